From an optimization exercise on the open Yosys and OpenROAD flow, aimed at small area; shortcuts taken in it are not production practice. Where RTL was checked, it was by simulation tests only, not by an equivalence proof against the original. Runs are listed by start time; runs that overlapped did not see each other's results, and the first one shown may already differ from the original design. Some runs may be left out. An edit can pass the tests and still lose a function that they never use. Function not checked in runs 1, 2 and 8: the RTL went through the layout flow alone. The clock port is modelled as an ideal driver; clocking choices that lean on that would not hold on a real chip.

==> design/flow/design.v <==
module gamma_rom_r (
    input  wire [7:0] idx,
    output reg  [7:0] val
);
    always @(*) begin
        case (idx)
            8'd0: val = 8'd0;
            8'd1: val = 8'd1;
            8'd2: val = 8'd2;
            8'd3: val = 8'd3;
            8'd4: val = 8'd4;
            8'd5: val = 8'd5;
            8'd6: val = 8'd6;
            8'd7: val = 8'd7;
            8'd8: val = 8'd8;
            8'd9: val = 8'd9;
            8'd10: val = 8'd10;
            8'd11: val = 8'd11;
            8'd12: val = 8'd12;
            8'd13: val = 8'd13;
            8'd14: val = 8'd14;
            8'd15: val = 8'd15;
            8'd16: val = 8'd16;
            8'd17: val = 8'd17;
            8'd18: val = 8'd18;
            8'd19: val = 8'd19;
            8'd20: val = 8'd20;
            8'd21: val = 8'd21;
            8'd22: val = 8'd22;
            8'd23: val = 8'd23;
            8'd24: val = 8'd24;
            8'd25: val = 8'd25;
            8'd26: val = 8'd26;
            8'd27: val = 8'd27;
            8'd28: val = 8'd28;
            8'd29: val = 8'd29;
            8'd30: val = 8'd30;
            8'd31: val = 8'd31;
            8'd32: val = 8'd32;
            8'd33: val = 8'd33;
            8'd34: val = 8'd34;
            8'd35: val = 8'd35;
            8'd36: val = 8'd36;
            8'd37: val = 8'd37;
            8'd38: val = 8'd38;
            8'd39: val = 8'd39;
            8'd40: val = 8'd40;
            8'd41: val = 8'd41;
            8'd42: val = 8'd42;
            8'd43: val = 8'd43;
            8'd44: val = 8'd44;
            8'd45: val = 8'd45;
            8'd46: val = 8'd46;
            8'd47: val = 8'd47;
            8'd48: val = 8'd48;
            8'd49: val = 8'd49;
            8'd50: val = 8'd50;
            8'd51: val = 8'd51;
            8'd52: val = 8'd52;
            8'd53: val = 8'd53;
            8'd54: val = 8'd54;
            8'd55: val = 8'd55;
            8'd56: val = 8'd56;
            8'd57: val = 8'd57;
            8'd58: val = 8'd58;
            8'd59: val = 8'd59;
            8'd60: val = 8'd60;
            8'd61: val = 8'd61;
            8'd62: val = 8'd62;
            8'd63: val = 8'd63;
            8'd64: val = 8'd64;
            8'd65: val = 8'd65;
            8'd66: val = 8'd66;
            8'd67: val = 8'd67;
            8'd68: val = 8'd68;
            8'd69: val = 8'd69;
            8'd70: val = 8'd70;
            8'd71: val = 8'd71;
            8'd72: val = 8'd72;
            8'd73: val = 8'd73;
            8'd74: val = 8'd74;
            8'd75: val = 8'd75;
            8'd76: val = 8'd76;
            8'd77: val = 8'd77;
            8'd78: val = 8'd78;
            8'd79: val = 8'd79;
            8'd80: val = 8'd80;
            8'd81: val = 8'd81;
            8'd82: val = 8'd82;
            8'd83: val = 8'd83;
            8'd84: val = 8'd84;
            8'd85: val = 8'd85;
            8'd86: val = 8'd86;
            8'd87: val = 8'd87;
            8'd88: val = 8'd88;
            8'd89: val = 8'd89;
            8'd90: val = 8'd90;
            8'd91: val = 8'd91;
            8'd92: val = 8'd92;
            8'd93: val = 8'd93;
            8'd94: val = 8'd94;
            8'd95: val = 8'd95;
            8'd96: val = 8'd96;
            8'd97: val = 8'd97;
            8'd98: val = 8'd98;
            8'd99: val = 8'd99;
            8'd100: val = 8'd100;
            8'd101: val = 8'd101;
            8'd102: val = 8'd102;
            8'd103: val = 8'd103;
            8'd104: val = 8'd104;
            8'd105: val = 8'd105;
            8'd106: val = 8'd106;
            8'd107: val = 8'd107;
            8'd108: val = 8'd108;
            8'd109: val = 8'd109;
            8'd110: val = 8'd110;
            8'd111: val = 8'd111;
            8'd112: val = 8'd112;
            8'd113: val = 8'd113;
            8'd114: val = 8'd114;
            8'd115: val = 8'd115;
            8'd116: val = 8'd116;
            8'd117: val = 8'd117;
            8'd118: val = 8'd118;
            8'd119: val = 8'd119;
            8'd120: val = 8'd120;
            8'd121: val = 8'd121;
            8'd122: val = 8'd122;
            8'd123: val = 8'd123;
            8'd124: val = 8'd124;
            8'd125: val = 8'd125;
            8'd126: val = 8'd126;
            8'd127: val = 8'd127;
            8'd128: val = 8'd129;
            8'd129: val = 8'd130;
            8'd130: val = 8'd131;
            8'd131: val = 8'd132;
            8'd132: val = 8'd133;
            8'd133: val = 8'd134;
            8'd134: val = 8'd135;
            8'd135: val = 8'd136;
            8'd136: val = 8'd137;
            8'd137: val = 8'd138;
            8'd138: val = 8'd139;
            8'd139: val = 8'd140;
            8'd140: val = 8'd141;
            8'd141: val = 8'd142;
            8'd142: val = 8'd143;
            8'd143: val = 8'd144;
            8'd144: val = 8'd145;
            8'd145: val = 8'd146;
            8'd146: val = 8'd147;
            8'd147: val = 8'd148;
            8'd148: val = 8'd149;
            8'd149: val = 8'd150;
            8'd150: val = 8'd151;
            8'd151: val = 8'd152;
            8'd152: val = 8'd153;
            8'd153: val = 8'd154;
            8'd154: val = 8'd155;
            8'd155: val = 8'd156;
            8'd156: val = 8'd157;
            8'd157: val = 8'd158;
            8'd158: val = 8'd159;
            8'd159: val = 8'd160;
            8'd160: val = 8'd161;
            8'd161: val = 8'd162;
            8'd162: val = 8'd163;
            8'd163: val = 8'd164;
            8'd164: val = 8'd165;
            8'd165: val = 8'd166;
            8'd166: val = 8'd167;
            8'd167: val = 8'd168;
            8'd168: val = 8'd169;
            8'd169: val = 8'd170;
            8'd170: val = 8'd171;
            8'd171: val = 8'd172;
            8'd172: val = 8'd173;
            8'd173: val = 8'd174;
            8'd174: val = 8'd175;
            8'd175: val = 8'd176;
            8'd176: val = 8'd177;
            8'd177: val = 8'd178;
            8'd178: val = 8'd179;
            8'd179: val = 8'd180;
            8'd180: val = 8'd181;
            8'd181: val = 8'd182;
            8'd182: val = 8'd183;
            8'd183: val = 8'd184;
            8'd184: val = 8'd185;
            8'd185: val = 8'd186;
            8'd186: val = 8'd187;
            8'd187: val = 8'd188;
            8'd188: val = 8'd189;
            8'd189: val = 8'd190;
            8'd190: val = 8'd191;
            8'd191: val = 8'd192;
            8'd192: val = 8'd193;
            8'd193: val = 8'd194;
            8'd194: val = 8'd195;
            8'd195: val = 8'd196;
            8'd196: val = 8'd197;
            8'd197: val = 8'd198;
            8'd198: val = 8'd199;
            8'd199: val = 8'd200;
            8'd200: val = 8'd201;
            8'd201: val = 8'd202;
            8'd202: val = 8'd203;
            8'd203: val = 8'd204;
            8'd204: val = 8'd205;
            8'd205: val = 8'd206;
            8'd206: val = 8'd207;
            8'd207: val = 8'd208;
            8'd208: val = 8'd209;
            8'd209: val = 8'd210;
            8'd210: val = 8'd211;
            8'd211: val = 8'd212;
            8'd212: val = 8'd213;
            8'd213: val = 8'd214;
            8'd214: val = 8'd215;
            8'd215: val = 8'd216;
            8'd216: val = 8'd217;
            8'd217: val = 8'd218;
            8'd218: val = 8'd219;
            8'd219: val = 8'd220;
            8'd220: val = 8'd221;
            8'd221: val = 8'd222;
            8'd222: val = 8'd223;
            8'd223: val = 8'd224;
            8'd224: val = 8'd225;
            8'd225: val = 8'd226;
            8'd226: val = 8'd227;
            8'd227: val = 8'd228;
            8'd228: val = 8'd229;
            8'd229: val = 8'd230;
            8'd230: val = 8'd231;
            8'd231: val = 8'd232;
            8'd232: val = 8'd233;
            8'd233: val = 8'd234;
            8'd234: val = 8'd235;
            8'd235: val = 8'd236;
            8'd236: val = 8'd237;
            8'd237: val = 8'd238;
            8'd238: val = 8'd239;
            8'd239: val = 8'd240;
            8'd240: val = 8'd241;
            8'd241: val = 8'd242;
            8'd242: val = 8'd243;
            8'd243: val = 8'd244;
            8'd244: val = 8'd245;
            8'd245: val = 8'd246;
            8'd246: val = 8'd247;
            8'd247: val = 8'd248;
            8'd248: val = 8'd249;
            8'd249: val = 8'd250;
            8'd250: val = 8'd251;
            8'd251: val = 8'd252;
            8'd252: val = 8'd253;
            8'd253: val = 8'd254;
            8'd254: val = 8'd255;
            8'd255: val = 8'd255;
            default: val = 8'd0;
        endcase
    end
endmodule
module gamma_rom_g (
    input  wire [7:0] idx,
    output reg  [7:0] val
);
    always @(*) begin
        case (idx)
            8'd0: val = 8'd0;
            8'd1: val = 8'd0;
            8'd2: val = 8'd0;
            8'd3: val = 8'd1;
            8'd4: val = 8'd1;
            8'd5: val = 8'd2;
            8'd6: val = 8'd2;
            8'd7: val = 8'd2;
            8'd8: val = 8'd3;
            8'd9: val = 8'd3;
            8'd10: val = 8'd4;
            8'd11: val = 8'd4;
            8'd12: val = 8'd5;
            8'd13: val = 8'd5;
            8'd14: val = 8'd6;
            8'd15: val = 8'd6;
            8'd16: val = 8'd7;
            8'd17: val = 8'd8;
            8'd18: val = 8'd8;
            8'd19: val = 8'd9;
            8'd20: val = 8'd9;
            8'd21: val = 8'd10;
            8'd22: val = 8'd11;
            8'd23: val = 8'd11;
            8'd24: val = 8'd12;
            8'd25: val = 8'd13;
            8'd26: val = 8'd13;
            8'd27: val = 8'd14;
            8'd28: val = 8'd14;
            8'd29: val = 8'd15;
            8'd30: val = 8'd16;
            8'd31: val = 8'd17;
            8'd32: val = 8'd17;
            8'd33: val = 8'd18;
            8'd34: val = 8'd19;
            8'd35: val = 8'd19;
            8'd36: val = 8'd20;
            8'd37: val = 8'd21;
            8'd38: val = 8'd22;
            8'd39: val = 8'd22;
            8'd40: val = 8'd23;
            8'd41: val = 8'd24;
            8'd42: val = 8'd25;
            8'd43: val = 8'd25;
            8'd44: val = 8'd26;
            8'd45: val = 8'd27;
            8'd46: val = 8'd28;
            8'd47: val = 8'd28;
            8'd48: val = 8'd29;
            8'd49: val = 8'd30;
            8'd50: val = 8'd31;
            8'd51: val = 8'd32;
            8'd52: val = 8'd32;
            8'd53: val = 8'd33;
            8'd54: val = 8'd34;
            8'd55: val = 8'd35;
            8'd56: val = 8'd36;
            8'd57: val = 8'd37;
            8'd58: val = 8'd37;
            8'd59: val = 8'd38;
            8'd60: val = 8'd39;
            8'd61: val = 8'd40;
            8'd62: val = 8'd41;
            8'd63: val = 8'd42;
            8'd64: val = 8'd42;
            8'd65: val = 8'd43;
            8'd66: val = 8'd44;
            8'd67: val = 8'd45;
            8'd68: val = 8'd46;
            8'd69: val = 8'd47;
            8'd70: val = 8'd48;
            8'd71: val = 8'd49;
            8'd72: val = 8'd49;
            8'd73: val = 8'd50;
            8'd74: val = 8'd51;
            8'd75: val = 8'd52;
            8'd76: val = 8'd53;
            8'd77: val = 8'd54;
            8'd78: val = 8'd55;
            8'd79: val = 8'd56;
            8'd80: val = 8'd57;
            8'd81: val = 8'd58;
            8'd82: val = 8'd59;
            8'd83: val = 8'd60;
            8'd84: val = 8'd60;
            8'd85: val = 8'd61;
            8'd86: val = 8'd62;
            8'd87: val = 8'd63;
            8'd88: val = 8'd64;
            8'd89: val = 8'd65;
            8'd90: val = 8'd66;
            8'd91: val = 8'd67;
            8'd92: val = 8'd68;
            8'd93: val = 8'd69;
            8'd94: val = 8'd70;
            8'd95: val = 8'd71;
            8'd96: val = 8'd72;
            8'd97: val = 8'd73;
            8'd98: val = 8'd74;
            8'd99: val = 8'd75;
            8'd100: val = 8'd76;
            8'd101: val = 8'd77;
            8'd102: val = 8'd78;
            8'd103: val = 8'd79;
            8'd104: val = 8'd80;
            8'd105: val = 8'd81;
            8'd106: val = 8'd82;
            8'd107: val = 8'd83;
            8'd108: val = 8'd84;
            8'd109: val = 8'd85;
            8'd110: val = 8'd86;
            8'd111: val = 8'd87;
            8'd112: val = 8'd88;
            8'd113: val = 8'd89;
            8'd114: val = 8'd90;
            8'd115: val = 8'd91;
            8'd116: val = 8'd92;
            8'd117: val = 8'd93;
            8'd118: val = 8'd94;
            8'd119: val = 8'd95;
            8'd120: val = 8'd96;
            8'd121: val = 8'd97;
            8'd122: val = 8'd98;
            8'd123: val = 8'd99;
            8'd124: val = 8'd100;
            8'd125: val = 8'd101;
            8'd126: val = 8'd102;
            8'd127: val = 8'd103;
            8'd128: val = 8'd104;
            8'd129: val = 8'd106;
            8'd130: val = 8'd107;
            8'd131: val = 8'd108;
            8'd132: val = 8'd109;
            8'd133: val = 8'd110;
            8'd134: val = 8'd111;
            8'd135: val = 8'd112;
            8'd136: val = 8'd113;
            8'd137: val = 8'd114;
            8'd138: val = 8'd115;
            8'd139: val = 8'd116;
            8'd140: val = 8'd117;
            8'd141: val = 8'd119;
            8'd142: val = 8'd120;
            8'd143: val = 8'd121;
            8'd144: val = 8'd122;
            8'd145: val = 8'd123;
            8'd146: val = 8'd124;
            8'd147: val = 8'd125;
            8'd148: val = 8'd126;
            8'd149: val = 8'd127;
            8'd150: val = 8'd128;
            8'd151: val = 8'd130;
            8'd152: val = 8'd131;
            8'd153: val = 8'd132;
            8'd154: val = 8'd133;
            8'd155: val = 8'd134;
            8'd156: val = 8'd135;
            8'd157: val = 8'd136;
            8'd158: val = 8'd137;
            8'd159: val = 8'd139;
            8'd160: val = 8'd140;
            8'd161: val = 8'd141;
            8'd162: val = 8'd142;
            8'd163: val = 8'd143;
            8'd164: val = 8'd144;
            8'd165: val = 8'd145;
            8'd166: val = 8'd147;
            8'd167: val = 8'd148;
            8'd168: val = 8'd149;
            8'd169: val = 8'd150;
            8'd170: val = 8'd151;
            8'd171: val = 8'd152;
            8'd172: val = 8'd153;
            8'd173: val = 8'd155;
            8'd174: val = 8'd156;
            8'd175: val = 8'd157;
            8'd176: val = 8'd158;
            8'd177: val = 8'd159;
            8'd178: val = 8'd160;
            8'd179: val = 8'd162;
            8'd180: val = 8'd163;
            8'd181: val = 8'd164;
            8'd182: val = 8'd165;
            8'd183: val = 8'd166;
            8'd184: val = 8'd167;
            8'd185: val = 8'd169;
            8'd186: val = 8'd170;
            8'd187: val = 8'd171;
            8'd188: val = 8'd172;
            8'd189: val = 8'd173;
            8'd190: val = 8'd175;
            8'd191: val = 8'd176;
            8'd192: val = 8'd177;
            8'd193: val = 8'd178;
            8'd194: val = 8'd179;
            8'd195: val = 8'd181;
            8'd196: val = 8'd182;
            8'd197: val = 8'd183;
            8'd198: val = 8'd184;
            8'd199: val = 8'd185;
            8'd200: val = 8'd187;
            8'd201: val = 8'd188;
            8'd202: val = 8'd189;
            8'd203: val = 8'd190;
            8'd204: val = 8'd192;
            8'd205: val = 8'd193;
            8'd206: val = 8'd194;
            8'd207: val = 8'd195;
            8'd208: val = 8'd196;
            8'd209: val = 8'd198;
            8'd210: val = 8'd199;
            8'd211: val = 8'd200;
            8'd212: val = 8'd201;
            8'd213: val = 8'd203;
            8'd214: val = 8'd204;
            8'd215: val = 8'd205;
            8'd216: val = 8'd206;
            8'd217: val = 8'd208;
            8'd218: val = 8'd209;
            8'd219: val = 8'd210;
            8'd220: val = 8'd211;
            8'd221: val = 8'd213;
            8'd222: val = 8'd214;
            8'd223: val = 8'd215;
            8'd224: val = 8'd216;
            8'd225: val = 8'd218;
            8'd226: val = 8'd219;
            8'd227: val = 8'd220;
            8'd228: val = 8'd221;
            8'd229: val = 8'd223;
            8'd230: val = 8'd224;
            8'd231: val = 8'd225;
            8'd232: val = 8'd226;
            8'd233: val = 8'd228;
            8'd234: val = 8'd229;
            8'd235: val = 8'd230;
            8'd236: val = 8'd231;
            8'd237: val = 8'd233;
            8'd238: val = 8'd234;
            8'd239: val = 8'd235;
            8'd240: val = 8'd237;
            8'd241: val = 8'd238;
            8'd242: val = 8'd239;
            8'd243: val = 8'd240;
            8'd244: val = 8'd242;
            8'd245: val = 8'd243;
            8'd246: val = 8'd244;
            8'd247: val = 8'd246;
            8'd248: val = 8'd247;
            8'd249: val = 8'd248;
            8'd250: val = 8'd249;
            8'd251: val = 8'd251;
            8'd252: val = 8'd252;
            8'd253: val = 8'd253;
            8'd254: val = 8'd255;
            8'd255: val = 8'd255;
            default: val = 8'd0;
        endcase
    end
endmodule
module gamma_rom_b (
    input  wire [7:0] idx,
    output reg  [7:0] val
);
    always @(*) begin
        case (idx)
            8'd0: val = 8'd0;
            8'd1: val = 8'd0;
            8'd2: val = 8'd0;
            8'd3: val = 8'd0;
            8'd4: val = 8'd0;
            8'd5: val = 8'd0;
            8'd6: val = 8'd1;
            8'd7: val = 8'd1;
            8'd8: val = 8'd1;
            8'd9: val = 8'd1;
            8'd10: val = 8'd1;
            8'd11: val = 8'd2;
            8'd12: val = 8'd2;
            8'd13: val = 8'd2;
            8'd14: val = 8'd2;
            8'd15: val = 8'd3;
            8'd16: val = 8'd3;
            8'd17: val = 8'd3;
            8'd18: val = 8'd4;
            8'd19: val = 8'd4;
            8'd20: val = 8'd4;
            8'd21: val = 8'd5;
            8'd22: val = 8'd5;
            8'd23: val = 8'd5;
            8'd24: val = 8'd6;
            8'd25: val = 8'd6;
            8'd26: val = 8'd7;
            8'd27: val = 8'd7;
            8'd28: val = 8'd7;
            8'd29: val = 8'd8;
            8'd30: val = 8'd8;
            8'd31: val = 8'd9;
            8'd32: val = 8'd9;
            8'd33: val = 8'd10;
            8'd34: val = 8'd10;
            8'd35: val = 8'd11;
            8'd36: val = 8'd11;
            8'd37: val = 8'd12;
            8'd38: val = 8'd12;
            8'd39: val = 8'd13;
            8'd40: val = 8'd13;
            8'd41: val = 8'd14;
            8'd42: val = 8'd14;
            8'd43: val = 8'd15;
            8'd44: val = 8'd15;
            8'd45: val = 8'd16;
            8'd46: val = 8'd17;
            8'd47: val = 8'd17;
            8'd48: val = 8'd18;
            8'd49: val = 8'd18;
            8'd50: val = 8'd19;
            8'd51: val = 8'd19;
            8'd52: val = 8'd20;
            8'd53: val = 8'd21;
            8'd54: val = 8'd21;
            8'd55: val = 8'd22;
            8'd56: val = 8'd23;
            8'd57: val = 8'd23;
            8'd58: val = 8'd24;
            8'd59: val = 8'd25;
            8'd60: val = 8'd25;
            8'd61: val = 8'd26;
            8'd62: val = 8'd27;
            8'd63: val = 8'd27;
            8'd64: val = 8'd28;
            8'd65: val = 8'd29;
            8'd66: val = 8'd29;
            8'd67: val = 8'd30;
            8'd68: val = 8'd31;
            8'd69: val = 8'd32;
            8'd70: val = 8'd32;
            8'd71: val = 8'd33;
            8'd72: val = 8'd34;
            8'd73: val = 8'd35;
            8'd74: val = 8'd35;
            8'd75: val = 8'd36;
            8'd76: val = 8'd37;
            8'd77: val = 8'd38;
            8'd78: val = 8'd38;
            8'd79: val = 8'd39;
            8'd80: val = 8'd40;
            8'd81: val = 8'd41;
            8'd82: val = 8'd42;
            8'd83: val = 8'd42;
            8'd84: val = 8'd43;
            8'd85: val = 8'd44;
            8'd86: val = 8'd45;
            8'd87: val = 8'd46;
            8'd88: val = 8'd47;
            8'd89: val = 8'd48;
            8'd90: val = 8'd48;
            8'd91: val = 8'd49;
            8'd92: val = 8'd50;
            8'd93: val = 8'd51;
            8'd94: val = 8'd52;
            8'd95: val = 8'd53;
            8'd96: val = 8'd54;
            8'd97: val = 8'd55;
            8'd98: val = 8'd55;
            8'd99: val = 8'd56;
            8'd100: val = 8'd57;
            8'd101: val = 8'd58;
            8'd102: val = 8'd59;
            8'd103: val = 8'd60;
            8'd104: val = 8'd61;
            8'd105: val = 8'd62;
            8'd106: val = 8'd63;
            8'd107: val = 8'd64;
            8'd108: val = 8'd65;
            8'd109: val = 8'd66;
            8'd110: val = 8'd67;
            8'd111: val = 8'd68;
            8'd112: val = 8'd69;
            8'd113: val = 8'd70;
            8'd114: val = 8'd71;
            8'd115: val = 8'd72;
            8'd116: val = 8'd73;
            8'd117: val = 8'd74;
            8'd118: val = 8'd75;
            8'd119: val = 8'd76;
            8'd120: val = 8'd77;
            8'd121: val = 8'd78;
            8'd122: val = 8'd79;
            8'd123: val = 8'd80;
            8'd124: val = 8'd81;
            8'd125: val = 8'd82;
            8'd126: val = 8'd83;
            8'd127: val = 8'd84;
            8'd128: val = 8'd85;
            8'd129: val = 8'd86;
            8'd130: val = 8'd87;
            8'd131: val = 8'd88;
            8'd132: val = 8'd89;
            8'd133: val = 8'd90;
            8'd134: val = 8'd91;
            8'd135: val = 8'd93;
            8'd136: val = 8'd94;
            8'd137: val = 8'd95;
            8'd138: val = 8'd96;
            8'd139: val = 8'd97;
            8'd140: val = 8'd98;
            8'd141: val = 8'd99;
            8'd142: val = 8'd100;
            8'd143: val = 8'd101;
            8'd144: val = 8'd103;
            8'd145: val = 8'd104;
            8'd146: val = 8'd105;
            8'd147: val = 8'd106;
            8'd148: val = 8'd107;
            8'd149: val = 8'd108;
            8'd150: val = 8'd110;
            8'd151: val = 8'd111;
            8'd152: val = 8'd112;
            8'd153: val = 8'd113;
            8'd154: val = 8'd114;
            8'd155: val = 8'd115;
            8'd156: val = 8'd117;
            8'd157: val = 8'd118;
            8'd158: val = 8'd119;
            8'd159: val = 8'd120;
            8'd160: val = 8'd121;
            8'd161: val = 8'd123;
            8'd162: val = 8'd124;
            8'd163: val = 8'd125;
            8'd164: val = 8'd126;
            8'd165: val = 8'd128;
            8'd166: val = 8'd129;
            8'd167: val = 8'd130;
            8'd168: val = 8'd131;
            8'd169: val = 8'd133;
            8'd170: val = 8'd134;
            8'd171: val = 8'd135;
            8'd172: val = 8'd136;
            8'd173: val = 8'd138;
            8'd174: val = 8'd139;
            8'd175: val = 8'd140;
            8'd176: val = 8'd141;
            8'd177: val = 8'd143;
            8'd178: val = 8'd144;
            8'd179: val = 8'd145;
            8'd180: val = 8'd147;
            8'd181: val = 8'd148;
            8'd182: val = 8'd149;
            8'd183: val = 8'd151;
            8'd184: val = 8'd152;
            8'd185: val = 8'd153;
            8'd186: val = 8'd155;
            8'd187: val = 8'd156;
            8'd188: val = 8'd157;
            8'd189: val = 8'd159;
            8'd190: val = 8'd160;
            8'd191: val = 8'd161;
            8'd192: val = 8'd163;
            8'd193: val = 8'd164;
            8'd194: val = 8'd165;
            8'd195: val = 8'd167;
            8'd196: val = 8'd168;
            8'd197: val = 8'd169;
            8'd198: val = 8'd171;
            8'd199: val = 8'd172;
            8'd200: val = 8'd174;
            8'd201: val = 8'd175;
            8'd202: val = 8'd176;
            8'd203: val = 8'd178;
            8'd204: val = 8'd179;
            8'd205: val = 8'd181;
            8'd206: val = 8'd182;
            8'd207: val = 8'd183;
            8'd208: val = 8'd185;
            8'd209: val = 8'd186;
            8'd210: val = 8'd188;
            8'd211: val = 8'd189;
            8'd212: val = 8'd191;
            8'd213: val = 8'd192;
            8'd214: val = 8'd193;
            8'd215: val = 8'd195;
            8'd216: val = 8'd196;
            8'd217: val = 8'd198;
            8'd218: val = 8'd199;
            8'd219: val = 8'd201;
            8'd220: val = 8'd202;
            8'd221: val = 8'd204;
            8'd222: val = 8'd205;
            8'd223: val = 8'd207;
            8'd224: val = 8'd208;
            8'd225: val = 8'd210;
            8'd226: val = 8'd211;
            8'd227: val = 8'd213;
            8'd228: val = 8'd214;
            8'd229: val = 8'd216;
            8'd230: val = 8'd217;
            8'd231: val = 8'd219;
            8'd232: val = 8'd220;
            8'd233: val = 8'd222;
            8'd234: val = 8'd223;
            8'd235: val = 8'd225;
            8'd236: val = 8'd226;
            8'd237: val = 8'd228;
            8'd238: val = 8'd229;
            8'd239: val = 8'd231;
            8'd240: val = 8'd232;
            8'd241: val = 8'd234;
            8'd242: val = 8'd235;
            8'd243: val = 8'd237;
            8'd244: val = 8'd239;
            8'd245: val = 8'd240;
            8'd246: val = 8'd242;
            8'd247: val = 8'd243;
            8'd248: val = 8'd245;
            8'd249: val = 8'd246;
            8'd250: val = 8'd248;
            8'd251: val = 8'd250;
            8'd252: val = 8'd251;
            8'd253: val = 8'd253;
            8'd254: val = 8'd254;
            8'd255: val = 8'd255;
            default: val = 8'd0;
        endcase
    end
endmodule
module led_encoder (
    input  wire       clk,
    input  wire       rst,         
    input  wire       wr_en,       
    input  wire [5:0] wr_idx,
    input  wire       wr_gamma,    
    input  wire [7:0] wr_r,
    input  wire [7:0] wr_g,
    input  wire [7:0] wr_b,
    input  wire       update,      
    output wire       ready,       
    output wire       line_en,     
    output wire       line         
);
    localparam integer L      = 64;               
    localparam integer P      = 1;                
    localparam integer Q      = 2;                
    localparam integer S      = (L + P + Q) * 24;  
    localparam [7:0]   SYM1   = 8'hF8;            
    localparam [7:0]   SYM0   = 8'hE0;            
    wire [7:0] gam_r, gam_g, gam_b;
    gamma_rom_r u_gam_r (.idx(wr_r), .val(gam_r));
    gamma_rom_g u_gam_g (.idx(wr_g), .val(gam_g));
    gamma_rom_b u_gam_b (.idx(wr_b), .val(gam_b));
    wire [7:0] col_r = wr_gamma ? gam_r : wr_r;
    wire [7:0] col_g = wr_gamma ? gam_g : wr_g;
    wire [7:0] col_b = wr_gamma ? gam_b : wr_b;
    reg         in_flight;             
    reg  [10:0] cursor;                
    reg  [2:0]  bit_cnt;               
    reg  [23:0] led_buf [0:L-1];       
    reg  [L-1:0] led_written;          
    assign ready = ~in_flight;
    always @(posedge clk) begin
        if (rst) begin
            in_flight   <= 1'b0;
            cursor      <= 11'd0;
            bit_cnt     <= 3'd0;
            led_written <= {L{1'b0}};
        end else if (!in_flight) begin
            if (wr_en) begin
                led_buf[wr_idx]     <= {col_g, col_r, col_b};
                led_written[wr_idx] <= 1'b1;
            end
            if (update) begin
                in_flight <= 1'b1;
                cursor    <= 11'd0;
                bit_cnt   <= 3'd0;
            end
        end else begin
            bit_cnt <= bit_cnt + 3'd1;
            if (bit_cnt == 3'd7) begin
                if (cursor == S - 1) begin
                    in_flight <= 1'b0;
                    cursor    <= 11'd0;
                end else begin
                    cursor <= cursor + 11'd1;
                end
            end
        end
    end
    wire        in_data  = (cursor >= 24 * P) && (cursor < 24 * (P + L));
    wire [10:0] data_off = cursor - 24 * P;
    wire [10:0] led_idx  = data_off / 24;
    wire [4:0]  led_bit  = data_off % 24;      
    wire [23:0] cur_col  = led_buf[led_idx[5:0]];
    wire        cur_wr   = led_written[led_idx[5:0]];
    wire        col_bit  = cur_col[23 - led_bit];
    wire [7:0]  cur_byte = (in_data && cur_wr) ? (col_bit ? SYM1 : SYM0) : 8'h00;
    assign line_en = in_flight;
    assign line    = in_flight & cur_byte[7 - bit_cnt];
endmodule
==> design/flow/run.sh <==
#!/bin/bash
# synth_recipe.tcl (not shown) runs the flow's synth.tcl, then flattens the netlist and writes it again
# the make line also repeats each setting of config.mk as NAME=value (left out here)
make -C /OpenROAD-flow-scripts/flow DESIGN_CONFIG=/design/flow/config.mk WORK_HOME=/design/flow/orfs CLKGATE_MAP_FILE= SYNTH_SCRIPT=/design/flow/synth_recipe.tcl finish
==> design/flow/config.mk <==
export PLATFORM = sky130hd
export DESIGN_NAME = led_encoder
export DESIGN_NICKNAME = led_encoder
export VERILOG_FILES = /design/flow/design.v
export SDC_FILE = /design/flow/constraint.sdc
export NUM_CORES = 4
export LEC_CHECK = 0
export CAP_MARGIN = 20
export CORE_MARGIN = 2
export CORE_UTILIZATION = 40
export SLEW_MARGIN = 20
==> design/flow/constraint.sdc <==
create_clock -name core_clock -period 20.0 [get_ports {clk}]
set_input_delay 4.0000 -clock core_clock [delete_from_list [all_inputs] [get_ports {clk}]]
set_output_delay 4.0000 -clock core_clock [all_outputs]
set_load 0.01 [all_outputs]
==> results of run 1 <==
[worst paths after layout]
| path | endpoint | depth (start not counted) | slack, ns | from |
|---|---|---|---|---|
| setup / recovery | line | 26 | 4.63 | cursor[3]$_SDFFE_PP0P_ |
| hold / removal | led_written[59]$_SDFFE_PP0P_ | 2 | 0.46 | led_written[59]$_SDFFE_PP0P_ |
| setup reg to reg | led_buf[34][1]$_DFFE_PP_ | 6 | 15.80 | in_flight$_SDFF_PP0_ |
| hold reg to reg | led_written[59]$_SDFFE_PP0P_ | 2 | 0.46 | led_written[59]$_SDFFE_PP0P_ |
[Yosys cell counts, drive strengths merged, types with 9 or more instances]
| library cell | count | area [um2] |
|---|---|---|
| edfxtp | 1536 | 46100 |
| nand2 | 1209 | 4540 |
| nand3 | 350 | 1750 |
| nor2 | 290 | 1090 |
| a21oi | 260 | 1300 |
| mux2i | 222 | 2220 |
| clkbuf | 178 | 668 |
| buf | 166 | 933 |
| a31oi | 130 | 828 |
| o21ai | 117 | 586 |
| nand4 | 82 | 513 |
| dfxtp | 79 | 1580 |
| nor3 | 70 | 367 |
| a32oi | 57 | 499 |
| a211oi | 54 | 410 |
| o22ai | 52 | 332 |
| ha | 39 | 488 |
| inv | 36 | 135 |
| nor4 | 36 | 225 |
| a22oi | 32 | 240 |
| o211ai | 31 | 233 |
| and3 | 26 | 163 |
| or3 | 26 | 168 |
| a311oi | 22 | 193 |
| o311a | 19 | 190 |
| o221ai | 17 | 149 |
| and2 | 15 | 93.8 |
| xnor2 | 15 | 131 |
| a221oi | 14 | 123 |
| a311o | 13 | 130 |
| mux2 | 11 | 124 |
| nand2b | 10 | 62.6 |
| o2111ai | 10 | 87.6 |
| o31ai | 10 | 88.8 |
| or2 | 10 | 62.6 |
| or4 | 10 | 75.1 |
| mux4 | 9 | 203 |
| xor2 | 9 | 78.8 |
[state kept, by name (all words and copies together), names as in the netlist]
register	count
led_buf	1536
led_written	64
cursor	11
bit_cnt	3
in_flight	1
[layout by cell type (no fill, tap or decap), types with 62 or more instances in the layout]
| cell type | Yosys | routed |
|---|---|---|
| edfxtp_1 | 1536 | 1536 |
| dfxtp_1 | 79 | 79 |
| a21oi_1 | 260 | 250 |
| nand2_1 | 1209 | 1205 |
| nand4_1 | 82 | 82 |
| nor3_1 | 68 | 62 |
| o21ai_0 | 111 | 103 |
| nor2_1 | 290 | 214 |
| a31oi_1 | 129 | 128 |
| nor2_2 | 0 | 65 |
| nand3_1 | 350 | 349 |
| buf_4 | 46 | 154 |
| clkbuf_16 | 0 | 162 |
| mux2i_1 | 222 | 221 |
[cell type report]
type / instances / area (um2) / area share (%)
antenna: 1 / 2.50 / 0.00328
clock buffer: 190 / 4160 / 5.44
clock inverter: 85 / 666 / 0.871
inverter: 42 / 158 / 0.206
multi-input combinational: 3391 / 19300 / 25.3
sequential: 1615 / 47700 / 62.4
tap: 2218 / 2780 / 3.63
timing repair buffer: 197 / 1600 / 2.10
[worst register-to-register path, delay by kind of cell, from the launching register on]
family | cells | cell delay (ns)
buf+inv | 2 | 0.69
flops | 1 | 0.48
simple gates | 4 | 2.70
[cell families after synthesis]
family	count (synthesis)
buf+inv	386
simple gates	2160
flops	1615
xor+xnor	24
fa+ha+maj	39
compound gates	926
mux	242
[through the flow]
stage               area [um2]  hold WS, ns  std cells
global placement         71500        0.447       7461
finish                   76400        0.463       7739
floorplan                68200        0.437       5392
CTS                      76400        0.469       7738
global route             76400        0.479       7738
detailed placement       71600        0.454       7463
[per-layer routing]
layer | up-vias | GRT usage (%) | share of wire, %
li1 | 20307 | - | -
met5 | - | 0 | 0.013
met3 | 368 | 4.34 | 9.8
met4 | 4 | 8.24 | 3.6
met1 | 23185 | 33.1 | 41
met2 | 2342 | 35.5 | 45
==> qor.txt, run 1 <==
detailed-route vias per instance - 5.97
Root Buffer - clkbuf_16
compound-gate portion of the synthesized area - 9.05%
post-detail-place hpwl - 117 mm
CP arrival - 11.37 ns
max cap viols - 0
HP Class - reg -> reg
Core Rows - 151
Slowest cell on crit path - a2111oi_2
Cells after Synth - 5392
layout cell share with drive strength beyond 1 - 9.84%
postcts setup bufs - 0
CTS Sinks - 1615
Adder-Cell Fraction of Synth Area - 0.715%
Distinct cells, synth - 89
Worst-Skew Late Latency - 0.80 ns
RSZ-0062 raised after global routing - false
Area Overhead vs Synth - 12.0%
clock skew - 0.0291 ns
Main synth FF type - edfxtp_1
CP Capture Type - output port
Synth Net Count - 5466
Setup crit start kind - flip-flop
drc violations - 0
WL/cell - 26.7 um
Buf+Inv Stages, Crit Path - 5
run status - complete, no violations
TritonCTS buffer count - 160
critical path class - reg -> out
Clk pin slew, worst setup/hold paths - 0.06 ns
post-CTS sizing - 0
WL final - 206 mm
synthesized flop and latch total - 1615
Fill cells - 14993
grt ovf - 0
# hold bufs at CTS - 0
sequential fraction of the synthesis area - 69.9%
core footprint - 0.169 mm2
initial DRC count - 5963
die span in x - 417 um
final setup TNS - 0 ns
CTS max path bufs - 3
Max Fclk - 65.1 MHz
final worst slack - 4.63 ns
Final Setup Violations - 0
via count - 46206
Place WS - 5.74 ns
Final Cycle Share - 76.9%
synth warn - 4
die area - 0.174 mm2
global-route wire length before repair - 298 mm
min Tclk post-route - 15.37 ns
Nets - 5481
crit path max fanout - 176
Layout Utilization - 45.1%
pin count of the biggest net entering global routing - 194
largest family of logic cells by synthesized area - simple AND/OR/NAND/NOR gates
Worst EP required - 16.00 ns
Worst-Margin Slew - 1.21 ns
Mapped Avg Cell Area - 12.6 um2
vias in the first global route - 42487
EDFF count, synth - 1536
initial antenna violation count - 6
gpl congestion - 0.924
antenna-violating nets left - 0
num ports - 38
Crit path max-delay family - compound AO/OA/AOI/OAI gates
Post-synth ARST share - 0%
Port Buf Inserts - 37
CTS tree - built
initial core utilization - 40.2%
Die H - 417 um
post-synthesis xor/xnor area fraction - 0.308%
H-tree depth - 4
DR pass1 iterations - 8
Hold Fails Final Rpt - 0
Netlist Area Pre-Place - 0.0682 mm2
fin. max-slew vios - 0
Worst slew margin - 19.3%
Simple-Gate Fraction of Synth Area - 13.7%
GR Util All Layers - 23.2%
CP max stage delay - 0.94 ns
multiplexer share of the synthesized area - 3.74%
Power of run 1 is not shown: the default activity estimate is doubtful for this run.
==> run 2: changes to the inputs <==
--- a/design/flow/design.v
+++ b/design/flow/design.v
@@ -810,61 +810,108 @@
     output wire       line_en,     
     output wire       line         
 );
-    localparam integer L      = 64;               
-    localparam integer P      = 1;                
-    localparam integer Q      = 2;                
-    localparam integer S      = (L + P + Q) * 24;  
-    localparam [7:0]   SYM1   = 8'hF8;            
-    localparam [7:0]   SYM0   = 8'hE0;            
+    localparam integer L = 64;
     wire [7:0] gam_r, gam_g, gam_b;
     gamma_rom_r u_gam_r (.idx(wr_r), .val(gam_r));
     gamma_rom_g u_gam_g (.idx(wr_g), .val(gam_g));
     gamma_rom_b u_gam_b (.idx(wr_b), .val(gam_b));
-    wire [7:0] col_r = wr_gamma ? gam_r : wr_r;
-    wire [7:0] col_g = wr_gamma ? gam_g : wr_g;
-    wire [7:0] col_b = wr_gamma ? gam_b : wr_b;
-    reg         in_flight;             
-    reg  [10:0] cursor;                
-    reg  [2:0]  bit_cnt;               
-    reg  [23:0] led_buf [0:L-1];       
-    reg  [L-1:0] led_written;          
-    assign ready = ~in_flight;
+    wire [23:0] wdata = wr_gamma ? {gam_g, gam_r, gam_b} : {wr_g, wr_r, wr_b};
+    reg        in_flight;
+    reg  [5:0] phase;       
+    reg  [2:0] bit_cnt;     
+    reg  [4:0] byte_cnt;    
+    reg  [6:0] grp;         
+    assign ready   = ~in_flight;
+    assign line_en = in_flight;
+    wire last_bit  = (bit_cnt == 3'd7);
+    wire last_byte = (byte_cnt == 5'd23);
+    wire last_grp  = (grp == 7'd66);
     always @(posedge clk) begin
         if (rst) begin
-            in_flight   <= 1'b0;
-            cursor      <= 11'd0;
-            bit_cnt     <= 3'd0;
-            led_written <= {L{1'b0}};
-        end else if (!in_flight) begin
-            if (wr_en) begin
-                led_buf[wr_idx]     <= {col_g, col_r, col_b};
-                led_written[wr_idx] <= 1'b1;
-            end
-            if (update) begin
-                in_flight <= 1'b1;
-                cursor    <= 11'd0;
-                bit_cnt   <= 3'd0;
+            in_flight <= 1'b0;
+            phase     <= 6'd0;
+        end else begin
+            phase <= phase + 6'd1;
+            if (!in_flight) begin
+                if (update)
+                    in_flight <= 1'b1;
+            end else if (last_bit && last_byte && last_grp) begin
+                in_flight <= 1'b0;
             end
+        end
+    end
+    always @(posedge clk) begin
+        if (!in_flight) begin
+            bit_cnt  <= 3'd0;
+            byte_cnt <= 5'd0;
+            grp      <= 7'd0;
         end else begin
             bit_cnt <= bit_cnt + 3'd1;
-            if (bit_cnt == 3'd7) begin
-                if (cursor == S - 1) begin
-                    in_flight <= 1'b0;
-                    cursor    <= 11'd0;
+            if (last_bit) begin
+                if (last_byte) begin
+                    byte_cnt <= 5'd0;
+                    grp      <= grp + 7'd1;
                 end else begin
-                    cursor <= cursor + 11'd1;
+                    byte_cnt <= byte_cnt + 5'd1;
                 end
             end
         end
     end
-    wire        in_data  = (cursor >= 24 * P) && (cursor < 24 * (P + L));
-    wire [10:0] data_off = cursor - 24 * P;
-    wire [10:0] led_idx  = data_off / 24;
-    wire [4:0]  led_bit  = data_off % 24;      
-    wire [23:0] cur_col  = led_buf[led_idx[5:0]];
-    wire        cur_wr   = led_written[led_idx[5:0]];
-    wire        col_bit  = cur_col[23 - led_bit];
-    wire [7:0]  cur_byte = (in_data && cur_wr) ? (col_bit ? SYM1 : SYM0) : 8'h00;
-    assign line_en = in_flight;
-    assign line    = in_flight & cur_byte[7 - bit_cnt];
+    reg  [24*L-1:0] rd;        
+    reg  [L-1:0] rf;           
+    wire       wr_ok = wr_en & ~in_flight;
+    wire [5:0] wpos  = wr_idx + phase;
+    wire [23:0] wdata_n = ~wdata;
+    genvar p;
+    generate
+        for (p = 0; p < L; p = p + 1) begin : g_ring
+            localparam integer N = (p + 1) % L;
+            wire        sel = wr_ok & (wpos == p);
+            wire [23:0] src = (p % 2 == 0) ? wdata : wdata_n;
+            wire [23:0] nxt;
+            ring_stage u_st (.q(rd[24*p +: 24]), .sel(sel), .seln(~sel), .d(src), .y(nxt));
+            always @(posedge clk) begin
+                rd[24*N +: 24] <= nxt;
+                rf[N] <= ~rst & (sel | rf[p]);
+            end
+        end
+    endgenerate
+    reg  [23:0] cap;
+    reg         cap_f;
+    reg  [23:0] cur;
+    reg         cur_f;
+    wire [5:0] cap_pos = grp[5:0] + phase;
+    always @(posedge clk) begin
+        if (in_flight && cap_pos == 6'd0) begin
+            cap   <= rd[23:0];
+            cap_f <= rf[0];
+        end
+    end
+    always @(posedge clk) begin
+        if (rst || !in_flight) begin
+            cur_f <= 1'b0;
+        end else if (last_bit && last_byte) begin
+            cur   <= cap;
+            cur_f <= cap_f & ~grp[6];
+        end
+    end
+    wire cur_bit = cur[5'd23 - byte_cnt];
+    reg  sym_bit;
+    always @(*) begin
+        case (bit_cnt)
+            3'd0, 3'd1, 3'd2: sym_bit = 1'b1;
+            3'd3, 3'd4:       sym_bit = cur_bit;
+            default:          sym_bit = 1'b0;
+        endcase
+    end
+    assign line = cur_f & sym_bit;
+endmodule
+module ring_stage (
+    input  wire [23:0] q,
+    input  wire        sel,
+    input  wire        seln,
+    input  wire [23:0] d,
+    output wire [23:0] y
+);
+    assign y = ~((q | {24{sel}}) & (d | {24{seln}}));
 endmodule
--- a/design/flow/config.mk
+++ b/design/flow/config.mk
@@ -9,3 +9,5 @@
 export CORE_MARGIN = 2
 export CORE_UTILIZATION = 40
 export SLEW_MARGIN = 20
+export SYNTH_HIERARCHICAL = 1
+export SYNTH_MINIMUM_KEEP_SIZE = 0
==> qor.txt, run 2 <==
count leader, synth - dfxtp_1
TritonCTS buffer count - 156
critical path class - in -> reg
Worst-Margin Slew - 1.16 ns
CTS Sinks - 1672
Area Overhead vs Synth - 10.5%
CTS tree - built
RSZ-0062 raised after global routing - false
design area - 0.0598 mm2
Synth Net Count - 4724
Yosys top cell area share - 60.0%
layout cell share with drive strength beyond 1 - 11.8%
Clk pin slew, worst setup/hold paths - 0.06 ns
Port Buf Inserts - 37
min Tclk post-route - 7.94 ns
Hold Fails Final Rpt - 0
Setup crit start kind - input port
GR Util All Layers - 22.2%
Worst-Skew Late Latency - 0.78 ns
final setup TNS - 0 ns
grt ovf - 0
Worst EP required - 20.58 ns
Max Fclk - 126 MHz
Post-synth ARST share - 0%
postcts setup bufs - 0
Reg2Reg Depth - 6
area post-placement - 0.0546 mm2
Post-synth top cells - dfxtp_1 (1623), o22ai_1 (1538), buf_6 (267), nand2_1 (124), inv_1 (121)
gpl congestion - 0.878
largest registers - rd: 1536 flops, rf: 64 flops
Core Rows - 134
Worst slew margin - 22.6%
via count - 38771
H-tree depth - 4
Netlist Area Pre-Place - 0.0541 mm2
post-detail-place hpwl - 90.1 mm
HP Class - reg -> reg
global-route wire length before repair - 239 mm
Final Setup Violations - 0
clock skew - 0.0278 ns
max cap viols - 0
vias in the first global route - 37673
die area - 0.138 mm2
WL/cell - 24.3 um
Nets - 4671
Die H - 372 um
CP Capture Type - flip-flop
Cells after Synth - 4640
initial DRC count - 3331
CP arrival - 8.52 ns
DR pass1 iterations - 5
most frequent cells in the layout - dfxtp_1 (1623), o22ai_1 (1538), clkbuf_16 (156)
commonest non-fill, non-tap cell in the layout - dfxtp_1
Root Buffer - clkbuf_16
Main synth FF type - dfxtp_1
num ports - 38
fin. max-slew vios - 0
Fill cells - 12412
Distinct cells, synth - 94
Layout Utilization - 44.7%
synthesized flop and latch total - 1672
ANT cells - 0
pin count of the biggest net entering global routing - 89
crit path max fanout - 33
antenna-violating nets left - 0
ranking of synthesized cells by area - dfxtp_1 (60%), o22ai_1 (18%), buf_6 (5.6%)
# hold bufs at CTS - 0
die span in x - 372 um
Mapped Avg Cell Area - 11.7 um2
WL final - 157 mm
core footprint - 0.134 mm2
largest reg by FF count - rd
run status - complete, no violations
CTS max path bufs - 3
number of cells on the worst hold path - 1
sequential fraction of the synthesis area - 62.8%
detailed-route vias per instance - 5.99
initial core utilization - 40.4%
number of flip-flops in the largest register - 1536
Final Cycle Share - 39.7%
synth warn - 10
EDFF count, synth - 49
post-synth top area cell - dfxtp_1
post-CTS sizing - 0
initial antenna violation count - 1
drc violations - 0
==> run 2: worst max-delay path: stages <==
cell	delay, ns
clkdlybuf4s50_1	1.02
inv_1	0.30
ha_1	0.58
nor2_1	0.18
a211oi_1	0.26
a2111oi_0	0.10
a2111o_1	0.44
a32oi_1	0.25
mux2i_4	0.15
buf_4	0.33
inv_2	0.61
o22ai_1	0.21
==> run 2: per-module statistics from Yosys, one instance, submodules excluded <==
module | cells | flip-flops and latches | cell area [um2]
gamma_rom_b | 279 | 0 | 1790
led_encoder | 2269 | 1672 | 37400
gamma_rom_g | 267 | 0 | 1800
ring_stage | 28 | 0 | 201
gamma_rom_r | 33 | 0 | 224
==> run 2: through the flow <==
stage	cells	worst slack [ns]	hold WS, ns
CTS	6476	12.12	0.398
global route	6476	11.68	0.413
finish	6476	12.06	0.401
detailed placement	6197	11.32	0.405
floorplan	4640	10.41	0.399
global placement	6197	11.31	0.400
==> run 2: area by class of cell <==
type	instances	area, um2	share of cell area, %
flip-flops and latches	1672	34000	56.8
multi-input cells	2470	16700	27.9
clock buffers	228	4570	7.65
well taps	1768	2210	3.70
repair buffers	162	1280	2.14
clock inverters	51	639	1.07
inverters	125	472	0.789
==> run 2: path summary, 6_finish.rpt <==
check | slack [ns] | from | endpoint
min | 0.40 | rd[620]$_DFF_P_ | rd[644]$_DFF_P_
max reg2reg | 15.76 | phase[0]$_SDFF_PP0_ | rd[345]$_DFF_P_
max | 12.06 | wr_g[1] | rd[329]$_DFF_P_
min reg2reg | 0.40 | rd[620]$_DFF_P_ | rd[644]$_DFF_P_
==> run 2: routing by layer <==
metal | routed length [um] | share of wire (%) | GRT usage, %
met1 | 72200 | 46 | 30.8
met3 | 8920 | 5.7 | 3.19
met4 | 4040 | 2.6 | 6.96
met5 | 0 | 0 | 0
met2 | 72300 | 46 | 35.5
==> run 2: cells by family after synthesis <==
family	share of synthesized area (%)
and+or+nand+nor	4.19
DFF	62.8
adders and majority gates	1.16
muxes	1.23
AOI/OAI and AO/OA	22.9
xor gates and xnor gates	0.483
buffers and inverters	7.31
Power of run 2 is not shown: the default activity estimate is doubtful for this run.
==> run 3: changes to the inputs <==
==> design/flow/design.v (replaced) <==
module gamma_rom_r (
    input  wire [7:0] idx,
    output wire [7:0] val
);
    wire new_n17, new_n18, new_n19, new_n20, new_n21, new_n22, new_n23, new_n26, new_n27, new_n28, new_n29, new_n31, new_n33, new_n34, new_n35, new_n38;
    gc_clkinv_1 g00 (.A(idx[6]), .Y(new_n17));
    gc_nand2_1 g01 (.A(idx[7]), .B(idx[0]), .Y(new_n18));
    gc_clkinv_1 g02 (.A(new_n18), .Y(new_n19));
    gc_nand3_1 g03 (.A(new_n19), .B(idx[2]), .C(idx[1]), .Y(new_n20));
    gc_nand2_1 g04 (.A(idx[4]), .B(idx[3]), .Y(new_n21));
    gc_nor2_1 g05 (.A(new_n21), .B(new_n20), .Y(new_n22));
    gc_nand3_1 g06 (.A(new_n22), .B(new_n17), .C(idx[5]), .Y(new_n23));
    gc_nand2_1 g07 (.A(new_n23), .B(new_n17), .Y(val[6]));
    gc_o21a_1 g08 (.A1(idx[5]), .A2(new_n22), .B1(new_n23), .X(val[5]));
    gc_nand2_1 g09 (.A(idx[6]), .B(idx[5]), .Y(new_n26));
    gc_nand2_1 g10 (.A(new_n22), .B(new_n26), .Y(new_n27));
    gc_clkinv_1 g11 (.A(new_n20), .Y(new_n28));
    gc_and2_1 g12 (.A(new_n28), .B(idx[3]), .X(new_n29));
    gc_o21a_1 g13 (.A1(idx[4]), .A2(new_n29), .B1(new_n27), .X(val[4]));
    gc_nor2_1 g14 (.A(idx[3]), .B(new_n28), .Y(new_n31));
    gc_o22ai_1 g15 (.A1(new_n26), .A2(new_n21), .B1(new_n31), .B2(new_n29), .Y(val[3]));
    gc_nor2_1 g16 (.A(new_n26), .B(new_n21), .Y(new_n33));
    gc_a31oi_1 g17 (.A1(new_n33), .A2(idx[2]), .A3(idx[1]), .B1(new_n18), .Y(new_n34));
    gc_nand2_1 g18 (.A(new_n34), .B(idx[1]), .Y(new_n35));
    gc_xnor2_1 g19 (.A(idx[2]), .B(new_n35), .Y(val[2]));
    gc_o21a_1 g20 (.A1(idx[1]), .A2(new_n19), .B1(new_n35), .X(val[1]));
    gc_nor2_1 g21 (.A(idx[7]), .B(idx[0]), .Y(new_n38));
    gc_nor2_1 g22 (.A(new_n38), .B(new_n34), .Y(val[0]));
    assign val[7] = idx[7];
endmodule
module gamma_rom_g (
    input  wire [7:0] idx,
    output wire [7:0] val
);
    wire new_n100, new_n101, new_n102, new_n103, new_n104, new_n105, new_n106, new_n107, new_n108, new_n109, new_n110, new_n111, new_n112, new_n113, new_n114, new_n115, new_n116, new_n117, new_n118, new_n119, new_n120, new_n121, new_n122, new_n123, new_n124, new_n125, new_n126, new_n127, new_n128, new_n129, new_n130, new_n131, new_n132, new_n133, new_n134, new_n135, new_n136, new_n137, new_n138, new_n139, new_n140, new_n141, new_n142, new_n143, new_n144, new_n145, new_n146, new_n147, new_n148, new_n149, new_n150, new_n151, new_n152, new_n153, new_n154, new_n155, new_n156, new_n157, new_n158, new_n159, new_n160, new_n161, new_n163, new_n164, new_n165, new_n166, new_n167, new_n168, new_n17, new_n170, new_n171, new_n172, new_n173, new_n174, new_n175, new_n176, new_n177, new_n178, new_n18, new_n180, new_n182, new_n183, new_n184, new_n185, new_n186, new_n187, new_n188, new_n189, new_n19, new_n190, new_n191, new_n192, new_n193, new_n194, new_n195, new_n196, new_n197, new_n198, new_n199, new_n20, new_n200, new_n201, new_n202, new_n203, new_n204, new_n205, new_n206, new_n207, new_n208, new_n209, new_n21, new_n210, new_n211, new_n212, new_n22, new_n23, new_n24, new_n25, new_n26, new_n27, new_n28, new_n29, new_n30, new_n31, new_n32, new_n33, new_n34, new_n35, new_n36, new_n37, new_n38, new_n39, new_n40, new_n41, new_n42, new_n44, new_n45, new_n47, new_n48, new_n49, new_n50, new_n51, new_n52, new_n53, new_n54, new_n55, new_n57, new_n58, new_n59, new_n60, new_n61, new_n62, new_n63, new_n64, new_n65, new_n66, new_n67, new_n68, new_n69, new_n70, new_n71, new_n72, new_n73, new_n74, new_n75, new_n76, new_n77, new_n78, new_n79, new_n80, new_n81, new_n82, new_n83, new_n84, new_n85, new_n86, new_n87, new_n88, new_n89, new_n90, new_n91, new_n92, new_n93, new_n94, new_n95, new_n96, new_n97, new_n98, new_n99;
    gc_clkinv_1 g000 (.A(idx[7]), .Y(new_n17));
    gc_clkinv_1 g001 (.A(idx[4]), .Y(new_n18));
    gc_clkinv_1 g002 (.A(idx[3]), .Y(new_n19));
    gc_nor2_1 g003 (.A(new_n18), .B(new_n19), .Y(new_n20));
    gc_nor2_1 g004 (.A(idx[5]), .B(new_n20), .Y(new_n21));
    gc_clkinv_1 g005 (.A(new_n21), .Y(new_n22));
    gc_nor2_1 g006 (.A(idx[5]), .B(idx[2]), .Y(new_n23));
    gc_clkinv_1 g007 (.A(idx[1]), .Y(new_n24));
    gc_nor2_1 g008 (.A(new_n18), .B(new_n24), .Y(new_n25));
    gc_clkinv_1 g009 (.A(idx[6]), .Y(new_n26));
    gc_nor2_1 g010 (.A(new_n26), .B(new_n19), .Y(new_n27));
    gc_nor2_1 g011 (.A(new_n25), .B(new_n27), .Y(new_n28));
    gc_nor2_1 g012 (.A(new_n23), .B(new_n28), .Y(new_n29));
    gc_clkinv_1 g013 (.A(idx[5]), .Y(new_n30));
    gc_nor2_1 g014 (.A(idx[4]), .B(new_n30), .Y(new_n31));
    gc_clkinv_1 g015 (.A(new_n31), .Y(new_n32));
    gc_nor2_1 g016 (.A(new_n26), .B(new_n32), .Y(new_n33));
    gc_clkinv_1 g017 (.A(idx[2]), .Y(new_n34));
    gc_nor2_1 g018 (.A(new_n34), .B(new_n24), .Y(new_n35));
    gc_nor2_1 g019 (.A(new_n26), .B(new_n18), .Y(new_n36));
    gc_a21o_1 g020 (.A1(new_n33), .A2(new_n35), .B1(new_n36), .X(new_n37));
    gc_o21ai_0 g021 (.A1(new_n29), .A2(new_n37), .B1(idx[7]), .Y(new_n38));
    gc_clkinv_1 g022 (.A(new_n38), .Y(new_n39));
    gc_nor2_1 g023 (.A(new_n22), .B(new_n39), .Y(new_n40));
    gc_clkinv_1 g024 (.A(new_n40), .Y(new_n41));
    gc_nor2_1 g025 (.A(idx[6]), .B(new_n41), .Y(new_n42));
    gc_nor2_1 g026 (.A(new_n17), .B(new_n42), .Y(val[7]));
    gc_nand2_1 g027 (.A(new_n42), .B(idx[7]), .Y(new_n44));
    gc_nand2_1 g028 (.A(new_n41), .B(idx[6]), .Y(new_n45));
    gc_nand2_1 g029 (.A(new_n44), .B(new_n45), .Y(val[6]));
    gc_clkinv_1 g030 (.A(idx[0]), .Y(new_n47));
    gc_clkinv_1 g031 (.A(new_n25), .Y(new_n48));
    gc_o21ai_0 g032 (.A1(new_n47), .A2(new_n48), .B1(new_n34), .Y(new_n49));
    gc_nor2_1 g033 (.A(new_n30), .B(new_n18), .Y(new_n50));
    gc_a31oi_1 g034 (.A1(new_n26), .A2(new_n49), .A3(new_n50), .B1(new_n39), .Y(new_n51));
    gc_o21ai_0 g035 (.A1(new_n18), .A2(new_n19), .B1(new_n51), .Y(new_n52));
    gc_nand2_1 g036 (.A(new_n52), .B(idx[5]), .Y(new_n53));
    gc_nor2_1 g037 (.A(idx[7]), .B(idx[6]), .Y(new_n54));
    gc_o21a_1 g038 (.A1(new_n41), .A2(new_n54), .B1(new_n53), .X(new_n55));
    gc_clkinv_1 g039 (.A(new_n55), .Y(val[5]));
    gc_nor2_1 g040 (.A(idx[6]), .B(idx[4]), .Y(new_n57));
    gc_o21ai_0 g041 (.A1(new_n57), .A2(new_n36), .B1(idx[5]), .Y(new_n58));
    gc_nor2_1 g042 (.A(idx[5]), .B(new_n19), .Y(new_n59));
    gc_nor2_1 g043 (.A(idx[6]), .B(new_n59), .Y(new_n60));
    gc_o21ai_0 g044 (.A1(idx[7]), .A2(new_n60), .B1(new_n58), .Y(new_n61));
    gc_nor2_1 g045 (.A(new_n20), .B(new_n51), .Y(new_n62));
    gc_nor2_1 g046 (.A(new_n30), .B(new_n47), .Y(new_n63));
    gc_nor2_1 g047 (.A(idx[4]), .B(idx[1]), .Y(new_n64));
    gc_nor2_1 g048 (.A(new_n64), .B(new_n25), .Y(new_n65));
    gc_o21ai_0 g049 (.A1(new_n63), .A2(new_n65), .B1(new_n32), .Y(new_n66));
    gc_a21oi_1 g050 (.A1(new_n66), .A2(idx[3]), .B1(new_n34), .Y(new_n67));
    gc_nand3_1 g051 (.A(new_n67), .B(idx[1]), .C(idx[0]), .Y(new_n68));
    gc_nor2_1 g052 (.A(idx[4]), .B(idx[3]), .Y(new_n69));
    gc_nor2_1 g053 (.A(new_n69), .B(new_n20), .Y(new_n70));
    gc_clkinv_1 g054 (.A(new_n70), .Y(new_n71));
    gc_nor2_1 g055 (.A(new_n17), .B(new_n26), .Y(new_n72));
    gc_nor2_1 g056 (.A(new_n54), .B(new_n72), .Y(new_n73));
    gc_a31oi_1 g057 (.A1(new_n68), .A2(new_n71), .A3(new_n73), .B1(new_n62), .Y(new_n74));
    gc_nand2_1 g058 (.A(new_n50), .B(idx[7]), .Y(new_n75));
    gc_nor2_1 g059 (.A(new_n34), .B(new_n50), .Y(new_n76));
    gc_nor2_1 g060 (.A(idx[0]), .B(new_n17), .Y(new_n77));
    gc_nand2_1 g061 (.A(new_n30), .B(new_n18), .Y(new_n78));
    gc_a31oi_1 g062 (.A1(new_n76), .A2(new_n77), .A3(new_n78), .B1(idx[1]), .Y(new_n79));
    gc_nor2_1 g063 (.A(idx[3]), .B(idx[0]), .Y(new_n80));
    gc_nor2_1 g064 (.A(new_n80), .B(new_n63), .Y(new_n81));
    gc_clkinv_1 g065 (.A(new_n77), .Y(new_n82));
    gc_nor2_1 g066 (.A(idx[2]), .B(new_n82), .Y(new_n83));
    gc_nor2_1 g067 (.A(new_n19), .B(new_n83), .Y(new_n84));
    gc_nor2_1 g068 (.A(idx[2]), .B(new_n84), .Y(new_n85));
    gc_nand2_1 g069 (.A(new_n78), .B(new_n17), .Y(new_n86));
    gc_nand2_1 g070 (.A(idx[7]), .B(idx[3]), .Y(new_n87));
    gc_nor2_1 g071 (.A(idx[0]), .B(new_n19), .Y(new_n88));
    gc_nor2_1 g072 (.A(new_n88), .B(new_n83), .Y(new_n89));
    gc_a32oi_1 g073 (.A1(new_n86), .A2(new_n87), .A3(new_n89), .B1(new_n85), .B2(new_n81), .Y(new_n90));
    gc_xnor2_1 g074 (.A(new_n79), .B(new_n90), .Y(new_n91));
    gc_nand2_1 g075 (.A(new_n91), .B(idx[6]), .Y(new_n92));
    gc_nor2_1 g076 (.A(idx[2]), .B(new_n80), .Y(new_n93));
    gc_nor2_1 g077 (.A(idx[3]), .B(new_n30), .Y(new_n94));
    gc_o21ai_0 g078 (.A1(new_n59), .A2(new_n94), .B1(new_n93), .Y(new_n95));
    gc_nand2_1 g079 (.A(new_n95), .B(new_n82), .Y(new_n96));
    gc_nand2_1 g080 (.A(new_n96), .B(new_n65), .Y(new_n97));
    gc_nor2_1 g081 (.A(new_n47), .B(new_n48), .Y(new_n98));
    gc_nor2_1 g082 (.A(idx[2]), .B(new_n19), .Y(new_n99));
    gc_nor2_1 g083 (.A(idx[5]), .B(new_n87), .Y(new_n100));
    gc_o21ai_0 g084 (.A1(new_n99), .A2(new_n100), .B1(new_n98), .Y(new_n101));
    gc_clkinv_1 g085 (.A(new_n94), .Y(new_n102));
    gc_clkinv_1 g086 (.A(new_n64), .Y(new_n103));
    gc_nor2_1 g087 (.A(new_n47), .B(new_n103), .Y(new_n104));
    gc_a31oi_1 g088 (.A1(new_n104), .A2(idx[7]), .A3(new_n102), .B1(idx[6]), .Y(new_n105));
    gc_nor2_1 g089 (.A(idx[2]), .B(new_n17), .Y(new_n106));
    gc_nor2_1 g090 (.A(idx[3]), .B(new_n47), .Y(new_n107));
    gc_clkinv_1 g091 (.A(new_n107), .Y(new_n108));
    gc_a31oi_1 g092 (.A1(new_n108), .A2(idx[4]), .A3(new_n34), .B1(new_n106), .Y(new_n109));
    gc_nor2_1 g093 (.A(idx[1]), .B(new_n18), .Y(new_n110));
    gc_clkinv_1 g094 (.A(new_n110), .Y(new_n111));
    gc_o311a_1 g095 (.A1(new_n111), .A2(new_n22), .A3(new_n109), .B1(new_n101), .C1(new_n105), .X(new_n112));
    gc_o21ai_0 g096 (.A1(new_n84), .A2(new_n97), .B1(new_n112), .Y(new_n113));
    gc_nand2_1 g097 (.A(new_n42), .B(idx[0]), .Y(new_n114));
    gc_nor2_1 g098 (.A(new_n69), .B(new_n88), .Y(new_n115));
    gc_nor2_1 g099 (.A(idx[0]), .B(new_n30), .Y(new_n116));
    gc_o21ai_0 g100 (.A1(idx[5]), .A2(new_n24), .B1(idx[7]), .Y(new_n117));
    gc_nand2_1 g101 (.A(new_n26), .B(idx[1]), .Y(new_n118));
    gc_o21ai_0 g102 (.A1(new_n80), .A2(new_n118), .B1(new_n117), .Y(new_n119));
    gc_a21o_1 g103 (.A1(new_n119), .A2(new_n18), .B1(new_n116), .X(new_n120));
    gc_a31oi_1 g104 (.A1(new_n114), .A2(new_n45), .A3(new_n115), .B1(new_n120), .Y(new_n121));
    gc_nor2_1 g105 (.A(new_n17), .B(new_n121), .Y(new_n122));
    gc_nor2_1 g106 (.A(new_n30), .B(new_n34), .Y(new_n123));
    gc_o21ai_0 g107 (.A1(new_n116), .A2(new_n123), .B1(idx[3]), .Y(new_n124));
    gc_nand2_1 g108 (.A(new_n95), .B(new_n124), .Y(new_n125));
    gc_nand2_1 g109 (.A(new_n125), .B(new_n64), .Y(new_n126));
    gc_o21ai_0 g110 (.A1(idx[1]), .A2(new_n81), .B1(new_n67), .Y(new_n127));
    gc_and2_1 g111 (.A(new_n127), .B(new_n126), .X(new_n128));
    gc_clkinv_1 g112 (.A(new_n121), .Y(new_n129));
    gc_nor2_1 g113 (.A(new_n88), .B(new_n107), .Y(new_n130));
    gc_clkinv_1 g114 (.A(new_n130), .Y(new_n131));
    gc_nand3_1 g115 (.A(new_n129), .B(new_n39), .C(new_n131), .Y(new_n132));
    gc_o21ai_0 g116 (.A1(new_n122), .A2(new_n128), .B1(new_n132), .Y(new_n133));
    gc_o21ai_0 g117 (.A1(new_n113), .A2(new_n133), .B1(new_n92), .Y(new_n134));
    gc_a31oi_1 g118 (.A1(new_n74), .A2(idx[5]), .A3(idx[4]), .B1(new_n64), .Y(new_n135));
    gc_o21ai_0 g119 (.A1(new_n25), .A2(new_n134), .B1(new_n135), .Y(new_n136));
    gc_clkinv_1 g120 (.A(new_n88), .Y(new_n137));
    gc_nand2_1 g121 (.A(idx[3]), .B(idx[1]), .Y(new_n138));
    gc_a31oi_1 g122 (.A1(new_n137), .A2(new_n17), .A3(new_n138), .B1(idx[6]), .Y(new_n139));
    gc_o21ai_0 g123 (.A1(new_n23), .A2(new_n123), .B1(new_n139), .Y(new_n140));
    gc_o21ai_0 g124 (.A1(idx[2]), .A2(new_n139), .B1(new_n140), .Y(new_n141));
    gc_nand2_1 g125 (.A(new_n136), .B(new_n141), .Y(new_n142));
    gc_clkinv_1 g126 (.A(new_n72), .Y(new_n143));
    gc_nand2_1 g127 (.A(new_n60), .B(new_n102), .Y(new_n144));
    gc_or2_1 g128 (.A(new_n144), .B(new_n139), .X(new_n145));
    gc_nand3_1 g129 (.A(new_n136), .B(new_n143), .C(new_n145), .Y(new_n146));
    gc_a21o_1 g130 (.A1(new_n19), .A2(new_n24), .B1(new_n92), .X(new_n147));
    gc_nand2_1 g131 (.A(new_n147), .B(new_n138), .Y(new_n148));
    gc_nand2_1 g132 (.A(new_n148), .B(idx[4]), .Y(new_n149));
    gc_a31oi_1 g133 (.A1(new_n147), .A2(new_n18), .A3(new_n138), .B1(new_n73), .Y(new_n150));
    gc_nand2_1 g134 (.A(new_n149), .B(new_n150), .Y(new_n151));
    gc_nor2_1 g135 (.A(idx[7]), .B(idx[4]), .Y(new_n152));
    gc_nand2_1 g136 (.A(new_n152), .B(idx[2]), .Y(new_n153));
    gc_nand4_1 g137 (.A(new_n151), .B(idx[6]), .C(new_n109), .D(new_n153), .Y(new_n154));
    gc_nand3_1 g138 (.A(new_n146), .B(new_n140), .C(new_n154), .Y(new_n155));
    gc_nand2_1 g139 (.A(new_n155), .B(new_n142), .Y(new_n156));
    gc_clkinv_1 g140 (.A(new_n57), .Y(new_n157));
    gc_nor2_1 g141 (.A(idx[6]), .B(idx[3]), .Y(new_n158));
    gc_clkinv_1 g142 (.A(new_n158), .Y(new_n159));
    gc_nand3_1 g143 (.A(new_n157), .B(new_n159), .C(new_n34), .Y(new_n160));
    gc_a21o_1 g144 (.A1(new_n142), .A2(new_n160), .B1(new_n151), .X(new_n161));
    gc_nand2_1 g145 (.A(new_n156), .B(new_n161), .Y(val[2]));
    gc_a21o_1 g146 (.A1(new_n34), .A2(new_n75), .B1(val[2]), .X(new_n163));
    gc_o21ai_0 g147 (.A1(new_n34), .A2(new_n75), .B1(new_n163), .Y(new_n164));
    gc_nand2_1 g148 (.A(new_n72), .B(idx[4]), .Y(new_n165));
    gc_nor2_1 g149 (.A(new_n165), .B(new_n142), .Y(new_n166));
    gc_o21ai_0 g150 (.A1(new_n54), .A2(new_n166), .B1(new_n30), .Y(new_n167));
    gc_nand3_1 g151 (.A(new_n71), .B(new_n17), .C(new_n157), .Y(new_n168));
    gc_a32o_1 g152 (.A1(new_n74), .A2(new_n167), .A3(new_n168), .B1(new_n164), .B2(new_n61), .X(val[4]));
    gc_a31oi_1 g153 (.A1(new_n17), .A2(idx[4]), .A3(new_n19), .B1(new_n31), .Y(new_n170));
    gc_o22ai_1 g154 (.A1(new_n170), .A2(new_n144), .B1(new_n22), .B2(new_n165), .Y(new_n171));
    gc_clkinv_1 g155 (.A(new_n59), .Y(new_n172));
    gc_nand2_1 g156 (.A(new_n134), .B(new_n35), .Y(new_n173));
    gc_o22ai_1 g157 (.A1(idx[5]), .A2(new_n73), .B1(new_n19), .B2(new_n164), .Y(new_n174));
    gc_o311ai_0 g158 (.A1(new_n172), .A2(new_n73), .A3(new_n164), .B1(new_n173), .C1(new_n174), .Y(new_n175));
    gc_nand2_1 g159 (.A(new_n172), .B(new_n72), .Y(new_n176));
    gc_xor2_1 g160 (.A(new_n70), .B(new_n176), .X(new_n177));
    gc_xor2_1 g161 (.A(new_n177), .B(val[4]), .X(new_n178));
    gc_a32o_1 g162 (.A1(new_n156), .A2(new_n161), .A3(new_n171), .B1(new_n178), .B2(new_n175), .X(val[3]));
    gc_or3_1 g163 (.A(new_n24), .B(new_n93), .C(new_n102), .X(new_n180));
    gc_o21ai_0 g164 (.A1(new_n122), .A2(new_n180), .B1(new_n134), .Y(val[1]));
    gc_nand3_1 g165 (.A(new_n175), .B(new_n26), .C(new_n47), .Y(new_n182));
    gc_nand2_1 g166 (.A(new_n20), .B(idx[5]), .Y(new_n183));
    gc_nand2_1 g167 (.A(new_n55), .B(new_n158), .Y(new_n184));
    gc_nand3_1 g168 (.A(new_n184), .B(idx[0]), .C(new_n183), .Y(new_n185));
    gc_o21ai_0 g169 (.A1(new_n33), .A2(new_n121), .B1(new_n24), .Y(new_n186));
    gc_nand4_1 g170 (.A(new_n182), .B(new_n106), .C(new_n185), .D(new_n186), .Y(new_n187));
    gc_nor2_1 g171 (.A(idx[3]), .B(new_n18), .Y(new_n188));
    gc_nand2_1 g172 (.A(new_n188), .B(new_n17), .Y(new_n189));
    gc_o21ai_0 g173 (.A1(new_n189), .A2(new_n155), .B1(new_n129), .Y(new_n190));
    gc_nor2_1 g174 (.A(idx[2]), .B(new_n18), .Y(new_n191));
    gc_o21ai_0 g175 (.A1(new_n191), .A2(new_n35), .B1(new_n72), .Y(new_n192));
    gc_nand2_1 g176 (.A(new_n70), .B(new_n159), .Y(new_n193));
    gc_nand2_1 g177 (.A(new_n159), .B(idx[0]), .Y(new_n194));
    gc_nand3_1 g178 (.A(new_n193), .B(new_n17), .C(new_n194), .Y(new_n195));
    gc_nand3_1 g179 (.A(new_n190), .B(new_n192), .C(new_n195), .Y(new_n196));
    gc_o22ai_1 g180 (.A1(new_n143), .A2(new_n188), .B1(new_n87), .B2(new_n98), .Y(new_n197));
    gc_nand2_1 g181 (.A(new_n65), .B(new_n47), .Y(new_n198));
    gc_nand2_1 g182 (.A(new_n197), .B(new_n198), .Y(new_n199));
    gc_nand3_1 g183 (.A(new_n131), .B(idx[4]), .C(new_n54), .Y(new_n200));
    gc_a31oi_1 g184 (.A1(new_n77), .A2(new_n103), .A3(new_n158), .B1(new_n104), .Y(new_n201));
    gc_nand3_1 g185 (.A(new_n199), .B(new_n200), .C(new_n201), .Y(new_n202));
    gc_nand2_1 g186 (.A(new_n202), .B(new_n123), .Y(new_n203));
    gc_nand3_1 g187 (.A(new_n21), .B(new_n108), .C(new_n111), .Y(new_n204));
    gc_nand2_1 g188 (.A(new_n204), .B(new_n54), .Y(new_n205));
    gc_nand2_1 g189 (.A(new_n205), .B(new_n34), .Y(new_n206));
    gc_and2_1 g190 (.A(new_n189), .B(new_n35), .X(new_n207));
    gc_o21ai_0 g191 (.A1(idx[1]), .A2(new_n47), .B1(new_n26), .Y(new_n208));
    gc_o22ai_1 g192 (.A1(new_n152), .A2(new_n194), .B1(new_n208), .B2(new_n207), .Y(new_n209));
    gc_o21ai_0 g193 (.A1(idx[5]), .A2(new_n99), .B1(new_n49), .Y(new_n210));
    gc_o21ai_0 g194 (.A1(idx[7]), .A2(new_n88), .B1(new_n110), .Y(new_n211));
    gc_nand4_1 g195 (.A(new_n206), .B(new_n209), .C(new_n210), .D(new_n211), .Y(new_n212));
    gc_nand4_1 g196 (.A(new_n187), .B(new_n196), .C(new_n203), .D(new_n212), .Y(val[0]));
endmodule
module gamma_rom_b (
    input  wire [7:0] idx,
    output wire [7:0] val
);
    wire new_n100, new_n101, new_n102, new_n103, new_n104, new_n105, new_n106, new_n107, new_n108, new_n109, new_n110, new_n111, new_n112, new_n113, new_n114, new_n115, new_n116, new_n117, new_n118, new_n119, new_n120, new_n121, new_n122, new_n123, new_n124, new_n125, new_n126, new_n127, new_n128, new_n129, new_n130, new_n131, new_n132, new_n133, new_n134, new_n135, new_n136, new_n137, new_n138, new_n139, new_n140, new_n141, new_n142, new_n143, new_n144, new_n146, new_n147, new_n148, new_n149, new_n150, new_n152, new_n153, new_n154, new_n156, new_n158, new_n159, new_n160, new_n161, new_n162, new_n163, new_n164, new_n165, new_n166, new_n167, new_n168, new_n169, new_n17, new_n170, new_n171, new_n173, new_n174, new_n175, new_n176, new_n177, new_n178, new_n179, new_n18, new_n180, new_n181, new_n182, new_n183, new_n184, new_n185, new_n186, new_n187, new_n188, new_n189, new_n19, new_n190, new_n191, new_n193, new_n194, new_n195, new_n196, new_n197, new_n198, new_n199, new_n20, new_n200, new_n201, new_n202, new_n203, new_n204, new_n205, new_n206, new_n207, new_n208, new_n209, new_n21, new_n210, new_n211, new_n212, new_n213, new_n214, new_n215, new_n216, new_n217, new_n218, new_n219, new_n22, new_n220, new_n221, new_n222, new_n223, new_n224, new_n225, new_n227, new_n228, new_n229, new_n23, new_n230, new_n231, new_n232, new_n233, new_n234, new_n235, new_n236, new_n237, new_n238, new_n239, new_n24, new_n240, new_n241, new_n242, new_n243, new_n244, new_n245, new_n246, new_n247, new_n248, new_n249, new_n25, new_n250, new_n251, new_n252, new_n253, new_n254, new_n255, new_n256, new_n257, new_n26, new_n27, new_n28, new_n29, new_n30, new_n31, new_n32, new_n33, new_n34, new_n35, new_n36, new_n37, new_n38, new_n39, new_n40, new_n41, new_n42, new_n43, new_n44, new_n45, new_n46, new_n47, new_n48, new_n49, new_n50, new_n51, new_n52, new_n53, new_n54, new_n55, new_n56, new_n57, new_n58, new_n59, new_n60, new_n61, new_n62, new_n63, new_n64, new_n65, new_n66, new_n67, new_n68, new_n69, new_n70, new_n71, new_n72, new_n73, new_n74, new_n75, new_n76, new_n77, new_n78, new_n79, new_n80, new_n81, new_n82, new_n83, new_n84, new_n85, new_n86, new_n87, new_n88, new_n89, new_n90, new_n91, new_n92, new_n93, new_n94, new_n95, new_n96, new_n97, new_n98, new_n99;
    gc_clkinv_1 g000 (.A(idx[7]), .Y(new_n17));
    gc_clkinv_1 g001 (.A(idx[5]), .Y(new_n18));
    gc_o21ai_0 g002 (.A1(idx[2]), .A2(idx[1]), .B1(idx[3]), .Y(new_n19));
    gc_nor2_1 g003 (.A(idx[5]), .B(idx[4]), .Y(new_n20));
    gc_nor2_1 g004 (.A(idx[3]), .B(idx[2]), .Y(new_n21));
    gc_clkinv_1 g005 (.A(new_n21), .Y(new_n22));
    gc_clkinv_1 g006 (.A(idx[2]), .Y(new_n23));
    gc_nor2_1 g007 (.A(idx[4]), .B(idx[3]), .Y(new_n24));
    gc_clkinv_1 g008 (.A(new_n24), .Y(new_n25));
    gc_clkinv_1 g009 (.A(idx[0]), .Y(new_n26));
    gc_nor2_1 g010 (.A(idx[1]), .B(new_n26), .Y(new_n27));
    gc_clkinv_1 g011 (.A(new_n27), .Y(new_n28));
    gc_nor2_1 g012 (.A(idx[3]), .B(new_n28), .Y(new_n29));
    gc_clkinv_1 g013 (.A(idx[4]), .Y(new_n30));
    gc_nor2_1 g014 (.A(idx[1]), .B(new_n30), .Y(new_n31));
    gc_clkinv_1 g015 (.A(new_n31), .Y(new_n32));
    gc_o21ai_0 g016 (.A1(new_n32), .A2(new_n29), .B1(new_n25), .Y(new_n33));
    gc_nor2_1 g017 (.A(idx[1]), .B(idx[0]), .Y(new_n34));
    gc_nor2_1 g018 (.A(new_n23), .B(new_n34), .Y(new_n35));
    gc_o22a_1 g019 (.A1(new_n25), .A2(new_n35), .B1(new_n23), .B2(new_n33), .X(new_n36));
    gc_nor2_1 g020 (.A(idx[6]), .B(new_n30), .Y(new_n37));
    gc_clkinv_1 g021 (.A(new_n37), .Y(new_n38));
    gc_nor2_1 g022 (.A(new_n19), .B(new_n38), .Y(new_n39));
    gc_clkinv_1 g023 (.A(idx[6]), .Y(new_n40));
    gc_clkinv_1 g024 (.A(idx[3]), .Y(new_n41));
    gc_nor2_1 g025 (.A(new_n40), .B(new_n41), .Y(new_n42));
    gc_clkinv_1 g026 (.A(idx[1]), .Y(new_n43));
    gc_nor2_1 g027 (.A(new_n43), .B(new_n26), .Y(new_n44));
    gc_nor2_1 g028 (.A(idx[2]), .B(new_n44), .Y(new_n45));
    gc_clkinv_1 g029 (.A(new_n35), .Y(new_n46));
    gc_nor2_1 g030 (.A(new_n30), .B(new_n46), .Y(new_n47));
    gc_nor2_1 g031 (.A(idx[3]), .B(new_n40), .Y(new_n48));
    gc_o21ai_0 g032 (.A1(idx[2]), .A2(new_n44), .B1(new_n48), .Y(new_n49));
    gc_nor2_1 g033 (.A(new_n47), .B(new_n49), .Y(new_n50));
    gc_a221o_1 g034 (.A1(new_n42), .A2(new_n45), .B1(new_n36), .B2(new_n39), .C1(new_n50), .X(new_n51));
    gc_nand2_1 g035 (.A(new_n34), .B(new_n23), .Y(new_n52));
    gc_nor2_1 g036 (.A(idx[4]), .B(new_n18), .Y(new_n53));
    gc_nand3_1 g037 (.A(new_n46), .B(new_n52), .C(new_n53), .Y(new_n54));
    gc_nand2_1 g038 (.A(idx[4]), .B(idx[0]), .Y(new_n55));
    gc_nand2_1 g039 (.A(new_n55), .B(idx[2]), .Y(new_n56));
    gc_nand4_1 g040 (.A(new_n56), .B(idx[5]), .C(new_n41), .D(idx[1]), .Y(new_n57));
    gc_nor2_1 g041 (.A(new_n41), .B(new_n45), .Y(new_n58));
    gc_nand2_1 g042 (.A(new_n58), .B(new_n20), .Y(new_n59));
    gc_nand3_1 g043 (.A(new_n59), .B(new_n54), .C(new_n57), .Y(new_n60));
    gc_clkinv_1 g044 (.A(new_n53), .Y(new_n61));
    gc_nor2_1 g045 (.A(idx[0]), .B(new_n43), .Y(new_n62));
    gc_nand2_1 g046 (.A(new_n18), .B(idx[4]), .Y(new_n63));
    gc_nand3_1 g047 (.A(new_n61), .B(new_n62), .C(new_n63), .Y(new_n64));
    gc_nand2_1 g048 (.A(new_n61), .B(new_n63), .Y(new_n65));
    gc_clkinv_1 g049 (.A(new_n62), .Y(new_n66));
    gc_nor2_1 g050 (.A(new_n30), .B(new_n66), .Y(new_n67));
    gc_clkinv_1 g051 (.A(new_n67), .Y(new_n68));
    gc_nand2_1 g052 (.A(new_n68), .B(new_n65), .Y(new_n69));
    gc_nand2_1 g053 (.A(new_n69), .B(new_n64), .Y(new_n70));
    gc_nor2_1 g054 (.A(idx[2]), .B(new_n27), .Y(new_n71));
    gc_nor2_1 g055 (.A(new_n27), .B(new_n62), .Y(new_n72));
    gc_nand2_1 g056 (.A(new_n72), .B(idx[3]), .Y(new_n73));
    gc_a32oi_1 g057 (.A1(idx[2]), .A2(new_n64), .A3(new_n73), .B1(new_n70), .B2(new_n71), .Y(new_n74));
    gc_o21ai_0 g058 (.A1(new_n60), .A2(new_n74), .B1(new_n51), .Y(new_n75));
    gc_clkinv_1 g059 (.A(new_n34), .Y(new_n76));
    gc_nor2_1 g060 (.A(new_n76), .B(new_n61), .Y(new_n77));
    gc_clkinv_1 g061 (.A(new_n29), .Y(new_n78));
    gc_nor2_1 g062 (.A(idx[3]), .B(new_n30), .Y(new_n79));
    gc_nor2_1 g063 (.A(idx[0]), .B(new_n40), .Y(new_n80));
    gc_nand2_1 g064 (.A(new_n79), .B(new_n80), .Y(new_n81));
    gc_o21ai_0 g065 (.A1(new_n38), .A2(new_n78), .B1(new_n81), .Y(new_n82));
    gc_o21ai_0 g066 (.A1(new_n77), .A2(new_n82), .B1(new_n33), .Y(new_n83));
    gc_nor2_1 g067 (.A(idx[3]), .B(new_n38), .Y(new_n84));
    gc_o21ai_0 g068 (.A1(new_n42), .A2(new_n84), .B1(new_n76), .Y(new_n85));
    gc_nor2_1 g069 (.A(new_n41), .B(new_n63), .Y(new_n86));
    gc_clkinv_1 g070 (.A(new_n86), .Y(new_n87));
    gc_nor2_1 g071 (.A(idx[5]), .B(new_n43), .Y(new_n88));
    gc_o21ai_0 g072 (.A1(new_n62), .A2(new_n88), .B1(new_n87), .Y(new_n89));
    gc_nor2_1 g073 (.A(new_n41), .B(new_n44), .Y(new_n90));
    gc_nand3_1 g074 (.A(new_n89), .B(new_n37), .C(new_n90), .Y(new_n91));
    gc_nor2_1 g075 (.A(idx[5]), .B(new_n41), .Y(new_n92));
    gc_clkinv_1 g076 (.A(new_n92), .Y(new_n93));
    gc_nand2_1 g077 (.A(new_n30), .B(idx[1]), .Y(new_n94));
    gc_nor2_1 g078 (.A(new_n94), .B(new_n93), .Y(new_n95));
    gc_clkinv_1 g079 (.A(new_n88), .Y(new_n96));
    gc_nand2_1 g080 (.A(new_n96), .B(new_n41), .Y(new_n97));
    gc_a31oi_1 g081 (.A1(new_n97), .A2(new_n30), .A3(new_n44), .B1(new_n95), .Y(new_n98));
    gc_nand4_1 g082 (.A(new_n83), .B(new_n85), .C(new_n91), .D(new_n98), .Y(new_n99));
    gc_o21ai_0 g083 (.A1(idx[4]), .A2(new_n41), .B1(new_n46), .Y(new_n100));
    gc_nand2_1 g084 (.A(new_n35), .B(idx[3]), .Y(new_n101));
    gc_nor2_1 g085 (.A(idx[6]), .B(new_n18), .Y(new_n102));
    gc_nand3_1 g086 (.A(new_n100), .B(new_n101), .C(new_n102), .Y(new_n103));
    gc_nand3_1 g087 (.A(new_n75), .B(new_n99), .C(new_n103), .Y(new_n104));
    gc_clkinv_1 g088 (.A(new_n104), .Y(new_n105));
    gc_nor2_1 g089 (.A(new_n22), .B(new_n105), .Y(new_n106));
    gc_clkinv_1 g090 (.A(new_n106), .Y(new_n107));
    gc_nand3_1 g091 (.A(new_n107), .B(new_n19), .C(new_n20), .Y(new_n108));
    gc_nor2_1 g092 (.A(idx[2]), .B(new_n30), .Y(new_n109));
    gc_clkinv_1 g093 (.A(new_n109), .Y(new_n110));
    gc_nor2_1 g094 (.A(idx[1]), .B(new_n110), .Y(new_n111));
    gc_clkinv_1 g095 (.A(new_n111), .Y(new_n112));
    gc_o21ai_0 g096 (.A1(idx[4]), .A2(new_n36), .B1(new_n112), .Y(new_n113));
    gc_nand2_1 g097 (.A(new_n113), .B(idx[7]), .Y(new_n114));
    gc_nand3_1 g098 (.A(new_n101), .B(new_n17), .C(new_n40), .Y(new_n115));
    gc_o21ai_0 g099 (.A1(idx[4]), .A2(new_n115), .B1(new_n114), .Y(new_n116));
    gc_nor2_1 g100 (.A(idx[4]), .B(new_n40), .Y(new_n117));
    gc_o21ai_0 g101 (.A1(new_n17), .A2(new_n43), .B1(new_n58), .Y(new_n118));
    gc_nor2_1 g102 (.A(new_n37), .B(new_n117), .Y(new_n119));
    gc_o22ai_1 g103 (.A1(new_n58), .A2(new_n119), .B1(new_n117), .B2(new_n118), .Y(new_n120));
    gc_or3_1 g104 (.A(new_n116), .B(new_n120), .C(new_n108), .X(new_n121));
    gc_nor2_1 g105 (.A(new_n18), .B(new_n116), .Y(new_n122));
    gc_nor2_1 g106 (.A(idx[5]), .B(new_n40), .Y(new_n123));
    gc_nand2_1 g107 (.A(new_n28), .B(new_n110), .Y(new_n124));
    gc_nand2_1 g108 (.A(new_n76), .B(idx[3]), .Y(new_n125));
    gc_nand3_1 g109 (.A(new_n27), .B(idx[4]), .C(new_n23), .Y(new_n126));
    gc_and3_1 g110 (.A(new_n124), .B(new_n125), .C(new_n126), .X(new_n127));
    gc_nand2_1 g111 (.A(new_n127), .B(new_n42), .Y(new_n128));
    gc_nor2_1 g112 (.A(idx[6]), .B(new_n41), .Y(new_n129));
    gc_o21ai_0 g113 (.A1(new_n48), .A2(new_n129), .B1(new_n47), .Y(new_n130));
    gc_nand3_1 g114 (.A(new_n128), .B(new_n17), .C(new_n130), .Y(new_n131));
    gc_nand2_1 g115 (.A(new_n131), .B(new_n123), .Y(new_n132));
    gc_a31oi_1 g116 (.A1(new_n35), .A2(idx[6]), .A3(idx[4]), .B1(new_n86), .Y(new_n133));
    gc_o21ai_0 g117 (.A1(new_n79), .A2(new_n100), .B1(new_n133), .Y(new_n134));
    gc_clkinv_1 g118 (.A(new_n123), .Y(new_n135));
    gc_nand2_1 g119 (.A(new_n135), .B(new_n17), .Y(new_n136));
    gc_a32oi_1 g120 (.A1(new_n132), .A2(new_n134), .A3(new_n136), .B1(new_n122), .B2(new_n120), .Y(new_n137));
    gc_nand2_1 g121 (.A(new_n121), .B(new_n137), .Y(new_n138));
    gc_clkinv_1 g122 (.A(new_n138), .Y(new_n139));
    gc_nor2_1 g123 (.A(idx[4]), .B(new_n139), .Y(new_n140));
    gc_nor2_1 g124 (.A(new_n18), .B(new_n140), .Y(new_n141));
    gc_clkinv_1 g125 (.A(new_n141), .Y(new_n142));
    gc_nor2_1 g126 (.A(new_n17), .B(new_n40), .Y(new_n143));
    gc_clkinv_1 g127 (.A(new_n143), .Y(new_n144));
    gc_o21ai_0 g128 (.A1(new_n17), .A2(new_n142), .B1(new_n144), .Y(val[7]));
    gc_nand2_1 g129 (.A(new_n46), .B(new_n41), .Y(new_n146));
    gc_nand3_1 g130 (.A(new_n139), .B(idx[4]), .C(new_n146), .Y(new_n147));
    gc_o21ai_0 g131 (.A1(idx[4]), .A2(new_n139), .B1(new_n147), .Y(new_n148));
    gc_o21ai_0 g132 (.A1(new_n40), .A2(new_n148), .B1(idx[7]), .Y(new_n149));
    gc_nand2_1 g133 (.A(new_n141), .B(idx[6]), .Y(new_n150));
    gc_o21ai_0 g134 (.A1(new_n141), .A2(new_n149), .B1(new_n150), .Y(val[6]));
    gc_nand2_1 g135 (.A(new_n148), .B(idx[7]), .Y(new_n152));
    gc_o21ai_0 g136 (.A1(new_n20), .A2(new_n143), .B1(new_n148), .Y(new_n153));
    gc_o21ai_0 g137 (.A1(idx[7]), .A2(idx[6]), .B1(new_n153), .Y(new_n154));
    gc_a31oi_1 g138 (.A1(new_n141), .A2(new_n144), .A3(new_n152), .B1(new_n154), .Y(val[5]));
    gc_nand2_1 g139 (.A(new_n108), .B(idx[7]), .Y(new_n156));
    gc_o311ai_0 g140 (.A1(new_n135), .A2(new_n134), .A3(new_n156), .B1(new_n137), .C1(new_n121), .Y(val[4]));
    gc_clkinv_1 g141 (.A(new_n131), .Y(new_n158));
    gc_o21ai_0 g142 (.A1(new_n146), .A2(new_n135), .B1(new_n158), .Y(new_n159));
    gc_clkinv_1 g143 (.A(new_n44), .Y(new_n160));
    gc_nand2_1 g144 (.A(new_n160), .B(new_n129), .Y(new_n161));
    gc_clkinv_1 g145 (.A(new_n102), .Y(new_n162));
    gc_nand2_1 g146 (.A(new_n76), .B(new_n48), .Y(new_n163));
    gc_nand3_1 g147 (.A(new_n161), .B(new_n162), .C(new_n163), .Y(new_n164));
    gc_nor2_1 g148 (.A(idx[2]), .B(new_n105), .Y(new_n165));
    gc_clkinv_1 g149 (.A(new_n165), .Y(new_n166));
    gc_nand2_1 g150 (.A(new_n107), .B(new_n164), .Y(new_n167));
    gc_o211a_1 g151 (.A1(new_n164), .A2(new_n166), .B1(idx[4]), .C1(new_n167), .X(new_n168));
    gc_o21ai_0 g152 (.A1(new_n156), .A2(new_n168), .B1(new_n159), .Y(new_n169));
    gc_nand2_1 g153 (.A(new_n116), .B(new_n102), .Y(new_n170));
    gc_nand2_1 g154 (.A(new_n122), .B(new_n51), .Y(new_n171));
    gc_nand3_1 g155 (.A(new_n169), .B(new_n170), .C(new_n171), .Y(val[3]));
    gc_nor2_1 g156 (.A(new_n35), .B(new_n87), .Y(new_n173));
    gc_nand2_1 g157 (.A(new_n117), .B(new_n21), .Y(new_n174));
    gc_o21ai_0 g158 (.A1(new_n174), .A2(new_n72), .B1(new_n17), .Y(new_n175));
    gc_a31oi_1 g159 (.A1(new_n137), .A2(new_n51), .A3(new_n173), .B1(new_n175), .Y(new_n176));
    gc_nand2_1 g160 (.A(new_n96), .B(new_n21), .Y(new_n177));
    gc_nand3_1 g161 (.A(new_n177), .B(new_n19), .C(new_n37), .Y(new_n178));
    gc_nand2_1 g162 (.A(new_n103), .B(new_n178), .Y(new_n179));
    gc_nand3_1 g163 (.A(new_n36), .B(new_n18), .C(new_n59), .Y(new_n180));
    gc_nor2_1 g164 (.A(new_n18), .B(new_n45), .Y(new_n181));
    gc_o21ai_0 g165 (.A1(new_n23), .A2(new_n160), .B1(new_n181), .Y(new_n182));
    gc_a31oi_1 g166 (.A1(new_n180), .A2(idx[6]), .A3(new_n182), .B1(new_n179), .Y(new_n183));
    gc_nor2_1 g167 (.A(new_n62), .B(new_n88), .Y(new_n184));
    gc_nor2_1 g168 (.A(new_n30), .B(new_n184), .Y(new_n185));
    gc_o21ai_0 g169 (.A1(new_n77), .A2(new_n185), .B1(new_n40), .Y(new_n186));
    gc_o21ai_0 g170 (.A1(new_n18), .A2(new_n78), .B1(new_n23), .Y(new_n187));
    gc_o21ai_0 g171 (.A1(idx[0]), .A2(new_n88), .B1(new_n32), .Y(new_n188));
    gc_a31oi_1 g172 (.A1(idx[6]), .A2(new_n41), .A3(new_n188), .B1(new_n187), .Y(new_n189));
    gc_nand3_1 g173 (.A(new_n104), .B(new_n186), .C(new_n189), .Y(new_n190));
    gc_nand2_1 g174 (.A(new_n99), .B(new_n187), .Y(new_n191));
    gc_a32oi_1 g175 (.A1(idx[7]), .A2(new_n190), .A3(new_n191), .B1(new_n176), .B2(new_n183), .Y(val[2]));
    gc_o21ai_0 g176 (.A1(new_n92), .A2(new_n158), .B1(new_n112), .Y(new_n193));
    gc_nor2_1 g177 (.A(idx[1]), .B(new_n17), .Y(new_n194));
    gc_xor2_1 g178 (.A(new_n194), .B(new_n173), .X(new_n195));
    gc_clkinv_1 g179 (.A(new_n60), .Y(new_n196));
    gc_nor2_1 g180 (.A(new_n196), .B(new_n131), .Y(new_n197));
    gc_clkinv_1 g181 (.A(new_n72), .Y(new_n198));
    gc_nand2_1 g182 (.A(new_n198), .B(new_n20), .Y(new_n199));
    gc_nand3_1 g183 (.A(new_n193), .B(idx[7]), .C(new_n199), .Y(new_n200));
    gc_o311a_1 g184 (.A1(new_n195), .A2(new_n197), .A3(new_n193), .B1(new_n40), .C1(new_n200), .X(new_n201));
    gc_nand2_1 g185 (.A(new_n74), .B(new_n40), .Y(new_n202));
    gc_clkinv_1 g186 (.A(new_n127), .Y(new_n203));
    gc_o21ai_0 g187 (.A1(new_n37), .A2(new_n74), .B1(new_n203), .Y(new_n204));
    gc_nand2_1 g188 (.A(new_n102), .B(idx[3]), .Y(new_n205));
    gc_nor2_1 g189 (.A(new_n23), .B(new_n20), .Y(new_n206));
    gc_o21ai_0 g190 (.A1(new_n206), .A2(new_n84), .B1(new_n72), .Y(new_n207));
    gc_nand3_1 g191 (.A(new_n204), .B(new_n205), .C(new_n207), .Y(new_n208));
    gc_a32o_1 g192 (.A1(idx[5]), .A2(new_n23), .A3(new_n29), .B1(new_n208), .B2(new_n202), .X(new_n209));
    gc_o21ai_0 g193 (.A1(new_n89), .A2(new_n196), .B1(idx[7]), .Y(new_n210));
    gc_o21ai_0 g194 (.A1(new_n26), .A2(new_n94), .B1(new_n35), .Y(new_n211));
    gc_nand2_1 g195 (.A(new_n211), .B(new_n40), .Y(new_n212));
    gc_o21ai_0 g196 (.A1(idx[0]), .A2(new_n24), .B1(new_n212), .Y(new_n213));
    gc_nand2_1 g197 (.A(new_n84), .B(new_n43), .Y(new_n214));
    gc_nand3_1 g198 (.A(new_n213), .B(idx[5]), .C(new_n214), .Y(new_n215));
    gc_nand2_1 g199 (.A(new_n196), .B(new_n215), .Y(new_n216));
    gc_nor2_1 g200 (.A(idx[4]), .B(idx[0]), .Y(new_n217));
    gc_nand3b_1 g201 (.A_N(new_n217), .B(new_n56), .C(idx[1]), .Y(new_n218));
    gc_nand2_1 g202 (.A(new_n34), .B(idx[2]), .Y(new_n219));
    gc_nand4_1 g203 (.A(new_n218), .B(new_n18), .C(new_n41), .D(new_n219), .Y(new_n220));
    gc_nand2_1 g204 (.A(new_n89), .B(idx[1]), .Y(new_n221));
    gc_nor2_1 g205 (.A(idx[2]), .B(new_n26), .Y(new_n222));
    gc_o21ai_0 g206 (.A1(new_n86), .A2(new_n95), .B1(new_n222), .Y(new_n223));
    gc_nand4_1 g207 (.A(new_n221), .B(new_n223), .C(idx[6]), .D(new_n220), .Y(new_n224));
    gc_a31oi_1 g208 (.A1(new_n216), .A2(new_n43), .A3(new_n26), .B1(new_n224), .Y(new_n225));
    gc_a221o_1 g209 (.A1(new_n210), .A2(new_n225), .B1(new_n209), .B2(idx[7]), .C1(new_n201), .X(val[1]));
    gc_clkinv_1 g210 (.A(new_n80), .Y(new_n227));
    gc_o311ai_0 g211 (.A1(new_n55), .A2(new_n48), .A3(new_n129), .B1(new_n43), .C1(new_n227), .Y(new_n228));
    gc_nand2_1 g212 (.A(new_n203), .B(new_n228), .Y(new_n229));
    gc_a221o_1 g213 (.A1(new_n104), .A2(new_n228), .B1(new_n166), .B2(new_n229), .C1(new_n180), .X(new_n230));
    gc_o21ai_0 g214 (.A1(new_n40), .A2(new_n92), .B1(new_n97), .Y(new_n231));
    gc_nor2_1 g215 (.A(new_n90), .B(new_n231), .Y(new_n232));
    gc_a311oi_1 g216 (.A1(new_n26), .A2(new_n96), .A3(new_n117), .B1(new_n232), .C1(new_n82), .Y(new_n233));
    gc_nand3_1 g217 (.A(new_n165), .B(new_n198), .C(new_n233), .Y(new_n234));
    gc_o21ai_0 g218 (.A1(new_n23), .A2(new_n233), .B1(new_n215), .Y(new_n235));
    gc_nand2_1 g219 (.A(new_n234), .B(new_n235), .Y(new_n236));
    gc_nand3_1 g220 (.A(new_n72), .B(idx[2]), .C(new_n117), .Y(new_n237));
    gc_nand2_1 g221 (.A(new_n212), .B(new_n67), .Y(new_n238));
    gc_nand2_1 g222 (.A(new_n238), .B(new_n28), .Y(new_n239));
    gc_o21ai_0 g223 (.A1(new_n40), .A2(new_n23), .B1(new_n239), .Y(new_n240));
    gc_o21ai_0 g224 (.A1(idx[5]), .A2(new_n222), .B1(new_n135), .Y(new_n241));
    gc_a31oi_1 g225 (.A1(new_n240), .A2(new_n241), .A3(new_n237), .B1(new_n92), .Y(new_n242));
    gc_nor2_1 g226 (.A(idx[2]), .B(new_n94), .Y(new_n243));
    gc_o21ai_0 g227 (.A1(new_n31), .A2(new_n243), .B1(new_n42), .Y(new_n244));
    gc_nand3b_1 g228 (.A_N(new_n222), .B(new_n56), .C(new_n129), .Y(new_n245));
    gc_o311ai_0 g229 (.A1(new_n40), .A2(new_n30), .A3(new_n28), .B1(new_n245), .C1(new_n244), .Y(new_n246));
    gc_a311oi_1 g230 (.A1(idx[3]), .A2(new_n217), .A3(new_n237), .B1(new_n246), .C1(new_n242), .Y(new_n247));
    gc_o21ai_0 g231 (.A1(new_n84), .A2(new_n68), .B1(new_n78), .Y(new_n248));
    gc_nand2_1 g232 (.A(new_n248), .B(idx[2]), .Y(new_n249));
    gc_nand2_1 g233 (.A(idx[6]), .B(idx[1]), .Y(new_n250));
    gc_nand2_1 g234 (.A(new_n22), .B(idx[4]), .Y(new_n251));
    gc_nand2_1 g235 (.A(new_n62), .B(idx[2]), .Y(new_n252));
    gc_nand3_1 g236 (.A(new_n66), .B(new_n40), .C(new_n23), .Y(new_n253));
    gc_nand4_1 g237 (.A(new_n253), .B(new_n250), .C(new_n251), .D(new_n252), .Y(new_n254));
    gc_nand2_1 g238 (.A(new_n164), .B(new_n73), .Y(new_n255));
    gc_a31oi_1 g239 (.A1(new_n128), .A2(new_n109), .A3(new_n255), .B1(new_n18), .Y(new_n256));
    gc_a311oi_1 g240 (.A1(new_n249), .A2(new_n254), .A3(new_n256), .B1(new_n17), .C1(new_n247), .Y(new_n257));
    gc_a31oi_1 g241 (.A1(new_n230), .A2(new_n176), .A3(new_n236), .B1(new_n257), .Y(val[0]));
endmodule
module gc_a21o_1 (input wire A1, A2, B1, output wire X);
    assign X = (A1&A2) | (B1);
endmodule
module gc_a21oi_1 (input wire A1, A2, B1, output wire Y);
    assign Y = (~A1&~B1) | (~A2&~B1);
endmodule
module gc_a221o_1 (input wire A1, A2, B1, B2, C1, output wire X);
    assign X = (B1&B2) | (A1&A2) | (C1);
endmodule
module gc_a311oi_1 (input wire A1, A2, A3, B1, C1, output wire Y);
    assign Y = (~A1&~B1&~C1) | (~A2&~B1&~C1) | (~A3&~B1&~C1);
endmodule
module gc_a31oi_1 (input wire A1, A2, A3, B1, output wire Y);
    assign Y = (~A1&~B1) | (~A2&~B1) | (~A3&~B1);
endmodule
module gc_a32o_1 (input wire A1, A2, A3, B1, B2, output wire X);
    assign X = (A1&A2&A3) | (B1&B2);
endmodule
module gc_a32oi_1 (input wire A1, A2, A3, B1, B2, output wire Y);
    assign Y = (~A1&~B1) | (~A1&~B2) | (~A2&~B1) | (~A3&~B1) | (~A2&~B2) | (~A3&~B2);
endmodule
module gc_and2_1 (input wire A, B, output wire X);
    assign X = (A&B);
endmodule
module gc_and3_1 (input wire A, B, C, output wire X);
    assign X = (A&B&C);
endmodule
module gc_clkinv_1 (input wire A, output wire Y);
    assign Y = (~A);
endmodule
module gc_nand2_1 (input wire A, B, output wire Y);
    assign Y = (~A) | (~B);
endmodule
module gc_nand3_1 (input wire A, B, C, output wire Y);
    assign Y = (~A) | (~B) | (~C);
endmodule
module gc_nand3b_1 (input wire A_N, B, C, output wire Y);
    assign Y = (A_N) | (~B) | (~C);
endmodule
module gc_nand4_1 (input wire A, B, C, D, output wire Y);
    assign Y = (~A) | (~B) | (~C) | (~D);
endmodule
module gc_nor2_1 (input wire A, B, output wire Y);
    assign Y = (~A&~B);
endmodule
module gc_o211a_1 (input wire A1, A2, B1, C1, output wire X);
    assign X = (A1&B1&C1) | (A2&B1&C1);
endmodule
module gc_o21a_1 (input wire A1, A2, B1, output wire X);
    assign X = (A1&B1) | (A2&B1);
endmodule
module gc_o21ai_0 (input wire A1, A2, B1, output wire Y);
    assign Y = (~A1&~A2) | (~B1);
endmodule
module gc_o22a_1 (input wire A1, A2, B1, B2, output wire X);
    assign X = (A1&B1) | (A2&B1) | (A1&B2) | (A2&B2);
endmodule
module gc_o22ai_1 (input wire A1, A2, B1, B2, output wire Y);
    assign Y = (~B1&~B2) | (~A1&~A2);
endmodule
module gc_o311a_1 (input wire A1, A2, A3, B1, C1, output wire X);
    assign X = (A1&B1&C1) | (A2&B1&C1) | (A3&B1&C1);
endmodule
module gc_o311ai_0 (input wire A1, A2, A3, B1, C1, output wire Y);
    assign Y = (~A1&~A2&~A3) | (~B1) | (~C1);
endmodule
module gc_or2_1 (input wire A, B, output wire X);
    assign X = (A) | (B);
endmodule
module gc_or3_1 (input wire A, B, C, output wire X);
    assign X = (A) | (B) | (C);
endmodule
module gc_xnor2_1 (input wire A, B, output wire Y);
    assign Y = (~A&~B) | (A&B);
endmodule
module gc_xor2_1 (input wire A, B, output wire X);
    assign X = (A&~B) | (~A&B);
endmodule
module led_encoder (
    input  wire       clk,
    input  wire       rst,         
    input  wire       wr_en,       
    input  wire [5:0] wr_idx,
    input  wire       wr_gamma,    
    input  wire [7:0] wr_r,
    input  wire [7:0] wr_g,
    input  wire [7:0] wr_b,
    input  wire       update,      
    output wire       ready,       
    output wire       line_en,     
    output wire       line         
);
    localparam integer L = 64;
    wire [7:0] gam_r, gam_g, gam_b;
    gamma_rom_r u_gam_r (.idx(wr_r), .val(gam_r));
    gamma_rom_g u_gam_g (.idx(wr_g), .val(gam_g));
    gamma_rom_b u_gam_b (.idx(wr_b), .val(gam_b));
    wire [23:0] wdata = wr_gamma ? {gam_g, gam_r, gam_b} : {wr_g, wr_r, wr_b};
    reg        in_flight;
    reg  [5:0] phase;       
    reg  [2:0] bit_cnt;     
    reg  [4:0] byte_cnt;    
    reg  [6:0] grp;         
    assign ready   = ~in_flight;
    assign line_en = in_flight;
    wire last_bit  = (bit_cnt == 3'd7);
    wire last_byte = (byte_cnt == 5'd23);
    wire last_grp  = (grp == 7'd66);
    always @(posedge clk) begin
        if (rst) begin
            in_flight <= 1'b0;
            phase     <= 6'd0;
        end else begin
            phase <= phase + 6'd1;
            if (!in_flight) begin
                if (update)
                    in_flight <= 1'b1;
            end else if (last_bit && last_byte && last_grp) begin
                in_flight <= 1'b0;
            end
        end
    end
    always @(posedge clk) begin
        if (!in_flight) begin
            bit_cnt  <= 3'd0;
            byte_cnt <= 5'd0;
            grp      <= 7'd0;
        end else begin
            bit_cnt <= bit_cnt + 3'd1;
            if (last_bit) begin
                if (last_byte) begin
                    byte_cnt <= 5'd0;
                    grp      <= grp + 7'd1;
                end else begin
                    byte_cnt <= byte_cnt + 5'd1;
                end
            end
        end
    end
    reg  [24*L-1:0] rd;        
    reg  [L-1:0] rf;           
    wire       wr_ok = wr_en & ~in_flight;
    wire [5:0] wpos  = wr_idx + phase;
    wire [23:0] wdata_n = ~wdata;
    genvar p;
    generate
        for (p = 0; p < L; p = p + 1) begin : g_ring
            localparam integer N = (p + 1) % L;
            wire        sel = wr_ok & (wpos == p);
            wire [23:0] src = (p % 2 == 0) ? wdata : wdata_n;
            wire [23:0] nxt;
            wire        seln = ~sel;
            genvar b;
            for (b = 0; b < 24; b = b + 1) begin : g_bit
                ring_bit u_st (.q(rd[24*p + b]), .sel(sel), .seln(seln), .d(src[b]), .y(nxt[b]));
            end
            always @(posedge clk) begin
                rd[24*N +: 24] <= nxt;
                if (p % 2 == 0)
                    rf[N] <= ~((sel | rf[p]) & ~rst);
                else
                    rf[N] <= ~((rf[p] & ~sel) | rst);
            end
        end
    endgenerate
    reg  [23:0] cur;
    reg         cur_f;
    reg         nxt_f;
    wire [5:0] cap_pos  = grp[5:0] + phase;
    wire       pass_nxt = in_flight & (cap_pos == 6'd0) & byte_cnt[4];
    wire       pass_cur = in_flight & (cap_pos == 6'd1) & (byte_cnt[4:3] == 2'b01);
    always @(posedge clk) begin
        if (pass_nxt) begin
            cur[23:8] <= rd[23:8];
            nxt_f     <= rf[0];
        end
        if (pass_cur)
            cur[7:0] <= rd[7:0];
    end
    always @(posedge clk) begin
        if (rst || !in_flight)
            cur_f <= 1'b0;
        else if (last_bit && last_byte)
            cur_f <= (pass_nxt ? rf[0] : nxt_f) & ~grp[6];    
    end
    wire cur_bit = cur[5'd23 - byte_cnt];
    reg  sym_bit;
    always @(*) begin
        case (bit_cnt)
            3'd0, 3'd1, 3'd2: sym_bit = 1'b1;
            3'd3, 3'd4:       sym_bit = cur_bit;
            default:          sym_bit = 1'b0;
        endcase
    end
    assign line = cur_f & sym_bit;
endmodule
module ring_bit (
    input  wire q,
    input  wire sel,
    input  wire seln,
    input  wire d,
    output wire y
);
    assign y = ~((q | sel) & (d | seln));
endmodule
--- a/design/flow/config.mk
+++ b/design/flow/config.mk
@@ -7,7 +7,9 @@
 export LEC_CHECK = 0
 export CAP_MARGIN = 20
 export CORE_MARGIN = 2
-export CORE_UTILIZATION = 40
+export CORE_UTILIZATION = 65
+export CTS_CLUSTER_DIAMETER = 50
+export CTS_CLUSTER_SIZE = 24
 export SLEW_MARGIN = 20
 export SYNTH_HIERARCHICAL = 1
 export SYNTH_MINIMUM_KEEP_SIZE = 0
==> qor.txt, run 3 <==
CP arrival - 9.95 ns
synth warn - 7
Netlist Area Pre-Place - 0.0477 mm2
compound-gate portion of the synthesized area - 23.0%
ANT cells - 0
TritonCTS buffer count - 109
Die H - 275 um
Nets - 4373
WL final - 144 mm
CP max stage delay - 0.72 ns
Worst-Skew Late Latency - 0.70 ns
Critical R2R Capture - rd[1060]$_DFF_P_
post-synth top area cell - dfxtp_1
die area - 0.0756 mm2
Main synth FF type - dfxtp_1
count leader, synth - dfxtp_1
initial DRC count - 4458
Critical Path Source - wr_g[4]
RSZ-0062 raised after global routing - false
Final Setup Violations - 0
HP Class - reg -> reg
Clk pin slew, worst setup/hold paths - 0.08 ns
Worst slew margin - 26.4%
largest reg by FF count - rd
multiplexer share of the synthesized area - 0.952%
critical path class - in -> reg
Post-synth top cells - dfxtp_1 (1624), o22ai_1 (1542), nor2_1 (189), inv_1 (166), nand2_1 (148)
number of flip-flops in the largest register - 1536
grt ovf - 0
Cells after Synth - 4107
crit path max fanout - 33
via count - 37299
CP Capture Type - flip-flop
post-synthesis xor/xnor area fraction - 0.440%
Reg2Reg Setup Slack - 15.14 ns
Distinct cells, synth - 57
final setup TNS - 0 ns
design area - 0.0541 mm2
Critical Path End - rd[472]$_DFF_P_
antenna-violating nets left - 0
CTS Sinks - 1648
initial antenna violation count - 2
num ports - 38
core footprint - 0.0728 mm2
detailed-route vias per instance - 6.95
ranking of synthesized cells by area - dfxtp_1 (68%), o22ai_1 (20%), edfxtp_1 (1.5%)
post-detail-place hpwl - 80.7 mm
most frequent cells in the layout - dfxtp_1 (1624), o22ai_1 (1542), nor2_1 (175)
pin count of the biggest net entering global routing - 74
largest registers - rd: 1536 flops, rf: 64 flops, cur: 24 flops
postcts setup bufs - 0
Reg2Reg Depth - 9
H-tree depth - 3
EDFF count, synth - 24
min Tclk post-route - 9.36 ns
Port Buf Inserts - 37
Max Fclk - 107 MHz
sequential fraction of the synthesis area - 69.6%
# hold bufs at CTS - 0
Worst EP required - 20.58 ns
initial core utilization - 65.5%
GR Util All Layers - 37.3%
Root Buffer - clkbuf_16
Simple-Gate Fraction of Synth Area - 3.82%
largest family of logic cells by synthesized area - compound AO/OA/AOI/OAI gates
die span in x - 275 um
layout cell share with drive strength beyond 1 - 8.24%
Core Rows - 99
global-route wire length before repair - 218 mm
Hold Fails Final Rpt - 0
Worst-Margin Slew - 1.10 ns
run status - complete, no violations
clock skew - 0.0405 ns
max cap viols - 0
Yosys top cell area share - 68.1%
WL/cell - 26.9 um
Adder-Cell Fraction of Synth Area - 0.634%
fin. max-slew vios - 0
commonest non-fill, non-tap cell in the layout - dfxtp_1
drc violations - 0
area post-placement - 0.0502 mm2
Post-synth ARST share - 0%
Setup crit start kind - input port
CTS tree - built
post-CTS sizing - 0
vias in the first global route - 36437
CTS max path bufs - 3
Final Cycle Share - 46.8%
Mapped Avg Cell Area - 11.6 um2
synthesized flop and latch total - 1648
Synth Net Count - 4165
Area Overhead vs Synth - 13.4%
Slowest cell on crit path - clkdlybuf4s50_1
gpl congestion - 0.885
RR Startpoint - phase[1]$_SDFF_PP0_
DR pass1 iterations - 6
-- run 3: per-module statistics from Yosys (local to each module, per instance), excerpt --
module	cell area, um2	cells inside	copies in the design
gc_a21o_1	7.51	1	5
gc_a221o_1	10.0	1	3
gc_nand3_1	5.00	1	37
gc_nor2_1	3.75	1	115
gc_o22a_1	8.76	1	1
gc_o311a_1	10.0	1	2
-- run 3: how the worst min path moves through the flow --
stage / start / end / slack (ns) / cells after the start
after global routing: rf[57]$_DFF_P_ / rf[58]$_DFF_P_ / 0.40 / 1
after global placement: rf[1]$_DFF_P_ / rf[2]$_DFF_P_ / 0.39 / 1
after floorplan: rf[63]$_DFF_P_ / rf[0]$_DFF_P_ / 0.38 / 1
after detailed placement: rf[59]$_DFF_P_ / rf[60]$_DFF_P_ / 0.39 / 1
after CTS: rf[57]$_DFF_P_ / rf[58]$_DFF_P_ / 0.38 / 1
final: rf[57]$_DFF_P_ / rf[58]$_DFF_P_ / 0.39 / 1
-- run 3: kinds of logic after synthesis --
kind of cell               after synthesis
buffers and inverters                  190
and+or+nand+nor                        433
AOI/OAI and AO/OA                     1753
DFF                                   1648
adders and majority gates               23
muxes                                   36
xor gates and xnor gates                24
-- run 3: routing by layer --
metal | vias up | wire, um | track usage, %
li1 | 16393 | - | -
met1 | 18277 | 58600 | 51.6
met2 | 2200 | 64800 | 57.8
met3 | 427 | 14600 | 6.90
met4 | 2 | 6390 | 16.2
met5 | - | 11 | 0
-- run 3: stage by stage --
stage | utilization (%) | instances | worst slack, ns | hold WS [ns]
final | 74.3 | 5366 | 10.64 | 0.389
after global routing | 74.3 | 5366 | 10.14 | 0.398
after CTS | 74.3 | 5366 | 10.74 | 0.383
after detailed placement | 68.9 | 5163 | 10.08 | 0.389
after global placement | 68.9 | 5163 | 10.02 | 0.389
after floorplan | - | 4107 | 10.80 | 0.385
-- run 3: area by class of cell --
class	count	area (um2)
Sequential cell	1648	33200
Fill cell	4806	18700
Multi-Input combinational cell	2269	14100
Clock buffer	125	2890
Tap cell	959	1200
Clock inverter	78	1060
Timing Repair Buffer	121	993
Inverter	166	623
-- run 3: critical path: cells and delay by family --
kind	cells	cell delay, ns
AO/OA/AOI/OAI	10	1.74
buffers and inverters	7	2.35
multiplexers	1	0.18
AND/OR/NAND/NOR	14	1.64
Power of run 3 is not shown: the default activity estimate is doubtful for this run.
==> run 4: changes to the inputs <==
--- a/design/flow/config.mk
+++ b/design/flow/config.mk
@@ -8,8 +8,8 @@
 export CAP_MARGIN = 20
 export CORE_MARGIN = 2
 export CORE_UTILIZATION = 65
-export CTS_CLUSTER_DIAMETER = 50
-export CTS_CLUSTER_SIZE = 24
+export CTS_CLUSTER_DIAMETER = 60
+export CTS_CLUSTER_SIZE = 30
 export SLEW_MARGIN = 20
 export SYNTH_HIERARCHICAL = 1
 export SYNTH_MINIMUM_KEEP_SIZE = 0
==> qor.txt, run 4 <==
final setup TNS - 0 ns
count leader, synth - dfxtp_1
ANT cells - 0
CTS Sinks - 1648
HP Class - reg -> reg
synth warn - 7
Area Overhead vs Synth - 10.4%
post-synth top area cell - dfxtp_1
Slowest cell on crit path - clkdlybuf4s50_1
CP max stage delay - 0.72 ns
met2 Resource Use GR - 56.2%
Core Rows - 99
Clk pin slew, worst setup/hold paths - 0.10 ns
initial core utilization - 65.5%
Hold Fails Final Rpt - 0
Cells after Synth - 4107
area post-placement - 0.0502 mm2
fin. max-slew vios - 0
Top Usage Layer GRT - met2
DR pass1 iterations - 6
worst hold slack - 0.390 ns
gpl congestion - 0.885
Root Buffer - clkbuf_16
Port Buf Inserts - 37
pin count of the biggest net entering global routing - 74
EDFF count, synth - 24
Netlist Area Pre-Place - 0.0477 mm2
Post-synth ARST share - 0%
largest registers - rd: 1536 flops, rf: 64 flops, cur: 24 flops
M1 GR Usage - 51.2%
initial DRC count - 4244
Worst slew margin - 23.3%
post-detail-place hpwl - 80.7 mm
Distinct cells, synth - 57
# hold bufs at CTS - 0
Nets - 4340
post-CTS sizing - 0
number of flip-flops in the largest register - 1536
CTS tree - built
Worst-Skew Late Latency - 0.67 ns
Die H - 275 um
max cap viols - 0
Worst-Margin Slew - 1.15 ns
Fill cells - 5106
sequential fraction of the synthesis area - 69.6%
register area - 0.0332 mm2
design area - 0.0527 mm2
die span in x - 275 um
Reg2Reg Setup Slack - 15.16 ns
dpl cells - 5163
via count - 36698
ranking of synthesized cells by area - dfxtp_1 (68%), o22ai_1 (20%), edfxtp_1 (1.5%)
CP Capture Type - flip-flop
RSZ-0062 raised after global routing - false
run status - complete, no violations
drc violations - 0
Mapped Avg Cell Area - 11.6 um2
Worst EP required - 20.58 ns
min Tclk post-route - 9.35 ns
GR Util All Layers - 36.3%
fin cells - 5284
synthesized flop and latch total - 1648
Final Setup Violations - 0
antenna-violating nets left - 0
layout cell share with drive strength beyond 1 - 6.54%
WL final - 141 mm
Max Fclk - 107 MHz
detailed-route vias per instance - 6.95
die area - 0.0756 mm2
Yosys top cell area share - 68.1%
CP arrival - 9.93 ns
clock skew - 0.0413 ns
M3 GR Usage - 6.42%
Main synth FF type - dfxtp_1
postcts setup bufs - 0
commonest non-fill, non-tap cell in the layout - dfxtp_1
num ports - 38
most frequent cells in the layout - dfxtp_1 (1624), o22ai_1 (1542), nor2_1 (175)
grt ovf - 0
critical path class - in -> reg
WL/cell - 26.6 um
Post-synth top cells - dfxtp_1 (1624), o22ai_1 (1542), nor2_1 (189), inv_1 (166), nand2_1 (148)
vias in the first global route - 35223
core footprint - 0.0728 mm2
initial antenna violation count - 3
Setup crit start kind - input port
footprint of the multi-input gates - 0.0141 mm2
CTS max path bufs - 3
TritonCTS buffer count - 76
H-tree depth - 3
Final Cycle Share - 46.7%
crit path max fanout - 33
global-route wire length before repair - 213 mm
largest reg by FF count - rd
Synth Net Count - 4165
## run 4: cell count changes in the layout (fill, tap and decap cells not counted), moves of 5 or more
cell        before  now
bufinv_16       11    2
clkinv_4         7    2
clkinvlp_4       9    1
clkbuf_16      109   77
inv_6           22    5
clkbuf_8        10    0
## run 4: area by class of cell
cell class	count	share of cell area (%)
timing repair buffer	121	1.89
sequential	1648	63.1
clock inverter	40	1.13
clock buffer	81	3.69
inverter	166	1.18
multi-input combinational	2269	26.8
tap	959	2.28
## run 4: Yosys stat by module (local to each module, per instance), a selection
| module | area (um2) | cells | flip-flops and latches |
|---|---|---|---|
| gc_a21o_1 | 7.51 | 1 | 0 |
| gc_nor2_1 | 3.75 | 1 | 0 |
| gamma_rom_r | 7.51 | 1 | 0 |
| gc_a32oi_1 | 8.76 | 1 | 0 |
| gc_o22a_1 | 8.76 | 1 | 0 |
| gc_o211a_1 | 10.0 | 1 | 0 |
| ring_bit | 6.26 | 1 | 0 |
| gc_nand2_1 | 3.75 | 1 | 0 |
| gc_a221o_1 | 10.0 | 1 | 0 |
| gc_xnor2_1 | 8.76 | 1 | 0 |
| led_encoder | 35900 | 2108 | 1648 |
| gc_o22ai_1 | 6.26 | 1 | 0 |
## run 4: routing by layer
layer | vias up | part of all wire, %
met5 | - | 0.020
met4 | 4 | 3.9
met3 | 363 | 9.5
met2 | 2025 | 45
met1 | 18025 | 42
li1 | 16281 | -
## run 4: per-stage QoR
step,worst slack (ns),util [%]
floorplan,10.80,-
global placement,10.02,68.9
detailed placement,10.08,68.9
CTS,10.73,72.3
global route,10.14,72.3
finish,10.65,72.3
## run 4: cells by family after synthesis
logic type	synth area share (%)
adder cells (fa/ha/maj)	0.634
buffers and inverters	1.52
flip-flops	69.6
AO/OA/AOI/OAI	23.0
AND/OR/NAND/NOR	3.82
XOR/XNOR	0.440
multiplexers	0.952
## run 4: path summary, 6_finish.rpt
| path | startpoint | to | cells past startpoint |
|---|---|---|---|
| min reg2reg | rf[57]$_DFF_P_ | rf[58]$_DFF_P_ | 1 |
| max | wr_g[4] | rd[472]$_DFF_P_ | 32 |
| max reg2reg | phase[1]$_SDFF_PP0_ | rd[194]$_DFF_P_ | 9 |
| min | rf[57]$_DFF_P_ | rf[58]$_DFF_P_ | 1 |
## run 4: worst max-delay path, delay by kind of cell
family	cells	cell delay (ns)
AOI/OAI and AO/OA	10	1.73
and+or+nand+nor	14	1.65
muxes	1	0.17
buffers and inverters	7	2.31
Power of run 4 is not shown: the default activity estimate is doubtful for this run.
==> run 5: changes to the inputs <==
==> design/flow/flow/run.sh (new file) <==
#!/bin/bash
# The standard layout flow, with clock tree synthesis arguments of its own:
# larger sink clusters and no dummy clock loads.
export CTS_ARGS="-sink_clustering_enable -repair_clock_nets -sink_clustering_size 30 -sink_clustering_max_diameter 60 -dont_use_dummy_load"
bash standard.sh > standard.log 2>&1
==> design/flow/standard.sh (new file) <==
#!/bin/bash
# synth_recipe.tcl (not shown) runs the flow's synth.tcl, then flattens the netlist and writes it again
# the make line also repeats each setting of config.mk as NAME=value (left out here)
make -C /OpenROAD-flow-scripts/flow DESIGN_CONFIG=/design/flow/config.mk WORK_HOME=/design/flow/orfs CLKGATE_MAP_FILE= SYNTH_SCRIPT=/design/flow/synth_recipe.tcl "${@:-finish}"
removed: design/flow/run.sh
==> qor.txt, run 5 <==
clock skew - 0.0988 ns
register area - 0.0332 mm2
die area - 0.0756 mm2
Setup crit start kind - input port
Slowest cell on crit path - clkdlybuf4s50_1
CP max stage delay - 0.73 ns
detailed-route vias per instance - 6.96
Nets - 4340
Max Fclk - 106 MHz
ranking of synthesized cells by area - dfxtp_1 (68%), o22ai_1 (20%), edfxtp_1 (1.5%)
die span in x - 275 um
run status - complete, no violations
commonest non-fill, non-tap cell in the layout - dfxtp_1
Port Buf Inserts - 37
initial core utilization - 65.5%
most frequent cells in the layout - dfxtp_1 (1624), o22ai_1 (1542), nor2_1 (175)
Place WS - 10.08 ns
Clk pin slew, worst setup/hold paths - 0.10 ns
Cells after Synth - 4107
number of cells on the worst hold path - 1
RSZ-0062 raised after global routing - false
RR Startpoint - phase[0]$_SDFF_PP0_
max cap viols - 0
Final Setup Violations - 0
Worst EP required - 20.52 ns
# hold bufs at CTS - 0
CTS tree - built
global-route wire length before repair - 212 mm
Reg2Reg Setup Slack - 15.31 ns
grt ovf - 0
Critical Path End - rd[1288]$_DFF_P_
final worst slack - 10.58 ns
CP Capture Type - flip-flop
fin. max-slew vios - 0
gpl congestion - 0.885
CTS max path bufs - 3
Reg2Reg Depth - 10
Root Buffer - clkbuf_16
GR Util All Layers - 36.2%
Layout Utilization - 71.5%
HP Class - reg -> reg
Core Rows - 99
pin count of the biggest net entering global routing - 74
post-detail-place hpwl - 80.7 mm
Critical Path Source - wr_g[4]
Mapped Avg Cell Area - 11.6 um2
layout cell share with drive strength beyond 1 - 5.65%
count leader, synth - dfxtp_1
Area Overhead vs Synth - 9.07%
ANT cells - 0
Post-synth top cells - dfxtp_1 (1624), o22ai_1 (1542), nor2_1 (189), inv_1 (166), nand2_1 (148)
min Tclk post-route - 9.42 ns
CP arrival - 9.94 ns
worst hold slack - 0.350 ns
WL final - 140 mm
EDFF count, synth - 24
Hold Fails Final Rpt - 0
largest reg by FF count - rd
crit path max fanout - 33
Die H - 275 um
number of flip-flops in the largest register - 1536
WL/cell - 26.8 um
Final Cycle Share - 47.1%
antenna-violating nets left - 0
initial antenna violation count - 1
CTS Sinks - 1648
Synth Net Count - 4165
Fill cells - 5184
H-tree depth - 3
DR pass1 iterations - 8
core footprint - 0.0728 mm2
Critical R2R Capture - rd[437]$_DFF_P_
Worst-Skew Late Latency - 0.66 ns
initial DRC count - 4094
sequential fraction of the synthesis area - 69.6%
TritonCTS buffer count - 76
post-synth top area cell - dfxtp_1
synth warn - 7
vias in the first global route - 35007
largest registers - rd: 1536 flops, rf: 64 flops, cur: 24 flops
critical path class - in -> reg
via count - 36477
synthesized flop and latch total - 1648
post-CTS sizing - 0
num ports - 38
Netlist Area Pre-Place - 0.0477 mm2
Distinct cells, synth - 57
final setup TNS - 0 ns
Post-synth ARST share - 0%
Yosys top cell area share - 68.1%
Main synth FF type - dfxtp_1
Worst slew margin - 25.3%
Worst-Margin Slew - 1.12 ns
drc violations - 0
postcts setup bufs - 0
footprint of the multi-input gates - 0.0141 mm2
run 5: modules after synthesis, one instance, submodules excluded, excerpt:
module	copies in the design	flops+latches
gc_nand2_1	93	0
gc_o311a_1	2	0
gc_or3_1	2	0
gc_o311ai_0	4	0
gc_a32o_1	3	0
led_encoder	1	1648
ring_bit	1536	0
gc_a21o_1	5	0
gc_o211a_1	1	0
run 5: critical path: cells and delay by family:
kind | cells | cell delay [ns]
simple gates | 14 | 1.67
mux | 1 | 0.17
compound gates | 10 | 1.69
buf+inv | 7 | 2.33
run 5: stage by stage:
stage	std cells	area (um2)
after floorplan	4107	47700
after global placement	5163	50200
after detailed placement	5163	50200
after CTS	5239	52100
after global routing	5239	52100
final	5239	52100
run 5: cells by family after synthesis:
family          synth area share, %
compound gates                 23.0
buf+inv                        1.52
fa+ha+maj                     0.634
mux                           0.952
simple gates                   3.82
flops                          69.6
xor+xnor                      0.440
run 5: how the worst min path moves through the flow:
stage                                from         endpoint  slack [ns]
final                     rd[397]$_DFF_P_  rd[421]$_DFF_P_        0.35
after global routing      rd[271]$_DFF_P_  rd[295]$_DFF_P_        0.37
after CTS                 rd[397]$_DFF_P_  rd[421]$_DFF_P_        0.35
after detailed placement   rf[59]$_DFF_P_   rf[60]$_DFF_P_        0.39
after global placement      rf[1]$_DFF_P_    rf[2]$_DFF_P_        0.39
after floorplan            rf[63]$_DFF_P_    rf[0]$_DFF_P_        0.38
run 5: area by class of cell:
class | count | share of cell area [%]
well taps | 959 | 2.31
multi-input cells | 2269 | 27.1
clock buffers | 76 | 3.65
repair buffers | 121 | 1.91
flip-flops and latches | 1648 | 63.8
inverters | 166 | 1.20
run 5: routing by layer:
metal	track usage (%)	wire length, um	vias to the layer above
met2	56.4	63200	1898
met5	0	0	-
met4	13.5	5330	0
met3	6.55	13000	348
li1	-	-	16205
met1	51.0	58700	18026
Power of run 5 is not shown: the default activity estimate is doubtful for this run.
==> run 6: changes to the inputs <==
==> design/flow/flow/run.sh (replaced) <==
#!/bin/bash
# The standard layout flow, with clock tree synthesis arguments of its own
# (larger sink clusters, no dummy clock loads) and the smallest buffer on
# the ports.
export CTS_ARGS="-sink_clustering_enable -repair_clock_nets -sink_clustering_size 44 -sink_clustering_max_diameter 45 -dont_use_dummy_load"
export BUFFER_PORTS_ARGS="-buffer_cell sky130_fd_sc_hd__buf_1"
bash standard.sh > standard.log 2>&1
==> qor.txt, run 6 <==
Port Buf Inserts - 37
Final Setup Violations - 0
CTS tree - built
antenna-violating nets left - 0
Area Overhead vs Synth - 11.0%
post-detail-place hpwl - 82.0 mm
Nets - 4391
critical path class - in -> reg
CTS max path bufs - 3
met2 Resource Use GR - 57.9%
Final Cycle Share - 45.5%
Worst-Margin Slew - 1.15 ns
Netlist Area Pre-Place - 0.0477 mm2
Fill cells - 5083
die area - 0.0756 mm2
Worst slew margin - 23.0%
initial DRC count - 4367
Synth Net Count - 4165
most frequent cells in the layout - dfxtp_1 (1624), o22ai_1 (1542), nor2_1 (176)
Die H - 275 um
max cap viols - 0
Post-synth ARST share - 0%
Core Rows - 99
grt ovf - 0
WL/cell - 27.0 um
final setup TNS - 0 ns
largest reg by FF count - rd
Hold Fails Final Rpt - 0
pin count of the biggest net entering global routing - 49
postcts setup bufs - 0
CP max stage delay - 0.54 ns
layout cell share with drive strength beyond 1 - 6.77%
crit path max fanout - 33
commonest non-fill, non-tap cell in the layout - dfxtp_1
Yosys top cell area share - 68.1%
Clk pin slew, worst setup/hold paths - 0.08 ns
Distinct cells, synth - 57
synthesized flop and latch total - 1648
# hold bufs at CTS - 0
CP arrival - 9.62 ns
Cells after Synth - 4107
CP Capture Type - flip-flop
Crit path max-delay family - buffers and inverters
Setup crit start kind - input port
clock skew - 0.119 ns
WL final - 143 mm
ranking of synthesized cells by area - dfxtp_1 (68%), o22ai_1 (20%), edfxtp_1 (1.5%)
via count - 36989
Worst EP required - 20.52 ns
Mapped Avg Cell Area - 11.6 um2
die span in x - 275 um
post-CTS sizing - 0
min Tclk post-route - 9.10 ns
run status - complete, no violations
num ports - 38
Top Usage Layer GRT - met2
footprint of the multi-input gates - 0.0141 mm2
count leader, synth - dfxtp_1
drc violations - 0
number of flip-flops in the largest register - 1536
Worst-Skew Late Latency - 0.72 ns
largest registers - rd: 1536 flops, rf: 64 flops, cur: 24 flops
gpl congestion - 0.961
M3 GR Usage - 5.87%
HP Class - reg -> reg
initial core utilization - 65.5%
vias in the first global route - 36217
Slowest cell on crit path - buf_1
area post-placement - 0.0500 mm2
RSZ-0062 raised after global routing - false
GR Util All Layers - 37.1%
fin. max-slew vios - 0
H-tree depth - 3
TritonCTS buffer count - 120
post-synth top area cell - dfxtp_1
Max Fclk - 110 MHz
Post-synth top cells - dfxtp_1 (1624), o22ai_1 (1542), nor2_1 (189), inv_1 (166), nand2_1 (148)
global-route wire length before repair - 217 mm
CTS Sinks - 1648
synth warn - 7
DR pass1 iterations - 6
initial antenna violation count - 5
Buf+Inv Stages, Crit Path - 8
Main synth FF type - dfxtp_1
design area - 0.0530 mm2
core footprint - 0.0728 mm2
register area - 0.0332 mm2
detailed-route vias per instance - 6.99
Root Buffer - clkbuf_16
EDFF count, synth - 24
M1 GR Usage - 52.3%
sequential fraction of the synthesis area - 69.6%
-- run 6: changes by cell type in the layout (fill, tap and decap cells not counted), sizes merged --
cell | before | now
clkdlybuf4s50 | 35 | 0
buf | 86 | 127
clkbuf | 76 | 121
diode | 0 | 3
-- run 6: stage by stage --
step	hold WS, ns	setup slack (ns)	std cells	utilization (%)
6_report	0.307	10.90	5293	72.8
5_1_grt	0.307	10.29	5292	72.8
4_1_cts	0.306	11.06	5290	72.7
3_5_place_dp	0.392	10.45	5170	68.6
3_3_place_gp	0.389	10.50	5170	68.6
2_1_floorplan	0.385	10.80	4107	-
-- run 6: kinds of logic after synthesis --
logic type	Yosys count	synth area share [%]
adder cells (fa/ha/maj)	23	0.634
AO/OA/AOI/OAI	1753	23.0
AND/OR/NAND/NOR	433	3.82
flip-flops	1648	69.6
buffers and inverters	190	1.52
multiplexers	36	0.952
XOR/XNOR	24	0.440
-- run 6: worst paths after layout --
path | start | to | slack [ns] | depth (start not counted)
worst min-delay path | rd[235]$_DFF_P_ | rd[259]$_DFF_P_ | 0.31 | 1
worst min register to register | rd[235]$_DFF_P_ | rd[259]$_DFF_P_ | 0.31 | 1
worst max-delay path | wr_g[5] | rd[472]$_DFF_P_ | 10.90 | 32
worst max register to register | phase[1]$_SDFF_PP0_ | rd[242]$_DFF_P_ | 15.36 | 9
-- run 6: layout make-up --
cell class / count / area share, %
clock buffers: 120 / 5.67
inverters: 166 / 1.18
diodes: 3 / 0.0142
repair buffers: 128 / 1.56
multi-input cells: 2269 / 26.6
well taps: 959 / 2.26
flip-flops and latches: 1648 / 62.7
-- run 6: per-module statistics from Yosys (local to each module, per instance), excerpt --
module       area, um2  flip-flops and latches  copies in the design
gc_a21oi_1        8.76                       0                     1
gc_nand4_1        6.26                       0                     9
gamma_rom_r       7.51                       0                     1
led_encoder      35900                    1648                     1
gc_a221o_1        10.0                       0                     3
gc_o21ai_0        5.00                       0                    67
gc_nand3b_1       7.51                       0                     2
gc_a32o_1         10.0                       0                     3
gc_nand3_1        5.00                       0                    37
gc_o311ai_0       8.76                       0                     4
-- run 6: layer usage --
metal	vias up	wire length [um]
li1	16319	-
met1	18182	60200
met2	2048	64400
met3	436	12500
met4	4	5990
met5	-	33
Power of run 6 is not shown: the default activity estimate is doubtful for this run.
==> run 7: changes to the inputs <==
==> design/flow/flow/run.sh (replaced) <==
#!/bin/bash
# The standard layout flow, with clock tree synthesis arguments of its own
# (larger sink clusters, no dummy clock loads) and the smallest buffer on
# the ports.
export CTS_ARGS="-sink_clustering_enable -repair_clock_nets -sink_clustering_size 36 -sink_clustering_max_diameter 50 -dont_use_dummy_load"
export BUFFER_PORTS_ARGS="-buffer_cell sky130_fd_sc_hd__buf_1"
bash standard.sh > standard.log 2>&1
==> qor.txt, run 7 <==
layout cell share with drive strength beyond 1 - 6.61%
antenna-violating nets left - 0
Final Cycle Share - 45.7%
drc violations - 0
ranking of synthesized cells by area - dfxtp_1 (68%), o22ai_1 (20%), edfxtp_1 (1.5%)
count leader, synth - dfxtp_1
fin cells - 5286
GR Util All Layers - 37.0%
Netlist Area Pre-Place - 0.0477 mm2
Post-synth top cells - dfxtp_1 (1624), o22ai_1 (1542), nor2_1 (189), inv_1 (166), nand2_1 (148)
M3 GR Usage - 6.39%
Critical Path Source - wr_g[5]
Post-synth ARST share - 0%
Setup crit start kind - input port
footprint of the multi-input gates - 0.0141 mm2
Hold Fails Final Rpt - 0
fin. max-slew vios - 0
post-detail-place hpwl - 82.0 mm
most frequent cells in the layout - dfxtp_1 (1624), o22ai_1 (1542), nor2_1 (176)
Fill cells - 5076
WL final - 143 mm
Cells after Synth - 4107
H-tree depth - 3
Top Usage Layer GRT - met2
initial DRC count - 4133
crit path max fanout - 33
TritonCTS buffer count - 113
synthesized flop and latch total - 1648
grt ovf - 0
Core Rows - 99
gpl congestion - 0.961
Nets - 4384
worst hold slack - 0.319 ns
met2 Resource Use GR - 57.1%
max cap viols - 0
Worst slew margin - 23.2%
min Tclk post-route - 9.14 ns
RSZ-0062 raised after global routing - false
run status - complete, no violations
CTS Sinks - 1648
vias in the first global route - 36114
post-synth top area cell - dfxtp_1
Port Buf Inserts - 37
critical path class - in -> reg
dpl cells - 5170
die span in x - 275 um
Max Fclk - 109 MHz
EDFF count, synth - 24
synth warn - 7
CTS tree - built
WL/cell - 27.1 um
initial core utilization - 65.5%
clock skew - 0.104 ns
Worst EP required - 20.55 ns
die area - 0.0756 mm2
RR Startpoint - phase[0]$_SDFF_PP0_
Yosys top cell area share - 68.1%
Die H - 275 um
# hold bufs at CTS - 0
sequential fraction of the synthesis area - 69.6%
global-route wire length before repair - 217 mm
Worst-Skew Late Latency - 0.71 ns
Mapped Avg Cell Area - 11.6 um2
detailed-route vias per instance - 6.99
core footprint - 0.0728 mm2
Hold Path Origin - rd[295]$_DFF_P_
CTS max path bufs - 3
Clk pin slew, worst setup/hold paths - 0.11 ns
M1 GR Usage - 51.9%
initial antenna violation count - 3
CP max stage delay - 0.55 ns
Slowest cell on crit path - buf_1
Main synth FF type - dfxtp_1
Synth Net Count - 4165
Worst-Margin Slew - 1.15 ns
number of flip-flops in the largest register - 1536
post-CTS sizing - 0
num ports - 38
DR pass1 iterations - 8
pin count of the biggest net entering global routing - 49
HP Class - reg -> reg
commonest non-fill, non-tap cell in the layout - dfxtp_1
largest reg by FF count - rd
Area Overhead vs Synth - 10.7%
Distinct cells, synth - 57
CP arrival - 9.69 ns
via count - 36934
register area - 0.0332 mm2
final setup TNS - 0 ns
largest registers - rd: 1536 flops, rf: 64 flops, cur: 24 flops
CP Capture Type - flip-flop
postcts setup bufs - 0
Final Setup Violations - 0
Root Buffer - clkbuf_16
run 7: cell counts after synthesis:
Identical to the previous run, type by type.
run 7: final cells by class:
type / instances / share of cell area (%)
Sequential cell: 1648 / 62.9
Multi-Input combinational cell: 2269 / 26.7
Clock buffer: 113 / 5.35
Tap cell: 959 / 2.27
Timing Repair Buffer: 128 / 1.57
Inverter: 166 / 1.18
Antenna cell: 3 / 0.0142
run 7: path summary, 6_finish.rpt:
kind	end	slack [ns]	cells after the start
max reg2reg	rd[695]$_DFF_P_	15.31	10
max	rd[1240]$_DFF_P_	10.86	32
min reg2reg	rd[319]$_DFF_P_	0.32	1
min	rd[319]$_DFF_P_	0.32	1
run 7: logic make-up after synthesis:
family,after synthesis,share of synthesized area (%)
buffers and inverters,190,1.52
multiplexers,36,0.952
XOR/XNOR,24,0.440
AO/OA/AOI/OAI,1753,23.0
adder cells (fa/ha/maj),23,0.634
AND/OR/NAND/NOR,433,3.82
flip-flops,1648,69.6
run 7: modules after synthesis, one instance, submodules excluded, a selection:
module	cells	cell area [um2]	flops+latches
gc_o211a_1	1	10.0	0
gc_o22ai_1	1	6.26	0
gc_a32o_1	1	10.0	0
gc_o22a_1	1	8.76	0
gc_o21a_1	1	7.51	0
gc_a221o_1	1	10.0	0
gc_or2_1	1	6.26	0
gc_o311ai_0	1	8.76	0
led_encoder	2108	35900	1648
gc_xor2_1	1	8.76	0
run 7: stage by stage:
stage          setup WS, ns  util (%)  cell area, um2
5_1_grt               10.31      72.5           52800
6_report              10.86      72.5           52800
3_3_place_gp          10.50      68.6           50000
3_5_place_dp          10.45      68.6           50000
2_1_floorplan         10.80         -           47700
4_1_cts               11.09      72.5           52800
run 7: worst max-delay path, delay by kind of cell:
family	cells	cell delay (ns)
multiplexers	1	0.16
AO/OA/AOI/OAI	11	1.91
AND/OR/NAND/NOR	12	1.45
buffers and inverters	8	2.14
run 7: layer usage:
layer	routed length, um	vias to the layer above
met4	6070	0
li1	-	16291
met5	0	-
met2	64100	2076
met3	13200	438
met1	60000	18129
Power of run 7 is not shown: the default activity estimate is doubtful for this run.
==> run 8: changes to the inputs <==
--- a/design/flow/design.v
+++ b/design/flow/design.v
@@ -235,249 +235,228 @@
     input  wire [7:0] idx,
     output wire [7:0] val
 );
-    wire new_n100, new_n101, new_n102, new_n103, new_n104, new_n105, new_n106, new_n107, new_n108, new_n109, new_n110, new_n111, new_n112, new_n113, new_n114, new_n115, new_n116, new_n117, new_n118, new_n119, new_n120, new_n121, new_n122, new_n123, new_n124, new_n125, new_n126, new_n127, new_n128, new_n129, new_n130, new_n131, new_n132, new_n133, new_n134, new_n135, new_n136, new_n137, new_n138, new_n139, new_n140, new_n141, new_n142, new_n143, new_n144, new_n146, new_n147, new_n148, new_n149, new_n150, new_n152, new_n153, new_n154, new_n156, new_n158, new_n159, new_n160, new_n161, new_n162, new_n163, new_n164, new_n165, new_n166, new_n167, new_n168, new_n169, new_n17, new_n170, new_n171, new_n173, new_n174, new_n175, new_n176, new_n177, new_n178, new_n179, new_n18, new_n180, new_n181, new_n182, new_n183, new_n184, new_n185, new_n186, new_n187, new_n188, new_n189, new_n19, new_n190, new_n191, new_n193, new_n194, new_n195, new_n196, new_n197, new_n198, new_n199, new_n20, new_n200, new_n201, new_n202, new_n203, new_n204, new_n205, new_n206, new_n207, new_n208, new_n209, new_n21, new_n210, new_n211, new_n212, new_n213, new_n214, new_n215, new_n216, new_n217, new_n218, new_n219, new_n22, new_n220, new_n221, new_n222, new_n223, new_n224, new_n225, new_n227, new_n228, new_n229, new_n23, new_n230, new_n231, new_n232, new_n233, new_n234, new_n235, new_n236, new_n237, new_n238, new_n239, new_n24, new_n240, new_n241, new_n242, new_n243, new_n244, new_n245, new_n246, new_n247, new_n248, new_n249, new_n25, new_n250, new_n251, new_n252, new_n253, new_n254, new_n255, new_n256, new_n257, new_n26, new_n27, new_n28, new_n29, new_n30, new_n31, new_n32, new_n33, new_n34, new_n35, new_n36, new_n37, new_n38, new_n39, new_n40, new_n41, new_n42, new_n43, new_n44, new_n45, new_n46, new_n47, new_n48, new_n49, new_n50, new_n51, new_n52, new_n53, new_n54, new_n55, new_n56, new_n57, new_n58, new_n59, new_n60, new_n61, new_n62, new_n63, new_n64, new_n65, new_n66, new_n67, new_n68, new_n69, new_n70, new_n71, new_n72, new_n73, new_n74, new_n75, new_n76, new_n77, new_n78, new_n79, new_n80, new_n81, new_n82, new_n83, new_n84, new_n85, new_n86, new_n87, new_n88, new_n89, new_n90, new_n91, new_n92, new_n93, new_n94, new_n95, new_n96, new_n97, new_n98, new_n99;
-    gc_clkinv_1 g000 (.A(idx[7]), .Y(new_n17));
+    wire new_n100, new_n101, new_n102, new_n103, new_n104, new_n105, new_n106, new_n107, new_n108, new_n109, new_n110, new_n111, new_n112, new_n113, new_n114, new_n115, new_n116, new_n117, new_n118, new_n119, new_n120, new_n121, new_n122, new_n123, new_n124, new_n125, new_n126, new_n127, new_n128, new_n129, new_n130, new_n131, new_n132, new_n133, new_n134, new_n135, new_n136, new_n137, new_n138, new_n139, new_n140, new_n141, new_n142, new_n143, new_n144, new_n145, new_n146, new_n147, new_n148, new_n149, new_n150, new_n151, new_n152, new_n153, new_n154, new_n155, new_n156, new_n157, new_n158, new_n159, new_n160, new_n161, new_n162, new_n163, new_n164, new_n165, new_n166, new_n167, new_n168, new_n169, new_n17, new_n170, new_n171, new_n172, new_n173, new_n174, new_n175, new_n176, new_n178, new_n179, new_n18, new_n180, new_n181, new_n182, new_n183, new_n184, new_n185, new_n186, new_n188, new_n189, new_n19, new_n190, new_n191, new_n192, new_n194, new_n195, new_n196, new_n197, new_n198, new_n199, new_n20, new_n200, new_n201, new_n202, new_n203, new_n204, new_n206, new_n207, new_n208, new_n209, new_n21, new_n210, new_n211, new_n212, new_n213, new_n214, new_n216, new_n218, new_n219, new_n22, new_n220, new_n221, new_n222, new_n223, new_n224, new_n225, new_n226, new_n227, new_n228, new_n229, new_n23, new_n230, new_n231, new_n232, new_n233, new_n234, new_n235, new_n236, new_n24, new_n25, new_n26, new_n28, new_n29, new_n30, new_n31, new_n32, new_n33, new_n34, new_n35, new_n36, new_n37, new_n38, new_n39, new_n40, new_n41, new_n42, new_n43, new_n44, new_n45, new_n46, new_n47, new_n48, new_n49, new_n50, new_n51, new_n52, new_n53, new_n54, new_n55, new_n56, new_n57, new_n58, new_n59, new_n60, new_n61, new_n62, new_n63, new_n64, new_n65, new_n66, new_n67, new_n68, new_n69, new_n70, new_n71, new_n72, new_n73, new_n74, new_n75, new_n76, new_n77, new_n78, new_n79, new_n80, new_n81, new_n82, new_n83, new_n84, new_n85, new_n86, new_n87, new_n88, new_n89, new_n90, new_n91, new_n92, new_n93, new_n94, new_n95, new_n96, new_n97, new_n98, new_n99;
+    gc_nand2_1 g000 (.A(idx[7]), .B(idx[6]), .Y(new_n17));
     gc_clkinv_1 g001 (.A(idx[5]), .Y(new_n18));
-    gc_o21ai_0 g002 (.A1(idx[2]), .A2(idx[1]), .B1(idx[3]), .Y(new_n19));
-    gc_nor2_1 g003 (.A(idx[5]), .B(idx[4]), .Y(new_n20));
-    gc_nor2_1 g004 (.A(idx[3]), .B(idx[2]), .Y(new_n21));
-    gc_clkinv_1 g005 (.A(new_n21), .Y(new_n22));
-    gc_clkinv_1 g006 (.A(idx[2]), .Y(new_n23));
-    gc_nor2_1 g007 (.A(idx[4]), .B(idx[3]), .Y(new_n24));
-    gc_clkinv_1 g008 (.A(new_n24), .Y(new_n25));
-    gc_clkinv_1 g009 (.A(idx[0]), .Y(new_n26));
-    gc_nor2_1 g010 (.A(idx[1]), .B(new_n26), .Y(new_n27));
-    gc_clkinv_1 g011 (.A(new_n27), .Y(new_n28));
-    gc_nor2_1 g012 (.A(idx[3]), .B(new_n28), .Y(new_n29));
-    gc_clkinv_1 g013 (.A(idx[4]), .Y(new_n30));
-    gc_nor2_1 g014 (.A(idx[1]), .B(new_n30), .Y(new_n31));
+    gc_clkinv_1 g002 (.A(idx[2]), .Y(new_n19));
+    gc_nor2_1 g003 (.A(idx[1]), .B(idx[0]), .Y(new_n20));
+    gc_nor2_1 g004 (.A(new_n19), .B(new_n20), .Y(new_n21));
+    gc_nor2_1 g005 (.A(idx[4]), .B(idx[3]), .Y(new_n22));
+    gc_clkinv_1 g006 (.A(new_n22), .Y(new_n23));
+    gc_nor2_1 g007 (.A(new_n23), .B(new_n21), .Y(new_n24));
+    gc_nor2_1 g008 (.A(new_n18), .B(new_n24), .Y(new_n25));
+    gc_nand2_1 g009 (.A(new_n25), .B(idx[7]), .Y(new_n26));
+    gc_nand2_1 g010 (.A(new_n26), .B(new_n17), .Y(val[7]));
+    gc_nor2_1 g011 (.A(idx[5]), .B(idx[4]), .Y(new_n28));
+    gc_clkinv_1 g012 (.A(new_n20), .Y(new_n29));
+    gc_clkinv_1 g013 (.A(idx[6]), .Y(new_n30));
+    gc_nor2_1 g014 (.A(idx[3]), .B(new_n30), .Y(new_n31));
     gc_clkinv_1 g015 (.A(new_n31), .Y(new_n32));
-    gc_o21ai_0 g016 (.A1(new_n32), .A2(new_n29), .B1(new_n25), .Y(new_n33));
-    gc_nor2_1 g017 (.A(idx[1]), .B(idx[0]), .Y(new_n34));
-    gc_nor2_1 g018 (.A(new_n23), .B(new_n34), .Y(new_n35));
-    gc_o22a_1 g019 (.A1(new_n25), .A2(new_n35), .B1(new_n23), .B2(new_n33), .X(new_n36));
-    gc_nor2_1 g020 (.A(idx[6]), .B(new_n30), .Y(new_n37));
-    gc_clkinv_1 g021 (.A(new_n37), .Y(new_n38));
-    gc_nor2_1 g022 (.A(new_n19), .B(new_n38), .Y(new_n39));
-    gc_clkinv_1 g023 (.A(idx[6]), .Y(new_n40));
-    gc_clkinv_1 g024 (.A(idx[3]), .Y(new_n41));
-    gc_nor2_1 g025 (.A(new_n40), .B(new_n41), .Y(new_n42));
-    gc_clkinv_1 g026 (.A(idx[1]), .Y(new_n43));
-    gc_nor2_1 g027 (.A(new_n43), .B(new_n26), .Y(new_n44));
-    gc_nor2_1 g028 (.A(idx[2]), .B(new_n44), .Y(new_n45));
-    gc_clkinv_1 g029 (.A(new_n35), .Y(new_n46));
-    gc_nor2_1 g030 (.A(new_n30), .B(new_n46), .Y(new_n47));
-    gc_nor2_1 g031 (.A(idx[3]), .B(new_n40), .Y(new_n48));
-    gc_o21ai_0 g032 (.A1(idx[2]), .A2(new_n44), .B1(new_n48), .Y(new_n49));
-    gc_nor2_1 g033 (.A(new_n47), .B(new_n49), .Y(new_n50));
-    gc_a221o_1 g034 (.A1(new_n42), .A2(new_n45), .B1(new_n36), .B2(new_n39), .C1(new_n50), .X(new_n51));
-    gc_nand2_1 g035 (.A(new_n34), .B(new_n23), .Y(new_n52));
-    gc_nor2_1 g036 (.A(idx[4]), .B(new_n18), .Y(new_n53));
-    gc_nand3_1 g037 (.A(new_n46), .B(new_n52), .C(new_n53), .Y(new_n54));
-    gc_nand2_1 g038 (.A(idx[4]), .B(idx[0]), .Y(new_n55));
-    gc_nand2_1 g039 (.A(new_n55), .B(idx[2]), .Y(new_n56));
-    gc_nand4_1 g040 (.A(new_n56), .B(idx[5]), .C(new_n41), .D(idx[1]), .Y(new_n57));
-    gc_nor2_1 g041 (.A(new_n41), .B(new_n45), .Y(new_n58));
-    gc_nand2_1 g042 (.A(new_n58), .B(new_n20), .Y(new_n59));
-    gc_nand3_1 g043 (.A(new_n59), .B(new_n54), .C(new_n57), .Y(new_n60));
-    gc_clkinv_1 g044 (.A(new_n53), .Y(new_n61));
-    gc_nor2_1 g045 (.A(idx[0]), .B(new_n43), .Y(new_n62));
-    gc_nand2_1 g046 (.A(new_n18), .B(idx[4]), .Y(new_n63));
-    gc_nand3_1 g047 (.A(new_n61), .B(new_n62), .C(new_n63), .Y(new_n64));
-    gc_nand2_1 g048 (.A(new_n61), .B(new_n63), .Y(new_n65));
-    gc_clkinv_1 g049 (.A(new_n62), .Y(new_n66));
-    gc_nor2_1 g050 (.A(new_n30), .B(new_n66), .Y(new_n67));
-    gc_clkinv_1 g051 (.A(new_n67), .Y(new_n68));
-    gc_nand2_1 g052 (.A(new_n68), .B(new_n65), .Y(new_n69));
-    gc_nand2_1 g053 (.A(new_n69), .B(new_n64), .Y(new_n70));
-    gc_nor2_1 g054 (.A(idx[2]), .B(new_n27), .Y(new_n71));
-    gc_nor2_1 g055 (.A(new_n27), .B(new_n62), .Y(new_n72));
-    gc_nand2_1 g056 (.A(new_n72), .B(idx[3]), .Y(new_n73));
-    gc_a32oi_1 g057 (.A1(idx[2]), .A2(new_n64), .A3(new_n73), .B1(new_n70), .B2(new_n71), .Y(new_n74));
-    gc_o21ai_0 g058 (.A1(new_n60), .A2(new_n74), .B1(new_n51), .Y(new_n75));
-    gc_clkinv_1 g059 (.A(new_n34), .Y(new_n76));
-    gc_nor2_1 g060 (.A(new_n76), .B(new_n61), .Y(new_n77));
-    gc_clkinv_1 g061 (.A(new_n29), .Y(new_n78));
-    gc_nor2_1 g062 (.A(idx[3]), .B(new_n30), .Y(new_n79));
-    gc_nor2_1 g063 (.A(idx[0]), .B(new_n40), .Y(new_n80));
-    gc_nand2_1 g064 (.A(new_n79), .B(new_n80), .Y(new_n81));
-    gc_o21ai_0 g065 (.A1(new_n38), .A2(new_n78), .B1(new_n81), .Y(new_n82));
-    gc_o21ai_0 g066 (.A1(new_n77), .A2(new_n82), .B1(new_n33), .Y(new_n83));
-    gc_nor2_1 g067 (.A(idx[3]), .B(new_n38), .Y(new_n84));
-    gc_o21ai_0 g068 (.A1(new_n42), .A2(new_n84), .B1(new_n76), .Y(new_n85));
-    gc_nor2_1 g069 (.A(new_n41), .B(new_n63), .Y(new_n86));
-    gc_clkinv_1 g070 (.A(new_n86), .Y(new_n87));
-    gc_nor2_1 g071 (.A(idx[5]), .B(new_n43), .Y(new_n88));
-    gc_o21ai_0 g072 (.A1(new_n62), .A2(new_n88), .B1(new_n87), .Y(new_n89));
-    gc_nor2_1 g073 (.A(new_n41), .B(new_n44), .Y(new_n90));
-    gc_nand3_1 g074 (.A(new_n89), .B(new_n37), .C(new_n90), .Y(new_n91));
-    gc_nor2_1 g075 (.A(idx[5]), .B(new_n41), .Y(new_n92));
-    gc_clkinv_1 g076 (.A(new_n92), .Y(new_n93));
-    gc_nand2_1 g077 (.A(new_n30), .B(idx[1]), .Y(new_n94));
-    gc_nor2_1 g078 (.A(new_n94), .B(new_n93), .Y(new_n95));
-    gc_clkinv_1 g079 (.A(new_n88), .Y(new_n96));
-    gc_nand2_1 g080 (.A(new_n96), .B(new_n41), .Y(new_n97));
-    gc_a31oi_1 g081 (.A1(new_n97), .A2(new_n30), .A3(new_n44), .B1(new_n95), .Y(new_n98));
-    gc_nand4_1 g082 (.A(new_n83), .B(new_n85), .C(new_n91), .D(new_n98), .Y(new_n99));
-    gc_o21ai_0 g083 (.A1(idx[4]), .A2(new_n41), .B1(new_n46), .Y(new_n100));
-    gc_nand2_1 g084 (.A(new_n35), .B(idx[3]), .Y(new_n101));
-    gc_nor2_1 g085 (.A(idx[6]), .B(new_n18), .Y(new_n102));
-    gc_nand3_1 g086 (.A(new_n100), .B(new_n101), .C(new_n102), .Y(new_n103));
-    gc_nand3_1 g087 (.A(new_n75), .B(new_n99), .C(new_n103), .Y(new_n104));
-    gc_clkinv_1 g088 (.A(new_n104), .Y(new_n105));
-    gc_nor2_1 g089 (.A(new_n22), .B(new_n105), .Y(new_n106));
-    gc_clkinv_1 g090 (.A(new_n106), .Y(new_n107));
-    gc_nand3_1 g091 (.A(new_n107), .B(new_n19), .C(new_n20), .Y(new_n108));
-    gc_nor2_1 g092 (.A(idx[2]), .B(new_n30), .Y(new_n109));
-    gc_clkinv_1 g093 (.A(new_n109), .Y(new_n110));
-    gc_nor2_1 g094 (.A(idx[1]), .B(new_n110), .Y(new_n111));
-    gc_clkinv_1 g095 (.A(new_n111), .Y(new_n112));
-    gc_o21ai_0 g096 (.A1(idx[4]), .A2(new_n36), .B1(new_n112), .Y(new_n113));
-    gc_nand2_1 g097 (.A(new_n113), .B(idx[7]), .Y(new_n114));
-    gc_nand3_1 g098 (.A(new_n101), .B(new_n17), .C(new_n40), .Y(new_n115));
-    gc_o21ai_0 g099 (.A1(idx[4]), .A2(new_n115), .B1(new_n114), .Y(new_n116));
-    gc_nor2_1 g100 (.A(idx[4]), .B(new_n40), .Y(new_n117));
-    gc_o21ai_0 g101 (.A1(new_n17), .A2(new_n43), .B1(new_n58), .Y(new_n118));
-    gc_nor2_1 g102 (.A(new_n37), .B(new_n117), .Y(new_n119));
-    gc_o22ai_1 g103 (.A1(new_n58), .A2(new_n119), .B1(new_n117), .B2(new_n118), .Y(new_n120));
-    gc_or3_1 g104 (.A(new_n116), .B(new_n120), .C(new_n108), .X(new_n121));
-    gc_nor2_1 g105 (.A(new_n18), .B(new_n116), .Y(new_n122));
-    gc_nor2_1 g106 (.A(idx[5]), .B(new_n40), .Y(new_n123));
-    gc_nand2_1 g107 (.A(new_n28), .B(new_n110), .Y(new_n124));
-    gc_nand2_1 g108 (.A(new_n76), .B(idx[3]), .Y(new_n125));
-    gc_nand3_1 g109 (.A(new_n27), .B(idx[4]), .C(new_n23), .Y(new_n126));
-    gc_and3_1 g110 (.A(new_n124), .B(new_n125), .C(new_n126), .X(new_n127));
-    gc_nand2_1 g111 (.A(new_n127), .B(new_n42), .Y(new_n128));
-    gc_nor2_1 g112 (.A(idx[6]), .B(new_n41), .Y(new_n129));
-    gc_o21ai_0 g113 (.A1(new_n48), .A2(new_n129), .B1(new_n47), .Y(new_n130));
-    gc_nand3_1 g114 (.A(new_n128), .B(new_n17), .C(new_n130), .Y(new_n131));
-    gc_nand2_1 g115 (.A(new_n131), .B(new_n123), .Y(new_n132));
-    gc_a31oi_1 g116 (.A1(new_n35), .A2(idx[6]), .A3(idx[4]), .B1(new_n86), .Y(new_n133));
-    gc_o21ai_0 g117 (.A1(new_n79), .A2(new_n100), .B1(new_n133), .Y(new_n134));
-    gc_clkinv_1 g118 (.A(new_n123), .Y(new_n135));
-    gc_nand2_1 g119 (.A(new_n135), .B(new_n17), .Y(new_n136));
-    gc_a32oi_1 g120 (.A1(new_n132), .A2(new_n134), .A3(new_n136), .B1(new_n122), .B2(new_n120), .Y(new_n137));
-    gc_nand2_1 g121 (.A(new_n121), .B(new_n137), .Y(new_n138));
-    gc_clkinv_1 g122 (.A(new_n138), .Y(new_n139));
-    gc_nor2_1 g123 (.A(idx[4]), .B(new_n139), .Y(new_n140));
-    gc_nor2_1 g124 (.A(new_n18), .B(new_n140), .Y(new_n141));
+    gc_clkinv_1 g016 (.A(idx[4]), .Y(new_n33));
+    gc_o21ai_0 g017 (.A1(idx[3]), .A2(new_n33), .B1(new_n30), .Y(new_n34));
+    gc_nand3_1 g018 (.A(new_n32), .B(new_n29), .C(new_n34), .Y(new_n35));
+    gc_clkinv_1 g019 (.A(idx[1]), .Y(new_n36));
+    gc_clkinv_1 g020 (.A(idx[0]), .Y(new_n37));
+    gc_nor2_1 g021 (.A(new_n36), .B(new_n37), .Y(new_n38));
+    gc_clkinv_1 g022 (.A(new_n38), .Y(new_n39));
+    gc_o21ai_0 g023 (.A1(idx[3]), .A2(idx[1]), .B1(new_n39), .Y(new_n40));
+    gc_nor2_1 g024 (.A(idx[4]), .B(new_n18), .Y(new_n41));
+    gc_clkinv_1 g025 (.A(idx[3]), .Y(new_n42));
+    gc_nand2_1 g026 (.A(new_n42), .B(idx[0]), .Y(new_n43));
+    gc_nand3_1 g027 (.A(new_n40), .B(new_n41), .C(new_n43), .Y(new_n44));
+    gc_nor2_1 g028 (.A(new_n33), .B(new_n29), .Y(new_n45));
+    gc_nor2_1 g029 (.A(new_n33), .B(new_n42), .Y(new_n46));
+    gc_clkinv_1 g030 (.A(new_n46), .Y(new_n47));
+    gc_nor2_1 g031 (.A(idx[1]), .B(new_n47), .Y(new_n48));
+    gc_nor2_1 g032 (.A(new_n45), .B(new_n48), .Y(new_n49));
+    gc_a21o_1 g033 (.A1(new_n32), .A2(new_n34), .B1(new_n49), .X(new_n50));
+    gc_nand3_1 g034 (.A(new_n50), .B(new_n35), .C(new_n44), .Y(new_n51));
+    gc_clkinv_1 g035 (.A(new_n51), .Y(new_n52));
+    gc_nor2_1 g036 (.A(new_n19), .B(new_n28), .Y(new_n53));
+    gc_nor2_1 g037 (.A(idx[3]), .B(idx[1]), .Y(new_n54));
+    gc_nor2_1 g038 (.A(idx[2]), .B(new_n18), .Y(new_n55));
+    gc_clkinv_1 g039 (.A(new_n55), .Y(new_n56));
+    gc_nor2_1 g040 (.A(new_n37), .B(new_n54), .Y(new_n57));
+    gc_o22a_1 g041 (.A1(new_n19), .A2(new_n57), .B1(new_n54), .B2(new_n56), .X(new_n58));
+    gc_nor2_1 g042 (.A(new_n58), .B(new_n52), .Y(new_n59));
+    gc_nor2_1 g043 (.A(idx[5]), .B(new_n36), .Y(new_n60));
+    gc_a31oi_1 g044 (.A1(new_n60), .A2(idx[3]), .A3(new_n37), .B1(new_n19), .Y(new_n61));
+    gc_nand2_1 g045 (.A(new_n61), .B(new_n60), .Y(new_n62));
+    gc_nor2_1 g046 (.A(idx[0]), .B(new_n36), .Y(new_n63));
+    gc_nor2_1 g047 (.A(idx[2]), .B(new_n38), .Y(new_n64));
+    gc_clkinv_1 g048 (.A(new_n64), .Y(new_n65));
+    gc_nand2_1 g049 (.A(new_n65), .B(idx[3]), .Y(new_n66));
+    gc_nand2_1 g050 (.A(new_n66), .B(new_n63), .Y(new_n67));
+    gc_nor2_1 g051 (.A(idx[3]), .B(new_n33), .Y(new_n68));
+    gc_o21ai_0 g052 (.A1(new_n18), .A2(new_n68), .B1(new_n32), .Y(new_n69));
+    gc_nor2_1 g053 (.A(idx[1]), .B(new_n37), .Y(new_n70));
+    gc_clkinv_1 g054 (.A(new_n70), .Y(new_n71));
+    gc_nand3_1 g055 (.A(new_n67), .B(new_n69), .C(new_n71), .Y(new_n72));
+    gc_nand3_1 g056 (.A(new_n72), .B(new_n30), .C(new_n62), .Y(new_n73));
+    gc_nor2_1 g057 (.A(idx[2]), .B(new_n33), .Y(new_n74));
+    gc_a31oi_1 g058 (.A1(new_n74), .A2(idx[3]), .A3(new_n20), .B1(new_n30), .Y(new_n75));
+    gc_o22ai_1 g059 (.A1(idx[1]), .A2(new_n43), .B1(new_n19), .B2(new_n63), .Y(new_n76));
+    gc_o311ai_0 g060 (.A1(new_n19), .A2(new_n37), .A3(new_n60), .B1(new_n33), .C1(new_n76), .Y(new_n77));
+    gc_nand2_1 g061 (.A(new_n77), .B(new_n75), .Y(new_n78));
+    gc_nand2_1 g062 (.A(new_n18), .B(idx[3]), .Y(new_n79));
+    gc_nand2_1 g063 (.A(idx[4]), .B(idx[2]), .Y(new_n80));
+    gc_o21ai_0 g064 (.A1(new_n80), .A2(new_n79), .B1(idx[0]), .Y(new_n81));
+    gc_o22ai_1 g065 (.A1(new_n78), .A2(new_n81), .B1(new_n73), .B2(new_n59), .Y(new_n82));
+    gc_nor2_1 g066 (.A(new_n22), .B(new_n74), .Y(new_n83));
+    gc_a31oi_1 g067 (.A1(new_n49), .A2(new_n65), .A3(new_n83), .B1(new_n24), .Y(new_n84));
+    gc_nor2_1 g068 (.A(idx[5]), .B(idx[2]), .Y(new_n85));
+    gc_nand2_1 g069 (.A(idx[3]), .B(idx[1]), .Y(new_n86));
+    gc_o21ai_0 g070 (.A1(idx[1]), .A2(new_n46), .B1(new_n86), .Y(new_n87));
+    gc_nand3_1 g071 (.A(new_n84), .B(new_n85), .C(new_n87), .Y(new_n88));
+    gc_nand2_1 g072 (.A(new_n82), .B(new_n88), .Y(new_n89));
+    gc_clkinv_1 g073 (.A(new_n74), .Y(new_n90));
+    gc_nor2_1 g074 (.A(idx[2]), .B(new_n36), .Y(new_n91));
+    gc_o21ai_0 g075 (.A1(new_n68), .A2(new_n91), .B1(new_n90), .Y(new_n92));
+    gc_nand3_1 g076 (.A(new_n92), .B(new_n18), .C(new_n37), .Y(new_n93));
+    gc_a21o_1 g077 (.A1(new_n44), .A2(new_n93), .B1(new_n78), .X(new_n94));
+    gc_nand2_1 g078 (.A(new_n89), .B(new_n94), .Y(new_n95));
+    gc_clkinv_1 g079 (.A(new_n95), .Y(new_n96));
+    gc_o21ai_0 g080 (.A1(new_n42), .A2(new_n90), .B1(new_n23), .Y(new_n97));
+    gc_nand2_1 g081 (.A(new_n96), .B(new_n97), .Y(new_n98));
+    gc_nand2_1 g082 (.A(new_n95), .B(new_n68), .Y(new_n99));
+    gc_nor2_1 g083 (.A(new_n20), .B(new_n38), .Y(new_n100));
+    gc_nor2_1 g084 (.A(idx[5]), .B(new_n19), .Y(new_n101));
+    gc_clkinv_1 g085 (.A(new_n101), .Y(new_n102));
+    gc_nand2_1 g086 (.A(new_n70), .B(new_n19), .Y(new_n103));
+    gc_o21ai_0 g087 (.A1(new_n33), .A2(new_n36), .B1(new_n103), .Y(new_n104));
+    gc_nand2_1 g088 (.A(new_n104), .B(new_n102), .Y(new_n105));
+    gc_o21ai_0 g089 (.A1(new_n55), .A2(new_n100), .B1(new_n105), .Y(new_n106));
+    gc_a31oi_1 g090 (.A1(new_n18), .A2(idx[3]), .A3(idx[1]), .B1(idx[6]), .Y(new_n107));
+    gc_o21ai_0 g091 (.A1(idx[3]), .A2(new_n60), .B1(new_n107), .Y(new_n108));
+    gc_nand2_1 g092 (.A(new_n106), .B(idx[6]), .Y(new_n109));
+    gc_o21ai_0 g093 (.A1(new_n106), .A2(new_n108), .B1(new_n109), .Y(new_n110));
+    gc_nand3_1 g094 (.A(new_n98), .B(new_n99), .C(new_n110), .Y(new_n111));
+    gc_o21ai_0 g095 (.A1(new_n20), .A2(new_n38), .B1(new_n53), .Y(new_n112));
+    gc_o21ai_0 g096 (.A1(new_n56), .A2(new_n71), .B1(new_n112), .Y(new_n113));
+    gc_nand2_1 g097 (.A(new_n113), .B(new_n42), .Y(new_n114));
+    gc_nand2_1 g098 (.A(new_n56), .B(new_n102), .Y(new_n115));
+    gc_nand2_1 g099 (.A(new_n47), .B(new_n30), .Y(new_n116));
+    gc_nand2_1 g100 (.A(idx[6]), .B(idx[4]), .Y(new_n117));
+    gc_nand4_1 g101 (.A(new_n116), .B(new_n115), .C(new_n63), .D(new_n117), .Y(new_n118));
+    gc_clkinv_1 g102 (.A(idx[7]), .Y(new_n119));
+    gc_o21ai_0 g103 (.A1(idx[3]), .A2(new_n100), .B1(new_n86), .Y(new_n120));
+    gc_nand2_1 g104 (.A(new_n120), .B(new_n74), .Y(new_n121));
+    gc_o21ai_0 g105 (.A1(idx[4]), .A2(new_n120), .B1(new_n121), .Y(new_n122));
+    gc_a31oi_1 g106 (.A1(new_n122), .A2(new_n30), .A3(new_n18), .B1(new_n119), .Y(new_n123));
+    gc_nand4_1 g107 (.A(new_n111), .B(new_n114), .C(new_n118), .D(new_n123), .Y(new_n124));
+    gc_nor2_1 g108 (.A(idx[4]), .B(new_n19), .Y(new_n125));
+    gc_clkinv_1 g109 (.A(new_n125), .Y(new_n126));
+    gc_nor2_1 g110 (.A(idx[1]), .B(new_n126), .Y(new_n127));
+    gc_or3_1 g111 (.A(new_n53), .B(new_n127), .C(new_n124), .X(new_n128));
+    gc_nor2_1 g112 (.A(new_n91), .B(new_n52), .Y(new_n129));
+    gc_clkinv_1 g113 (.A(new_n45), .Y(new_n130));
+    gc_nand2_1 g114 (.A(new_n86), .B(idx[5]), .Y(new_n131));
+    gc_nand3_1 g115 (.A(new_n29), .B(new_n33), .C(new_n131), .Y(new_n132));
+    gc_a31oi_1 g116 (.A1(new_n130), .A2(new_n79), .A3(new_n132), .B1(new_n61), .Y(new_n133));
+    gc_o21ai_0 g117 (.A1(new_n133), .A2(new_n129), .B1(idx[7]), .Y(new_n134));
+    gc_o22ai_1 g118 (.A1(idx[6]), .A2(new_n86), .B1(new_n31), .B2(new_n39), .Y(new_n135));
+    gc_a32oi_1 g119 (.A1(new_n18), .A2(new_n19), .A3(new_n135), .B1(new_n128), .B2(new_n134), .Y(new_n136));
+    gc_o21ai_0 g120 (.A1(new_n52), .A2(new_n128), .B1(new_n136), .Y(new_n137));
+    gc_a221o_1 g121 (.A1(new_n33), .A2(new_n19), .B1(new_n83), .B2(new_n47), .C1(new_n119), .X(new_n138));
+    gc_nand3_1 g122 (.A(new_n116), .B(new_n63), .C(new_n117), .Y(new_n139));
+    gc_nand2_1 g123 (.A(new_n95), .B(new_n139), .Y(new_n140));
+    gc_nor2_1 g124 (.A(idx[3]), .B(new_n21), .Y(new_n141));
     gc_clkinv_1 g125 (.A(new_n141), .Y(new_n142));
-    gc_nor2_1 g126 (.A(new_n17), .B(new_n40), .Y(new_n143));
-    gc_clkinv_1 g127 (.A(new_n143), .Y(new_n144));
-    gc_o21ai_0 g128 (.A1(new_n17), .A2(new_n142), .B1(new_n144), .Y(val[7]));
-    gc_nand2_1 g129 (.A(new_n46), .B(new_n41), .Y(new_n146));
-    gc_nand3_1 g130 (.A(new_n139), .B(idx[4]), .C(new_n146), .Y(new_n147));
-    gc_o21ai_0 g131 (.A1(idx[4]), .A2(new_n139), .B1(new_n147), .Y(new_n148));
-    gc_o21ai_0 g132 (.A1(new_n40), .A2(new_n148), .B1(idx[7]), .Y(new_n149));
-    gc_nand2_1 g133 (.A(new_n141), .B(idx[6]), .Y(new_n150));
-    gc_o21ai_0 g134 (.A1(new_n141), .A2(new_n149), .B1(new_n150), .Y(val[6]));
-    gc_nand2_1 g135 (.A(new_n148), .B(idx[7]), .Y(new_n152));
-    gc_o21ai_0 g136 (.A1(new_n20), .A2(new_n143), .B1(new_n148), .Y(new_n153));
-    gc_o21ai_0 g137 (.A1(idx[7]), .A2(idx[6]), .B1(new_n153), .Y(new_n154));
-    gc_a31oi_1 g138 (.A1(new_n141), .A2(new_n144), .A3(new_n152), .B1(new_n154), .Y(val[5]));
-    gc_nand2_1 g139 (.A(new_n108), .B(idx[7]), .Y(new_n156));
-    gc_o311ai_0 g140 (.A1(new_n135), .A2(new_n134), .A3(new_n156), .B1(new_n137), .C1(new_n121), .Y(val[4]));
-    gc_clkinv_1 g141 (.A(new_n131), .Y(new_n158));
-    gc_o21ai_0 g142 (.A1(new_n146), .A2(new_n135), .B1(new_n158), .Y(new_n159));
-    gc_clkinv_1 g143 (.A(new_n44), .Y(new_n160));
-    gc_nand2_1 g144 (.A(new_n160), .B(new_n129), .Y(new_n161));
-    gc_clkinv_1 g145 (.A(new_n102), .Y(new_n162));
-    gc_nand2_1 g146 (.A(new_n76), .B(new_n48), .Y(new_n163));
-    gc_nand3_1 g147 (.A(new_n161), .B(new_n162), .C(new_n163), .Y(new_n164));
-    gc_nor2_1 g148 (.A(idx[2]), .B(new_n105), .Y(new_n165));
-    gc_clkinv_1 g149 (.A(new_n165), .Y(new_n166));
-    gc_nand2_1 g150 (.A(new_n107), .B(new_n164), .Y(new_n167));
-    gc_o211a_1 g151 (.A1(new_n164), .A2(new_n166), .B1(idx[4]), .C1(new_n167), .X(new_n168));
-    gc_o21ai_0 g152 (.A1(new_n156), .A2(new_n168), .B1(new_n159), .Y(new_n169));
-    gc_nand2_1 g153 (.A(new_n116), .B(new_n102), .Y(new_n170));
-    gc_nand2_1 g154 (.A(new_n122), .B(new_n51), .Y(new_n171));
-    gc_nand3_1 g155 (.A(new_n169), .B(new_n170), .C(new_n171), .Y(val[3]));
-    gc_nor2_1 g156 (.A(new_n35), .B(new_n87), .Y(new_n173));
-    gc_nand2_1 g157 (.A(new_n117), .B(new_n21), .Y(new_n174));
-    gc_o21ai_0 g158 (.A1(new_n174), .A2(new_n72), .B1(new_n17), .Y(new_n175));
-    gc_a31oi_1 g159 (.A1(new_n137), .A2(new_n51), .A3(new_n173), .B1(new_n175), .Y(new_n176));
-    gc_nand2_1 g160 (.A(new_n96), .B(new_n21), .Y(new_n177));
-    gc_nand3_1 g161 (.A(new_n177), .B(new_n19), .C(new_n37), .Y(new_n178));
-    gc_nand2_1 g162 (.A(new_n103), .B(new_n178), .Y(new_n179));
-    gc_nand3_1 g163 (.A(new_n36), .B(new_n18), .C(new_n59), .Y(new_n180));
-    gc_nor2_1 g164 (.A(new_n18), .B(new_n45), .Y(new_n181));
-    gc_o21ai_0 g165 (.A1(new_n23), .A2(new_n160), .B1(new_n181), .Y(new_n182));
-    gc_a31oi_1 g166 (.A1(new_n180), .A2(idx[6]), .A3(new_n182), .B1(new_n179), .Y(new_n183));
-    gc_nor2_1 g167 (.A(new_n62), .B(new_n88), .Y(new_n184));
-    gc_nor2_1 g168 (.A(new_n30), .B(new_n184), .Y(new_n185));
-    gc_o21ai_0 g169 (.A1(new_n77), .A2(new_n185), .B1(new_n40), .Y(new_n186));
-    gc_o21ai_0 g170 (.A1(new_n18), .A2(new_n78), .B1(new_n23), .Y(new_n187));
-    gc_o21ai_0 g171 (.A1(idx[0]), .A2(new_n88), .B1(new_n32), .Y(new_n188));
-    gc_a31oi_1 g172 (.A1(idx[6]), .A2(new_n41), .A3(new_n188), .B1(new_n187), .Y(new_n189));
-    gc_nand3_1 g173 (.A(new_n104), .B(new_n186), .C(new_n189), .Y(new_n190));
-    gc_nand2_1 g174 (.A(new_n99), .B(new_n187), .Y(new_n191));
-    gc_a32oi_1 g175 (.A1(idx[7]), .A2(new_n190), .A3(new_n191), .B1(new_n176), .B2(new_n183), .Y(val[2]));
-    gc_o21ai_0 g176 (.A1(new_n92), .A2(new_n158), .B1(new_n112), .Y(new_n193));
-    gc_nor2_1 g177 (.A(idx[1]), .B(new_n17), .Y(new_n194));
-    gc_xor2_1 g178 (.A(new_n194), .B(new_n173), .X(new_n195));
-    gc_clkinv_1 g179 (.A(new_n60), .Y(new_n196));
-    gc_nor2_1 g180 (.A(new_n196), .B(new_n131), .Y(new_n197));
-    gc_clkinv_1 g181 (.A(new_n72), .Y(new_n198));
-    gc_nand2_1 g182 (.A(new_n198), .B(new_n20), .Y(new_n199));
-    gc_nand3_1 g183 (.A(new_n193), .B(idx[7]), .C(new_n199), .Y(new_n200));
-    gc_o311a_1 g184 (.A1(new_n195), .A2(new_n197), .A3(new_n193), .B1(new_n40), .C1(new_n200), .X(new_n201));
-    gc_nand2_1 g185 (.A(new_n74), .B(new_n40), .Y(new_n202));
-    gc_clkinv_1 g186 (.A(new_n127), .Y(new_n203));
-    gc_o21ai_0 g187 (.A1(new_n37), .A2(new_n74), .B1(new_n203), .Y(new_n204));
-    gc_nand2_1 g188 (.A(new_n102), .B(idx[3]), .Y(new_n205));
-    gc_nor2_1 g189 (.A(new_n23), .B(new_n20), .Y(new_n206));
-    gc_o21ai_0 g190 (.A1(new_n206), .A2(new_n84), .B1(new_n72), .Y(new_n207));
-    gc_nand3_1 g191 (.A(new_n204), .B(new_n205), .C(new_n207), .Y(new_n208));
-    gc_a32o_1 g192 (.A1(idx[5]), .A2(new_n23), .A3(new_n29), .B1(new_n208), .B2(new_n202), .X(new_n209));
-    gc_o21ai_0 g193 (.A1(new_n89), .A2(new_n196), .B1(idx[7]), .Y(new_n210));
-    gc_o21ai_0 g194 (.A1(new_n26), .A2(new_n94), .B1(new_n35), .Y(new_n211));
-    gc_nand2_1 g195 (.A(new_n211), .B(new_n40), .Y(new_n212));
-    gc_o21ai_0 g196 (.A1(idx[0]), .A2(new_n24), .B1(new_n212), .Y(new_n213));
-    gc_nand2_1 g197 (.A(new_n84), .B(new_n43), .Y(new_n214));
-    gc_nand3_1 g198 (.A(new_n213), .B(idx[5]), .C(new_n214), .Y(new_n215));
-    gc_nand2_1 g199 (.A(new_n196), .B(new_n215), .Y(new_n216));
-    gc_nor2_1 g200 (.A(idx[4]), .B(idx[0]), .Y(new_n217));
-    gc_nand3b_1 g201 (.A_N(new_n217), .B(new_n56), .C(idx[1]), .Y(new_n218));
-    gc_nand2_1 g202 (.A(new_n34), .B(idx[2]), .Y(new_n219));
-    gc_nand4_1 g203 (.A(new_n218), .B(new_n18), .C(new_n41), .D(new_n219), .Y(new_n220));
-    gc_nand2_1 g204 (.A(new_n89), .B(idx[1]), .Y(new_n221));
-    gc_nor2_1 g205 (.A(idx[2]), .B(new_n26), .Y(new_n222));
-    gc_o21ai_0 g206 (.A1(new_n86), .A2(new_n95), .B1(new_n222), .Y(new_n223));
-    gc_nand4_1 g207 (.A(new_n221), .B(new_n223), .C(idx[6]), .D(new_n220), .Y(new_n224));
-    gc_a31oi_1 g208 (.A1(new_n216), .A2(new_n43), .A3(new_n26), .B1(new_n224), .Y(new_n225));
-    gc_a221o_1 g209 (.A1(new_n210), .A2(new_n225), .B1(new_n209), .B2(idx[7]), .C1(new_n201), .X(val[1]));
-    gc_clkinv_1 g210 (.A(new_n80), .Y(new_n227));
-    gc_o311ai_0 g211 (.A1(new_n55), .A2(new_n48), .A3(new_n129), .B1(new_n43), .C1(new_n227), .Y(new_n228));
-    gc_nand2_1 g212 (.A(new_n203), .B(new_n228), .Y(new_n229));
-    gc_a221o_1 g213 (.A1(new_n104), .A2(new_n228), .B1(new_n166), .B2(new_n229), .C1(new_n180), .X(new_n230));
-    gc_o21ai_0 g214 (.A1(new_n40), .A2(new_n92), .B1(new_n97), .Y(new_n231));
-    gc_nor2_1 g215 (.A(new_n90), .B(new_n231), .Y(new_n232));
-    gc_a311oi_1 g216 (.A1(new_n26), .A2(new_n96), .A3(new_n117), .B1(new_n232), .C1(new_n82), .Y(new_n233));
-    gc_nand3_1 g217 (.A(new_n165), .B(new_n198), .C(new_n233), .Y(new_n234));
-    gc_o21ai_0 g218 (.A1(new_n23), .A2(new_n233), .B1(new_n215), .Y(new_n235));
-    gc_nand2_1 g219 (.A(new_n234), .B(new_n235), .Y(new_n236));
-    gc_nand3_1 g220 (.A(new_n72), .B(idx[2]), .C(new_n117), .Y(new_n237));
-    gc_nand2_1 g221 (.A(new_n212), .B(new_n67), .Y(new_n238));
-    gc_nand2_1 g222 (.A(new_n238), .B(new_n28), .Y(new_n239));
-    gc_o21ai_0 g223 (.A1(new_n40), .A2(new_n23), .B1(new_n239), .Y(new_n240));
-    gc_o21ai_0 g224 (.A1(idx[5]), .A2(new_n222), .B1(new_n135), .Y(new_n241));
-    gc_a31oi_1 g225 (.A1(new_n240), .A2(new_n241), .A3(new_n237), .B1(new_n92), .Y(new_n242));
-    gc_nor2_1 g226 (.A(idx[2]), .B(new_n94), .Y(new_n243));
-    gc_o21ai_0 g227 (.A1(new_n31), .A2(new_n243), .B1(new_n42), .Y(new_n244));
-    gc_nand3b_1 g228 (.A_N(new_n222), .B(new_n56), .C(new_n129), .Y(new_n245));
-    gc_o311ai_0 g229 (.A1(new_n40), .A2(new_n30), .A3(new_n28), .B1(new_n245), .C1(new_n244), .Y(new_n246));
-    gc_a311oi_1 g230 (.A1(idx[3]), .A2(new_n217), .A3(new_n237), .B1(new_n246), .C1(new_n242), .Y(new_n247));
-    gc_o21ai_0 g231 (.A1(new_n84), .A2(new_n68), .B1(new_n78), .Y(new_n248));
-    gc_nand2_1 g232 (.A(new_n248), .B(idx[2]), .Y(new_n249));
-    gc_nand2_1 g233 (.A(idx[6]), .B(idx[1]), .Y(new_n250));
-    gc_nand2_1 g234 (.A(new_n22), .B(idx[4]), .Y(new_n251));
-    gc_nand2_1 g235 (.A(new_n62), .B(idx[2]), .Y(new_n252));
-    gc_nand3_1 g236 (.A(new_n66), .B(new_n40), .C(new_n23), .Y(new_n253));
-    gc_nand4_1 g237 (.A(new_n253), .B(new_n250), .C(new_n251), .D(new_n252), .Y(new_n254));
-    gc_nand2_1 g238 (.A(new_n164), .B(new_n73), .Y(new_n255));
-    gc_a31oi_1 g239 (.A1(new_n128), .A2(new_n109), .A3(new_n255), .B1(new_n18), .Y(new_n256));
-    gc_a311oi_1 g240 (.A1(new_n249), .A2(new_n254), .A3(new_n256), .B1(new_n17), .C1(new_n247), .Y(new_n257));
-    gc_a31oi_1 g241 (.A1(new_n230), .A2(new_n176), .A3(new_n236), .B1(new_n257), .Y(val[0]));
+    gc_nor2_1 g126 (.A(new_n19), .B(new_n39), .Y(new_n143));
+    gc_o21ai_0 g127 (.A1(new_n64), .A2(new_n143), .B1(idx[5]), .Y(new_n144));
+    gc_o21ai_0 g128 (.A1(new_n142), .A2(new_n144), .B1(new_n66), .Y(new_n145));
+    gc_nand2_1 g129 (.A(new_n145), .B(idx[6]), .Y(new_n146));
+    gc_nand3_1 g130 (.A(new_n146), .B(new_n20), .C(new_n101), .Y(new_n147));
+    gc_o22ai_1 g131 (.A1(idx[5]), .A2(idx[3]), .B1(new_n85), .B2(new_n29), .Y(new_n148));
+    gc_nand3_1 g132 (.A(new_n140), .B(new_n147), .C(new_n148), .Y(new_n149));
+    gc_nor2_1 g133 (.A(idx[5]), .B(idx[3]), .Y(new_n150));
+    gc_a31oi_1 g134 (.A1(new_n29), .A2(idx[4]), .A3(idx[3]), .B1(new_n54), .Y(new_n151));
+    gc_o22ai_1 g135 (.A1(new_n39), .A2(new_n150), .B1(idx[5]), .B2(new_n151), .Y(new_n152));
+    gc_nand2_1 g136 (.A(new_n95), .B(new_n152), .Y(new_n153));
+    gc_nand2_1 g137 (.A(new_n149), .B(new_n153), .Y(new_n154));
+    gc_a31oi_1 g138 (.A1(new_n90), .A2(new_n36), .A3(new_n126), .B1(idx[6]), .Y(new_n155));
+    gc_nand2_1 g139 (.A(new_n30), .B(idx[1]), .Y(new_n156));
+    gc_o21ai_0 g140 (.A1(new_n56), .A2(new_n156), .B1(new_n116), .Y(new_n157));
+    gc_nand2_1 g141 (.A(new_n30), .B(new_n19), .Y(new_n158));
+    gc_a32oi_1 g142 (.A1(new_n46), .A2(new_n60), .A3(new_n158), .B1(new_n157), .B2(new_n102), .Y(new_n159));
+    gc_a21oi_1 g143 (.A1(new_n47), .A2(new_n55), .B1(new_n159), .Y(new_n160));
+    gc_nor2_1 g144 (.A(new_n160), .B(new_n154), .Y(new_n161));
+    gc_a31oi_1 g145 (.A1(new_n102), .A2(new_n154), .A3(new_n155), .B1(new_n161), .Y(new_n162));
+    gc_nand2_1 g146 (.A(new_n162), .B(new_n46), .Y(new_n163));
+    gc_nand2_1 g147 (.A(new_n150), .B(idx[7]), .Y(new_n164));
+    gc_a32oi_1 g148 (.A1(new_n163), .A2(new_n30), .A3(new_n164), .B1(new_n75), .B2(new_n138), .Y(new_n165));
+    gc_nand2_1 g149 (.A(new_n137), .B(new_n165), .Y(new_n166));
+    gc_xor2_1 g150 (.A(idx[3]), .B(new_n115), .X(new_n167));
+    gc_nand2_1 g151 (.A(new_n167), .B(new_n30), .Y(new_n168));
+    gc_o31a_1 g152 (.A1(new_n30), .A2(new_n97), .A3(new_n125), .B1(new_n168), .X(new_n169));
+    gc_nor2_1 g153 (.A(new_n169), .B(new_n137), .Y(new_n170));
+    gc_nand2_1 g154 (.A(new_n167), .B(new_n125), .Y(new_n171));
+    gc_o21ai_0 g155 (.A1(idx[6]), .A2(new_n90), .B1(new_n171), .Y(new_n172));
+    gc_nor2_1 g156 (.A(new_n21), .B(new_n64), .Y(new_n173));
+    gc_o21ai_0 g157 (.A1(new_n173), .A2(val[7]), .B1(new_n172), .Y(new_n174));
+    gc_o21ai_0 g158 (.A1(val[7]), .A2(new_n172), .B1(new_n174), .Y(new_n175));
+    gc_a31oi_1 g159 (.A1(new_n69), .A2(new_n146), .A3(new_n175), .B1(new_n170), .Y(new_n176));
+    gc_nand2_1 g160 (.A(new_n176), .B(new_n166), .Y(val[3]));
+    gc_nor2_1 g161 (.A(new_n42), .B(val[3]), .Y(new_n178));
+    gc_nand2_1 g162 (.A(idx[5]), .B(idx[4]), .Y(new_n179));
+    gc_nand3_1 g163 (.A(new_n179), .B(new_n119), .C(idx[6]), .Y(new_n180));
+    gc_a221o_1 g164 (.A1(new_n28), .A2(val[3]), .B1(new_n178), .B2(idx[5]), .C1(new_n180), .X(new_n181));
+    gc_nor2_1 g165 (.A(idx[5]), .B(new_n17), .Y(new_n182));
+    gc_nand2_1 g166 (.A(new_n33), .B(idx[6]), .Y(new_n183));
+    gc_nand3_1 g167 (.A(new_n142), .B(new_n179), .C(new_n183), .Y(new_n184));
+    gc_nand2_1 g168 (.A(new_n184), .B(new_n182), .Y(new_n185));
+    gc_nand2_1 g169 (.A(new_n25), .B(new_n30), .Y(new_n186));
+    gc_o2111a_1 g170 (.A1(idx[7]), .A2(new_n25), .B1(new_n185), .C1(new_n186), .D1(new_n181), .X(val[6]));
+    gc_clkinv_1 g171 (.A(new_n28), .Y(new_n188));
+    gc_nor2_1 g172 (.A(new_n30), .B(new_n41), .Y(new_n189));
+    gc_a311oi_1 g173 (.A1(new_n30), .A2(new_n188), .A3(new_n179), .B1(new_n189), .C1(new_n178), .Y(new_n190));
+    gc_nor2_1 g174 (.A(idx[6]), .B(idx[5]), .Y(new_n191));
+    gc_o21ai_0 g175 (.A1(new_n191), .A2(new_n184), .B1(idx[7]), .Y(new_n192));
+    gc_o21ai_0 g176 (.A1(new_n192), .A2(new_n190), .B1(new_n181), .Y(val[5]));
+    gc_nor2_1 g177 (.A(new_n119), .B(new_n68), .Y(new_n194));
+    gc_clkinv_1 g178 (.A(new_n194), .Y(new_n195));
+    gc_nor2_1 g179 (.A(new_n195), .B(val[3]), .Y(new_n196));
+    gc_a21o_1 g180 (.A1(val[3]), .A2(new_n47), .B1(new_n18), .X(new_n197));
+    gc_nor2_1 g181 (.A(new_n141), .B(val[3]), .Y(new_n198));
+    gc_nand2_1 g182 (.A(new_n195), .B(idx[4]), .Y(new_n199));
+    gc_nand2_1 g183 (.A(new_n198), .B(new_n33), .Y(new_n200));
+    gc_o21ai_0 g184 (.A1(new_n198), .A2(new_n199), .B1(new_n200), .Y(new_n201));
+    gc_nand2_1 g185 (.A(new_n201), .B(new_n182), .Y(new_n202));
+    gc_o21ai_0 g186 (.A1(idx[6]), .A2(new_n194), .B1(new_n186), .Y(new_n203));
+    gc_or3_1 g187 (.A(new_n182), .B(new_n203), .C(new_n201), .X(new_n204));
+    gc_o311ai_0 g188 (.A1(new_n196), .A2(new_n197), .A3(val[6]), .B1(new_n202), .C1(new_n204), .Y(val[4]));
+    gc_nor2_1 g189 (.A(new_n21), .B(new_n162), .Y(new_n206));
+    gc_nor2_1 g190 (.A(new_n42), .B(new_n206), .Y(new_n207));
+    gc_nand2_1 g191 (.A(new_n206), .B(new_n42), .Y(new_n208));
+    gc_nand2_1 g192 (.A(new_n208), .B(idx[4]), .Y(new_n209));
+    gc_o21ai_0 g193 (.A1(new_n207), .A2(new_n209), .B1(new_n30), .Y(new_n210));
+    gc_a31oi_1 g194 (.A1(val[3]), .A2(new_n33), .A3(new_n142), .B1(new_n210), .Y(new_n211));
+    gc_nor2_1 g195 (.A(idx[5]), .B(new_n84), .Y(new_n212));
+    gc_nand2_1 g196 (.A(new_n144), .B(new_n75), .Y(new_n213));
+    gc_o21ai_0 g197 (.A1(new_n213), .A2(new_n212), .B1(new_n119), .Y(new_n214));
+    gc_o21ai_0 g198 (.A1(new_n214), .A2(new_n211), .B1(new_n137), .Y(val[2]));
+    gc_nand2_1 g199 (.A(new_n162), .B(new_n119), .Y(new_n216));
+    gc_and2_1 g200 (.A(new_n216), .B(new_n124), .X(val[1]));
+    gc_nor2_1 g201 (.A(idx[7]), .B(new_n96), .Y(new_n218));
+    gc_o21ai_0 g202 (.A1(new_n91), .A2(new_n127), .B1(idx[6]), .Y(new_n219));
+    gc_o21ai_0 g203 (.A1(idx[5]), .A2(new_n80), .B1(idx[3]), .Y(new_n220));
+    gc_nand2_1 g204 (.A(new_n219), .B(new_n220), .Y(new_n221));
+    gc_nand4_1 g205 (.A(new_n149), .B(new_n37), .C(new_n153), .D(new_n221), .Y(new_n222));
+    gc_nor2_1 g206 (.A(new_n41), .B(new_n55), .Y(new_n223));
+    gc_o21ai_0 g207 (.A1(new_n37), .A2(new_n221), .B1(new_n223), .Y(new_n224));
+    gc_a31oi_1 g208 (.A1(idx[6]), .A2(new_n36), .A3(new_n46), .B1(new_n224), .Y(new_n225));
+    gc_o311ai_0 g209 (.A1(new_n36), .A2(new_n169), .A3(new_n111), .B1(new_n222), .C1(new_n225), .Y(new_n226));
+    gc_nor2_1 g210 (.A(new_n156), .B(new_n144), .Y(new_n227));
+    gc_clkinv_1 g211 (.A(new_n143), .Y(new_n228));
+    gc_nand2_1 g212 (.A(new_n110), .B(new_n19), .Y(new_n229));
+    gc_nand2_1 g213 (.A(new_n229), .B(new_n48), .Y(new_n230));
+    gc_nand2_1 g214 (.A(new_n158), .B(new_n36), .Y(new_n231));
+    gc_nand3_1 g215 (.A(new_n47), .B(new_n80), .C(new_n231), .Y(new_n232));
+    gc_nand2_1 g216 (.A(new_n230), .B(new_n232), .Y(new_n233));
+    gc_nand2_1 g217 (.A(new_n233), .B(idx[5]), .Y(new_n234));
+    gc_o21ai_0 g218 (.A1(new_n169), .A2(new_n228), .B1(new_n234), .Y(new_n235));
+    gc_xnor2_1 g219 (.A(new_n227), .B(new_n235), .Y(new_n236));
+    gc_a31oi_1 g220 (.A1(new_n226), .A2(idx[7]), .A3(new_n236), .B1(new_n218), .Y(val[0]));
 endmodule
 module gc_a21o_1 (input wire A1, A2, B1, output wire X);
     assign X = (A1&A2) | (B1);
@@ -503,9 +482,6 @@
 module gc_and2_1 (input wire A, B, output wire X);
     assign X = (A&B);
 endmodule
-module gc_and3_1 (input wire A, B, C, output wire X);
-    assign X = (A&B&C);
-endmodule
 module gc_clkinv_1 (input wire A, output wire Y);
     assign Y = (~A);
 endmodule
@@ -515,17 +491,14 @@
 module gc_nand3_1 (input wire A, B, C, output wire Y);
     assign Y = (~A) | (~B) | (~C);
 endmodule
-module gc_nand3b_1 (input wire A_N, B, C, output wire Y);
-    assign Y = (A_N) | (~B) | (~C);
-endmodule
 module gc_nand4_1 (input wire A, B, C, D, output wire Y);
     assign Y = (~A) | (~B) | (~C) | (~D);
 endmodule
 module gc_nor2_1 (input wire A, B, output wire Y);
     assign Y = (~A&~B);
 endmodule
-module gc_o211a_1 (input wire A1, A2, B1, C1, output wire X);
-    assign X = (A1&B1&C1) | (A2&B1&C1);
+module gc_o2111a_1 (input wire A1, A2, B1, C1, D1, output wire X);
+    assign X = (A1&B1&C1&D1) | (A2&B1&C1&D1);
 endmodule
 module gc_o21a_1 (input wire A1, A2, B1, output wire X);
     assign X = (A1&B1) | (A2&B1);
@@ -545,6 +518,9 @@
 module gc_o311ai_0 (input wire A1, A2, A3, B1, C1, output wire Y);
     assign Y = (~A1&~A2&~A3) | (~B1) | (~C1);
 endmodule
+module gc_o31a_1 (input wire A1, A2, A3, B1, output wire X);
+    assign X = (A1&B1) | (A2&B1) | (A3&B1);
+endmodule
 module gc_or2_1 (input wire A, B, output wire X);
     assign X = (A) | (B);
 endmodule
@@ -619,28 +595,53 @@
         end
     end
     reg  [24*L-1:0] rd;        
-    reg  [L-1:0] rf;           
-    wire       wr_ok = wr_en & ~in_flight;
-    wire [5:0] wpos  = wr_idx + phase;
+    reg  [L-1:0]    rf;        
+    reg         del_v;         
+    reg  [5:0]  del_idx;
+    reg  [23:0] del_d;
+    wire       wr_ok  = wr_en & ~in_flight;
+    wire [5:0] wpos   = wr_idx + phase;              
+    wire       cur_go = wr_ok & ~wpos[0];
+    wire [5:0] dpos   = del_idx + phase;             
+    wire       del_go = del_v & ~(wr_ok & (wr_idx == del_idx));
+    always @(posedge clk) begin
+        del_v   <= wr_ok & wpos[0] & ~rst;
+        del_idx <= wr_idx;
+        del_d   <= wdata;
+    end
+    wire [7:0] cdec_hi = cur_go ? (8'd1 << wpos[5:3]) : 8'd0;
+    wire [3:0] cdec_lo = 4'd1 << wpos[2:1];
+    wire [7:0] ddec_hi = del_go ? (8'd1 << dpos[5:3]) : 8'd0;
+    wire [3:0] ddec_lo = 4'd1 << dpos[2:1];
     wire [23:0] wdata_n = ~wdata;
+    wire [23:0] del_d_n = ~del_d;
     genvar p;
     generate
         for (p = 0; p < L; p = p + 1) begin : g_ring
             localparam integer N = (p + 1) % L;
-            wire        sel = wr_ok & (wpos == p);
-            wire [23:0] src = (p % 2 == 0) ? wdata : wdata_n;
-            wire [23:0] nxt;
-            wire        seln = ~sel;
-            genvar b;
-            for (b = 0; b < 24; b = b + 1) begin : g_bit
-                ring_bit u_st (.q(rd[24*p + b]), .sel(sel), .seln(seln), .d(src[b]), .y(nxt[b]));
-            end
-            always @(posedge clk) begin
-                rd[24*N +: 24] <= nxt;
-                if (p % 2 == 0)
-                    rf[N] <= ~((sel | rf[p]) & ~rst);
-                else
-                    rf[N] <= ~((rf[p] & ~sel) | rst);
+            if (p % 2 == 0) begin : g_w
+                localparam integer R = p / 2;
+                wire selc, seld, keep;
+                dec_and  u_dc (.a(cdec_hi[R / 4]), .b(cdec_lo[R % 4]), .y(selc));
+                dec_and  u_dd (.a(ddec_hi[R / 4]), .b(ddec_lo[R % 4]), .y(seld));
+                dec_nor  u_dk (.a(selc), .b(seld), .y(keep));
+                wire [23:0] sc = ((p / 2) % 2 == 0) ? wdata : wdata_n;
+                wire [23:0] sd = ((p / 2) % 2 == 0) ? del_d : del_d_n;
+                wire [23:0] nxt;
+                genvar b;
+                for (b = 0; b < 24; b = b + 1) begin : g_bit
+                    ring_bit u_st (.q(rd[24*p + b]), .keep(keep), .dc(sc[b]), .selc(selc),
+                                   .dd(sd[b]), .seld(seld), .y(nxt[b]));
+                end
+                always @(posedge clk) begin
+                    rd[24*N +: 24] <= nxt;
+                    rf[N] <= ~rst & (selc | seld | rf[p]);
+                end
+            end else begin : g_p
+                always @(posedge clk) begin
+                    rd[24*N +: 24] <= rd[24*p +: 24];
+                    rf[N] <= ~rst & rf[p];
+                end
             end
         end
     endgenerate
@@ -677,10 +678,26 @@
 endmodule
 module ring_bit (
     input  wire q,
-    input  wire sel,
-    input  wire seln,
-    input  wire d,
+    input  wire keep,
+    input  wire dc,
+    input  wire selc,
+    input  wire dd,
+    input  wire seld,
+    output wire y
+);
+    assign y = ~((q & keep) | (dc & selc) | (dd & seld));
+endmodule
+module dec_and (
+    input  wire a,
+    input  wire b,
+    output wire y
+);
+    assign y = a & b;
+endmodule
+module dec_nor (
+    input  wire a,
+    input  wire b,
     output wire y
 );
-    assign y = ~((q | sel) & (d | seln));
+    assign y = ~(a | b);
 endmodule
==> design/flow/flow/run.sh (replaced) <==
#!/bin/bash
# The standard layout flow, with clock tree synthesis arguments of its own
# (larger sink clusters, no dummy clock loads) and the smallest buffer on
# the ports.
export CTS_ARGS="-sink_clustering_enable -repair_clock_nets -sink_clustering_size 30 -sink_clustering_max_diameter 60 -dont_use_dummy_load"
export BUFFER_PORTS_ARGS="-buffer_cell sky130_fd_sc_hd__buf_1"
bash standard.sh > standard.log 2>&1
--- a/design/flow/config.mk
+++ b/design/flow/config.mk
@@ -8,8 +8,6 @@
 export CAP_MARGIN = 20
 export CORE_MARGIN = 2
 export CORE_UTILIZATION = 65
-export CTS_CLUSTER_DIAMETER = 60
-export CTS_CLUSTER_SIZE = 30
 export SLEW_MARGIN = 20
 export SYNTH_HIERARCHICAL = 1
 export SYNTH_MINIMUM_KEEP_SIZE = 0
==> qor.txt, run 8 <==
run status - complete, no violations
Worst-Skew Late Latency - 0.68 ns
largest reg by FF count - rd
Worst-Margin Slew - 1.23 ns
die area - 0.0742 mm2
Yosys top cell area share - 70.8%
area post-placement - 0.0491 mm2
post-synth top area cell - dfxtp_1
final setup TNS - 0 ns
initial antenna violation count - 4
num ports - 38
Main synth FF type - dfxtp_1
grt ovf - 0
Clk pin slew, worst setup/hold paths - 0.10 ns
clock skew - 0.116 ns
global-route wire length before repair - 212 mm
largest registers - rd: 1536 flops, rf: 64 flops
Worst slew margin - 18.2%
Root Buffer - clkbuf_16
CP Capture Type - flip-flop
Post-synth top cells - dfxtp_1 (1655), a222oi_1 (768), nor2_1 (204), inv_1 (119), nand2_1 (105)
pin count of the biggest net entering global routing - 75
vias in the first global route - 33431
critical path class - in -> reg
Nets - 3674
ranking of synthesized cells by area - dfxtp_1 (71%), a222oi_1 (16%), nor2_1 (1.6%)
CTS max path bufs - 3
most frequent CP cell - nor2_1
post-detail-place hpwl - 85.3 mm
Hold Fails Final Rpt - 0
dpl cells - 4481
Core Rows - 98
most frequent cells in the layout - dfxtp_1 (1655), a222oi_1 (768), nor2_1 (201)
postcts setup bufs - 0
fin cells - 4559
# hold bufs at CTS - 0
Worst EP required - 20.54 ns
layout cell share with drive strength beyond 1 - 6.71%
Synth Net Count - 3452
max cap viols - 0
Die H - 272 um
ANT cells - 0
TritonCTS buffer count - 77
core footprint - 0.0714 mm2
die span in x - 272 um
Cells after Synth - 3389
Reg2Reg Setup Slack - 15.50 ns
crit path max fanout - 17
Final Setup Violations - 0
sequential fraction of the synthesis area - 72.3%
CTS tree - built
post-CTS sizing - 0
Mapped Avg Cell Area - 13.8 um2
WL final - 144 mm
Netlist Area Pre-Place - 0.0468 mm2
Distinct cells, synth - 60
GR Util All Layers - 37.7%
min Tclk post-route - 9.83 ns
synthesized flop and latch total - 1679
WL/cell - 31.7 um
fin. max-slew vios - 0
CP max stage delay - 0.57 ns
detailed-route vias per instance - 7.37
commonest non-fill, non-tap cell in the layout - dfxtp_1
count leader, synth - dfxtp_1
drc violations - 0
synth warn - 7
initial core utilization - 65.6%
Port Buf Inserts - 37
antenna-violating nets left - 0
Area Overhead vs Synth - 9.05%
Setup crit start kind - input port
Max Fclk - 102 MHz
Slowest cell on crit path - buf_1
number of flip-flops in the largest register - 1536
initial DRC count - 8217
worst hold slack - 0.264 ns
CP arrival - 10.37 ns
HP Class - reg -> reg
RSZ-0062 raised after global routing - false
H-tree depth - 3
gpl congestion - 0.894
Final Cycle Share - 49.1%
DR pass1 iterations - 14
Post-synth ARST share - 0%
EDFF count, synth - 24
design area - 0.0510 mm2
via count - 33609
CTS Sinks - 1679
==> run 8: final cells by class <==
cell class,count,area (um2)
sequential,1679,33900
fill,4758,20300
multi-input combinational,1572,12500
clock buffer,77,1930
tap,950,1190
timing repair buffer,161,1080
inverter,120,450
==> run 8: Yosys stat by module, one instance, submodules excluded, a selection <==
module	cells inside	area, um2	flops+latches
gc_o2111a_1	1	11.3	0
gc_o311ai_0	1	8.76	0
gc_o21a_1	1	7.51	0
gc_o31a_1	1	8.76	0
gc_o22ai_1	1	6.26	0
gc_clkinv_1	1	3.75	0
gc_a31oi_1	1	6.26	0
gc_nand4_1	1	6.26	0
gc_a221o_1	1	10.0	0
gc_nand3_1	1	5.00	0
gc_o311a_1	1	10.0	0
gc_or3_1	1	6.26	0
gc_o22a_1	1	8.76	0
gc_a32oi_1	1	8.76	0
==> run 8: logic make-up after synthesis <==
logic type,synth area share [%]
xor gates and xnor gates,0.767
AOI/OAI and AO/OA,18.6
muxes,1.02
adders and majority gates,0.797
DFF,72.3
and+or+nand+nor,5.35
buffers and inverters,1.13
==> run 8: worst paths after layout <==
| path | cells past startpoint | to | startpoint |
|---|---|---|---|
| max | 29 | rd[702]$_DFF_P_ | wr_b[4] |
| min | 0 | rd[1122]$_DFF_P_ | rd[1098]$_DFF_P_ |
| max reg2reg | 11 | rd[468]$_DFF_P_ | phase[1]$_SDFF_PP0_ |
| min reg2reg | 0 | rd[1122]$_DFF_P_ | rd[1098]$_DFF_P_ |
==> run 8: per-stage QoR <==
stage                     utilization [%]  setup slack [ns]
after floorplan                         -             11.51
after detailed placement             68.8              9.21
after CTS                            71.5              9.94
final                                71.5             10.17
after global routing                 71.5              9.62
after global placement               68.8              9.53
==> run 8: critical path, delay by kind of cell <==
| family | cells | cell delay [ns] |
|---|---|---|
| multiplexers | 1 | 0.56 |
| AO/OA/AOI/OAI | 8 | 1.57 |
| AND/OR/NAND/NOR | 14 | 2.26 |
| buffers and inverters | 6 | 1.98 |
==> run 8: metal layers <==
| metal | global-route usage, % | up-vias | wire [um] |
|---|---|---|---|
| met5 | 0 | - | 35 |
| met4 | 14.1 | 6 | 5380 |
| met3 | 8.53 | 386 | 20300 |
| met2 | 59.4 | 2751 | 64600 |
| met1 | 51.3 | 16359 | 54100 |
| li1 | - | 14107 | - |
Power of run 8 is not shown: the default activity estimate is doubtful for this run.
==> run 9: changes to the inputs <==
--- a/design/flow/design.v
+++ b/design/flow/design.v
@@ -235,228 +235,249 @@
     input  wire [7:0] idx,
     output wire [7:0] val
 );
-    wire new_n100, new_n101, new_n102, new_n103, new_n104, new_n105, new_n106, new_n107, new_n108, new_n109, new_n110, new_n111, new_n112, new_n113, new_n114, new_n115, new_n116, new_n117, new_n118, new_n119, new_n120, new_n121, new_n122, new_n123, new_n124, new_n125, new_n126, new_n127, new_n128, new_n129, new_n130, new_n131, new_n132, new_n133, new_n134, new_n135, new_n136, new_n137, new_n138, new_n139, new_n140, new_n141, new_n142, new_n143, new_n144, new_n145, new_n146, new_n147, new_n148, new_n149, new_n150, new_n151, new_n152, new_n153, new_n154, new_n155, new_n156, new_n157, new_n158, new_n159, new_n160, new_n161, new_n162, new_n163, new_n164, new_n165, new_n166, new_n167, new_n168, new_n169, new_n17, new_n170, new_n171, new_n172, new_n173, new_n174, new_n175, new_n176, new_n178, new_n179, new_n18, new_n180, new_n181, new_n182, new_n183, new_n184, new_n185, new_n186, new_n188, new_n189, new_n19, new_n190, new_n191, new_n192, new_n194, new_n195, new_n196, new_n197, new_n198, new_n199, new_n20, new_n200, new_n201, new_n202, new_n203, new_n204, new_n206, new_n207, new_n208, new_n209, new_n21, new_n210, new_n211, new_n212, new_n213, new_n214, new_n216, new_n218, new_n219, new_n22, new_n220, new_n221, new_n222, new_n223, new_n224, new_n225, new_n226, new_n227, new_n228, new_n229, new_n23, new_n230, new_n231, new_n232, new_n233, new_n234, new_n235, new_n236, new_n24, new_n25, new_n26, new_n28, new_n29, new_n30, new_n31, new_n32, new_n33, new_n34, new_n35, new_n36, new_n37, new_n38, new_n39, new_n40, new_n41, new_n42, new_n43, new_n44, new_n45, new_n46, new_n47, new_n48, new_n49, new_n50, new_n51, new_n52, new_n53, new_n54, new_n55, new_n56, new_n57, new_n58, new_n59, new_n60, new_n61, new_n62, new_n63, new_n64, new_n65, new_n66, new_n67, new_n68, new_n69, new_n70, new_n71, new_n72, new_n73, new_n74, new_n75, new_n76, new_n77, new_n78, new_n79, new_n80, new_n81, new_n82, new_n83, new_n84, new_n85, new_n86, new_n87, new_n88, new_n89, new_n90, new_n91, new_n92, new_n93, new_n94, new_n95, new_n96, new_n97, new_n98, new_n99;
-    gc_nand2_1 g000 (.A(idx[7]), .B(idx[6]), .Y(new_n17));
+    wire new_n100, new_n101, new_n102, new_n103, new_n104, new_n105, new_n106, new_n107, new_n108, new_n109, new_n110, new_n111, new_n112, new_n113, new_n114, new_n115, new_n116, new_n117, new_n118, new_n119, new_n120, new_n121, new_n122, new_n123, new_n124, new_n125, new_n126, new_n127, new_n128, new_n129, new_n130, new_n131, new_n132, new_n133, new_n134, new_n135, new_n136, new_n137, new_n138, new_n139, new_n140, new_n141, new_n142, new_n143, new_n144, new_n146, new_n147, new_n148, new_n149, new_n150, new_n152, new_n153, new_n154, new_n156, new_n158, new_n159, new_n160, new_n161, new_n162, new_n163, new_n164, new_n165, new_n166, new_n167, new_n168, new_n169, new_n17, new_n170, new_n171, new_n173, new_n174, new_n175, new_n176, new_n177, new_n178, new_n179, new_n18, new_n180, new_n181, new_n182, new_n183, new_n184, new_n185, new_n186, new_n187, new_n188, new_n189, new_n19, new_n190, new_n191, new_n193, new_n194, new_n195, new_n196, new_n197, new_n198, new_n199, new_n20, new_n200, new_n201, new_n202, new_n203, new_n204, new_n205, new_n206, new_n207, new_n208, new_n209, new_n21, new_n210, new_n211, new_n212, new_n213, new_n214, new_n215, new_n216, new_n217, new_n218, new_n219, new_n22, new_n220, new_n221, new_n222, new_n223, new_n224, new_n225, new_n227, new_n228, new_n229, new_n23, new_n230, new_n231, new_n232, new_n233, new_n234, new_n235, new_n236, new_n237, new_n238, new_n239, new_n24, new_n240, new_n241, new_n242, new_n243, new_n244, new_n245, new_n246, new_n247, new_n248, new_n249, new_n25, new_n250, new_n251, new_n252, new_n253, new_n254, new_n255, new_n256, new_n257, new_n26, new_n27, new_n28, new_n29, new_n30, new_n31, new_n32, new_n33, new_n34, new_n35, new_n36, new_n37, new_n38, new_n39, new_n40, new_n41, new_n42, new_n43, new_n44, new_n45, new_n46, new_n47, new_n48, new_n49, new_n50, new_n51, new_n52, new_n53, new_n54, new_n55, new_n56, new_n57, new_n58, new_n59, new_n60, new_n61, new_n62, new_n63, new_n64, new_n65, new_n66, new_n67, new_n68, new_n69, new_n70, new_n71, new_n72, new_n73, new_n74, new_n75, new_n76, new_n77, new_n78, new_n79, new_n80, new_n81, new_n82, new_n83, new_n84, new_n85, new_n86, new_n87, new_n88, new_n89, new_n90, new_n91, new_n92, new_n93, new_n94, new_n95, new_n96, new_n97, new_n98, new_n99;
+    gc_clkinv_1 g000 (.A(idx[7]), .Y(new_n17));
     gc_clkinv_1 g001 (.A(idx[5]), .Y(new_n18));
-    gc_clkinv_1 g002 (.A(idx[2]), .Y(new_n19));
-    gc_nor2_1 g003 (.A(idx[1]), .B(idx[0]), .Y(new_n20));
-    gc_nor2_1 g004 (.A(new_n19), .B(new_n20), .Y(new_n21));
-    gc_nor2_1 g005 (.A(idx[4]), .B(idx[3]), .Y(new_n22));
-    gc_clkinv_1 g006 (.A(new_n22), .Y(new_n23));
-    gc_nor2_1 g007 (.A(new_n23), .B(new_n21), .Y(new_n24));
-    gc_nor2_1 g008 (.A(new_n18), .B(new_n24), .Y(new_n25));
-    gc_nand2_1 g009 (.A(new_n25), .B(idx[7]), .Y(new_n26));
-    gc_nand2_1 g010 (.A(new_n26), .B(new_n17), .Y(val[7]));
-    gc_nor2_1 g011 (.A(idx[5]), .B(idx[4]), .Y(new_n28));
-    gc_clkinv_1 g012 (.A(new_n20), .Y(new_n29));
-    gc_clkinv_1 g013 (.A(idx[6]), .Y(new_n30));
-    gc_nor2_1 g014 (.A(idx[3]), .B(new_n30), .Y(new_n31));
+    gc_o21ai_0 g002 (.A1(idx[2]), .A2(idx[1]), .B1(idx[3]), .Y(new_n19));
+    gc_nor2_1 g003 (.A(idx[5]), .B(idx[4]), .Y(new_n20));
+    gc_nor2_1 g004 (.A(idx[3]), .B(idx[2]), .Y(new_n21));
+    gc_clkinv_1 g005 (.A(new_n21), .Y(new_n22));
+    gc_clkinv_1 g006 (.A(idx[2]), .Y(new_n23));
+    gc_nor2_1 g007 (.A(idx[4]), .B(idx[3]), .Y(new_n24));
+    gc_clkinv_1 g008 (.A(new_n24), .Y(new_n25));
+    gc_clkinv_1 g009 (.A(idx[0]), .Y(new_n26));
+    gc_nor2_1 g010 (.A(idx[1]), .B(new_n26), .Y(new_n27));
+    gc_clkinv_1 g011 (.A(new_n27), .Y(new_n28));
+    gc_nor2_1 g012 (.A(idx[3]), .B(new_n28), .Y(new_n29));
+    gc_clkinv_1 g013 (.A(idx[4]), .Y(new_n30));
+    gc_nor2_1 g014 (.A(idx[1]), .B(new_n30), .Y(new_n31));
     gc_clkinv_1 g015 (.A(new_n31), .Y(new_n32));
-    gc_clkinv_1 g016 (.A(idx[4]), .Y(new_n33));
-    gc_o21ai_0 g017 (.A1(idx[3]), .A2(new_n33), .B1(new_n30), .Y(new_n34));
-    gc_nand3_1 g018 (.A(new_n32), .B(new_n29), .C(new_n34), .Y(new_n35));
-    gc_clkinv_1 g019 (.A(idx[1]), .Y(new_n36));
-    gc_clkinv_1 g020 (.A(idx[0]), .Y(new_n37));
-    gc_nor2_1 g021 (.A(new_n36), .B(new_n37), .Y(new_n38));
-    gc_clkinv_1 g022 (.A(new_n38), .Y(new_n39));
-    gc_o21ai_0 g023 (.A1(idx[3]), .A2(idx[1]), .B1(new_n39), .Y(new_n40));
-    gc_nor2_1 g024 (.A(idx[4]), .B(new_n18), .Y(new_n41));
-    gc_clkinv_1 g025 (.A(idx[3]), .Y(new_n42));
-    gc_nand2_1 g026 (.A(new_n42), .B(idx[0]), .Y(new_n43));
-    gc_nand3_1 g027 (.A(new_n40), .B(new_n41), .C(new_n43), .Y(new_n44));
-    gc_nor2_1 g028 (.A(new_n33), .B(new_n29), .Y(new_n45));
-    gc_nor2_1 g029 (.A(new_n33), .B(new_n42), .Y(new_n46));
-    gc_clkinv_1 g030 (.A(new_n46), .Y(new_n47));
-    gc_nor2_1 g031 (.A(idx[1]), .B(new_n47), .Y(new_n48));
-    gc_nor2_1 g032 (.A(new_n45), .B(new_n48), .Y(new_n49));
-    gc_a21o_1 g033 (.A1(new_n32), .A2(new_n34), .B1(new_n49), .X(new_n50));
-    gc_nand3_1 g034 (.A(new_n50), .B(new_n35), .C(new_n44), .Y(new_n51));
-    gc_clkinv_1 g035 (.A(new_n51), .Y(new_n52));
-    gc_nor2_1 g036 (.A(new_n19), .B(new_n28), .Y(new_n53));
-    gc_nor2_1 g037 (.A(idx[3]), .B(idx[1]), .Y(new_n54));
-    gc_nor2_1 g038 (.A(idx[2]), .B(new_n18), .Y(new_n55));
-    gc_clkinv_1 g039 (.A(new_n55), .Y(new_n56));
-    gc_nor2_1 g040 (.A(new_n37), .B(new_n54), .Y(new_n57));
-    gc_o22a_1 g041 (.A1(new_n19), .A2(new_n57), .B1(new_n54), .B2(new_n56), .X(new_n58));
-    gc_nor2_1 g042 (.A(new_n58), .B(new_n52), .Y(new_n59));
-    gc_nor2_1 g043 (.A(idx[5]), .B(new_n36), .Y(new_n60));
-    gc_a31oi_1 g044 (.A1(new_n60), .A2(idx[3]), .A3(new_n37), .B1(new_n19), .Y(new_n61));
-    gc_nand2_1 g045 (.A(new_n61), .B(new_n60), .Y(new_n62));
-    gc_nor2_1 g046 (.A(idx[0]), .B(new_n36), .Y(new_n63));
-    gc_nor2_1 g047 (.A(idx[2]), .B(new_n38), .Y(new_n64));
-    gc_clkinv_1 g048 (.A(new_n64), .Y(new_n65));
-    gc_nand2_1 g049 (.A(new_n65), .B(idx[3]), .Y(new_n66));
-    gc_nand2_1 g050 (.A(new_n66), .B(new_n63), .Y(new_n67));
-    gc_nor2_1 g051 (.A(idx[3]), .B(new_n33), .Y(new_n68));
-    gc_o21ai_0 g052 (.A1(new_n18), .A2(new_n68), .B1(new_n32), .Y(new_n69));
-    gc_nor2_1 g053 (.A(idx[1]), .B(new_n37), .Y(new_n70));
-    gc_clkinv_1 g054 (.A(new_n70), .Y(new_n71));
-    gc_nand3_1 g055 (.A(new_n67), .B(new_n69), .C(new_n71), .Y(new_n72));
-    gc_nand3_1 g056 (.A(new_n72), .B(new_n30), .C(new_n62), .Y(new_n73));
-    gc_nor2_1 g057 (.A(idx[2]), .B(new_n33), .Y(new_n74));
-    gc_a31oi_1 g058 (.A1(new_n74), .A2(idx[3]), .A3(new_n20), .B1(new_n30), .Y(new_n75));
-    gc_o22ai_1 g059 (.A1(idx[1]), .A2(new_n43), .B1(new_n19), .B2(new_n63), .Y(new_n76));
-    gc_o311ai_0 g060 (.A1(new_n19), .A2(new_n37), .A3(new_n60), .B1(new_n33), .C1(new_n76), .Y(new_n77));
-    gc_nand2_1 g061 (.A(new_n77), .B(new_n75), .Y(new_n78));
-    gc_nand2_1 g062 (.A(new_n18), .B(idx[3]), .Y(new_n79));
-    gc_nand2_1 g063 (.A(idx[4]), .B(idx[2]), .Y(new_n80));
-    gc_o21ai_0 g064 (.A1(new_n80), .A2(new_n79), .B1(idx[0]), .Y(new_n81));
-    gc_o22ai_1 g065 (.A1(new_n78), .A2(new_n81), .B1(new_n73), .B2(new_n59), .Y(new_n82));
-    gc_nor2_1 g066 (.A(new_n22), .B(new_n74), .Y(new_n83));
-    gc_a31oi_1 g067 (.A1(new_n49), .A2(new_n65), .A3(new_n83), .B1(new_n24), .Y(new_n84));
-    gc_nor2_1 g068 (.A(idx[5]), .B(idx[2]), .Y(new_n85));
-    gc_nand2_1 g069 (.A(idx[3]), .B(idx[1]), .Y(new_n86));
-    gc_o21ai_0 g070 (.A1(idx[1]), .A2(new_n46), .B1(new_n86), .Y(new_n87));
-    gc_nand3_1 g071 (.A(new_n84), .B(new_n85), .C(new_n87), .Y(new_n88));
-    gc_nand2_1 g072 (.A(new_n82), .B(new_n88), .Y(new_n89));
-    gc_clkinv_1 g073 (.A(new_n74), .Y(new_n90));
-    gc_nor2_1 g074 (.A(idx[2]), .B(new_n36), .Y(new_n91));
-    gc_o21ai_0 g075 (.A1(new_n68), .A2(new_n91), .B1(new_n90), .Y(new_n92));
-    gc_nand3_1 g076 (.A(new_n92), .B(new_n18), .C(new_n37), .Y(new_n93));
-    gc_a21o_1 g077 (.A1(new_n44), .A2(new_n93), .B1(new_n78), .X(new_n94));
-    gc_nand2_1 g078 (.A(new_n89), .B(new_n94), .Y(new_n95));
-    gc_clkinv_1 g079 (.A(new_n95), .Y(new_n96));
-    gc_o21ai_0 g080 (.A1(new_n42), .A2(new_n90), .B1(new_n23), .Y(new_n97));
-    gc_nand2_1 g081 (.A(new_n96), .B(new_n97), .Y(new_n98));
-    gc_nand2_1 g082 (.A(new_n95), .B(new_n68), .Y(new_n99));
-    gc_nor2_1 g083 (.A(new_n20), .B(new_n38), .Y(new_n100));
-    gc_nor2_1 g084 (.A(idx[5]), .B(new_n19), .Y(new_n101));
-    gc_clkinv_1 g085 (.A(new_n101), .Y(new_n102));
-    gc_nand2_1 g086 (.A(new_n70), .B(new_n19), .Y(new_n103));
-    gc_o21ai_0 g087 (.A1(new_n33), .A2(new_n36), .B1(new_n103), .Y(new_n104));
-    gc_nand2_1 g088 (.A(new_n104), .B(new_n102), .Y(new_n105));
-    gc_o21ai_0 g089 (.A1(new_n55), .A2(new_n100), .B1(new_n105), .Y(new_n106));
-    gc_a31oi_1 g090 (.A1(new_n18), .A2(idx[3]), .A3(idx[1]), .B1(idx[6]), .Y(new_n107));
-    gc_o21ai_0 g091 (.A1(idx[3]), .A2(new_n60), .B1(new_n107), .Y(new_n108));
-    gc_nand2_1 g092 (.A(new_n106), .B(idx[6]), .Y(new_n109));
-    gc_o21ai_0 g093 (.A1(new_n106), .A2(new_n108), .B1(new_n109), .Y(new_n110));
-    gc_nand3_1 g094 (.A(new_n98), .B(new_n99), .C(new_n110), .Y(new_n111));
-    gc_o21ai_0 g095 (.A1(new_n20), .A2(new_n38), .B1(new_n53), .Y(new_n112));
-    gc_o21ai_0 g096 (.A1(new_n56), .A2(new_n71), .B1(new_n112), .Y(new_n113));
-    gc_nand2_1 g097 (.A(new_n113), .B(new_n42), .Y(new_n114));
-    gc_nand2_1 g098 (.A(new_n56), .B(new_n102), .Y(new_n115));
-    gc_nand2_1 g099 (.A(new_n47), .B(new_n30), .Y(new_n116));
-    gc_nand2_1 g100 (.A(idx[6]), .B(idx[4]), .Y(new_n117));
-    gc_nand4_1 g101 (.A(new_n116), .B(new_n115), .C(new_n63), .D(new_n117), .Y(new_n118));
-    gc_clkinv_1 g102 (.A(idx[7]), .Y(new_n119));
-    gc_o21ai_0 g103 (.A1(idx[3]), .A2(new_n100), .B1(new_n86), .Y(new_n120));
-    gc_nand2_1 g104 (.A(new_n120), .B(new_n74), .Y(new_n121));
-    gc_o21ai_0 g105 (.A1(idx[4]), .A2(new_n120), .B1(new_n121), .Y(new_n122));
-    gc_a31oi_1 g106 (.A1(new_n122), .A2(new_n30), .A3(new_n18), .B1(new_n119), .Y(new_n123));
-    gc_nand4_1 g107 (.A(new_n111), .B(new_n114), .C(new_n118), .D(new_n123), .Y(new_n124));
-    gc_nor2_1 g108 (.A(idx[4]), .B(new_n19), .Y(new_n125));
-    gc_clkinv_1 g109 (.A(new_n125), .Y(new_n126));
-    gc_nor2_1 g110 (.A(idx[1]), .B(new_n126), .Y(new_n127));
-    gc_or3_1 g111 (.A(new_n53), .B(new_n127), .C(new_n124), .X(new_n128));
-    gc_nor2_1 g112 (.A(new_n91), .B(new_n52), .Y(new_n129));
-    gc_clkinv_1 g113 (.A(new_n45), .Y(new_n130));
-    gc_nand2_1 g114 (.A(new_n86), .B(idx[5]), .Y(new_n131));
-    gc_nand3_1 g115 (.A(new_n29), .B(new_n33), .C(new_n131), .Y(new_n132));
-    gc_a31oi_1 g116 (.A1(new_n130), .A2(new_n79), .A3(new_n132), .B1(new_n61), .Y(new_n133));
-    gc_o21ai_0 g117 (.A1(new_n133), .A2(new_n129), .B1(idx[7]), .Y(new_n134));
-    gc_o22ai_1 g118 (.A1(idx[6]), .A2(new_n86), .B1(new_n31), .B2(new_n39), .Y(new_n135));
-    gc_a32oi_1 g119 (.A1(new_n18), .A2(new_n19), .A3(new_n135), .B1(new_n128), .B2(new_n134), .Y(new_n136));
-    gc_o21ai_0 g120 (.A1(new_n52), .A2(new_n128), .B1(new_n136), .Y(new_n137));
-    gc_a221o_1 g121 (.A1(new_n33), .A2(new_n19), .B1(new_n83), .B2(new_n47), .C1(new_n119), .X(new_n138));
-    gc_nand3_1 g122 (.A(new_n116), .B(new_n63), .C(new_n117), .Y(new_n139));
-    gc_nand2_1 g123 (.A(new_n95), .B(new_n139), .Y(new_n140));
-    gc_nor2_1 g124 (.A(idx[3]), .B(new_n21), .Y(new_n141));
+    gc_o21ai_0 g016 (.A1(new_n32), .A2(new_n29), .B1(new_n25), .Y(new_n33));
+    gc_nor2_1 g017 (.A(idx[1]), .B(idx[0]), .Y(new_n34));
+    gc_nor2_1 g018 (.A(new_n23), .B(new_n34), .Y(new_n35));
+    gc_o22a_1 g019 (.A1(new_n25), .A2(new_n35), .B1(new_n23), .B2(new_n33), .X(new_n36));
+    gc_nor2_1 g020 (.A(idx[6]), .B(new_n30), .Y(new_n37));
+    gc_clkinv_1 g021 (.A(new_n37), .Y(new_n38));
+    gc_nor2_1 g022 (.A(new_n19), .B(new_n38), .Y(new_n39));
+    gc_clkinv_1 g023 (.A(idx[6]), .Y(new_n40));
+    gc_clkinv_1 g024 (.A(idx[3]), .Y(new_n41));
+    gc_nor2_1 g025 (.A(new_n40), .B(new_n41), .Y(new_n42));
+    gc_clkinv_1 g026 (.A(idx[1]), .Y(new_n43));
+    gc_nor2_1 g027 (.A(new_n43), .B(new_n26), .Y(new_n44));
+    gc_nor2_1 g028 (.A(idx[2]), .B(new_n44), .Y(new_n45));
+    gc_clkinv_1 g029 (.A(new_n35), .Y(new_n46));
+    gc_nor2_1 g030 (.A(new_n30), .B(new_n46), .Y(new_n47));
+    gc_nor2_1 g031 (.A(idx[3]), .B(new_n40), .Y(new_n48));
+    gc_o21ai_0 g032 (.A1(idx[2]), .A2(new_n44), .B1(new_n48), .Y(new_n49));
+    gc_nor2_1 g033 (.A(new_n47), .B(new_n49), .Y(new_n50));
+    gc_a221o_1 g034 (.A1(new_n42), .A2(new_n45), .B1(new_n36), .B2(new_n39), .C1(new_n50), .X(new_n51));
+    gc_nand2_1 g035 (.A(new_n34), .B(new_n23), .Y(new_n52));
+    gc_nor2_1 g036 (.A(idx[4]), .B(new_n18), .Y(new_n53));
+    gc_nand3_1 g037 (.A(new_n46), .B(new_n52), .C(new_n53), .Y(new_n54));
+    gc_nand2_1 g038 (.A(idx[4]), .B(idx[0]), .Y(new_n55));
+    gc_nand2_1 g039 (.A(new_n55), .B(idx[2]), .Y(new_n56));
+    gc_nand4_1 g040 (.A(new_n56), .B(idx[5]), .C(new_n41), .D(idx[1]), .Y(new_n57));
+    gc_nor2_1 g041 (.A(new_n41), .B(new_n45), .Y(new_n58));
+    gc_nand2_1 g042 (.A(new_n58), .B(new_n20), .Y(new_n59));
+    gc_nand3_1 g043 (.A(new_n59), .B(new_n54), .C(new_n57), .Y(new_n60));
+    gc_clkinv_1 g044 (.A(new_n53), .Y(new_n61));
+    gc_nor2_1 g045 (.A(idx[0]), .B(new_n43), .Y(new_n62));
+    gc_nand2_1 g046 (.A(new_n18), .B(idx[4]), .Y(new_n63));
+    gc_nand3_1 g047 (.A(new_n61), .B(new_n62), .C(new_n63), .Y(new_n64));
+    gc_nand2_1 g048 (.A(new_n61), .B(new_n63), .Y(new_n65));
+    gc_clkinv_1 g049 (.A(new_n62), .Y(new_n66));
+    gc_nor2_1 g050 (.A(new_n30), .B(new_n66), .Y(new_n67));
+    gc_clkinv_1 g051 (.A(new_n67), .Y(new_n68));
+    gc_nand2_1 g052 (.A(new_n68), .B(new_n65), .Y(new_n69));
+    gc_nand2_1 g053 (.A(new_n69), .B(new_n64), .Y(new_n70));
+    gc_nor2_1 g054 (.A(idx[2]), .B(new_n27), .Y(new_n71));
+    gc_nor2_1 g055 (.A(new_n27), .B(new_n62), .Y(new_n72));
+    gc_nand2_1 g056 (.A(new_n72), .B(idx[3]), .Y(new_n73));
+    gc_a32oi_1 g057 (.A1(idx[2]), .A2(new_n64), .A3(new_n73), .B1(new_n70), .B2(new_n71), .Y(new_n74));
+    gc_o21ai_0 g058 (.A1(new_n60), .A2(new_n74), .B1(new_n51), .Y(new_n75));
+    gc_clkinv_1 g059 (.A(new_n34), .Y(new_n76));
+    gc_nor2_1 g060 (.A(new_n76), .B(new_n61), .Y(new_n77));
+    gc_clkinv_1 g061 (.A(new_n29), .Y(new_n78));
+    gc_nor2_1 g062 (.A(idx[3]), .B(new_n30), .Y(new_n79));
+    gc_nor2_1 g063 (.A(idx[0]), .B(new_n40), .Y(new_n80));
+    gc_nand2_1 g064 (.A(new_n79), .B(new_n80), .Y(new_n81));
+    gc_o21ai_0 g065 (.A1(new_n38), .A2(new_n78), .B1(new_n81), .Y(new_n82));
+    gc_o21ai_0 g066 (.A1(new_n77), .A2(new_n82), .B1(new_n33), .Y(new_n83));
+    gc_nor2_1 g067 (.A(idx[3]), .B(new_n38), .Y(new_n84));
+    gc_o21ai_0 g068 (.A1(new_n42), .A2(new_n84), .B1(new_n76), .Y(new_n85));
+    gc_nor2_1 g069 (.A(new_n41), .B(new_n63), .Y(new_n86));
+    gc_clkinv_1 g070 (.A(new_n86), .Y(new_n87));
+    gc_nor2_1 g071 (.A(idx[5]), .B(new_n43), .Y(new_n88));
+    gc_o21ai_0 g072 (.A1(new_n62), .A2(new_n88), .B1(new_n87), .Y(new_n89));
+    gc_nor2_1 g073 (.A(new_n41), .B(new_n44), .Y(new_n90));
+    gc_nand3_1 g074 (.A(new_n89), .B(new_n37), .C(new_n90), .Y(new_n91));
+    gc_nor2_1 g075 (.A(idx[5]), .B(new_n41), .Y(new_n92));
+    gc_clkinv_1 g076 (.A(new_n92), .Y(new_n93));
+    gc_nand2_1 g077 (.A(new_n30), .B(idx[1]), .Y(new_n94));
+    gc_nor2_1 g078 (.A(new_n94), .B(new_n93), .Y(new_n95));
+    gc_clkinv_1 g079 (.A(new_n88), .Y(new_n96));
+    gc_nand2_1 g080 (.A(new_n96), .B(new_n41), .Y(new_n97));
+    gc_a31oi_1 g081 (.A1(new_n97), .A2(new_n30), .A3(new_n44), .B1(new_n95), .Y(new_n98));
+    gc_nand4_1 g082 (.A(new_n83), .B(new_n85), .C(new_n91), .D(new_n98), .Y(new_n99));
+    gc_o21ai_0 g083 (.A1(idx[4]), .A2(new_n41), .B1(new_n46), .Y(new_n100));
+    gc_nand2_1 g084 (.A(new_n35), .B(idx[3]), .Y(new_n101));
+    gc_nor2_1 g085 (.A(idx[6]), .B(new_n18), .Y(new_n102));
+    gc_nand3_1 g086 (.A(new_n100), .B(new_n101), .C(new_n102), .Y(new_n103));
+    gc_nand3_1 g087 (.A(new_n75), .B(new_n99), .C(new_n103), .Y(new_n104));
+    gc_clkinv_1 g088 (.A(new_n104), .Y(new_n105));
+    gc_nor2_1 g089 (.A(new_n22), .B(new_n105), .Y(new_n106));
+    gc_clkinv_1 g090 (.A(new_n106), .Y(new_n107));
+    gc_nand3_1 g091 (.A(new_n107), .B(new_n19), .C(new_n20), .Y(new_n108));
+    gc_nor2_1 g092 (.A(idx[2]), .B(new_n30), .Y(new_n109));
+    gc_clkinv_1 g093 (.A(new_n109), .Y(new_n110));
+    gc_nor2_1 g094 (.A(idx[1]), .B(new_n110), .Y(new_n111));
+    gc_clkinv_1 g095 (.A(new_n111), .Y(new_n112));
+    gc_o21ai_0 g096 (.A1(idx[4]), .A2(new_n36), .B1(new_n112), .Y(new_n113));
+    gc_nand2_1 g097 (.A(new_n113), .B(idx[7]), .Y(new_n114));
+    gc_nand3_1 g098 (.A(new_n101), .B(new_n17), .C(new_n40), .Y(new_n115));
+    gc_o21ai_0 g099 (.A1(idx[4]), .A2(new_n115), .B1(new_n114), .Y(new_n116));
+    gc_nor2_1 g100 (.A(idx[4]), .B(new_n40), .Y(new_n117));
+    gc_o21ai_0 g101 (.A1(new_n17), .A2(new_n43), .B1(new_n58), .Y(new_n118));
+    gc_nor2_1 g102 (.A(new_n37), .B(new_n117), .Y(new_n119));
+    gc_o22ai_1 g103 (.A1(new_n58), .A2(new_n119), .B1(new_n117), .B2(new_n118), .Y(new_n120));
+    gc_or3_1 g104 (.A(new_n116), .B(new_n120), .C(new_n108), .X(new_n121));
+    gc_nor2_1 g105 (.A(new_n18), .B(new_n116), .Y(new_n122));
+    gc_nor2_1 g106 (.A(idx[5]), .B(new_n40), .Y(new_n123));
+    gc_nand2_1 g107 (.A(new_n28), .B(new_n110), .Y(new_n124));
+    gc_nand2_1 g108 (.A(new_n76), .B(idx[3]), .Y(new_n125));
+    gc_nand3_1 g109 (.A(new_n27), .B(idx[4]), .C(new_n23), .Y(new_n126));
+    gc_and3_1 g110 (.A(new_n124), .B(new_n125), .C(new_n126), .X(new_n127));
+    gc_nand2_1 g111 (.A(new_n127), .B(new_n42), .Y(new_n128));
+    gc_nor2_1 g112 (.A(idx[6]), .B(new_n41), .Y(new_n129));
+    gc_o21ai_0 g113 (.A1(new_n48), .A2(new_n129), .B1(new_n47), .Y(new_n130));
+    gc_nand3_1 g114 (.A(new_n128), .B(new_n17), .C(new_n130), .Y(new_n131));
+    gc_nand2_1 g115 (.A(new_n131), .B(new_n123), .Y(new_n132));
+    gc_a31oi_1 g116 (.A1(new_n35), .A2(idx[6]), .A3(idx[4]), .B1(new_n86), .Y(new_n133));
+    gc_o21ai_0 g117 (.A1(new_n79), .A2(new_n100), .B1(new_n133), .Y(new_n134));
+    gc_clkinv_1 g118 (.A(new_n123), .Y(new_n135));
+    gc_nand2_1 g119 (.A(new_n135), .B(new_n17), .Y(new_n136));
+    gc_a32oi_1 g120 (.A1(new_n132), .A2(new_n134), .A3(new_n136), .B1(new_n122), .B2(new_n120), .Y(new_n137));
+    gc_nand2_1 g121 (.A(new_n121), .B(new_n137), .Y(new_n138));
+    gc_clkinv_1 g122 (.A(new_n138), .Y(new_n139));
+    gc_nor2_1 g123 (.A(idx[4]), .B(new_n139), .Y(new_n140));
+    gc_nor2_1 g124 (.A(new_n18), .B(new_n140), .Y(new_n141));
     gc_clkinv_1 g125 (.A(new_n141), .Y(new_n142));
-    gc_nor2_1 g126 (.A(new_n19), .B(new_n39), .Y(new_n143));
-    gc_o21ai_0 g127 (.A1(new_n64), .A2(new_n143), .B1(idx[5]), .Y(new_n144));
-    gc_o21ai_0 g128 (.A1(new_n142), .A2(new_n144), .B1(new_n66), .Y(new_n145));
-    gc_nand2_1 g129 (.A(new_n145), .B(idx[6]), .Y(new_n146));
-    gc_nand3_1 g130 (.A(new_n146), .B(new_n20), .C(new_n101), .Y(new_n147));
-    gc_o22ai_1 g131 (.A1(idx[5]), .A2(idx[3]), .B1(new_n85), .B2(new_n29), .Y(new_n148));
-    gc_nand3_1 g132 (.A(new_n140), .B(new_n147), .C(new_n148), .Y(new_n149));
-    gc_nor2_1 g133 (.A(idx[5]), .B(idx[3]), .Y(new_n150));
-    gc_a31oi_1 g134 (.A1(new_n29), .A2(idx[4]), .A3(idx[3]), .B1(new_n54), .Y(new_n151));
-    gc_o22ai_1 g135 (.A1(new_n39), .A2(new_n150), .B1(idx[5]), .B2(new_n151), .Y(new_n152));
-    gc_nand2_1 g136 (.A(new_n95), .B(new_n152), .Y(new_n153));
-    gc_nand2_1 g137 (.A(new_n149), .B(new_n153), .Y(new_n154));
-    gc_a31oi_1 g138 (.A1(new_n90), .A2(new_n36), .A3(new_n126), .B1(idx[6]), .Y(new_n155));
-    gc_nand2_1 g139 (.A(new_n30), .B(idx[1]), .Y(new_n156));
-    gc_o21ai_0 g140 (.A1(new_n56), .A2(new_n156), .B1(new_n116), .Y(new_n157));
-    gc_nand2_1 g141 (.A(new_n30), .B(new_n19), .Y(new_n158));
-    gc_a32oi_1 g142 (.A1(new_n46), .A2(new_n60), .A3(new_n158), .B1(new_n157), .B2(new_n102), .Y(new_n159));
-    gc_a21oi_1 g143 (.A1(new_n47), .A2(new_n55), .B1(new_n159), .Y(new_n160));
-    gc_nor2_1 g144 (.A(new_n160), .B(new_n154), .Y(new_n161));
-    gc_a31oi_1 g145 (.A1(new_n102), .A2(new_n154), .A3(new_n155), .B1(new_n161), .Y(new_n162));
-    gc_nand2_1 g146 (.A(new_n162), .B(new_n46), .Y(new_n163));
-    gc_nand2_1 g147 (.A(new_n150), .B(idx[7]), .Y(new_n164));
-    gc_a32oi_1 g148 (.A1(new_n163), .A2(new_n30), .A3(new_n164), .B1(new_n75), .B2(new_n138), .Y(new_n165));
-    gc_nand2_1 g149 (.A(new_n137), .B(new_n165), .Y(new_n166));
-    gc_xor2_1 g150 (.A(idx[3]), .B(new_n115), .X(new_n167));
-    gc_nand2_1 g151 (.A(new_n167), .B(new_n30), .Y(new_n168));
-    gc_o31a_1 g152 (.A1(new_n30), .A2(new_n97), .A3(new_n125), .B1(new_n168), .X(new_n169));
-    gc_nor2_1 g153 (.A(new_n169), .B(new_n137), .Y(new_n170));
-    gc_nand2_1 g154 (.A(new_n167), .B(new_n125), .Y(new_n171));
-    gc_o21ai_0 g155 (.A1(idx[6]), .A2(new_n90), .B1(new_n171), .Y(new_n172));
-    gc_nor2_1 g156 (.A(new_n21), .B(new_n64), .Y(new_n173));
-    gc_o21ai_0 g157 (.A1(new_n173), .A2(val[7]), .B1(new_n172), .Y(new_n174));
-    gc_o21ai_0 g158 (.A1(val[7]), .A2(new_n172), .B1(new_n174), .Y(new_n175));
-    gc_a31oi_1 g159 (.A1(new_n69), .A2(new_n146), .A3(new_n175), .B1(new_n170), .Y(new_n176));
-    gc_nand2_1 g160 (.A(new_n176), .B(new_n166), .Y(val[3]));
-    gc_nor2_1 g161 (.A(new_n42), .B(val[3]), .Y(new_n178));
-    gc_nand2_1 g162 (.A(idx[5]), .B(idx[4]), .Y(new_n179));
-    gc_nand3_1 g163 (.A(new_n179), .B(new_n119), .C(idx[6]), .Y(new_n180));
-    gc_a221o_1 g164 (.A1(new_n28), .A2(val[3]), .B1(new_n178), .B2(idx[5]), .C1(new_n180), .X(new_n181));
-    gc_nor2_1 g165 (.A(idx[5]), .B(new_n17), .Y(new_n182));
-    gc_nand2_1 g166 (.A(new_n33), .B(idx[6]), .Y(new_n183));
-    gc_nand3_1 g167 (.A(new_n142), .B(new_n179), .C(new_n183), .Y(new_n184));
-    gc_nand2_1 g168 (.A(new_n184), .B(new_n182), .Y(new_n185));
-    gc_nand2_1 g169 (.A(new_n25), .B(new_n30), .Y(new_n186));
-    gc_o2111a_1 g170 (.A1(idx[7]), .A2(new_n25), .B1(new_n185), .C1(new_n186), .D1(new_n181), .X(val[6]));
-    gc_clkinv_1 g171 (.A(new_n28), .Y(new_n188));
-    gc_nor2_1 g172 (.A(new_n30), .B(new_n41), .Y(new_n189));
-    gc_a311oi_1 g173 (.A1(new_n30), .A2(new_n188), .A3(new_n179), .B1(new_n189), .C1(new_n178), .Y(new_n190));
-    gc_nor2_1 g174 (.A(idx[6]), .B(idx[5]), .Y(new_n191));
-    gc_o21ai_0 g175 (.A1(new_n191), .A2(new_n184), .B1(idx[7]), .Y(new_n192));
-    gc_o21ai_0 g176 (.A1(new_n192), .A2(new_n190), .B1(new_n181), .Y(val[5]));
-    gc_nor2_1 g177 (.A(new_n119), .B(new_n68), .Y(new_n194));
-    gc_clkinv_1 g178 (.A(new_n194), .Y(new_n195));
-    gc_nor2_1 g179 (.A(new_n195), .B(val[3]), .Y(new_n196));
-    gc_a21o_1 g180 (.A1(val[3]), .A2(new_n47), .B1(new_n18), .X(new_n197));
-    gc_nor2_1 g181 (.A(new_n141), .B(val[3]), .Y(new_n198));
-    gc_nand2_1 g182 (.A(new_n195), .B(idx[4]), .Y(new_n199));
-    gc_nand2_1 g183 (.A(new_n198), .B(new_n33), .Y(new_n200));
-    gc_o21ai_0 g184 (.A1(new_n198), .A2(new_n199), .B1(new_n200), .Y(new_n201));
-    gc_nand2_1 g185 (.A(new_n201), .B(new_n182), .Y(new_n202));
-    gc_o21ai_0 g186 (.A1(idx[6]), .A2(new_n194), .B1(new_n186), .Y(new_n203));
-    gc_or3_1 g187 (.A(new_n182), .B(new_n203), .C(new_n201), .X(new_n204));
-    gc_o311ai_0 g188 (.A1(new_n196), .A2(new_n197), .A3(val[6]), .B1(new_n202), .C1(new_n204), .Y(val[4]));
-    gc_nor2_1 g189 (.A(new_n21), .B(new_n162), .Y(new_n206));
-    gc_nor2_1 g190 (.A(new_n42), .B(new_n206), .Y(new_n207));
-    gc_nand2_1 g191 (.A(new_n206), .B(new_n42), .Y(new_n208));
-    gc_nand2_1 g192 (.A(new_n208), .B(idx[4]), .Y(new_n209));
-    gc_o21ai_0 g193 (.A1(new_n207), .A2(new_n209), .B1(new_n30), .Y(new_n210));
-    gc_a31oi_1 g194 (.A1(val[3]), .A2(new_n33), .A3(new_n142), .B1(new_n210), .Y(new_n211));
-    gc_nor2_1 g195 (.A(idx[5]), .B(new_n84), .Y(new_n212));
-    gc_nand2_1 g196 (.A(new_n144), .B(new_n75), .Y(new_n213));
-    gc_o21ai_0 g197 (.A1(new_n213), .A2(new_n212), .B1(new_n119), .Y(new_n214));
-    gc_o21ai_0 g198 (.A1(new_n214), .A2(new_n211), .B1(new_n137), .Y(val[2]));
-    gc_nand2_1 g199 (.A(new_n162), .B(new_n119), .Y(new_n216));
-    gc_and2_1 g200 (.A(new_n216), .B(new_n124), .X(val[1]));
-    gc_nor2_1 g201 (.A(idx[7]), .B(new_n96), .Y(new_n218));
-    gc_o21ai_0 g202 (.A1(new_n91), .A2(new_n127), .B1(idx[6]), .Y(new_n219));
-    gc_o21ai_0 g203 (.A1(idx[5]), .A2(new_n80), .B1(idx[3]), .Y(new_n220));
-    gc_nand2_1 g204 (.A(new_n219), .B(new_n220), .Y(new_n221));
-    gc_nand4_1 g205 (.A(new_n149), .B(new_n37), .C(new_n153), .D(new_n221), .Y(new_n222));
-    gc_nor2_1 g206 (.A(new_n41), .B(new_n55), .Y(new_n223));
-    gc_o21ai_0 g207 (.A1(new_n37), .A2(new_n221), .B1(new_n223), .Y(new_n224));
-    gc_a31oi_1 g208 (.A1(idx[6]), .A2(new_n36), .A3(new_n46), .B1(new_n224), .Y(new_n225));
-    gc_o311ai_0 g209 (.A1(new_n36), .A2(new_n169), .A3(new_n111), .B1(new_n222), .C1(new_n225), .Y(new_n226));
-    gc_nor2_1 g210 (.A(new_n156), .B(new_n144), .Y(new_n227));
-    gc_clkinv_1 g211 (.A(new_n143), .Y(new_n228));
-    gc_nand2_1 g212 (.A(new_n110), .B(new_n19), .Y(new_n229));
-    gc_nand2_1 g213 (.A(new_n229), .B(new_n48), .Y(new_n230));
-    gc_nand2_1 g214 (.A(new_n158), .B(new_n36), .Y(new_n231));
-    gc_nand3_1 g215 (.A(new_n47), .B(new_n80), .C(new_n231), .Y(new_n232));
-    gc_nand2_1 g216 (.A(new_n230), .B(new_n232), .Y(new_n233));
-    gc_nand2_1 g217 (.A(new_n233), .B(idx[5]), .Y(new_n234));
-    gc_o21ai_0 g218 (.A1(new_n169), .A2(new_n228), .B1(new_n234), .Y(new_n235));
-    gc_xnor2_1 g219 (.A(new_n227), .B(new_n235), .Y(new_n236));
-    gc_a31oi_1 g220 (.A1(new_n226), .A2(idx[7]), .A3(new_n236), .B1(new_n218), .Y(val[0]));
+    gc_nor2_1 g126 (.A(new_n17), .B(new_n40), .Y(new_n143));
+    gc_clkinv_1 g127 (.A(new_n143), .Y(new_n144));
+    gc_o21ai_0 g128 (.A1(new_n17), .A2(new_n142), .B1(new_n144), .Y(val[7]));
+    gc_nand2_1 g129 (.A(new_n46), .B(new_n41), .Y(new_n146));
+    gc_nand3_1 g130 (.A(new_n139), .B(idx[4]), .C(new_n146), .Y(new_n147));
+    gc_o21ai_0 g131 (.A1(idx[4]), .A2(new_n139), .B1(new_n147), .Y(new_n148));
+    gc_o21ai_0 g132 (.A1(new_n40), .A2(new_n148), .B1(idx[7]), .Y(new_n149));
+    gc_nand2_1 g133 (.A(new_n141), .B(idx[6]), .Y(new_n150));
+    gc_o21ai_0 g134 (.A1(new_n141), .A2(new_n149), .B1(new_n150), .Y(val[6]));
+    gc_nand2_1 g135 (.A(new_n148), .B(idx[7]), .Y(new_n152));
+    gc_o21ai_0 g136 (.A1(new_n20), .A2(new_n143), .B1(new_n148), .Y(new_n153));
+    gc_o21ai_0 g137 (.A1(idx[7]), .A2(idx[6]), .B1(new_n153), .Y(new_n154));
+    gc_a31oi_1 g138 (.A1(new_n141), .A2(new_n144), .A3(new_n152), .B1(new_n154), .Y(val[5]));
+    gc_nand2_1 g139 (.A(new_n108), .B(idx[7]), .Y(new_n156));
+    gc_o311ai_0 g140 (.A1(new_n135), .A2(new_n134), .A3(new_n156), .B1(new_n137), .C1(new_n121), .Y(val[4]));
+    gc_clkinv_1 g141 (.A(new_n131), .Y(new_n158));
+    gc_o21ai_0 g142 (.A1(new_n146), .A2(new_n135), .B1(new_n158), .Y(new_n159));
+    gc_clkinv_1 g143 (.A(new_n44), .Y(new_n160));
+    gc_nand2_1 g144 (.A(new_n160), .B(new_n129), .Y(new_n161));
+    gc_clkinv_1 g145 (.A(new_n102), .Y(new_n162));
+    gc_nand2_1 g146 (.A(new_n76), .B(new_n48), .Y(new_n163));
+    gc_nand3_1 g147 (.A(new_n161), .B(new_n162), .C(new_n163), .Y(new_n164));
+    gc_nor2_1 g148 (.A(idx[2]), .B(new_n105), .Y(new_n165));
+    gc_clkinv_1 g149 (.A(new_n165), .Y(new_n166));
+    gc_nand2_1 g150 (.A(new_n107), .B(new_n164), .Y(new_n167));
+    gc_o211a_1 g151 (.A1(new_n164), .A2(new_n166), .B1(idx[4]), .C1(new_n167), .X(new_n168));
+    gc_o21ai_0 g152 (.A1(new_n156), .A2(new_n168), .B1(new_n159), .Y(new_n169));
+    gc_nand2_1 g153 (.A(new_n116), .B(new_n102), .Y(new_n170));
+    gc_nand2_1 g154 (.A(new_n122), .B(new_n51), .Y(new_n171));
+    gc_nand3_1 g155 (.A(new_n169), .B(new_n170), .C(new_n171), .Y(val[3]));
+    gc_nor2_1 g156 (.A(new_n35), .B(new_n87), .Y(new_n173));
+    gc_nand2_1 g157 (.A(new_n117), .B(new_n21), .Y(new_n174));
+    gc_o21ai_0 g158 (.A1(new_n174), .A2(new_n72), .B1(new_n17), .Y(new_n175));
+    gc_a31oi_1 g159 (.A1(new_n137), .A2(new_n51), .A3(new_n173), .B1(new_n175), .Y(new_n176));
+    gc_nand2_1 g160 (.A(new_n96), .B(new_n21), .Y(new_n177));
+    gc_nand3_1 g161 (.A(new_n177), .B(new_n19), .C(new_n37), .Y(new_n178));
+    gc_nand2_1 g162 (.A(new_n103), .B(new_n178), .Y(new_n179));
+    gc_nand3_1 g163 (.A(new_n36), .B(new_n18), .C(new_n59), .Y(new_n180));
+    gc_nor2_1 g164 (.A(new_n18), .B(new_n45), .Y(new_n181));
+    gc_o21ai_0 g165 (.A1(new_n23), .A2(new_n160), .B1(new_n181), .Y(new_n182));
+    gc_a31oi_1 g166 (.A1(new_n180), .A2(idx[6]), .A3(new_n182), .B1(new_n179), .Y(new_n183));
+    gc_nor2_1 g167 (.A(new_n62), .B(new_n88), .Y(new_n184));
+    gc_nor2_1 g168 (.A(new_n30), .B(new_n184), .Y(new_n185));
+    gc_o21ai_0 g169 (.A1(new_n77), .A2(new_n185), .B1(new_n40), .Y(new_n186));
+    gc_o21ai_0 g170 (.A1(new_n18), .A2(new_n78), .B1(new_n23), .Y(new_n187));
+    gc_o21ai_0 g171 (.A1(idx[0]), .A2(new_n88), .B1(new_n32), .Y(new_n188));
+    gc_a31oi_1 g172 (.A1(idx[6]), .A2(new_n41), .A3(new_n188), .B1(new_n187), .Y(new_n189));
+    gc_nand3_1 g173 (.A(new_n104), .B(new_n186), .C(new_n189), .Y(new_n190));
+    gc_nand2_1 g174 (.A(new_n99), .B(new_n187), .Y(new_n191));
+    gc_a32oi_1 g175 (.A1(idx[7]), .A2(new_n190), .A3(new_n191), .B1(new_n176), .B2(new_n183), .Y(val[2]));
+    gc_o21ai_0 g176 (.A1(new_n92), .A2(new_n158), .B1(new_n112), .Y(new_n193));
+    gc_nor2_1 g177 (.A(idx[1]), .B(new_n17), .Y(new_n194));
+    gc_xor2_1 g178 (.A(new_n194), .B(new_n173), .X(new_n195));
+    gc_clkinv_1 g179 (.A(new_n60), .Y(new_n196));
+    gc_nor2_1 g180 (.A(new_n196), .B(new_n131), .Y(new_n197));
+    gc_clkinv_1 g181 (.A(new_n72), .Y(new_n198));
+    gc_nand2_1 g182 (.A(new_n198), .B(new_n20), .Y(new_n199));
+    gc_nand3_1 g183 (.A(new_n193), .B(idx[7]), .C(new_n199), .Y(new_n200));
+    gc_o311a_1 g184 (.A1(new_n195), .A2(new_n197), .A3(new_n193), .B1(new_n40), .C1(new_n200), .X(new_n201));
+    gc_nand2_1 g185 (.A(new_n74), .B(new_n40), .Y(new_n202));
+    gc_clkinv_1 g186 (.A(new_n127), .Y(new_n203));
+    gc_o21ai_0 g187 (.A1(new_n37), .A2(new_n74), .B1(new_n203), .Y(new_n204));
+    gc_nand2_1 g188 (.A(new_n102), .B(idx[3]), .Y(new_n205));
+    gc_nor2_1 g189 (.A(new_n23), .B(new_n20), .Y(new_n206));
+    gc_o21ai_0 g190 (.A1(new_n206), .A2(new_n84), .B1(new_n72), .Y(new_n207));
+    gc_nand3_1 g191 (.A(new_n204), .B(new_n205), .C(new_n207), .Y(new_n208));
+    gc_a32o_1 g192 (.A1(idx[5]), .A2(new_n23), .A3(new_n29), .B1(new_n208), .B2(new_n202), .X(new_n209));
+    gc_o21ai_0 g193 (.A1(new_n89), .A2(new_n196), .B1(idx[7]), .Y(new_n210));
+    gc_o21ai_0 g194 (.A1(new_n26), .A2(new_n94), .B1(new_n35), .Y(new_n211));
+    gc_nand2_1 g195 (.A(new_n211), .B(new_n40), .Y(new_n212));
+    gc_o21ai_0 g196 (.A1(idx[0]), .A2(new_n24), .B1(new_n212), .Y(new_n213));
+    gc_nand2_1 g197 (.A(new_n84), .B(new_n43), .Y(new_n214));
+    gc_nand3_1 g198 (.A(new_n213), .B(idx[5]), .C(new_n214), .Y(new_n215));
+    gc_nand2_1 g199 (.A(new_n196), .B(new_n215), .Y(new_n216));
+    gc_nor2_1 g200 (.A(idx[4]), .B(idx[0]), .Y(new_n217));
+    gc_nand3b_1 g201 (.A_N(new_n217), .B(new_n56), .C(idx[1]), .Y(new_n218));
+    gc_nand2_1 g202 (.A(new_n34), .B(idx[2]), .Y(new_n219));
+    gc_nand4_1 g203 (.A(new_n218), .B(new_n18), .C(new_n41), .D(new_n219), .Y(new_n220));
+    gc_nand2_1 g204 (.A(new_n89), .B(idx[1]), .Y(new_n221));
+    gc_nor2_1 g205 (.A(idx[2]), .B(new_n26), .Y(new_n222));
+    gc_o21ai_0 g206 (.A1(new_n86), .A2(new_n95), .B1(new_n222), .Y(new_n223));
+    gc_nand4_1 g207 (.A(new_n221), .B(new_n223), .C(idx[6]), .D(new_n220), .Y(new_n224));
+    gc_a31oi_1 g208 (.A1(new_n216), .A2(new_n43), .A3(new_n26), .B1(new_n224), .Y(new_n225));
+    gc_a221o_1 g209 (.A1(new_n210), .A2(new_n225), .B1(new_n209), .B2(idx[7]), .C1(new_n201), .X(val[1]));
+    gc_clkinv_1 g210 (.A(new_n80), .Y(new_n227));
+    gc_o311ai_0 g211 (.A1(new_n55), .A2(new_n48), .A3(new_n129), .B1(new_n43), .C1(new_n227), .Y(new_n228));
+    gc_nand2_1 g212 (.A(new_n203), .B(new_n228), .Y(new_n229));
+    gc_a221o_1 g213 (.A1(new_n104), .A2(new_n228), .B1(new_n166), .B2(new_n229), .C1(new_n180), .X(new_n230));
+    gc_o21ai_0 g214 (.A1(new_n40), .A2(new_n92), .B1(new_n97), .Y(new_n231));
+    gc_nor2_1 g215 (.A(new_n90), .B(new_n231), .Y(new_n232));
+    gc_a311oi_1 g216 (.A1(new_n26), .A2(new_n96), .A3(new_n117), .B1(new_n232), .C1(new_n82), .Y(new_n233));
+    gc_nand3_1 g217 (.A(new_n165), .B(new_n198), .C(new_n233), .Y(new_n234));
+    gc_o21ai_0 g218 (.A1(new_n23), .A2(new_n233), .B1(new_n215), .Y(new_n235));
+    gc_nand2_1 g219 (.A(new_n234), .B(new_n235), .Y(new_n236));
+    gc_nand3_1 g220 (.A(new_n72), .B(idx[2]), .C(new_n117), .Y(new_n237));
+    gc_nand2_1 g221 (.A(new_n212), .B(new_n67), .Y(new_n238));
+    gc_nand2_1 g222 (.A(new_n238), .B(new_n28), .Y(new_n239));
+    gc_o21ai_0 g223 (.A1(new_n40), .A2(new_n23), .B1(new_n239), .Y(new_n240));
+    gc_o21ai_0 g224 (.A1(idx[5]), .A2(new_n222), .B1(new_n135), .Y(new_n241));
+    gc_a31oi_1 g225 (.A1(new_n240), .A2(new_n241), .A3(new_n237), .B1(new_n92), .Y(new_n242));
+    gc_nor2_1 g226 (.A(idx[2]), .B(new_n94), .Y(new_n243));
+    gc_o21ai_0 g227 (.A1(new_n31), .A2(new_n243), .B1(new_n42), .Y(new_n244));
+    gc_nand3b_1 g228 (.A_N(new_n222), .B(new_n56), .C(new_n129), .Y(new_n245));
+    gc_o311ai_0 g229 (.A1(new_n40), .A2(new_n30), .A3(new_n28), .B1(new_n245), .C1(new_n244), .Y(new_n246));
+    gc_a311oi_1 g230 (.A1(idx[3]), .A2(new_n217), .A3(new_n237), .B1(new_n246), .C1(new_n242), .Y(new_n247));
+    gc_o21ai_0 g231 (.A1(new_n84), .A2(new_n68), .B1(new_n78), .Y(new_n248));
+    gc_nand2_1 g232 (.A(new_n248), .B(idx[2]), .Y(new_n249));
+    gc_nand2_1 g233 (.A(idx[6]), .B(idx[1]), .Y(new_n250));
+    gc_nand2_1 g234 (.A(new_n22), .B(idx[4]), .Y(new_n251));
+    gc_nand2_1 g235 (.A(new_n62), .B(idx[2]), .Y(new_n252));
+    gc_nand3_1 g236 (.A(new_n66), .B(new_n40), .C(new_n23), .Y(new_n253));
+    gc_nand4_1 g237 (.A(new_n253), .B(new_n250), .C(new_n251), .D(new_n252), .Y(new_n254));
+    gc_nand2_1 g238 (.A(new_n164), .B(new_n73), .Y(new_n255));
+    gc_a31oi_1 g239 (.A1(new_n128), .A2(new_n109), .A3(new_n255), .B1(new_n18), .Y(new_n256));
+    gc_a311oi_1 g240 (.A1(new_n249), .A2(new_n254), .A3(new_n256), .B1(new_n17), .C1(new_n247), .Y(new_n257));
+    gc_a31oi_1 g241 (.A1(new_n230), .A2(new_n176), .A3(new_n236), .B1(new_n257), .Y(val[0]));
 endmodule
 module gc_a21o_1 (input wire A1, A2, B1, output wire X);
     assign X = (A1&A2) | (B1);
@@ -482,6 +503,9 @@
 module gc_and2_1 (input wire A, B, output wire X);
     assign X = (A&B);
 endmodule
+module gc_and3_1 (input wire A, B, C, output wire X);
+    assign X = (A&B&C);
+endmodule
 module gc_clkinv_1 (input wire A, output wire Y);
     assign Y = (~A);
 endmodule
@@ -491,14 +515,17 @@
 module gc_nand3_1 (input wire A, B, C, output wire Y);
     assign Y = (~A) | (~B) | (~C);
 endmodule
+module gc_nand3b_1 (input wire A_N, B, C, output wire Y);
+    assign Y = (A_N) | (~B) | (~C);
+endmodule
 module gc_nand4_1 (input wire A, B, C, D, output wire Y);
     assign Y = (~A) | (~B) | (~C) | (~D);
 endmodule
 module gc_nor2_1 (input wire A, B, output wire Y);
     assign Y = (~A&~B);
 endmodule
-module gc_o2111a_1 (input wire A1, A2, B1, C1, D1, output wire X);
-    assign X = (A1&B1&C1&D1) | (A2&B1&C1&D1);
+module gc_o211a_1 (input wire A1, A2, B1, C1, output wire X);
+    assign X = (A1&B1&C1) | (A2&B1&C1);
 endmodule
 module gc_o21a_1 (input wire A1, A2, B1, output wire X);
     assign X = (A1&B1) | (A2&B1);
@@ -518,9 +545,6 @@
 module gc_o311ai_0 (input wire A1, A2, A3, B1, C1, output wire Y);
     assign Y = (~A1&~A2&~A3) | (~B1) | (~C1);
 endmodule
-module gc_o31a_1 (input wire A1, A2, A3, B1, output wire X);
-    assign X = (A1&B1) | (A2&B1) | (A3&B1);
-endmodule
 module gc_or2_1 (input wire A, B, output wire X);
     assign X = (A) | (B);
 endmodule
@@ -595,53 +619,31 @@
         end
     end
     reg  [24*L-1:0] rd;        
-    reg  [L-1:0]    rf;        
-    reg         del_v;         
-    reg  [5:0]  del_idx;
-    reg  [23:0] del_d;
-    wire       wr_ok  = wr_en & ~in_flight;
-    wire [5:0] wpos   = wr_idx + phase;              
-    wire       cur_go = wr_ok & ~wpos[0];
-    wire [5:0] dpos   = del_idx + phase;             
-    wire       del_go = del_v & ~(wr_ok & (wr_idx == del_idx));
-    always @(posedge clk) begin
-        del_v   <= wr_ok & wpos[0] & ~rst;
-        del_idx <= wr_idx;
-        del_d   <= wdata;
-    end
-    wire [7:0] cdec_hi = cur_go ? (8'd1 << wpos[5:3]) : 8'd0;
-    wire [3:0] cdec_lo = 4'd1 << wpos[2:1];
-    wire [7:0] ddec_hi = del_go ? (8'd1 << dpos[5:3]) : 8'd0;
-    wire [3:0] ddec_lo = 4'd1 << dpos[2:1];
+    reg  [L-1:0] rf;           
+    wire       wr_ok = wr_en & ~in_flight;
+    wire [5:0] wpos  = wr_idx + phase;
+    wire [7:0] dec_hi = wr_ok ? (8'd1 << wpos[5:3]) : 8'd0;
+    wire [7:0] dec_lo = 8'd1 << wpos[2:0];
     wire [23:0] wdata_n = ~wdata;
-    wire [23:0] del_d_n = ~del_d;
     genvar p;
     generate
         for (p = 0; p < L; p = p + 1) begin : g_ring
             localparam integer N = (p + 1) % L;
-            if (p % 2 == 0) begin : g_w
-                localparam integer R = p / 2;
-                wire selc, seld, keep;
-                dec_and  u_dc (.a(cdec_hi[R / 4]), .b(cdec_lo[R % 4]), .y(selc));
-                dec_and  u_dd (.a(ddec_hi[R / 4]), .b(ddec_lo[R % 4]), .y(seld));
-                dec_nor  u_dk (.a(selc), .b(seld), .y(keep));
-                wire [23:0] sc = ((p / 2) % 2 == 0) ? wdata : wdata_n;
-                wire [23:0] sd = ((p / 2) % 2 == 0) ? del_d : del_d_n;
-                wire [23:0] nxt;
-                genvar b;
-                for (b = 0; b < 24; b = b + 1) begin : g_bit
-                    ring_bit u_st (.q(rd[24*p + b]), .keep(keep), .dc(sc[b]), .selc(selc),
-                                   .dd(sd[b]), .seld(seld), .y(nxt[b]));
-                end
-                always @(posedge clk) begin
-                    rd[24*N +: 24] <= nxt;
-                    rf[N] <= ~rst & (selc | seld | rf[p]);
-                end
-            end else begin : g_p
-                always @(posedge clk) begin
-                    rd[24*N +: 24] <= rd[24*p +: 24];
-                    rf[N] <= ~rst & rf[p];
-                end
+            wire        sel, seln;
+            dec_nand u_dn (.a(dec_hi[p / 8]), .b(dec_lo[p % 8]), .y(seln));
+            dec_inv  u_di (.a(seln), .y(sel));
+            wire [23:0] src = (p % 2 == 0) ? wdata : wdata_n;
+            wire [23:0] nxt;
+            genvar b;
+            for (b = 0; b < 24; b = b + 1) begin : g_bit
+                ring_bit u_st (.q(rd[24*p + b]), .sel(sel), .seln(seln), .d(src[b]), .y(nxt[b]));
+            end
+            always @(posedge clk) begin
+                rd[24*N +: 24] <= nxt;
+                if (p % 2 == 0)
+                    rf[N] <= ~((sel | rf[p]) & ~rst);
+                else
+                    rf[N] <= ~((rf[p] & ~sel) | rst);
             end
         end
     endgenerate
@@ -678,26 +680,23 @@
 endmodule
 module ring_bit (
     input  wire q,
-    input  wire keep,
-    input  wire dc,
-    input  wire selc,
-    input  wire dd,
-    input  wire seld,
+    input  wire sel,
+    input  wire seln,
+    input  wire d,
     output wire y
 );
-    assign y = ~((q & keep) | (dc & selc) | (dd & seld));
+    assign y = ~((q | sel) & (d | seln));
 endmodule
-module dec_and (
+module dec_nand (
     input  wire a,
     input  wire b,
     output wire y
 );
-    assign y = a & b;
+    assign y = ~(a & b);
 endmodule
-module dec_nor (
+module dec_inv (
     input  wire a,
-    input  wire b,
     output wire y
 );
-    assign y = ~(a | b);
+    assign y = ~a;
 endmodule
==> qor.txt, run 9 <==
run status - complete, no violations
Mapped Avg Cell Area - 11.6 um2
WHS Endpoint - rd[513]$_DFF_P_
most frequent cells in the layout - dfxtp_1 (1624), o22ai_1 (1542), inv_1 (176)
largest registers - rd: 1536 flops, rf: 64 flops, cur: 24 flops
sequential fraction of the synthesis area - 69.6%
Port Buf Inserts - 37
CTS tree - built
crit path max fanout - 33
Root Buffer - clkbuf_16
initial DRC count - 3952
count leader, synth - dfxtp_1
Setup crit start kind - input port
register area - 0.0332 mm2
Distinct cells, synth - 55
initial core utilization - 65.6%
RSZ-0062 raised after global routing - false
Final Setup Violations - 0
fin. max-slew vios - 0
min Tclk post-route - 8.92 ns
EDFF count, synth - 24
drc violations - 0
HP Class - reg -> reg
Yosys top cell area share - 68.1%
CP Capture Type - flip-flop
# hold bufs at CTS - 0
commonest non-fill, non-tap cell in the layout - dfxtp_1
CP arrival - 9.43 ns
CTS max path bufs - 3
pin count of the biggest net entering global routing - 74
gpl congestion - 0.891
Worst-Margin Slew - 1.24 ns
Hold Fails Final Rpt - 0
largest reg by FF count - rd
Reg2Reg Setup Slack - 15.30 ns
GR Util All Layers - 36.2%
Hold Path Origin - rd[489]$_DFF_P_
global-route wire length before repair - 211 mm
num ports - 38
Final Cycle Share - 44.6%
CP max stage delay - 0.55 ns
Die H - 275 um
synth warn - 7
post-CTS sizing - 0
M3 GR Usage - 5.44%
Max Fclk - 112 MHz
initial antenna violation count - 0
Main synth FF type - dfxtp_1
vias in the first global route - 34769
Post-synth ARST share - 0%
postcts setup bufs - 0
footprint of the multi-input gates - 0.0140 mm2
core footprint - 0.0728 mm2
critical path class - in -> reg
Core Rows - 99
Netlist Area Pre-Place - 0.0478 mm2
max cap viols - 0
number of flip-flops in the largest register - 1536
Reg2Reg Depth - 12
clock skew - 0.107 ns
M1 GR Usage - 51.0%
number of cells on the worst hold path - 1
ANT cells - 0
post-synth top area cell - dfxtp_1
CTS Sinks - 1648
Slowest cell on crit path - buf_1
Buf+Inv Stages, Crit Path - 7
Nets - 4362
Clk pin slew, worst setup/hold paths - 0.11 ns
DR pass1 iterations - 6
Worst slew margin - 16.9%
grt ovf - 0
die area - 0.0756 mm2
detailed-route vias per instance - 6.89
Post-synth top cells - dfxtp_1 (1624), o22ai_1 (1542), inv_1 (200), nand2_1 (171), nor2_1 (151)
Fill cells - 5228
H-tree depth - 3
Synth Net Count - 4178
post-detail-place hpwl - 79.5 mm
Worst-Skew Late Latency - 0.67 ns
via count - 36238
Crit path max-delay family - buffers and inverters
met2 Resource Use GR - 56.7%
ranking of synthesized cells by area - dfxtp_1 (68%), o22ai_1 (20%), inv_1 (1.6%)
Worst EP required - 20.51 ns
WL final - 139 mm
Area Overhead vs Synth - 8.73%
final setup TNS - 0 ns
synthesized flop and latch total - 1648
Critical R2R Capture - rd[1042]$_DFF_P_
RR Startpoint - phase[0]$_SDFF_PP0_
Top Usage Layer GRT - met2
layout cell share with drive strength beyond 1 - 5.37%
TritonCTS buffer count - 78
WL/cell - 26.5 um
antenna-violating nets left - 0
Cells after Synth - 4120
die span in x - 275 um
## run 9: metal layers
metal  share of wire, %  wire length [um]
met3                8.5             11900
met5                  0                 0
met1                 42             58800
met4                4.0              5600
met2                 45             63300
## run 9: logic make-up after synthesis
group | count (synthesis) | share of synthesized area [%]
flops | 1648 | 69.6
buf+inv | 219 | 1.73
compound gates | 1753 | 23.0
simple gates | 416 | 3.67
mux | 35 | 0.930
fa+ha+maj | 23 | 0.634
xor+xnor | 26 | 0.477
## run 9: metrics by stage
stage	setup WS, ns	hold WS (ns)	cell area [um2]	std cells	util [%]
final	11.08	0.338	51900	5261	71.3
after global routing	10.55	0.335	51900	5261	71.3
after CTS	11.26	0.324	51900	5261	71.3
after detailed placement	10.65	0.390	50000	5183	68.6
after global placement	10.75	0.387	50000	5183	68.6
after floorplan	10.80	0.385	47800	4120	-
## run 9: how the worst max path moves through the flow
| stage | startpoint | end | slack [ns] | cells after the start |
|---|---|---|---|---|
| finish | wr_g[3] | rd[136]$_DFF_P_ | 11.08 | 29 |
| CTS | wr_g[3] | rd[136]$_DFF_P_ | 11.26 | 29 |
| global placement | wr_g[3] | rd[328]$_DFF_P_ | 10.75 | 29 |
| global route | wr_g[3] | rd[88]$_DFF_P_ | 10.55 | 31 |
| floorplan | wr_g[5] | rd[1000]$_DFF_P_ | 10.80 | 31 |
| detailed placement | wr_g[3] | rd[136]$_DFF_P_ | 10.65 | 29 |
## run 9: final cells by class
| type | instances | area share, % |
|---|---|---|
| multi-input combinational | 2253 | 27.0 |
| sequential | 1648 | 64.0 |
| tap | 959 | 2.31 |
| inverter | 201 | 1.45 |
| timing repair buffer | 122 | 1.51 |
| clock buffer | 78 | 3.76 |
## run 9: modules after synthesis, one instance, submodules excluded, a selection
| module | cell area (um2) | times used |
|---|---|---|
| gc_nand2_1 | 3.75 | 93 |
| gc_nand3_1 | 5.00 | 37 |
| gc_nand3b_1 | 7.51 | 2 |
| gc_nand4_1 | 6.26 | 9 |
| gc_nor2_1 | 3.75 | 115 |
| gc_o311a_1 | 10.0 | 2 |
Power of run 9 is not shown: the default activity estimate is doubtful for this run.
==> run 10: changes to the inputs <==
--- a/design/flow/design.v
+++ b/design/flow/design.v
@@ -235,249 +235,228 @@
     input  wire [7:0] idx,
     output wire [7:0] val
 );
-    wire new_n100, new_n101, new_n102, new_n103, new_n104, new_n105, new_n106, new_n107, new_n108, new_n109, new_n110, new_n111, new_n112, new_n113, new_n114, new_n115, new_n116, new_n117, new_n118, new_n119, new_n120, new_n121, new_n122, new_n123, new_n124, new_n125, new_n126, new_n127, new_n128, new_n129, new_n130, new_n131, new_n132, new_n133, new_n134, new_n135, new_n136, new_n137, new_n138, new_n139, new_n140, new_n141, new_n142, new_n143, new_n144, new_n146, new_n147, new_n148, new_n149, new_n150, new_n152, new_n153, new_n154, new_n156, new_n158, new_n159, new_n160, new_n161, new_n162, new_n163, new_n164, new_n165, new_n166, new_n167, new_n168, new_n169, new_n17, new_n170, new_n171, new_n173, new_n174, new_n175, new_n176, new_n177, new_n178, new_n179, new_n18, new_n180, new_n181, new_n182, new_n183, new_n184, new_n185, new_n186, new_n187, new_n188, new_n189, new_n19, new_n190, new_n191, new_n193, new_n194, new_n195, new_n196, new_n197, new_n198, new_n199, new_n20, new_n200, new_n201, new_n202, new_n203, new_n204, new_n205, new_n206, new_n207, new_n208, new_n209, new_n21, new_n210, new_n211, new_n212, new_n213, new_n214, new_n215, new_n216, new_n217, new_n218, new_n219, new_n22, new_n220, new_n221, new_n222, new_n223, new_n224, new_n225, new_n227, new_n228, new_n229, new_n23, new_n230, new_n231, new_n232, new_n233, new_n234, new_n235, new_n236, new_n237, new_n238, new_n239, new_n24, new_n240, new_n241, new_n242, new_n243, new_n244, new_n245, new_n246, new_n247, new_n248, new_n249, new_n25, new_n250, new_n251, new_n252, new_n253, new_n254, new_n255, new_n256, new_n257, new_n26, new_n27, new_n28, new_n29, new_n30, new_n31, new_n32, new_n33, new_n34, new_n35, new_n36, new_n37, new_n38, new_n39, new_n40, new_n41, new_n42, new_n43, new_n44, new_n45, new_n46, new_n47, new_n48, new_n49, new_n50, new_n51, new_n52, new_n53, new_n54, new_n55, new_n56, new_n57, new_n58, new_n59, new_n60, new_n61, new_n62, new_n63, new_n64, new_n65, new_n66, new_n67, new_n68, new_n69, new_n70, new_n71, new_n72, new_n73, new_n74, new_n75, new_n76, new_n77, new_n78, new_n79, new_n80, new_n81, new_n82, new_n83, new_n84, new_n85, new_n86, new_n87, new_n88, new_n89, new_n90, new_n91, new_n92, new_n93, new_n94, new_n95, new_n96, new_n97, new_n98, new_n99;
-    gc_clkinv_1 g000 (.A(idx[7]), .Y(new_n17));
+    wire new_n100, new_n101, new_n102, new_n103, new_n104, new_n105, new_n106, new_n107, new_n108, new_n109, new_n110, new_n111, new_n112, new_n113, new_n114, new_n115, new_n116, new_n117, new_n118, new_n119, new_n120, new_n121, new_n122, new_n123, new_n124, new_n125, new_n126, new_n127, new_n128, new_n129, new_n130, new_n131, new_n132, new_n133, new_n134, new_n135, new_n136, new_n137, new_n138, new_n139, new_n140, new_n141, new_n142, new_n143, new_n144, new_n145, new_n146, new_n147, new_n148, new_n149, new_n150, new_n151, new_n152, new_n153, new_n154, new_n155, new_n156, new_n157, new_n158, new_n159, new_n160, new_n161, new_n162, new_n163, new_n164, new_n165, new_n166, new_n167, new_n168, new_n169, new_n17, new_n170, new_n171, new_n172, new_n173, new_n174, new_n175, new_n176, new_n178, new_n179, new_n18, new_n180, new_n181, new_n182, new_n183, new_n184, new_n185, new_n186, new_n188, new_n189, new_n19, new_n190, new_n191, new_n192, new_n194, new_n195, new_n196, new_n197, new_n198, new_n199, new_n20, new_n200, new_n201, new_n202, new_n203, new_n204, new_n206, new_n207, new_n208, new_n209, new_n21, new_n210, new_n211, new_n212, new_n213, new_n214, new_n216, new_n218, new_n219, new_n22, new_n220, new_n221, new_n222, new_n223, new_n224, new_n225, new_n226, new_n227, new_n228, new_n229, new_n23, new_n230, new_n231, new_n232, new_n233, new_n234, new_n235, new_n236, new_n24, new_n25, new_n26, new_n28, new_n29, new_n30, new_n31, new_n32, new_n33, new_n34, new_n35, new_n36, new_n37, new_n38, new_n39, new_n40, new_n41, new_n42, new_n43, new_n44, new_n45, new_n46, new_n47, new_n48, new_n49, new_n50, new_n51, new_n52, new_n53, new_n54, new_n55, new_n56, new_n57, new_n58, new_n59, new_n60, new_n61, new_n62, new_n63, new_n64, new_n65, new_n66, new_n67, new_n68, new_n69, new_n70, new_n71, new_n72, new_n73, new_n74, new_n75, new_n76, new_n77, new_n78, new_n79, new_n80, new_n81, new_n82, new_n83, new_n84, new_n85, new_n86, new_n87, new_n88, new_n89, new_n90, new_n91, new_n92, new_n93, new_n94, new_n95, new_n96, new_n97, new_n98, new_n99;
+    gc_nand2_1 g000 (.A(idx[7]), .B(idx[6]), .Y(new_n17));
     gc_clkinv_1 g001 (.A(idx[5]), .Y(new_n18));
-    gc_o21ai_0 g002 (.A1(idx[2]), .A2(idx[1]), .B1(idx[3]), .Y(new_n19));
-    gc_nor2_1 g003 (.A(idx[5]), .B(idx[4]), .Y(new_n20));
-    gc_nor2_1 g004 (.A(idx[3]), .B(idx[2]), .Y(new_n21));
-    gc_clkinv_1 g005 (.A(new_n21), .Y(new_n22));
-    gc_clkinv_1 g006 (.A(idx[2]), .Y(new_n23));
-    gc_nor2_1 g007 (.A(idx[4]), .B(idx[3]), .Y(new_n24));
-    gc_clkinv_1 g008 (.A(new_n24), .Y(new_n25));
-    gc_clkinv_1 g009 (.A(idx[0]), .Y(new_n26));
-    gc_nor2_1 g010 (.A(idx[1]), .B(new_n26), .Y(new_n27));
-    gc_clkinv_1 g011 (.A(new_n27), .Y(new_n28));
-    gc_nor2_1 g012 (.A(idx[3]), .B(new_n28), .Y(new_n29));
-    gc_clkinv_1 g013 (.A(idx[4]), .Y(new_n30));
-    gc_nor2_1 g014 (.A(idx[1]), .B(new_n30), .Y(new_n31));
+    gc_clkinv_1 g002 (.A(idx[2]), .Y(new_n19));
+    gc_nor2_1 g003 (.A(idx[1]), .B(idx[0]), .Y(new_n20));
+    gc_nor2_1 g004 (.A(new_n19), .B(new_n20), .Y(new_n21));
+    gc_nor2_1 g005 (.A(idx[4]), .B(idx[3]), .Y(new_n22));
+    gc_clkinv_1 g006 (.A(new_n22), .Y(new_n23));
+    gc_nor2_1 g007 (.A(new_n23), .B(new_n21), .Y(new_n24));
+    gc_nor2_1 g008 (.A(new_n18), .B(new_n24), .Y(new_n25));
+    gc_nand2_1 g009 (.A(new_n25), .B(idx[7]), .Y(new_n26));
+    gc_nand2_1 g010 (.A(new_n26), .B(new_n17), .Y(val[7]));
+    gc_nor2_1 g011 (.A(idx[5]), .B(idx[4]), .Y(new_n28));
+    gc_clkinv_1 g012 (.A(new_n20), .Y(new_n29));
+    gc_clkinv_1 g013 (.A(idx[6]), .Y(new_n30));
+    gc_nor2_1 g014 (.A(idx[3]), .B(new_n30), .Y(new_n31));
     gc_clkinv_1 g015 (.A(new_n31), .Y(new_n32));
-    gc_o21ai_0 g016 (.A1(new_n32), .A2(new_n29), .B1(new_n25), .Y(new_n33));
-    gc_nor2_1 g017 (.A(idx[1]), .B(idx[0]), .Y(new_n34));
-    gc_nor2_1 g018 (.A(new_n23), .B(new_n34), .Y(new_n35));
-    gc_o22a_1 g019 (.A1(new_n25), .A2(new_n35), .B1(new_n23), .B2(new_n33), .X(new_n36));
-    gc_nor2_1 g020 (.A(idx[6]), .B(new_n30), .Y(new_n37));
-    gc_clkinv_1 g021 (.A(new_n37), .Y(new_n38));
-    gc_nor2_1 g022 (.A(new_n19), .B(new_n38), .Y(new_n39));
-    gc_clkinv_1 g023 (.A(idx[6]), .Y(new_n40));
-    gc_clkinv_1 g024 (.A(idx[3]), .Y(new_n41));
-    gc_nor2_1 g025 (.A(new_n40), .B(new_n41), .Y(new_n42));
-    gc_clkinv_1 g026 (.A(idx[1]), .Y(new_n43));
-    gc_nor2_1 g027 (.A(new_n43), .B(new_n26), .Y(new_n44));
-    gc_nor2_1 g028 (.A(idx[2]), .B(new_n44), .Y(new_n45));
-    gc_clkinv_1 g029 (.A(new_n35), .Y(new_n46));
-    gc_nor2_1 g030 (.A(new_n30), .B(new_n46), .Y(new_n47));
-    gc_nor2_1 g031 (.A(idx[3]), .B(new_n40), .Y(new_n48));
-    gc_o21ai_0 g032 (.A1(idx[2]), .A2(new_n44), .B1(new_n48), .Y(new_n49));
-    gc_nor2_1 g033 (.A(new_n47), .B(new_n49), .Y(new_n50));
-    gc_a221o_1 g034 (.A1(new_n42), .A2(new_n45), .B1(new_n36), .B2(new_n39), .C1(new_n50), .X(new_n51));
-    gc_nand2_1 g035 (.A(new_n34), .B(new_n23), .Y(new_n52));
-    gc_nor2_1 g036 (.A(idx[4]), .B(new_n18), .Y(new_n53));
-    gc_nand3_1 g037 (.A(new_n46), .B(new_n52), .C(new_n53), .Y(new_n54));
-    gc_nand2_1 g038 (.A(idx[4]), .B(idx[0]), .Y(new_n55));
-    gc_nand2_1 g039 (.A(new_n55), .B(idx[2]), .Y(new_n56));
-    gc_nand4_1 g040 (.A(new_n56), .B(idx[5]), .C(new_n41), .D(idx[1]), .Y(new_n57));
-    gc_nor2_1 g041 (.A(new_n41), .B(new_n45), .Y(new_n58));
-    gc_nand2_1 g042 (.A(new_n58), .B(new_n20), .Y(new_n59));
-    gc_nand3_1 g043 (.A(new_n59), .B(new_n54), .C(new_n57), .Y(new_n60));
-    gc_clkinv_1 g044 (.A(new_n53), .Y(new_n61));
-    gc_nor2_1 g045 (.A(idx[0]), .B(new_n43), .Y(new_n62));
-    gc_nand2_1 g046 (.A(new_n18), .B(idx[4]), .Y(new_n63));
-    gc_nand3_1 g047 (.A(new_n61), .B(new_n62), .C(new_n63), .Y(new_n64));
-    gc_nand2_1 g048 (.A(new_n61), .B(new_n63), .Y(new_n65));
-    gc_clkinv_1 g049 (.A(new_n62), .Y(new_n66));
-    gc_nor2_1 g050 (.A(new_n30), .B(new_n66), .Y(new_n67));
-    gc_clkinv_1 g051 (.A(new_n67), .Y(new_n68));
-    gc_nand2_1 g052 (.A(new_n68), .B(new_n65), .Y(new_n69));
-    gc_nand2_1 g053 (.A(new_n69), .B(new_n64), .Y(new_n70));
-    gc_nor2_1 g054 (.A(idx[2]), .B(new_n27), .Y(new_n71));
-    gc_nor2_1 g055 (.A(new_n27), .B(new_n62), .Y(new_n72));
-    gc_nand2_1 g056 (.A(new_n72), .B(idx[3]), .Y(new_n73));
-    gc_a32oi_1 g057 (.A1(idx[2]), .A2(new_n64), .A3(new_n73), .B1(new_n70), .B2(new_n71), .Y(new_n74));
-    gc_o21ai_0 g058 (.A1(new_n60), .A2(new_n74), .B1(new_n51), .Y(new_n75));
-    gc_clkinv_1 g059 (.A(new_n34), .Y(new_n76));
-    gc_nor2_1 g060 (.A(new_n76), .B(new_n61), .Y(new_n77));
-    gc_clkinv_1 g061 (.A(new_n29), .Y(new_n78));
-    gc_nor2_1 g062 (.A(idx[3]), .B(new_n30), .Y(new_n79));
-    gc_nor2_1 g063 (.A(idx[0]), .B(new_n40), .Y(new_n80));
-    gc_nand2_1 g064 (.A(new_n79), .B(new_n80), .Y(new_n81));
-    gc_o21ai_0 g065 (.A1(new_n38), .A2(new_n78), .B1(new_n81), .Y(new_n82));
-    gc_o21ai_0 g066 (.A1(new_n77), .A2(new_n82), .B1(new_n33), .Y(new_n83));
-    gc_nor2_1 g067 (.A(idx[3]), .B(new_n38), .Y(new_n84));
-    gc_o21ai_0 g068 (.A1(new_n42), .A2(new_n84), .B1(new_n76), .Y(new_n85));
-    gc_nor2_1 g069 (.A(new_n41), .B(new_n63), .Y(new_n86));
-    gc_clkinv_1 g070 (.A(new_n86), .Y(new_n87));
-    gc_nor2_1 g071 (.A(idx[5]), .B(new_n43), .Y(new_n88));
-    gc_o21ai_0 g072 (.A1(new_n62), .A2(new_n88), .B1(new_n87), .Y(new_n89));
-    gc_nor2_1 g073 (.A(new_n41), .B(new_n44), .Y(new_n90));
-    gc_nand3_1 g074 (.A(new_n89), .B(new_n37), .C(new_n90), .Y(new_n91));
-    gc_nor2_1 g075 (.A(idx[5]), .B(new_n41), .Y(new_n92));
-    gc_clkinv_1 g076 (.A(new_n92), .Y(new_n93));
-    gc_nand2_1 g077 (.A(new_n30), .B(idx[1]), .Y(new_n94));
-    gc_nor2_1 g078 (.A(new_n94), .B(new_n93), .Y(new_n95));
-    gc_clkinv_1 g079 (.A(new_n88), .Y(new_n96));
-    gc_nand2_1 g080 (.A(new_n96), .B(new_n41), .Y(new_n97));
-    gc_a31oi_1 g081 (.A1(new_n97), .A2(new_n30), .A3(new_n44), .B1(new_n95), .Y(new_n98));
-    gc_nand4_1 g082 (.A(new_n83), .B(new_n85), .C(new_n91), .D(new_n98), .Y(new_n99));
-    gc_o21ai_0 g083 (.A1(idx[4]), .A2(new_n41), .B1(new_n46), .Y(new_n100));
-    gc_nand2_1 g084 (.A(new_n35), .B(idx[3]), .Y(new_n101));
-    gc_nor2_1 g085 (.A(idx[6]), .B(new_n18), .Y(new_n102));
-    gc_nand3_1 g086 (.A(new_n100), .B(new_n101), .C(new_n102), .Y(new_n103));
-    gc_nand3_1 g087 (.A(new_n75), .B(new_n99), .C(new_n103), .Y(new_n104));
-    gc_clkinv_1 g088 (.A(new_n104), .Y(new_n105));
-    gc_nor2_1 g089 (.A(new_n22), .B(new_n105), .Y(new_n106));
-    gc_clkinv_1 g090 (.A(new_n106), .Y(new_n107));
-    gc_nand3_1 g091 (.A(new_n107), .B(new_n19), .C(new_n20), .Y(new_n108));
-    gc_nor2_1 g092 (.A(idx[2]), .B(new_n30), .Y(new_n109));
-    gc_clkinv_1 g093 (.A(new_n109), .Y(new_n110));
-    gc_nor2_1 g094 (.A(idx[1]), .B(new_n110), .Y(new_n111));
-    gc_clkinv_1 g095 (.A(new_n111), .Y(new_n112));
-    gc_o21ai_0 g096 (.A1(idx[4]), .A2(new_n36), .B1(new_n112), .Y(new_n113));
-    gc_nand2_1 g097 (.A(new_n113), .B(idx[7]), .Y(new_n114));
-    gc_nand3_1 g098 (.A(new_n101), .B(new_n17), .C(new_n40), .Y(new_n115));
-    gc_o21ai_0 g099 (.A1(idx[4]), .A2(new_n115), .B1(new_n114), .Y(new_n116));
-    gc_nor2_1 g100 (.A(idx[4]), .B(new_n40), .Y(new_n117));
-    gc_o21ai_0 g101 (.A1(new_n17), .A2(new_n43), .B1(new_n58), .Y(new_n118));
-    gc_nor2_1 g102 (.A(new_n37), .B(new_n117), .Y(new_n119));
-    gc_o22ai_1 g103 (.A1(new_n58), .A2(new_n119), .B1(new_n117), .B2(new_n118), .Y(new_n120));
-    gc_or3_1 g104 (.A(new_n116), .B(new_n120), .C(new_n108), .X(new_n121));
-    gc_nor2_1 g105 (.A(new_n18), .B(new_n116), .Y(new_n122));
-    gc_nor2_1 g106 (.A(idx[5]), .B(new_n40), .Y(new_n123));
-    gc_nand2_1 g107 (.A(new_n28), .B(new_n110), .Y(new_n124));
-    gc_nand2_1 g108 (.A(new_n76), .B(idx[3]), .Y(new_n125));
-    gc_nand3_1 g109 (.A(new_n27), .B(idx[4]), .C(new_n23), .Y(new_n126));
-    gc_and3_1 g110 (.A(new_n124), .B(new_n125), .C(new_n126), .X(new_n127));
-    gc_nand2_1 g111 (.A(new_n127), .B(new_n42), .Y(new_n128));
-    gc_nor2_1 g112 (.A(idx[6]), .B(new_n41), .Y(new_n129));
-    gc_o21ai_0 g113 (.A1(new_n48), .A2(new_n129), .B1(new_n47), .Y(new_n130));
-    gc_nand3_1 g114 (.A(new_n128), .B(new_n17), .C(new_n130), .Y(new_n131));
-    gc_nand2_1 g115 (.A(new_n131), .B(new_n123), .Y(new_n132));
-    gc_a31oi_1 g116 (.A1(new_n35), .A2(idx[6]), .A3(idx[4]), .B1(new_n86), .Y(new_n133));
-    gc_o21ai_0 g117 (.A1(new_n79), .A2(new_n100), .B1(new_n133), .Y(new_n134));
-    gc_clkinv_1 g118 (.A(new_n123), .Y(new_n135));
-    gc_nand2_1 g119 (.A(new_n135), .B(new_n17), .Y(new_n136));
-    gc_a32oi_1 g120 (.A1(new_n132), .A2(new_n134), .A3(new_n136), .B1(new_n122), .B2(new_n120), .Y(new_n137));
-    gc_nand2_1 g121 (.A(new_n121), .B(new_n137), .Y(new_n138));
-    gc_clkinv_1 g122 (.A(new_n138), .Y(new_n139));
-    gc_nor2_1 g123 (.A(idx[4]), .B(new_n139), .Y(new_n140));
-    gc_nor2_1 g124 (.A(new_n18), .B(new_n140), .Y(new_n141));
+    gc_clkinv_1 g016 (.A(idx[4]), .Y(new_n33));
+    gc_o21ai_0 g017 (.A1(idx[3]), .A2(new_n33), .B1(new_n30), .Y(new_n34));
+    gc_nand3_1 g018 (.A(new_n32), .B(new_n29), .C(new_n34), .Y(new_n35));
+    gc_clkinv_1 g019 (.A(idx[1]), .Y(new_n36));
+    gc_clkinv_1 g020 (.A(idx[0]), .Y(new_n37));
+    gc_nor2_1 g021 (.A(new_n36), .B(new_n37), .Y(new_n38));
+    gc_clkinv_1 g022 (.A(new_n38), .Y(new_n39));
+    gc_o21ai_0 g023 (.A1(idx[3]), .A2(idx[1]), .B1(new_n39), .Y(new_n40));
+    gc_nor2_1 g024 (.A(idx[4]), .B(new_n18), .Y(new_n41));
+    gc_clkinv_1 g025 (.A(idx[3]), .Y(new_n42));
+    gc_nand2_1 g026 (.A(new_n42), .B(idx[0]), .Y(new_n43));
+    gc_nand3_1 g027 (.A(new_n40), .B(new_n41), .C(new_n43), .Y(new_n44));
+    gc_nor2_1 g028 (.A(new_n33), .B(new_n29), .Y(new_n45));
+    gc_nor2_1 g029 (.A(new_n33), .B(new_n42), .Y(new_n46));
+    gc_clkinv_1 g030 (.A(new_n46), .Y(new_n47));
+    gc_nor2_1 g031 (.A(idx[1]), .B(new_n47), .Y(new_n48));
+    gc_nor2_1 g032 (.A(new_n45), .B(new_n48), .Y(new_n49));
+    gc_a21o_1 g033 (.A1(new_n32), .A2(new_n34), .B1(new_n49), .X(new_n50));
+    gc_nand3_1 g034 (.A(new_n50), .B(new_n35), .C(new_n44), .Y(new_n51));
+    gc_clkinv_1 g035 (.A(new_n51), .Y(new_n52));
+    gc_nor2_1 g036 (.A(new_n19), .B(new_n28), .Y(new_n53));
+    gc_nor2_1 g037 (.A(idx[3]), .B(idx[1]), .Y(new_n54));
+    gc_nor2_1 g038 (.A(idx[2]), .B(new_n18), .Y(new_n55));
+    gc_clkinv_1 g039 (.A(new_n55), .Y(new_n56));
+    gc_nor2_1 g040 (.A(new_n37), .B(new_n54), .Y(new_n57));
+    gc_o22a_1 g041 (.A1(new_n19), .A2(new_n57), .B1(new_n54), .B2(new_n56), .X(new_n58));
+    gc_nor2_1 g042 (.A(new_n58), .B(new_n52), .Y(new_n59));
+    gc_nor2_1 g043 (.A(idx[5]), .B(new_n36), .Y(new_n60));
+    gc_a31oi_1 g044 (.A1(new_n60), .A2(idx[3]), .A3(new_n37), .B1(new_n19), .Y(new_n61));
+    gc_nand2_1 g045 (.A(new_n61), .B(new_n60), .Y(new_n62));
+    gc_nor2_1 g046 (.A(idx[0]), .B(new_n36), .Y(new_n63));
+    gc_nor2_1 g047 (.A(idx[2]), .B(new_n38), .Y(new_n64));
+    gc_clkinv_1 g048 (.A(new_n64), .Y(new_n65));
+    gc_nand2_1 g049 (.A(new_n65), .B(idx[3]), .Y(new_n66));
+    gc_nand2_1 g050 (.A(new_n66), .B(new_n63), .Y(new_n67));
+    gc_nor2_1 g051 (.A(idx[3]), .B(new_n33), .Y(new_n68));
+    gc_o21ai_0 g052 (.A1(new_n18), .A2(new_n68), .B1(new_n32), .Y(new_n69));
+    gc_nor2_1 g053 (.A(idx[1]), .B(new_n37), .Y(new_n70));
+    gc_clkinv_1 g054 (.A(new_n70), .Y(new_n71));
+    gc_nand3_1 g055 (.A(new_n67), .B(new_n69), .C(new_n71), .Y(new_n72));
+    gc_nand3_1 g056 (.A(new_n72), .B(new_n30), .C(new_n62), .Y(new_n73));
+    gc_nor2_1 g057 (.A(idx[2]), .B(new_n33), .Y(new_n74));
+    gc_a31oi_1 g058 (.A1(new_n74), .A2(idx[3]), .A3(new_n20), .B1(new_n30), .Y(new_n75));
+    gc_o22ai_1 g059 (.A1(idx[1]), .A2(new_n43), .B1(new_n19), .B2(new_n63), .Y(new_n76));
+    gc_o311ai_0 g060 (.A1(new_n19), .A2(new_n37), .A3(new_n60), .B1(new_n33), .C1(new_n76), .Y(new_n77));
+    gc_nand2_1 g061 (.A(new_n77), .B(new_n75), .Y(new_n78));
+    gc_nand2_1 g062 (.A(new_n18), .B(idx[3]), .Y(new_n79));
+    gc_nand2_1 g063 (.A(idx[4]), .B(idx[2]), .Y(new_n80));
+    gc_o21ai_0 g064 (.A1(new_n80), .A2(new_n79), .B1(idx[0]), .Y(new_n81));
+    gc_o22ai_1 g065 (.A1(new_n78), .A2(new_n81), .B1(new_n73), .B2(new_n59), .Y(new_n82));
+    gc_nor2_1 g066 (.A(new_n22), .B(new_n74), .Y(new_n83));
+    gc_a31oi_1 g067 (.A1(new_n49), .A2(new_n65), .A3(new_n83), .B1(new_n24), .Y(new_n84));
+    gc_nor2_1 g068 (.A(idx[5]), .B(idx[2]), .Y(new_n85));
+    gc_nand2_1 g069 (.A(idx[3]), .B(idx[1]), .Y(new_n86));
+    gc_o21ai_0 g070 (.A1(idx[1]), .A2(new_n46), .B1(new_n86), .Y(new_n87));
+    gc_nand3_1 g071 (.A(new_n84), .B(new_n85), .C(new_n87), .Y(new_n88));
+    gc_nand2_1 g072 (.A(new_n82), .B(new_n88), .Y(new_n89));
+    gc_clkinv_1 g073 (.A(new_n74), .Y(new_n90));
+    gc_nor2_1 g074 (.A(idx[2]), .B(new_n36), .Y(new_n91));
+    gc_o21ai_0 g075 (.A1(new_n68), .A2(new_n91), .B1(new_n90), .Y(new_n92));
+    gc_nand3_1 g076 (.A(new_n92), .B(new_n18), .C(new_n37), .Y(new_n93));
+    gc_a21o_1 g077 (.A1(new_n44), .A2(new_n93), .B1(new_n78), .X(new_n94));
+    gc_nand2_1 g078 (.A(new_n89), .B(new_n94), .Y(new_n95));
+    gc_clkinv_1 g079 (.A(new_n95), .Y(new_n96));
+    gc_o21ai_0 g080 (.A1(new_n42), .A2(new_n90), .B1(new_n23), .Y(new_n97));
+    gc_nand2_1 g081 (.A(new_n96), .B(new_n97), .Y(new_n98));
+    gc_nand2_1 g082 (.A(new_n95), .B(new_n68), .Y(new_n99));
+    gc_nor2_1 g083 (.A(new_n20), .B(new_n38), .Y(new_n100));
+    gc_nor2_1 g084 (.A(idx[5]), .B(new_n19), .Y(new_n101));
+    gc_clkinv_1 g085 (.A(new_n101), .Y(new_n102));
+    gc_nand2_1 g086 (.A(new_n70), .B(new_n19), .Y(new_n103));
+    gc_o21ai_0 g087 (.A1(new_n33), .A2(new_n36), .B1(new_n103), .Y(new_n104));
+    gc_nand2_1 g088 (.A(new_n104), .B(new_n102), .Y(new_n105));
+    gc_o21ai_0 g089 (.A1(new_n55), .A2(new_n100), .B1(new_n105), .Y(new_n106));
+    gc_a31oi_1 g090 (.A1(new_n18), .A2(idx[3]), .A3(idx[1]), .B1(idx[6]), .Y(new_n107));
+    gc_o21ai_0 g091 (.A1(idx[3]), .A2(new_n60), .B1(new_n107), .Y(new_n108));
+    gc_nand2_1 g092 (.A(new_n106), .B(idx[6]), .Y(new_n109));
+    gc_o21ai_0 g093 (.A1(new_n106), .A2(new_n108), .B1(new_n109), .Y(new_n110));
+    gc_nand3_1 g094 (.A(new_n98), .B(new_n99), .C(new_n110), .Y(new_n111));
+    gc_o21ai_0 g095 (.A1(new_n20), .A2(new_n38), .B1(new_n53), .Y(new_n112));
+    gc_o21ai_0 g096 (.A1(new_n56), .A2(new_n71), .B1(new_n112), .Y(new_n113));
+    gc_nand2_1 g097 (.A(new_n113), .B(new_n42), .Y(new_n114));
+    gc_nand2_1 g098 (.A(new_n56), .B(new_n102), .Y(new_n115));
+    gc_nand2_1 g099 (.A(new_n47), .B(new_n30), .Y(new_n116));
+    gc_nand2_1 g100 (.A(idx[6]), .B(idx[4]), .Y(new_n117));
+    gc_nand4_1 g101 (.A(new_n116), .B(new_n115), .C(new_n63), .D(new_n117), .Y(new_n118));
+    gc_clkinv_1 g102 (.A(idx[7]), .Y(new_n119));
+    gc_o21ai_0 g103 (.A1(idx[3]), .A2(new_n100), .B1(new_n86), .Y(new_n120));
+    gc_nand2_1 g104 (.A(new_n120), .B(new_n74), .Y(new_n121));
+    gc_o21ai_0 g105 (.A1(idx[4]), .A2(new_n120), .B1(new_n121), .Y(new_n122));
+    gc_a31oi_1 g106 (.A1(new_n122), .A2(new_n30), .A3(new_n18), .B1(new_n119), .Y(new_n123));
+    gc_nand4_1 g107 (.A(new_n111), .B(new_n114), .C(new_n118), .D(new_n123), .Y(new_n124));
+    gc_nor2_1 g108 (.A(idx[4]), .B(new_n19), .Y(new_n125));
+    gc_clkinv_1 g109 (.A(new_n125), .Y(new_n126));
+    gc_nor2_1 g110 (.A(idx[1]), .B(new_n126), .Y(new_n127));
+    gc_or3_1 g111 (.A(new_n53), .B(new_n127), .C(new_n124), .X(new_n128));
+    gc_nor2_1 g112 (.A(new_n91), .B(new_n52), .Y(new_n129));
+    gc_clkinv_1 g113 (.A(new_n45), .Y(new_n130));
+    gc_nand2_1 g114 (.A(new_n86), .B(idx[5]), .Y(new_n131));
+    gc_nand3_1 g115 (.A(new_n29), .B(new_n33), .C(new_n131), .Y(new_n132));
+    gc_a31oi_1 g116 (.A1(new_n130), .A2(new_n79), .A3(new_n132), .B1(new_n61), .Y(new_n133));
+    gc_o21ai_0 g117 (.A1(new_n133), .A2(new_n129), .B1(idx[7]), .Y(new_n134));
+    gc_o22ai_1 g118 (.A1(idx[6]), .A2(new_n86), .B1(new_n31), .B2(new_n39), .Y(new_n135));
+    gc_a32oi_1 g119 (.A1(new_n18), .A2(new_n19), .A3(new_n135), .B1(new_n128), .B2(new_n134), .Y(new_n136));
+    gc_o21ai_0 g120 (.A1(new_n52), .A2(new_n128), .B1(new_n136), .Y(new_n137));
+    gc_a221o_1 g121 (.A1(new_n33), .A2(new_n19), .B1(new_n83), .B2(new_n47), .C1(new_n119), .X(new_n138));
+    gc_nand3_1 g122 (.A(new_n116), .B(new_n63), .C(new_n117), .Y(new_n139));
+    gc_nand2_1 g123 (.A(new_n95), .B(new_n139), .Y(new_n140));
+    gc_nor2_1 g124 (.A(idx[3]), .B(new_n21), .Y(new_n141));
     gc_clkinv_1 g125 (.A(new_n141), .Y(new_n142));
-    gc_nor2_1 g126 (.A(new_n17), .B(new_n40), .Y(new_n143));
-    gc_clkinv_1 g127 (.A(new_n143), .Y(new_n144));
-    gc_o21ai_0 g128 (.A1(new_n17), .A2(new_n142), .B1(new_n144), .Y(val[7]));
-    gc_nand2_1 g129 (.A(new_n46), .B(new_n41), .Y(new_n146));
-    gc_nand3_1 g130 (.A(new_n139), .B(idx[4]), .C(new_n146), .Y(new_n147));
-    gc_o21ai_0 g131 (.A1(idx[4]), .A2(new_n139), .B1(new_n147), .Y(new_n148));
-    gc_o21ai_0 g132 (.A1(new_n40), .A2(new_n148), .B1(idx[7]), .Y(new_n149));
-    gc_nand2_1 g133 (.A(new_n141), .B(idx[6]), .Y(new_n150));
-    gc_o21ai_0 g134 (.A1(new_n141), .A2(new_n149), .B1(new_n150), .Y(val[6]));
-    gc_nand2_1 g135 (.A(new_n148), .B(idx[7]), .Y(new_n152));
-    gc_o21ai_0 g136 (.A1(new_n20), .A2(new_n143), .B1(new_n148), .Y(new_n153));
-    gc_o21ai_0 g137 (.A1(idx[7]), .A2(idx[6]), .B1(new_n153), .Y(new_n154));
-    gc_a31oi_1 g138 (.A1(new_n141), .A2(new_n144), .A3(new_n152), .B1(new_n154), .Y(val[5]));
-    gc_nand2_1 g139 (.A(new_n108), .B(idx[7]), .Y(new_n156));
-    gc_o311ai_0 g140 (.A1(new_n135), .A2(new_n134), .A3(new_n156), .B1(new_n137), .C1(new_n121), .Y(val[4]));
-    gc_clkinv_1 g141 (.A(new_n131), .Y(new_n158));
-    gc_o21ai_0 g142 (.A1(new_n146), .A2(new_n135), .B1(new_n158), .Y(new_n159));
-    gc_clkinv_1 g143 (.A(new_n44), .Y(new_n160));
-    gc_nand2_1 g144 (.A(new_n160), .B(new_n129), .Y(new_n161));
-    gc_clkinv_1 g145 (.A(new_n102), .Y(new_n162));
-    gc_nand2_1 g146 (.A(new_n76), .B(new_n48), .Y(new_n163));
-    gc_nand3_1 g147 (.A(new_n161), .B(new_n162), .C(new_n163), .Y(new_n164));
-    gc_nor2_1 g148 (.A(idx[2]), .B(new_n105), .Y(new_n165));
-    gc_clkinv_1 g149 (.A(new_n165), .Y(new_n166));
-    gc_nand2_1 g150 (.A(new_n107), .B(new_n164), .Y(new_n167));
-    gc_o211a_1 g151 (.A1(new_n164), .A2(new_n166), .B1(idx[4]), .C1(new_n167), .X(new_n168));
-    gc_o21ai_0 g152 (.A1(new_n156), .A2(new_n168), .B1(new_n159), .Y(new_n169));
-    gc_nand2_1 g153 (.A(new_n116), .B(new_n102), .Y(new_n170));
-    gc_nand2_1 g154 (.A(new_n122), .B(new_n51), .Y(new_n171));
-    gc_nand3_1 g155 (.A(new_n169), .B(new_n170), .C(new_n171), .Y(val[3]));
-    gc_nor2_1 g156 (.A(new_n35), .B(new_n87), .Y(new_n173));
-    gc_nand2_1 g157 (.A(new_n117), .B(new_n21), .Y(new_n174));
-    gc_o21ai_0 g158 (.A1(new_n174), .A2(new_n72), .B1(new_n17), .Y(new_n175));
-    gc_a31oi_1 g159 (.A1(new_n137), .A2(new_n51), .A3(new_n173), .B1(new_n175), .Y(new_n176));
-    gc_nand2_1 g160 (.A(new_n96), .B(new_n21), .Y(new_n177));
-    gc_nand3_1 g161 (.A(new_n177), .B(new_n19), .C(new_n37), .Y(new_n178));
-    gc_nand2_1 g162 (.A(new_n103), .B(new_n178), .Y(new_n179));
-    gc_nand3_1 g163 (.A(new_n36), .B(new_n18), .C(new_n59), .Y(new_n180));
-    gc_nor2_1 g164 (.A(new_n18), .B(new_n45), .Y(new_n181));
-    gc_o21ai_0 g165 (.A1(new_n23), .A2(new_n160), .B1(new_n181), .Y(new_n182));
-    gc_a31oi_1 g166 (.A1(new_n180), .A2(idx[6]), .A3(new_n182), .B1(new_n179), .Y(new_n183));
-    gc_nor2_1 g167 (.A(new_n62), .B(new_n88), .Y(new_n184));
-    gc_nor2_1 g168 (.A(new_n30), .B(new_n184), .Y(new_n185));
-    gc_o21ai_0 g169 (.A1(new_n77), .A2(new_n185), .B1(new_n40), .Y(new_n186));
-    gc_o21ai_0 g170 (.A1(new_n18), .A2(new_n78), .B1(new_n23), .Y(new_n187));
-    gc_o21ai_0 g171 (.A1(idx[0]), .A2(new_n88), .B1(new_n32), .Y(new_n188));
-    gc_a31oi_1 g172 (.A1(idx[6]), .A2(new_n41), .A3(new_n188), .B1(new_n187), .Y(new_n189));
-    gc_nand3_1 g173 (.A(new_n104), .B(new_n186), .C(new_n189), .Y(new_n190));
-    gc_nand2_1 g174 (.A(new_n99), .B(new_n187), .Y(new_n191));
-    gc_a32oi_1 g175 (.A1(idx[7]), .A2(new_n190), .A3(new_n191), .B1(new_n176), .B2(new_n183), .Y(val[2]));
-    gc_o21ai_0 g176 (.A1(new_n92), .A2(new_n158), .B1(new_n112), .Y(new_n193));
-    gc_nor2_1 g177 (.A(idx[1]), .B(new_n17), .Y(new_n194));
-    gc_xor2_1 g178 (.A(new_n194), .B(new_n173), .X(new_n195));
-    gc_clkinv_1 g179 (.A(new_n60), .Y(new_n196));
-    gc_nor2_1 g180 (.A(new_n196), .B(new_n131), .Y(new_n197));
-    gc_clkinv_1 g181 (.A(new_n72), .Y(new_n198));
-    gc_nand2_1 g182 (.A(new_n198), .B(new_n20), .Y(new_n199));
-    gc_nand3_1 g183 (.A(new_n193), .B(idx[7]), .C(new_n199), .Y(new_n200));
-    gc_o311a_1 g184 (.A1(new_n195), .A2(new_n197), .A3(new_n193), .B1(new_n40), .C1(new_n200), .X(new_n201));
-    gc_nand2_1 g185 (.A(new_n74), .B(new_n40), .Y(new_n202));
-    gc_clkinv_1 g186 (.A(new_n127), .Y(new_n203));
-    gc_o21ai_0 g187 (.A1(new_n37), .A2(new_n74), .B1(new_n203), .Y(new_n204));
-    gc_nand2_1 g188 (.A(new_n102), .B(idx[3]), .Y(new_n205));
-    gc_nor2_1 g189 (.A(new_n23), .B(new_n20), .Y(new_n206));
-    gc_o21ai_0 g190 (.A1(new_n206), .A2(new_n84), .B1(new_n72), .Y(new_n207));
-    gc_nand3_1 g191 (.A(new_n204), .B(new_n205), .C(new_n207), .Y(new_n208));
-    gc_a32o_1 g192 (.A1(idx[5]), .A2(new_n23), .A3(new_n29), .B1(new_n208), .B2(new_n202), .X(new_n209));
-    gc_o21ai_0 g193 (.A1(new_n89), .A2(new_n196), .B1(idx[7]), .Y(new_n210));
-    gc_o21ai_0 g194 (.A1(new_n26), .A2(new_n94), .B1(new_n35), .Y(new_n211));
-    gc_nand2_1 g195 (.A(new_n211), .B(new_n40), .Y(new_n212));
-    gc_o21ai_0 g196 (.A1(idx[0]), .A2(new_n24), .B1(new_n212), .Y(new_n213));
-    gc_nand2_1 g197 (.A(new_n84), .B(new_n43), .Y(new_n214));
-    gc_nand3_1 g198 (.A(new_n213), .B(idx[5]), .C(new_n214), .Y(new_n215));
-    gc_nand2_1 g199 (.A(new_n196), .B(new_n215), .Y(new_n216));
-    gc_nor2_1 g200 (.A(idx[4]), .B(idx[0]), .Y(new_n217));
-    gc_nand3b_1 g201 (.A_N(new_n217), .B(new_n56), .C(idx[1]), .Y(new_n218));
-    gc_nand2_1 g202 (.A(new_n34), .B(idx[2]), .Y(new_n219));
-    gc_nand4_1 g203 (.A(new_n218), .B(new_n18), .C(new_n41), .D(new_n219), .Y(new_n220));
-    gc_nand2_1 g204 (.A(new_n89), .B(idx[1]), .Y(new_n221));
-    gc_nor2_1 g205 (.A(idx[2]), .B(new_n26), .Y(new_n222));
-    gc_o21ai_0 g206 (.A1(new_n86), .A2(new_n95), .B1(new_n222), .Y(new_n223));
-    gc_nand4_1 g207 (.A(new_n221), .B(new_n223), .C(idx[6]), .D(new_n220), .Y(new_n224));
-    gc_a31oi_1 g208 (.A1(new_n216), .A2(new_n43), .A3(new_n26), .B1(new_n224), .Y(new_n225));
-    gc_a221o_1 g209 (.A1(new_n210), .A2(new_n225), .B1(new_n209), .B2(idx[7]), .C1(new_n201), .X(val[1]));
-    gc_clkinv_1 g210 (.A(new_n80), .Y(new_n227));
-    gc_o311ai_0 g211 (.A1(new_n55), .A2(new_n48), .A3(new_n129), .B1(new_n43), .C1(new_n227), .Y(new_n228));
-    gc_nand2_1 g212 (.A(new_n203), .B(new_n228), .Y(new_n229));
-    gc_a221o_1 g213 (.A1(new_n104), .A2(new_n228), .B1(new_n166), .B2(new_n229), .C1(new_n180), .X(new_n230));
-    gc_o21ai_0 g214 (.A1(new_n40), .A2(new_n92), .B1(new_n97), .Y(new_n231));
-    gc_nor2_1 g215 (.A(new_n90), .B(new_n231), .Y(new_n232));
-    gc_a311oi_1 g216 (.A1(new_n26), .A2(new_n96), .A3(new_n117), .B1(new_n232), .C1(new_n82), .Y(new_n233));
-    gc_nand3_1 g217 (.A(new_n165), .B(new_n198), .C(new_n233), .Y(new_n234));
-    gc_o21ai_0 g218 (.A1(new_n23), .A2(new_n233), .B1(new_n215), .Y(new_n235));
-    gc_nand2_1 g219 (.A(new_n234), .B(new_n235), .Y(new_n236));
-    gc_nand3_1 g220 (.A(new_n72), .B(idx[2]), .C(new_n117), .Y(new_n237));
-    gc_nand2_1 g221 (.A(new_n212), .B(new_n67), .Y(new_n238));
-    gc_nand2_1 g222 (.A(new_n238), .B(new_n28), .Y(new_n239));
-    gc_o21ai_0 g223 (.A1(new_n40), .A2(new_n23), .B1(new_n239), .Y(new_n240));
-    gc_o21ai_0 g224 (.A1(idx[5]), .A2(new_n222), .B1(new_n135), .Y(new_n241));
-    gc_a31oi_1 g225 (.A1(new_n240), .A2(new_n241), .A3(new_n237), .B1(new_n92), .Y(new_n242));
-    gc_nor2_1 g226 (.A(idx[2]), .B(new_n94), .Y(new_n243));
-    gc_o21ai_0 g227 (.A1(new_n31), .A2(new_n243), .B1(new_n42), .Y(new_n244));
-    gc_nand3b_1 g228 (.A_N(new_n222), .B(new_n56), .C(new_n129), .Y(new_n245));
-    gc_o311ai_0 g229 (.A1(new_n40), .A2(new_n30), .A3(new_n28), .B1(new_n245), .C1(new_n244), .Y(new_n246));
-    gc_a311oi_1 g230 (.A1(idx[3]), .A2(new_n217), .A3(new_n237), .B1(new_n246), .C1(new_n242), .Y(new_n247));
-    gc_o21ai_0 g231 (.A1(new_n84), .A2(new_n68), .B1(new_n78), .Y(new_n248));
-    gc_nand2_1 g232 (.A(new_n248), .B(idx[2]), .Y(new_n249));
-    gc_nand2_1 g233 (.A(idx[6]), .B(idx[1]), .Y(new_n250));
-    gc_nand2_1 g234 (.A(new_n22), .B(idx[4]), .Y(new_n251));
-    gc_nand2_1 g235 (.A(new_n62), .B(idx[2]), .Y(new_n252));
-    gc_nand3_1 g236 (.A(new_n66), .B(new_n40), .C(new_n23), .Y(new_n253));
-    gc_nand4_1 g237 (.A(new_n253), .B(new_n250), .C(new_n251), .D(new_n252), .Y(new_n254));
-    gc_nand2_1 g238 (.A(new_n164), .B(new_n73), .Y(new_n255));
-    gc_a31oi_1 g239 (.A1(new_n128), .A2(new_n109), .A3(new_n255), .B1(new_n18), .Y(new_n256));
-    gc_a311oi_1 g240 (.A1(new_n249), .A2(new_n254), .A3(new_n256), .B1(new_n17), .C1(new_n247), .Y(new_n257));
-    gc_a31oi_1 g241 (.A1(new_n230), .A2(new_n176), .A3(new_n236), .B1(new_n257), .Y(val[0]));
+    gc_nor2_1 g126 (.A(new_n19), .B(new_n39), .Y(new_n143));
+    gc_o21ai_0 g127 (.A1(new_n64), .A2(new_n143), .B1(idx[5]), .Y(new_n144));
+    gc_o21ai_0 g128 (.A1(new_n142), .A2(new_n144), .B1(new_n66), .Y(new_n145));
+    gc_nand2_1 g129 (.A(new_n145), .B(idx[6]), .Y(new_n146));
+    gc_nand3_1 g130 (.A(new_n146), .B(new_n20), .C(new_n101), .Y(new_n147));
+    gc_o22ai_1 g131 (.A1(idx[5]), .A2(idx[3]), .B1(new_n85), .B2(new_n29), .Y(new_n148));
+    gc_nand3_1 g132 (.A(new_n140), .B(new_n147), .C(new_n148), .Y(new_n149));
+    gc_nor2_1 g133 (.A(idx[5]), .B(idx[3]), .Y(new_n150));
+    gc_a31oi_1 g134 (.A1(new_n29), .A2(idx[4]), .A3(idx[3]), .B1(new_n54), .Y(new_n151));
+    gc_o22ai_1 g135 (.A1(new_n39), .A2(new_n150), .B1(idx[5]), .B2(new_n151), .Y(new_n152));
+    gc_nand2_1 g136 (.A(new_n95), .B(new_n152), .Y(new_n153));
+    gc_nand2_1 g137 (.A(new_n149), .B(new_n153), .Y(new_n154));
+    gc_a31oi_1 g138 (.A1(new_n90), .A2(new_n36), .A3(new_n126), .B1(idx[6]), .Y(new_n155));
+    gc_nand2_1 g139 (.A(new_n30), .B(idx[1]), .Y(new_n156));
+    gc_o21ai_0 g140 (.A1(new_n56), .A2(new_n156), .B1(new_n116), .Y(new_n157));
+    gc_nand2_1 g141 (.A(new_n30), .B(new_n19), .Y(new_n158));
+    gc_a32oi_1 g142 (.A1(new_n46), .A2(new_n60), .A3(new_n158), .B1(new_n157), .B2(new_n102), .Y(new_n159));
+    gc_a21oi_1 g143 (.A1(new_n47), .A2(new_n55), .B1(new_n159), .Y(new_n160));
+    gc_nor2_1 g144 (.A(new_n160), .B(new_n154), .Y(new_n161));
+    gc_a31oi_1 g145 (.A1(new_n102), .A2(new_n154), .A3(new_n155), .B1(new_n161), .Y(new_n162));
+    gc_nand2_1 g146 (.A(new_n162), .B(new_n46), .Y(new_n163));
+    gc_nand2_1 g147 (.A(new_n150), .B(idx[7]), .Y(new_n164));
+    gc_a32oi_1 g148 (.A1(new_n163), .A2(new_n30), .A3(new_n164), .B1(new_n75), .B2(new_n138), .Y(new_n165));
+    gc_nand2_1 g149 (.A(new_n137), .B(new_n165), .Y(new_n166));
+    gc_xor2_1 g150 (.A(idx[3]), .B(new_n115), .X(new_n167));
+    gc_nand2_1 g151 (.A(new_n167), .B(new_n30), .Y(new_n168));
+    gc_o31a_1 g152 (.A1(new_n30), .A2(new_n97), .A3(new_n125), .B1(new_n168), .X(new_n169));
+    gc_nor2_1 g153 (.A(new_n169), .B(new_n137), .Y(new_n170));
+    gc_nand2_1 g154 (.A(new_n167), .B(new_n125), .Y(new_n171));
+    gc_o21ai_0 g155 (.A1(idx[6]), .A2(new_n90), .B1(new_n171), .Y(new_n172));
+    gc_nor2_1 g156 (.A(new_n21), .B(new_n64), .Y(new_n173));
+    gc_o21ai_0 g157 (.A1(new_n173), .A2(val[7]), .B1(new_n172), .Y(new_n174));
+    gc_o21ai_0 g158 (.A1(val[7]), .A2(new_n172), .B1(new_n174), .Y(new_n175));
+    gc_a31oi_1 g159 (.A1(new_n69), .A2(new_n146), .A3(new_n175), .B1(new_n170), .Y(new_n176));
+    gc_nand2_1 g160 (.A(new_n176), .B(new_n166), .Y(val[3]));
+    gc_nor2_1 g161 (.A(new_n42), .B(val[3]), .Y(new_n178));
+    gc_nand2_1 g162 (.A(idx[5]), .B(idx[4]), .Y(new_n179));
+    gc_nand3_1 g163 (.A(new_n179), .B(new_n119), .C(idx[6]), .Y(new_n180));
+    gc_a221o_1 g164 (.A1(new_n28), .A2(val[3]), .B1(new_n178), .B2(idx[5]), .C1(new_n180), .X(new_n181));
+    gc_nor2_1 g165 (.A(idx[5]), .B(new_n17), .Y(new_n182));
+    gc_nand2_1 g166 (.A(new_n33), .B(idx[6]), .Y(new_n183));
+    gc_nand3_1 g167 (.A(new_n142), .B(new_n179), .C(new_n183), .Y(new_n184));
+    gc_nand2_1 g168 (.A(new_n184), .B(new_n182), .Y(new_n185));
+    gc_nand2_1 g169 (.A(new_n25), .B(new_n30), .Y(new_n186));
+    gc_o2111a_1 g170 (.A1(idx[7]), .A2(new_n25), .B1(new_n185), .C1(new_n186), .D1(new_n181), .X(val[6]));
+    gc_clkinv_1 g171 (.A(new_n28), .Y(new_n188));
+    gc_nor2_1 g172 (.A(new_n30), .B(new_n41), .Y(new_n189));
+    gc_a311oi_1 g173 (.A1(new_n30), .A2(new_n188), .A3(new_n179), .B1(new_n189), .C1(new_n178), .Y(new_n190));
+    gc_nor2_1 g174 (.A(idx[6]), .B(idx[5]), .Y(new_n191));
+    gc_o21ai_0 g175 (.A1(new_n191), .A2(new_n184), .B1(idx[7]), .Y(new_n192));
+    gc_o21ai_0 g176 (.A1(new_n192), .A2(new_n190), .B1(new_n181), .Y(val[5]));
+    gc_nor2_1 g177 (.A(new_n119), .B(new_n68), .Y(new_n194));
+    gc_clkinv_1 g178 (.A(new_n194), .Y(new_n195));
+    gc_nor2_1 g179 (.A(new_n195), .B(val[3]), .Y(new_n196));
+    gc_a21o_1 g180 (.A1(val[3]), .A2(new_n47), .B1(new_n18), .X(new_n197));
+    gc_nor2_1 g181 (.A(new_n141), .B(val[3]), .Y(new_n198));
+    gc_nand2_1 g182 (.A(new_n195), .B(idx[4]), .Y(new_n199));
+    gc_nand2_1 g183 (.A(new_n198), .B(new_n33), .Y(new_n200));
+    gc_o21ai_0 g184 (.A1(new_n198), .A2(new_n199), .B1(new_n200), .Y(new_n201));
+    gc_nand2_1 g185 (.A(new_n201), .B(new_n182), .Y(new_n202));
+    gc_o21ai_0 g186 (.A1(idx[6]), .A2(new_n194), .B1(new_n186), .Y(new_n203));
+    gc_or3_1 g187 (.A(new_n182), .B(new_n203), .C(new_n201), .X(new_n204));
+    gc_o311ai_0 g188 (.A1(new_n196), .A2(new_n197), .A3(val[6]), .B1(new_n202), .C1(new_n204), .Y(val[4]));
+    gc_nor2_1 g189 (.A(new_n21), .B(new_n162), .Y(new_n206));
+    gc_nor2_1 g190 (.A(new_n42), .B(new_n206), .Y(new_n207));
+    gc_nand2_1 g191 (.A(new_n206), .B(new_n42), .Y(new_n208));
+    gc_nand2_1 g192 (.A(new_n208), .B(idx[4]), .Y(new_n209));
+    gc_o21ai_0 g193 (.A1(new_n207), .A2(new_n209), .B1(new_n30), .Y(new_n210));
+    gc_a31oi_1 g194 (.A1(val[3]), .A2(new_n33), .A3(new_n142), .B1(new_n210), .Y(new_n211));
+    gc_nor2_1 g195 (.A(idx[5]), .B(new_n84), .Y(new_n212));
+    gc_nand2_1 g196 (.A(new_n144), .B(new_n75), .Y(new_n213));
+    gc_o21ai_0 g197 (.A1(new_n213), .A2(new_n212), .B1(new_n119), .Y(new_n214));
+    gc_o21ai_0 g198 (.A1(new_n214), .A2(new_n211), .B1(new_n137), .Y(val[2]));
+    gc_nand2_1 g199 (.A(new_n162), .B(new_n119), .Y(new_n216));
+    gc_and2_1 g200 (.A(new_n216), .B(new_n124), .X(val[1]));
+    gc_nor2_1 g201 (.A(idx[7]), .B(new_n96), .Y(new_n218));
+    gc_o21ai_0 g202 (.A1(new_n91), .A2(new_n127), .B1(idx[6]), .Y(new_n219));
+    gc_o21ai_0 g203 (.A1(idx[5]), .A2(new_n80), .B1(idx[3]), .Y(new_n220));
+    gc_nand2_1 g204 (.A(new_n219), .B(new_n220), .Y(new_n221));
+    gc_nand4_1 g205 (.A(new_n149), .B(new_n37), .C(new_n153), .D(new_n221), .Y(new_n222));
+    gc_nor2_1 g206 (.A(new_n41), .B(new_n55), .Y(new_n223));
+    gc_o21ai_0 g207 (.A1(new_n37), .A2(new_n221), .B1(new_n223), .Y(new_n224));
+    gc_a31oi_1 g208 (.A1(idx[6]), .A2(new_n36), .A3(new_n46), .B1(new_n224), .Y(new_n225));
+    gc_o311ai_0 g209 (.A1(new_n36), .A2(new_n169), .A3(new_n111), .B1(new_n222), .C1(new_n225), .Y(new_n226));
+    gc_nor2_1 g210 (.A(new_n156), .B(new_n144), .Y(new_n227));
+    gc_clkinv_1 g211 (.A(new_n143), .Y(new_n228));
+    gc_nand2_1 g212 (.A(new_n110), .B(new_n19), .Y(new_n229));
+    gc_nand2_1 g213 (.A(new_n229), .B(new_n48), .Y(new_n230));
+    gc_nand2_1 g214 (.A(new_n158), .B(new_n36), .Y(new_n231));
+    gc_nand3_1 g215 (.A(new_n47), .B(new_n80), .C(new_n231), .Y(new_n232));
+    gc_nand2_1 g216 (.A(new_n230), .B(new_n232), .Y(new_n233));
+    gc_nand2_1 g217 (.A(new_n233), .B(idx[5]), .Y(new_n234));
+    gc_o21ai_0 g218 (.A1(new_n169), .A2(new_n228), .B1(new_n234), .Y(new_n235));
+    gc_xnor2_1 g219 (.A(new_n227), .B(new_n235), .Y(new_n236));
+    gc_a31oi_1 g220 (.A1(new_n226), .A2(idx[7]), .A3(new_n236), .B1(new_n218), .Y(val[0]));
 endmodule
 module gc_a21o_1 (input wire A1, A2, B1, output wire X);
     assign X = (A1&A2) | (B1);
@@ -503,9 +482,6 @@
 module gc_and2_1 (input wire A, B, output wire X);
     assign X = (A&B);
 endmodule
-module gc_and3_1 (input wire A, B, C, output wire X);
-    assign X = (A&B&C);
-endmodule
 module gc_clkinv_1 (input wire A, output wire Y);
     assign Y = (~A);
 endmodule
@@ -515,17 +491,14 @@
 module gc_nand3_1 (input wire A, B, C, output wire Y);
     assign Y = (~A) | (~B) | (~C);
 endmodule
-module gc_nand3b_1 (input wire A_N, B, C, output wire Y);
-    assign Y = (A_N) | (~B) | (~C);
-endmodule
 module gc_nand4_1 (input wire A, B, C, D, output wire Y);
     assign Y = (~A) | (~B) | (~C) | (~D);
 endmodule
 module gc_nor2_1 (input wire A, B, output wire Y);
     assign Y = (~A&~B);
 endmodule
-module gc_o211a_1 (input wire A1, A2, B1, C1, output wire X);
-    assign X = (A1&B1&C1) | (A2&B1&C1);
+module gc_o2111a_1 (input wire A1, A2, B1, C1, D1, output wire X);
+    assign X = (A1&B1&C1&D1) | (A2&B1&C1&D1);
 endmodule
 module gc_o21a_1 (input wire A1, A2, B1, output wire X);
     assign X = (A1&B1) | (A2&B1);
@@ -545,6 +518,9 @@
 module gc_o311ai_0 (input wire A1, A2, A3, B1, C1, output wire Y);
     assign Y = (~A1&~A2&~A3) | (~B1) | (~C1);
 endmodule
+module gc_o31a_1 (input wire A1, A2, A3, B1, output wire X);
+    assign X = (A1&B1) | (A2&B1) | (A3&B1);
+endmodule
 module gc_or2_1 (input wire A, B, output wire X);
     assign X = (A) | (B);
 endmodule
@@ -619,31 +595,55 @@
         end
     end
     reg  [24*L-1:0] rd;        
-    reg  [L-1:0] rf;           
-    wire       wr_ok = wr_en & ~in_flight;
-    wire [5:0] wpos  = wr_idx + phase;
-    wire [7:0] dec_hi = wr_ok ? (8'd1 << wpos[5:3]) : 8'd0;
-    wire [7:0] dec_lo = 8'd1 << wpos[2:0];
+    reg  [L-1:0]    rf;        
+    reg         rst_d;         
+    reg         del_v;         
+    reg  [5:0]  del_idx;
+    reg  [23:0] del_d;
+    wire       wr_ok  = wr_en & ~in_flight;
+    wire [5:0] wpos   = wr_idx + phase;              
+    wire       cur_go = wr_ok & ~wpos[0];
+    wire [5:0] dpos   = del_idx + phase;             
+    wire       del_go = del_v & ~(wr_ok & (wr_idx == del_idx));
+    always @(posedge clk) begin
+        rst_d   <= rst;
+        del_v   <= wr_ok & wpos[0] & ~rst;
+        del_idx <= wr_idx;
+        del_d   <= wdata;
+    end
+    wire [7:0] cdec_hi = cur_go ? (8'd1 << wpos[5:3]) : 8'd0;
+    wire [3:0] cdec_lo = 4'd1 << wpos[2:1];
+    wire [7:0] ddec_hi = del_go ? (8'd1 << dpos[5:3]) : 8'd0;
+    wire [3:0] ddec_lo = 4'd1 << dpos[2:1];
     wire [23:0] wdata_n = ~wdata;
+    wire [23:0] del_d_n = ~del_d;
     genvar p;
     generate
         for (p = 0; p < L; p = p + 1) begin : g_ring
             localparam integer N = (p + 1) % L;
-            wire        sel, seln;
-            dec_nand u_dn (.a(dec_hi[p / 8]), .b(dec_lo[p % 8]), .y(seln));
-            dec_inv  u_di (.a(seln), .y(sel));
-            wire [23:0] src = (p % 2 == 0) ? wdata : wdata_n;
-            wire [23:0] nxt;
-            genvar b;
-            for (b = 0; b < 24; b = b + 1) begin : g_bit
-                ring_bit u_st (.q(rd[24*p + b]), .sel(sel), .seln(seln), .d(src[b]), .y(nxt[b]));
-            end
-            always @(posedge clk) begin
-                rd[24*N +: 24] <= nxt;
-                if (p % 2 == 0)
-                    rf[N] <= ~((sel | rf[p]) & ~rst);
-                else
-                    rf[N] <= ~((rf[p] & ~sel) | rst);
+            if (p % 2 == 0) begin : g_w
+                localparam integer R = p / 2;
+                wire selc, seld, keep;
+                dec_and  u_dc (.a(cdec_hi[R / 4]), .b(cdec_lo[R % 4]), .y(selc));
+                dec_and  u_dd (.a(ddec_hi[R / 4]), .b(ddec_lo[R % 4]), .y(seld));
+                dec_nor  u_dk (.a(selc), .b(seld), .y(keep));
+                wire [23:0] sc = ((p / 2) % 2 == 0) ? wdata : wdata_n;
+                wire [23:0] sd = ((p / 2) % 2 == 0) ? del_d : del_d_n;
+                wire [23:0] nxt;
+                genvar b;
+                for (b = 0; b < 24; b = b + 1) begin : g_bit
+                    ring_bit u_st (.q(rd[24*p + b]), .keep(keep), .dc(sc[b]), .selc(selc),
+                                   .dd(sd[b]), .seld(seld), .y(nxt[b]));
+                end
+                always @(posedge clk) begin
+                    rd[24*N +: 24] <= nxt;
+                    rf[N] <= ~rst & (selc | seld | (rf[p] & ~rst_d));
+                end
+            end else begin : g_p
+                always @(posedge clk) begin
+                    rd[24*N +: 24] <= rd[24*p +: 24];
+                    rf[N] <= rf[p];
+                end
             end
         end
     endgenerate
@@ -680,23 +680,26 @@
 endmodule
 module ring_bit (
     input  wire q,
-    input  wire sel,
-    input  wire seln,
-    input  wire d,
+    input  wire keep,
+    input  wire dc,
+    input  wire selc,
+    input  wire dd,
+    input  wire seld,
     output wire y
 );
-    assign y = ~((q | sel) & (d | seln));
+    assign y = ~((q & keep) | (dc & selc) | (dd & seld));
 endmodule
-module dec_nand (
+module dec_and (
     input  wire a,
     input  wire b,
     output wire y
 );
-    assign y = ~(a & b);
+    assign y = a & b;
 endmodule
-module dec_inv (
+module dec_nor (
     input  wire a,
+    input  wire b,
     output wire y
 );
-    assign y = ~a;
+    assign y = ~(a | b);
 endmodule
==> qor.txt, run 10 <==
Yosys top cell area share - 71.0%
Worst-Skew Late Latency - 0.68 ns
Die H - 272 um
die span in x - 272 um
post-detail-place hpwl - 86.9 mm
initial core utilization - 65.5%
vias in the first global route - 33724
Root Buffer - clkbuf_16
die area - 0.0740 mm2
gpl congestion - 0.924
Distinct cells, synth - 62
RR Startpoint - phase[1]$_SDFF_PP0_
Post-synth ARST share - 0%
largest reg by FF count - rd
Clk pin slew, worst setup/hold paths - 0.11 ns
Setup crit start kind - input port
Cells after Synth - 3356
Max Fclk - 108 MHz
core footprint - 0.0714 mm2
post-CTS sizing - 0
num ports - 38
Netlist Area Pre-Place - 0.0467 mm2
min Tclk post-route - 9.24 ns
antenna-violating nets left - 0
RSZ-0062 raised after global routing - false
Reg2Reg Depth - 12
Core Rows - 98
register area - 0.0339 mm2
most frequent CP cell - nor2_1
fin. max-slew vios - 0
WL final - 148 mm
via count - 33857
synth warn - 7
postcts setup bufs - 0
CTS max path bufs - 3
max cap viols - 0
critical path class - in -> reg
ranking of synthesized cells by area - dfxtp_1 (71%), a222oi_1 (16%), nor2_1 (1.6%)
clock skew - 0.109 ns
initial antenna violation count - 0
detailed-route vias per instance - 7.46
CTS tree - built
CTS Sinks - 1680
Reg2Reg Setup Slack - 15.51 ns
Hold Path Origin - rd[716]$_DFF_P_
CP arrival - 9.71 ns
Post-synth top cells - dfxtp_1 (1656), a222oi_1 (768), nor2_1 (200), inv_1 (122), nand2_1 (106)
Synth Net Count - 3419
Area Overhead vs Synth - 9.34%
post-synth top area cell - dfxtp_1
Hold Fails Final Rpt - 0
Critical Path End - rd[796]$_DFF_P_
crit path max fanout - 17
Worst-Margin Slew - 1.22 ns
number of flip-flops in the largest register - 1536
global-route wire length before repair - 218 mm
Mapped Avg Cell Area - 13.9 um2
Slowest cell on crit path - inv_1
synthesized flop and latch total - 1680
CP Capture Type - flip-flop
WL/cell - 32.6 um
Nets - 3655
pin count of the biggest net entering global routing - 44
Final Setup Violations - 0
Final Cycle Share - 46.2%
count leader, synth - dfxtp_1
GR Util All Layers - 39.0%
EDFF count, synth - 24
Critical Path Source - wr_b[4]
layout cell share with drive strength beyond 1 - 7.52%
drc violations - 0
Worst EP required - 20.46 ns
# hold bufs at CTS - 0
ANT cells - 0
Worst slew margin - 18.7%
DR pass1 iterations - 12
Port Buf Inserts - 37
most frequent cells in the layout - dfxtp_1 (1656), a222oi_1 (768), nor2_1 (190)
HP Class - reg -> reg
Fill cells - 4744
Critical R2R Capture - rd[754]$_DFF_P_
footprint of the multi-input gates - 0.0124 mm2
Main synth FF type - dfxtp_1
CP max stage delay - 0.47 ns
TritonCTS buffer count - 78
largest registers - rd: 1536 flops, rf: 64 flops
final setup TNS - 0 ns
H-tree depth - 3
run status - complete, no violations
grt ovf - 0
commonest non-fill, non-tap cell in the layout - dfxtp_1
initial DRC count - 8630
sequential fraction of the synthesis area - 72.5%
-- run 10: kinds of logic after synthesis --
logic type | share of synthesized area (%)
simple gates | 4.55
flops | 72.5
xor+xnor | 0.766
mux | 1.00
compound gates | 19.2
buf+inv | 1.18
fa+ha+maj | 0.798
-- run 10: per-module statistics from Yosys (local to each module, per instance), a selection --
| module | cells inside | area, um2 | flip-flops and latches | copies in the design |
|---|---|---|---|---|
| led_encoder | 2050 | 36400 | 1680 | 1 |
| gc_o2111a_1 | 1 | 11.3 | 0 | 1 |
| ring_bit | 1 | 10.0 | 0 | 768 |
| gc_o311a_1 | 1 | 10.0 | 0 | 1 |
| gc_a32oi_1 | 1 | 8.76 | 0 | 4 |
| gc_a311oi_1 | 1 | 8.76 | 0 | 1 |
| gc_xor2_1 | 1 | 8.76 | 0 | 3 |
| gc_xnor2_1 | 1 | 8.76 | 0 | 3 |
| gc_o22a_1 | 1 | 8.76 | 0 | 1 |
| gc_o31a_1 | 1 | 8.76 | 0 | 1 |
| gc_or2_1 | 1 | 6.26 | 0 | 1 |
| gc_and2_1 | 1 | 6.26 | 0 | 4 |
| gc_o21ai_0 | 1 | 5.00 | 0 | 61 |
| dec_nor | 1 | 3.75 | 0 | 32 |
| gc_nand2_1 | 1 | 3.75 | 0 | 96 |
-- run 10: cell type report --
type / instances / area share, %
Inverter: 122 / 0.897
Clock buffer: 78 / 3.82
Timing Repair Buffer: 174 / 2.34
Sequential cell: 1680 / 66.3
Tap cell: 950 / 2.33
Multi-Input combinational cell: 1536 / 24.3
-- run 10: how the worst min path moves through the flow --
stage | endpoint | depth (start not counted)
CTS | rd[962]$_DFF_P_ | 0
finish | rd[740]$_DFF_P_ | 0
floorplan | rd[0]$_DFF_P_ | 0
global placement | rd[1367]$_DFF_P_ | 0
global route | rd[487]$_DFF_P_ | 0
detailed placement | rd[593]$_DFF_P_ | 0
-- run 10: per-layer routing --
metal / GRT usage, % / wire length, um / share of wire [%]
met1: 53.9 / 55800 / 38
met2: 59.9 / 65700 / 44
met3: 9.25 / 21300 / 14
met4: 14.6 / 5270 / 3.6
met5: 0 / 0 / 0
-- run 10: per-stage QoR --
stage          std cells  utilization (%)  hold WS (ns)  setup WS (ns)  instance area, um2
3_3_place_gp        4460             68.8         0.310          10.35               49100
4_1_cts             4538             71.5         0.244          10.94               51000
6_report            4540             71.6         0.237          10.76               51100
3_5_place_dp        4460             68.8         0.312          10.26               49100
2_1_floorplan       3356                -         0.310          11.51               46700
5_1_grt             4540             71.6         0.244          10.23               51100
-- run 10: critical path, delay by kind of cell --
family | cells | cell delay, ns
AND/OR/NAND/NOR | 14 | 2.25
buffers and inverters | 8 | 1.66
AO/OA/AOI/OAI | 9 | 1.65
multiplexers | 1 | 0.13
Power of run 10 is not shown: the default activity estimate is doubtful for this run.
==> run 11: changes to the inputs <==
==> design/flow/flow/run.sh (replaced) <==
#!/bin/bash
# The standard layout flow, with clock tree synthesis arguments of its own
# (larger sink clusters, no dummy clock loads) and the smallest buffer on
# the ports.
export CTS_ARGS="-sink_clustering_enable -repair_clock_nets -sink_clustering_size 32 -sink_clustering_max_diameter 65 -dont_use_dummy_load"
export BUFFER_PORTS_ARGS="-buffer_cell sky130_fd_sc_hd__buf_1"
bash standard.sh > standard.log 2>&1
==> qor.txt, run 11 <==
run status - complete, no violations
commonest non-fill, non-tap cell in the layout - dfxtp_1
Main synth FF type - dfxtp_1
num ports - 38
Final Cycle Share - 46.1%
Final Setup Violations - 0
final worst slack - 10.77 ns
Area Overhead vs Synth - 8.40%
Clk pin slew, worst setup/hold paths - 0.11 ns
crit path max fanout - 17
core footprint - 0.0714 mm2
count leader, synth - dfxtp_1
EDFF count, synth - 24
initial DRC count - 8276
RSZ-0062 raised after global routing - false
initial antenna violation count - 0
Mapped Avg Cell Area - 13.9 um2
clock skew - 0.138 ns
die area - 0.0740 mm2
Hold Fails Final Rpt - 0
postcts setup bufs - 0
grt ovf - 0
Place WS - 10.26 ns
Die H - 272 um
post-synth top area cell - dfxtp_1
Max Fclk - 108 MHz
post-CTS sizing - 0
CP arrival - 9.72 ns
Netlist Area Pre-Place - 0.0467 mm2
Port Buf Inserts - 37
Yosys top cell area share - 71.0%
CTS max path bufs - 3
detailed-route vias per instance - 7.44
critical path class - in -> reg
drc violations - 0
largest reg by FF count - rd
most frequent cells in the layout - dfxtp_1 (1656), a222oi_1 (768), nor2_1 (190)
pin count of the biggest net entering global routing - 44
Cells after Synth - 3356
Distinct cells, synth - 62
Post-synth top cells - dfxtp_1 (1656), a222oi_1 (768), nor2_1 (200), inv_1 (122), nand2_1 (106)
dpl cells - 4460
Synth Net Count - 3419
ANT cells - 0
most frequent CP cell - nor2_1
vias in the first global route - 33105
design area - 0.0506 mm2
min Tclk post-route - 9.23 ns
HP Class - reg -> reg
via count - 33653
sequential fraction of the synthesis area - 72.5%
largest registers - rd: 1536 flops, rf: 64 flops
Worst-Skew Late Latency - 0.71 ns
ranking of synthesized cells by area - dfxtp_1 (71%), a222oi_1 (16%), nor2_1 (1.6%)
fin cells - 4522
CTS tree - built
max cap viols - 0
synth warn - 7
initial core utilization - 65.5%
fin. max-slew vios - 0
# hold bufs at CTS - 0
Worst-Margin Slew - 1.23 ns
final setup TNS - 0 ns
die span in x - 272 um
post-detail-place hpwl - 86.9 mm
WL final - 147 mm
Core Rows - 98
number of flip-flops in the largest register - 1536
antenna-violating nets left - 0
Worst slew margin - 18.0%
Setup crit start kind - input port
GR Util All Layers - 38.4%
TritonCTS buffer count - 61
WL/cell - 32.5 um
CP Capture Type - flip-flop
CP max stage delay - 0.47 ns
Root Buffer - clkbuf_16
Nets - 3637
Slowest cell on crit path - inv_1
Post-synth ARST share - 0%
H-tree depth - 2
area post-placement - 0.0491 mm2
gpl congestion - 0.924
DR pass1 iterations - 15
CTS Sinks - 1680
global-route wire length before repair - 215 mm
layout cell share with drive strength beyond 1 - 7.05%
synthesized flop and latch total - 1680
Worst EP required - 20.49 ns
-- run 11: cell counts after synthesis --
No cell type changed its count.
-- run 11: per-layer routing --
layer,global-route usage (%),up-vias,share of wire (%)
met2,59.5,2770,44
met5,0.385,-,0.027
met1,52.7,16459,38
met3,9.33,413,14
met4,14.2,2,4.0
li1,-,14009,-
-- run 11: cells by family (layout without fill, tap and decap cells) --
family                     Yosys count  in the layout  share of synthesized area (%)
DFF                               1680           1680                           72.5
AOI/OAI and AO/OA                  961            961                           19.2
and+or+nand+nor                    470            470                           4.55
buffers and inverters              140            356                           1.18
xor gates and xnor gates            40             40                          0.766
muxes                               37             37                           1.00
adders and majority gates           28             28                          0.798
-- run 11: modules after synthesis (local to each module, per instance), a selection --
module       flops+latches  cell area (um2)  cells
dec_and                  0             6.26      1
gc_a21o_1                0             7.51      1
gc_o21ai_0               0             5.00      1
gc_nand2_1               0             3.75      1
gc_a31oi_1               0             6.26      1
gc_or2_1                 0             6.26      1
gc_a311oi_1              0             8.76      1
gc_o22ai_1               0             6.26      1
gc_o311a_1               0             10.0      1
gc_o31a_1                0             8.76      1
gc_nand3_1               0             5.00      1
-- run 11: final timing paths --
kind,startpoint,endpoint,slack (ns),cells after the start
hold / removal,rd[601]$_DFF_P_,rd[625]$_DFF_P_,0.24,0
setup reg to reg,phase[1]$_SDFF_PP0_,rd[754]$_DFF_P_,15.48,12
hold reg to reg,rd[601]$_DFF_P_,rd[625]$_DFF_P_,0.24,0
setup / recovery,wr_b[4],rd[796]$_DFF_P_,10.77,32
-- run 11: critical path, delay by kind of cell --
family / cells / cell delay, ns
AO/OA/AOI/OAI: 9 / 1.64
multiplexers: 1 / 0.13
AND/OR/NAND/NOR: 14 / 2.26
buffers and inverters: 8 / 1.67
-- run 11: layout make-up --
cell class	instances	area [um2]
fill	4830	20700
inverter	122	458
timing repair buffer	173	1180
tap	950	1190
clock buffer	61	1530
sequential	1680	33900
multi-input combinational	1536	12400
-- run 11: through the flow --
stage	hold WS (ns)	util (%)
6_report	0.240	71.0
5_1_grt	0.236	71.0
4_1_cts	0.239	70.9
3_5_place_dp	0.312	68.8
3_3_place_gp	0.310	68.8
2_1_floorplan	0.310	-
Power of run 11 is not shown: the default activity estimate is doubtful for this run.
==> run 12: changes to the inputs <==
--- a/design/flow/design.v
+++ b/design/flow/design.v
@@ -1,31 +1,37 @@
 module gamma_rom_r (
     input  wire [7:0] idx,
+    input  wire       en,
     output wire [7:0] val
 );
-    wire new_n17, new_n18, new_n19, new_n20, new_n21, new_n22, new_n23, new_n26, new_n27, new_n28, new_n29, new_n31, new_n33, new_n34, new_n35, new_n38;
-    gc_clkinv_1 g00 (.A(idx[6]), .Y(new_n17));
-    gc_nand2_1 g01 (.A(idx[7]), .B(idx[0]), .Y(new_n18));
-    gc_clkinv_1 g02 (.A(new_n18), .Y(new_n19));
-    gc_nand3_1 g03 (.A(new_n19), .B(idx[2]), .C(idx[1]), .Y(new_n20));
-    gc_nand2_1 g04 (.A(idx[4]), .B(idx[3]), .Y(new_n21));
-    gc_nor2_1 g05 (.A(new_n21), .B(new_n20), .Y(new_n22));
-    gc_nand3_1 g06 (.A(new_n22), .B(new_n17), .C(idx[5]), .Y(new_n23));
-    gc_nand2_1 g07 (.A(new_n23), .B(new_n17), .Y(val[6]));
-    gc_o21a_1 g08 (.A1(idx[5]), .A2(new_n22), .B1(new_n23), .X(val[5]));
-    gc_nand2_1 g09 (.A(idx[6]), .B(idx[5]), .Y(new_n26));
-    gc_nand2_1 g10 (.A(new_n22), .B(new_n26), .Y(new_n27));
-    gc_clkinv_1 g11 (.A(new_n20), .Y(new_n28));
-    gc_and2_1 g12 (.A(new_n28), .B(idx[3]), .X(new_n29));
-    gc_o21a_1 g13 (.A1(idx[4]), .A2(new_n29), .B1(new_n27), .X(val[4]));
-    gc_nor2_1 g14 (.A(idx[3]), .B(new_n28), .Y(new_n31));
-    gc_o22ai_1 g15 (.A1(new_n26), .A2(new_n21), .B1(new_n31), .B2(new_n29), .Y(val[3]));
-    gc_nor2_1 g16 (.A(new_n26), .B(new_n21), .Y(new_n33));
-    gc_a31oi_1 g17 (.A1(new_n33), .A2(idx[2]), .A3(idx[1]), .B1(new_n18), .Y(new_n34));
-    gc_nand2_1 g18 (.A(new_n34), .B(idx[1]), .Y(new_n35));
-    gc_xnor2_1 g19 (.A(idx[2]), .B(new_n35), .Y(val[2]));
-    gc_o21a_1 g20 (.A1(idx[1]), .A2(new_n19), .B1(new_n35), .X(val[1]));
-    gc_nor2_1 g21 (.A(idx[7]), .B(idx[0]), .Y(new_n38));
-    gc_nor2_1 g22 (.A(new_n38), .B(new_n34), .Y(val[0]));
+    wire new_n18, new_n19, new_n20, new_n21, new_n22, new_n23, new_n24, new_n25, new_n26, new_n27, new_n29, new_n30, new_n32, new_n33, new_n34, new_n35, new_n37, new_n39, new_n40, new_n41, new_n44;
+    gc_clkinv_1 g00 (.A(idx[6]), .Y(new_n18));
+    gc_clkinv_1 g01 (.A(idx[4]), .Y(new_n19));
+    gc_nand2_1 g02 (.A(en), .B(idx[7]), .Y(new_n20));
+    gc_clkinv_1 g03 (.A(new_n20), .Y(new_n21));
+    gc_nand4_1 g04 (.A(new_n21), .B(idx[2]), .C(idx[1]), .D(idx[0]), .Y(new_n22));
+    gc_clkinv_1 g05 (.A(new_n22), .Y(new_n23));
+    gc_nand2_1 g06 (.A(new_n23), .B(idx[3]), .Y(new_n24));
+    gc_nor2_1 g07 (.A(new_n19), .B(new_n24), .Y(new_n25));
+    gc_and2_1 g08 (.A(new_n25), .B(idx[5]), .X(new_n26));
+    gc_clkinv_1 g09 (.A(new_n26), .Y(new_n27));
+    gc_nand2_1 g10 (.A(new_n27), .B(new_n18), .Y(val[6]));
+    gc_nor2_1 g11 (.A(idx[5]), .B(new_n25), .Y(new_n29));
+    gc_nor2_1 g12 (.A(idx[6]), .B(new_n27), .Y(new_n30));
+    gc_nor2_1 g13 (.A(new_n29), .B(new_n30), .Y(val[5]));
+    gc_nand2_1 g14 (.A(new_n24), .B(new_n19), .Y(new_n32));
+    gc_nor2_1 g15 (.A(new_n18), .B(new_n27), .Y(new_n33));
+    gc_nor2_1 g16 (.A(new_n24), .B(new_n33), .Y(new_n34));
+    gc_nand2_1 g17 (.A(new_n34), .B(idx[4]), .Y(new_n35));
+    gc_and2_1 g18 (.A(new_n35), .B(new_n32), .X(val[4]));
+    gc_nor2_1 g19 (.A(idx[3]), .B(new_n23), .Y(new_n37));
+    gc_nor2_1 g20 (.A(new_n37), .B(new_n34), .Y(val[3]));
+    gc_nand2_1 g21 (.A(new_n21), .B(idx[0]), .Y(new_n39));
+    gc_nor2_1 g22 (.A(new_n39), .B(new_n33), .Y(new_n40));
+    gc_nand2_1 g23 (.A(new_n40), .B(idx[1]), .Y(new_n41));
+    gc_xnor2_1 g24 (.A(idx[2]), .B(new_n41), .Y(val[2]));
+    gc_xor2_1 g25 (.A(idx[1]), .B(new_n40), .X(val[1]));
+    gc_nor2_1 g26 (.A(idx[0]), .B(new_n21), .Y(new_n44));
+    gc_nor2_1 g27 (.A(new_n44), .B(new_n40), .Y(val[0]));
     assign val[7] = idx[7];
 endmodule
 module gamma_rom_g (
@@ -549,10 +555,10 @@
 );
     localparam integer L = 64;
     wire [7:0] gam_r, gam_g, gam_b;
-    gamma_rom_r u_gam_r (.idx(wr_r), .val(gam_r));
+    gamma_rom_r u_gam_r (.idx(wr_r), .en(wr_gamma), .val(gam_r));    
     gamma_rom_g u_gam_g (.idx(wr_g), .val(gam_g));
     gamma_rom_b u_gam_b (.idx(wr_b), .val(gam_b));
-    wire [23:0] wdata = wr_gamma ? {gam_g, gam_r, gam_b} : {wr_g, wr_r, wr_b};
+    wire [23:0] wdata = {wr_gamma ? gam_g : wr_g, gam_r, wr_gamma ? gam_b : wr_b};
     reg        in_flight;
     reg  [5:0] phase;       
     reg  [2:0] bit_cnt;     
==> design/flow/flow/run.sh (replaced) <==
#!/bin/bash
# The standard layout flow, with clock tree synthesis arguments of its own
# (larger sink clusters, no dummy clock loads) and the smallest buffer on
# the ports.
export CTS_ARGS="-sink_clustering_enable -repair_clock_nets -sink_clustering_size 33 -sink_clustering_max_diameter 67 -dont_use_dummy_load"
export BUFFER_PORTS_ARGS="-buffer_cell sky130_fd_sc_hd__buf_1"
bash standard.sh > standard.log 2>&1
==> qor.txt, run 12 <==
max cap viols - 0
WL final - 145 mm
Worst-Skew Late Latency - 0.71 ns
global-route wire length before repair - 213 mm
gpl congestion - 0.909
HP Class - reg -> reg
Netlist Area Pre-Place - 0.0466 mm2
Die H - 272 um
Setup crit start kind - input port
H-tree depth - 2
Root Buffer - clkbuf_16
core footprint - 0.0712 mm2
Synth Net Count - 3421
synthesized flop and latch total - 1680
Max Fclk - 104 MHz
Nets - 3621
drc violations - 0
Clk pin slew, worst setup/hold paths - 0.11 ns
final setup TNS - 0 ns
die span in x - 272 um
ANT cells - 0
layout cell share with drive strength beyond 1 - 6.86%
run status - complete, no violations
Hold Fails Final Rpt - 0
critical path class - in -> reg
Reg2Reg Depth - 10
postcts setup bufs - 0
most frequent CP cell - nor2_1
Crit path max-delay family - simple AND/OR/NAND/NOR gates
via count - 33428
TritonCTS buffer count - 60
post-synth top area cell - dfxtp_1
Top Usage Layer GRT - met2
ranking of synthesized cells by area - dfxtp_1 (71%), a222oi_1 (16%), nor2_1 (1.7%)
CTS max path bufs - 3
Post-synth top cells - dfxtp_1 (1656), a222oi_1 (768), nor2_1 (214), inv_1 (124), nand2_1 (111)
vias in the first global route - 33269
sequential fraction of the synthesis area - 72.6%
fin. max-slew vios - 0
Distinct cells, synth - 58
min Tclk post-route - 9.64 ns
most frequent cells in the layout - dfxtp_1 (1656), a222oi_1 (768), nor2_1 (186)
Cells after Synth - 3358
synth warn - 7
M3 GR Usage - 7.93%
Final Cycle Share - 48.2%
Mapped Avg Cell Area - 13.9 um2
CP max stage delay - 0.52 ns
Worst slew margin - 20.5%
Main synth FF type - dfxtp_1
CP Capture Type - flip-flop
number of cells on the worst hold path - 0
initial DRC count - 8109
Levels on crit path - 31
post-CTS sizing - 0
Core Rows - 98
Final Setup Violations - 0
crit path max fanout - 17
die area - 0.0739 mm2
post-detail-place hpwl - 84.9 mm
Worst-Margin Slew - 1.19 ns
Slowest cell on crit path - buf_1
Reg2Reg Setup Slack - 15.51 ns
antenna-violating nets left - 0
GR Util All Layers - 37.9%
Area Overhead vs Synth - 8.29%
DR pass1 iterations - 13
CP arrival - 10.12 ns
grt ovf - 0
met2 Resource Use GR - 59.7%
commonest non-fill, non-tap cell in the layout - dfxtp_1
Port Buf Inserts - 37
Post-synth ARST share - 0%
EDFF count, synth - 24
largest registers - rd: 1536 flops, rf: 64 flops
pin count of the biggest net entering global routing - 44
Fill cells - 4881
count leader, synth - dfxtp_1
clock skew - 0.114 ns
largest reg by FF count - rd
number of flip-flops in the largest register - 1536
RSZ-0062 raised after global routing - false
WL/cell - 32.1 um
initial antenna violation count - 1
detailed-route vias per instance - 7.42
Buf+Inv Stages, Crit Path - 7
Worst EP required - 20.48 ns
CTS Sinks - 1680
M1 GR Usage - 51.5%
initial core utilization - 65.4%
# hold bufs at CTS - 0
num ports - 38
Yosys top cell area share - 71.1%
CTS tree - built
==> run 12: cell types whose count changed in the layout (fill, tap and decap cells not counted), sizes merged, moves of 4 or more <==
cell / delta
buf: -18
xor2: +4
mux2i: -11
nand2: +5
nor3: -6
nor2: +14
==> run 12: metal layers <==
metal | routed length, um | part of all wire, %
met2 | 65500 | 45
met1 | 54100 | 37
met4 | 5970 | 4.1
met3 | 19000 | 13
met5 | 9 | 0.0062
==> run 12: cell type report <==
cell class,instances,area (um2),area share [%]
well taps,950,1190,2.35
flip-flops and latches,1680,33900,67.1
inverters,124,465,0.922
repair buffers,155,1040,2.06
clock buffers,60,1500,2.97
multi-input cells,1537,12400,24.6
==> run 12: cells by family (layout without fill, tap and decap cells) <==
| logic type | count (synthesis) | in the layout | share of synthesized area [%] |
|---|---|---|---|
| adders and majority gates | 28 | 28 | 0.800 |
| muxes | 27 | 27 | 0.792 |
| buffers and inverters | 141 | 339 | 1.15 |
| xor gates and xnor gates | 41 | 41 | 0.786 |
| AOI/OAI and AO/OA | 958 | 958 | 19.2 |
| and+or+nand+nor | 483 | 483 | 4.64 |
| DFF | 1680 | 1680 | 72.6 |
==> run 12: stage by stage <==
stage	cell area [um2]	worst slack, ns	utilization [%]	instances	hold WS (ns)
after floorplan	46600	11.51	-	3358	0.310
after global routing	50500	9.90	70.9	4506	0.264
after detailed placement	48900	9.41	68.7	4444	0.312
after global placement	48900	9.67	68.7	4444	0.310
final	50500	10.36	70.9	4506	0.260
after CTS	50400	10.06	70.8	4504	0.263
==> run 12: modules after synthesis (local to each module, per instance), excerpt <==
module / cells inside / area (um2) / flip-flops and latches
gc_a31oi_1: 1 / 6.26 / 0
ring_bit: 1 / 10.0 / 0
gc_o22ai_1: 1 / 6.26 / 0
gc_o2111a_1: 1 / 11.3 / 0
gc_xnor2_1: 1 / 8.76 / 0
gc_a32o_1: 1 / 10.0 / 0
gamma_rom_r: 1 / 7.51 / 0
gc_and2_1: 1 / 6.26 / 0
gc_clkinv_1: 1 / 3.75 / 0
gc_a21o_1: 1 / 7.51 / 0
gc_o311a_1: 1 / 10.0 / 0
gc_o311ai_0: 1 / 8.76 / 0
gc_a32oi_1: 1 / 8.76 / 0
gc_o21ai_0: 1 / 5.00 / 0
gc_a311oi_1: 1 / 8.76 / 0
gc_a21oi_1: 1 / 8.76 / 0
==> run 12: worst paths after layout <==
check / end / start
max: rd[700]$_DFF_P_ / wr_b[4]
min: rd[967]$_DFF_P_ / rd[943]$_DFF_P_
max reg2reg: rd[380]$_DFF_P_ / phase[1]$_SDFF_PP0_
min reg2reg: rd[967]$_DFF_P_ / rd[943]$_DFF_P_
Power of run 12 is not shown: the default activity estimate is doubtful for this run.

==> port drivers added, routing unchanged <==
The flow's constraints put no driver on any port. The routed layouts listed below were extracted and timed again, unchanged, in two steps.
Step 1: set_driving_cell puts a clkbuf_16 on clk and a buf_2 on each other input, an assumption about the parent block.
Step 2, shift: input delay + t, output delay - t, t = (earliest + latest rising clock arrival at the registers) / 2. This alone moves slack from input paths to output paths.
a / b / c = ideal ports / drivers / drivers and shift; a / b = the first two.
| run | t, ns | setup slack, ns | worst setup path after step 2 | slew at the worst register clock pin (ns) | cell pins on the clock port's net |
|---|---|---|---|---|---|
| run 1 | 0.875 | 4.628 / 4.547 / 5.422 | register to output | 0.07 / 0.07 | 1 |
| run 2 | 0.835 | 12.055 / 12.106 / 11.271 | input to register | 0.07 / 0.07 | 1 |
| run 3 | 0.762 | 10.635 / 10.684 / 9.922 | input to register | 0.09 / 0.09 | 1 |
| run 4 | 0.730 | 10.652 / 10.700 / 9.970 | input to register | 0.11 / 0.11 | 1 |
| run 5 | 0.698 | 10.580 / 10.628 / 9.930 | input to register | 0.11 / 0.11 | 1 |
| run 6 | 0.731 | 10.899 / 10.896 / 10.165 | input to register | 0.09 / 0.09 | 1 |
| run 7 | 0.737 | 10.858 / 10.859 / 10.122 | input to register | 0.11 / 0.11 | 1 |
| run 8 | 0.690 | 10.173 / 10.216 / 9.526 | input to register | 0.11 / 0.11 | 1 |
| run 9 | 0.695 | 11.081 / 11.120 / 10.426 | input to register | 0.11 / 0.11 | 1 |
| run 10 | 0.699 | 10.756 / 10.798 / 10.099 | input to register | 0.11 / 0.11 | 1 |
| run 11 | 0.708 | 10.774 / 10.816 / 10.108 | input to register | 0.11 / 0.11 | 1 |
| run 12 | 0.729 | 10.362 / 10.410 / 9.681 | input to register | 0.12 / 0.12 | 1 |
After both steps setup and hold are still met in every run listed. For run 2, which loses most, drivers alone change the setup slack by +0.051 ns; drivers and shift together by -0.784 ns.
